Background: an optimization exercise with open tools, aiming at small area, a short achievable clock period and few clock cycles. Do not read the settings as production practice. RTL that was checked went through simulation tests only; none was proved equivalent to the original. Order is by start time. A run may have started before the one above it ended, and the first run may already hold edits. Not every run is shown, and edits may drop behaviour that the tests do not exercise. The RTL of runs 13 to 16, 20, 22, 25, 26 and 28 was laid out without a check of its function. Power figures rest on the tool's default switching activity, not on a simulated workload.

--- flow/run.sh ---
#!/bin/bash
# synth_recipe.tcl (not shown) runs the flow's synth.tcl, then flattens the netlist and writes it again
# the make line also repeats each setting of config.mk as NAME=value (left out here)
make -C /OpenROAD-flow-scripts/flow DESIGN_CONFIG=/design/flow/config.mk WORK_HOME=/design/flow/orfs CLKGATE_MAP_FILE= SYNTH_SCRIPT=/design/flow/synth_recipe.tcl finish
--- flow/config.mk ---
export PLATFORM = sky130hd
export DESIGN_NAME = dither_mono
export DESIGN_NICKNAME = dither_mono
export VERILOG_FILES = /design/flow/design.v
export SDC_FILE = /design/flow/constraint.sdc
export NUM_CORES = 4
export LEC_CHECK = 0
export CAP_MARGIN = 20
export CORE_MARGIN = 2
export CORE_UTILIZATION = 40
export PLACE_DENSITY = 0.6
export SLEW_MARGIN = 20
--- flow/constraint.sdc ---
create_clock -name core_clock -period 13.0 [get_ports {clk}]
set_input_delay 2.6000 -clock core_clock [delete_from_list [all_inputs] [get_ports {clk}]]
set_output_delay 2.6000 -clock core_clock [all_outputs]
set_load 0.01 [all_outputs]
--- flow/design.v ---
module dither_mono #(
    parameter W = 32
) (
    input  wire        clk,
    input  wire        rst,
    input  wire        in_valid,
    output wire        in_ready,
    input  wire [15:0] in_pixel,
    input  wire        in_sof,
    input  wire [7:0]  cfg_thr,
    input  wire        cfg_dither,
    output wire        out_valid,
    input  wire        out_ready,
    output wire [7:0]  out_byte
);
    localparam XB = $clog2(W);
    localparam NB = W / 8;
    localparam BB = (NB > 1) ? $clog2(NB) : 1;
    localparam S_LOAD = 2'd0;
    localparam S_PROC = 2'd1;
    localparam S_EMIT = 2'd2;
    reg [1:0]        state;
    reg [XB-1:0]     x;           
    reg [BB-1:0]     bidx;        
    reg              odd;         
    reg [5:0]        t6;          
    reg              dith;        
    reg [5:0]        ibuf [0:W-1];    
    reg signed [7:0] cur_err [0:W-1];  
    reg signed [7:0] nxt_err [0:W-1];  
    reg [W-1:0]      dec;             
    reg signed [7:0] carry;           
    function [5:0] intensity(input [15:0] p);
        reg [5:0] a, b, c, m;
        begin
            a = {p[4:0], 1'b0};
            b = p[10:5];
            c = {p[15:11], 1'b0};
            m = (a > b) ? a : b;
            intensity = (m > c) ? m : c;
        end
    endfunction
    assign in_ready  = (state == S_LOAD);
    assign out_valid = (state == S_EMIT);
    assign out_byte  = dec[bidx*8 +: 8];
    wire signed [9:0] acc   = $signed({4'b0, ibuf[x]}) + carry + cur_err[x];
    wire              on    = dith ? (acc > $signed({4'b0, t6}))
                                   : (ibuf[x] > t6);
    wire signed [9:0] e     = on ? acc - 10'sd63 : acc;
    wire signed [12:0] e7   = e * 7;
    wire signed [12:0] e3   = e * 3;
    wire signed [12:0] e5   = e * 5;
    wire signed [7:0] q7    = e7 >>> 4;
    wire signed [7:0] q3    = e3 >>> 4;
    wire signed [7:0] q5    = e5 >>> 4;
    wire signed [7:0] q1    = e - q7 - q3 - q5;
    wire              last_px = odd ? (x == 0) : (x == W - 1);
    wire [XB-1:0]     x_ahead  = odd ? x - 1'b1 : x + 1'b1;
    wire [XB-1:0]     x_behind = odd ? x + 1'b1 : x - 1'b1;
    wire              has_ahead  = !last_px;
    wire              has_behind = odd ? (x != W - 1) : (x != 0);
    integer i;
    always @(posedge clk) begin
        if (rst) begin
            state <= S_LOAD;
            x     <= 0;
            bidx  <= 0;
            odd   <= 1'b0;
            carry <= 8'sd0;
        end else begin
            case (state)
            S_LOAD: begin
                if (in_valid) begin
                    ibuf[x] <= intensity(in_pixel);
                    if (x == 0 && in_sof) begin
                        t6   <= cfg_thr[7:2];
                        dith <= cfg_dither;
                        odd  <= 1'b0;
                        for (i = 0; i < W; i = i + 1) begin
                            cur_err[i] <= 8'sd0;
                            nxt_err[i] <= 8'sd0;
                        end
                    end
                    if (x == W - 1) begin
                        state <= S_PROC;
                        carry <= 8'sd0;
                        x     <= odd ? W - 1 : 0;
                    end else begin
                        x <= x + 1'b1;
                    end
                end
            end
            S_PROC: begin
                dec[x] <= on;
                carry  <= q7;
                if (has_behind)
                    nxt_err[x_behind] <= nxt_err[x_behind] + q3;
                nxt_err[x] <= nxt_err[x] + q5;
                if (has_ahead)
                    nxt_err[x_ahead] <= nxt_err[x_ahead] + q1;
                if (last_px) begin
                    state <= S_EMIT;
                    bidx  <= 0;
                    x     <= 0;
                end else begin
                    x <= x_ahead;
                end
            end
            S_EMIT: begin
                if (out_ready) begin
                    if (bidx == NB - 1) begin
                        state <= S_LOAD;
                        odd   <= ~odd;
                        for (i = 0; i < W; i = i + 1) begin
                            cur_err[i] <= nxt_err[i];
                            nxt_err[i] <= 8'sd0;
                        end
                    end else begin
                        bidx <= bidx + 1'b1;
                    end
                end
            end
            default: state <= S_LOAD;
            endcase
        end
    end
endmodule
==> results.cfg, run 1 <==
[run_status]
status = no timing/DRC/antenna violations

[clocking]
cts_tree = done
numClockSinks = 766
cts_buffers = 87
cts_root_buf = clkbuf_16
hold_buffers = 0
path_clk_slew_ns = 0.06
cts_max_level = 3
ctsLongestPathBuffers = 3
insertion_delay_ns = 0.70

[yosys]
synth-edff-count = 743
synth-seq-cells = 766
yosys_warnings = 2
syn_nets = 3750
synth_largest_area_cell = edfxtp_1
ys_seq_area_frac = 0.5122
netlist_top_cells_area = edfxtp_1, mux4_2, o22ai_1
synth.most_common_cell = edfxtp_1
syn_area_mm2 = 0.04446
yosys.area.top_type_share = 0.5018
netlist_top_cells_count = edfxtp_1, nand2_1, o22ai_1, mux4_2, and2_1
ys.flop_type = edfxtp_1
synthCells = 3579
async_flop_share = 0
postSynthAreaPerCell_um2 = 12.42
synth_cell_types = 73

[floorplan]
die_x_um = 337.4
fp.dieArea_mm2 = 0.1138
num_rows = 122
start_util = 0.4023
die_y_um = 337.4
coreArea_mm2 = 0.1105
num_io_pins = 40

[global_route]
antenna_found_initial = 8
grt_usage = 0.2928
grt_first_pass_wirelength_mm = 235.8
grt_overflow = 0
grt_max_degree = 183
grt_pass1_vias = 31420

[sta]
slew_viol_final = 0
rsz0062_at_grt = no
worst_pin_slew_ns = 1.229
setup_violations = 0
fin_skew_ns = 0.05856
slew_headroom = 0.1730
max_freq_ghz = 0.08086
timing.setup.tns_ns = 0
layout_worst_path_cycle_share = 0.9513
timing.final.ws_setup_ns = 0.6328
hold_violations = 0
fin_crit_ns = 12.37

[worst_hold_path]
hp-start = carry[6]
hp-class = reg2reg

[routing]
drt_iter0_drc = 4966
drc = 0
routed_via_density = 6.526
wl_per_cell_um = 32.47
routed_wl_mm = 168.7
vias = 33910
detail-route-antenna-nets = 0
first_pass_iters = 8

[setup_path]
startpoint = x[0]
arrival_ns = 12.78
cpPeakStageDelay_ns = 0.51
worstSetupStartpointType = flip-flop
cp_common_cell = fa_1
cp_slowest_cell = fa_1
critical_path_class = reg2reg
critPathRequiredTime_ns = 13.41
cp_max_fo = 19
end_kind = flip-flop
reg2reg_from = x[0]

[placed_design]
dp_hpwl_mm = 118.6
gp_congestion = 1.064
dp_slack_ns = 0.1571
port_buffers = 37

[cells_and_area]
nNetsFinal = 3803
fillers = 10080
multi_input_area_mm2 = 0.02068
regArea_mm2 = 0.02278
area_delta_synth_final_pct = 13.48
layout-drive-gt1-share = 0.1919

[run]
maxCapViolCount = 0
critical path: cells and delay by family, from the launching register on:
kind | cells | cell delay [ns]
buffers and inverters | 10 | 1.42
AO/OA/AOI/OAI | 13 | 2.26
AND/OR/NAND/NOR | 13 | 1.84
XOR/XNOR | 7 | 1.52
flip-flops | 1 | 0.36
adder cells (fa/ha/maj) | 12 | 4.58
state kept, by name, summed over array words and instances, names as in the netlist, 5 cells and up, named ones only:
name,count
carry,8
dec,32
nxt_err,256
cur_err,256
ibuf,192
t6,6
x,5
final cells by class:
class	count	area share
flip-flops and latches	766	0.4515
multi-input cells	2464	0.4100
clock buffers	103	0.04434
well taps	1488	0.03690
repair buffers	215	0.03521
clock inverters	59	0.01443
inverters	98	0.007464
diodes	3	0.0001488
metrics by stage:
stage               std cells  hold WS [ns]  instance area [um2]  utilization
global route             5194        0.4981                50450       0.4565
global placement         5017        0.4444                47290       0.4279
CTS                      5180        0.4662                50270       0.4549
detailed placement       5018        0.4538                47300       0.4280
finish                   5196        0.4697                50450       0.4565
floorplan                3579        0.4315                44470            -
cells in the final DEF, fill, tap and decap left out, types with 13 or more instances in the layout:
master,count
a22o_1,45
mux2i_1,18
clkbuf_16,87
dfxtp_1,19
a221oi_1,53
a21o_1,18
ha_1,105
and2_1,259
clkinv_2,17
nor2_1,106
clkinv_1,18
mux2_2,21
xnor2_1,39
clkbuf_1,16
clkdlybuf4s50_1,37
nand2_1,421
mux4_2,276
nand4_1,25
o21ai_2,29
edfxtp_1,743
o22ai_1,276
buf_4,170
xnor2_2,14
o221ai_1,23
nor4_1,13
o21a_1,28
a222oi_1,16
nor2b_1,14
nor3_1,58
inv_1,92
fa_1,34
nand3_1,66
o21ai_0,224
xor2_1,17
a21oi_1,65
a22oi_1,49
worst paths after layout:
path	endpoint	slack, ns	cells after the start
worst min-delay path	carry[6]	0.47	2
worst min register to register	carry[6]	0.47	2
worst max-delay path	nxt_err[18][7]	0.63	55
worst max register to register	nxt_err[18][7]	0.63	55
layer usage:
layer / wire (um) / track usage
met2: 73560 / 0.4324
met3: 21580 / 0.08879
met1: 61890 / 0.3785
met4: 11610 / 0.1783
met5: 61 / 0
cell families after synthesis:
family                     Yosys count  share of synthesized area
AOI/OAI and AO/OA                  890                     0.1317
buffers and inverters              349                    0.03081
and+or+nand+nor                   1036                     0.1130
DFF                                766                     0.5122
muxes                              315                     0.1492
adders and majority gates          141                    0.04542
xor gates and xnor gates            82                    0.01770
what timing repair did:
item,4_1_cts,5_1_grt
setup buffers,0,12
endpoints found under the setup margin,0,32
hold endpoints to repair,0,0
gates resized for setup,0,17
Testbench counts, summed over its fixed seeds: cycles 43,180.
Power of run 1 is not shown: default switching activity piles up to over one toggle a cycle in this logic, so the estimate is an artifact.
==> run 2, diff against run 1 <==
==> flow/design.v (replaced) <==
module dither_mono #(
    parameter W = 32
) (
    input  wire        clk,
    input  wire        rst,
    input  wire        in_valid,
    output wire        in_ready,
    input  wire [15:0] in_pixel,
    input  wire        in_sof,
    input  wire [7:0]  cfg_thr,
    input  wire        cfg_dither,
    output wire        out_valid,
    input  wire        out_ready,
    output wire [7:0]  out_byte
);
    function [5:0] intensity(input [15:0] p);
        reg [5:0] a, b, c, m;
        begin
            a = {p[4:0], 1'b0};
            b = p[10:5];
            c = {p[15:11], 1'b0};
            m = (a > b) ? a : b;
            intensity = (m > c) ? m : c;
        end
    endfunction
    reg        in_ready_r;
    reg        iv;
    reg [15:0] ipix;
    reg        isof;
    reg [5:0]  ithr;
    reg        idith;
    wire acc_in = in_valid & in_ready_r;
    assign in_ready = in_ready_r;
    always @(posedge clk) begin
        if (in_ready_r) begin
            ipix  <= in_pixel;
            isof  <= in_sof;
            ithr  <= cfg_thr[7:2];
            idith <= cfg_dither;
        end
    end
    reg [5:0]  pb [0:31];
    reg [5:0]  cnt;           
    reg [4:0]  wx;            
    reg        w_wdir;        
    reg        w_rdir;        
    reg        w_odd, w_first, w_dith;
    reg [5:0]  w_t6;
    wire       f_go;
    wire       pb_wr = iv & (~cnt[5] | f_go);
    wire       w_new = (wx == 5'd0);
    wire       wdir_eff = w_new ? w_rdir : w_wdir;
    wire [4:0] wp = wx ^ {5{wdir_eff}};
    wire       iv_n  = acc_in | (iv & ~pb_wr);
    wire [5:0] cnt_n = cnt + {5'd0, pb_wr} - {5'd0, f_go};
    always @(posedge clk) begin
        if (pb_wr)
            pb[wp] <= intensity(ipix);
    end
    always @(posedge clk) begin
        if (rst) begin
            in_ready_r <= 1'b1;
            iv         <= 1'b0;
            cnt        <= 6'd0;
            wx         <= 5'd0;
            w_rdir     <= 1'b0;
            w_wdir     <= 1'b0;
            w_odd      <= 1'b1;
        end else begin
            in_ready_r <= ~iv_n | ~cnt_n[5];
            iv         <= iv_n;
            cnt        <= cnt_n;
            if (pb_wr) begin
                wx <= wx + 5'd1;
                if (w_new) begin
                    w_wdir <= w_rdir;
                    if (isof) begin
                        w_odd   <= 1'b0;
                        w_first <= 1'b1;
                        w_t6    <= ithr;
                        w_dith  <= idith;
                    end else begin
                        w_odd   <= ~w_odd;
                        w_first <= 1'b0;
                        w_rdir  <= w_rdir ^ ~w_odd;
                    end
                end
            end
        end
    end
    reg [4:0]  rk;            
    reg        r_odd, r_first, r_dith, r_rdir;
    reg [5:0]  r_t6;
    wire       rs      = (rk == 5'd0);
    wire       f_odd   = rs ? w_odd   : r_odd;
    wire       f_first = rs ? w_first : r_first;
    wire       f_dith  = rs ? w_dith  : r_dith;
    wire       f_rdir  = rs ? w_rdir  : r_rdir;
    wire [5:0] f_t6    = rs ? w_t6    : r_t6;
    wire [4:0] rp      = rk ^ {5{f_rdir}};
    wire [4:0] fx      = rk ^ {5{f_odd}};
    wire [5:0] rk_cnt  = {1'b0, rk} + cnt;
    wire       avail   = f_odd ? rk_cnt[5] : (cnt != 6'd0);
    reg               fr_valid;
    reg signed [7:0]  fr_base, fr_bt, fr_bm;
    reg               fr_ndon, fr_dith, fr_odd, fr_last, fr_rs;
    reg [4:0]         fr_x;
    reg signed [6:0]  el [0:31];   
    reg signed [5:0]  accA;        
    reg signed [3:0]  accB;        
    wire signed [5:0] accA_n;
    wire signed [3:0] accB_n;
    wire              a_we;
    wire [4:0]        a_wpos;
    wire signed [6:0] a_wdata;
    wire              x_go;
    wire              caseA = x_go & fr_last;
    wire signed [6:0] err0  = caseA ? {{3{accB_n[3]}}, accB_n} : {accA_n[5], accA_n};
    wire signed [6:0] errl  = (a_we && a_wpos == fx) ? a_wdata : el[fx];
    wire signed [6:0] err   = f_first ? 7'sd0 : (rs ? err0 : errl);
    wire [5:0]        v     = pb[rp];
    wire signed [7:0] base  = $signed({2'b00, v}) + err;
    assign f_go = avail & (~fr_valid | x_go);
    always @(posedge clk) begin
        if (rst) begin
            rk       <= 5'd0;
            fr_valid <= 1'b0;
        end else begin
            if (f_go) begin
                rk <= rk + 5'd1;
                if (rs) begin
                    r_odd   <= w_odd;
                    r_first <= w_first;
                    r_dith  <= w_dith;
                    r_rdir  <= w_rdir;
                    r_t6    <= w_t6;
                end
            end
            if (f_go)
                fr_valid <= 1'b1;
            else if (x_go)
                fr_valid <= 1'b0;
        end
        if (f_go) begin
            fr_base <= base;
            fr_bt   <= base + $signed({2'b11, ~f_t6});
            fr_bm   <= base - 8'sd63;
            fr_ndon <= (v > f_t6);
            fr_dith <= f_dith;
            fr_odd  <= f_odd;
            fr_last <= (rk == 5'd31);
            fr_rs   <= rs;
            fr_x    <= fx;
        end
    end
    reg signed [5:0]  carry;
    wire signed [7:0] xacc = fr_base + carry;
    wire signed [7:0] xs   = fr_bt + carry;
    wire signed [7:0] xa63 = fr_bm + carry;
    wire              on   = ~xs[7];
    wire signed [6:0] e    = on ? xa63[6:0] : xacc[6:0];
    wire signed [10:0] e7x = e * 7;
    wire signed [10:0] e5x = e * 5;
    wire signed [5:0] q7   = e7x >>> 4;
    wire signed [5:0] q5   = e5x >>> 4;
    wire              dbit = fr_dith ? on : fr_ndon;
    reg  [31:0] dec;
    reg  [3:0]  pend;
    reg  [1:0]  nb;
    reg         ov;
    reg  [7:0]  ob;
    wire        cap       = ~ov & pend[nb];
    wire [1:0]  xg        = fr_x[4:3];
    wire        dec_block = pend[xg] & ~(cap & (nb == xg));
    assign x_go = fr_valid & ~dec_block;
    wire        bdone     = fr_odd ? (fr_x[2:0] == 3'd0) : (fr_x[2:0] == 3'd7);
    reg               er_valid, er_rs, er_odd;
    reg signed [6:0]  er_e;
    reg [4:0]         er_x;
    always @(posedge clk) begin
        if (rst) begin
            carry    <= 6'sd0;
            er_valid <= 1'b0;
            pend     <= 4'd0;
            nb       <= 2'd0;
            ov       <= 1'b0;
        end else begin
            if (x_go) begin
                if (fr_last)
                    carry <= (f_go & ~f_first) ? q5 : 6'sd0;
                else
                    carry <= q7;
            end
            er_valid <= x_go;
            pend <= (pend & ~(cap ? (4'd1 << nb) : 4'd0))
                  | ((x_go & bdone) ? (4'd1 << xg) : 4'd0);
            if (cap)
                nb <= nb + 2'd1;
            ov <= cap | (ov & ~out_ready);
        end
        if (x_go) begin
            dec[fr_x] <= dbit;
            er_e      <= e;
            er_rs     <= fr_rs;
            er_x      <= fr_x;
            er_odd    <= fr_odd;
        end
        if (cap)
            ob <= dec[nb*8 +: 8];
    end
    assign out_valid = ov;
    assign out_byte  = ob;
    wire signed [10:0] a7x = er_e * 7;
    wire signed [10:0] a5x = er_e * 5;
    wire signed [10:0] a3x = er_e * 3;
    wire signed [5:0]  aq7 = a7x >>> 4;
    wire signed [5:0]  aq5 = a5x >>> 4;
    wire signed [4:0]  aq3 = a3x >>> 4;
    wire signed [6:0]  aq1w = er_e - aq7 - aq5 - aq3;
    wire signed [3:0]  aq1 = aq1w[3:0];
    assign a_we    = er_valid & ~er_rs;
    assign a_wpos  = er_odd ? er_x + 5'd1 : er_x - 5'd1;
    assign a_wdata = accA + aq3;
    assign accA_n  = er_valid ? (er_rs ? aq5 : accB + aq5) : accA;
    assign accB_n  = er_valid ? aq1 : accB;
    always @(posedge clk) begin
        accA <= accA_n;
        accB <= accB_n;
        if (a_we)
            el[a_wpos] <= a_wdata;
    end
endmodule
==> results.cfg, run 2 <==
[sta]
fin_crit_ns = 8.005
slew_viol_final = 0
slew_headroom = 0.2838
timing.setup.tns_ns = 0
fin_skew_ns = 0.02175
max_freq_ghz = 0.1249
worst_pin_slew_ns = 1.067
layout_worst_path_cycle_share = 0.6158
hold_violations = 0
rsz0062_at_grt = no
setup_violations = 0

[floorplan]
die_x_um = 270.1
die_y_um = 270.1
fp.dieArea_mm2 = 0.07298
num_rows = 97
start_util = 0.4046
coreArea_mm2 = 0.07003
num_io_pins = 40

[setup_path]
arrival_ns = 8.39
reg2reg_from = er_e[2]
r2r_setup_slack_ns = 4.99
worst-path-stages = 34
endpoint = fr_bt[7]
cpPeakStageDelay_ns = 0.51
critPathTopFamily = adder cells
cp_max_fo = 7
startpoint = er_e[2]
r2r_end = fr_bt[7]
cp_slowest_cell = edfxtp_1
critPathRequiredTime_ns = 13.38
crit_buf_inv = 5
critical_path_class = reg2reg
worst-r2r-cell-count = 34
worstSetupStartpointType = flip-flop
end_kind = flip-flop

[cells_and_area]
fillers = 6135
layout-drive-gt1-share = 0.1437
final_common_cell = edfxtp_1
area_delta_synth_final_pct = 12.75
n_antenna_cell = 0
largest_reg_flops = 224
mostFrequentLayoutCells = edfxtp_1, nor2_1, ha_1
largestRegisters = el: 224 flops, pb: 192 flops, dec: 32 flops
regMostFlops = el
nNetsFinal = 2213

[routing]
wl_per_cell_um = 19.85
detail-route-antenna-nets = 0
routed_wl_mm = 59.83
routed_via_density = 5.364
drt_iter0_drc = 1211
vias = 16170
first_pass_iters = 6
drc = 0

[yosys]
synth-seq-cells = 590
ys_seq_area_frac = 0.6091
synth_largest_area_cell = edfxtp_1
netlist_top_cells_area = edfxtp_1, mux4_2, ha_1
synth.most_common_cell = edfxtp_1
synth_cell_types = 77
synthCells = 1967
async_flop_share = 0
syn_nets = 2156
yosys.area.top_type_share = 0.5766
yosys_warnings = 1
synth-edff-count = 544
postSynthAreaPerCell_um2 = 14.40
ys.flop_type = edfxtp_1
netlist_top_cells_count = edfxtp_1, nor2_1, ha_1, nand2_1, inv_1
syn_area_mm2 = 0.02833

[clocking]
insertion_delay_ns = 0.63
numClockSinks = 590
path_clk_slew_ns = 0.07
cts_resized = 0
cts_buffers = 60
cts_max_level = 2
cts_root_buf = clkbuf_16
ctsLongestPathBuffers = 3
cts_tree = done
cts_setup_buffers = 0
hold_buffers = 0

[global_route]
grt_max_degree = 58
grt_pass1_vias = 16580
grt_overflow = 0
grt_usage = 0.1637
antenna_found_initial = 1
grt_first_pass_wirelength_mm = 93.61

[worst_hold_path]
hp-class = reg2reg

[placed_design]
port_buffers = 37
dp_hpwl_mm = 39.86
gp_congestion = 0.8655

[run_status]
status = no timing/DRC/antenna violations

[run]
maxCapViolCount = 0
run 2: changes by cell type after synthesis, sizes merged, moves of 169 or more:
cell    before  now
o22ai      277    5
mux4       276  107
and2       260   14
edfxtp     743  544
o21ai      256   67
nand2      425  131
clkbuf     206   37
run 2: worst register-to-register path, delay by kind of cell, from the launching register on:
| kind | cells | cell delay, ns |
|---|---|---|
| simple gates | 7 | 0.75 |
| xor+xnor | 5 | 1.53 |
| buf+inv | 5 | 0.31 |
| flops | 1 | 0.51 |
| compound gates | 9 | 1.62 |
| fa+ha+maj | 8 | 3.05 |
run 2: kinds of logic (layout without fill, tap and decap cells):
group,after synthesis,after routing,synth area share
buf+inv,194,301,0.02729
compound gates,291,291,0.06646
mux,202,202,0.1209
flops,590,590,0.6091
fa+ha+maj,159,159,0.07631
xor+xnor,97,97,0.03127
simple gates,434,434,0.06872
run 2: layout make-up:
class                   instances  area (um2)  share of cell area
multi-input cells            1183       10450              0.3271
inverters                     129       486.7             0.01524
clock inverters                45       511.7             0.01602
flip-flops and latches        590       17260              0.5402
clock buffers                  67        1528             0.04782
repair buffers                 60       538.0             0.01684
well taps                     940        1176             0.03682
run 2: how the worst min path moves through the flow:
stage          cells after the start       to    start
2_1_floorplan                      0    er_rs    fr_rs
3_3_place_gp                       0    er_rs    fr_rs
3_5_place_dp                       0    er_rs    fr_rs
4_1_cts                            0    er_rs    fr_rs
5_1_grt                            0  w_t6[2]  ithr[2]
6_report                           0    er_rs    fr_rs
run 2: stage by stage:
step	hold WS [ns]	setup slack, ns	cell area (um2)	util	instances
6_report	0.4210	4.995	31940	0.4562	3014
5_1_grt	0.4396	4.311	31940	0.4562	3014
4_1_cts	0.4223	4.940	31930	0.4559	3014
3_5_place_dp	0.4070	4.978	29890	0.4268	2902
3_3_place_gp	0.4043	5.059	29880	0.4267	2902
2_1_floorplan	0.4003	6.019	28330	-	1967
run 2: layer usage:
| layer | wire [um] | track usage | share of wire | vias to the layer above |
|---|---|---|---|---|
| met4 | 1785 | 0.05541 | 0.030 | 0 |
| met2 | 29040 | 0.2766 | 0.49 | 366 |
| met3 | 2790 | 0.02649 | 0.047 | 103 |
| li1 | - | - | - | 7560 |
| met5 | 0 | 0 | 0 | - |
| met1 | 26210 | 0.2148 | 0.44 | 8138 |
Testbench counts for the RTL of run 2, summed over its fixed seeds: cycles 20,933.
Power of run 2 is left out for the same reason.
==> run 3, diff against run 2 <==
==> flow/design.v (replaced) <==
module dither_mono #(
    parameter W = 32
) (
    input  wire        clk,
    input  wire        rst,
    input  wire        in_valid,
    output wire        in_ready,
    input  wire [15:0] in_pixel,
    input  wire        in_sof,
    input  wire [7:0]  cfg_thr,
    input  wire        cfg_dither,
    output wire        out_valid,
    input  wire        out_ready,
    output wire [7:0]  out_byte
);
    function [5:0] q7_off(input [6:0] s);
        case (s)
        7'd0: q7_off = 6'd0;
        7'd1: q7_off = 6'd0;
        7'd2: q7_off = 6'd0;
        7'd3: q7_off = 6'd1;
        7'd4: q7_off = 6'd1;
        7'd5: q7_off = 6'd2;
        7'd6: q7_off = 6'd2;
        7'd7: q7_off = 6'd3;
        7'd8: q7_off = 6'd3;
        7'd9: q7_off = 6'd3;
        7'd10: q7_off = 6'd4;
        7'd11: q7_off = 6'd4;
        7'd12: q7_off = 6'd5;
        7'd13: q7_off = 6'd5;
        7'd14: q7_off = 6'd6;
        7'd15: q7_off = 6'd6;
        7'd16: q7_off = 6'd7;
        7'd17: q7_off = 6'd7;
        7'd18: q7_off = 6'd7;
        7'd19: q7_off = 6'd8;
        7'd20: q7_off = 6'd8;
        7'd21: q7_off = 6'd9;
        7'd22: q7_off = 6'd9;
        7'd23: q7_off = 6'd10;
        7'd24: q7_off = 6'd10;
        7'd25: q7_off = 6'd10;
        7'd26: q7_off = 6'd11;
        7'd27: q7_off = 6'd11;
        7'd28: q7_off = 6'd12;
        7'd29: q7_off = 6'd12;
        7'd30: q7_off = 6'd13;
        7'd31: q7_off = 6'd13;
        7'd32: q7_off = 6'd14;
        7'd33: q7_off = 6'd14;
        7'd34: q7_off = 6'd14;
        7'd35: q7_off = 6'd15;
        7'd36: q7_off = 6'd15;
        7'd37: q7_off = 6'd16;
        7'd38: q7_off = 6'd16;
        7'd39: q7_off = 6'd17;
        7'd40: q7_off = 6'd17;
        7'd41: q7_off = 6'd17;
        7'd42: q7_off = 6'd18;
        7'd43: q7_off = 6'd18;
        7'd44: q7_off = 6'd19;
        7'd45: q7_off = 6'd19;
        7'd46: q7_off = 6'd20;
        7'd47: q7_off = 6'd20;
        7'd48: q7_off = 6'd21;
        7'd49: q7_off = 6'd21;
        7'd50: q7_off = 6'd21;
        7'd51: q7_off = 6'd22;
        7'd52: q7_off = 6'd22;
        7'd53: q7_off = 6'd23;
        7'd54: q7_off = 6'd23;
        7'd55: q7_off = 6'd24;
        7'd56: q7_off = 6'd24;
        7'd57: q7_off = 6'd24;
        7'd58: q7_off = 6'd25;
        7'd59: q7_off = 6'd25;
        7'd60: q7_off = 6'd26;
        7'd61: q7_off = 6'd26;
        7'd62: q7_off = 6'd27;
        7'd63: q7_off = 6'd27;
        7'd64: q7_off = 6'd36;
        7'd65: q7_off = 6'd36;
        7'd66: q7_off = 6'd36;
        7'd67: q7_off = 6'd37;
        7'd68: q7_off = 6'd37;
        7'd69: q7_off = 6'd38;
        7'd70: q7_off = 6'd38;
        7'd71: q7_off = 6'd39;
        7'd72: q7_off = 6'd39;
        7'd73: q7_off = 6'd39;
        7'd74: q7_off = 6'd40;
        7'd75: q7_off = 6'd40;
        7'd76: q7_off = 6'd41;
        7'd77: q7_off = 6'd41;
        7'd78: q7_off = 6'd42;
        7'd79: q7_off = 6'd42;
        7'd80: q7_off = 6'd43;
        7'd81: q7_off = 6'd43;
        7'd82: q7_off = 6'd43;
        7'd83: q7_off = 6'd44;
        7'd84: q7_off = 6'd44;
        7'd85: q7_off = 6'd45;
        7'd86: q7_off = 6'd45;
        7'd87: q7_off = 6'd46;
        7'd88: q7_off = 6'd46;
        7'd89: q7_off = 6'd46;
        7'd90: q7_off = 6'd47;
        7'd91: q7_off = 6'd47;
        7'd92: q7_off = 6'd48;
        7'd93: q7_off = 6'd48;
        7'd94: q7_off = 6'd49;
        7'd95: q7_off = 6'd49;
        7'd96: q7_off = 6'd50;
        7'd97: q7_off = 6'd50;
        7'd98: q7_off = 6'd50;
        7'd99: q7_off = 6'd51;
        7'd100: q7_off = 6'd51;
        7'd101: q7_off = 6'd52;
        7'd102: q7_off = 6'd52;
        7'd103: q7_off = 6'd53;
        7'd104: q7_off = 6'd53;
        7'd105: q7_off = 6'd53;
        7'd106: q7_off = 6'd54;
        7'd107: q7_off = 6'd54;
        7'd108: q7_off = 6'd55;
        7'd109: q7_off = 6'd55;
        7'd110: q7_off = 6'd56;
        7'd111: q7_off = 6'd56;
        7'd112: q7_off = 6'd57;
        7'd113: q7_off = 6'd57;
        7'd114: q7_off = 6'd57;
        7'd115: q7_off = 6'd58;
        7'd116: q7_off = 6'd58;
        7'd117: q7_off = 6'd59;
        7'd118: q7_off = 6'd59;
        7'd119: q7_off = 6'd60;
        7'd120: q7_off = 6'd60;
        7'd121: q7_off = 6'd60;
        7'd122: q7_off = 6'd61;
        7'd123: q7_off = 6'd61;
        7'd124: q7_off = 6'd62;
        7'd125: q7_off = 6'd62;
        7'd126: q7_off = 6'd63;
        7'd127: q7_off = 6'd63;
        endcase
    endfunction
    function [5:0] q7_on(input [6:0] s);
        case (s)
        7'd0: q7_on = 6'd36;
        7'd1: q7_on = 6'd36;
        7'd2: q7_on = 6'd37;
        7'd3: q7_on = 6'd37;
        7'd4: q7_on = 6'd38;
        7'd5: q7_on = 6'd38;
        7'd6: q7_on = 6'd39;
        7'd7: q7_on = 6'd39;
        7'd8: q7_on = 6'd39;
        7'd9: q7_on = 6'd40;
        7'd10: q7_on = 6'd40;
        7'd11: q7_on = 6'd41;
        7'd12: q7_on = 6'd41;
        7'd13: q7_on = 6'd42;
        7'd14: q7_on = 6'd42;
        7'd15: q7_on = 6'd43;
        7'd16: q7_on = 6'd43;
        7'd17: q7_on = 6'd43;
        7'd18: q7_on = 6'd44;
        7'd19: q7_on = 6'd44;
        7'd20: q7_on = 6'd45;
        7'd21: q7_on = 6'd45;
        7'd22: q7_on = 6'd46;
        7'd23: q7_on = 6'd46;
        7'd24: q7_on = 6'd46;
        7'd25: q7_on = 6'd47;
        7'd26: q7_on = 6'd47;
        7'd27: q7_on = 6'd48;
        7'd28: q7_on = 6'd48;
        7'd29: q7_on = 6'd49;
        7'd30: q7_on = 6'd49;
        7'd31: q7_on = 6'd50;
        7'd32: q7_on = 6'd50;
        7'd33: q7_on = 6'd50;
        7'd34: q7_on = 6'd51;
        7'd35: q7_on = 6'd51;
        7'd36: q7_on = 6'd52;
        7'd37: q7_on = 6'd52;
        7'd38: q7_on = 6'd53;
        7'd39: q7_on = 6'd53;
        7'd40: q7_on = 6'd53;
        7'd41: q7_on = 6'd54;
        7'd42: q7_on = 6'd54;
        7'd43: q7_on = 6'd55;
        7'd44: q7_on = 6'd55;
        7'd45: q7_on = 6'd56;
        7'd46: q7_on = 6'd56;
        7'd47: q7_on = 6'd57;
        7'd48: q7_on = 6'd57;
        7'd49: q7_on = 6'd57;
        7'd50: q7_on = 6'd58;
        7'd51: q7_on = 6'd58;
        7'd52: q7_on = 6'd59;
        7'd53: q7_on = 6'd59;
        7'd54: q7_on = 6'd60;
        7'd55: q7_on = 6'd60;
        7'd56: q7_on = 6'd60;
        7'd57: q7_on = 6'd61;
        7'd58: q7_on = 6'd61;
        7'd59: q7_on = 6'd62;
        7'd60: q7_on = 6'd62;
        7'd61: q7_on = 6'd63;
        7'd62: q7_on = 6'd63;
        7'd63: q7_on = 6'd0;
        7'd64: q7_on = 6'd0;
        7'd65: q7_on = 6'd0;
        7'd66: q7_on = 6'd1;
        7'd67: q7_on = 6'd1;
        7'd68: q7_on = 6'd2;
        7'd69: q7_on = 6'd2;
        7'd70: q7_on = 6'd3;
        7'd71: q7_on = 6'd3;
        7'd72: q7_on = 6'd3;
        7'd73: q7_on = 6'd4;
        7'd74: q7_on = 6'd4;
        7'd75: q7_on = 6'd5;
        7'd76: q7_on = 6'd5;
        7'd77: q7_on = 6'd6;
        7'd78: q7_on = 6'd6;
        7'd79: q7_on = 6'd7;
        7'd80: q7_on = 6'd7;
        7'd81: q7_on = 6'd7;
        7'd82: q7_on = 6'd8;
        7'd83: q7_on = 6'd8;
        7'd84: q7_on = 6'd9;
        7'd85: q7_on = 6'd9;
        7'd86: q7_on = 6'd10;
        7'd87: q7_on = 6'd10;
        7'd88: q7_on = 6'd10;
        7'd89: q7_on = 6'd11;
        7'd90: q7_on = 6'd11;
        7'd91: q7_on = 6'd12;
        7'd92: q7_on = 6'd12;
        7'd93: q7_on = 6'd13;
        7'd94: q7_on = 6'd13;
        7'd95: q7_on = 6'd14;
        7'd96: q7_on = 6'd14;
        7'd97: q7_on = 6'd14;
        7'd98: q7_on = 6'd15;
        7'd99: q7_on = 6'd15;
        7'd100: q7_on = 6'd16;
        7'd101: q7_on = 6'd16;
        7'd102: q7_on = 6'd17;
        7'd103: q7_on = 6'd17;
        7'd104: q7_on = 6'd17;
        7'd105: q7_on = 6'd18;
        7'd106: q7_on = 6'd18;
        7'd107: q7_on = 6'd19;
        7'd108: q7_on = 6'd19;
        7'd109: q7_on = 6'd20;
        7'd110: q7_on = 6'd20;
        7'd111: q7_on = 6'd21;
        7'd112: q7_on = 6'd21;
        7'd113: q7_on = 6'd21;
        7'd114: q7_on = 6'd22;
        7'd115: q7_on = 6'd22;
        7'd116: q7_on = 6'd23;
        7'd117: q7_on = 6'd23;
        7'd118: q7_on = 6'd24;
        7'd119: q7_on = 6'd24;
        7'd120: q7_on = 6'd24;
        7'd121: q7_on = 6'd25;
        7'd122: q7_on = 6'd25;
        7'd123: q7_on = 6'd26;
        7'd124: q7_on = 6'd26;
        7'd125: q7_on = 6'd27;
        7'd126: q7_on = 6'd27;
        7'd127: q7_on = 6'd28;
        endcase
    endfunction
    function [5:0] q5_off(input [6:0] s);
        case (s)
        7'd0: q5_off = 6'd0;
        7'd1: q5_off = 6'd0;
        7'd2: q5_off = 6'd0;
        7'd3: q5_off = 6'd0;
        7'd4: q5_off = 6'd1;
        7'd5: q5_off = 6'd1;
        7'd6: q5_off = 6'd1;
        7'd7: q5_off = 6'd2;
        7'd8: q5_off = 6'd2;
        7'd9: q5_off = 6'd2;
        7'd10: q5_off = 6'd3;
        7'd11: q5_off = 6'd3;
        7'd12: q5_off = 6'd3;
        7'd13: q5_off = 6'd4;
        7'd14: q5_off = 6'd4;
        7'd15: q5_off = 6'd4;
        7'd16: q5_off = 6'd5;
        7'd17: q5_off = 6'd5;
        7'd18: q5_off = 6'd5;
        7'd19: q5_off = 6'd5;
        7'd20: q5_off = 6'd6;
        7'd21: q5_off = 6'd6;
        7'd22: q5_off = 6'd6;
        7'd23: q5_off = 6'd7;
        7'd24: q5_off = 6'd7;
        7'd25: q5_off = 6'd7;
        7'd26: q5_off = 6'd8;
        7'd27: q5_off = 6'd8;
        7'd28: q5_off = 6'd8;
        7'd29: q5_off = 6'd9;
        7'd30: q5_off = 6'd9;
        7'd31: q5_off = 6'd9;
        7'd32: q5_off = 6'd10;
        7'd33: q5_off = 6'd10;
        7'd34: q5_off = 6'd10;
        7'd35: q5_off = 6'd10;
        7'd36: q5_off = 6'd11;
        7'd37: q5_off = 6'd11;
        7'd38: q5_off = 6'd11;
        7'd39: q5_off = 6'd12;
        7'd40: q5_off = 6'd12;
        7'd41: q5_off = 6'd12;
        7'd42: q5_off = 6'd13;
        7'd43: q5_off = 6'd13;
        7'd44: q5_off = 6'd13;
        7'd45: q5_off = 6'd14;
        7'd46: q5_off = 6'd14;
        7'd47: q5_off = 6'd14;
        7'd48: q5_off = 6'd15;
        7'd49: q5_off = 6'd15;
        7'd50: q5_off = 6'd15;
        7'd51: q5_off = 6'd15;
        7'd52: q5_off = 6'd16;
        7'd53: q5_off = 6'd16;
        7'd54: q5_off = 6'd16;
        7'd55: q5_off = 6'd17;
        7'd56: q5_off = 6'd17;
        7'd57: q5_off = 6'd17;
        7'd58: q5_off = 6'd18;
        7'd59: q5_off = 6'd18;
        7'd60: q5_off = 6'd18;
        7'd61: q5_off = 6'd19;
        7'd62: q5_off = 6'd19;
        7'd63: q5_off = 6'd19;
        7'd64: q5_off = 6'd44;
        7'd65: q5_off = 6'd44;
        7'd66: q5_off = 6'd44;
        7'd67: q5_off = 6'd44;
        7'd68: q5_off = 6'd45;
        7'd69: q5_off = 6'd45;
        7'd70: q5_off = 6'd45;
        7'd71: q5_off = 6'd46;
        7'd72: q5_off = 6'd46;
        7'd73: q5_off = 6'd46;
        7'd74: q5_off = 6'd47;
        7'd75: q5_off = 6'd47;
        7'd76: q5_off = 6'd47;
        7'd77: q5_off = 6'd48;
        7'd78: q5_off = 6'd48;
        7'd79: q5_off = 6'd48;
        7'd80: q5_off = 6'd49;
        7'd81: q5_off = 6'd49;
        7'd82: q5_off = 6'd49;
        7'd83: q5_off = 6'd49;
        7'd84: q5_off = 6'd50;
        7'd85: q5_off = 6'd50;
        7'd86: q5_off = 6'd50;
        7'd87: q5_off = 6'd51;
        7'd88: q5_off = 6'd51;
        7'd89: q5_off = 6'd51;
        7'd90: q5_off = 6'd52;
        7'd91: q5_off = 6'd52;
        7'd92: q5_off = 6'd52;
        7'd93: q5_off = 6'd53;
        7'd94: q5_off = 6'd53;
        7'd95: q5_off = 6'd53;
        7'd96: q5_off = 6'd54;
        7'd97: q5_off = 6'd54;
        7'd98: q5_off = 6'd54;
        7'd99: q5_off = 6'd54;
        7'd100: q5_off = 6'd55;
        7'd101: q5_off = 6'd55;
        7'd102: q5_off = 6'd55;
        7'd103: q5_off = 6'd56;
        7'd104: q5_off = 6'd56;
        7'd105: q5_off = 6'd56;
        7'd106: q5_off = 6'd57;
        7'd107: q5_off = 6'd57;
        7'd108: q5_off = 6'd57;
        7'd109: q5_off = 6'd58;
        7'd110: q5_off = 6'd58;
        7'd111: q5_off = 6'd58;
        7'd112: q5_off = 6'd59;
        7'd113: q5_off = 6'd59;
        7'd114: q5_off = 6'd59;
        7'd115: q5_off = 6'd59;
        7'd116: q5_off = 6'd60;
        7'd117: q5_off = 6'd60;
        7'd118: q5_off = 6'd60;
        7'd119: q5_off = 6'd61;
        7'd120: q5_off = 6'd61;
        7'd121: q5_off = 6'd61;
        7'd122: q5_off = 6'd62;
        7'd123: q5_off = 6'd62;
        7'd124: q5_off = 6'd62;
        7'd125: q5_off = 6'd63;
        7'd126: q5_off = 6'd63;
        7'd127: q5_off = 6'd63;
        endcase
    endfunction
    function [5:0] q5_on(input [6:0] s);
        case (s)
        7'd0: q5_on = 6'd44;
        7'd1: q5_on = 6'd44;
        7'd2: q5_on = 6'd44;
        7'd3: q5_on = 6'd45;
        7'd4: q5_on = 6'd45;
        7'd5: q5_on = 6'd45;
        7'd6: q5_on = 6'd46;
        7'd7: q5_on = 6'd46;
        7'd8: q5_on = 6'd46;
        7'd9: q5_on = 6'd47;
        7'd10: q5_on = 6'd47;
        7'd11: q5_on = 6'd47;
        7'd12: q5_on = 6'd48;
        7'd13: q5_on = 6'd48;
        7'd14: q5_on = 6'd48;
        7'd15: q5_on = 6'd49;
        7'd16: q5_on = 6'd49;
        7'd17: q5_on = 6'd49;
        7'd18: q5_on = 6'd49;
        7'd19: q5_on = 6'd50;
        7'd20: q5_on = 6'd50;
        7'd21: q5_on = 6'd50;
        7'd22: q5_on = 6'd51;
        7'd23: q5_on = 6'd51;
        7'd24: q5_on = 6'd51;
        7'd25: q5_on = 6'd52;
        7'd26: q5_on = 6'd52;
        7'd27: q5_on = 6'd52;
        7'd28: q5_on = 6'd53;
        7'd29: q5_on = 6'd53;
        7'd30: q5_on = 6'd53;
        7'd31: q5_on = 6'd54;
        7'd32: q5_on = 6'd54;
        7'd33: q5_on = 6'd54;
        7'd34: q5_on = 6'd54;
        7'd35: q5_on = 6'd55;
        7'd36: q5_on = 6'd55;
        7'd37: q5_on = 6'd55;
        7'd38: q5_on = 6'd56;
        7'd39: q5_on = 6'd56;
        7'd40: q5_on = 6'd56;
        7'd41: q5_on = 6'd57;
        7'd42: q5_on = 6'd57;
        7'd43: q5_on = 6'd57;
        7'd44: q5_on = 6'd58;
        7'd45: q5_on = 6'd58;
        7'd46: q5_on = 6'd58;
        7'd47: q5_on = 6'd59;
        7'd48: q5_on = 6'd59;
        7'd49: q5_on = 6'd59;
        7'd50: q5_on = 6'd59;
        7'd51: q5_on = 6'd60;
        7'd52: q5_on = 6'd60;
        7'd53: q5_on = 6'd60;
        7'd54: q5_on = 6'd61;
        7'd55: q5_on = 6'd61;
        7'd56: q5_on = 6'd61;
        7'd57: q5_on = 6'd62;
        7'd58: q5_on = 6'd62;
        7'd59: q5_on = 6'd62;
        7'd60: q5_on = 6'd63;
        7'd61: q5_on = 6'd63;
        7'd62: q5_on = 6'd63;
        7'd63: q5_on = 6'd0;
        7'd64: q5_on = 6'd0;
        7'd65: q5_on = 6'd0;
        7'd66: q5_on = 6'd0;
        7'd67: q5_on = 6'd1;
        7'd68: q5_on = 6'd1;
        7'd69: q5_on = 6'd1;
        7'd70: q5_on = 6'd2;
        7'd71: q5_on = 6'd2;
        7'd72: q5_on = 6'd2;
        7'd73: q5_on = 6'd3;
        7'd74: q5_on = 6'd3;
        7'd75: q5_on = 6'd3;
        7'd76: q5_on = 6'd4;
        7'd77: q5_on = 6'd4;
        7'd78: q5_on = 6'd4;
        7'd79: q5_on = 6'd5;
        7'd80: q5_on = 6'd5;
        7'd81: q5_on = 6'd5;
        7'd82: q5_on = 6'd5;
        7'd83: q5_on = 6'd6;
        7'd84: q5_on = 6'd6;
        7'd85: q5_on = 6'd6;
        7'd86: q5_on = 6'd7;
        7'd87: q5_on = 6'd7;
        7'd88: q5_on = 6'd7;
        7'd89: q5_on = 6'd8;
        7'd90: q5_on = 6'd8;
        7'd91: q5_on = 6'd8;
        7'd92: q5_on = 6'd9;
        7'd93: q5_on = 6'd9;
        7'd94: q5_on = 6'd9;
        7'd95: q5_on = 6'd10;
        7'd96: q5_on = 6'd10;
        7'd97: q5_on = 6'd10;
        7'd98: q5_on = 6'd10;
        7'd99: q5_on = 6'd11;
        7'd100: q5_on = 6'd11;
        7'd101: q5_on = 6'd11;
        7'd102: q5_on = 6'd12;
        7'd103: q5_on = 6'd12;
        7'd104: q5_on = 6'd12;
        7'd105: q5_on = 6'd13;
        7'd106: q5_on = 6'd13;
        7'd107: q5_on = 6'd13;
        7'd108: q5_on = 6'd14;
        7'd109: q5_on = 6'd14;
        7'd110: q5_on = 6'd14;
        7'd111: q5_on = 6'd15;
        7'd112: q5_on = 6'd15;
        7'd113: q5_on = 6'd15;
        7'd114: q5_on = 6'd15;
        7'd115: q5_on = 6'd16;
        7'd116: q5_on = 6'd16;
        7'd117: q5_on = 6'd16;
        7'd118: q5_on = 6'd17;
        7'd119: q5_on = 6'd17;
        7'd120: q5_on = 6'd17;
        7'd121: q5_on = 6'd18;
        7'd122: q5_on = 6'd18;
        7'd123: q5_on = 6'd18;
        7'd124: q5_on = 6'd19;
        7'd125: q5_on = 6'd19;
        7'd126: q5_on = 6'd19;
        7'd127: q5_on = 6'd20;
        endcase
    endfunction
    function [4:0] q3_of(input [6:0] s);
        case (s)
        7'd0: q3_of = 5'd0;
        7'd1: q3_of = 5'd0;
        7'd2: q3_of = 5'd0;
        7'd3: q3_of = 5'd0;
        7'd4: q3_of = 5'd0;
        7'd5: q3_of = 5'd0;
        7'd6: q3_of = 5'd1;
        7'd7: q3_of = 5'd1;
        7'd8: q3_of = 5'd1;
        7'd9: q3_of = 5'd1;
        7'd10: q3_of = 5'd1;
        7'd11: q3_of = 5'd2;
        7'd12: q3_of = 5'd2;
        7'd13: q3_of = 5'd2;
        7'd14: q3_of = 5'd2;
        7'd15: q3_of = 5'd2;
        7'd16: q3_of = 5'd3;
        7'd17: q3_of = 5'd3;
        7'd18: q3_of = 5'd3;
        7'd19: q3_of = 5'd3;
        7'd20: q3_of = 5'd3;
        7'd21: q3_of = 5'd3;
        7'd22: q3_of = 5'd4;
        7'd23: q3_of = 5'd4;
        7'd24: q3_of = 5'd4;
        7'd25: q3_of = 5'd4;
        7'd26: q3_of = 5'd4;
        7'd27: q3_of = 5'd5;
        7'd28: q3_of = 5'd5;
        7'd29: q3_of = 5'd5;
        7'd30: q3_of = 5'd5;
        7'd31: q3_of = 5'd5;
        7'd32: q3_of = 5'd6;
        7'd33: q3_of = 5'd6;
        7'd34: q3_of = 5'd6;
        7'd35: q3_of = 5'd6;
        7'd36: q3_of = 5'd6;
        7'd37: q3_of = 5'd6;
        7'd38: q3_of = 5'd7;
        7'd39: q3_of = 5'd7;
        7'd40: q3_of = 5'd7;
        7'd41: q3_of = 5'd7;
        7'd42: q3_of = 5'd7;
        7'd43: q3_of = 5'd8;
        7'd44: q3_of = 5'd8;
        7'd45: q3_of = 5'd8;
        7'd46: q3_of = 5'd8;
        7'd47: q3_of = 5'd8;
        7'd48: q3_of = 5'd9;
        7'd49: q3_of = 5'd9;
        7'd50: q3_of = 5'd9;
        7'd51: q3_of = 5'd9;
        7'd52: q3_of = 5'd9;
        7'd53: q3_of = 5'd9;
        7'd54: q3_of = 5'd10;
        7'd55: q3_of = 5'd10;
        7'd56: q3_of = 5'd10;
        7'd57: q3_of = 5'd10;
        7'd58: q3_of = 5'd10;
        7'd59: q3_of = 5'd11;
        7'd60: q3_of = 5'd11;
        7'd61: q3_of = 5'd11;
        7'd62: q3_of = 5'd11;
        7'd63: q3_of = 5'd11;
        7'd64: q3_of = 5'd20;
        7'd65: q3_of = 5'd20;
        7'd66: q3_of = 5'd20;
        7'd67: q3_of = 5'd20;
        7'd68: q3_of = 5'd20;
        7'd69: q3_of = 5'd20;
        7'd70: q3_of = 5'd21;
        7'd71: q3_of = 5'd21;
        7'd72: q3_of = 5'd21;
        7'd73: q3_of = 5'd21;
        7'd74: q3_of = 5'd21;
        7'd75: q3_of = 5'd22;
        7'd76: q3_of = 5'd22;
        7'd77: q3_of = 5'd22;
        7'd78: q3_of = 5'd22;
        7'd79: q3_of = 5'd22;
        7'd80: q3_of = 5'd23;
        7'd81: q3_of = 5'd23;
        7'd82: q3_of = 5'd23;
        7'd83: q3_of = 5'd23;
        7'd84: q3_of = 5'd23;
        7'd85: q3_of = 5'd23;
        7'd86: q3_of = 5'd24;
        7'd87: q3_of = 5'd24;
        7'd88: q3_of = 5'd24;
        7'd89: q3_of = 5'd24;
        7'd90: q3_of = 5'd24;
        7'd91: q3_of = 5'd25;
        7'd92: q3_of = 5'd25;
        7'd93: q3_of = 5'd25;
        7'd94: q3_of = 5'd25;
        7'd95: q3_of = 5'd25;
        7'd96: q3_of = 5'd26;
        7'd97: q3_of = 5'd26;
        7'd98: q3_of = 5'd26;
        7'd99: q3_of = 5'd26;
        7'd100: q3_of = 5'd26;
        7'd101: q3_of = 5'd26;
        7'd102: q3_of = 5'd27;
        7'd103: q3_of = 5'd27;
        7'd104: q3_of = 5'd27;
        7'd105: q3_of = 5'd27;
        7'd106: q3_of = 5'd27;
        7'd107: q3_of = 5'd28;
        7'd108: q3_of = 5'd28;
        7'd109: q3_of = 5'd28;
        7'd110: q3_of = 5'd28;
        7'd111: q3_of = 5'd28;
        7'd112: q3_of = 5'd29;
        7'd113: q3_of = 5'd29;
        7'd114: q3_of = 5'd29;
        7'd115: q3_of = 5'd29;
        7'd116: q3_of = 5'd29;
        7'd117: q3_of = 5'd29;
        7'd118: q3_of = 5'd30;
        7'd119: q3_of = 5'd30;
        7'd120: q3_of = 5'd30;
        7'd121: q3_of = 5'd30;
        7'd122: q3_of = 5'd30;
        7'd123: q3_of = 5'd31;
        7'd124: q3_of = 5'd31;
        7'd125: q3_of = 5'd31;
        7'd126: q3_of = 5'd31;
        7'd127: q3_of = 5'd31;
        endcase
    endfunction
    function [5:0] q5_of(input [6:0] s);
        case (s)
        7'd0: q5_of = 6'd0;
        7'd1: q5_of = 6'd0;
        7'd2: q5_of = 6'd0;
        7'd3: q5_of = 6'd0;
        7'd4: q5_of = 6'd1;
        7'd5: q5_of = 6'd1;
        7'd6: q5_of = 6'd1;
        7'd7: q5_of = 6'd2;
        7'd8: q5_of = 6'd2;
        7'd9: q5_of = 6'd2;
        7'd10: q5_of = 6'd3;
        7'd11: q5_of = 6'd3;
        7'd12: q5_of = 6'd3;
        7'd13: q5_of = 6'd4;
        7'd14: q5_of = 6'd4;
        7'd15: q5_of = 6'd4;
        7'd16: q5_of = 6'd5;
        7'd17: q5_of = 6'd5;
        7'd18: q5_of = 6'd5;
        7'd19: q5_of = 6'd5;
        7'd20: q5_of = 6'd6;
        7'd21: q5_of = 6'd6;
        7'd22: q5_of = 6'd6;
        7'd23: q5_of = 6'd7;
        7'd24: q5_of = 6'd7;
        7'd25: q5_of = 6'd7;
        7'd26: q5_of = 6'd8;
        7'd27: q5_of = 6'd8;
        7'd28: q5_of = 6'd8;
        7'd29: q5_of = 6'd9;
        7'd30: q5_of = 6'd9;
        7'd31: q5_of = 6'd9;
        7'd32: q5_of = 6'd10;
        7'd33: q5_of = 6'd10;
        7'd34: q5_of = 6'd10;
        7'd35: q5_of = 6'd10;
        7'd36: q5_of = 6'd11;
        7'd37: q5_of = 6'd11;
        7'd38: q5_of = 6'd11;
        7'd39: q5_of = 6'd12;
        7'd40: q5_of = 6'd12;
        7'd41: q5_of = 6'd12;
        7'd42: q5_of = 6'd13;
        7'd43: q5_of = 6'd13;
        7'd44: q5_of = 6'd13;
        7'd45: q5_of = 6'd14;
        7'd46: q5_of = 6'd14;
        7'd47: q5_of = 6'd14;
        7'd48: q5_of = 6'd15;
        7'd49: q5_of = 6'd15;
        7'd50: q5_of = 6'd15;
        7'd51: q5_of = 6'd15;
        7'd52: q5_of = 6'd16;
        7'd53: q5_of = 6'd16;
        7'd54: q5_of = 6'd16;
        7'd55: q5_of = 6'd17;
        7'd56: q5_of = 6'd17;
        7'd57: q5_of = 6'd17;
        7'd58: q5_of = 6'd18;
        7'd59: q5_of = 6'd18;
        7'd60: q5_of = 6'd18;
        7'd61: q5_of = 6'd19;
        7'd62: q5_of = 6'd19;
        7'd63: q5_of = 6'd19;
        7'd64: q5_of = 6'd44;
        7'd65: q5_of = 6'd44;
        7'd66: q5_of = 6'd44;
        7'd67: q5_of = 6'd44;
        7'd68: q5_of = 6'd45;
        7'd69: q5_of = 6'd45;
        7'd70: q5_of = 6'd45;
        7'd71: q5_of = 6'd46;
        7'd72: q5_of = 6'd46;
        7'd73: q5_of = 6'd46;
        7'd74: q5_of = 6'd47;
        7'd75: q5_of = 6'd47;
        7'd76: q5_of = 6'd47;
        7'd77: q5_of = 6'd48;
        7'd78: q5_of = 6'd48;
        7'd79: q5_of = 6'd48;
        7'd80: q5_of = 6'd49;
        7'd81: q5_of = 6'd49;
        7'd82: q5_of = 6'd49;
        7'd83: q5_of = 6'd49;
        7'd84: q5_of = 6'd50;
        7'd85: q5_of = 6'd50;
        7'd86: q5_of = 6'd50;
        7'd87: q5_of = 6'd51;
        7'd88: q5_of = 6'd51;
        7'd89: q5_of = 6'd51;
        7'd90: q5_of = 6'd52;
        7'd91: q5_of = 6'd52;
        7'd92: q5_of = 6'd52;
        7'd93: q5_of = 6'd53;
        7'd94: q5_of = 6'd53;
        7'd95: q5_of = 6'd53;
        7'd96: q5_of = 6'd54;
        7'd97: q5_of = 6'd54;
        7'd98: q5_of = 6'd54;
        7'd99: q5_of = 6'd54;
        7'd100: q5_of = 6'd55;
        7'd101: q5_of = 6'd55;
        7'd102: q5_of = 6'd55;
        7'd103: q5_of = 6'd56;
        7'd104: q5_of = 6'd56;
        7'd105: q5_of = 6'd56;
        7'd106: q5_of = 6'd57;
        7'd107: q5_of = 6'd57;
        7'd108: q5_of = 6'd57;
        7'd109: q5_of = 6'd58;
        7'd110: q5_of = 6'd58;
        7'd111: q5_of = 6'd58;
        7'd112: q5_of = 6'd59;
        7'd113: q5_of = 6'd59;
        7'd114: q5_of = 6'd59;
        7'd115: q5_of = 6'd59;
        7'd116: q5_of = 6'd60;
        7'd117: q5_of = 6'd60;
        7'd118: q5_of = 6'd60;
        7'd119: q5_of = 6'd61;
        7'd120: q5_of = 6'd61;
        7'd121: q5_of = 6'd61;
        7'd122: q5_of = 6'd62;
        7'd123: q5_of = 6'd62;
        7'd124: q5_of = 6'd62;
        7'd125: q5_of = 6'd63;
        7'd126: q5_of = 6'd63;
        7'd127: q5_of = 6'd63;
        endcase
    endfunction
    function [3:0] q1_of(input [6:0] s);
        case (s)
        7'd0: q1_of = 4'd0;
        7'd1: q1_of = 4'd1;
        7'd2: q1_of = 4'd2;
        7'd3: q1_of = 4'd2;
        7'd4: q1_of = 4'd2;
        7'd5: q1_of = 4'd2;
        7'd6: q1_of = 4'd2;
        7'd7: q1_of = 4'd1;
        7'd8: q1_of = 4'd2;
        7'd9: q1_of = 4'd3;
        7'd10: q1_of = 4'd2;
        7'd11: q1_of = 4'd2;
        7'd12: q1_of = 4'd2;
        7'd13: q1_of = 4'd2;
        7'd14: q1_of = 4'd2;
        7'd15: q1_of = 4'd3;
        7'd16: q1_of = 4'd1;
        7'd17: q1_of = 4'd2;
        7'd18: q1_of = 4'd3;
        7'd19: q1_of = 4'd3;
        7'd20: q1_of = 4'd3;
        7'd21: q1_of = 4'd3;
        7'd22: q1_of = 4'd3;
        7'd23: q1_of = 4'd2;
        7'd24: q1_of = 4'd3;
        7'd25: q1_of = 4'd4;
        7'd26: q1_of = 4'd3;
        7'd27: q1_of = 4'd3;
        7'd28: q1_of = 4'd3;
        7'd29: q1_of = 4'd3;
        7'd30: q1_of = 4'd3;
        7'd31: q1_of = 4'd4;
        7'd32: q1_of = 4'd2;
        7'd33: q1_of = 4'd3;
        7'd34: q1_of = 4'd4;
        7'd35: q1_of = 4'd4;
        7'd36: q1_of = 4'd4;
        7'd37: q1_of = 4'd4;
        7'd38: q1_of = 4'd4;
        7'd39: q1_of = 4'd3;
        7'd40: q1_of = 4'd4;
        7'd41: q1_of = 4'd5;
        7'd42: q1_of = 4'd4;
        7'd43: q1_of = 4'd4;
        7'd44: q1_of = 4'd4;
        7'd45: q1_of = 4'd4;
        7'd46: q1_of = 4'd4;
        7'd47: q1_of = 4'd5;
        7'd48: q1_of = 4'd3;
        7'd49: q1_of = 4'd4;
        7'd50: q1_of = 4'd5;
        7'd51: q1_of = 4'd5;
        7'd52: q1_of = 4'd5;
        7'd53: q1_of = 4'd5;
        7'd54: q1_of = 4'd5;
        7'd55: q1_of = 4'd4;
        7'd56: q1_of = 4'd5;
        7'd57: q1_of = 4'd6;
        7'd58: q1_of = 4'd5;
        7'd59: q1_of = 4'd5;
        7'd60: q1_of = 4'd5;
        7'd61: q1_of = 4'd5;
        7'd62: q1_of = 4'd5;
        7'd63: q1_of = 4'd6;
        7'd64: q1_of = 4'd12;
        7'd65: q1_of = 4'd13;
        7'd66: q1_of = 4'd14;
        7'd67: q1_of = 4'd14;
        7'd68: q1_of = 4'd14;
        7'd69: q1_of = 4'd14;
        7'd70: q1_of = 4'd14;
        7'd71: q1_of = 4'd13;
        7'd72: q1_of = 4'd14;
        7'd73: q1_of = 4'd15;
        7'd74: q1_of = 4'd14;
        7'd75: q1_of = 4'd14;
        7'd76: q1_of = 4'd14;
        7'd77: q1_of = 4'd14;
        7'd78: q1_of = 4'd14;
        7'd79: q1_of = 4'd15;
        7'd80: q1_of = 4'd13;
        7'd81: q1_of = 4'd14;
        7'd82: q1_of = 4'd15;
        7'd83: q1_of = 4'd15;
        7'd84: q1_of = 4'd15;
        7'd85: q1_of = 4'd15;
        7'd86: q1_of = 4'd15;
        7'd87: q1_of = 4'd14;
        7'd88: q1_of = 4'd15;
        7'd89: q1_of = 4'd0;
        7'd90: q1_of = 4'd15;
        7'd91: q1_of = 4'd15;
        7'd92: q1_of = 4'd15;
        7'd93: q1_of = 4'd15;
        7'd94: q1_of = 4'd15;
        7'd95: q1_of = 4'd0;
        7'd96: q1_of = 4'd14;
        7'd97: q1_of = 4'd15;
        7'd98: q1_of = 4'd0;
        7'd99: q1_of = 4'd0;
        7'd100: q1_of = 4'd0;
        7'd101: q1_of = 4'd0;
        7'd102: q1_of = 4'd0;
        7'd103: q1_of = 4'd15;
        7'd104: q1_of = 4'd0;
        7'd105: q1_of = 4'd1;
        7'd106: q1_of = 4'd0;
        7'd107: q1_of = 4'd0;
        7'd108: q1_of = 4'd0;
        7'd109: q1_of = 4'd0;
        7'd110: q1_of = 4'd0;
        7'd111: q1_of = 4'd1;
        7'd112: q1_of = 4'd15;
        7'd113: q1_of = 4'd0;
        7'd114: q1_of = 4'd1;
        7'd115: q1_of = 4'd1;
        7'd116: q1_of = 4'd1;
        7'd117: q1_of = 4'd1;
        7'd118: q1_of = 4'd1;
        7'd119: q1_of = 4'd0;
        7'd120: q1_of = 4'd1;
        7'd121: q1_of = 4'd2;
        7'd122: q1_of = 4'd1;
        7'd123: q1_of = 4'd1;
        7'd124: q1_of = 4'd1;
        7'd125: q1_of = 4'd1;
        7'd126: q1_of = 4'd1;
        7'd127: q1_of = 4'd2;
        endcase
    endfunction
    function [5:0] intensity(input [15:0] p);
        reg [5:0] a, b, c;
        reg       ab, cb, ac;
        begin
            a  = {p[4:0], 1'b0};
            b  = p[10:5];
            c  = {p[15:11], 1'b0};
            ab = a > b;
            cb = c > b;
            ac = p[4:0] > p[15:11];
            if (ac)
                intensity = ab ? a : b;
            else
                intensity = cb ? c : b;
        end
    endfunction
    wire       f1_go, f2_go, x_go;
    wire       g_valid_n, fr_valid_n, x_sure_n;
    wire              a_we;
    wire [4:0]        a_wpos;
    wire signed [6:0] a_wdata;
    reg        in_ready_r;
    reg        iv;
    reg [15:0] ipix;
    reg        isof, idith;
    reg [5:0]  ithr;
    wire acc_in = in_valid & in_ready_r;
    assign in_ready = in_ready_r;
    always @(posedge clk) begin
        if (in_ready_r) begin
            ipix  <= in_pixel;
            isof  <= in_sof;
            ithr  <= cfg_thr[7:2];
            idith <= cfg_dither;
        end
    end
    reg [5:0]  pb [0:31];
    reg [5:0]  cnt;           
    reg [5:0]  cr;            
    reg [4:0]  wx;            
    reg        w_wdir;        
    reg        w_rdir;        
    reg        w_odd, w_first, w_dith;
    reg [5:0]  w_t6;
    reg [4:0]  rk;            
    wire       pb_wr    = iv & (~cnt[5] | f1_go);
    wire       w_new    = (wx == 5'd0);
    wire       wdir_eff = w_new ? w_rdir : w_wdir;
    wire [4:0] wp       = wx ^ {5{wdir_eff}};
    wire       iv_n     = acc_in | (iv & ~pb_wr);
    wire [5:0] cnt_n    = cnt + {5'd0, pb_wr} - {5'd0, f1_go};
    wire       full_n   = (cnt[5] & (pb_wr | ~f1_go)) | ((cnt == 6'd31) & pb_wr & ~f1_go);
    wire       f1_sure_n = ~g_valid_n | ~fr_valid_n | x_sure_n;
    always @(posedge clk) begin
        if (pb_wr)
            pb[wp] <= intensity(ipix);
    end
    always @(posedge clk) begin
        if (rst) begin
            in_ready_r <= 1'b1;
            iv         <= 1'b0;
            cnt        <= 6'd0;
            cr         <= 6'd0;
            wx         <= 5'd0;
            w_rdir     <= 1'b0;
            w_wdir     <= 1'b0;
            w_odd      <= 1'b1;
        end else begin
            in_ready_r <= ~iv_n | ~full_n | f1_sure_n;
            iv         <= iv_n;
            cnt        <= cnt_n;
            cr         <= cr + {5'd0, pb_wr} - {(f1_go & (rk == 5'd31)), 5'd0};
            if (pb_wr) begin
                wx <= wx + 5'd1;
                if (w_new) begin
                    w_wdir <= w_rdir;
                    if (isof) begin
                        w_odd   <= 1'b0;
                        w_first <= 1'b1;
                        w_t6    <= ithr;
                        w_dith  <= idith;
                    end else begin
                        w_odd   <= ~w_odd;
                        w_first <= 1'b0;
                        w_rdir  <= w_rdir ^ ~w_odd;
                    end
                end
            end
        end
    end
    reg        rs;            
    reg        r_odd, r_zero, r_dith, r_rdir;
    reg [5:0]  r_t6;
    reg [4:0]  rp_r, fx_r;    
    wire       f_odd  = rs ? w_odd   : r_odd;
    wire       f_rdir = rs ? w_rdir  : r_rdir;
    wire       f_zero = rs ? (w_first | ~w_dith) : r_zero;
    wire       f_dith = rs ? w_dith  : r_dith;
    wire [5:0] f_t6   = rs ? w_t6    : r_t6;
    wire [4:0] rp     = rs ? {5{w_rdir}} : rp_r;
    wire [4:0] fx     = rs ? {5{w_odd}}  : fx_r;
    wire       avail  = f_odd ? cr[5] : (cnt != 6'd0);
    reg signed [6:0]  el [0:31];   
    wire [5:0]        v      = pb[rp];
    wire signed [6:0] el_rd  = (a_we && a_wpos == fx) ? a_wdata : el[fx];
    reg               g_valid;
    reg [5:0]         g_v;
    reg signed [6:0]  g_tv;        
    reg signed [6:0]  g_el;
    reg [4:0]         g_x;
    reg               g_rs, g_last, g_zero, g_dith, g_odd;
    assign f1_go     = avail & (~g_valid | f2_go);
    assign g_valid_n = f1_go | (g_valid & ~f2_go);
    always @(posedge clk) begin
        if (rst) begin
            rk      <= 5'd0;
            rs      <= 1'b1;
            g_valid <= 1'b0;
        end else begin
            if (f1_go) begin
                rk   <= rk + 5'd1;
                rs   <= (rk == 5'd31);
                rp_r <= f_rdir ? rp - 5'd1 : rp + 5'd1;
                fx_r <= f_odd  ? fx - 5'd1 : fx + 5'd1;
                if (rs) begin
                    r_odd  <= w_odd;
                    r_zero <= w_first | ~w_dith;
                    r_dith <= w_dith;
                    r_rdir <= w_rdir;
                    r_t6   <= w_t6;
                end
            end
            g_valid <= g_valid_n;
        end
        if (f1_go) begin
            g_v    <= v;
            g_tv   <= $signed({1'b0, f_t6}) - $signed({1'b0, v});
            g_el   <= el_rd;
            g_x    <= fx;
            g_rs   <= rs;
            g_last <= (rk == 5'd31);
            g_zero <= f_zero;
            g_dith <= f_dith;
            g_odd  <= f_odd;
        end else if (a_we && a_wpos == g_x) begin
            g_el   <= a_wdata;
        end
    end
    reg               fr_valid;
    reg [6:0]         fr_b0;      
    reg signed [7:0]  fr_t;       
    reg               fr_dith, fr_odd, fr_last, fr_rs;
    reg [4:0]         fr_x;
    reg signed [5:0]  accA;        
    reg signed [3:0]  accB;        
    wire signed [5:0] accA_n;
    wire signed [3:0] accB_n;
    wire              caseA = x_go & fr_last;
    wire signed [6:0] err0  = caseA ? {{3{accB_n[3]}}, accB_n} : {accA_n[5], accA_n};
    wire signed [6:0] errl  = (a_we && a_wpos == g_x) ? a_wdata : g_el;
    wire signed [6:0] err   = g_zero ? 7'sd0 : (g_rs ? err0 : errl);
    wire signed [7:0] base  = $signed({2'b00, g_v}) + err;
    assign f2_go      = g_valid & (~fr_valid | x_go);
    assign fr_valid_n = f2_go | (fr_valid & ~x_go);
    always @(posedge clk) begin
        if (rst)
            fr_valid <= 1'b0;
        else
            fr_valid <= fr_valid_n;
        if (f2_go) begin
            fr_b0   <= base[6:0];
            fr_t    <= g_tv - err;
            fr_dith <= g_dith;
            fr_odd  <= g_odd;
            fr_last <= g_last;
            fr_rs   <= g_rs;
            fr_x    <= g_x;
        end
    end
    reg signed [5:0]  carry;
    wire [6:0]        s0   = fr_b0 + {carry[5], carry};
    wire              on   = carry > fr_t;
    wire [6:0]        e    = on ? s0 - 7'd63 : s0;
    wire [5:0]        q7   = on ? q7_on(s0) : q7_off(s0);
    wire [5:0]        q5   = on ? q5_on(s0) : q5_off(s0);
    wire              sel_q5 = g_valid & ~g_zero;
    reg  [31:0] dec;
    reg  [3:0]  pend;
    reg  [1:0]  nb;
    reg         ov;
    reg  [7:0]  ob;
    reg         pxg_r;        
    reg         nbx_r;        
    wire        cap       = ~ov & pend[nb];
    wire [1:0]  xg        = fr_x[4:3];
    wire        dec_block = pxg_r & (ov | ~nbx_r);
    wire        bdone     = fr_odd ? (fr_x[2:0] == 3'd0) : (fr_x[2:0] == 3'd7);
    wire [3:0]  pend_n    = (pend & ~(cap ? (4'd1 << nb) : 4'd0))
                          | ((x_go & bdone) ? (4'd1 << xg) : 4'd0);
    wire [1:0]  xg_n      = f2_go ? g_x[4:3] : xg;
    assign x_go = fr_valid & ~dec_block;
    assign x_sure_n = ~pend_n[xg_n] | (~(cap | ov) & (nb + {1'b0, cap} == xg_n));
    reg               er_valid, er_rs;
    reg [4:0]         er_wpos;
    reg signed [4:0]  er_q3;
    reg signed [5:0]  er_q5;
    reg signed [3:0]  er_q1;
    always @(posedge clk) begin
        if (rst) begin
            carry    <= 6'sd0;
            er_valid <= 1'b0;
            pend     <= 4'd0;
            pxg_r    <= 1'b0;
            nbx_r    <= 1'b0;
            nb       <= 2'd0;
            ov       <= 1'b0;
        end else begin
            if (x_go) begin
                if (fr_last | ~fr_dith)
                    carry <= (fr_last & sel_q5) ? q5 : 6'sd0;
                else
                    carry <= q7;
            end
            er_valid <= x_go;
            pend <= pend_n;
            pxg_r <= pend_n[xg_n];
            nbx_r <= (nb + {1'b0, cap} == xg_n);
            if (cap)
                nb <= nb + 2'd1;
            ov <= cap | (ov & ~out_ready);
        end
        if (x_go) begin
            dec[fr_x] <= on;
            er_rs     <= fr_rs;
            er_wpos   <= fr_odd ? fr_x + 5'd1 : fr_x - 5'd1;
            er_q3     <= q3_of(e);
            er_q5     <= q5_of(e);
            er_q1     <= q1_of(e);
        end
        if (cap)
            ob <= dec[nb*8 +: 8];
    end
    assign out_valid = ov;
    assign out_byte  = ob;
    assign a_we    = er_valid & ~er_rs;
    assign a_wpos  = er_wpos;
    assign a_wdata = accA + er_q3;
    assign accA_n  = er_valid ? (er_rs ? er_q5 : accB + er_q5) : accA;
    assign accB_n  = er_valid ? er_q1 : accB;
    always @(posedge clk) begin
        accA <= accA_n;
        accB <= accB_n;
        if (a_we)
            el[a_wpos] <= a_wdata;
    end
endmodule
==> results.cfg, run 3 <==
[run_status]
status = no timing/DRC/antenna violations

[sta]
slew_headroom = 0.2677
fin_crit_ns = 4.813
fin_skew_ns = 0.02812
max_freq_ghz = 0.2078
hold_violations = 0
worst_pin_slew_ns = 1.098
setup_violations = 0
layout_worst_path_cycle_share = 0.3702
slew_viol_final = 0
whs_ns = 0.4005
timing.setup.tns_ns = 0
rsz0062_at_grt = no

[global_route]
antenna_found_initial = 0
grt_max_degree = 129
grt_usage = 0.1875
grt_first_pass_wirelength_mm = 116.6
grt_overflow = 0
grt_pass1_vias = 20570

[routing]
wl_per_cell_um = 20.11
first_pass_iters = 5
drt_iter0_drc = 1727
detail-route-antenna-nets = 0
vias = 20830
routed_wl_mm = 74.62
drc = 0
routed_via_density = 5.614

[setup_path]
end_kind = flip-flop
critical_path_class = reg2reg
critPathRequiredTime_ns = 13.34
reg2reg_from = rs
worstSetupStartpointType = flip-flop
arrival_ns = 5.15
worst-r2r-cell-count = 17
r2r_end = g_tv[5]
cp_max_fo = 96
r2r_setup_slack_ns = 8.19

[clocking]
cts_tree = done
insertion_delay_ns = 0.61
cts_buffers = 71
cts_max_level = 3
path_clk_slew_ns = 0.06
hold_buffers = 0
cts_root_buf = clkbuf_16
numClockSinks = 638
ctsLongestPathBuffers = 3
cts_setup_buffers = 0
cts_resized = 0

[cells_and_area]
postLayoutCoreUtil = 0.4531
fillers = 6887
area_delta_synth_final_pct = 11.82
layout-drive-gt1-share = 0.09399
n_antenna_cell = 0
regMostFlops = el
nNetsFinal = 2774
mostFrequentLayoutCells = edfxtp_1, nand2_1, nor2_1
instances_no_fill = 3711
largestRegisters = el: 224 flops, pb: 192 flops, dec: 32 flops
largest_reg_flops = 224
final_common_cell = edfxtp_1

[yosys]
synth_xor_area_frac = 0.02654
synthAdderAreaFrac = 0.04984
ys.flop_type = edfxtp_1
synth_cell_types = 97
yosys.area.top_type_share = 0.5592
netlist_top_cells_count = edfxtp_1, nand2_1, nor2_1, nand3_1, a21oi_1
synth.most_common_cell = edfxtp_1
netlist_top_cells_area = edfxtp_1, nand2_1, ha_1
synth_compound_area_frac = 0.1207
synth-edff-count = 575
synth_largest_area_cell = edfxtp_1
syn_area_mm2 = 0.03088
synth-simple-area-share = 0.1363
async_flop_share = 0
synth-seq-cells = 638
synth_comb_area_leader = simple AND/OR/NAND/NOR gates
synthCells = 2627
postSynthAreaPerCell_um2 = 11.75
yosys_warnings = 1
ys_seq_area_frac = 0.6000
syn_nets = 2774
muxShareOfSynthArea = 0.03189

[worst_hold_path]
hp-class = reg2reg
hold_path_depth = 0
hp-start = fr_rs
min_to = er_rs

[placed_design]
dp_hpwl_mm = 46.87
placed_cells = 3583
gp_congestion = 0.8916
port_buffers = 37

[power_and_ir_drop]
vdd_drop_max_v = 0.0001694
power_density_mw_per_mm2 = 245.8
p_clk_frac = 0.228
power_mw = 8.485
power_frac_seq = 0.352
p_leak_nw = 12.07
internal-power_mw = 5.228
switching_share = 0.3839
power_frac_comb = 0.420
p_switching_mw = 3.257

[floorplan]
num_rows = 101
num_io_pins = 40
coreArea_mm2 = 0.07620
die_y_um = 281.8
die_x_um = 281.8
start_util = 0.4052
fp.dieArea_mm2 = 0.07944

[run]
maxCapViolCount = 0
-- run 3: kinds of logic after synthesis --
family | after synthesis
DFF | 638
buffers and inverters | 251
xor gates and xnor gates | 88
AOI/OAI and AO/OA | 531
muxes | 79
adders and majority gates | 117
and+or+nand+nor | 923
-- run 3: final cells by class --
cell class | count | area [um2] | share of cell area
inverter | 99 | 372.9 | 0.01080
clock buffer | 94 | 1946 | 0.05635
multi-input combinational | 1738 | 11400 | 0.3302
timing repair buffer | 79 | 700.7 | 0.02029
sequential | 638 | 18530 | 0.5366
tap | 1030 | 1289 | 0.03732
clock inverter | 33 | 292.8 | 0.008479
-- run 3: worst max-delay path by stage --
stage	from	cells after the start	end	slack, ns
final	rs	17	g_tv[5]	8.19
after global routing	rs	17	g_tv[5]	7.77
after CTS	rs	17	g_tv[5]	8.16
after detailed placement	rs	17	g_tv[5]	8.19
after global placement	rs	17	g_tv[5]	8.24
after floorplan	rst	4	fx_r[0]	8.55
-- run 3: per-stage QoR --
stage	setup WS, ns	area [um2]
after floorplan	8.554	30880
after global placement	8.236	32260
after detailed placement	8.192	32270
after CTS	8.158	34510
after global routing	7.769	34530
final	8.187	34530
-- run 3: per-layer routing --
layer	vias to the layer above	part of all wire	global-route usage
met5	-	0	0
met3	148	0.061	0.03016
met4	0	0.032	0.06792
met2	684	0.48	0.3100
met1	10260	0.43	0.2490
li1	9736	-	-
-- run 3: worst max-delay path, cell delays in order (launching register included) --
cell and delay, ns:
dfxtp_1 0.32, buf_4 0.21, and2_1 0.26, a21o_2 0.39, inv_2 0.12, buf_4 0.77, nand2_1 0.10, and3_1 0.20
a311oi_1 0.29, a311oi_1 0.13, a311oi_1 0.54, a31oi_1 0.10, ha_1 0.31, a21o_1 0.19, a21oi_1 0.22, o21bai_1 0.11
a21oi_1 0.18, xnor2_1 0.08
-- run 3: power groups by stage --
stage / logic [mW] / registers (mW) / clock network (mW)
finish: 3.56 / 2.99 / 1.94
global route: 3.92 / 3.01 / 2.07
CTS: 3.55 / 2.99 / 1.99
detailed placement: 3.54 / 3.03 / 0
global placement: 3.45 / 3.02 / 0
floorplan: 2.56 / 2.98 / 0
Testbench counts for the RTL of run 3, summed over its fixed seeds: cycles 20,640.
==> run 4, diff against run 3 <==
==> flow/config.mk (replaced) <==
export PLATFORM = sky130hd
export DESIGN_NAME = dither_mono
export DESIGN_NICKNAME = dither_mono
export VERILOG_FILES = /design/flow/design.v
export SDC_FILE = /design/flow/constraint.sdc
export NUM_CORES = 4
export LEC_CHECK = 0
export CAP_MARGIN = 70
export CORE_MARGIN = 2
export CORE_UTILIZATION = 60
export PLACE_DENSITY = 0.7
export SLEW_MARGIN = 70
==> results.cfg, run 4 <==
[yosys]
synthCells = 2627
postSynthAreaPerCell_um2 = 11.75
synth-seq-cells = 638
syn_area_mm2 = 0.03088
synth_largest_area_cell = edfxtp_1
syn_nets = 2774
ys.flop_type = edfxtp_1
yosys.area.top_type_share = 0.5592
synth.most_common_cell = edfxtp_1
synth_cell_types = 97
ys_seq_area_frac = 0.6000
synth-edff-count = 575
netlist_top_cells_area = edfxtp_1, nand2_1, ha_1
yosys_warnings = 1
netlist_top_cells_count = edfxtp_1, nand2_1, nor2_1, nand3_1, a21oi_1
async_flop_share = 0

[sta]
max_freq_ghz = 0.2166
timing.setup.tns_ns = 0
layout_worst_path_cycle_share = 0.3551
slew_viol_final = 0
setup_violations = 0
rsz0062_at_grt = no
fin_crit_ns = 4.616
hold_violations = 0
fin_skew_ns = 0.03370
slew_headroom = 0.6909
worst_pin_slew_ns = 0.4605

[routing]
wl_met3_mm = 5.400
routed_wl_mm = 72.13
drc = 0
vias = 21090
drt_iter0_drc = 1994
routed_via_density = 6.219
highest-signal-layer = met4
wl_met2_mm = 34.90
wirelength_met1_mm = 29.66
first_pass_iters = 5
detail-route-antenna-nets = 0
wl_per_cell_um = 21.27

[setup_path]
worstSetupStartpointType = flip-flop
critical_path_class = reg2reg
arrival_ns = 4.97
critPathRequiredTime_ns = 13.35
cp_max_fo = 52
end_kind = flip-flop

[cells_and_area]
largest_reg_flops = 224
regMostFlops = el
area_delta_synth_final_pct = 13.87
mostFrequentLayoutCells = edfxtp_1, nand2_1, nand3_1
nNetsFinal = 2809
layout-drive-gt1-share = 0.1552
instances_no_fill = 3392
n_antenna_cell = 0
final_common_cell = edfxtp_1
stdcell_area_mm2 = 0.03516
largestRegisters = el: 224 flops, pb: 192 flops, dec: 32 flops

[placed_design]
dp_hpwl_mm = 46.54
placed_cells = 3265
port_buffers = 37
place_area_mm2 = 0.03283
gp_congestion = 0.9092

[floorplan]
coreArea_mm2 = 0.05109
die_y_um = 230.9
num_rows = 83
die_x_um = 230.9
start_util = 0.6044
num_io_pins = 40
fp.dieArea_mm2 = 0.05330

[clocking]
insertion_delay_ns = 0.63
hold_buffers = 0
cts_tree = done
path_clk_slew_ns = 0.06
cts_resized = 0
cts_max_level = 3
ctsLongestPathBuffers = 3
numClockSinks = 638
cts_root_buf = clkbuf_16
cts_buffers = 66
cts_setup_buffers = 0

[global_route]
antenna_found_initial = 0
grt_overflow = 0
grt_max_degree = 61
grt_usage = 0.2730
grt_pass1_vias = 20610
grt_first_pass_wirelength_mm = 113.4

[run]
maxCapViolCount = 0

[power_and_ir_drop]
p_leak_nw = 12.31
vdd_drop_max_v = 0.0001933
power_density_mw_per_mm2 = 245.9

[worst_hold_path]
hp-class = reg2reg

[run_status]
status = no timing/DRC/antenna violations
==> run 4: cell counts after synthesis <==
Identical to the previous run, type by type.
==> run 4: cells by family (layout without fill, tap and decap cells) <==
group / Yosys count / count (layout) / synth area share
and+or+nand+nor: 923 / 923 / 0.1363
DFF: 638 / 638 / 0.6000
AOI/OAI and AO/OA: 531 / 531 / 0.1207
buffers and inverters: 251 / 336 / 0.03472
adders and majority gates: 117 / 117 / 0.04984
xor gates and xnor gates: 88 / 88 / 0.02654
muxes: 79 / 79 / 0.03189
==> run 4: cell type report <==
cell class                 instances  area (um2)
fill                            3612       15930
tap                              680       850.8
clock inverter                    45       356.6
clock buffer                      73        1709
timing repair buffer             119        1130
sequential                       638       18540
multi-input combinational       1738       12180
inverter                          99       394.1
==> run 4: power breakdown <==
group          internal, mW  switching [mW]
clock network          1.03           0.793
registers              2.86           0.122
logic                  1.39            2.45
total                  5.28            3.37
==> run 4: layer usage <==
layer | global-route usage | up-vias
li1 | - | 9813
met1 | 0.3747 | 10310
met2 | 0.4442 | 822
met4 | 0.1024 | 0
met3 | 0.04027 | 151
met5 | 0 | -
==> run 4: through the flow <==
stage          setup WS [ns]  hold slack (ns)    util  total power [mW]
2_1_floorplan          8.554           0.4003       -             5.544
3_3_place_gp           7.327           0.4030  0.6217             6.416
3_5_place_dp           8.395           0.4098  0.6426             6.716
4_1_cts                8.389           0.4234  0.6830             8.548
5_1_grt                8.218           0.4390  0.6882             9.113
6_report               8.384           0.4225  0.6882             8.646
==> run 4: worst max-delay path: stages, from the launching register on <==
cell	delay [ns]
dfxtp_4	0.52
inv_2	0.21
a21o_4	0.33
buf_16	0.19
inv_6	0.28
buf_6	0.42
nand2_1	0.09
and3_1	0.17
a311oi_1	0.36
a311oi_1	0.10
a311oi_1	0.41
a31oi_1	0.15
ha_1	0.31
a21o_1	0.17
a21oi_1	0.22
o21bai_1	0.09
a21oi_1	0.18
xnor2_1	0.08
==> run 4: final timing paths <==
kind | end | cells after the start | startpoint | slack [ns]
setup / recovery | g_tv[5] | 17 | rs | 8.38
hold / removal | fr_dith | 0 | g_dith | 0.42
setup reg to reg | g_tv[5] | 17 | rs | 8.38
hold reg to reg | fr_dith | 0 | g_dith | 0.42
==> run 5, diff against run 4 <==
==> flow/config.mk (replaced) <==
export PLATFORM = sky130hd
export DESIGN_NAME = dither_mono
export DESIGN_NICKNAME = dither_mono
export VERILOG_FILES = /design/flow/design.v
export SDC_FILE = /design/flow/constraint.sdc
export NUM_CORES = 4
export LEC_CHECK = 0
export CAP_MARGIN = 20
export CORE_MARGIN = 2
export CORE_UTILIZATION = 40
export CTS_BUF_LIST = sky130_fd_sc_hd__clkbuf_4 sky130_fd_sc_hd__clkbuf_8
export PLACE_DENSITY = 0.6
export SLEW_MARGIN = 20
==> results.cfg, run 5 <==
[run_status]
status = no timing/DRC/antenna violations

[yosys]
syn_area_mm2 = 0.03088
postSynthAreaPerCell_um2 = 11.75
yosys.area.top_type_share = 0.5592
synth-edff-count = 575
synth_cell_types = 97
synth.most_common_cell = edfxtp_1
ys.flop_type = edfxtp_1
ys_seq_area_frac = 0.6000
netlist_top_cells_count = edfxtp_1, nand2_1, nor2_1, nand3_1, a21oi_1
yosys_warnings = 1
synth-seq-cells = 638
syn_nets = 2774
synthCells = 2627
netlist_top_cells_area = edfxtp_1, nand2_1, ha_1
async_flop_share = 0
synth_largest_area_cell = edfxtp_1

[clocking]
numClockSinks = 638
cts_root_buf = clkbuf_8
cts_setup_buffers = 0
path_clk_slew_ns = 0.06
insertion_delay_ns = 0.72
ctsLongestPathBuffers = 3
cts_tree = done
hold_buffers = 0
cts_buffers = 106
cts_max_level = 3
cts_resized = 0

[sta]
slew_viol_final = 0
fin_crit_ns = 4.854
timing.final.ws_setup_ns = 8.146
slew_headroom = 0.2677
layout_worst_path_cycle_share = 0.3734
setup_violations = 0
whs_ns = 0.4148
hold_violations = 0
rsz0062_at_grt = no
timing.setup.tns_ns = 0
fin_skew_ns = 0.07101
worst_pin_slew_ns = 1.099
max_freq_ghz = 0.2060

[routing]
wl_per_cell_um = 19.80
detail-route-antenna-nets = 0
routed_wl_mm = 74.77
drc = 0
first_pass_iters = 5
drt_iter0_drc = 1719
routed_via_density = 5.555
vias = 20980

[floorplan]
coreArea_mm2 = 0.07620
fp.dieArea_mm2 = 0.07944
num_rows = 101
start_util = 0.4052
die_x_um = 281.8
num_io_pins = 40
die_y_um = 281.8

[power_and_ir_drop]
switching_share = 0.3926
vdd_drop_max_v = 0.0001749
p_leak_nw = 12.15
power_frac_comb = 0.427
internal-power_mw = 5.079
p_switching_mw = 3.284
power_density_mw_per_mm2 = 242.5
p_clk_frac = 0.216
power_mw = 8.363
power_frac_seq = 0.357

[placed_design]
dp_hpwl_mm = 46.87
place_area_mm2 = 0.03227
placed_cells = 3583
gp_congestion = 0.8916
dp_slack_ns = 8.192
port_buffers = 37

[cells_and_area]
regMostFlops = el
instances_no_fill = 3777
largestRegisters = el: 224 flops, pb: 192 flops, dec: 32 flops
postLayoutCoreUtil = 0.4525
layout-drive-gt1-share = 0.1199
largest_reg_flops = 224
fillers = 6942
stdcell_area_mm2 = 0.03448
final_common_cell = edfxtp_1
mostFrequentLayoutCells = edfxtp_1, nand2_1, nor2_1
nNetsFinal = 2809
area_delta_synth_final_pct = 11.65

[global_route]
grt_overflow = 0
antenna_found_initial = 1
grt_max_degree = 129
grt_first_pass_wirelength_mm = 116.7
grt_usage = 0.1871
grt_pass1_vias = 20820

[setup_path]
worstSetupStartpointType = flip-flop
end_kind = flip-flop
r2r_setup_slack_ns = 8.15
arrival_ns = 5.26
r2r_end = g_tv[5]
worst-r2r-cell-count = 17
reg2reg_from = rs
critPathRequiredTime_ns = 13.40
critical_path_class = reg2reg
cp_max_fo = 96

[run]
maxCapViolCount = 0

[worst_hold_path]
hold_path_depth = 0
min_to = fr_dith
hp-start = g_dith
hp-class = reg2reg
[run 5: cell counts after synthesis]
No cell type changed its count.
[run 5: how the worst max path moves through the flow]
| stage | slack [ns] | endpoint | from | depth (start not counted) |
|---|---|---|---|---|
| 6_report | 8.15 | g_tv[5] | rs | 17 |
| 5_1_grt | 7.76 | g_tv[5] | rs | 17 |
| 4_1_cts | 8.10 | g_tv[5] | rs | 17 |
| 3_5_place_dp | 8.19 | g_tv[5] | rs | 17 |
| 3_3_place_gp | 8.24 | g_tv[5] | rs | 17 |
| 2_1_floorplan | 8.55 | fx_r[0] | rst | 4 |
[run 5: final cells by class]
type / count / area, um2 / area share
multi-input combinational: 1738 / 11400 / 0.3306
clock buffer: 151 / 1847 / 0.05356
inverter: 99 / 372.9 / 0.01081
antenna: 2 / 5.005 / 0.0001452
tap: 1030 / 1289 / 0.03738
timing repair buffer: 79 / 704.4 / 0.02043
sequential: 638 / 18530 / 0.5374
clock inverter: 40 / 332.8 / 0.009653
[run 5: worst max-delay path, cell delays in order, from the launching register on]
cell	delay, ns
dfxtp_1	0.32
buf_4	0.21
and2_1	0.26
a21o_2	0.39
inv_2	0.12
buf_4	0.79
nand2_1	0.10
and3_1	0.20
a311oi_1	0.29
a311oi_1	0.13
a311oi_1	0.52
a31oi_1	0.10
ha_1	0.31
a21o_1	0.18
a21oi_1	0.23
o21bai_1	0.11
a21oi_1	0.18
xnor2_1	0.08
[run 5: kinds of logic (layout without fill, tap and decap cells)]
family / count (synthesis) / after routing / share of synthesized area
AOI/OAI and AO/OA: 531 / 531 / 0.1207
xor gates and xnor gates: 88 / 88 / 0.02654
adders and majority gates: 117 / 117 / 0.04984
buffers and inverters: 251 / 369 / 0.03472
DFF: 638 / 638 / 0.6000
muxes: 79 / 79 / 0.03189
other: 0 / 2 / 0
and+or+nand+nor: 923 / 923 / 0.1363
[run 5: per-layer routing]
metal / share of wire / wire length [um] / vias up / track usage
met1: 0.44 / 32600 / 10320 / 0.2488
met3: 0.059 / 4422 / 140 / 0.03025
li1: - / - / 9833 / -
met5: 0 / 0 / - / 0
met2: 0.47 / 35450 / 689 / 0.3082
met4: 0.031 / 2294 / 0 / 0.06969
[run 5: power groups by stage]
stage | sequential [mW] | clock [mW] | combinational [mW]
2_1_floorplan | 2.98 | 0 | 2.56
3_3_place_gp | 3.02 | 0 | 3.45
3_5_place_dp | 3.03 | 0 | 3.54
4_1_cts | 2.99 | 1.85 | 3.55
5_1_grt | 3.01 | 1.93 | 3.92
6_report | 2.99 | 1.80 | 3.57
==> run 6, diff against run 5 <==
--- a/flow/design.v
+++ b/flow/design.v
@@ -954,6 +954,7 @@
         end
     endfunction
     wire       f1_go, f2_go, x_go;
+    wire       pb_wr;
     wire       g_valid_n, fr_valid_n, x_sure_n;
     wire              a_we;
     wire [4:0]        a_wpos;
@@ -966,7 +967,7 @@
     wire acc_in = in_valid & in_ready_r;
     assign in_ready = in_ready_r;
     always @(posedge clk) begin
-        if (in_ready_r) begin
+        if (~iv | pb_wr) begin
             ipix  <= in_pixel;
             isof  <= in_sof;
             ithr  <= cfg_thr[7:2];
@@ -982,11 +983,17 @@
     reg        w_odd, w_first, w_dith;
     reg [5:0]  w_t6;
     reg [4:0]  rk;            
-    wire       pb_wr    = iv & (~cnt[5] | f1_go);
+    assign     pb_wr    = iv & (~cnt[5] | f1_go);
     wire       w_new    = (wx == 5'd0);
     wire       wdir_eff = w_new ? w_rdir : w_wdir;
     wire [4:0] wp       = wx ^ {5{wdir_eff}};
     wire       iv_n     = acc_in | (iv & ~pb_wr);
+    wire       w_row    = pb_wr & w_new;
+    wire       w_odd_n  = w_row ? (~isof & ~w_odd) : w_odd;
+    wire       w_first_n = w_row ? isof : w_first;
+    wire       w_dith_n = (w_row & isof) ? idith : w_dith;
+    wire [5:0] w_t6_n   = (w_row & isof) ? ithr : w_t6;
+    wire       w_rdir_n = (w_row & ~isof) ? (w_rdir ^ ~w_odd) : w_rdir;
     wire [5:0] cnt_n    = cnt + {5'd0, pb_wr} - {5'd0, f1_go};
     wire       full_n   = (cnt[5] & (pb_wr | ~f1_go)) | ((cnt == 6'd31) & pb_wr & ~f1_go);
     wire       f1_sure_n = ~g_valid_n | ~fr_valid_n | x_sure_n;
@@ -1009,35 +1016,28 @@
             iv         <= iv_n;
             cnt        <= cnt_n;
             cr         <= cr + {5'd0, pb_wr} - {(f1_go & (rk == 5'd31)), 5'd0};
-            if (pb_wr) begin
+            if (pb_wr)
                 wx <= wx + 5'd1;
-                if (w_new) begin
-                    w_wdir <= w_rdir;
-                    if (isof) begin
-                        w_odd   <= 1'b0;
-                        w_first <= 1'b1;
-                        w_t6    <= ithr;
-                        w_dith  <= idith;
-                    end else begin
-                        w_odd   <= ~w_odd;
-                        w_first <= 1'b0;
-                        w_rdir  <= w_rdir ^ ~w_odd;
-                    end
-                end
-            end
+            if (w_row)
+                w_wdir <= w_rdir;
+            w_odd   <= w_odd_n;
+            w_first <= w_first_n;
+            w_dith  <= w_dith_n;
+            w_t6    <= w_t6_n;
+            w_rdir  <= w_rdir_n;
         end
     end
     reg        rs;            
     reg        r_odd, r_zero, r_dith, r_rdir;
     reg [5:0]  r_t6;
     reg [4:0]  rp_r, fx_r;    
-    wire       f_odd  = rs ? w_odd   : r_odd;
-    wire       f_rdir = rs ? w_rdir  : r_rdir;
-    wire       f_zero = rs ? (w_first | ~w_dith) : r_zero;
-    wire       f_dith = rs ? w_dith  : r_dith;
-    wire [5:0] f_t6   = rs ? w_t6    : r_t6;
-    wire [4:0] rp     = rs ? {5{w_rdir}} : rp_r;
-    wire [4:0] fx     = rs ? {5{w_odd}}  : fx_r;
+    wire       rs_n   = f1_go ? (rk == 5'd31) : rs;
+    wire       f_odd  = r_odd;
+    wire       f_zero = r_zero;
+    wire       f_dith = r_dith;
+    wire [5:0] f_t6   = r_t6;
+    wire [4:0] rp     = rp_r;
+    wire [4:0] fx     = fx_r;
     wire       avail  = f_odd ? cr[5] : (cnt != 6'd0);
     reg signed [6:0]  el [0:31];   
     wire [5:0]        v      = pb[rp];
@@ -1056,18 +1056,20 @@
             rs      <= 1'b1;
             g_valid <= 1'b0;
         end else begin
-            if (f1_go) begin
-                rk   <= rk + 5'd1;
-                rs   <= (rk == 5'd31);
-                rp_r <= f_rdir ? rp - 5'd1 : rp + 5'd1;
-                fx_r <= f_odd  ? fx - 5'd1 : fx + 5'd1;
-                if (rs) begin
-                    r_odd  <= w_odd;
-                    r_zero <= w_first | ~w_dith;
-                    r_dith <= w_dith;
-                    r_rdir <= w_rdir;
-                    r_t6   <= w_t6;
-                end
+            if (f1_go)
+                rk <= rk + 5'd1;
+            rs <= rs_n;
+            if (rs_n) begin
+                r_odd  <= w_odd_n;
+                r_zero <= w_first_n | ~w_dith_n;
+                r_dith <= w_dith_n;
+                r_rdir <= w_rdir_n;
+                r_t6   <= w_t6_n;
+                rp_r   <= {5{w_rdir_n}};
+                fx_r   <= {5{w_odd_n}};
+            end else if (f1_go) begin
+                rp_r <= r_rdir ? rp_r - 5'd1 : rp_r + 5'd1;
+                fx_r <= r_odd  ? fx_r - 5'd1 : fx_r + 5'd1;
             end
             g_valid <= g_valid_n;
         end
@@ -1094,7 +1096,7 @@
     reg signed [3:0]  accB;        
     wire signed [5:0] accA_n;
     wire signed [3:0] accB_n;
-    wire              caseA = x_go & fr_last;
+    wire              caseA = fr_valid;
     wire signed [6:0] err0  = caseA ? {{3{accB_n[3]}}, accB_n} : {accA_n[5], accA_n};
     wire signed [6:0] errl  = (a_we && a_wpos == g_x) ? a_wdata : g_el;
     wire signed [6:0] err   = g_zero ? 7'sd0 : (g_rs ? err0 : errl);
--- a/flow/config.mk
+++ b/flow/config.mk
@@ -8,6 +8,5 @@
 export CAP_MARGIN = 20
 export CORE_MARGIN = 2
 export CORE_UTILIZATION = 40
-export CTS_BUF_LIST = sky130_fd_sc_hd__clkbuf_4 sky130_fd_sc_hd__clkbuf_8
 export PLACE_DENSITY = 0.6
 export SLEW_MARGIN = 20
==> results.cfg, run 6 <==
[run_status]
status = no timing/DRC/antenna violations

[floorplan]
fp.dieArea_mm2 = 0.07872
coreArea_mm2 = 0.07582
die_y_um = 280.6
die_x_um = 280.6
num_rows = 101
start_util = 0.4035
num_io_pins = 40

[sta]
timing.setup.tns_ns = 0
worst_pin_slew_ns = 1.065
layout_worst_path_cycle_share = 0.3366
slew_viol_final = 0
timing.final.ws_setup_ns = 8.624
slew_headroom = 0.2900
rsz0062_at_grt = no
max_freq_ghz = 0.2285
setup_violations = 0
fin_crit_ns = 4.376
fin_skew_ns = 0.03377
hold_violations = 0

[routing]
first_pass_iters = 5
vias = 17980
drt_iter0_drc = 1517
detail-route-antenna-nets = 0
wl_per_cell_um = 21.22
routed_via_density = 5.644
routed_wl_mm = 67.62
drc = 0

[cells_and_area]
nNetsFinal = 2298
stdcell_area_mm2 = 0.03434
largestRegisters = el: 224 flops, pb: 192 flops, dec: 32 flops
regMostFlops = el
multi_input_area_mm2 = 0.01109
regArea_mm2 = 0.01874
final_common_cell = edfxtp_1
layout-drive-gt1-share = 0.1621
mostFrequentLayoutCells = edfxtp_1, nor2_1, mux4_2
largest_reg_flops = 224
fillers = 6605
area_delta_synth_final_pct = 12.22
n_antenna_cell = 0

[setup_path]
arrival_ns = 4.71
worstSetupStartpointType = flip-flop
end_kind = flip-flop
cp_max_fo = 12
critical_path_class = reg2reg
critPathRequiredTime_ns = 13.33

[global_route]
grt_overflow = 0
grt_usage = 0.1741
antenna_found_initial = 1
grt_max_degree = 57
grt_first_pass_wirelength_mm = 105.9
grt_pass1_vias = 18210

[clocking]
cts_resized = 0
cts_buffers = 73
cts_tree = done
ctsLongestPathBuffers = 3
path_clk_slew_ns = 0.06
cts_root_buf = clkbuf_16
insertion_delay_ns = 0.63
cts_max_level = 3
numClockSinks = 648
cts_setup_buffers = 0
hold_buffers = 0

[yosys]
netlist_top_cells_count = edfxtp_1, nor2_1, mux4_2, nand2_1, ha_1
synth_largest_area_cell = edfxtp_1
synthCells = 2110
yosys_warnings = 1
async_flop_share = 0
syn_nets = 2257
syn_area_mm2 = 0.03060
synth-seq-cells = 648
synth-edff-count = 575
netlist_top_cells_area = edfxtp_1, mux4_2, dfxtp_1
yosys.area.top_type_share = 0.5643
postSynthAreaPerCell_um2 = 14.50
synth_cell_types = 97
ys_seq_area_frac = 0.6121
synth.most_common_cell = edfxtp_1
ys.flop_type = edfxtp_1

[placed_design]
gp_congestion = 0.8819
dp_slack_ns = 8.502
port_buffers = 37
place_area_mm2 = 0.03200
dp_hpwl_mm = 44.09

[worst_hold_path]
hp-class = reg2reg

[run]
maxCapViolCount = 0
run 6: cell count changes after synthesis, moves of 11 or more:
cell	before	now
a211oi_1	24	13
nor2b_1	40	18
a21oi_1	120	91
clkbuf_1	67	53
buf_2	56	23
and3_1	46	8
a31oi_1	27	9
a311oi_1	73	4
mux4_2	13	139
nand2_1	429	112
o21ai_0	90	72
a22o_1	2	15
nand3_1	125	32
run 6: final cells by class:
type / instances / share of cell area
clock inverters: 43 / 0.01195
multi-input cells: 1261 / 0.3229
well taps: 978 / 0.03564
inverters: 102 / 0.01115
clock buffers: 89 / 0.05582
flip-flops and latches: 648 / 0.5457
repair buffers: 65 / 0.01676
run 6: per-layer routing:
metal  GRT usage  up-vias  share of wire
met4     0.05060        0          0.019
met1      0.2377     9061           0.44
li1            -     8277              -
met3     0.02606       95          0.056
met2      0.2888      548           0.49
met5           0        -              0
run 6: path summary, 6_finish.rpt:
path | endpoint | slack (ns) | from | cells after the start
worst min register to register | er_rs | 0.42 | fr_rs | 0
worst max-delay path | er_q5[2] | 8.62 | fr_b0[0] | 10
worst min-delay path | er_rs | 0.42 | fr_rs | 0
worst max register to register | er_q5[2] | 8.62 | fr_b0[0] | 10
run 6: cells by family (layout without fill, tap and decap cells):
family / after synthesis / count (layout) / synth area share
compound gates: 385 / 385 / 0.08608
xor+xnor: 87 / 87 / 0.02564
fa+ha+maj: 119 / 119 / 0.05099
buf+inv: 201 / 299 / 0.02719
flops: 648 / 648 / 0.6121
mux: 206 / 206 / 0.1254
simple gates: 464 / 464 / 0.07259
run 6: metrics by stage:
| stage | cells | util | hold slack (ns) |
|---|---|---|---|
| floorplan | 2110 | - | 0.4003 |
| global placement | 3054 | 0.4221 | 0.4043 |
| detailed placement | 3054 | 0.4221 | 0.4045 |
| CTS | 3186 | 0.4528 | 0.4186 |
| global route | 3186 | 0.4529 | 0.4218 |
| finish | 3186 | 0.4529 | 0.4192 |
run 6: worst max-delay path, cell delays in order (launching register included):
cell and delay [ns]:
edfxtp_1 0.38, ha_1 0.26, fa_1 0.88, ha_1 0.59, nand2_1 0.22, nor3_1 0.27
nand3_1 0.18, xnor2_1 0.79, o41a_1 0.33, a2bb2oi_2 0.08, xnor2_1 0.12
Testbench counts for the RTL of run 6, summed over its fixed seeds: cycles 20,640.
Power of run 6 is not shown: the default activity estimate is doubtful for this run.
==> run 7, diff against run 6 <==
--- a/flow/design.v
+++ b/flow/design.v
@@ -541,402 +541,550 @@
         7'd127: q5_on = 6'd20;
         endcase
     endfunction
-    function [4:0] q3_of(input [6:0] s);
+    function [4:0] q3_off(input [6:0] s);
         case (s)
-        7'd0: q3_of = 5'd0;
-        7'd1: q3_of = 5'd0;
-        7'd2: q3_of = 5'd0;
-        7'd3: q3_of = 5'd0;
-        7'd4: q3_of = 5'd0;
-        7'd5: q3_of = 5'd0;
-        7'd6: q3_of = 5'd1;
-        7'd7: q3_of = 5'd1;
-        7'd8: q3_of = 5'd1;
-        7'd9: q3_of = 5'd1;
-        7'd10: q3_of = 5'd1;
-        7'd11: q3_of = 5'd2;
-        7'd12: q3_of = 5'd2;
-        7'd13: q3_of = 5'd2;
-        7'd14: q3_of = 5'd2;
-        7'd15: q3_of = 5'd2;
-        7'd16: q3_of = 5'd3;
-        7'd17: q3_of = 5'd3;
-        7'd18: q3_of = 5'd3;
-        7'd19: q3_of = 5'd3;
-        7'd20: q3_of = 5'd3;
-        7'd21: q3_of = 5'd3;
-        7'd22: q3_of = 5'd4;
-        7'd23: q3_of = 5'd4;
-        7'd24: q3_of = 5'd4;
-        7'd25: q3_of = 5'd4;
-        7'd26: q3_of = 5'd4;
-        7'd27: q3_of = 5'd5;
-        7'd28: q3_of = 5'd5;
-        7'd29: q3_of = 5'd5;
-        7'd30: q3_of = 5'd5;
-        7'd31: q3_of = 5'd5;
-        7'd32: q3_of = 5'd6;
-        7'd33: q3_of = 5'd6;
-        7'd34: q3_of = 5'd6;
-        7'd35: q3_of = 5'd6;
-        7'd36: q3_of = 5'd6;
-        7'd37: q3_of = 5'd6;
-        7'd38: q3_of = 5'd7;
-        7'd39: q3_of = 5'd7;
-        7'd40: q3_of = 5'd7;
-        7'd41: q3_of = 5'd7;
-        7'd42: q3_of = 5'd7;
-        7'd43: q3_of = 5'd8;
-        7'd44: q3_of = 5'd8;
-        7'd45: q3_of = 5'd8;
-        7'd46: q3_of = 5'd8;
-        7'd47: q3_of = 5'd8;
-        7'd48: q3_of = 5'd9;
-        7'd49: q3_of = 5'd9;
-        7'd50: q3_of = 5'd9;
-        7'd51: q3_of = 5'd9;
-        7'd52: q3_of = 5'd9;
-        7'd53: q3_of = 5'd9;
-        7'd54: q3_of = 5'd10;
-        7'd55: q3_of = 5'd10;
-        7'd56: q3_of = 5'd10;
-        7'd57: q3_of = 5'd10;
-        7'd58: q3_of = 5'd10;
-        7'd59: q3_of = 5'd11;
-        7'd60: q3_of = 5'd11;
-        7'd61: q3_of = 5'd11;
-        7'd62: q3_of = 5'd11;
-        7'd63: q3_of = 5'd11;
-        7'd64: q3_of = 5'd20;
-        7'd65: q3_of = 5'd20;
-        7'd66: q3_of = 5'd20;
-        7'd67: q3_of = 5'd20;
-        7'd68: q3_of = 5'd20;
-        7'd69: q3_of = 5'd20;
-        7'd70: q3_of = 5'd21;
-        7'd71: q3_of = 5'd21;
-        7'd72: q3_of = 5'd21;
-        7'd73: q3_of = 5'd21;
-        7'd74: q3_of = 5'd21;
-        7'd75: q3_of = 5'd22;
-        7'd76: q3_of = 5'd22;
-        7'd77: q3_of = 5'd22;
-        7'd78: q3_of = 5'd22;
-        7'd79: q3_of = 5'd22;
-        7'd80: q3_of = 5'd23;
-        7'd81: q3_of = 5'd23;
-        7'd82: q3_of = 5'd23;
-        7'd83: q3_of = 5'd23;
-        7'd84: q3_of = 5'd23;
-        7'd85: q3_of = 5'd23;
-        7'd86: q3_of = 5'd24;
-        7'd87: q3_of = 5'd24;
-        7'd88: q3_of = 5'd24;
-        7'd89: q3_of = 5'd24;
-        7'd90: q3_of = 5'd24;
-        7'd91: q3_of = 5'd25;
-        7'd92: q3_of = 5'd25;
-        7'd93: q3_of = 5'd25;
-        7'd94: q3_of = 5'd25;
-        7'd95: q3_of = 5'd25;
-        7'd96: q3_of = 5'd26;
-        7'd97: q3_of = 5'd26;
-        7'd98: q3_of = 5'd26;
-        7'd99: q3_of = 5'd26;
-        7'd100: q3_of = 5'd26;
-        7'd101: q3_of = 5'd26;
-        7'd102: q3_of = 5'd27;
-        7'd103: q3_of = 5'd27;
-        7'd104: q3_of = 5'd27;
-        7'd105: q3_of = 5'd27;
-        7'd106: q3_of = 5'd27;
-        7'd107: q3_of = 5'd28;
-        7'd108: q3_of = 5'd28;
-        7'd109: q3_of = 5'd28;
-        7'd110: q3_of = 5'd28;
-        7'd111: q3_of = 5'd28;
-        7'd112: q3_of = 5'd29;
-        7'd113: q3_of = 5'd29;
-        7'd114: q3_of = 5'd29;
-        7'd115: q3_of = 5'd29;
-        7'd116: q3_of = 5'd29;
-        7'd117: q3_of = 5'd29;
-        7'd118: q3_of = 5'd30;
-        7'd119: q3_of = 5'd30;
-        7'd120: q3_of = 5'd30;
-        7'd121: q3_of = 5'd30;
-        7'd122: q3_of = 5'd30;
-        7'd123: q3_of = 5'd31;
-        7'd124: q3_of = 5'd31;
-        7'd125: q3_of = 5'd31;
-        7'd126: q3_of = 5'd31;
-        7'd127: q3_of = 5'd31;
+        7'd0: q3_off = 5'd0;
+        7'd1: q3_off = 5'd0;
+        7'd2: q3_off = 5'd0;
+        7'd3: q3_off = 5'd0;
+        7'd4: q3_off = 5'd0;
+        7'd5: q3_off = 5'd0;
+        7'd6: q3_off = 5'd1;
+        7'd7: q3_off = 5'd1;
+        7'd8: q3_off = 5'd1;
+        7'd9: q3_off = 5'd1;
+        7'd10: q3_off = 5'd1;
+        7'd11: q3_off = 5'd2;
+        7'd12: q3_off = 5'd2;
+        7'd13: q3_off = 5'd2;
+        7'd14: q3_off = 5'd2;
+        7'd15: q3_off = 5'd2;
+        7'd16: q3_off = 5'd3;
+        7'd17: q3_off = 5'd3;
+        7'd18: q3_off = 5'd3;
+        7'd19: q3_off = 5'd3;
+        7'd20: q3_off = 5'd3;
+        7'd21: q3_off = 5'd3;
+        7'd22: q3_off = 5'd4;
+        7'd23: q3_off = 5'd4;
+        7'd24: q3_off = 5'd4;
+        7'd25: q3_off = 5'd4;
+        7'd26: q3_off = 5'd4;
+        7'd27: q3_off = 5'd5;
+        7'd28: q3_off = 5'd5;
+        7'd29: q3_off = 5'd5;
+        7'd30: q3_off = 5'd5;
+        7'd31: q3_off = 5'd5;
+        7'd32: q3_off = 5'd6;
+        7'd33: q3_off = 5'd6;
+        7'd34: q3_off = 5'd6;
+        7'd35: q3_off = 5'd6;
+        7'd36: q3_off = 5'd6;
+        7'd37: q3_off = 5'd6;
+        7'd38: q3_off = 5'd7;
+        7'd39: q3_off = 5'd7;
+        7'd40: q3_off = 5'd7;
+        7'd41: q3_off = 5'd7;
+        7'd42: q3_off = 5'd7;
+        7'd43: q3_off = 5'd8;
+        7'd44: q3_off = 5'd8;
+        7'd45: q3_off = 5'd8;
+        7'd46: q3_off = 5'd8;
+        7'd47: q3_off = 5'd8;
+        7'd48: q3_off = 5'd9;
+        7'd49: q3_off = 5'd9;
+        7'd50: q3_off = 5'd9;
+        7'd51: q3_off = 5'd9;
+        7'd52: q3_off = 5'd9;
+        7'd53: q3_off = 5'd9;
+        7'd54: q3_off = 5'd10;
+        7'd55: q3_off = 5'd10;
+        7'd56: q3_off = 5'd10;
+        7'd57: q3_off = 5'd10;
+        7'd58: q3_off = 5'd10;
+        7'd59: q3_off = 5'd11;
+        7'd60: q3_off = 5'd11;
+        7'd61: q3_off = 5'd11;
+        7'd62: q3_off = 5'd11;
+        7'd63: q3_off = 5'd11;
+        7'd64: q3_off = 5'd20;
+        7'd65: q3_off = 5'd20;
+        7'd66: q3_off = 5'd20;
+        7'd67: q3_off = 5'd20;
+        7'd68: q3_off = 5'd20;
+        7'd69: q3_off = 5'd20;
+        7'd70: q3_off = 5'd21;
+        7'd71: q3_off = 5'd21;
+        7'd72: q3_off = 5'd21;
+        7'd73: q3_off = 5'd21;
+        7'd74: q3_off = 5'd21;
+        7'd75: q3_off = 5'd22;
+        7'd76: q3_off = 5'd22;
+        7'd77: q3_off = 5'd22;
+        7'd78: q3_off = 5'd22;
+        7'd79: q3_off = 5'd22;
+        7'd80: q3_off = 5'd23;
+        7'd81: q3_off = 5'd23;
+        7'd82: q3_off = 5'd23;
+        7'd83: q3_off = 5'd23;
+        7'd84: q3_off = 5'd23;
+        7'd85: q3_off = 5'd23;
+        7'd86: q3_off = 5'd24;
+        7'd87: q3_off = 5'd24;
+        7'd88: q3_off = 5'd24;
+        7'd89: q3_off = 5'd24;
+        7'd90: q3_off = 5'd24;
+        7'd91: q3_off = 5'd25;
+        7'd92: q3_off = 5'd25;
+        7'd93: q3_off = 5'd25;
+        7'd94: q3_off = 5'd25;
+        7'd95: q3_off = 5'd25;
+        7'd96: q3_off = 5'd26;
+        7'd97: q3_off = 5'd26;
+        7'd98: q3_off = 5'd26;
+        7'd99: q3_off = 5'd26;
+        7'd100: q3_off = 5'd26;
+        7'd101: q3_off = 5'd26;
+        7'd102: q3_off = 5'd27;
+        7'd103: q3_off = 5'd27;
+        7'd104: q3_off = 5'd27;
+        7'd105: q3_off = 5'd27;
+        7'd106: q3_off = 5'd27;
+        7'd107: q3_off = 5'd28;
+        7'd108: q3_off = 5'd28;
+        7'd109: q3_off = 5'd28;
+        7'd110: q3_off = 5'd28;
+        7'd111: q3_off = 5'd28;
+        7'd112: q3_off = 5'd29;
+        7'd113: q3_off = 5'd29;
+        7'd114: q3_off = 5'd29;
+        7'd115: q3_off = 5'd29;
+        7'd116: q3_off = 5'd29;
+        7'd117: q3_off = 5'd29;
+        7'd118: q3_off = 5'd30;
+        7'd119: q3_off = 5'd30;
+        7'd120: q3_off = 5'd30;
+        7'd121: q3_off = 5'd30;
+        7'd122: q3_off = 5'd30;
+        7'd123: q3_off = 5'd31;
+        7'd124: q3_off = 5'd31;
+        7'd125: q3_off = 5'd31;
+        7'd126: q3_off = 5'd31;
+        7'd127: q3_off = 5'd31;
         endcase
     endfunction
-    function [5:0] q5_of(input [6:0] s);
+    function [4:0] q3_on(input [6:0] s);
         case (s)
-        7'd0: q5_of = 6'd0;
-        7'd1: q5_of = 6'd0;
-        7'd2: q5_of = 6'd0;
-        7'd3: q5_of = 6'd0;
-        7'd4: q5_of = 6'd1;
-        7'd5: q5_of = 6'd1;
-        7'd6: q5_of = 6'd1;
-        7'd7: q5_of = 6'd2;
-        7'd8: q5_of = 6'd2;
-        7'd9: q5_of = 6'd2;
-        7'd10: q5_of = 6'd3;
-        7'd11: q5_of = 6'd3;
-        7'd12: q5_of = 6'd3;
-        7'd13: q5_of = 6'd4;
-        7'd14: q5_of = 6'd4;
-        7'd15: q5_of = 6'd4;
-        7'd16: q5_of = 6'd5;
-        7'd17: q5_of = 6'd5;
-        7'd18: q5_of = 6'd5;
-        7'd19: q5_of = 6'd5;
-        7'd20: q5_of = 6'd6;
-        7'd21: q5_of = 6'd6;
-        7'd22: q5_of = 6'd6;
-        7'd23: q5_of = 6'd7;
-        7'd24: q5_of = 6'd7;
-        7'd25: q5_of = 6'd7;
-        7'd26: q5_of = 6'd8;
-        7'd27: q5_of = 6'd8;
-        7'd28: q5_of = 6'd8;
-        7'd29: q5_of = 6'd9;
-        7'd30: q5_of = 6'd9;
-        7'd31: q5_of = 6'd9;
-        7'd32: q5_of = 6'd10;
-        7'd33: q5_of = 6'd10;
-        7'd34: q5_of = 6'd10;
-        7'd35: q5_of = 6'd10;
-        7'd36: q5_of = 6'd11;
-        7'd37: q5_of = 6'd11;
-        7'd38: q5_of = 6'd11;
-        7'd39: q5_of = 6'd12;
-        7'd40: q5_of = 6'd12;
-        7'd41: q5_of = 6'd12;
-        7'd42: q5_of = 6'd13;
-        7'd43: q5_of = 6'd13;
-        7'd44: q5_of = 6'd13;
-        7'd45: q5_of = 6'd14;
-        7'd46: q5_of = 6'd14;
-        7'd47: q5_of = 6'd14;
-        7'd48: q5_of = 6'd15;
-        7'd49: q5_of = 6'd15;
-        7'd50: q5_of = 6'd15;
-        7'd51: q5_of = 6'd15;
-        7'd52: q5_of = 6'd16;
-        7'd53: q5_of = 6'd16;
-        7'd54: q5_of = 6'd16;
-        7'd55: q5_of = 6'd17;
-        7'd56: q5_of = 6'd17;
-        7'd57: q5_of = 6'd17;
-        7'd58: q5_of = 6'd18;
-        7'd59: q5_of = 6'd18;
-        7'd60: q5_of = 6'd18;
-        7'd61: q5_of = 6'd19;
-        7'd62: q5_of = 6'd19;
-        7'd63: q5_of = 6'd19;
-        7'd64: q5_of = 6'd44;
-        7'd65: q5_of = 6'd44;
-        7'd66: q5_of = 6'd44;
-        7'd67: q5_of = 6'd44;
-        7'd68: q5_of = 6'd45;
-        7'd69: q5_of = 6'd45;
-        7'd70: q5_of = 6'd45;
-        7'd71: q5_of = 6'd46;
-        7'd72: q5_of = 6'd46;
-        7'd73: q5_of = 6'd46;
-        7'd74: q5_of = 6'd47;
-        7'd75: q5_of = 6'd47;
-        7'd76: q5_of = 6'd47;
-        7'd77: q5_of = 6'd48;
-        7'd78: q5_of = 6'd48;
-        7'd79: q5_of = 6'd48;
-        7'd80: q5_of = 6'd49;
-        7'd81: q5_of = 6'd49;
-        7'd82: q5_of = 6'd49;
-        7'd83: q5_of = 6'd49;
-        7'd84: q5_of = 6'd50;
-        7'd85: q5_of = 6'd50;
-        7'd86: q5_of = 6'd50;
-        7'd87: q5_of = 6'd51;
-        7'd88: q5_of = 6'd51;
-        7'd89: q5_of = 6'd51;
-        7'd90: q5_of = 6'd52;
-        7'd91: q5_of = 6'd52;
-        7'd92: q5_of = 6'd52;
-        7'd93: q5_of = 6'd53;
-        7'd94: q5_of = 6'd53;
-        7'd95: q5_of = 6'd53;
-        7'd96: q5_of = 6'd54;
-        7'd97: q5_of = 6'd54;
-        7'd98: q5_of = 6'd54;
-        7'd99: q5_of = 6'd54;
-        7'd100: q5_of = 6'd55;
-        7'd101: q5_of = 6'd55;
-        7'd102: q5_of = 6'd55;
-        7'd103: q5_of = 6'd56;
-        7'd104: q5_of = 6'd56;
-        7'd105: q5_of = 6'd56;
-        7'd106: q5_of = 6'd57;
-        7'd107: q5_of = 6'd57;
-        7'd108: q5_of = 6'd57;
-        7'd109: q5_of = 6'd58;
-        7'd110: q5_of = 6'd58;
-        7'd111: q5_of = 6'd58;
-        7'd112: q5_of = 6'd59;
-        7'd113: q5_of = 6'd59;
-        7'd114: q5_of = 6'd59;
-        7'd115: q5_of = 6'd59;
-        7'd116: q5_of = 6'd60;
-        7'd117: q5_of = 6'd60;
-        7'd118: q5_of = 6'd60;
-        7'd119: q5_of = 6'd61;
-        7'd120: q5_of = 6'd61;
-        7'd121: q5_of = 6'd61;
-        7'd122: q5_of = 6'd62;
-        7'd123: q5_of = 6'd62;
-        7'd124: q5_of = 6'd62;
-        7'd125: q5_of = 6'd63;
-        7'd126: q5_of = 6'd63;
-        7'd127: q5_of = 6'd63;
+        7'd0: q3_on = 5'd20;
+        7'd1: q3_on = 5'd20;
+        7'd2: q3_on = 5'd20;
+        7'd3: q3_on = 5'd20;
+        7'd4: q3_on = 5'd20;
+        7'd5: q3_on = 5'd21;
+        7'd6: q3_on = 5'd21;
+        7'd7: q3_on = 5'd21;
+        7'd8: q3_on = 5'd21;
+        7'd9: q3_on = 5'd21;
+        7'd10: q3_on = 5'd22;
+        7'd11: q3_on = 5'd22;
+        7'd12: q3_on = 5'd22;
+        7'd13: q3_on = 5'd22;
+        7'd14: q3_on = 5'd22;
+        7'd15: q3_on = 5'd23;
+        7'd16: q3_on = 5'd23;
+        7'd17: q3_on = 5'd23;
+        7'd18: q3_on = 5'd23;
+        7'd19: q3_on = 5'd23;
+        7'd20: q3_on = 5'd23;
+        7'd21: q3_on = 5'd24;
+        7'd22: q3_on = 5'd24;
+        7'd23: q3_on = 5'd24;
+        7'd24: q3_on = 5'd24;
+        7'd25: q3_on = 5'd24;
+        7'd26: q3_on = 5'd25;
+        7'd27: q3_on = 5'd25;
+        7'd28: q3_on = 5'd25;
+        7'd29: q3_on = 5'd25;
+        7'd30: q3_on = 5'd25;
+        7'd31: q3_on = 5'd26;
+        7'd32: q3_on = 5'd26;
+        7'd33: q3_on = 5'd26;
+        7'd34: q3_on = 5'd26;
+        7'd35: q3_on = 5'd26;
+        7'd36: q3_on = 5'd26;
+        7'd37: q3_on = 5'd27;
+        7'd38: q3_on = 5'd27;
+        7'd39: q3_on = 5'd27;
+        7'd40: q3_on = 5'd27;
+        7'd41: q3_on = 5'd27;
+        7'd42: q3_on = 5'd28;
+        7'd43: q3_on = 5'd28;
+        7'd44: q3_on = 5'd28;
+        7'd45: q3_on = 5'd28;
+        7'd46: q3_on = 5'd28;
+        7'd47: q3_on = 5'd29;
+        7'd48: q3_on = 5'd29;
+        7'd49: q3_on = 5'd29;
+        7'd50: q3_on = 5'd29;
+        7'd51: q3_on = 5'd29;
+        7'd52: q3_on = 5'd29;
+        7'd53: q3_on = 5'd30;
+        7'd54: q3_on = 5'd30;
+        7'd55: q3_on = 5'd30;
+        7'd56: q3_on = 5'd30;
+        7'd57: q3_on = 5'd30;
+        7'd58: q3_on = 5'd31;
+        7'd59: q3_on = 5'd31;
+        7'd60: q3_on = 5'd31;
+        7'd61: q3_on = 5'd31;
+        7'd62: q3_on = 5'd31;
+        7'd63: q3_on = 5'd0;
+        7'd64: q3_on = 5'd0;
+        7'd65: q3_on = 5'd0;
+        7'd66: q3_on = 5'd0;
+        7'd67: q3_on = 5'd0;
+        7'd68: q3_on = 5'd0;
+        7'd69: q3_on = 5'd1;
+        7'd70: q3_on = 5'd1;
+        7'd71: q3_on = 5'd1;
+        7'd72: q3_on = 5'd1;
+        7'd73: q3_on = 5'd1;
+        7'd74: q3_on = 5'd2;
+        7'd75: q3_on = 5'd2;
+        7'd76: q3_on = 5'd2;
+        7'd77: q3_on = 5'd2;
+        7'd78: q3_on = 5'd2;
+        7'd79: q3_on = 5'd3;
+        7'd80: q3_on = 5'd3;
+        7'd81: q3_on = 5'd3;
+        7'd82: q3_on = 5'd3;
+        7'd83: q3_on = 5'd3;
+        7'd84: q3_on = 5'd3;
+        7'd85: q3_on = 5'd4;
+        7'd86: q3_on = 5'd4;
+        7'd87: q3_on = 5'd4;
+        7'd88: q3_on = 5'd4;
+        7'd89: q3_on = 5'd4;
+        7'd90: q3_on = 5'd5;
+        7'd91: q3_on = 5'd5;
+        7'd92: q3_on = 5'd5;
+        7'd93: q3_on = 5'd5;
+        7'd94: q3_on = 5'd5;
+        7'd95: q3_on = 5'd6;
+        7'd96: q3_on = 5'd6;
+        7'd97: q3_on = 5'd6;
+        7'd98: q3_on = 5'd6;
+        7'd99: q3_on = 5'd6;
+        7'd100: q3_on = 5'd6;
+        7'd101: q3_on = 5'd7;
+        7'd102: q3_on = 5'd7;
+        7'd103: q3_on = 5'd7;
+        7'd104: q3_on = 5'd7;
+        7'd105: q3_on = 5'd7;
+        7'd106: q3_on = 5'd8;
+        7'd107: q3_on = 5'd8;
+        7'd108: q3_on = 5'd8;
+        7'd109: q3_on = 5'd8;
+        7'd110: q3_on = 5'd8;
+        7'd111: q3_on = 5'd9;
+        7'd112: q3_on = 5'd9;
+        7'd113: q3_on = 5'd9;
+        7'd114: q3_on = 5'd9;
+        7'd115: q3_on = 5'd9;
+        7'd116: q3_on = 5'd9;
+        7'd117: q3_on = 5'd10;
+        7'd118: q3_on = 5'd10;
+        7'd119: q3_on = 5'd10;
+        7'd120: q3_on = 5'd10;
+        7'd121: q3_on = 5'd10;
+        7'd122: q3_on = 5'd11;
+        7'd123: q3_on = 5'd11;
+        7'd124: q3_on = 5'd11;
+        7'd125: q3_on = 5'd11;
+        7'd126: q3_on = 5'd11;
+        7'd127: q3_on = 5'd12;
         endcase
     endfunction
-    function [3:0] q1_of(input [6:0] s);
+    function [3:0] q1_off(input [6:0] s);
         case (s)
-        7'd0: q1_of = 4'd0;
-        7'd1: q1_of = 4'd1;
-        7'd2: q1_of = 4'd2;
-        7'd3: q1_of = 4'd2;
-        7'd4: q1_of = 4'd2;
-        7'd5: q1_of = 4'd2;
-        7'd6: q1_of = 4'd2;
-        7'd7: q1_of = 4'd1;
-        7'd8: q1_of = 4'd2;
-        7'd9: q1_of = 4'd3;
-        7'd10: q1_of = 4'd2;
-        7'd11: q1_of = 4'd2;
-        7'd12: q1_of = 4'd2;
-        7'd13: q1_of = 4'd2;
-        7'd14: q1_of = 4'd2;
-        7'd15: q1_of = 4'd3;
-        7'd16: q1_of = 4'd1;
-        7'd17: q1_of = 4'd2;
-        7'd18: q1_of = 4'd3;
-        7'd19: q1_of = 4'd3;
-        7'd20: q1_of = 4'd3;
-        7'd21: q1_of = 4'd3;
-        7'd22: q1_of = 4'd3;
-        7'd23: q1_of = 4'd2;
-        7'd24: q1_of = 4'd3;
-        7'd25: q1_of = 4'd4;
-        7'd26: q1_of = 4'd3;
-        7'd27: q1_of = 4'd3;
-        7'd28: q1_of = 4'd3;
-        7'd29: q1_of = 4'd3;
-        7'd30: q1_of = 4'd3;
-        7'd31: q1_of = 4'd4;
-        7'd32: q1_of = 4'd2;
-        7'd33: q1_of = 4'd3;
-        7'd34: q1_of = 4'd4;
-        7'd35: q1_of = 4'd4;
-        7'd36: q1_of = 4'd4;
-        7'd37: q1_of = 4'd4;
-        7'd38: q1_of = 4'd4;
-        7'd39: q1_of = 4'd3;
-        7'd40: q1_of = 4'd4;
-        7'd41: q1_of = 4'd5;
-        7'd42: q1_of = 4'd4;
-        7'd43: q1_of = 4'd4;
-        7'd44: q1_of = 4'd4;
-        7'd45: q1_of = 4'd4;
-        7'd46: q1_of = 4'd4;
-        7'd47: q1_of = 4'd5;
-        7'd48: q1_of = 4'd3;
-        7'd49: q1_of = 4'd4;
-        7'd50: q1_of = 4'd5;
-        7'd51: q1_of = 4'd5;
-        7'd52: q1_of = 4'd5;
-        7'd53: q1_of = 4'd5;
-        7'd54: q1_of = 4'd5;
-        7'd55: q1_of = 4'd4;
-        7'd56: q1_of = 4'd5;
-        7'd57: q1_of = 4'd6;
-        7'd58: q1_of = 4'd5;
-        7'd59: q1_of = 4'd5;
-        7'd60: q1_of = 4'd5;
-        7'd61: q1_of = 4'd5;
-        7'd62: q1_of = 4'd5;
-        7'd63: q1_of = 4'd6;
-        7'd64: q1_of = 4'd12;
-        7'd65: q1_of = 4'd13;
-        7'd66: q1_of = 4'd14;
-        7'd67: q1_of = 4'd14;
-        7'd68: q1_of = 4'd14;
-        7'd69: q1_of = 4'd14;
-        7'd70: q1_of = 4'd14;
-        7'd71: q1_of = 4'd13;
-        7'd72: q1_of = 4'd14;
-        7'd73: q1_of = 4'd15;
-        7'd74: q1_of = 4'd14;
-        7'd75: q1_of = 4'd14;
-        7'd76: q1_of = 4'd14;
-        7'd77: q1_of = 4'd14;
-        7'd78: q1_of = 4'd14;
-        7'd79: q1_of = 4'd15;
-        7'd80: q1_of = 4'd13;
-        7'd81: q1_of = 4'd14;
-        7'd82: q1_of = 4'd15;
-        7'd83: q1_of = 4'd15;
-        7'd84: q1_of = 4'd15;
-        7'd85: q1_of = 4'd15;
-        7'd86: q1_of = 4'd15;
-        7'd87: q1_of = 4'd14;
-        7'd88: q1_of = 4'd15;
-        7'd89: q1_of = 4'd0;
-        7'd90: q1_of = 4'd15;
-        7'd91: q1_of = 4'd15;
-        7'd92: q1_of = 4'd15;
-        7'd93: q1_of = 4'd15;
-        7'd94: q1_of = 4'd15;
-        7'd95: q1_of = 4'd0;
-        7'd96: q1_of = 4'd14;
-        7'd97: q1_of = 4'd15;
-        7'd98: q1_of = 4'd0;
-        7'd99: q1_of = 4'd0;
-        7'd100: q1_of = 4'd0;
-        7'd101: q1_of = 4'd0;
-        7'd102: q1_of = 4'd0;
-        7'd103: q1_of = 4'd15;
-        7'd104: q1_of = 4'd0;
-        7'd105: q1_of = 4'd1;
-        7'd106: q1_of = 4'd0;
-        7'd107: q1_of = 4'd0;
-        7'd108: q1_of = 4'd0;
-        7'd109: q1_of = 4'd0;
-        7'd110: q1_of = 4'd0;
-        7'd111: q1_of = 4'd1;
-        7'd112: q1_of = 4'd15;
-        7'd113: q1_of = 4'd0;
-        7'd114: q1_of = 4'd1;
-        7'd115: q1_of = 4'd1;
-        7'd116: q1_of = 4'd1;
-        7'd117: q1_of = 4'd1;
-        7'd118: q1_of = 4'd1;
-        7'd119: q1_of = 4'd0;
-        7'd120: q1_of = 4'd1;
-        7'd121: q1_of = 4'd2;
-        7'd122: q1_of = 4'd1;
-        7'd123: q1_of = 4'd1;
-        7'd124: q1_of = 4'd1;
-        7'd125: q1_of = 4'd1;
-        7'd126: q1_of = 4'd1;
-        7'd127: q1_of = 4'd2;
+        7'd0: q1_off = 4'd0;
+        7'd1: q1_off = 4'd1;
+        7'd2: q1_off = 4'd2;
+        7'd3: q1_off = 4'd2;
+        7'd4: q1_off = 4'd2;
+        7'd5: q1_off = 4'd2;
+        7'd6: q1_off = 4'd2;
+        7'd7: q1_off = 4'd1;
+        7'd8: q1_off = 4'd2;
+        7'd9: q1_off = 4'd3;
+        7'd10: q1_off = 4'd2;
+        7'd11: q1_off = 4'd2;
+        7'd12: q1_off = 4'd2;
+        7'd13: q1_off = 4'd2;
+        7'd14: q1_off = 4'd2;
+        7'd15: q1_off = 4'd3;
+        7'd16: q1_off = 4'd1;
+        7'd17: q1_off = 4'd2;
+        7'd18: q1_off = 4'd3;
+        7'd19: q1_off = 4'd3;
+        7'd20: q1_off = 4'd3;
+        7'd21: q1_off = 4'd3;
+        7'd22: q1_off = 4'd3;
+        7'd23: q1_off = 4'd2;
+        7'd24: q1_off = 4'd3;
+        7'd25: q1_off = 4'd4;
+        7'd26: q1_off = 4'd3;
+        7'd27: q1_off = 4'd3;
+        7'd28: q1_off = 4'd3;
+        7'd29: q1_off = 4'd3;
+        7'd30: q1_off = 4'd3;
+        7'd31: q1_off = 4'd4;
+        7'd32: q1_off = 4'd2;
+        7'd33: q1_off = 4'd3;
+        7'd34: q1_off = 4'd4;
+        7'd35: q1_off = 4'd4;
+        7'd36: q1_off = 4'd4;
+        7'd37: q1_off = 4'd4;
+        7'd38: q1_off = 4'd4;
+        7'd39: q1_off = 4'd3;
+        7'd40: q1_off = 4'd4;
+        7'd41: q1_off = 4'd5;
+        7'd42: q1_off = 4'd4;
+        7'd43: q1_off = 4'd4;
+        7'd44: q1_off = 4'd4;
+        7'd45: q1_off = 4'd4;
+        7'd46: q1_off = 4'd4;
+        7'd47: q1_off = 4'd5;
+        7'd48: q1_off = 4'd3;
+        7'd49: q1_off = 4'd4;
+        7'd50: q1_off = 4'd5;
+        7'd51: q1_off = 4'd5;
+        7'd52: q1_off = 4'd5;
+        7'd53: q1_off = 4'd5;
+        7'd54: q1_off = 4'd5;
+        7'd55: q1_off = 4'd4;
+        7'd56: q1_off = 4'd5;
+        7'd57: q1_off = 4'd6;
+        7'd58: q1_off = 4'd5;
+        7'd59: q1_off = 4'd5;
+        7'd60: q1_off = 4'd5;
+        7'd61: q1_off = 4'd5;
+        7'd62: q1_off = 4'd5;
+        7'd63: q1_off = 4'd6;
+        7'd64: q1_off = 4'd12;
+        7'd65: q1_off = 4'd13;
+        7'd66: q1_off = 4'd14;
+        7'd67: q1_off = 4'd14;
+        7'd68: q1_off = 4'd14;
+        7'd69: q1_off = 4'd14;
+        7'd70: q1_off = 4'd14;
+        7'd71: q1_off = 4'd13;
+        7'd72: q1_off = 4'd14;
+        7'd73: q1_off = 4'd15;
+        7'd74: q1_off = 4'd14;
+        7'd75: q1_off = 4'd14;
+        7'd76: q1_off = 4'd14;
+        7'd77: q1_off = 4'd14;
+        7'd78: q1_off = 4'd14;
+        7'd79: q1_off = 4'd15;
+        7'd80: q1_off = 4'd13;
+        7'd81: q1_off = 4'd14;
+        7'd82: q1_off = 4'd15;
+        7'd83: q1_off = 4'd15;
+        7'd84: q1_off = 4'd15;
+        7'd85: q1_off = 4'd15;
+        7'd86: q1_off = 4'd15;
+        7'd87: q1_off = 4'd14;
+        7'd88: q1_off = 4'd15;
+        7'd89: q1_off = 4'd0;
+        7'd90: q1_off = 4'd15;
+        7'd91: q1_off = 4'd15;
+        7'd92: q1_off = 4'd15;
+        7'd93: q1_off = 4'd15;
+        7'd94: q1_off = 4'd15;
+        7'd95: q1_off = 4'd0;
+        7'd96: q1_off = 4'd14;
+        7'd97: q1_off = 4'd15;
+        7'd98: q1_off = 4'd0;
+        7'd99: q1_off = 4'd0;
+        7'd100: q1_off = 4'd0;
+        7'd101: q1_off = 4'd0;
+        7'd102: q1_off = 4'd0;
+        7'd103: q1_off = 4'd15;
+        7'd104: q1_off = 4'd0;
+        7'd105: q1_off = 4'd1;
+        7'd106: q1_off = 4'd0;
+        7'd107: q1_off = 4'd0;
+        7'd108: q1_off = 4'd0;
+        7'd109: q1_off = 4'd0;
+        7'd110: q1_off = 4'd0;
+        7'd111: q1_off = 4'd1;
+        7'd112: q1_off = 4'd15;
+        7'd113: q1_off = 4'd0;
+        7'd114: q1_off = 4'd1;
+        7'd115: q1_off = 4'd1;
+        7'd116: q1_off = 4'd1;
+        7'd117: q1_off = 4'd1;
+        7'd118: q1_off = 4'd1;
+        7'd119: q1_off = 4'd0;
+        7'd120: q1_off = 4'd1;
+        7'd121: q1_off = 4'd2;
+        7'd122: q1_off = 4'd1;
+        7'd123: q1_off = 4'd1;
+        7'd124: q1_off = 4'd1;
+        7'd125: q1_off = 4'd1;
+        7'd126: q1_off = 4'd1;
+        7'd127: q1_off = 4'd2;
         endcase
     endfunction
+    function [3:0] q1_on(input [6:0] s);
+        case (s)
+        7'd0: q1_on = 4'd13;
+        7'd1: q1_on = 4'd14;
+        7'd2: q1_on = 4'd14;
+        7'd3: q1_on = 4'd14;
+        7'd4: q1_on = 4'd14;
+        7'd5: q1_on = 4'd14;
+        7'd6: q1_on = 4'd13;
+        7'd7: q1_on = 4'd14;
+        7'd8: q1_on = 4'd15;
+        7'd9: q1_on = 4'd14;
+        7'd10: q1_on = 4'd14;
+        7'd11: q1_on = 4'd14;
+        7'd12: q1_on = 4'd14;
+        7'd13: q1_on = 4'd14;
+        7'd14: q1_on = 4'd15;
+        7'd15: q1_on = 4'd13;
+        7'd16: q1_on = 4'd14;
+        7'd17: q1_on = 4'd15;
+        7'd18: q1_on = 4'd15;
+        7'd19: q1_on = 4'd15;
+        7'd20: q1_on = 4'd15;
+        7'd21: q1_on = 4'd15;
+        7'd22: q1_on = 4'd14;
+        7'd23: q1_on = 4'd15;
+        7'd24: q1_on = 4'd0;
+        7'd25: q1_on = 4'd15;
+        7'd26: q1_on = 4'd15;
+        7'd27: q1_on = 4'd15;
+        7'd28: q1_on = 4'd15;
+        7'd29: q1_on = 4'd15;
+        7'd30: q1_on = 4'd0;
+        7'd31: q1_on = 4'd14;
+        7'd32: q1_on = 4'd15;
+        7'd33: q1_on = 4'd0;
+        7'd34: q1_on = 4'd0;
+        7'd35: q1_on = 4'd0;
+        7'd36: q1_on = 4'd0;
+        7'd37: q1_on = 4'd0;
+        7'd38: q1_on = 4'd15;
+        7'd39: q1_on = 4'd0;
+        7'd40: q1_on = 4'd1;
+        7'd41: q1_on = 4'd0;
+        7'd42: q1_on = 4'd0;
+        7'd43: q1_on = 4'd0;
+        7'd44: q1_on = 4'd0;
+        7'd45: q1_on = 4'd0;
+        7'd46: q1_on = 4'd1;
+        7'd47: q1_on = 4'd15;
+        7'd48: q1_on = 4'd0;
+        7'd49: q1_on = 4'd1;
+        7'd50: q1_on = 4'd1;
+        7'd51: q1_on = 4'd1;
+        7'd52: q1_on = 4'd1;
+        7'd53: q1_on = 4'd1;
+        7'd54: q1_on = 4'd0;
+        7'd55: q1_on = 4'd1;
+        7'd56: q1_on = 4'd2;
+        7'd57: q1_on = 4'd1;
+        7'd58: q1_on = 4'd1;
+        7'd59: q1_on = 4'd1;
+        7'd60: q1_on = 4'd1;
+        7'd61: q1_on = 4'd1;
+        7'd62: q1_on = 4'd2;
+        7'd63: q1_on = 4'd0;
+        7'd64: q1_on = 4'd1;
+        7'd65: q1_on = 4'd2;
+        7'd66: q1_on = 4'd2;
+        7'd67: q1_on = 4'd2;
+        7'd68: q1_on = 4'd2;
+        7'd69: q1_on = 4'd2;
+        7'd70: q1_on = 4'd1;
+        7'd71: q1_on = 4'd2;
+        7'd72: q1_on = 4'd3;
+        7'd73: q1_on = 4'd2;
+        7'd74: q1_on = 4'd2;
+        7'd75: q1_on = 4'd2;
+        7'd76: q1_on = 4'd2;
+        7'd77: q1_on = 4'd2;
+        7'd78: q1_on = 4'd3;
+        7'd79: q1_on = 4'd1;
+        7'd80: q1_on = 4'd2;
+        7'd81: q1_on = 4'd3;
+        7'd82: q1_on = 4'd3;
+        7'd83: q1_on = 4'd3;
+        7'd84: q1_on = 4'd3;
+        7'd85: q1_on = 4'd3;
+        7'd86: q1_on = 4'd2;
+        7'd87: q1_on = 4'd3;
+        7'd88: q1_on = 4'd4;
+        7'd89: q1_on = 4'd3;
+        7'd90: q1_on = 4'd3;
+        7'd91: q1_on = 4'd3;
+        7'd92: q1_on = 4'd3;
+        7'd93: q1_on = 4'd3;
+        7'd94: q1_on = 4'd4;
+        7'd95: q1_on = 4'd2;
+        7'd96: q1_on = 4'd3;
+        7'd97: q1_on = 4'd4;
+        7'd98: q1_on = 4'd4;
+        7'd99: q1_on = 4'd4;
+        7'd100: q1_on = 4'd4;
+        7'd101: q1_on = 4'd4;
+        7'd102: q1_on = 4'd3;
+        7'd103: q1_on = 4'd4;
+        7'd104: q1_on = 4'd5;
+        7'd105: q1_on = 4'd4;
+        7'd106: q1_on = 4'd4;
+        7'd107: q1_on = 4'd4;
+        7'd108: q1_on = 4'd4;
+        7'd109: q1_on = 4'd4;
+        7'd110: q1_on = 4'd5;
+        7'd111: q1_on = 4'd3;
+        7'd112: q1_on = 4'd4;
+        7'd113: q1_on = 4'd5;
+        7'd114: q1_on = 4'd5;
+        7'd115: q1_on = 4'd5;
+        7'd116: q1_on = 4'd5;
+        7'd117: q1_on = 4'd5;
+        7'd118: q1_on = 4'd4;
+        7'd119: q1_on = 4'd5;
+        7'd120: q1_on = 4'd6;
+        7'd121: q1_on = 4'd5;
+        7'd122: q1_on = 4'd5;
+        7'd123: q1_on = 4'd5;
+        7'd124: q1_on = 4'd5;
+        7'd125: q1_on = 4'd5;
+        7'd126: q1_on = 4'd6;
+        7'd127: q1_on = 4'd4;
+        endcase
+    endfunction
+    function [7:0] ks8(input [7:0] a, input [7:0] b);
+        reg [7:0] p, g, pp, gg;
+        integer   i, d;
+        begin
+            p  = a ^ b;
+            g  = a & b;
+            pp = p;
+            gg = g;
+            for (d = 1; d < 8; d = d * 2)
+                for (i = 7; i >= d; i = i - 1) begin
+                    gg[i] = gg[i] | (pp[i] & gg[i-d]);
+                    pp[i] = pp[i] & pp[i-d];
+                end
+            ks8 = p ^ {gg[6:0], 1'b0};
+        end
+    endfunction
     function [5:0] intensity(input [15:0] p);
         reg [5:0] a, b, c;
         reg       ab, cb, ac;
@@ -1075,7 +1223,7 @@
         end
         if (f1_go) begin
             g_v    <= v;
-            g_tv   <= $signed({1'b0, f_t6}) - $signed({1'b0, v});
+            g_tv   <= ~ks8({2'b11, ~f_t6}, {2'b00, v});    
             g_el   <= el_rd;
             g_x    <= fx;
             g_rs   <= rs;
@@ -1100,7 +1248,7 @@
     wire signed [6:0] err0  = caseA ? {{3{accB_n[3]}}, accB_n} : {accA_n[5], accA_n};
     wire signed [6:0] errl  = (a_we && a_wpos == g_x) ? a_wdata : g_el;
     wire signed [6:0] err   = g_zero ? 7'sd0 : (g_rs ? err0 : errl);
-    wire signed [7:0] base  = $signed({2'b00, g_v}) + err;
+    wire signed [7:0] base  = ks8({2'b00, g_v}, {err[6], err});
     assign f2_go      = g_valid & (~fr_valid | x_go);
     assign fr_valid_n = f2_go | (fr_valid & ~x_go);
     always @(posedge clk) begin
@@ -1110,7 +1258,7 @@
             fr_valid <= fr_valid_n;
         if (f2_go) begin
             fr_b0   <= base[6:0];
-            fr_t    <= g_tv - err;
+            fr_t    <= ~ks8(~{g_tv[6], g_tv}, {err[6], err});    
             fr_dith <= g_dith;
             fr_odd  <= g_odd;
             fr_last <= g_last;
@@ -1119,9 +1267,9 @@
         end
     end
     reg signed [5:0]  carry;
-    wire [6:0]        s0   = fr_b0 + {carry[5], carry};
+    wire [7:0]        s0w  = ks8({1'b0, fr_b0}, {{2{carry[5]}}, carry});
+    wire [6:0]        s0   = s0w[6:0];
     wire              on   = carry > fr_t;
-    wire [6:0]        e    = on ? s0 - 7'd63 : s0;
     wire [5:0]        q7   = on ? q7_on(s0) : q7_off(s0);
     wire [5:0]        q5   = on ? q5_on(s0) : q5_off(s0);
     wire              sel_q5 = g_valid & ~g_zero;
@@ -1174,9 +1322,9 @@
             dec[fr_x] <= on;
             er_rs     <= fr_rs;
             er_wpos   <= fr_odd ? fr_x + 5'd1 : fr_x - 5'd1;
-            er_q3     <= q3_of(e);
-            er_q5     <= q5_of(e);
-            er_q1     <= q1_of(e);
+            er_q3     <= on ? q3_on(s0) : q3_off(s0);
+            er_q5     <= q5;
+            er_q1     <= on ? q1_on(s0) : q1_off(s0);
         end
         if (cap)
             ob <= dec[nb*8 +: 8];
@@ -1185,8 +1333,10 @@
     assign out_byte  = ob;
     assign a_we    = er_valid & ~er_rs;
     assign a_wpos  = er_wpos;
-    assign a_wdata = accA + er_q3;
-    assign accA_n  = er_valid ? (er_rs ? er_q5 : accB + er_q5) : accA;
+    wire [7:0] a_sum3 = ks8({{2{accA[5]}}, accA}, {{3{er_q3[4]}}, er_q3});
+    wire [7:0] a_sum5 = ks8({{4{accB[3]}}, accB}, {{2{er_q5[5]}}, er_q5});
+    assign a_wdata = a_sum3[6:0];
+    assign accA_n  = er_valid ? (er_rs ? er_q5 : a_sum5[5:0]) : accA;
     assign accB_n  = er_valid ? er_q1 : accB;
     always @(posedge clk) begin
         accA <= accA_n;
==> results.cfg, run 7 <==
[yosys]
syn_area_mm2 = 0.03035
syn_nets = 2281
synthCells = 2134
synth-edff-count = 575
synthAdderAreaFrac = 0.05170
ys.flop_type = edfxtp_1
synth-simple-area-share = 0.07062
synth_compound_area_frac = 0.08823
synth-seq-cells = 648
yosys_warnings = 1
synth_comb_area_leader = multiplexers
yosys.area.top_type_share = 0.5689
netlist_top_cells_count = edfxtp_1, nor2_1, mux4_2, nand2_1, a21oi_1
postSynthAreaPerCell_um2 = 14.22
synth_cell_types = 80
muxShareOfSynthArea = 0.1239
synth_xor_area_frac = 0.02020
synth_largest_area_cell = edfxtp_1
ys_seq_area_frac = 0.6171
synth.most_common_cell = edfxtp_1
netlist_top_cells_area = edfxtp_1, mux4_2, dfxtp_1
async_flop_share = 0

[cells_and_area]
nNetsFinal = 2312
final_common_cell = edfxtp_1
regMostFlops = el
largest_reg_flops = 224
stdcell_area_mm2 = 0.03407
mostFrequentLayoutCells = edfxtp_1, nor2_1, mux4_2
area_delta_synth_final_pct = 12.26
layout-drive-gt1-share = 0.1518
n_antenna_cell = 0
largestRegisters = el: 224 flops, pb: 192 flops, dec: 32 flops

[clocking]
cts_buffers = 69
cts_setup_buffers = 0
ctsLongestPathBuffers = 3
path_clk_slew_ns = 0.06
cts_root_buf = clkbuf_16
cts_resized = 0
cts_tree = done
numClockSinks = 648
hold_buffers = 0
cts_max_level = 3
insertion_delay_ns = 0.62

[floorplan]
num_rows = 101
die_y_um = 279.5
start_util = 0.4016
coreArea_mm2 = 0.07557
num_io_pins = 40
die_x_um = 279.5
fp.dieArea_mm2 = 0.07809

[global_route]
grt_first_pass_wirelength_mm = 104.6
antenna_found_initial = 1
grt_overflow = 0
grt_max_degree = 57
grt_usage = 0.1718
grt_pass1_vias = 18140

[power_and_ir_drop]
power_density_mw_per_mm2 = 253.2
vdd_drop_max_v = 0.0001729
p_leak_nw = 11.75

[setup_path]
crit_buf_inv = 2
worst-r2r-cell-count = 13
arrival_ns = 5.04
worst-path-stages = 13
crit_chain = ha_1 -> fa_1 -> inv_1 -> ha_1 -> inv_1 -> nand2_1 -> a21oi_1 -> a211oi_1 -> a21oi_1 -> a211oi_1 -> a31oi_1 -> a221oi_1 -> nor2_1
cp_slowest_cell = a211oi_1
critPathRequiredTime_ns = 13.49
cpPeakStageDelay_ns = 0.74
critPathTopFamily = compound AO/OA/AOI/OAI gates
worstSetupStartpointType = flip-flop
end_kind = flip-flop
critical_path_class = reg2reg
cp_max_fo = 15

[placed_design]
dp_hpwl_mm = 42.45
port_buffers = 37
gp_congestion = 0.8864
dp_slack_ns = 8.554
place_area_mm2 = 0.03181

[sta]
fin_crit_ns = 4.556
setup_violations = 0
hold_violations = 0
layout_worst_path_cycle_share = 0.3504
worst_pin_slew_ns = 1.069
fin_skew_ns = 0.02597
slew_headroom = 0.2865
slew_viol_final = 0
rsz0062_at_grt = no
timing.final.ws_setup_ns = 8.444
max_freq_ghz = 0.2195
timing.setup.tns_ns = 0

[worst_hold_path]
hold_path_depth = 0
hp-class = reg2reg

[routing]
routed_wl_mm = 66.00
routed_via_density = 5.587
vias = 17870
first_pass_iters = 5
drt_iter0_drc = 1610
wl_per_cell_um = 20.64
detail-route-antenna-nets = 0
drc = 0

[run]
maxCapViolCount = 0

[run_status]
status = no timing/DRC/antenna violations
run 7: cell types whose count changed in the layout (fill, tap and decap cells not counted), moves of 10 or more:
cell / change
a21oi_1: +35
a31oi_1: +13
clkbuf_1: +10
mux2i_1: -13
nand2_1: +23
xnor2_1: -14
run 7: worst paths after layout:
| kind | slack (ns) | to | start |
|---|---|---|---|
| max reg2reg | 8.44 | carry[4] | fr_b0[0] |
| min | 0.42 | er_rs | fr_rs |
| min reg2reg | 0.42 | er_rs | fr_rs |
| max | 8.44 | carry[4] | fr_b0[0] |
run 7: through the flow:
step / utilization / hold WS (ns) / cells / total power [mW]
after detailed placement: 0.4210 / 0.4057 / 3071 / 6.711
final: 0.4508 / 0.4197 / 3198 / 8.627
after CTS: 0.4504 / 0.4181 / 3197 / 8.676
after floorplan: - / 0.4003 / 2134 / 5.666
after global routing: 0.4508 / 0.4305 / 3198 / 9.155
after global placement: 0.4210 / 0.4013 / 3071 / 6.632
run 7: final cells by class:
class	count	area (um2)
Fill cell	6614	41500
Tap cell	978	1224
Sequential cell	648	18740
Clock inverter	30	341.6
Inverter	108	405.4
Multi-Input combinational cell	1269	10850
Clock buffer	96	1879
Timing Repair Buffer	69	625.6
run 7: cell families after synthesis:
logic type / Yosys count
compound gates: 412
xor+xnor: 70
fa+ha+maj: 120
buf+inv: 217
flops: 648
mux: 196
simple gates: 471
run 7: layer usage:
metal  wire length, um  GRT usage  share of wire
met2             32100     0.2813           0.49
met4              1599    0.05581          0.024
met1             29050     0.2335           0.44
met5                 0          0              0
met3              3254    0.03003          0.049
run 7: worst reg2reg max path: stages (launching register included):
cell      delay [ns]
edfxtp_1        0.40
ha_1            0.28
fa_1            0.71
inv_1           0.28
ha_1            0.54
inv_1           0.32
nand2_1         0.14
a21oi_1         0.08
a211oi_1        0.74
a21oi_1         0.15
a211oi_1        0.25
a31oi_1         0.09
a221oi_1        0.35
nor2_1          0.10
run 7: power by group:
group	total, mW	switching [mW]	internal [mW]
logic	3.50	2.11	1.39
clock network	1.94	0.814	1.12
registers	3.19	0.261	2.93
total	8.63	3.19	5.44
Testbench counts for the RTL of run 7, summed over its fixed seeds: cycles 20,640.
==> run 8, diff against run 7 <==
--- a/flow/config.mk
+++ b/flow/config.mk
@@ -8,5 +8,7 @@
 export CAP_MARGIN = 20
 export CORE_MARGIN = 2
 export CORE_UTILIZATION = 40
+export CTS_CLUSTER_DIAMETER = 80
+export CTS_CLUSTER_SIZE = 30
 export PLACE_DENSITY = 0.6
 export SLEW_MARGIN = 20
==> results.cfg, run 8 <==
[cells_and_area]
nNetsFinal = 2274
largest_reg_flops = 224
regMostFlops = el
area_delta_synth_final_pct = 8.452
largestRegisters = el: 224 flops, pb: 192 flops, dec: 32 flops
layout-drive-gt1-share = 0.1352
mostFrequentLayoutCells = edfxtp_1, nor2_1, mux4_2
final_common_cell = edfxtp_1
n_antenna_cell = 0
fillers = 6735

[setup_path]
cp_max_fo = 15
critical_path_class = reg2reg
critPathRequiredTime_ns = 13.51
worstSetupStartpointType = flip-flop
end_kind = flip-flop
arrival_ns = 5.10

[floorplan]
start_util = 0.4016
fp.dieArea_mm2 = 0.07809
die_y_um = 279.5
coreArea_mm2 = 0.07557
die_x_um = 279.5
num_io_pins = 40
num_rows = 101

[sta]
fin_skew_ns = 0.02820
whs_ns = 0.4154
rsz0062_at_grt = no
worst_pin_slew_ns = 1.084
max_freq_ghz = 0.2179
hold_violations = 0
slew_viol_final = 0
slew_headroom = 0.2766
timing.setup.tns_ns = 0
layout_worst_path_cycle_share = 0.3529
setup_violations = 0
fin_crit_ns = 4.588

[power_and_ir_drop]
vdd_drop_max_v = 0.0001728
power_frac_seq = 0.405
switching_share = 0.3909
p_clk_frac = 0.151
p_switching_mw = 3.079
power_frac_comb = 0.445
internal-power_mw = 4.799
power_density_mw_per_mm2 = 239.3
p_leak_nw = 11.19

[yosys]
synth.most_common_cell = edfxtp_1
synth-edff-count = 575
syn_area_mm2 = 0.03035
ys.flop_type = edfxtp_1
netlist_top_cells_count = edfxtp_1, nor2_1, mux4_2, nand2_1, a21oi_1
netlist_top_cells_area = edfxtp_1, mux4_2, dfxtp_1
synthCells = 2134
syn_nets = 2281
async_flop_share = 0
synth_largest_area_cell = edfxtp_1
postSynthAreaPerCell_um2 = 14.22
yosys_warnings = 1
synth_cell_types = 80
synth-seq-cells = 648
yosys.area.top_type_share = 0.5689
ys_seq_area_frac = 0.6171

[clocking]
cts_max_level = 1
path_clk_slew_ns = 0.12
cts_tree = done
numClockSinks = 648
cts_setup_buffers = 0
ctsLongestPathBuffers = 3
cts_root_buf = clkbuf_16
insertion_delay_ns = 0.64
hold_buffers = 0
cts_buffers = 31
cts_resized = 0

[global_route]
grt_pass1_vias = 17710
grt_first_pass_wirelength_mm = 102.4
grt_max_degree = 57
antenna_found_initial = 1
grt_usage = 0.1664
grt_overflow = 0

[routing]
vias = 17570
first_pass_iters = 5
drc = 0
wl_per_cell_um = 20.69
routed_via_density = 5.613
routed_wl_mm = 64.75
detail-route-antenna-nets = 0
drt_iter0_drc = 1628

[placed_design]
dp_hpwl_mm = 42.45
gp_congestion = 0.8864
port_buffers = 37

[run]
maxCapViolCount = 0

[worst_hold_path]
hp-class = reg2reg

[run_status]
status = no timing/DRC/antenna violations
-- run 8: cell types whose count changed in the layout (fill, tap and decap cells not counted), moves of 4 or more --
cell       delta
bufinv_16     -5
clkbuf_1     -15
clkbuf_16    -39
clkinv_1      -7
clkinv_2      -4
-- run 8: layout make-up --
class | count | area [um2] | area share
Sequential cell | 648 | 18740 | 0.5694
Timing Repair Buffer | 69 | 625.6 | 0.01901
Inverter | 108 | 405.4 | 0.01232
Tap cell | 978 | 1224 | 0.03718
Clock inverter | 18 | 246.5 | 0.007489
Clock buffer | 40 | 819.5 | 0.02490
Multi-Input combinational cell | 1269 | 10850 | 0.3297
-- run 8: final timing paths --
kind,from,end,slack [ns],depth (start not counted)
worst max-delay path,fr_b0[0],carry[4],8.41,13
worst min-delay path,fr_rs,er_rs,0.42,0
worst max register to register,fr_b0[0],carry[4],8.41,13
worst min register to register,fr_rs,er_rs,0.42,0
-- run 8: routing by layer --
metal / track usage / part of all wire
met4: 0.03209 / 0.016
met2: 0.2840 / 0.49
met1: 0.2293 / 0.45
met3: 0.02244 / 0.043
met5: 0 / 0
-- run 8: logic make-up after synthesis --
family,after synthesis,share of synthesized area
xor+xnor,70,0.02020
simple gates,471,0.07062
mux,196,0.1239
buf+inv,217,0.02828
compound gates,412,0.08823
flops,648,0.6171
fa+ha+maj,120,0.05170
-- run 8: power by group through the flow --
stage / combinational (mW) / clock (mW) / sequential (mW)
6_report: 3.50 / 1.19 / 3.19
5_1_grt: 3.86 / 1.29 / 3.23
4_1_cts: 3.46 / 1.22 / 3.23
3_5_place_dp: 3.43 / 0 / 3.28
3_3_place_gp: 3.36 / 0 / 3.27
2_1_floorplan: 2.60 / 0 / 3.06
-- run 8: worst max-delay path, cell delays in order (launching register included) --
cell	delay (ns)
edfxtp_1	0.41
ha_1	0.28
fa_1	0.72
inv_1	0.28
ha_1	0.53
inv_1	0.30
nand2_1	0.13
a21oi_1	0.08
a211oi_1	0.78
a21oi_1	0.15
a211oi_1	0.26
a31oi_1	0.09
a221oi_1	0.35
nor2_1	0.10
-- run 8: metrics by stage --
stage	setup slack (ns)	instances	instance area (um2)	util	power, mW
floorplan	9.011	2134	30350	-	5.666
global placement	8.604	3071	31810	0.4210	6.632
detailed placement	8.554	3071	31810	0.4210	6.711
CTS	8.478	3129	32880	0.4351	7.908
global route	8.129	3130	32910	0.4355	8.378
finish	8.412	3130	32910	0.4355	7.878
==> run 9, diff against run 8 <==
==> flow/flow/run.sh (new file) <==
#!/bin/bash
# The standard layout, with every port buffered by a buf_4 instead of the
# default port buffer.
set -euo pipefail
export BUFFER_PORTS_ARGS="-buffer_cell sky130_fd_sc_hd__buf_4"
bash standard.sh finish > flow_make.log 2>&1
==> flow/standard.sh (new file) <==
#!/bin/bash
# synth_recipe.tcl (not shown) runs the flow's synth.tcl, then flattens the netlist and writes it again
# the make line also repeats each setting of config.mk as NAME=value (left out here)
make -C /OpenROAD-flow-scripts/flow DESIGN_CONFIG=/design/flow/config.mk WORK_HOME=/design/flow/orfs CLKGATE_MAP_FILE= SYNTH_SCRIPT=/design/flow/synth_recipe.tcl "${@:-finish}"
--- a/flow/config.mk
+++ b/flow/config.mk
@@ -8,7 +8,5 @@
 export CAP_MARGIN = 20
 export CORE_MARGIN = 2
 export CORE_UTILIZATION = 40
-export CTS_CLUSTER_DIAMETER = 80
-export CTS_CLUSTER_SIZE = 30
 export PLACE_DENSITY = 0.6
 export SLEW_MARGIN = 20
removed: flow/run.sh
==> results.cfg, run 9 <==
[sta]
timing.setup.tns_ns = 0
worst_pin_slew_ns = 1.001
fin_skew_ns = 0.02692
slew_viol_final = 0
slew_headroom = 0.3273
max_freq_ghz = 0.2245
fin_crit_ns = 4.454
layout_worst_path_cycle_share = 0.3426
setup_violations = 0
timing.final.ws_setup_ns = 8.546
rsz0062_at_grt = no
hold_violations = 0

[clocking]
numClockSinks = 648
ctsLongestPathBuffers = 3
cts_tree = done
cts_setup_buffers = 0
cts_root_buf = clkbuf_16
cts_buffers = 72
insertion_delay_ns = 0.62
hold_buffers = 0
cts_max_level = 3
cts_resized = 0
path_clk_slew_ns = 0.06

[cells_and_area]
largestRegisters = el: 224 flops, pb: 192 flops, dec: 32 flops
layout-drive-gt1-share = 0.1698
nNetsFinal = 2316
mostFrequentLayoutCells = edfxtp_1, nor2_1, mux4_2
n_antenna_cell = 0
largest_reg_flops = 224
regMostFlops = el
final_common_cell = edfxtp_1
area_delta_synth_final_pct = 12.24

[yosys]
synth-seq-cells = 648
syn_area_mm2 = 0.03035
yosys.area.top_type_share = 0.5689
synth.most_common_cell = edfxtp_1
synthCells = 2134
synth_cell_types = 80
ys_seq_area_frac = 0.6171
async_flop_share = 0
synth_largest_area_cell = edfxtp_1
syn_nets = 2281
postSynthAreaPerCell_um2 = 14.22
netlist_top_cells_count = edfxtp_1, nor2_1, mux4_2, nand2_1, a21oi_1
synth-edff-count = 575
netlist_top_cells_area = edfxtp_1, mux4_2, dfxtp_1
yosys_warnings = 1
ys.flop_type = edfxtp_1

[setup_path]
cp_slowest_cell = a211oi_1
critPathRequiredTime_ns = 13.47
worstSetupStartpointType = flip-flop
crit_chain = ha_1 -> fa_1 -> inv_1 -> ha_1 -> inv_1 -> nand2_1 -> a21oi_1 -> a211oi_1 -> a21oi_1 -> a211oi_1 -> a31oi_1 -> a221oi_1 -> nor2_1
arrival_ns = 4.93
end_kind = flip-flop
cp_max_fo = 15
worst-r2r-cell-count = 13
critical_path_class = reg2reg
crit_buf_inv = 2
critPathTopFamily = compound AO/OA/AOI/OAI gates
cpPeakStageDelay_ns = 0.78
worst-path-stages = 13

[floorplan]
num_io_pins = 40
die_x_um = 279.5
start_util = 0.4016
die_y_um = 279.5
num_rows = 101
fp.dieArea_mm2 = 0.07809
coreArea_mm2 = 0.07557

[routing]
wl_met3_mm = 3.465
first_pass_iters = 5
routed_wl_mm = 66.41
wl_met2_mm = 32.11
vias = 17870
highest-signal-layer = met4
wirelength_met1_mm = 29.16
drt_iter0_drc = 1557
routed_via_density = 5.579
drc = 0
wl_per_cell_um = 20.73
detail-route-antenna-nets = 0

[run]
maxCapViolCount = 0

[global_route]
grt_first_pass_wirelength_mm = 105.0
grt_pass1_vias = 18330
grt_usage = 0.1726
antenna_found_initial = 2
grt_overflow = 0
grt_max_degree = 57

[worst_hold_path]
hold_path_depth = 0
hp-class = reg2reg

[power_and_ir_drop]
p_leak_nw = 11.83
power_density_mw_per_mm2 = 255.4
vdd_drop_max_v = 0.0002042

[placed_design]
dp_hpwl_mm = 42.76
dp_slack_ns = 8.661
gp_congestion = 0.8757
port_buffers = 37

[run_status]
status = no timing/DRC/antenna violations
run 9: stage by stage:
step / hold WS, ns / util / power [mW] / area, um2 / instances
final: 0.4207 / 0.4507 / 8.698 / 34060 / 3204
after floorplan: 0.4003 / - / 5.666 / 30350 / 2134
after CTS: 0.4225 / 0.4505 / 8.748 / 34040 / 3203
after global routing: 0.4329 / 0.4507 / 9.223 / 34060 / 3204
after detailed placement: 0.4081 / 0.4199 / 6.717 / 31730 / 3072
after global placement: 0.4043 / 0.4199 / 6.633 / 31730 / 3072
run 9: where the power goes:
group / total [mW] / switching, mW / internal [mW]
clock: 1.99 / 0.822 / 1.17
combinational: 3.53 / 2.14 / 1.39
sequential: 3.18 / 0.249 / 2.93
total: 8.70 / 3.21 / 5.49
run 9: cell type report:
class / instances / area [um2]
clock buffer: 88 / 1872
clock inverter: 43 / 440.4
fill: 6633 / 41510
inverter: 108 / 405.4
multi-input combinational: 1269 / 10850
sequential: 648 / 18740
tap: 978 / 1224
timing repair buffer: 70 / 533.0
run 9: kinds of logic (layout without fill, tap and decap cells):
group,after synthesis,count (layout),synth area share
XOR/XNOR,70,70,0.02020
multiplexers,196,196,0.1239
adder cells (fa/ha/maj),120,120,0.05170
buffers and inverters,217,309,0.02828
AND/OR/NAND/NOR,471,471,0.07062
flip-flops,648,648,0.6171
AO/OA/AOI/OAI,412,412,0.08823
run 9: metal layers:
metal / up-vias / GRT usage
met4: 0 / 0.05457
li1: 8278 / -
met5: - / 0
met1: 8956 / 0.2323
met3: 119 / 0.02611
met2: 521 / 0.2891
run 9: path summary, 6_finish.rpt:
kind,from,endpoint,slack [ns]
hold / removal,g_dith,fr_dith,0.42
setup / recovery,fr_b0[0],carry[4],8.55
setup reg to reg,fr_b0[0],carry[4],8.55
hold reg to reg,g_dith,fr_dith,0.42
==> run 10, diff against run 9 <==
==> flow/flow/run.sh (replaced) <==
#!/bin/bash
# The standard layout, with every port buffered by a buf_4 instead of the
# default port buffer, and timing repair aiming for more setup slack than
# the clock period needs.
set -euo pipefail
export BUFFER_PORTS_ARGS="-buffer_cell sky130_fd_sc_hd__buf_4"
export SETUP_SLACK_MARGIN=9.3
bash standard.sh finish > flow_make.log 2>&1
==> results.cfg, run 10 <==
[setup_path]
arrival_ns = 4.26
critPathRequiredTime_ns = 13.49
r2r_end = carry[4]
startpoint = fr_b0[0]
cp_slowest_cell = fa_2
critical_path_class = reg2reg
crit_buf_inv = 2
worst-r2r-cell-count = 13
cpPeakStageDelay_ns = 0.60
crit_chain = ha_1 -> fa_2 -> inv_1 -> ha_4 -> clkinvlp_4 -> nand2_1 -> a21oi_1 -> a211oi_2 -> a21oi_1 -> a211oi_1 -> a31oi_1 -> a221oi_1 -> nor2_1
critPathTopFamily = compound AO/OA/AOI/OAI gates
end_kind = flip-flop
worstSetupStartpointType = flip-flop
cp_max_fo = 9
cp_common_cell = a21oi_1
reg2reg_from = fr_b0[0]
r2r_setup_slack_ns = 9.23

[yosys]
ys.flop_type = edfxtp_1
netlist_top_cells_count = edfxtp_1, nor2_1, mux4_2, nand2_1, a21oi_1
async_flop_share = 0
synth_largest_area_cell = edfxtp_1
synth_cell_types = 80
synth-edff-count = 575
synth-seq-cells = 648
yosys.area.top_type_share = 0.5689
syn_area_mm2 = 0.03035
synth.most_common_cell = edfxtp_1
postSynthAreaPerCell_um2 = 14.22
syn_nets = 2281
netlist_top_cells_area = edfxtp_1, mux4_2, dfxtp_1
yosys_warnings = 1
ys_seq_area_frac = 0.6171
synthCells = 2134

[global_route]
grt_max_degree = 57
grt_first_pass_wirelength_mm = 104.0
grt_pass1_vias = 18030
grt_overflow = 0
grt_usage = 0.1721
antenna_found_initial = 1

[routing]
drc = 0
drt_iter0_drc = 1676
vias = 18010
detail-route-antenna-nets = 0
wl_per_cell_um = 21.16
routed_wl_mm = 68.29
first_pass_iters = 8
routed_via_density = 5.579

[floorplan]
fp.dieArea_mm2 = 0.07809
start_util = 0.4016
die_y_um = 279.5
die_x_um = 279.5
num_rows = 101
coreArea_mm2 = 0.07557
num_io_pins = 40

[placed_design]
port_buffers = 37
gp_congestion = 0.9048
dp_hpwl_mm = 42.67

[worst_hold_path]
hp-start = fr_rs
hp-class = reg2reg
min_to = er_rs
hold_path_depth = 0

[sta]
worst_pin_slew_ns = 0.9996
slew_viol_final = 0
hold_violations = 0
fin_crit_ns = 3.767
slew_headroom = 0.3329
max_freq_ghz = 0.2654
setup_violations = 0
fin_skew_ns = 0.02267
layout_worst_path_cycle_share = 0.2898
rsz0062_at_grt = yes
timing.setup.tns_ns = 0

[power_and_ir_drop]
p_leak_nw = 12.03
power_density_mw_per_mm2 = 258.8
vdd_drop_max_v = 0.0001944
power_mw = 8.975

[cells_and_area]
regMostFlops = el
layout-drive-gt1-share = 0.2116
regArea_mm2 = 0.01875
fillers = 6580
n_antenna_cell = 0
multi_input_area_mm2 = 0.01110
area_delta_synth_final_pct = 14.28
final_common_cell = edfxtp_1
largest_reg_flops = 224
mostFrequentLayoutCells = edfxtp_1, mux4_2, nor2_1
nNetsFinal = 2340
largestRegisters = el: 224 flops, pb: 192 flops, dec: 32 flops

[clocking]
cts_max_level = 3
insertion_delay_ns = 0.61
path_clk_slew_ns = 0.06
ctsLongestPathBuffers = 3
cts_tree = done
numClockSinks = 648
cts_buffers = 71
cts_root_buf = clkbuf_16

[run_status]
status = no timing/DRC/antenna violations

[run]
maxCapViolCount = 0
[run 10: cell counts after synthesis]
No cell type changed its count.
[run 10: routing by layer]
| layer | vias up | wire, um | global-route usage | share of wire |
|---|---|---|---|---|
| li1 | 8321 | - | - | - |
| met1 | 9084 | 29700 | 0.2340 | 0.43 |
| met2 | 496 | 33670 | 0.2901 | 0.49 |
| met3 | 105 | 3470 | 0.02527 | 0.051 |
| met4 | 2 | 1443 | 0.04593 | 0.021 |
| met5 | - | 12 | 0 | 0.00018 |
[run 10: cell type report]
type	count	share of cell area
clock inverters	43	0.01154
multi-input cells	1271	0.3200
flip-flops and latches	648	0.5406
clock buffers	87	0.05595
repair buffers	93	0.02453
well taps	978	0.03528
inverters	108	0.01212
[run 10: how the worst max path moves through the flow]
stage | to | slack (ns) | depth (start not counted)
final | carry[4] | 9.23 | 13
after CTS | carry[4] | 9.13 | 13
after detailed placement | carry[4] | 8.54 | 13
after global placement | carry[4] | 8.56 | 13
after floorplan | flip-flop | 9.31 | 3
after global routing | carry[4] | 9.13 | 12
[run 10: power by group]
| group | internal [mW] | switching, mW |
|---|---|---|
| Combinational | 1.54 | 2.29 |
| Clock | 1.17 | 0.825 |
| Sequential | 2.93 | 0.224 |
| Total | 5.64 | 3.34 |
[run 10: logic make-up after synthesis]
group / count (synthesis) / share of synthesized area
AOI/OAI and AO/OA: 412 / 0.08823
xor gates and xnor gates: 70 / 0.02020
adders and majority gates: 120 / 0.05170
buffers and inverters: 217 / 0.02828
DFF: 648 / 0.6171
muxes: 196 / 0.1239
and+or+nand+nor: 471 / 0.07062
[run 10: repair_timing]
item | CTS | global route
hold buffers | 0 | 0
pin swaps | 0 | 6
resized for setup | 76 | 34
hold endpoints to repair | 0 | 0
setup buffers | 7 | 13
setup endpoints to repair | 250 | 41
gates cloned | 0 | 4
[run 10: through the flow]
stage	std cells	cell area, um2	hold slack [ns]	setup WS (ns)	utilization
detailed placement	3074	31760	0.4057	8.545	0.4202
finish	3228	34680	0.4177	9.233	0.4590
global route	3228	34680	0.4262	9.134	0.4590
floorplan	2134	30370	0.4003	9.308	-
CTS	3211	34400	0.4192	9.128	0.4551
global placement	3073	31740	0.4024	8.555	0.4200
==> run 11, diff against run 10 <==
--- a/flow/config.mk
+++ b/flow/config.mk
@@ -8,5 +8,7 @@
 export CAP_MARGIN = 20
 export CORE_MARGIN = 2
 export CORE_UTILIZATION = 40
+export CTS_CLUSTER_DIAMETER = 60
+export CTS_CLUSTER_SIZE = 25
 export PLACE_DENSITY = 0.6
 export SLEW_MARGIN = 20
==> results.cfg, run 11 <==
[routing]
drc = 0
first_pass_iters = 5
wl_per_cell_um = 21.11
routed_wl_mm = 67.36
routed_via_density = 5.618
drt_iter0_drc = 1612
vias = 17930
detail-route-antenna-nets = 0

[placed_design]
port_buffers = 37
gp_congestion = 0.9048
dp_hpwl_mm = 42.67
placed_cells = 3074
place_area_mm2 = 0.03176

[clocking]
cts_tree = done
numClockSinks = 648
ctsLongestPathBuffers = 3
cts_max_level = 2
path_clk_slew_ns = 0.08
insertion_delay_ns = 0.64
hold_buffers = 0
cts_buffers = 49
cts_root_buf = clkbuf_16

[worst_hold_path]
hp-class = reg2reg

[sta]
rsz0062_at_grt = yes
fin_crit_ns = 3.743
timing.setup.tns_ns = 0
setup_violations = 0
worst_pin_slew_ns = 0.9952
slew_viol_final = 0
slew_headroom = 0.3358
max_freq_ghz = 0.2672
fin_skew_ns = 0.05233
layout_worst_path_cycle_share = 0.2879
hold_violations = 0

[yosys]
postSynthAreaPerCell_um2 = 14.22
synth.most_common_cell = edfxtp_1
synth-seq-cells = 648
syn_area_mm2 = 0.03035
yosys_warnings = 1
synth_cell_types = 80
netlist_top_cells_area = edfxtp_1, mux4_2, dfxtp_1
async_flop_share = 0
ys.flop_type = edfxtp_1
ys_seq_area_frac = 0.6171
synth_largest_area_cell = edfxtp_1
syn_nets = 2281
yosys.area.top_type_share = 0.5689
synthCells = 2134
netlist_top_cells_count = edfxtp_1, nor2_1, mux4_2, nand2_1, a21oi_1
synth-edff-count = 575

[global_route]
grt_pass1_vias = 17760
grt_first_pass_wirelength_mm = 103.3
grt_max_degree = 57
grt_usage = 0.1702
grt_overflow = 0
antenna_found_initial = 0

[power_and_ir_drop]
power_density_mw_per_mm2 = 251.1
vdd_drop_max_v = 0.0001912
p_leak_nw = 11.75

[cells_and_area]
largest_reg_flops = 224
largestRegisters = el: 224 flops, pb: 192 flops, dec: 32 flops
area_delta_synth_final_pct = 12.32
layout-drive-gt1-share = 0.2065
stdcell_area_mm2 = 0.03409
mostFrequentLayoutCells = edfxtp_1, mux4_2, nor2_1
n_antenna_cell = 0
final_common_cell = edfxtp_1
regMostFlops = el
instances_no_fill = 3191
nNetsFinal = 2320

[setup_path]
worstSetupStartpointType = flip-flop
cp_slowest_cell = edfxtp_1
critPathTopFamily = flip-flops
cpPeakStageDelay_ns = 0.39
crit_chain = buf_6
crit_buf_inv = 1
cp_max_fo = 1
critPathRequiredTime_ns = 10.40
critical_path_class = reg2out
arrival_ns = 1.14
end_kind = output pin

[floorplan]
die_y_um = 279.5
fp.dieArea_mm2 = 0.07809
num_io_pins = 40
start_util = 0.4016
die_x_um = 279.5
num_rows = 101
coreArea_mm2 = 0.07557

[run]
maxCapViolCount = 0

[run_status]
status = no timing/DRC/antenna violations
run 11: cell count changes in the layout (fill, tap and decap cells not counted), moves of 3 or more:
cell       before  now
clkinv_2       11    2
clkbuf_1        9    3
clkbuf_8        5    1
inv_12          0    6
clkinv_8        2    5
clkbuf_16      76   50
inv_8           2    9
bufinv_16       5    0
clkinv_1       13    0
run 11: power breakdown:
group,switching [mW],total [mW],internal (mW)
sequential,0.225,3.15,2.92
combinational,2.26,3.78,1.52
clock,0.847,1.63,0.779
total,3.33,8.56,5.22
run 11: area by class of cell:
cell class	instances	area, um2
multi-input combinational	1271	11080
tap	978	1224
fill	6649	41480
inverter	108	421.7
clock buffer	54	1276
timing repair buffer	95	860.8
sequential	648	18750
clock inverter	37	473.0
run 11: cell families after synthesis:
| family | count (synthesis) | share of synthesized area |
|---|---|---|
| AOI/OAI and AO/OA | 412 | 0.08823 |
| xor gates and xnor gates | 70 | 0.02020 |
| adders and majority gates | 120 | 0.05170 |
| buffers and inverters | 217 | 0.02828 |
| DFF | 648 | 0.6171 |
| muxes | 196 | 0.1239 |
| and+or+nand+nor | 471 | 0.07062 |
run 11: path summary, 6_finish.rpt:
| kind | cells past startpoint | slack (ns) | end | startpoint |
|---|---|---|---|---|
| worst min-delay path | 0 | 0.42 | er_rs | fr_rs |
| worst min register to register | 0 | 0.42 | er_rs | fr_rs |
| worst max register to register | 12 | 9.31 | carry[4] | fr_b0[0] |
| worst max-delay path | 1 | 9.26 | out_byte[6] | ob[6] |
run 11: layer usage:
metal,global-route usage,vias up,wire length [um]
met5,0,-,0
met4,0.04155,0,1368
met3,0.02102,92,2959
met2,0.2884,468,33310
met1,0.2342,9088,29720
li1,-,8280,-
run 11: metrics by stage:
step	util	power, mW	worst slack (ns)	hold slack [ns]
floorplan	-	5.673	9.308	0.4003
global placement	0.4200	6.646	8.555	0.4024
detailed placement	0.4202	6.736	8.545	0.4057
CTS	0.4478	8.470	9.119	0.4234
global route	0.4511	9.043	9.181	0.4300
finish	0.4511	8.559	9.257	0.4206
run 11: worst reg2reg max path, delay by kind of cell, from the launching register on:
family	cells	cell delay, ns
buffers and inverters	2	0.47
adder cells (fa/ha/maj)	2	0.77
AO/OA/AOI/OAI	2	0.61
flip-flops	1	0.40
AND/OR/NAND/NOR	5	1.15
XOR/XNOR	1	0.17
run 11: what timing repair did:
| item | CTS | global route |
|---|---|---|
| gates resized for setup | 77 | 34 |
| cloned | 1 | 2 |
| setup endpoints to repair | 257 | 29 |
| pin swaps | 0 | 5 |
| setup buffers | 7 | 16 |
| hold endpoints to repair | 0 | 0 |
==> run 12, diff against run 11 <==
--- a/flow/flow/run.sh
+++ b/flow/flow/run.sh
@@ -4,5 +4,5 @@
 # the clock period needs.
 set -euo pipefail
 export BUFFER_PORTS_ARGS="-buffer_cell sky130_fd_sc_hd__buf_4"
-export SETUP_SLACK_MARGIN=9.3
+export SETUP_SLACK_MARGIN=9.6
 bash standard.sh finish > flow_make.log 2>&1
--- a/flow/config.mk
+++ b/flow/config.mk
@@ -7,8 +7,8 @@
 export LEC_CHECK = 0
 export CAP_MARGIN = 20
 export CORE_MARGIN = 2
-export CORE_UTILIZATION = 40
+export CORE_UTILIZATION = 60
 export CTS_CLUSTER_DIAMETER = 60
 export CTS_CLUSTER_SIZE = 25
-export PLACE_DENSITY = 0.6
+export PLACE_DENSITY = 0.7
 export SLEW_MARGIN = 20
==> results.cfg, run 12 <==
[yosys]
yosys_warnings = 1
netlist_top_cells_area = edfxtp_1, mux4_2, dfxtp_1
synth-seq-cells = 648
syn_area_mm2 = 0.03035
synth_largest_area_cell = edfxtp_1
synth-edff-count = 575
netlist_top_cells_count = edfxtp_1, nor2_1, mux4_2, nand2_1, a21oi_1
syn_nets = 2281
synth_cell_types = 80
yosys.area.top_type_share = 0.5689
synth.most_common_cell = edfxtp_1
postSynthAreaPerCell_um2 = 14.22
async_flop_share = 0
ys_seq_area_frac = 0.6171
ys.flop_type = edfxtp_1
synthCells = 2134

[sta]
slew_headroom = 0.3169
whs_ns = 0.4239
layout_worst_path_cycle_share = 0.2858
timing.setup.tns_ns = 0
hold_violations = 0
timing.final.ws_setup_ns = 9.285
fin_crit_ns = 3.715
slew_viol_final = 0
max_freq_ghz = 0.2692
rsz0062_at_grt = yes
setup_violations = 0
fin_skew_ns = 0.02408
worst_pin_slew_ns = 1.024

[cells_and_area]
nNetsFinal = 2346
stdcell_area_mm2 = 0.03398
n_antenna_cell = 0
area_delta_synth_final_pct = 11.97
final_common_cell = edfxtp_1
regMostFlops = el
largestRegisters = el: 224 flops, pb: 192 flops, dec: 32 flops
fillers = 3463
largest_reg_flops = 224
mostFrequentLayoutCells = edfxtp_1, mux4_2, nor2_1
layout-drive-gt1-share = 0.2310

[floorplan]
num_io_pins = 40
fp.dieArea_mm2 = 0.05240
coreArea_mm2 = 0.05007
die_x_um = 228.9
num_rows = 82
start_util = 0.6062
die_y_um = 228.9

[global_route]
antenna_found_initial = 0
grt_max_degree = 57
grt_first_pass_wirelength_mm = 105.5
grt_usage = 0.2604
grt_overflow = 0
grt_pass1_vias = 18400

[clocking]
cts_tree = done
path_clk_slew_ns = 0.09
cts_root_buf = clkbuf_16
numClockSinks = 648
insertion_delay_ns = 0.60
ctsLongestPathBuffers = 3
cts_max_level = 2
cts_buffers = 42

[placed_design]
gp_congestion = 0.9270
dp_hpwl_mm = 42.32
place_area_mm2 = 0.03137
dp_slack_ns = 8.657
port_buffers = 37

[routing]
routed_wl_mm = 68.14
first_pass_iters = 5
detail-route-antenna-nets = 0
routed_via_density = 6.338
wl_per_cell_um = 23.49
drc = 0
vias = 18390
drt_iter0_drc = 1885

[setup_path]
end_kind = output pin
arrival_ns = 1.11
crit_buf_inv = 1
crit_chain = buf_6
critPathTopFamily = flip-flops
worstSetupStartpointType = flip-flop
cpPeakStageDelay_ns = 0.40
cp_max_fo = 1
critPathRequiredTime_ns = 10.40
cp_slowest_cell = edfxtp_1
critical_path_class = reg2out

[worst_hold_path]
hp-class = reg2reg

[run]
maxCapViolCount = 0

[run_status]
status = no timing/DRC/antenna violations
[run 12: cell counts after synthesis]
Identical to the previous run, type by type.
[run 12: metal layers]
layer	vias to the layer above	part of all wire	track usage
met2	715	0.50	0.4392
li1	8311	-	-
met4	0	0.031	0.07508
met1	9215	0.41	0.3575
met5	-	0	0
met3	146	0.065	0.03693
[run 12: area by class of cell]
type / instances / area [um2] / area share
clock buffer: 43 / 1076 / 0.03167
sequential: 648 / 18750 / 0.5516
multi-input combinational: 1274 / 11350 / 0.3340
clock inverter: 31 / 392.9 / 0.01156
tap: 672 / 840.8 / 0.02474
inverter: 108 / 417.9 / 0.01230
timing repair buffer: 125 / 1157 / 0.03406
[run 12: logic make-up after synthesis]
kind of cell / share of synthesized area
AOI/OAI and AO/OA: 0.08823
xor gates and xnor gates: 0.02020
adders and majority gates: 0.05170
buffers and inverters: 0.02828
DFF: 0.6171
muxes: 0.1239
and+or+nand+nor: 0.07062
[run 12: path summary, 6_finish.rpt]
check            from           to  slack, ns  cells after the start
min reg2reg     g_odd       fr_odd       0.42                      0
max reg2reg  er_q5[0]      fr_t[7]       9.62                     17
max             ob[0]  out_byte[0]       9.29                      1
min             g_odd       fr_odd       0.42                      0
[run 12: stage by stage]
step / std cells / util
6_report: 2901 / 0.6787
5_1_grt: 2901 / 0.6787
4_1_cts: 2871 / 0.6690
3_5_place_dp: 2764 / 0.6265
3_3_place_gp: 2764 / 0.6265
2_1_floorplan: 2134 / -
[run 12: what timing repair did]
item / CTS / global route
endpoints found under the hold margin: 0 / 0
pin swaps: 9 / 28
resized for setup: 100 / 56
gates cloned: 6 / 5
hold buffers: 0 / 0
endpoints found under the setup margin: 303 / 82
setup buffers: 27 / 25
Power of run 12 is not shown: the default activity estimate is doubtful for this run.
==> run 13, diff against run 12 <==
--- a/flow/design.v
+++ b/flow/design.v
@@ -1108,20 +1108,8 @@
     wire [4:0]        a_wpos;
     wire signed [6:0] a_wdata;
     reg        in_ready_r;
-    reg        iv;
-    reg [15:0] ipix;
-    reg        isof, idith;
-    reg [5:0]  ithr;
-    wire acc_in = in_valid & in_ready_r;
+    wire       acc_in = in_valid & in_ready_r;
     assign in_ready = in_ready_r;
-    always @(posedge clk) begin
-        if (~iv | pb_wr) begin
-            ipix  <= in_pixel;
-            isof  <= in_sof;
-            ithr  <= cfg_thr[7:2];
-            idith <= cfg_dither;
-        end
-    end
     reg [5:0]  pb [0:31];
     reg [5:0]  cnt;           
     reg [5:0]  cr;            
@@ -1131,28 +1119,26 @@
     reg        w_odd, w_first, w_dith;
     reg [5:0]  w_t6;
     reg [4:0]  rk;            
-    assign     pb_wr    = iv & (~cnt[5] | f1_go);
+    assign     pb_wr    = acc_in;
     wire       w_new    = (wx == 5'd0);
     wire       wdir_eff = w_new ? w_rdir : w_wdir;
     wire [4:0] wp       = wx ^ {5{wdir_eff}};
-    wire       iv_n     = acc_in | (iv & ~pb_wr);
     wire       w_row    = pb_wr & w_new;
-    wire       w_odd_n  = w_row ? (~isof & ~w_odd) : w_odd;
-    wire       w_first_n = w_row ? isof : w_first;
-    wire       w_dith_n = (w_row & isof) ? idith : w_dith;
-    wire [5:0] w_t6_n   = (w_row & isof) ? ithr : w_t6;
-    wire       w_rdir_n = (w_row & ~isof) ? (w_rdir ^ ~w_odd) : w_rdir;
+    wire       w_odd_n  = w_row ? (~in_sof & ~w_odd) : w_odd;
+    wire       w_first_n = w_row ? in_sof : w_first;
+    wire       w_dith_n = (w_row & in_sof) ? cfg_dither : w_dith;
+    wire [5:0] w_t6_n   = (w_row & in_sof) ? cfg_thr[7:2] : w_t6;
+    wire       w_rdir_n = (w_row & ~in_sof) ? (w_rdir ^ ~w_odd) : w_rdir;
     wire [5:0] cnt_n    = cnt + {5'd0, pb_wr} - {5'd0, f1_go};
     wire       full_n   = (cnt[5] & (pb_wr | ~f1_go)) | ((cnt == 6'd31) & pb_wr & ~f1_go);
     wire       f1_sure_n = ~g_valid_n | ~fr_valid_n | x_sure_n;
     always @(posedge clk) begin
         if (pb_wr)
-            pb[wp] <= intensity(ipix);
+            pb[wp] <= intensity(in_pixel);
     end
     always @(posedge clk) begin
         if (rst) begin
             in_ready_r <= 1'b1;
-            iv         <= 1'b0;
             cnt        <= 6'd0;
             cr         <= 6'd0;
             wx         <= 5'd0;
@@ -1160,8 +1146,7 @@
             w_wdir     <= 1'b0;
             w_odd      <= 1'b1;
         end else begin
-            in_ready_r <= ~iv_n | ~full_n | f1_sure_n;
-            iv         <= iv_n;
+            in_ready_r <= ~full_n | f1_sure_n;
             cnt        <= cnt_n;
             cr         <= cr + {5'd0, pb_wr} - {(f1_go & (rk == 5'd31)), 5'd0};
             if (pb_wr)
==> results.cfg, run 13 <==
[run_status]
status = no timing/DRC/antenna violations

[setup_path]
worstSetupStartpointType = primary input
cp_slowest_cell = a221o_2
cpPeakStageDelay_ns = 0.43
critPathTopFamily = compound AO/OA/AOI/OAI gates
crit_buf_inv = 5
cp_max_fo = 8
crit_chain = buf_12 -> inv_12 -> ha_4 -> nor2b_4 -> o21a_1 -> o21ai_1 -> a21oi_1 -> o22a_2 -> buf_6 -> o311a_4 -> buf_6 -> a221o_2 -> clkbuf_16
worst-r2r-cell-count = 17
worst-path-stages = 13
r2r_setup_slack_ns = 9.56
arrival_ns = 4.73
cp_common_cell = buf_6
critical_path_class = in2reg
critPathRequiredTime_ns = 13.36
r2r_end = fr_t[7]
reg2reg_from = er_q5[0]
end_kind = flip-flop

[worst_hold_path]
min_to = fr_odd
hp-start = g_odd
hp-class = reg2reg
hold_path_depth = 0

[cells_and_area]
regMostFlops = el
postLayoutCoreUtil = 0.7171
final_common_cell = edfxtp_1
nNetsFinal = 2381
area_delta_synth_final_pct = 17.98
mostFrequentLayoutCells = edfxtp_1, mux4_2, nor2_1
layout-drive-gt1-share = 0.2877
largest_reg_flops = 224
largestRegisters = el: 224 flops, pb: 192 flops, dec: 32 flops

[yosys]
synthCells = 2118
synth-seq-cells = 623
synth-edff-count = 551
yosys.area.top_type_share = 0.5572
syn_nets = 2265
yosys_warnings = 1
netlist_top_cells_area = edfxtp_1, mux4_2, dfxtp_1
syn_area_mm2 = 0.02969
synth_cell_types = 83
synth.most_common_cell = edfxtp_1
synth_largest_area_cell = edfxtp_1
postSynthAreaPerCell_um2 = 14.02
netlist_top_cells_count = edfxtp_1, nor2_1, mux4_2, nand2_1, a21oi_1
ys_seq_area_frac = 0.6058
async_flop_share = 0
ys.flop_type = edfxtp_1

[routing]
routed_wl_mm = 74.13
first_pass_iters = 6
wl_per_cell_um = 25.28
vias = 18890
drc = 0
routed_via_density = 6.442
drt_iter0_drc = 2116
detail-route-antenna-nets = 0

[floorplan]
fp.dieArea_mm2 = 0.05128
coreArea_mm2 = 0.04885
num_rows = 81
die_y_um = 226.5
start_util = 0.6079
die_x_um = 226.5
num_io_pins = 40

[global_route]
grt_overflow = 0
grt_pass1_vias = 18370
grt_max_degree = 57
grt_first_pass_wirelength_mm = 109.1
antenna_found_initial = 2
grt_usage = 0.2867

[sta]
setup_violations = 0
max_freq_ghz = 0.2284
layout_worst_path_cycle_share = 0.3367
fin_skew_ns = 0.02852
slew_viol_final = 0
whs_ns = 0.4298
rsz0062_at_grt = yes
timing.setup.tns_ns = 0
fin_crit_ns = 4.377
worst_pin_slew_ns = 1.061
slew_headroom = 0.2924
hold_violations = 0
timing.final.ws_setup_ns = 8.623

[clocking]
cts_tree = done
numClockSinks = 623
cts_root_buf = clkbuf_16
ctsLongestPathBuffers = 3
cts_max_level = 2
insertion_delay_ns = 0.61
path_clk_slew_ns = 0.09
cts_buffers = 43

[power_and_ir_drop]
vdd_drop_max_v = 0.0001843
p_leak_nw = 12.13
power_density_mw_per_mm2 = 254.6

[run]
maxCapViolCount = 0

[placed_design]
port_buffers = 37
dp_hpwl_mm = 43.29
gp_congestion = 0.8872
dp_slack_ns = 7.339
-- run 13: where the power goes --
group          total, mW  internal [mW]  switching (mW)
sequential          3.07           2.82           0.252
clock               1.56          0.782           0.781
combinational       4.29           1.80            2.49
total               8.92           5.40            3.52
-- run 13: logic make-up after synthesis --
group,after synthesis,share of synthesized area
compound gates,396,0.08739
xor+xnor,72,0.02149
fa+ha+maj,117,0.05183
buf+inv,220,0.02924
flops,623,0.6058
mux,203,0.1288
simple gates,487,0.07547
-- run 13: how the worst max path moves through the flow --
stage,from,end,slack (ns)
after global placement,in_pixel[12],pb[16][4],7.46
final,in_pixel[12],pb[22][3],8.62
after floorplan,in_pixel[12],pb[0][4],8.17
after CTS,in_pixel[12],pb[8][2],8.71
after detailed placement,in_pixel[12],pb[16][4],7.34
after global routing,in_pixel[9],pb[30][3],8.58
-- run 13: per-layer routing --
metal  track usage  vias up  wire length [um]
li1              -     8403                 -
met1        0.4018     9483             30330
met2        0.4514      850             35480
met3       0.06039      153              5926
met4       0.09656        0              2397
met5             0        -                 0
-- run 13: worst register-to-register path, cell delays in order (launching register included) --
cell and delay [ns]:
edfxtp_1 0.43, ha_2 0.22, fa_2 0.51, mux2i_1 0.08, a21oi_1 0.19, nand2b_1 0.10
a21oi_2 0.15, o21bai_1 0.13, nand2b_1 0.14, inv_2 0.10, ha_1 0.23, a21o_1 0.20
a21oi_2 0.16, o21bai_1 0.09, a21oi_2 0.16, nor2b_1 0.06, nor4_1 0.17, a21oi_1 0.07
-- run 13: final cells by class --
class                           instances  area (um2)
Inverter                              109       446.7
Tap cell                              664       830.8
Sequential cell                       623       18010
Multi-Input combinational cell       1290       12270
Antenna cell                            2       5.005
Fill cell                            3180       13820
Timing Repair Buffer                  167        1846
Clock buffer                           43        1076
Clock inverter                         34       550.5
-- run 13: repair_timing --
| action | CTS | global route |
|---|---|---|
| setup buffers | 59 | 40 |
| endpoints found under the hold margin | 0 | 0 |
| hold buffers | 0 | 0 |
| endpoints found under the setup margin | 447 | 442 |
| pin swaps | 45 | 57 |
| cloned | 20 | 6 |
| gates resized for setup | 158 | 86 |
-- run 13: per-stage QoR --
stage	power (mW)	instance area, um2	instances
2_1_floorplan	5.674	30350	2118
3_5_place_dp	6.686	31080	2727
4_1_cts	8.627	34150	2883
3_3_place_gp	6.576	31080	2727
6_report	8.920	35030	2932
5_1_grt	9.350	35030	2932
==> run 14, diff against run 13 <==
--- a/flow/flow/run.sh
+++ b/flow/flow/run.sh
@@ -4,5 +4,5 @@
 # the clock period needs.
 set -euo pipefail
 export BUFFER_PORTS_ARGS="-buffer_cell sky130_fd_sc_hd__buf_4"
-export SETUP_SLACK_MARGIN=9.6
+export SETUP_SLACK_MARGIN=10.0
 bash standard.sh finish > flow_make.log 2>&1
==> results.cfg, run 14 <==
[cells_and_area]
largest_reg_flops = 224
regArea_mm2 = 0.01802
final_common_cell = edfxtp_1
n_antenna_cell = 0
area_delta_synth_final_pct = 23.61
nNetsFinal = 2496
fillers = 2950
mostFrequentLayoutCells = edfxtp_1, buf_4, mux4_2
regMostFlops = el
layout-drive-gt1-share = 0.3652
largestRegisters = el: 224 flops, pb: 192 flops, dec: 32 flops
multi_input_area_mm2 = 0.01323

[yosys]
yosys_warnings = 1
netlist_top_cells_count = edfxtp_1, nor2_1, mux4_2, nand2_1, a21oi_1
yosys.area.top_type_share = 0.5572
ys_seq_area_frac = 0.6058
synth-seq-cells = 623
synth_cell_types = 83
ys.flop_type = edfxtp_1
synth.most_common_cell = edfxtp_1
netlist_top_cells_area = edfxtp_1, mux4_2, dfxtp_1
synth-edff-count = 551
async_flop_share = 0
synthCells = 2118
synth_largest_area_cell = edfxtp_1
syn_area_mm2 = 0.02969
syn_nets = 2265
postSynthAreaPerCell_um2 = 14.02

[routing]
first_pass_iters = 8
vias = 19780
drc = 0
wl_per_cell_um = 25.75
detail-route-antenna-nets = 0
routed_via_density = 6.494
routed_wl_mm = 78.42
drt_iter0_drc = 2448

[clocking]
numClockSinks = 623
path_clk_slew_ns = 0.09
hold_buffers = 0
cts_buffers = 41
cts_tree = done
cts_root_buf = clkbuf_16
insertion_delay_ns = 0.61
ctsLongestPathBuffers = 3
cts_max_level = 2

[sta]
layout_worst_path_cycle_share = 0.3285
rsz0062_at_grt = yes
setup_violations = 0
timing.setup.tns_ns = 0
slew_headroom = 0.2573
slew_viol_final = 0
worst_pin_slew_ns = 1.114
hold_violations = 0
fin_skew_ns = 0.02282
max_freq_ghz = 0.2342
fin_crit_ns = 4.270

[placed_design]
gp_congestion = 0.8874
dp_hpwl_mm = 44.02
port_buffers = 37

[setup_path]
critical_path_class = in2reg
worstSetupStartpointType = primary input
critPathTopFamily = compound AO/OA/AOI/OAI gates
critPathRequiredTime_ns = 13.31
cp_max_fo = 8
crit_buf_inv = 4
crit_chain = buf_4 -> inv_1 -> ha_1 -> o21ai_1 -> a21oi_1 -> o22a_2 -> nor3_4 -> buf_6 -> buf_6 -> nor3_4 -> a221o_2
arrival_ns = 4.58
end_kind = flip-flop
cpPeakStageDelay_ns = 0.44
cp_slowest_cell = a221o_2

[global_route]
grt_overflow = 0
grt_pass1_vias = 19360
grt_usage = 0.3067
grt_first_pass_wirelength_mm = 116.4
antenna_found_initial = 0
grt_max_degree = 57

[run]
maxCapViolCount = 0

[run_status]
status = no timing/DRC/antenna violations

[floorplan]
coreArea_mm2 = 0.04885
num_rows = 81
num_io_pins = 40
fp.dieArea_mm2 = 0.05128
die_y_um = 226.5
die_x_um = 226.5
start_util = 0.6079

[worst_hold_path]
hp-class = reg2reg
==> run 14: cell counts after synthesis <==
Identical to the previous run, type by type.
==> run 14: through the flow <==
stage          cell area (um2)    util  hold slack, ns  cells  worst slack, ns
5_1_grt                  36700  0.7513          0.4335   3046            8.710
4_1_cts                  35670  0.7302          0.4251   2997            8.700
3_5_place_dp             31270  0.6401          0.4057   2724            7.402
6_report                 36700  0.7513          0.4243   3046            8.730
3_3_place_gp             31270  0.6401          0.4027   2724            7.479
2_1_floorplan            30680       -          0.4003   2118            8.166
==> run 14: worst paths after layout <==
check / start / to / slack, ns / cells after the start
setup / recovery: in_pixel[14] / pb[6][3] / 8.73 / 11
hold / removal: r_dith / g_dith / 0.42 / 0
setup reg to reg: flip-flop / g_tv[5] / 9.62 / 11
hold reg to reg: r_dith / g_dith / 0.42 / 0
==> run 14: layout make-up <==
type,instances,area share
Clock buffer,45,0.02836
Tap cell,664,0.02264
Multi-Input combinational cell,1301,0.3603
Sequential cell,623,0.4909
Inverter,109,0.01244
Clock inverter,31,0.009920
Timing Repair Buffer,273,0.07544
==> run 14: cells by family after synthesis <==
family,synth area share
xor+xnor,0.02149
mux,0.1288
buf+inv,0.02924
simple gates,0.07547
compound gates,0.08739
fa+ha+maj,0.05183
flops,0.6058
==> run 14: repair_timing <==
action | in CTS | in global routing
hold endpoints to repair | 0 | 0
setup buffers | 165 | 47
cloned | 32 | 1
endpoints found under the setup margin | 534 | 523
gates resized for setup | 270 | 142
pin swaps | 136 | 90
==> run 14: routing by layer <==
layer | up-vias | share of wire | global-route usage
met1 | 9876 | 0.40 | 0.4304
li1 | 8665 | - | -
met5 | - | 0 | 0
met4 | 0 | 0.039 | 0.09868
met3 | 227 | 0.087 | 0.05585
met2 | 1014 | 0.47 | 0.4912
Power of run 14 is not shown: the default activity estimate is doubtful for this run.
==> run 15, diff against run 14 <==
--- a/flow/design.v
+++ b/flow/design.v
@@ -1108,8 +1108,20 @@
     wire [4:0]        a_wpos;
     wire signed [6:0] a_wdata;
     reg        in_ready_r;
-    wire       acc_in = in_valid & in_ready_r;
+    reg        iv;
+    reg [5:0]  iint;          
+    reg        isof, idith;
+    reg [5:0]  ithr;
+    wire acc_in = in_valid & in_ready_r;
     assign in_ready = in_ready_r;
+    always @(posedge clk) begin
+        if (~iv | pb_wr) begin
+            iint  <= intensity(in_pixel);
+            isof  <= in_sof;
+            ithr  <= cfg_thr[7:2];
+            idith <= cfg_dither;
+        end
+    end
     reg [5:0]  pb [0:31];
     reg [5:0]  cnt;           
     reg [5:0]  cr;            
@@ -1119,26 +1131,28 @@
     reg        w_odd, w_first, w_dith;
     reg [5:0]  w_t6;
     reg [4:0]  rk;            
-    assign     pb_wr    = acc_in;
+    assign     pb_wr    = iv & (~cnt[5] | f1_go);
     wire       w_new    = (wx == 5'd0);
     wire       wdir_eff = w_new ? w_rdir : w_wdir;
     wire [4:0] wp       = wx ^ {5{wdir_eff}};
+    wire       iv_n     = acc_in | (iv & ~pb_wr);
     wire       w_row    = pb_wr & w_new;
-    wire       w_odd_n  = w_row ? (~in_sof & ~w_odd) : w_odd;
-    wire       w_first_n = w_row ? in_sof : w_first;
-    wire       w_dith_n = (w_row & in_sof) ? cfg_dither : w_dith;
-    wire [5:0] w_t6_n   = (w_row & in_sof) ? cfg_thr[7:2] : w_t6;
-    wire       w_rdir_n = (w_row & ~in_sof) ? (w_rdir ^ ~w_odd) : w_rdir;
+    wire       w_odd_n  = w_row ? (~isof & ~w_odd) : w_odd;
+    wire       w_first_n = w_row ? isof : w_first;
+    wire       w_dith_n = (w_row & isof) ? idith : w_dith;
+    wire [5:0] w_t6_n   = (w_row & isof) ? ithr : w_t6;
+    wire       w_rdir_n = (w_row & ~isof) ? (w_rdir ^ ~w_odd) : w_rdir;
     wire [5:0] cnt_n    = cnt + {5'd0, pb_wr} - {5'd0, f1_go};
     wire       full_n   = (cnt[5] & (pb_wr | ~f1_go)) | ((cnt == 6'd31) & pb_wr & ~f1_go);
     wire       f1_sure_n = ~g_valid_n | ~fr_valid_n | x_sure_n;
     always @(posedge clk) begin
         if (pb_wr)
-            pb[wp] <= intensity(in_pixel);
+            pb[wp] <= iint;
     end
     always @(posedge clk) begin
         if (rst) begin
             in_ready_r <= 1'b1;
+            iv         <= 1'b0;
             cnt        <= 6'd0;
             cr         <= 6'd0;
             wx         <= 5'd0;
@@ -1146,7 +1160,8 @@
             w_wdir     <= 1'b0;
             w_odd      <= 1'b1;
         end else begin
-            in_ready_r <= ~full_n | f1_sure_n;
+            in_ready_r <= ~iv_n | ~full_n | f1_sure_n;
+            iv         <= iv_n;
             cnt        <= cnt_n;
             cr         <= cr + {5'd0, pb_wr} - {(f1_go & (rk == 5'd31)), 5'd0};
             if (pb_wr)
--- a/flow/flow/run.sh
+++ b/flow/flow/run.sh
@@ -4,5 +4,5 @@
 # the clock period needs.
 set -euo pipefail
 export BUFFER_PORTS_ARGS="-buffer_cell sky130_fd_sc_hd__buf_4"
-export SETUP_SLACK_MARGIN=10.0
+export SETUP_SLACK_MARGIN=9.5
 bash standard.sh finish > flow_make.log 2>&1
==> results.cfg, run 15 <==
[run_status]
status = no timing/DRC/antenna violations

[global_route]
grt_overflow = 0
antenna_found_initial = 0
grt_usage = 0.2630
grt_pass1_vias = 18150
grt_max_degree = 57
grt_first_pass_wirelength_mm = 105.7

[yosys]
syn_area_mm2 = 0.03008
postSynthAreaPerCell_um2 = 14.13
yosys.area.top_type_share = 0.5640
async_flop_share = 0
ys.flop_type = edfxtp_1
ys_seq_area_frac = 0.6126
synth_largest_area_cell = edfxtp_1
synth-edff-count = 565
synth_cell_types = 79
synth_comb_area_leader = multiplexers
netlist_top_cells_count = edfxtp_1, nor2_1, mux4_2, nand2_1, ha_1
synth.most_common_cell = edfxtp_1
synthCells = 2129
muxShareOfSynthArea = 0.1267
synthAdderAreaFrac = 0.05149
synth-simple-area-share = 0.07287
syn_nets = 2276
synth_compound_area_frac = 0.08797
netlist_top_cells_area = edfxtp_1, mux4_2, dfxtp_1
yosys_warnings = 1
synth_xor_area_frac = 0.02038
synth-seq-cells = 638

[cells_and_area]
regMostFlops = el
largest_reg_flops = 224
nNetsFinal = 2336
stdcell_area_mm2 = 0.03366
fillers = 3508
area_delta_synth_final_pct = 11.90
final_common_cell = edfxtp_1
mostFrequentLayoutCells = edfxtp_1, nor2_1, mux4_2
postLayoutCoreUtil = 0.6751
instances_no_fill = 2894
n_antenna_cell = 0
layout-drive-gt1-share = 0.2151
largestRegisters = el: 224 flops, pb: 192 flops, dec: 32 flops

[sta]
timing.setup.tns_ns = 0
fin_crit_ns = 3.898
slew_viol_final = 0
slew_headroom = 0.2603
worst_pin_slew_ns = 1.110
rsz0062_at_grt = yes
timing.final.ws_setup_ns = 9.102
max_freq_ghz = 0.2565
fin_skew_ns = 0.03099
layout_worst_path_cycle_share = 0.2999
hold_violations = 0
whs_ns = 0.4205
setup_violations = 0

[power_and_ir_drop]
internal-power_mw = 5.181
p_clk_frac = 0.172
p_leak_nw = 11.70
power_frac_comb = 0.455
power_frac_seq = 0.373
power_density_mw_per_mm2 = 249.9
vdd_drop_max_v = 0.0001718
power_mw = 8.411
p_switching_mw = 3.231
switching_share = 0.3841

[routing]
wl_per_cell_um = 23.92
routed_wl_mm = 69.22
detail-route-antenna-nets = 0
drt_iter0_drc = 1775
routed_via_density = 6.356
vias = 18390
drc = 0
first_pass_iters = 6

[floorplan]
coreArea_mm2 = 0.04986
fp.dieArea_mm2 = 0.05195
die_y_um = 227.9
die_x_um = 227.9
num_rows = 82
start_util = 0.6033
num_io_pins = 40

[setup_path]
critPathRequiredTime_ns = 13.32
end_kind = flip-flop
worstSetupStartpointType = primary input
cp_max_fo = 6
arrival_ns = 4.22
critical_path_class = in2reg

[placed_design]
dp_hpwl_mm = 44.43
gp_congestion = 0.9090
placed_cells = 2749
port_buffers = 37
dp_slack_ns = 8.425
place_area_mm2 = 0.03105

[clocking]
insertion_delay_ns = 0.60
path_clk_slew_ns = 0.08
cts_buffers = 41
numClockSinks = 638
cts_tree = done
cts_max_level = 2
ctsLongestPathBuffers = 3
cts_root_buf = clkbuf_16

[worst_hold_path]
hp-class = reg2reg

[run]
maxCapViolCount = 0
## run 15: cell types whose count changed after synthesis, sizes merged, moves of 7 or more
cell     delta
clkbuf      +9
nor3       -14
buf         -8
o21ai      +20
a21oi      -13
a31oi       +7
a22o       -22
a21o        +8
o2bb2ai     +9
edfxtp     +14
## run 15: area by class of cell
type                       instances  area [um2]  share of cell area
clock buffer                      49        1097             0.03260
timing repair inverter             1       5.005           0.0001487
timing repair buffer             125        1162             0.03453
inverter                         106       412.9             0.01227
multi-input combinational       1276       11310              0.3361
tap                              672       840.8             0.02498
sequential                       638       18450              0.5481
clock inverter                    27       379.1             0.01126
## run 15: kinds of logic after synthesis
kind of cell	Yosys count
and+or+nand+nor	471
xor gates and xnor gates	70
muxes	202
buffers and inverters	218
DFF	638
AOI/OAI and AO/OA	412
adders and majority gates	118
## run 15: routing by layer
layer  GRT usage  part of all wire  vias up
li1            -                 -     8297
met2      0.4493              0.51      704
met3     0.02638             0.058      115
met5           0                 0        -
met4     0.07761             0.026        0
met1      0.3629              0.41     9278
## run 15: power groups by stage
stage	registers, mW	logic, mW	clock network (mW)
3_5_place_dp	3.20	3.33	0
2_1_floorplan	3.00	2.52	0
6_report	3.13	3.83	1.45
4_1_cts	3.14	3.51	1.47
3_3_place_gp	3.19	3.27	0
5_1_grt	3.17	4.14	1.54
## run 15: worst max-delay path: stages
cell,delay [ns]
buf_8,0.09
inv_8,0.03
ha_4,0.25
nor2b_4,0.12
o21a_1,0.10
o21a_1,0.10
o21a_1,0.16
o22ai_4,0.09
a311o_2,0.43
o22ai_1,0.19
a31oi_1,0.06
## run 15: what timing repair did
action / in CTS / in global routing
cloned: 3 / 4
setup buffers: 19 / 41
gates resized for setup: 71 / 79
endpoints found under the hold margin: 0 / 0
endpoints found under the setup margin: 62 / 126
hold buffers: 0 / 0
pin swaps: 8 / 25
## run 15: path summary, 6_finish.rpt
kind | start | end | slack [ns] | cells after the start
min reg2reg | r_zero | g_zero | 0.42 | 0
max reg2reg | flip-flop | g_tv[6] | 9.55 | 12
min | r_zero | g_zero | 0.42 | 0
max | in_pixel[12] | iint[3] | 9.10 | 11
==> run 16, diff against run 15 <==
--- a/flow/flow/run.sh
+++ b/flow/flow/run.sh
@@ -4,5 +4,5 @@
 # the clock period needs.
 set -euo pipefail
 export BUFFER_PORTS_ARGS="-buffer_cell sky130_fd_sc_hd__buf_4"
-export SETUP_SLACK_MARGIN=9.5
+export SETUP_SLACK_MARGIN=9.3
 bash standard.sh finish > flow_make.log 2>&1
==> results.cfg, run 16 <==
[yosys]
synthCells = 2129
netlist_top_cells_count = edfxtp_1, nor2_1, mux4_2, nand2_1, ha_1
yosys.area.top_type_share = 0.5640
synth.most_common_cell = edfxtp_1
async_flop_share = 0
synth_compound_area_frac = 0.08797
synth-seq-cells = 638
ys.flop_type = edfxtp_1
ys_seq_area_frac = 0.6126
synth_comb_area_leader = multiplexers
postSynthAreaPerCell_um2 = 14.13
muxShareOfSynthArea = 0.1267
yosys_warnings = 1
synthAdderAreaFrac = 0.05149
syn_area_mm2 = 0.03008
synth_cell_types = 79
netlist_top_cells_area = edfxtp_1, mux4_2, dfxtp_1
synth-simple-area-share = 0.07287
synth_largest_area_cell = edfxtp_1
synth-edff-count = 565
syn_nets = 2276
synth_xor_area_frac = 0.02038

[global_route]
grt_use_met2 = 0.4357
grt_max_degree = 57
grt_first_pass_wirelength_mm = 104.4
busiest_layer = met2
grt_usage = 0.2600
use_met1 = 0.3606
grt_overflow = 0
grt_pass1_vias = 17860
met3_usage = 0.03113
antenna_found_initial = 0

[floorplan]
die_x_um = 227.9
start_util = 0.6033
coreArea_mm2 = 0.04986
num_io_pins = 40
num_rows = 82
die_y_um = 227.9
fp.dieArea_mm2 = 0.05195

[cells_and_area]
final_common_cell = edfxtp_1
largest_reg_flops = 224
n_antenna_cell = 0
instances_no_fill = 2849
layout-drive-gt1-share = 0.1828
nNetsFinal = 2297
mostFrequentLayoutCells = edfxtp_1, nor2_1, mux4_2
fillers = 3594
largestRegisters = el: 224 flops, pb: 192 flops, dec: 32 flops
postLayoutCoreUtil = 0.6596
area_delta_synth_final_pct = 9.329
regMostFlops = el

[power_and_ir_drop]
power_mw = 8.037
internal-power_mw = 4.915
power_frac_seq = 0.389
p_leak_nw = 11.35
power_frac_comb = 0.443
switching_share = 0.3885
p_clk_frac = 0.168
vdd_drop_max_v = 0.0002116
p_switching_mw = 3.123
power_density_mw_per_mm2 = 244.4

[sta]
timing.setup.tns_ns = 0
layout_worst_path_cycle_share = 0.2997
worst_pin_slew_ns = 1.079
max_freq_ghz = 0.2567
setup_violations = 0
fin_skew_ns = 0.03273
fin_crit_ns = 3.896
hold_violations = 0
slew_viol_final = 0
timing.final.ws_setup_ns = 9.105
slew_headroom = 0.2810
rsz0062_at_grt = yes

[placed_design]
port_buffers = 37
dp_hpwl_mm = 44.57
gp_congestion = 0.9344
placed_cells = 2749
dp_slack_ns = 8.403

[setup_path]
critical_path_class = in2reg
critPathRequiredTime_ns = 13.34
cp_max_fo = 5
worstSetupStartpointType = primary input
end_kind = flip-flop
arrival_ns = 4.24

[routing]
routed_wl_mm = 66.98
vias = 18000
first_pass_iters = 7
wl_per_cell_um = 23.51
drc = 0
detail-route-antenna-nets = 0
routed_via_density = 6.319
drt_iter0_drc = 1782

[clocking]
insertion_delay_ns = 0.59
cts_max_level = 2
cts_root_buf = clkbuf_16
path_clk_slew_ns = 0.09
ctsLongestPathBuffers = 3
cts_tree = done
numClockSinks = 638
cts_buffers = 41

[worst_hold_path]
hp-class = reg2reg

[run_status]
status = no timing/DRC/antenna violations

[run]
maxCapViolCount = 0
==> run 16: critical path, cell delays in order <==
cell	delay [ns]
buf_8	0.09
inv_8	0.03
ha_4	0.25
nor2b_1	0.13
o21a_1	0.12
o21a_1	0.10
o21a_1	0.15
o22ai_4	0.10
a311o_1	0.40
o22ai_1	0.20
a31oi_1	0.06
==> run 16: layout make-up <==
class                           instances  area, um2  area share
Sequential cell                       638      18450      0.5608
Multi-Input combinational cell       1275      11060      0.3364
Clock buffer                           45       1072     0.03260
Tap cell                              672      840.8     0.02556
Timing Repair Buffer                   87      768.2     0.02336
Inverter                              106      412.9     0.01255
Clock inverter                         25      281.5    0.008560
Timing Repair inverter                  1      5.005   0.0001522
==> run 16: final timing paths <==
path / startpoint / to / slack (ns) / cells after the start
setup / recovery: in_pixel[12] / iint[5] / 9.10 / 11
hold / removal: fr_rs / er_rs / 0.43 / 0
setup reg to reg: flip-flop / g_tv[6] / 9.31 / 11
hold reg to reg: fr_rs / er_rs / 0.43 / 0
==> run 16: layer usage <==
metal / share of wire / wire length, um / vias up
met5: 0 / 0 / -
met1: 0.42 / 28130 / 9100
met4: 0.030 / 2038 / 0
met3: 0.054 / 3614 / 110
li1: - / - / 8219
met2: 0.50 / 33200 / 573
==> run 16: cell families after synthesis <==
group | after synthesis
adder cells (fa/ha/maj) | 118
multiplexers | 202
AND/OR/NAND/NOR | 471
XOR/XNOR | 70
AO/OA/AOI/OAI | 412
buffers and inverters | 218
flip-flops | 638
==> run 16: metrics by stage <==
| step | area, um2 | hold WS (ns) |
|---|---|---|
| floorplan | 30170 | 0.4003 |
| global placement | 31040 | 0.4008 |
| detailed placement | 31040 | 0.4111 |
| CTS | 32590 | 0.4255 |
| global route | 32890 | 0.4270 |
| finish | 32890 | 0.4268 |
==> run 16: repair_timing <==
item                       4_1_cts  5_1_grt
setup buffers                    6       20
pin swaps                        2        8
hold buffers                     0        0
setup endpoints to repair       34       40
cloned                           2        1
gates resized for setup         39       36
==> run 16: power groups by stage <==
stage               Combinational, mW  Sequential (mW)  Clock, mW
finish                           3.56             3.13       1.35
CTS                              3.42             3.14       1.38
floorplan                        2.49             3.00          0
global route                     3.87             3.17       1.45
detailed placement               3.34             3.20          0
global placement                 3.27             3.19          0
==> run 17, diff against run 16 <==
--- a/flow/design.v
+++ b/flow/design.v
@@ -1085,6 +1085,19 @@
             ks8 = p ^ {gg[6:0], 1'b0};
         end
     endfunction
+    function gtu8(input [7:0] a, input [7:0] b);
+        reg     g, e;
+        integer i;
+        begin
+            g = 1'b0;
+            e = 1'b1;
+            for (i = 7; i >= 0; i = i - 1) begin
+                g = g | (e & a[i] & ~b[i]);
+                e = e & (a[i] | ~b[i]) & (~a[i] | b[i]);
+            end
+            gtu8 = g;
+        end
+    endfunction
     function [5:0] intensity(input [15:0] p);
         reg [5:0] a, b, c;
         reg       ab, cb, ac;
@@ -1092,9 +1105,9 @@
             a  = {p[4:0], 1'b0};
             b  = p[10:5];
             c  = {p[15:11], 1'b0};
-            ab = a > b;
-            cb = c > b;
-            ac = p[4:0] > p[15:11];
+            ab = gtu8({2'b00, a}, {2'b00, b});
+            cb = gtu8({2'b00, c}, {2'b00, b});
+            ac = gtu8({3'b000, p[4:0]}, {3'b000, p[15:11]});
             if (ac)
                 intensity = ab ? a : b;
             else
@@ -1109,14 +1122,14 @@
     wire signed [6:0] a_wdata;
     reg        in_ready_r;
     reg        iv;
-    reg [5:0]  iint;          
+    reg [15:0] ipix;
     reg        isof, idith;
     reg [5:0]  ithr;
     wire acc_in = in_valid & in_ready_r;
     assign in_ready = in_ready_r;
     always @(posedge clk) begin
         if (~iv | pb_wr) begin
-            iint  <= intensity(in_pixel);
+            ipix  <= in_pixel;
             isof  <= in_sof;
             ithr  <= cfg_thr[7:2];
             idith <= cfg_dither;
@@ -1147,7 +1160,7 @@
     wire       f1_sure_n = ~g_valid_n | ~fr_valid_n | x_sure_n;
     always @(posedge clk) begin
         if (pb_wr)
-            pb[wp] <= iint;
+            pb[wp] <= intensity(ipix);
     end
     always @(posedge clk) begin
         if (rst) begin
@@ -1269,7 +1282,7 @@
     reg signed [5:0]  carry;
     wire [7:0]        s0w  = ks8({1'b0, fr_b0}, {{2{carry[5]}}, carry});
     wire [6:0]        s0   = s0w[6:0];
-    wire              on   = carry > fr_t;
+    wire              on   = gtu8({~carry[5], {2{carry[5]}}, carry[4:0]}, {~fr_t[7], fr_t[6:0]});
     wire [5:0]        q7   = on ? q7_on(s0) : q7_off(s0);
     wire [5:0]        q5   = on ? q5_on(s0) : q5_off(s0);
     wire              sel_q5 = g_valid & ~g_zero;
--- a/flow/config.mk
+++ b/flow/config.mk
@@ -9,6 +9,6 @@
 export CORE_MARGIN = 2
 export CORE_UTILIZATION = 60
 export CTS_CLUSTER_DIAMETER = 60
-export CTS_CLUSTER_SIZE = 25
+export CTS_CLUSTER_SIZE = 35
 export PLACE_DENSITY = 0.7
 export SLEW_MARGIN = 20
==> results.cfg, run 17 <==
[yosys]
ys.flop_type = edfxtp_1
synth-edff-count = 575
netlist_top_cells_count = edfxtp_1, nor2_1, mux4_2, nand2_1, a21oi_1
yosys_warnings = 1
ys_seq_area_frac = 0.6336
postSynthAreaPerCell_um2 = 14.94
synthCells = 1978
synth_largest_area_cell = edfxtp_1
synth_cell_types = 89
yosys.area.top_type_share = 0.5841
netlist_top_cells_area = edfxtp_1, mux4_2, dfxtp_1
synth.most_common_cell = edfxtp_1
syn_nets = 2106
async_flop_share = 0
synth-seq-cells = 648
syn_area_mm2 = 0.02956

[setup_path]
critPathTopFamily = flip-flops
arrival_ns = 1.11
critical_path_class = reg2out
crit_buf_inv = 1
worstSetupStartpointType = flip-flop
critPathRequiredTime_ns = 10.40
cp_slowest_cell = edfxtp_1
cpPeakStageDelay_ns = 0.39
crit_chain = buf_6
cp_max_fo = 1
end_kind = output pin

[floorplan]
num_io_pins = 40
start_util = 0.6064
die_y_um = 226.0
coreArea_mm2 = 0.04875
die_x_um = 226.0
num_rows = 81
fp.dieArea_mm2 = 0.05106

[routing]
vias = 16760
wl_per_cell_um = 22.64
first_pass_iters = 5
routed_via_density = 6.149
routed_wl_mm = 61.70
drc = 0
detail-route-antenna-nets = 0
drt_iter0_drc = 1873

[clocking]
cts_buffers = 40
numClockSinks = 648
cts_max_level = 2
ctsLongestPathBuffers = 3
cts_root_buf = clkbuf_16
cts_tree = done
insertion_delay_ns = 0.60
path_clk_slew_ns = 0.08

[run_status]
status = no timing/DRC/antenna violations

[power_and_ir_drop]
power_frac_comb = 0.430
p_leak_nw = 11.28
power_mw = 8.011
power_density_mw_per_mm2 = 245.5
vdd_drop_max_v = 0.0001825
p_switching_mw = 2.969
power_frac_seq = 0.395
switching_share = 0.3706
p_clk_frac = 0.175
internal-power_mw = 5.042

[sta]
worst_pin_slew_ns = 1.014
max_freq_ghz = 0.2698
slew_headroom = 0.3192
timing.final.ws_setup_ns = 9.294
whs_ns = 0.4236
hold_violations = 0
setup_violations = 0
layout_worst_path_cycle_share = 0.2851
slew_viol_final = 0
fin_crit_ns = 3.706
fin_skew_ns = 0.04573
timing.setup.tns_ns = 0
rsz0062_at_grt = yes

[cells_and_area]
regMostFlops = el
largest_reg_flops = 224
area_delta_synth_final_pct = 10.39
final_common_cell = edfxtp_1
layout-drive-gt1-share = 0.2023
mostFrequentLayoutCells = edfxtp_1, nor2_1, mux4_2
nNetsFinal = 2157
n_antenna_cell = 0
largestRegisters = el: 224 flops, pb: 192 flops, dec: 32 flops

[placed_design]
gp_congestion = 0.8676
dp_hpwl_mm = 38.88
port_buffers = 37
dp_slack_ns = 8.548

[global_route]
grt_usage = 0.2449
grt_overflow = 0
grt_first_pass_wirelength_mm = 94.59
grt_pass1_vias = 16440
grt_max_degree = 61
antenna_found_initial = 0

[worst_hold_path]
hp-class = reg2reg

[run]
maxCapViolCount = 0
[run 17: cell types whose count changed in the layout (fill, tap and decap cells not counted), sizes merged, moves of 11 or more]
cell and change:
o21ai -59, a22o +22, ha -19, nand2 -19
o211ai -13, nor3 +11
[run 17: path summary, 6_finish.rpt]
path         startpoint          end  slack [ns]  depth (start not counted)
min               fr_rs        er_rs        0.42                          0
min reg2reg       fr_rs        er_rs        0.42                          0
max reg2reg      cnt[5]    pb[13][4]        9.47                         10
max               ob[7]  out_byte[7]        9.29                          1
[run 17: logic make-up after synthesis]
kind of cell,after synthesis,share of synthesized area
xor+xnor,80,0.02447
compound gates,311,0.07001
fa+ha+maj,108,0.04745
simple gates,433,0.06781
buf+inv,192,0.02662
flops,648,0.6336
mux,206,0.1301
[run 17: stage by stage]
stage	utilization	instance area, um2	instances
finish	0.6694	32630	2725
global route	0.6694	32630	2725
detailed placement	0.6271	30570	2612
floorplan	-	29580	1978
CTS	0.6598	32160	2694
global placement	0.6266	30550	2610
[run 17: timing repair]
item / CTS / global route
endpoints found under the setup margin: 166 / 200
resized for setup: 23 / 39
hold buffers: 0 / 0
cloned: 3 / 3
setup buffers: 5 / 28
pin swaps: 5 / 4
[run 17: area by class of cell]
class	instances	area, um2
Clock inverter	30	346.6
Fill cell	3371	16120
Tap cell	664	830.8
Sequential cell	648	18750
Timing Repair Buffer	99	958.4
Inverter	98	374.1
Multi-Input combinational cell	1141	10300
Timing Repair inverter	1	5.005
Clock buffer	44	1069
[run 17: power groups by stage]
stage	Clock, mW	Sequential [mW]	Combinational, mW
floorplan	0	3.07	2.37
global placement	0	3.22	3.06
detailed placement	0	3.23	3.14
CTS	1.43	3.17	3.22
global route	1.49	3.19	3.75
finish	1.40	3.16	3.45
[run 17: routing by layer]
layer	global-route usage	wire [um]	vias up
met5	0	0	-
met4	0.06281	1422	0
met3	0.03123	3756	81
met2	0.4053	30670	563
met1	0.3491	25850	8448
li1	-	-	7665
Testbench counts for the RTL of run 17, summed over its fixed seeds: cycles 20,640.
==> run 18, diff against run 17 <==
--- a/flow/config.mk
+++ b/flow/config.mk
@@ -9,6 +9,6 @@
 export CORE_MARGIN = 2
 export CORE_UTILIZATION = 60
 export CTS_CLUSTER_DIAMETER = 60
-export CTS_CLUSTER_SIZE = 35
+export CTS_CLUSTER_SIZE = 25
 export PLACE_DENSITY = 0.7
 export SLEW_MARGIN = 20
==> results.cfg, run 18 <==
[run_status]
status = no timing/DRC/antenna violations

[cells_and_area]
area_delta_synth_final_pct = 10.30
fillers = 3385
layout-drive-gt1-share = 0.2010
n_antenna_cell = 0
largest_reg_flops = 224
final_common_cell = edfxtp_1
nNetsFinal = 2156
mostFrequentLayoutCells = edfxtp_1, nor2_1, mux4_2
largestRegisters = el: 224 flops, pb: 192 flops, dec: 32 flops
regMostFlops = el

[power_and_ir_drop]
power_mw = 8.017
power_frac_seq = 0.395
p_leak_nw = 11.24
internal-power_mw = 5.058
power_density_mw_per_mm2 = 245.9
switching_share = 0.3690
p_switching_mw = 2.959
p_clk_frac = 0.170
vdd_drop_max_v = 0.0001510
power_frac_comb = 0.436

[yosys]
synthCells = 1978
synth_largest_area_cell = edfxtp_1
synth.most_common_cell = edfxtp_1
muxShareOfSynthArea = 0.1301
async_flop_share = 0
synth_cell_types = 89
postSynthAreaPerCell_um2 = 14.94
synth_xor_area_frac = 0.02447
ys.flop_type = edfxtp_1
yosys_warnings = 1
syn_area_mm2 = 0.02956
synth_compound_area_frac = 0.07001
netlist_top_cells_area = edfxtp_1, mux4_2, dfxtp_1
yosys.area.top_type_share = 0.5841
netlist_top_cells_count = edfxtp_1, nor2_1, mux4_2, nand2_1, a21oi_1
syn_nets = 2106
synth-edff-count = 575
ys_seq_area_frac = 0.6336
synth-simple-area-share = 0.06781
synth_comb_area_leader = multiplexers
synthAdderAreaFrac = 0.04745
synth-seq-cells = 648

[run]
maxCapViolCount = 0

[clocking]
cts_tree = done
hold_buffers = 0
cts_root_buf = clkbuf_16
numClockSinks = 648
cts_max_level = 2
ctsLongestPathBuffers = 3
path_clk_slew_ns = 0.08
insertion_delay_ns = 0.59
cts_buffers = 40

[placed_design]
gp_congestion = 0.8676
dp_slack_ns = 8.548
dp_hpwl_mm = 38.88
port_buffers = 37

[routing]
drt_iter0_drc = 1882
vias = 16860
first_pass_iters = 6
drc = 0
wl_per_cell_um = 22.81
routed_wl_mm = 62.02
detail-route-antenna-nets = 0
routed_via_density = 6.199

[global_route]
grt_pass1_vias = 16460
grt_usage = 0.2451
grt_max_degree = 61
grt_overflow = 0
grt_first_pass_wirelength_mm = 94.29
antenna_found_initial = 0

[floorplan]
num_rows = 81
coreArea_mm2 = 0.04875
die_x_um = 226.0
fp.dieArea_mm2 = 0.05106
start_util = 0.6064
num_io_pins = 40
die_y_um = 226.0

[setup_path]
crit_chain = buf_6
cpPeakStageDelay_ns = 0.39
startpoint = ob[7]
worst-path-stages = 1
end_kind = output pin
critPathRequiredTime_ns = 10.40
worst-r2r-cell-count = 11
cp_max_fo = 1
critPathTopFamily = flip-flops
arrival_ns = 1.09
critical_path_class = reg2out
worstSetupStartpointType = flip-flop
crit_buf_inv = 1
cp_slowest_cell = edfxtp_1

[worst_hold_path]
hp-start = fr_rs
hp-class = reg2reg
hold_path_depth = 0

[sta]
fin_crit_ns = 3.693
fin_skew_ns = 0.01986
hold_violations = 0
slew_headroom = 0.3351
setup_violations = 0
layout_worst_path_cycle_share = 0.2841
slew_viol_final = 0
worst_pin_slew_ns = 0.9907
timing.setup.tns_ns = 0
rsz0062_at_grt = yes
max_freq_ghz = 0.2707
timing.final.ws_setup_ns = 9.307
whs_ns = 0.4237
## run 18: cell types whose count changed in the layout (fill, tap and decap cells not counted), sizes merged
cell / change
buf: -2
bufinv: +1
clkinv: -5
clkinvlp: +2
inv: -2
## run 18: power by group through the flow
| stage | Sequential [mW] | Clock (mW) | Combinational (mW) |
|---|---|---|---|
| 3_5_place_dp | 3.23 | 0 | 3.14 |
| 5_1_grt | 3.20 | 1.45 | 3.79 |
| 2_1_floorplan | 3.07 | 0 | 2.37 |
| 3_3_place_gp | 3.22 | 0 | 3.06 |
| 4_1_cts | 3.17 | 1.39 | 3.23 |
| 6_report | 3.16 | 1.36 | 3.49 |
## run 18: metal layers
layer	track usage	wire length, um	vias to the layer above
met3	0.02914	3801	92
met2	0.4070	31000	596
li1	-	-	7675
met1	0.3454	25620	8493
met4	0.07221	1601	0
met5	0	0	-
## run 18: final cells by class
| class | instances | area [um2] | area share |
|---|---|---|---|
| multi-input cells | 1141 | 10330 | 0.3169 |
| clock inverters | 26 | 304.0 | 0.009325 |
| repair inverters | 1 | 5.005 | 0.0001535 |
| well taps | 664 | 830.8 | 0.02548 |
| flip-flops and latches | 648 | 18750 | 0.5751 |
| repair buffers | 98 | 975.9 | 0.02993 |
| inverters | 98 | 374.1 | 0.01147 |
| clock buffers | 43 | 1033 | 0.03170 |
## run 18: timing repair
item	CTS	global route
setup buffers	5	26
gates resized for setup	25	46
setup endpoints to repair	169	173
cloned	3	4
pin swaps	5	7
hold endpoints to repair	0	0
## run 18: kinds of logic after synthesis
family | count (synthesis)
flip-flops | 648
AND/OR/NAND/NOR | 433
AO/OA/AOI/OAI | 311
multiplexers | 206
buffers and inverters | 192
adder cells (fa/ha/maj) | 108
XOR/XNOR | 80
## run 18: worst paths after layout
check	end	slack, ns
setup / recovery	out_byte[7]	9.31
hold / removal	er_rs	0.42
setup reg to reg	g_tv[6]	9.44
hold reg to reg	er_rs	0.42
## run 18: through the flow
| step | area [um2] | utilization | cells |
|---|---|---|---|
| 2_1_floorplan | 29580 | - | 1978 |
| 3_3_place_gp | 30550 | 0.6266 | 2610 |
| 3_5_place_dp | 30570 | 0.6271 | 2612 |
| 4_1_cts | 32090 | 0.6584 | 2689 |
| 5_1_grt | 32600 | 0.6688 | 2719 |
| 6_report | 32600 | 0.6688 | 2719 |
==> run 19, diff against run 18 <==
--- a/flow/config.mk
+++ b/flow/config.mk
@@ -8,7 +8,7 @@
 export CAP_MARGIN = 20
 export CORE_MARGIN = 2
 export CORE_UTILIZATION = 60
-export CTS_CLUSTER_DIAMETER = 60
-export CTS_CLUSTER_SIZE = 25
+export CTS_CLUSTER_DIAMETER = 70
+export CTS_CLUSTER_SIZE = 45
 export PLACE_DENSITY = 0.7
 export SLEW_MARGIN = 20
==> results.cfg, run 19 <==
[run_status]
status = no timing/DRC/antenna violations

[clocking]
ctsLongestPathBuffers = 3
insertion_delay_ns = 0.59
cts_root_buf = clkbuf_16
cts_max_level = 2
cts_tree = done
path_clk_slew_ns = 0.10
numClockSinks = 648
cts_buffers = 34

[setup_path]
arrival_ns = 1.10
critical_path_class = reg2out
end_kind = output pin
crit_buf_inv = 1
cpPeakStageDelay_ns = 0.39
cp_max_fo = 1
worstSetupStartpointType = flip-flop
critPathTopFamily = flip-flops
cp_slowest_cell = edfxtp_1
critPathRequiredTime_ns = 10.40
crit_chain = buf_6

[cells_and_area]
largest_reg_flops = 224
n_antenna_cell = 0
final_common_cell = edfxtp_1
largestRegisters = el: 224 flops, pb: 192 flops, dec: 32 flops
area_delta_synth_final_pct = 9.452
regMostFlops = el
layout-drive-gt1-share = 0.1943
nNetsFinal = 2146
postLayoutCoreUtil = 0.6637
mostFrequentLayoutCells = edfxtp_1, nor2_1, mux4_2

[routing]
wl_per_cell_um = 22.75
detail-route-antenna-nets = 0
drt_iter0_drc = 1830
wirelength_met1_mm = 25.79
routed_via_density = 6.154
drc = 0
highest-signal-layer = met4
wl_met3_mm = 3.715
wl_met2_mm = 30.29
routed_wl_mm = 61.58
vias = 16660
first_pass_iters = 6

[yosys]
async_flop_share = 0
synthCells = 1978
netlist_top_cells_count = edfxtp_1, nor2_1, mux4_2, nand2_1, a21oi_1
synth_cell_types = 89
postSynthAreaPerCell_um2 = 14.94
ys.flop_type = edfxtp_1
synth-edff-count = 575
ys_seq_area_frac = 0.6336
synth_largest_area_cell = edfxtp_1
syn_nets = 2106
synth.most_common_cell = edfxtp_1
synth-seq-cells = 648
syn_area_mm2 = 0.02956
yosys_warnings = 1
netlist_top_cells_area = edfxtp_1, mux4_2, dfxtp_1
yosys.area.top_type_share = 0.5841

[placed_design]
port_buffers = 37
gp_congestion = 0.8676
dp_slack_ns = 8.548
dp_hpwl_mm = 38.88

[floorplan]
num_io_pins = 40
num_rows = 81
coreArea_mm2 = 0.04875
start_util = 0.6064
die_x_um = 226.0
fp.dieArea_mm2 = 0.05106
die_y_um = 226.0

[sta]
hold_violations = 0
whs_ns = 0.4236
setup_violations = 0
layout_worst_path_cycle_share = 0.2848
max_freq_ghz = 0.2701
timing.final.ws_setup_ns = 9.297
slew_viol_final = 0
fin_skew_ns = 0.05586
slew_headroom = 0.2802
worst_pin_slew_ns = 1.073
fin_crit_ns = 3.703
timing.setup.tns_ns = 0
rsz0062_at_grt = yes

[global_route]
grt_pass1_vias = 16330
grt_max_degree = 61
grt_first_pass_wirelength_mm = 93.74
grt_usage = 0.2438
antenna_found_initial = 0
grt_overflow = 0

[power_and_ir_drop]
p_switching_mw = 2.935
switching_share = 0.3726
power_frac_seq = 0.402
internal-power_mw = 4.941
power_frac_comb = 0.436
p_leak_nw = 11.14
vdd_drop_max_v = 0.0001810
p_clk_frac = 0.162
power_density_mw_per_mm2 = 243.4

[run]
maxCapViolCount = 0

[worst_hold_path]
hp-class = reg2reg
run 19: cell type report:
class	instances	area, um2
fillers	3411	16390
clock buffers	38	907.1
inverters	98	374.1
repair buffers	94	889.6
clock inverters	23	304.0
repair inverters	1	5.005
flip-flops and latches	648	18750
multi-input cells	1141	10300
well taps	664	830.8
run 19: metrics by stage:
stage | instances | power, mW | instance area (um2)
after floorplan | 1978 | 5.445 | 29580
after global placement | 2610 | 6.279 | 30550
after detailed placement | 2612 | 6.362 | 30570
after CTS | 2683 | 7.694 | 32000
after global routing | 2707 | 8.289 | 32350
final | 2707 | 7.875 | 32350
run 19: per-layer routing:
layer / vias to the layer above / GRT usage
li1: 7650 / -
met2: 511 / 0.4001
met5: - / 0
met3: 94 / 0.03097
met4: 0 / 0.07434
met1: 8404 / 0.3454
run 19: cell families after synthesis:
family,synth area share
DFF,0.6336
muxes,0.1301
buffers and inverters,0.02662
xor gates and xnor gates,0.02447
AOI/OAI and AO/OA,0.07001
and+or+nand+nor,0.06781
adders and majority gates,0.04745
run 19: final timing paths:
path / cells after the start / startpoint / slack (ns) / to
worst max-delay path: 1 / ob[6] / 9.30 / out_byte[6]
worst min-delay path: 0 / fr_rs / 0.42 / er_rs
worst max register to register: 11 / flip-flop / 9.46 / g_tv[6]
worst min register to register: 0 / fr_rs / 0.42 / er_rs
run 19: power groups by stage:
stage,logic (mW),registers [mW],clock network [mW]
finish,3.43,3.17,1.28
global placement,3.06,3.22,0
detailed placement,3.14,3.23,0
global route,3.73,3.20,1.36
CTS,3.23,3.17,1.30
floorplan,2.37,3.07,0
run 19: timing repair:
action | CTS | global route
setup buffers | 7 | 21
pin swaps | 4 | 1
gates cloned | 3 | 3
endpoints found under the setup margin | 171 | 141
hold endpoints to repair | 0 | 0
gates resized for setup | 22 | 34
hold buffers | 0 | 0
==> run 20, diff against run 19 <==
--- a/flow/design.v
+++ b/flow/design.v
@@ -1114,9 +1114,9 @@
                 intensity = cb ? c : b;
         end
     endfunction
-    wire       f1_go, f2_go, x_go;
+    wire       f_go, x_go;
     wire       pb_wr;
-    wire       g_valid_n, fr_valid_n, x_sure_n;
+    wire       fr_valid_n, x_sure_n;
     wire              a_we;
     wire [4:0]        a_wpos;
     wire signed [6:0] a_wdata;
@@ -1144,7 +1144,7 @@
     reg        w_odd, w_first, w_dith;
     reg [5:0]  w_t6;
     reg [4:0]  rk;            
-    assign     pb_wr    = iv & (~cnt[5] | f1_go);
+    assign     pb_wr    = iv & (~cnt[5] | f_go);
     wire       w_new    = (wx == 5'd0);
     wire       wdir_eff = w_new ? w_rdir : w_wdir;
     wire [4:0] wp       = wx ^ {5{wdir_eff}};
@@ -1155,9 +1155,9 @@
     wire       w_dith_n = (w_row & isof) ? idith : w_dith;
     wire [5:0] w_t6_n   = (w_row & isof) ? ithr : w_t6;
     wire       w_rdir_n = (w_row & ~isof) ? (w_rdir ^ ~w_odd) : w_rdir;
-    wire [5:0] cnt_n    = cnt + {5'd0, pb_wr} - {5'd0, f1_go};
-    wire       full_n   = (cnt[5] & (pb_wr | ~f1_go)) | ((cnt == 6'd31) & pb_wr & ~f1_go);
-    wire       f1_sure_n = ~g_valid_n | ~fr_valid_n | x_sure_n;
+    wire [5:0] cnt_n    = cnt + {5'd0, pb_wr} - {5'd0, f_go};
+    wire       full_n   = (cnt[5] & (pb_wr | ~f_go)) | ((cnt == 6'd31) & pb_wr & ~f_go);
+    wire       f_sure_n = ~fr_valid_n | x_sure_n;
     always @(posedge clk) begin
         if (pb_wr)
             pb[wp] <= intensity(ipix);
@@ -1173,10 +1173,10 @@
             w_wdir     <= 1'b0;
             w_odd      <= 1'b1;
         end else begin
-            in_ready_r <= ~iv_n | ~full_n | f1_sure_n;
+            in_ready_r <= ~iv_n | ~full_n | f_sure_n;
             iv         <= iv_n;
             cnt        <= cnt_n;
-            cr         <= cr + {5'd0, pb_wr} - {(f1_go & (rk == 5'd31)), 5'd0};
+            cr         <= cr + {5'd0, pb_wr} - {(f_go & (rk == 5'd31)), 5'd0};
             if (pb_wr)
                 wx <= wx + 5'd1;
             if (w_row)
@@ -1192,32 +1192,34 @@
     reg        r_odd, r_zero, r_dith, r_rdir;
     reg [5:0]  r_t6;
     reg [4:0]  rp_r, fx_r;    
-    wire       rs_n   = f1_go ? (rk == 5'd31) : rs;
-    wire       f_odd  = r_odd;
-    wire       f_zero = r_zero;
-    wire       f_dith = r_dith;
-    wire [5:0] f_t6   = r_t6;
-    wire [4:0] rp     = rp_r;
-    wire [4:0] fx     = fx_r;
-    wire       avail  = f_odd ? cr[5] : (cnt != 6'd0);
+    wire       rs_n   = f_go ? (rk == 5'd31) : rs;
+    wire       avail  = r_odd ? cr[5] : (cnt != 6'd0);
+    reg               fr_valid;
+    reg [6:0]         fr_b0;      
+    reg signed [7:0]  fr_t;       
+    reg               fr_dith, fr_odd, fr_last, fr_rs;
+    reg [4:0]         fr_x;
     reg signed [6:0]  el [0:31];   
-    wire [5:0]        v      = pb[rp];
-    wire signed [6:0] el_rd  = (a_we && a_wpos == fx) ? a_wdata : el[fx];
-    reg               g_valid;
-    reg [5:0]         g_v;
-    reg signed [6:0]  g_tv;        
-    reg signed [6:0]  g_el;
-    reg [4:0]         g_x;
-    reg               g_rs, g_last, g_zero, g_dith, g_odd;
-    assign f1_go     = avail & (~g_valid | f2_go);
-    assign g_valid_n = f1_go | (g_valid & ~f2_go);
+    reg signed [5:0]  accA;        
+    reg signed [3:0]  accB;        
+    wire signed [5:0] accA_n;
+    wire signed [3:0] accB_n;
+    wire [5:0]        v     = pb[rp_r];
+    wire signed [6:0] tv    = ~ks8({2'b11, ~r_t6}, {2'b00, v});    
+    wire              caseA = fr_valid;
+    wire signed [6:0] err0  = caseA ? {{3{accB_n[3]}}, accB_n} : {accA_n[5], accA_n};
+    wire signed [6:0] errl  = (a_we && a_wpos == fx_r) ? a_wdata : el[fx_r];
+    wire signed [6:0] err   = r_zero ? 7'sd0 : (rs ? err0 : errl);
+    wire signed [7:0] base  = ks8({2'b00, v}, {err[6], err});
+    assign f_go       = avail & (~fr_valid | x_go);
+    assign fr_valid_n = f_go | (fr_valid & ~x_go);
     always @(posedge clk) begin
         if (rst) begin
-            rk      <= 5'd0;
-            rs      <= 1'b1;
-            g_valid <= 1'b0;
+            rk       <= 5'd0;
+            rs       <= 1'b1;
+            fr_valid <= 1'b0;
         end else begin
-            if (f1_go)
+            if (f_go)
                 rk <= rk + 5'd1;
             rs <= rs_n;
             if (rs_n) begin
@@ -1228,55 +1230,20 @@
                 r_t6   <= w_t6_n;
                 rp_r   <= {5{w_rdir_n}};
                 fx_r   <= {5{w_odd_n}};
-            end else if (f1_go) begin
+            end else if (f_go) begin
                 rp_r <= r_rdir ? rp_r - 5'd1 : rp_r + 5'd1;
                 fx_r <= r_odd  ? fx_r - 5'd1 : fx_r + 5'd1;
             end
-            g_valid <= g_valid_n;
-        end
-        if (f1_go) begin
-            g_v    <= v;
-            g_tv   <= ~ks8({2'b11, ~f_t6}, {2'b00, v});    
-            g_el   <= el_rd;
-            g_x    <= fx;
-            g_rs   <= rs;
-            g_last <= (rk == 5'd31);
-            g_zero <= f_zero;
-            g_dith <= f_dith;
-            g_odd  <= f_odd;
-        end else if (a_we && a_wpos == g_x) begin
-            g_el   <= a_wdata;
-        end
-    end
-    reg               fr_valid;
-    reg [6:0]         fr_b0;      
-    reg signed [7:0]  fr_t;       
-    reg               fr_dith, fr_odd, fr_last, fr_rs;
-    reg [4:0]         fr_x;
-    reg signed [5:0]  accA;        
-    reg signed [3:0]  accB;        
-    wire signed [5:0] accA_n;
-    wire signed [3:0] accB_n;
-    wire              caseA = fr_valid;
-    wire signed [6:0] err0  = caseA ? {{3{accB_n[3]}}, accB_n} : {accA_n[5], accA_n};
-    wire signed [6:0] errl  = (a_we && a_wpos == g_x) ? a_wdata : g_el;
-    wire signed [6:0] err   = g_zero ? 7'sd0 : (g_rs ? err0 : errl);
-    wire signed [7:0] base  = ks8({2'b00, g_v}, {err[6], err});
-    assign f2_go      = g_valid & (~fr_valid | x_go);
-    assign fr_valid_n = f2_go | (fr_valid & ~x_go);
-    always @(posedge clk) begin
-        if (rst)
-            fr_valid <= 1'b0;
-        else
             fr_valid <= fr_valid_n;
-        if (f2_go) begin
+        end
+        if (f_go) begin
             fr_b0   <= base[6:0];
-            fr_t    <= ~ks8(~{g_tv[6], g_tv}, {err[6], err});    
-            fr_dith <= g_dith;
-            fr_odd  <= g_odd;
-            fr_last <= g_last;
-            fr_rs   <= g_rs;
-            fr_x    <= g_x;
+            fr_t    <= ~ks8(~{tv[6], tv}, {err[6], err});    
+            fr_dith <= r_dith;
+            fr_odd  <= r_odd;
+            fr_last <= (rk == 5'd31);
+            fr_rs   <= rs;
+            fr_x    <= fx_r;
         end
     end
     reg signed [5:0]  carry;
@@ -1285,7 +1252,7 @@
     wire              on   = gtu8({~carry[5], {2{carry[5]}}, carry[4:0]}, {~fr_t[7], fr_t[6:0]});
     wire [5:0]        q7   = on ? q7_on(s0) : q7_off(s0);
     wire [5:0]        q5   = on ? q5_on(s0) : q5_off(s0);
-    wire              sel_q5 = g_valid & ~g_zero;
+    wire              sel_q5 = avail & ~r_zero;
     reg  [31:0] dec;
     reg  [3:0]  pend;
     reg  [1:0]  nb;
@@ -1299,7 +1266,7 @@
     wire        bdone     = fr_odd ? (fr_x[2:0] == 3'd0) : (fr_x[2:0] == 3'd7);
     wire [3:0]  pend_n    = (pend & ~(cap ? (4'd1 << nb) : 4'd0))
                           | ((x_go & bdone) ? (4'd1 << xg) : 4'd0);
-    wire [1:0]  xg_n      = f2_go ? g_x[4:3] : xg;
+    wire [1:0]  xg_n      = f_go ? fx_r[4:3] : xg;
     assign x_go = fr_valid & ~dec_block;
     assign x_sure_n = ~pend_n[xg_n] | (~(cap | ov) & (nb + {1'b0, cap} == xg_n));
     reg               er_valid, er_rs;
--- a/flow/config.mk
+++ b/flow/config.mk
@@ -8,7 +8,7 @@
 export CAP_MARGIN = 20
 export CORE_MARGIN = 2
 export CORE_UTILIZATION = 60
-export CTS_CLUSTER_DIAMETER = 70
-export CTS_CLUSTER_SIZE = 45
+export CTS_CLUSTER_DIAMETER = 60
+export CTS_CLUSTER_SIZE = 25
 export PLACE_DENSITY = 0.7
 export SLEW_MARGIN = 20
==> results.cfg, run 20 <==
[run_status]
status = no timing/DRC/antenna violations

[clocking]
path_clk_slew_ns = 0.09
ctsLongestPathBuffers = 3
numClockSinks = 617
cts_root_buf = clkbuf_16
cts_max_level = 2
cts_tree = done
hold_buffers = 0
cts_buffers = 42
insertion_delay_ns = 0.61

[routing]
vias = 16490
drc = 0
wl_per_cell_um = 23.04
routed_via_density = 6.299
first_pass_iters = 5
routed_wl_mm = 60.31
detail-route-antenna-nets = 0
drt_iter0_drc = 1631

[worst_hold_path]
hp-class = reg2reg
min_to = er_rs
hold_path_depth = 0
hp-start = fr_rs

[sta]
timing.setup.tns_ns = 0
slew_headroom = 0.2574
max_freq_ghz = 0.2473
fin_crit_ns = 4.044
fin_skew_ns = 0.03951
slew_viol_final = 0
worst_pin_slew_ns = 1.106
hold_violations = 0
setup_violations = 0
rsz0062_at_grt = yes
layout_worst_path_cycle_share = 0.3111

[yosys]
synth-seq-cells = 617
yosys_warnings = 1
syn_nets = 2039
synth-edff-count = 552
syn_area_mm2 = 0.02839
synth.most_common_cell = edfxtp_1
yosys.area.top_type_share = 0.5838
ys.flop_type = edfxtp_1
netlist_top_cells_count = edfxtp_1, nor2_1, mux4_2, a21oi_1, inv_1
ys_seq_area_frac = 0.6296
async_flop_share = 0
synth_largest_area_cell = edfxtp_1
synth_cell_types = 82
postSynthAreaPerCell_um2 = 14.84
synthCells = 1913
netlist_top_cells_area = edfxtp_1, mux4_2, dfxtp_1

[cells_and_area]
mostFrequentLayoutCells = edfxtp_1, nor2_1, mux4_2
final_common_cell = edfxtp_1
area_delta_synth_final_pct = 12.02
regMostFlops = el
largestRegisters = el: 224 flops, pb: 192 flops, dec: 32 flops
n_antenna_cell = 0
largest_reg_flops = 224
nNetsFinal = 2106
layout-drive-gt1-share = 0.2218

[setup_path]
worstSetupStartpointType = flip-flop
worst-r2r-cell-count = 15
critical_path_class = reg2reg
cp_max_fo = 48
cp_slowest_cell = mux4_2
critPathRequiredTime_ns = 13.35
critPathTopFamily = multiplexers
end_kind = flip-flop
r2r_end = fr_t[5]
arrival_ns = 4.39
crit_chain = buf_8 -> mux4_2 -> mux4_2 -> mux2_4 -> ha_4 -> inv_2 -> fa_1 -> inv_1 -> ha_1 -> a21o_1 -> a21oi_2 -> nor2b_1 -> o21a_1 -> nor2_1 -> xor2_1
r2r_setup_slack_ns = 8.96
crit_buf_inv = 3
cp_common_cell = mux4_2
cpPeakStageDelay_ns = 0.51

[run]
maxCapViolCount = 0

[floorplan]
num_io_pins = 40
num_rows = 79
fp.dieArea_mm2 = 0.04908
die_y_um = 221.5
start_util = 0.6086
die_x_um = 221.5
coreArea_mm2 = 0.04665

[placed_design]
gp_congestion = 0.8660
port_buffers = 37
dp_hpwl_mm = 38.02

[global_route]
grt_max_degree = 61
grt_overflow = 0
grt_pass1_vias = 16110
grt_usage = 0.2464
grt_first_pass_wirelength_mm = 92.60
antenna_found_initial = 0
run 20: final cells by class:
type / instances / area (um2)
Tap cell: 607 / 759.5
Clock buffer: 50 / 1134
Inverter: 96 / 366.6
Timing Repair inverter: 1 / 5.005
Sequential cell: 617 / 17890
Multi-Input combinational cell: 1099 / 10030
Timing Repair Buffer: 123 / 1254
Fill cell: 3145 / 14850
Clock inverter: 25 / 361.6
run 20: worst register-to-register path, stage by stage, from the launching register on:
cell and delay, ns:
dfxtp_2 0.35, buf_8 0.34, mux4_2 0.47, mux4_2 0.51, mux2_4 0.32, ha_4 0.17, inv_2 0.05, fa_1 0.42
inv_1 0.08, ha_1 0.22, a21o_1 0.17, a21oi_2 0.16, nor2b_1 0.06, o21a_1 0.19, nor2_1 0.16, xor2_1 0.10
run 20: logic make-up (layout without fill, tap and decap cells):
| kind of cell | after synthesis | count (layout) | share of synthesized area |
|---|---|---|---|
| flops | 617 | 617 | 0.6296 |
| simple gates | 391 | 391 | 0.06399 |
| compound gates | 340 | 340 | 0.07787 |
| buf+inv | 197 | 295 | 0.02754 |
| mux | 190 | 190 | 0.1304 |
| fa+ha+maj | 101 | 101 | 0.04676 |
| xor+xnor | 77 | 77 | 0.02375 |
run 20: metrics by stage:
step,std cells,cell area [um2],hold WS [ns],utilization,setup slack [ns]
floorplan,1913,28500,0.4003,-,9.210
global placement,2484,29350,0.4018,0.6291,8.150
detailed placement,2484,29350,0.4062,0.6291,8.158
CTS,2602,31570,0.4253,0.6767,8.975
global route,2618,31800,0.4467,0.6817,8.866
finish,2618,31800,0.4233,0.6817,8.956
run 20: worst max path at each step:
stage	startpoint	to	slack, ns	depth (start not counted)
finish	flip-flop	fr_t[5]	8.96	15
global route	flip-flop	fr_t[5]	8.87	15
CTS	flip-flop	fr_t[7]	8.97	15
detailed placement	flip-flop	fr_t[7]	8.16	14
global placement	flip-flop	fr_t[7]	8.15	14
floorplan	flip-flop	fr_t[7]	9.21	16
run 20: timing repair:
item,in CTS,in global routing
resized for setup,52,25
pin swaps,28,9
cloned,8,1
setup buffers,35,14
setup endpoints to repair,35,42
run 20: routing by layer:
metal,vias up,wire [um],global-route usage
li1,7525,-,-
met1,8313,25790,0.3635
met2,564,28730,0.3853
met3,90,4112,0.03909
met4,0,1678,0.07389
met5,-,0,0
Power of run 20 is not shown: the default activity estimate is doubtful for this run.
==> run 21, diff against run 20 <==
==> flow/design.v: back to that of run 17 <==
--- a/flow/config.mk
+++ b/flow/config.mk
@@ -7,8 +7,8 @@
 export LEC_CHECK = 0
 export CAP_MARGIN = 20
 export CORE_MARGIN = 2
-export CORE_UTILIZATION = 60
+export CORE_UTILIZATION = 70
 export CTS_CLUSTER_DIAMETER = 60
 export CTS_CLUSTER_SIZE = 25
-export PLACE_DENSITY = 0.7
+export PLACE_DENSITY = 0.8
 export SLEW_MARGIN = 20
==> results.cfg, run 21 <==
[routing]
routed_wl_mm = 61.95
wl_met3_mm = 4.201
wirelength_met1_mm = 24.43
detail-route-antenna-nets = 0
wl_met2_mm = 31.69
highest-signal-layer = met4
drt_iter0_drc = 1894
drc = 0
wl_per_cell_um = 24.08
vias = 16950
first_pass_iters = 5
routed_via_density = 6.586

[clocking]
cts_buffers = 39
cts_root_buf = clkbuf_16
numClockSinks = 648
path_clk_slew_ns = 0.09
cts_tree = done
insertion_delay_ns = 0.60
ctsLongestPathBuffers = 3
cts_max_level = 2

[floorplan]
num_rows = 75
fp.dieArea_mm2 = 0.04389
start_util = 0.7063
die_x_um = 209.5
coreArea_mm2 = 0.04185
die_y_um = 209.5
num_io_pins = 40

[sta]
worst_pin_slew_ns = 1.090
fin_skew_ns = 0.03400
slew_viol_final = 0
fin_crit_ns = 3.713
setup_violations = 0
rsz0062_at_grt = yes
slew_headroom = 0.2688
hold_violations = 0
layout_worst_path_cycle_share = 0.2856
timing.setup.tns_ns = 0
max_freq_ghz = 0.2693

[worst_hold_path]
hp-class = reg2reg

[setup_path]
critical_path_class = reg2out
arrival_ns = 1.11
crit_chain = buf_6
critPathRequiredTime_ns = 10.40
worstSetupStartpointType = flip-flop
cp_slowest_cell = edfxtp_1
critPathTopFamily = flip-flops
cpPeakStageDelay_ns = 0.40
cp_max_fo = 1
crit_buf_inv = 1
end_kind = output pin

[global_route]
grt_pass1_vias = 16970
grt_first_pass_wirelength_mm = 96.06
grt_usage = 0.2889
grt_max_degree = 60
antenna_found_initial = 0
grt_overflow = 0

[cells_and_area]
largestRegisters = el: 224 flops, pb: 192 flops, dec: 32 flops
mostFrequentLayoutCells = edfxtp_1, nor2_1, mux4_2
largest_reg_flops = 224
area_delta_synth_final_pct = 8.677
regMostFlops = el
nNetsFinal = 2136
final_common_cell = edfxtp_1
instances_no_fill = 2573
layout-drive-gt1-share = 0.1898
n_antenna_cell = 0
fillers = 2417

[yosys]
async_flop_share = 0
synth_cell_types = 89
ys.flop_type = edfxtp_1
syn_area_mm2 = 0.02956
synthCells = 1978
netlist_top_cells_area = edfxtp_1, mux4_2, dfxtp_1
postSynthAreaPerCell_um2 = 14.94
synth.most_common_cell = edfxtp_1
synth-edff-count = 575
synth_largest_area_cell = edfxtp_1
syn_nets = 2106
ys_seq_area_frac = 0.6336
netlist_top_cells_count = edfxtp_1, nor2_1, mux4_2, nand2_1, a21oi_1
synth-seq-cells = 648
yosys.area.top_type_share = 0.5841
yosys_warnings = 1

[placed_design]
gp_congestion = 0.9012
placed_cells = 2488
dp_hpwl_mm = 39.16
port_buffers = 37

[run_status]
status = no timing/DRC/antenna violations

[power_and_ir_drop]
power_frac_comb = 0.427
internal-power_mw = 4.959
switching_share = 0.3661
vdd_drop_max_v = 0.0002127
p_clk_frac = 0.172
p_leak_nw = 11.12
power_frac_seq = 0.402
p_switching_mw = 2.864
power_density_mw_per_mm2 = 243.5

[run]
maxCapViolCount = 0
[run 21: kinds of logic (layout without fill, tap and decap cells)]
group	count (synthesis)	count (layout)	synth area share
adders and majority gates	108	108	0.04745
and+or+nand+nor	433	433	0.06781
AOI/OAI and AO/OA	311	311	0.07001
DFF	648	648	0.6336
muxes	206	207	0.1301
xor gates and xnor gates	80	80	0.02447
buffers and inverters	192	247	0.02662
[run 21: power by group through the flow]
stage / clock network, mW / registers, mW / logic (mW)
5_1_grt: 1.42 / 3.17 / 3.61
6_report: 1.34 / 3.14 / 3.34
2_1_floorplan: 0 / 3.07 / 2.37
3_3_place_gp: 0 / 3.19 / 2.99
4_1_cts: 1.36 / 3.15 / 3.21
3_5_place_dp: 0 / 3.20 / 3.09
[run 21: routing by layer]
| metal | up-vias | global-route usage |
|---|---|---|
| met5 | - | 0 |
| met4 | 0 | 0.07630 |
| met3 | 107 | 0.04175 |
| met2 | 665 | 0.4982 |
| met1 | 8550 | 0.3942 |
| li1 | 7624 | - |
[run 21: metrics by stage]
step | cell area [um2] | setup slack (ns) | hold WS [ns] | utilization | power (mW)
6_report | 32120 | 9.287 | 0.4195 | 0.7676 | 7.823
5_1_grt | 32120 | 9.240 | 0.4444 | 0.7676 | 8.205
4_1_cts | 31920 | 9.217 | 0.4213 | 0.7628 | 7.725
3_5_place_dp | 30410 | 8.634 | 0.4061 | 0.7266 | 6.292
3_3_place_gp | 30410 | 8.691 | 0.4021 | 0.7266 | 6.178
2_1_floorplan | 29580 | 9.156 | 0.4003 | - | 5.445
[run 21: final timing paths]
check,startpoint,endpoint,slack (ns),depth (start not counted)
worst min register to register,fr_rs,er_rs,0.42,0
worst max register to register,er_q3[0],fr_t[7],9.41,14
worst min-delay path,fr_rs,er_rs,0.42,0
worst max-delay path,ob[5],out_byte[5],9.29,1
[run 21: what timing repair did]
action,in CTS,in global routing
setup endpoints to repair,185,20
resized for setup,36,19
pin swaps,1,0
hold buffers,0,0
setup buffers,4,11
gates cloned,2,1
[run 21: cell type report]
| class | instances | area, um2 | area share |
|---|---|---|---|
| repair inverters | 1 | 5.005 | 0.0001558 |
| clock buffers | 45 | 1041 | 0.03241 |
| multi-input cells | 1139 | 10250 | 0.3189 |
| clock inverters | 22 | 277.8 | 0.008647 |
| inverters | 98 | 371.6 | 0.01157 |
| flip-flops and latches | 648 | 18750 | 0.5836 |
| well taps | 539 | 674.4 | 0.02099 |
| repair buffers | 81 | 762.0 | 0.02372 |
[run 21: worst reg2reg max path: cells and delay by family, from the launching register on]
family	cells	cell delay [ns]
xor+xnor	1	0.16
buf+inv	1	0.22
fa+ha+maj	3	0.94
mux	1	0.11
compound gates	5	0.88
flops	1	0.46
simple gates	3	0.55
Testbench counts for the RTL of run 21, summed over its fixed seeds: cycles 20,640.
==> run 22, diff against run 21 <==
--- a/flow/design.v
+++ b/flow/design.v
@@ -1114,9 +1114,9 @@
                 intensity = cb ? c : b;
         end
     endfunction
-    wire       f1_go, f2_go, x_go;
+    wire       f_go, x_go;
     wire       pb_wr;
-    wire       g_valid_n, fr_valid_n, x_sure_n;
+    wire       fr_valid_n, x_sure_n;
     wire              a_we;
     wire [4:0]        a_wpos;
     wire signed [6:0] a_wdata;
@@ -1144,7 +1144,7 @@
     reg        w_odd, w_first, w_dith;
     reg [5:0]  w_t6;
     reg [4:0]  rk;            
-    assign     pb_wr    = iv & (~cnt[5] | f1_go);
+    assign     pb_wr    = iv & (~cnt[5] | f_go);
     wire       w_new    = (wx == 5'd0);
     wire       wdir_eff = w_new ? w_rdir : w_wdir;
     wire [4:0] wp       = wx ^ {5{wdir_eff}};
@@ -1155,9 +1155,9 @@
     wire       w_dith_n = (w_row & isof) ? idith : w_dith;
     wire [5:0] w_t6_n   = (w_row & isof) ? ithr : w_t6;
     wire       w_rdir_n = (w_row & ~isof) ? (w_rdir ^ ~w_odd) : w_rdir;
-    wire [5:0] cnt_n    = cnt + {5'd0, pb_wr} - {5'd0, f1_go};
-    wire       full_n   = (cnt[5] & (pb_wr | ~f1_go)) | ((cnt == 6'd31) & pb_wr & ~f1_go);
-    wire       f1_sure_n = ~g_valid_n | ~fr_valid_n | x_sure_n;
+    wire [5:0] cnt_n    = cnt + {5'd0, pb_wr} - {5'd0, f_go};
+    wire       full_n   = (cnt[5] & (pb_wr | ~f_go)) | ((cnt == 6'd31) & pb_wr & ~f_go);
+    wire       f_sure_n = ~fr_valid_n | x_sure_n;
     always @(posedge clk) begin
         if (pb_wr)
             pb[wp] <= intensity(ipix);
@@ -1173,10 +1173,10 @@
             w_wdir     <= 1'b0;
             w_odd      <= 1'b1;
         end else begin
-            in_ready_r <= ~iv_n | ~full_n | f1_sure_n;
+            in_ready_r <= ~iv_n | ~full_n | f_sure_n;
             iv         <= iv_n;
             cnt        <= cnt_n;
-            cr         <= cr + {5'd0, pb_wr} - {(f1_go & (rk == 5'd31)), 5'd0};
+            cr         <= cr + {5'd0, pb_wr} - {(f_go & (rk == 5'd31)), 5'd0};
             if (pb_wr)
                 wx <= wx + 5'd1;
             if (w_row)
@@ -1192,32 +1192,33 @@
     reg        r_odd, r_zero, r_dith, r_rdir;
     reg [5:0]  r_t6;
     reg [4:0]  rp_r, fx_r;    
-    wire       rs_n   = f1_go ? (rk == 5'd31) : rs;
-    wire       f_odd  = r_odd;
-    wire       f_zero = r_zero;
-    wire       f_dith = r_dith;
-    wire [5:0] f_t6   = r_t6;
-    wire [4:0] rp     = rp_r;
-    wire [4:0] fx     = fx_r;
-    wire       avail  = f_odd ? cr[5] : (cnt != 6'd0);
+    wire       rs_n   = f_go ? (rk == 5'd31) : rs;
+    wire       avail  = r_odd ? cr[5] : (cnt != 6'd0);
+    reg               fr_valid;
+    reg signed [7:0]  fr_b;       
+    reg [5:0]         fr_t6;
+    reg               fr_dith, fr_odd, fr_last, fr_rs;
+    reg [4:0]         fr_x;
     reg signed [6:0]  el [0:31];   
-    wire [5:0]        v      = pb[rp];
-    wire signed [6:0] el_rd  = (a_we && a_wpos == fx) ? a_wdata : el[fx];
-    reg               g_valid;
-    reg [5:0]         g_v;
-    reg signed [6:0]  g_tv;        
-    reg signed [6:0]  g_el;
-    reg [4:0]         g_x;
-    reg               g_rs, g_last, g_zero, g_dith, g_odd;
-    assign f1_go     = avail & (~g_valid | f2_go);
-    assign g_valid_n = f1_go | (g_valid & ~f2_go);
+    reg signed [5:0]  accA;        
+    reg signed [3:0]  accB;        
+    wire signed [5:0] accA_n;
+    wire signed [3:0] accB_n;
+    wire [5:0]        v     = pb[rp_r];
+    wire              caseA = fr_valid;
+    wire signed [6:0] err0  = caseA ? {{3{accB_n[3]}}, accB_n} : {accA_n[5], accA_n};
+    wire signed [6:0] errl  = (a_we && a_wpos == fx_r) ? a_wdata : el[fx_r];
+    wire signed [6:0] err   = r_zero ? 7'sd0 : (rs ? err0 : errl);
+    wire signed [7:0] base  = ks8({2'b00, v}, {err[6], err});
+    assign f_go       = avail & (~fr_valid | x_go);
+    assign fr_valid_n = f_go | (fr_valid & ~x_go);
     always @(posedge clk) begin
         if (rst) begin
-            rk      <= 5'd0;
-            rs      <= 1'b1;
-            g_valid <= 1'b0;
+            rk       <= 5'd0;
+            rs       <= 1'b1;
+            fr_valid <= 1'b0;
         end else begin
-            if (f1_go)
+            if (f_go)
                 rk <= rk + 5'd1;
             rs <= rs_n;
             if (rs_n) begin
@@ -1228,64 +1229,30 @@
                 r_t6   <= w_t6_n;
                 rp_r   <= {5{w_rdir_n}};
                 fx_r   <= {5{w_odd_n}};
-            end else if (f1_go) begin
+            end else if (f_go) begin
                 rp_r <= r_rdir ? rp_r - 5'd1 : rp_r + 5'd1;
                 fx_r <= r_odd  ? fx_r - 5'd1 : fx_r + 5'd1;
             end
-            g_valid <= g_valid_n;
-        end
-        if (f1_go) begin
-            g_v    <= v;
-            g_tv   <= ~ks8({2'b11, ~f_t6}, {2'b00, v});    
-            g_el   <= el_rd;
-            g_x    <= fx;
-            g_rs   <= rs;
-            g_last <= (rk == 5'd31);
-            g_zero <= f_zero;
-            g_dith <= f_dith;
-            g_odd  <= f_odd;
-        end else if (a_we && a_wpos == g_x) begin
-            g_el   <= a_wdata;
-        end
-    end
-    reg               fr_valid;
-    reg [6:0]         fr_b0;      
-    reg signed [7:0]  fr_t;       
-    reg               fr_dith, fr_odd, fr_last, fr_rs;
-    reg [4:0]         fr_x;
-    reg signed [5:0]  accA;        
-    reg signed [3:0]  accB;        
-    wire signed [5:0] accA_n;
-    wire signed [3:0] accB_n;
-    wire              caseA = fr_valid;
-    wire signed [6:0] err0  = caseA ? {{3{accB_n[3]}}, accB_n} : {accA_n[5], accA_n};
-    wire signed [6:0] errl  = (a_we && a_wpos == g_x) ? a_wdata : g_el;
-    wire signed [6:0] err   = g_zero ? 7'sd0 : (g_rs ? err0 : errl);
-    wire signed [7:0] base  = ks8({2'b00, g_v}, {err[6], err});
-    assign f2_go      = g_valid & (~fr_valid | x_go);
-    assign fr_valid_n = f2_go | (fr_valid & ~x_go);
-    always @(posedge clk) begin
-        if (rst)
-            fr_valid <= 1'b0;
-        else
             fr_valid <= fr_valid_n;
-        if (f2_go) begin
-            fr_b0   <= base[6:0];
-            fr_t    <= ~ks8(~{g_tv[6], g_tv}, {err[6], err});    
-            fr_dith <= g_dith;
-            fr_odd  <= g_odd;
-            fr_last <= g_last;
-            fr_rs   <= g_rs;
-            fr_x    <= g_x;
+        end
+        if (f_go) begin
+            fr_b    <= base;
+            fr_t6   <= r_t6;
+            fr_dith <= r_dith;
+            fr_odd  <= r_odd;
+            fr_last <= (rk == 5'd31);
+            fr_rs   <= rs;
+            fr_x    <= fx_r;
         end
     end
     reg signed [5:0]  carry;
-    wire [7:0]        s0w  = ks8({1'b0, fr_b0}, {{2{carry[5]}}, carry});
+    wire [7:0]        s0w  = ks8({1'b0, fr_b[6:0]}, {{2{carry[5]}}, carry});
+    wire [7:0]        fr_t = ~ks8({2'b11, ~fr_t6}, fr_b);
     wire [6:0]        s0   = s0w[6:0];
     wire              on   = gtu8({~carry[5], {2{carry[5]}}, carry[4:0]}, {~fr_t[7], fr_t[6:0]});
     wire [5:0]        q7   = on ? q7_on(s0) : q7_off(s0);
     wire [5:0]        q5   = on ? q5_on(s0) : q5_off(s0);
-    wire              sel_q5 = g_valid & ~g_zero;
+    wire              sel_q5 = avail & ~r_zero;
     reg  [31:0] dec;
     reg  [3:0]  pend;
     reg  [1:0]  nb;
@@ -1299,7 +1266,7 @@
     wire        bdone     = fr_odd ? (fr_x[2:0] == 3'd0) : (fr_x[2:0] == 3'd7);
     wire [3:0]  pend_n    = (pend & ~(cap ? (4'd1 << nb) : 4'd0))
                           | ((x_go & bdone) ? (4'd1 << xg) : 4'd0);
-    wire [1:0]  xg_n      = f2_go ? g_x[4:3] : xg;
+    wire [1:0]  xg_n      = f_go ? fx_r[4:3] : xg;
     assign x_go = fr_valid & ~dec_block;
     assign x_sure_n = ~pend_n[xg_n] | (~(cap | ov) & (nb + {1'b0, cap} == xg_n));
     reg               er_valid, er_rs;
--- a/flow/config.mk
+++ b/flow/config.mk
@@ -7,8 +7,8 @@
 export LEC_CHECK = 0
 export CAP_MARGIN = 20
 export CORE_MARGIN = 2
-export CORE_UTILIZATION = 70
+export CORE_UTILIZATION = 60
 export CTS_CLUSTER_DIAMETER = 60
 export CTS_CLUSTER_SIZE = 25
-export PLACE_DENSITY = 0.8
+export PLACE_DENSITY = 0.7
 export SLEW_MARGIN = 20
==> results.cfg, run 22 <==
[run_status]
status = no timing/DRC/antenna violations

[clocking]
cts_buffers = 39
insertion_delay_ns = 0.59
path_clk_slew_ns = 0.09
numClockSinks = 616
ctsLongestPathBuffers = 3
cts_root_buf = clkbuf_16
cts_tree = done
cts_max_level = 2

[routing]
detail-route-antenna-nets = 0
first_pass_iters = 6
drt_iter0_drc = 1771
vias = 16700
routed_via_density = 6.359
drc = 0
wl_per_cell_um = 23.92
routed_wl_mm = 62.80

[sta]
slew_viol_final = 0
timing.setup.tns_ns = 0
fin_crit_ns = 3.891
layout_worst_path_cycle_share = 0.2993
hold_violations = 0
setup_violations = 0
fin_skew_ns = 0.01947
worst_pin_slew_ns = 1.067
max_freq_ghz = 0.2570
whs_ns = 0.4192
slew_headroom = 0.2873
rsz0062_at_grt = yes

[global_route]
antenna_found_initial = 0
grt_overflow = 0
grt_pass1_vias = 16450
grt_usage = 0.2549
grt_max_degree = 57
grt_first_pass_wirelength_mm = 95.73

[yosys]
syn_nets = 2026
async_flop_share = 0
synth_compound_area_frac = 0.08292
muxShareOfSynthArea = 0.1333
synth-edff-count = 551
synth-simple-area-share = 0.06145
syn_area_mm2 = 0.02826
synth_comb_area_leader = multiplexers
synthAdderAreaFrac = 0.04392
synth_cell_types = 79
ys_seq_area_frac = 0.6315
netlist_top_cells_count = edfxtp_1, nor2_1, mux4_2, a21oi_1, inv_1
synth-seq-cells = 616
synth.most_common_cell = edfxtp_1
yosys.area.top_type_share = 0.5854
synth_largest_area_cell = edfxtp_1
synthCells = 1907
postSynthAreaPerCell_um2 = 14.82
netlist_top_cells_area = edfxtp_1, mux4_2, dfxtp_1
yosys_warnings = 1
ys.flop_type = edfxtp_1
synth_xor_area_frac = 0.02160

[setup_path]
cpPeakStageDelay_ns = 0.46
cp_common_cell = buf_4
cp_max_fo = 6
crit_chain = ha_4 -> o21ai_2 -> o21bai_1 -> a21oi_2 -> buf_4 -> buf_4 -> buf_4 -> buf_4 -> buf_4 -> buf_4 -> buf_4 -> xnor2_2 -> a2111oi_4 -> or2_4 -> buf_12 -> mux2i_4 -> mux2_4 -> a31oi_1
startpoint = fr_b[2]
reg2reg_from = fr_b[2]
crit_buf_inv = 8
critPathTopFamily = buffers and inverters
cp_slowest_cell = edfxtp_1
critPathRequiredTime_ns = 13.50
end_kind = flip-flop
worstSetupStartpointType = flip-flop
critical_path_class = reg2reg
arrival_ns = 4.40

[cells_and_area]
postLayoutCoreUtil = 0.6907
mostFrequentLayoutCells = edfxtp_1, nor2_1, mux4_2
multi_input_area_mm2 = 0.01054
largest_reg_flops = 224
largestRegisters = el: 224 flops, pb: 192 flops, dec: 32 flops
fillers = 3122
regMostFlops = el
area_delta_synth_final_pct = 13.78
nNetsFinal = 2108
regArea_mm2 = 0.01786
n_antenna_cell = 0
final_common_cell = edfxtp_1
layout-drive-gt1-share = 0.2472

[floorplan]
die_x_um = 221.0
num_rows = 79
coreArea_mm2 = 0.04656
num_io_pins = 40
fp.dieArea_mm2 = 0.04886
start_util = 0.6071
die_y_um = 221.0

[worst_hold_path]
hp-class = reg2reg
hp-start = r_t6[4]

[placed_design]
port_buffers = 37
gp_congestion = 0.9122
dp_hpwl_mm = 38.46

[run]
maxCapViolCount = 0
-- run 22: cell count changes in the layout (fill, tap and decap cells not counted), moves of 9 or more --
| cell | change |
|---|---|
| buf_4 | +24 |
| mux2i_1 | -12 |
| o21ai_2 | +15 |
| xnor2_1 | -12 |
| o21ai_0 | +22 |
| ha_1 | -12 |
| a22o_1 | -21 |
| nand2_1 | -26 |
| buf_6 | +13 |
| nor2b_1 | -10 |
| edfxtp_1 | -24 |
| nor3_1 | -9 |
| nand3_1 | -9 |
-- run 22: cell type report --
type                       instances  area share
sequential                       616      0.5554
multi-input combinational       1112      0.3278
inverter                          91     0.01086
tap                              607     0.02362
timing repair buffer             129     0.04097
clock inverter                    26    0.008949
clock buffer                      45     0.03237
-- run 22: cell families after synthesis --
kind of cell             Yosys count
AND/OR/NAND/NOR                  383
adder cells (fa/ha/maj)           95
multiplexers                     199
flip-flops                       616
AO/OA/AOI/OAI                    365
XOR/XNOR                          68
buffers and inverters            181
-- run 22: final timing paths --
path,end,slack (ns),depth (start not counted)
worst max-delay path,carry[2],9.11,18
worst min-delay path,fr_t6[4],0.42,0
worst max register to register,carry[2],9.11,18
worst min register to register,fr_t6[4],0.42,0
-- run 22: through the flow --
| step | cells | setup slack, ns | cell area [um2] |
|---|---|---|---|
| 5_1_grt | 2626 | 8.985 | 32160 |
| 2_1_floorplan | 1907 | 8.957 | 28300 |
| 4_1_cts | 2611 | 9.065 | 31510 |
| 6_report | 2626 | 9.109 | 32160 |
| 3_3_place_gp | 2487 | 8.218 | 29240 |
| 3_5_place_dp | 2488 | 8.226 | 29260 |
-- run 22: routing by layer --
layer  global-route usage  wire length, um
met5                    0                0
met4              0.07123             1629
met3              0.05683             5020
met2               0.4098            30650
met1               0.3550            25500
-- run 22: repair_timing --
action | 4_1_cts | 5_1_grt
pin swaps | 29 | 41
setup buffers | 46 | 14
endpoints found under the setup margin | 156 | 198
resized for setup | 99 | 104
hold buffers | 0 | 0
gates cloned | 6 | 1
Power of run 22 is not shown: the default activity estimate is doubtful for this run.
==> run 23, diff against run 22 <==
==> flow/design.v: back to that of run 17 <==
--- a/flow/config.mk
+++ b/flow/config.mk
@@ -8,6 +8,7 @@
 export CAP_MARGIN = 20
 export CORE_MARGIN = 2
 export CORE_UTILIZATION = 60
+export CTS_BUF_LIST = sky130_fd_sc_hd__clkbuf_8 sky130_fd_sc_hd__clkbuf_16
 export CTS_CLUSTER_DIAMETER = 60
 export CTS_CLUSTER_SIZE = 25
 export PLACE_DENSITY = 0.7
==> results.cfg, run 23 <==
[clocking]
hold_buffers = 0
cts_tree = done
path_clk_slew_ns = 0.08
cts_max_level = 2
cts_buffers = 40
insertion_delay_ns = 0.58
ctsLongestPathBuffers = 3
numClockSinks = 648
cts_root_buf = clkbuf_16

[power_and_ir_drop]
power_frac_seq = 0.394
power_frac_comb = 0.436
power_mw = 8.022
switching_share = 0.3696
p_leak_nw = 11.25
p_switching_mw = 2.965
p_clk_frac = 0.169
power_density_mw_per_mm2 = 246.0
internal-power_mw = 5.057
vdd_drop_max_v = 0.0001505

[setup_path]
r2r_setup_slack_ns = 9.44
cp_max_fo = 1
crit_buf_inv = 1
critPathRequiredTime_ns = 10.40
arrival_ns = 1.09
worstSetupStartpointType = flip-flop
worst-r2r-cell-count = 11
cpPeakStageDelay_ns = 0.39
critical_path_class = reg2out
end_kind = output pin
crit_chain = buf_6
worst-path-stages = 1
critPathTopFamily = flip-flops
cp_slowest_cell = edfxtp_1

[yosys]
syn_area_mm2 = 0.02956
synth_largest_area_cell = edfxtp_1
synthCells = 1978
synth_cell_types = 89
synth-edff-count = 575
synth-seq-cells = 648
async_flop_share = 0
netlist_top_cells_area = edfxtp_1, mux4_2, dfxtp_1
syn_nets = 2106
ys_seq_area_frac = 0.6336
ys.flop_type = edfxtp_1
postSynthAreaPerCell_um2 = 14.94
yosys.area.top_type_share = 0.5841
yosys_warnings = 1
synth.most_common_cell = edfxtp_1
netlist_top_cells_count = edfxtp_1, nor2_1, mux4_2, nand2_1, a21oi_1

[placed_design]
gp_congestion = 0.8676
dp_slack_ns = 8.548
placed_cells = 2612
port_buffers = 37
dp_hpwl_mm = 38.88

[floorplan]
fp.dieArea_mm2 = 0.05106
die_y_um = 226.0
num_io_pins = 40
coreArea_mm2 = 0.04875
num_rows = 81
start_util = 0.6064
die_x_um = 226.0

[cells_and_area]
mostFrequentLayoutCells = edfxtp_1, nor2_1, mux4_2
area_delta_synth_final_pct = 10.30
n_antenna_cell = 0
final_common_cell = edfxtp_1
largest_reg_flops = 224
layout-drive-gt1-share = 0.2010
postLayoutCoreUtil = 0.6688
regMostFlops = el
largestRegisters = el: 224 flops, pb: 192 flops, dec: 32 flops
instances_no_fill = 2719
nNetsFinal = 2156

[routing]
vias = 16810
first_pass_iters = 6
routed_wl_mm = 61.97
wl_per_cell_um = 22.79
drt_iter0_drc = 1927
routed_via_density = 6.183
drc = 0
detail-route-antenna-nets = 0

[worst_hold_path]
hp-class = reg2reg
hold_path_depth = 0

[run_status]
status = no timing/DRC/antenna violations

[global_route]
grt_max_degree = 61
grt_usage = 0.2450
grt_first_pass_wirelength_mm = 94.25
grt_pass1_vias = 16430
antenna_found_initial = 0
grt_overflow = 0

[sta]
layout_worst_path_cycle_share = 0.2841
setup_violations = 0
timing.setup.tns_ns = 0
hold_violations = 0
fin_skew_ns = 0.02138
fin_crit_ns = 3.693
timing.final.ws_setup_ns = 9.307
rsz0062_at_grt = yes
slew_headroom = 0.3149
worst_pin_slew_ns = 1.021
slew_viol_final = 0
max_freq_ghz = 0.2708

[run]
maxCapViolCount = 0
[run 23: area by class of cell]
cell class	count	area, um2
flip-flops and latches	648	18750
fillers	3388	16140
multi-input cells	1141	10330
clock buffers	41	1026
repair buffers	98	975.9
well taps	664	830.8
inverters	98	374.1
clock inverters	28	311.5
repair inverters	1	5.005
[run 23: per-stage QoR]
| step | hold WS [ns] | instance area [um2] |
|---|---|---|
| after floorplan | 0.4003 | 29580 |
| after global placement | 0.4030 | 30550 |
| after detailed placement | 0.4070 | 30570 |
| after CTS | 0.4265 | 32090 |
| after global routing | 0.4439 | 32600 |
| final | 0.4247 | 32600 |
[run 23: kinds of logic after synthesis]
kind of cell,Yosys count,share of synthesized area
xor+xnor,80,0.02447
fa+ha+maj,108,0.04745
mux,206,0.1301
compound gates,311,0.07001
simple gates,433,0.06781
flops,648,0.6336
buf+inv,192,0.02662
[run 23: worst paths after layout]
path | from | end
setup / recovery | ob[7] | out_byte[7]
hold / removal | fr_rs | er_rs
setup reg to reg | flip-flop | g_tv[6]
hold reg to reg | fr_rs | er_rs
[run 23: what timing repair did]
item | CTS | global route
gates cloned | 3 | 4
setup buffers | 5 | 26
endpoints found under the setup margin | 169 | 173
pin swaps | 5 | 7
resized for setup | 25 | 46
[run 23: metal layers]
metal / vias up / global-route usage / share of wire
li1: 7672 / - / -
met1: 8487 / 0.3462 / 0.42
met2: 558 / 0.4061 / 0.50
met3: 94 / 0.02940 / 0.060
met4: 0 / 0.07093 / 0.027
met5: - / 0 / 0
[run 23: power groups by stage]
stage	Sequential (mW)	Combinational (mW)	Clock, mW
2_1_floorplan	3.07	2.37	0
3_3_place_gp	3.22	3.06	0
3_5_place_dp	3.23	3.14	0
4_1_cts	3.17	3.23	1.39
5_1_grt	3.20	3.80	1.45
6_report	3.16	3.50	1.36
Testbench counts for the RTL of run 23, summed over its fixed seeds: cycles 20,640.
==> run 24, diff against run 23 <==
--- a/flow/config.mk
+++ b/flow/config.mk
@@ -8,8 +8,8 @@
 export CAP_MARGIN = 20
 export CORE_MARGIN = 2
 export CORE_UTILIZATION = 60
-export CTS_BUF_LIST = sky130_fd_sc_hd__clkbuf_8 sky130_fd_sc_hd__clkbuf_16
-export CTS_CLUSTER_DIAMETER = 60
-export CTS_CLUSTER_SIZE = 25
+export CTS_BUF_LIST = sky130_fd_sc_hd__clkbuf_8
+export CTS_CLUSTER_DIAMETER = 45
+export CTS_CLUSTER_SIZE = 18
 export PLACE_DENSITY = 0.7
 export SLEW_MARGIN = 20
==> results.cfg, run 24 <==
[clocking]
cts_tree = done
cts_max_level = 3
cts_root_buf = clkbuf_8
cts_buffers = 68
numClockSinks = 648
path_clk_slew_ns = 0.11
ctsLongestPathBuffers = 3
insertion_delay_ns = 0.67

[yosys]
postSynthAreaPerCell_um2 = 14.94
netlist_top_cells_area = edfxtp_1, mux4_2, dfxtp_1
netlist_top_cells_count = edfxtp_1, nor2_1, mux4_2, nand2_1, a21oi_1
yosys_warnings = 1
synth.most_common_cell = edfxtp_1
syn_area_mm2 = 0.02956
yosys.area.top_type_share = 0.5841
syn_nets = 2106
synth-seq-cells = 648
ys.flop_type = edfxtp_1
synthCells = 1978
synth_cell_types = 89
async_flop_share = 0
ys_seq_area_frac = 0.6336
synth_largest_area_cell = edfxtp_1
synth-edff-count = 575

[floorplan]
start_util = 0.6064
num_io_pins = 40
coreArea_mm2 = 0.04875
num_rows = 81
fp.dieArea_mm2 = 0.05106
die_x_um = 226.0
die_y_um = 226.0

[setup_path]
cp_max_fo = 1
end_kind = output pin
worst-path-stages = 1
worstSetupStartpointType = flip-flop
cpPeakStageDelay_ns = 0.40
crit_buf_inv = 1
cp_slowest_cell = edfxtp_1
critical_path_class = reg2out
critPathTopFamily = flip-flops
reg2reg_from = er_q5[0]
worst-r2r-cell-count = 15
arrival_ns = 1.20
critPathRequiredTime_ns = 10.40
startpoint = ob[4]
crit_chain = buf_6

[sta]
max_freq_ghz = 0.2630
fin_skew_ns = 0.03238
slew_headroom = 0.3248
worst_pin_slew_ns = 1.006
rsz0062_at_grt = yes
slew_viol_final = 0
layout_worst_path_cycle_share = 0.2925
fin_crit_ns = 3.802
setup_violations = 0
timing.setup.tns_ns = 0
hold_violations = 0

[power_and_ir_drop]
p_leak_nw = 11.26
vdd_drop_max_v = 0.0002594
power_mw = 7.843
power_density_mw_per_mm2 = 241.5

[cells_and_area]
largest_reg_flops = 224
nNetsFinal = 2169
area_delta_synth_final_pct = 9.879
regMostFlops = el
final_common_cell = edfxtp_1
layout-drive-gt1-share = 0.2109
largestRegisters = el: 224 flops, pb: 192 flops, dec: 32 flops
n_antenna_cell = 0
mostFrequentLayoutCells = edfxtp_1, nor2_1, mux4_2

[global_route]
grt_first_pass_wirelength_mm = 95.12
antenna_found_initial = 0
grt_pass1_vias = 16650
grt_overflow = 0
grt_usage = 0.2474
grt_max_degree = 61

[routing]
detail-route-antenna-nets = 0
drt_iter0_drc = 1727
wl_per_cell_um = 22.13
drc = 0
first_pass_iters = 7
vias = 16770
routed_via_density = 6.075
routed_wl_mm = 61.09

[worst_hold_path]
hold_path_depth = 0
hp-class = reg2reg
hp-start = r_zero

[placed_design]
port_buffers = 37
gp_congestion = 0.8676
dp_hpwl_mm = 38.88

[run]
maxCapViolCount = 0

[run_status]
status = no timing/DRC/antenna violations
[run 24: per-layer routing]
metal  global-route usage  up-vias  share of wire
met2               0.4052      555           0.50
met1               0.3457     8428           0.42
met5                    0        -              0
li1                     -     7710              -
met3              0.04007       73          0.064
met4              0.07434        0          0.021
[run 24: power by group]
group	total, mW	internal, mW	switching (mW)
clock network	1.39	0.602	0.787
logic	3.29	1.36	1.93
registers	3.16	2.93	0.231
[run 24: logic make-up (layout without fill, tap and decap cells)]
| kind of cell | Yosys count | after routing | share of synthesized area |
|---|---|---|---|
| AOI/OAI and AO/OA | 311 | 313 | 0.07001 |
| xor gates and xnor gates | 80 | 80 | 0.02447 |
| buffers and inverters | 192 | 308 | 0.02662 |
| DFF | 648 | 648 | 0.6336 |
| muxes | 206 | 206 | 0.1301 |
| and+or+nand+nor | 433 | 433 | 0.06781 |
| adders and majority gates | 108 | 108 | 0.04745 |
[run 24: timing repair]
item | CTS | global route
setup endpoints to repair | 171 | 145
gates cloned | 3 | 1
hold buffers | 0 | 0
pin swaps | 4 | 3
setup buffers | 5 | 14
gates resized for setup | 26 | 24
[run 24: final timing paths]
| check | end | slack (ns) |
|---|---|---|
| setup reg to reg | fr_t[7] | 9.36 |
| setup / recovery | out_byte[4] | 9.20 |
| hold reg to reg | g_zero | 0.44 |
| hold / removal | g_zero | 0.44 |
[run 24: area by class of cell]
type | count | area [um2]
Sequential cell | 648 | 18750
Fill cell | 3398 | 16270
Multi-Input combinational cell | 1140 | 10240
Clock buffer | 71 | 977.2
Tap cell | 664 | 830.8
Timing Repair Buffer | 84 | 809.5
Clock inverter | 54 | 496.7
Inverter | 98 | 374.1
Timing Repair inverter | 1 | 5.005
[run 24: metrics by stage]
step                  util  worst slack [ns]  std cells  area (um2)  hold slack (ns)
floorplan                -             9.156       1978       29580           0.4003
global placement    0.6266             8.568       2610       30550           0.4030
detailed placement  0.6271             8.548       2612       30570           0.4070
CTS                 0.6612             9.154       2745       32230           0.4369
global route        0.6663             9.122       2760       32480           0.4515
finish              0.6663             9.198       2760       32480           0.4357
==> run 25, diff against run 24 <==
--- a/flow/design.v
+++ b/flow/design.v
@@ -1137,7 +1137,7 @@
     end
     reg [5:0]  pb [0:31];
     reg [5:0]  cnt;           
-    reg [5:0]  cr;            
+    reg        rowfull;       
     reg [4:0]  wx;            
     reg        w_wdir;        
     reg        w_rdir;        
@@ -1167,7 +1167,7 @@
             in_ready_r <= 1'b1;
             iv         <= 1'b0;
             cnt        <= 6'd0;
-            cr         <= 6'd0;
+            rowfull    <= 1'b0;
             wx         <= 5'd0;
             w_rdir     <= 1'b0;
             w_wdir     <= 1'b0;
@@ -1176,7 +1176,7 @@
             in_ready_r <= ~iv_n | ~full_n | f1_sure_n;
             iv         <= iv_n;
             cnt        <= cnt_n;
-            cr         <= cr + {5'd0, pb_wr} - {(f1_go & (rk == 5'd31)), 5'd0};
+            rowfull    <= (pb_wr & (wx == 5'd31)) | (rowfull & ~(f1_go & (rk == 5'd31)));
             if (pb_wr)
                 wx <= wx + 5'd1;
             if (w_row)
@@ -1199,7 +1199,7 @@
     wire [5:0] f_t6   = r_t6;
     wire [4:0] rp     = rp_r;
     wire [4:0] fx     = fx_r;
-    wire       avail  = f_odd ? cr[5] : (cnt != 6'd0);
+    wire       avail  = f_odd ? rowfull : (cnt != 6'd0);
     reg signed [6:0]  el [0:31];   
     wire [5:0]        v      = pb[rp];
     wire signed [6:0] el_rd  = (a_we && a_wpos == fx) ? a_wdata : el[fx];
==> flow/config.mk (replaced) <==
export PLATFORM = sky130hd
export DESIGN_NAME = dither_mono
export DESIGN_NICKNAME = dither_mono
export VERILOG_FILES = /design/flow/design.v
export SDC_FILE = /design/flow/constraint.sdc
export NUM_CORES = 4
export LEC_CHECK = 0
export CAP_MARGIN = 20
export CORE_MARGIN = 2
export CORE_UTILIZATION = 70
export CTS_CLUSTER_DIAMETER = 60
export CTS_CLUSTER_SIZE = 25
export PLACE_DENSITY = 0.8
export SLEW_MARGIN = 20
==> results.cfg, run 25 <==
[yosys]
ys_seq_area_frac = 0.6369
synth_largest_area_cell = edfxtp_1
netlist_top_cells_count = edfxtp_1, nor2_1, mux4_2, a21oi_1, inv_1
syn_nets = 2071
synth.most_common_cell = edfxtp_1
synthAdderAreaFrac = 0.04419
synth-edff-count = 575
synth_xor_area_frac = 0.02212
ys.flop_type = edfxtp_1
synth_cell_types = 82
yosys.area.top_type_share = 0.5904
synthCells = 1951
netlist_top_cells_area = edfxtp_1, mux4_2, dfxtp_1
async_flop_share = 0
yosys_warnings = 1
syn_area_mm2 = 0.02925
synth-simple-area-share = 0.06422
muxShareOfSynthArea = 0.1336
synth_compound_area_frac = 0.07397
synth-seq-cells = 643
postSynthAreaPerCell_um2 = 14.99
synth_comb_area_leader = multiplexers

[global_route]
grt_usage = 0.2971
grt_first_pass_wirelength_mm = 98.24
grt_overflow = 0
grt_pass1_vias = 17010
antenna_found_initial = 0
grt_max_degree = 57

[clocking]
cts_max_level = 2
ctsLongestPathBuffers = 3
path_clk_slew_ns = 0.10
numClockSinks = 643
hold_buffers = 0
cts_tree = done
cts_root_buf = clkbuf_16
insertion_delay_ns = 0.61
cts_buffers = 39

[placed_design]
port_buffers = 37
dp_hpwl_mm = 39.97
placed_cells = 2450
gp_congestion = 0.9053
dp_slack_ns = 8.740

[floorplan]
num_rows = 74
die_y_um = 208.4
fp.dieArea_mm2 = 0.04343
die_x_um = 208.4
num_io_pins = 40
start_util = 0.7130
coreArea_mm2 = 0.04102

[power_and_ir_drop]
power_frac_seq = 0.433
power_frac_comb = 0.362
p_clk_frac = 0.206
p_leak_nw = 11.07
power_density_mw_per_mm2 = 210.0
switching_share = 0.3426
vdd_drop_max_v = 0.0001937
p_switching_mw = 2.313
internal-power_mw = 4.439

[routing]
routed_via_density = 6.781
wl_met2_mm = 31.71
vias = 17390
detail-route-antenna-nets = 0
wl_met3_mm = 4.741
routed_wl_mm = 64.16
wl_per_cell_um = 25.01
highest-signal-layer = met4
drc = 0
drt_iter0_drc = 1971
first_pass_iters = 6
wirelength_met1_mm = 25.30

[sta]
setup_violations = 0
rsz0062_at_grt = yes
worst_pin_slew_ns = 1.103
slew_headroom = 0.2589
fin_skew_ns = 0.03712
max_freq_ghz = 0.2690
timing.final.ws_setup_ns = 9.283
slew_viol_final = 0
timing.setup.tns_ns = 0
fin_crit_ns = 3.717
hold_violations = 0
layout_worst_path_cycle_share = 0.2859

[setup_path]
critPathTopFamily = compound AO/OA/AOI/OAI gates
cp_max_fo = 3
critPathRequiredTime_ns = 13.32
cp_slowest_cell = fa_1
crit_buf_inv = 1
cp_common_cell = a21oi_1
critical_path_class = reg2reg
crit_chain = ha_1 -> fa_1 -> mux2i_1 -> a21oi_1 -> a211oi_1 -> a211o_1 -> inv_1 -> ha_1 -> a21o_1 -> a21oi_1 -> o21bai_1 -> a21oi_1 -> nor2b_1 -> nor4_1 -> a21oi_1
worstSetupStartpointType = flip-flop
end_kind = flip-flop
cpPeakStageDelay_ns = 0.49
arrival_ns = 4.04

[cells_and_area]
largestRegisters = el: 224 flops, pb: 192 flops, dec: 32 flops
regMostFlops = el
fillers = 2245
area_delta_synth_final_pct = 9.934
nNetsFinal = 2124
mostFrequentLayoutCells = edfxtp_1, nor2_1, mux4_2
layout-drive-gt1-share = 0.2056
n_antenna_cell = 0
final_common_cell = edfxtp_1
largest_reg_flops = 224
instances_no_fill = 2565

[run]
maxCapViolCount = 0

[worst_hold_path]
hp-class = reg2reg

[run_status]
status = no timing/DRC/antenna violations
-- run 25: cell count changes in the layout (fill, tap and decap cells not counted), moves of 9 or more --
cell / before / now
clkbuf_16: 1 / 41
ha_1: 87 / 78
inv_1: 99 / 90
nand2_1: 107 / 82
a22o_1: 22 / 10
clkbuf_8: 72 / 1
buf_4: 60 / 78
o21ai_0: 43 / 60
-- run 25: logic make-up after synthesis --
kind of cell	after synthesis
buffers and inverters	187
flip-flops	643
AO/OA/AOI/OAI	333
XOR/XNOR	73
adder cells (fa/ha/maj)	99
multiplexers	212
AND/OR/NAND/NOR	404
-- run 25: path summary, 6_finish.rpt --
path,slack [ns],end,depth (start not counted),from
worst max-delay path,9.28,fr_t[7],15,er_q5[0]
worst min-delay path,0.42,er_rs,0,fr_rs
worst max register to register,9.28,fr_t[7],15,er_q5[0]
worst min register to register,0.42,er_rs,0,fr_rs
-- run 25: per-layer routing --
layer | up-vias | global-route usage
li1 | 7614 | -
met1 | 8710 | 0.4149
met2 | 899 | 0.4960
met3 | 169 | 0.03849
met4 | 0 | 0.09501
met5 | - | 0
-- run 25: power by group through the flow --
stage               registers [mW]  clock network (mW)  logic [mW]
floorplan                     2.87                   0        1.68
global placement              2.96                   0        2.17
detailed placement            2.97                   0        2.25
CTS                           2.92                1.40        2.33
global route                  2.95                1.46        2.63
finish                        2.92                1.39        2.44
-- run 25: layout make-up --
type | instances | area, um2 | area share
multi-input cells | 1124 | 10170 | 0.3162
clock inverters | 27 | 352.8 | 0.01097
clock buffers | 43 | 1012 | 0.03148
inverters | 96 | 375.4 | 0.01167
well taps | 532 | 665.6 | 0.02070
repair buffers | 100 | 933.4 | 0.02903
flip-flops and latches | 643 | 18650 | 0.5799
-- run 25: repair_timing --
item / 4_1_cts / 5_1_grt
setup buffers: 10 / 30
cloned: 3 / 2
endpoints found under the setup margin: 97 / 244
gates resized for setup: 29 / 31
pin swaps: 4 / 7
-- run 25: stage by stage --
stage | hold WS (ns) | cell area (um2) | util | power [mW]
5_1_grt | 0.4336 | 32150 | 0.7838 | 7.041
2_1_floorplan | 0.4003 | 29280 | - | 4.545
3_5_place_dp | 0.4065 | 30110 | 0.7342 | 5.214
6_report | 0.4235 | 32150 | 0.7838 | 6.752
3_3_place_gp | 0.4015 | 30080 | 0.7334 | 5.123
4_1_cts | 0.4240 | 31750 | 0.7740 | 6.657
==> run 26, diff against run 25 <==
--- a/flow/config.mk
+++ b/flow/config.mk
@@ -7,8 +7,8 @@
 export LEC_CHECK = 0
 export CAP_MARGIN = 20
 export CORE_MARGIN = 2
-export CORE_UTILIZATION = 70
+export CORE_UTILIZATION = 60
 export CTS_CLUSTER_DIAMETER = 60
 export CTS_CLUSTER_SIZE = 25
-export PLACE_DENSITY = 0.8
+export PLACE_DENSITY = 0.7
 export SLEW_MARGIN = 20
==> results.cfg, run 26 <==
[run_status]
status = no timing/DRC/antenna violations

[cells_and_area]
mostFrequentLayoutCells = edfxtp_1, nor2_1, mux4_2
instances_no_fill = 2634
layout-drive-gt1-share = 0.2006
largestRegisters = el: 224 flops, pb: 192 flops, dec: 32 flops
final_common_cell = edfxtp_1
regMostFlops = el
n_antenna_cell = 0
nNetsFinal = 2109
largest_reg_flops = 224
fillers = 3320
area_delta_synth_final_pct = 9.767

[routing]
highest-signal-layer = met4
detail-route-antenna-nets = 0
wl_met3_mm = 3.654
wirelength_met1_mm = 26.67
first_pass_iters = 5
wl_per_cell_um = 23.11
drt_iter0_drc = 1567
routed_via_density = 6.336
drc = 0
wl_met2_mm = 29.48
vias = 16690
routed_wl_mm = 60.86

[sta]
rsz0062_at_grt = yes
whs_ns = 0.4217
fin_skew_ns = 0.02635
layout_worst_path_cycle_share = 0.2860
max_freq_ghz = 0.2690
fin_crit_ns = 3.718
slew_viol_final = 0
slew_headroom = 0.2975
timing.setup.tns_ns = 0
hold_violations = 0
setup_violations = 0
worst_pin_slew_ns = 1.054

[global_route]
grt_overflow = 0
grt_pass1_vias = 16360
grt_max_degree = 57
antenna_found_initial = 0
grt_first_pass_wirelength_mm = 93.44
grt_usage = 0.2432

[floorplan]
coreArea_mm2 = 0.04795
start_util = 0.6100
fp.dieArea_mm2 = 0.05052
die_y_um = 224.8
die_x_um = 224.8
num_io_pins = 40
num_rows = 80

[setup_path]
cp_slowest_cell = edfxtp_1
critPathTopFamily = flip-flops
arrival_ns = 1.12
critPathRequiredTime_ns = 10.40
end_kind = output pin
cp_max_fo = 1
crit_chain = buf_6
worstSetupStartpointType = flip-flop
crit_buf_inv = 1
cpPeakStageDelay_ns = 0.39
critical_path_class = reg2out

[worst_hold_path]
hp-class = reg2reg

[yosys]
netlist_top_cells_area = edfxtp_1, mux4_2, dfxtp_1
ys_seq_area_frac = 0.6369
yosys_warnings = 1
syn_area_mm2 = 0.02925
postSynthAreaPerCell_um2 = 14.99
synth_cell_types = 82
synth-seq-cells = 643
ys.flop_type = edfxtp_1
syn_nets = 2071
yosys.area.top_type_share = 0.5904
synth.most_common_cell = edfxtp_1
async_flop_share = 0
netlist_top_cells_count = edfxtp_1, nor2_1, mux4_2, a21oi_1, inv_1
synthCells = 1951
synth_largest_area_cell = edfxtp_1
synth-edff-count = 575

[power_and_ir_drop]
power_density_mw_per_mm2 = 209.8
power_mw = 6.734
p_leak_nw = 10.99
vdd_drop_max_v = 0.0001891

[clocking]
cts_max_level = 2
path_clk_slew_ns = 0.09
cts_buffers = 41
insertion_delay_ns = 0.60
ctsLongestPathBuffers = 3
cts_tree = done
numClockSinks = 643
hold_buffers = 0
cts_root_buf = clkbuf_16

[placed_design]
gp_congestion = 0.8992
placed_cells = 2536
port_buffers = 37
dp_hpwl_mm = 39.50

[run]
maxCapViolCount = 0
==> run 26: kinds of logic (layout without fill, tap and decap cells) <==
family | Yosys count | after routing | synth area share
adders and majority gates | 99 | 99 | 0.04419
xor gates and xnor gates | 73 | 73 | 0.02212
DFF | 643 | 643 | 0.6369
muxes | 212 | 213 | 0.1336
and+or+nand+nor | 404 | 404 | 0.06422
buffers and inverters | 187 | 254 | 0.02494
AOI/OAI and AO/OA | 333 | 333 | 0.07397
==> run 26: power by group <==
part	internal, mW	total, mW	switching (mW)	leakage, nW
clock	0.665	1.40	0.740	0.682
sequential	2.76	2.95	0.191	5.82
combinational	1.01	2.38	1.37	4.50
==> run 26: stage by stage <==
step | cell area, um2 | setup slack [ns] | util
2_1_floorplan | 29280 | 9.004 | -
3_3_place_gp | 30210 | 8.726 | 0.6302
3_5_place_dp | 30240 | 8.678 | 0.6307
4_1_cts | 31840 | 9.243 | 0.6641
5_1_grt | 32100 | 9.237 | 0.6695
6_report | 32100 | 9.282 | 0.6695
==> run 26: repair_timing <==
item,4_1_cts,5_1_grt
setup endpoints to repair,33,46
setup buffers,10,13
gates resized for setup,26,29
cloned,0,2
pin swaps,1,2
==> run 26: cell type report <==
| cell class | instances | area (um2) | share of cell area |
|---|---|---|---|
| clock buffer | 45 | 1084 | 0.03375 |
| multi-input combinational | 1122 | 10120 | 0.3154 |
| tap | 615 | 769.5 | 0.02397 |
| timing repair buffer | 85 | 773.2 | 0.02409 |
| inverter | 96 | 371.6 | 0.01158 |
| sequential | 643 | 18650 | 0.5809 |
| clock inverter | 28 | 332.8 | 0.01037 |
==> run 26: path summary, 6_finish.rpt <==
kind                 start           to  slack, ns  depth (start not counted)
setup / recovery     ob[0]  out_byte[0]       9.28                          1
hold / removal       fr_rs        er_rs       0.42                          0
setup reg to reg  carry[0]     carry[1]       9.43                         10
hold reg to reg      fr_rs        er_rs       0.42                          0
==> run 26: routing by layer <==
metal / vias to the layer above / global-route usage
li1: 7589 / -
met1: 8434 / 0.3569
met2: 581 / 0.3965
met3: 86 / 0.03096
met4: 0 / 0.05277
met5: - / 0
==> run 27, diff against run 26 <==
--- a/flow/design.v
+++ b/flow/design.v
@@ -1191,14 +1191,13 @@
     reg        rs;            
     reg        r_odd, r_zero, r_dith, r_rdir;
     reg [5:0]  r_t6;
-    reg [4:0]  rp_r, fx_r;    
     wire       rs_n   = f1_go ? (rk == 5'd31) : rs;
     wire       f_odd  = r_odd;
     wire       f_zero = r_zero;
     wire       f_dith = r_dith;
     wire [5:0] f_t6   = r_t6;
-    wire [4:0] rp     = rp_r;
-    wire [4:0] fx     = fx_r;
+    wire [4:0] rp     = rk ^ {5{r_rdir}};    
+    wire [4:0] fx     = rk ^ {5{r_odd}};     
     wire       avail  = f_odd ? rowfull : (cnt != 6'd0);
     reg signed [6:0]  el [0:31];   
     wire [5:0]        v      = pb[rp];
@@ -1226,11 +1225,6 @@
                 r_dith <= w_dith_n;
                 r_rdir <= w_rdir_n;
                 r_t6   <= w_t6_n;
-                rp_r   <= {5{w_rdir_n}};
-                fx_r   <= {5{w_odd_n}};
-            end else if (f1_go) begin
-                rp_r <= r_rdir ? rp_r - 5'd1 : rp_r + 5'd1;
-                fx_r <= r_odd  ? fx_r - 5'd1 : fx_r + 5'd1;
             end
             g_valid <= g_valid_n;
         end
==> results.cfg, run 27 <==
[run_status]
status = no timing/DRC/antenna violations

[yosys]
synth_largest_area_cell = edfxtp_1
ys.flop_type = edfxtp_1
postSynthAreaPerCell_um2 = 15.10
yosys_warnings = 1
synth_cell_types = 72
async_flop_share = 0
ys_seq_area_frac = 0.6414
synth-edff-count = 565
syn_area_mm2 = 0.02826
netlist_top_cells_area = edfxtp_1, mux4_2, dfxtp_1
syn_nets = 1984
netlist_top_cells_count = edfxtp_1, nor2_1, mux4_2, a21oi_1, nand2_1
synth-seq-cells = 623
yosys.area.top_type_share = 0.6003
synthCells = 1872
synth.most_common_cell = edfxtp_1

[power_and_ir_drop]
vdd_drop_max_v = 0.0001828
power_frac_comb = 0.349
switching_share = 0.3243
p_leak_nw = 10.65
power_frac_seq = 0.434
power_density_mw_per_mm2 = 199.4
p_switching_mw = 2.027
internal-power_mw = 4.224
p_clk_frac = 0.217

[setup_path]
crit_chain = xnor2_4 -> buf_6 -> buf_12 -> buf_16 -> buf_12 -> mux4_2 -> mux4_2 -> mux2_2 -> ha_4 -> a21oi_2 -> o21bai_1 -> a21o_1 -> a21o_1
cp_slowest_cell = mux4_2
end_kind = flip-flop
critPathRequiredTime_ns = 13.33
r2r_setup_slack_ns = 9.27
worstSetupStartpointType = flip-flop
cp_max_fo = 3
critical_path_class = reg2reg
cpPeakStageDelay_ns = 0.53
arrival_ns = 4.06

[cells_and_area]
largestRegisters = el: 224 flops, pb: 192 flops, dec: 32 flops
stdcell_area_mm2 = 0.03134
layout-drive-gt1-share = 0.2036
final_common_cell = edfxtp_1
n_antenna_cell = 0
fillers = 3095
mostFrequentLayoutCells = edfxtp_1, nor2_1, mux4_2
area_delta_synth_final_pct = 10.90
nNetsFinal = 2038
regMostFlops = el
multi_input_area_mm2 = 0.009729
regArea_mm2 = 0.01813
instances_no_fill = 2557
largest_reg_flops = 224

[global_route]
grt_pass1_vias = 16050
grt_overflow = 0
grt_max_degree = 59
grt_usage = 0.2383
antenna_found_initial = 0
grt_first_pass_wirelength_mm = 90.53

[worst_hold_path]
hp-class = reg2reg

[sta]
max_freq_ghz = 0.2682
slew_viol_final = 0
layout_worst_path_cycle_share = 0.2868
fin_skew_ns = 0.04070
slew_headroom = 0.2970
setup_violations = 0
fin_crit_ns = 3.729
worst_pin_slew_ns = 1.055
timing.setup.tns_ns = 0
hold_violations = 0
rsz0062_at_grt = yes

[clocking]
cts_root_buf = clkbuf_16
cts_buffers = 39
cts_max_level = 2
numClockSinks = 623
ctsLongestPathBuffers = 3
insertion_delay_ns = 0.59
cts_tree = done
path_clk_slew_ns = 0.08

[floorplan]
start_util = 0.6070
num_rows = 79
die_y_um = 221.0
num_io_pins = 40
coreArea_mm2 = 0.04656
die_x_um = 221.0
fp.dieArea_mm2 = 0.04885

[routing]
vias = 16030
wl_per_cell_um = 22.60
drc = 0
detail-route-antenna-nets = 0
routed_via_density = 6.268
drt_iter0_drc = 1715
routed_wl_mm = 57.79
first_pass_iters = 5

[run]
maxCapViolCount = 0

[placed_design]
port_buffers = 37
placed_cells = 2455
gp_congestion = 0.8588
dp_hpwl_mm = 36.34
place_area_mm2 = 0.02932
run 27: changes by cell type after synthesis, moves of 7 or more:
cell	previous run	this run
o22ai_1	11	18
a31oi_1	13	35
a211oi_1	18	10
edfxtp_1	575	565
a21oi_1	98	87
inv_1	95	85
nor2_1	170	154
buf_2	13	24
clkbuf_1	59	52
mux2_2	37	21
dfxtp_1	68	58
run 27: through the flow:
stage	setup slack, ns	total power, mW	util	hold slack [ns]
2_1_floorplan	9.332	4.175	-	0.4003
6_report	9.272	6.251	0.6732	0.4235
3_5_place_dp	7.874	4.763	0.6298	0.4063
5_1_grt	9.181	6.564	0.6732	0.4305
4_1_cts	9.242	6.245	0.6690	0.4253
3_3_place_gp	7.904	4.699	0.6298	0.4004
run 27: kinds of logic (layout without fill, tap and decap cells):
| family | Yosys count | in the layout | share of synthesized area |
|---|---|---|---|
| AO/OA/AOI/OAI | 329 | 329 | 0.07389 |
| XOR/XNOR | 78 | 78 | 0.02417 |
| adder cells (fa/ha/maj) | 88 | 88 | 0.04055 |
| buffers and inverters | 181 | 259 | 0.02590 |
| flip-flops | 623 | 623 | 0.6414 |
| multiplexers | 198 | 198 | 0.1326 |
| AND/OR/NAND/NOR | 375 | 375 | 0.06145 |
run 27: worst paths after layout:
path / startpoint / end / cells past startpoint
setup / recovery: r_rdir / g_tv[6] / 13
hold / removal: g_odd / fr_odd / 0
setup reg to reg: r_rdir / g_tv[6] / 13
hold reg to reg: g_odd / fr_odd / 0
run 27: metal layers:
layer  vias to the layer above  wire (um)  track usage
met3                       125       3805      0.04143
li1                       7352          -            -
met5                         -          0            0
met2                       580      28720       0.3984
met1                      7969      23730       0.3245
met4                         0       1541      0.07101
run 27: power by group through the flow:
stage	registers [mW]	clock network, mW	logic (mW)
floorplan	2.74	0	1.44
global placement	2.76	0	1.94
detailed placement	2.77	0	2.00
CTS	2.72	1.39	2.14
global route	2.73	1.45	2.38
finish	2.71	1.36	2.18
run 27: critical path: cells and delay by family, from the launching register on:
kind            cells  cell delay (ns)
compound gates      4             0.54
mux                 3             1.42
fa+ha+maj           1             0.25
buf+inv             4             0.52
xor+xnor            1             0.24
flops               1             0.52
run 27: area by class of cell:
| type | count | share of cell area |
|---|---|---|
| sequential | 623 | 0.5786 |
| multi-input combinational | 1068 | 0.3104 |
| timing repair buffer | 108 | 0.03393 |
| clock buffer | 40 | 0.03126 |
| tap | 607 | 0.02423 |
| clock inverter | 25 | 0.01114 |
| inverter | 86 | 0.01042 |
run 27: what timing repair did:
item                                    CTS  global route
setup buffers                            17            14
hold buffers                              0             0
endpoints found under the hold margin     0             0
gates resized for setup                  53            19
pin swaps                                10            10
cloned                                    5             0
endpoints found under the setup margin   41            81
Testbench counts for the RTL of run 27, summed over its fixed seeds: cycles 20,640.
==> run 28, diff against run 27 <==
--- a/flow/design.v
+++ b/flow/design.v
@@ -1191,12 +1191,13 @@
     reg        rs;            
     reg        r_odd, r_zero, r_dith, r_rdir;
     reg [5:0]  r_t6;
+    reg [4:0]  rp_r;          
     wire       rs_n   = f1_go ? (rk == 5'd31) : rs;
     wire       f_odd  = r_odd;
     wire       f_zero = r_zero;
     wire       f_dith = r_dith;
     wire [5:0] f_t6   = r_t6;
-    wire [4:0] rp     = rk ^ {5{r_rdir}};    
+    wire [4:0] rp     = rp_r;
     wire [4:0] fx     = rk ^ {5{r_odd}};     
     wire       avail  = f_odd ? rowfull : (cnt != 6'd0);
     reg signed [6:0]  el [0:31];   
@@ -1225,6 +1226,9 @@
                 r_dith <= w_dith_n;
                 r_rdir <= w_rdir_n;
                 r_t6   <= w_t6_n;
+                rp_r   <= {5{w_rdir_n}};
+            end else if (f1_go) begin
+                rp_r <= r_rdir ? rp_r - 5'd1 : rp_r + 5'd1;
             end
             g_valid <= g_valid_n;
         end
==> results.cfg, run 28 <==
[sta]
whs_ns = 0.4251
timing.setup.tns_ns = 0
hold_violations = 0
max_freq_ghz = 0.2696
rsz0062_at_grt = yes
fin_crit_ns = 3.709
worst_pin_slew_ns = 1.108
slew_headroom = 0.2561
fin_skew_ns = 0.02252
setup_violations = 0
slew_viol_final = 0
layout_worst_path_cycle_share = 0.2853

[global_route]
grt_first_pass_wirelength_mm = 91.43
grt_pass1_vias = 16090
grt_overflow = 0
antenna_found_initial = 0
grt_usage = 0.2400
grt_max_degree = 59

[worst_hold_path]
hold_path_depth = 0
hp-start = r_zero
min_to = g_zero
hp-class = reg2reg

[yosys]
synth-seq-cells = 633
synth_cell_types = 81
yosys_warnings = 1
async_flop_share = 0
synthCells = 1910
synth.most_common_cell = edfxtp_1
ys.flop_type = edfxtp_1
syn_nets = 2027
synth-edff-count = 570
yosys.area.top_type_share = 0.5947
postSynthAreaPerCell_um2 = 15.07
syn_area_mm2 = 0.02878
netlist_top_cells_count = edfxtp_1, nor2_1, mux4_2, nand2_1, inv_1
netlist_top_cells_area = edfxtp_1, mux4_2, dfxtp_1
ys_seq_area_frac = 0.6385
synth_largest_area_cell = edfxtp_1

[floorplan]
coreArea_mm2 = 0.04755
die_y_um = 223.0
die_x_um = 223.0
fp.dieArea_mm2 = 0.04974
num_rows = 80
start_util = 0.6053
num_io_pins = 40

[routing]
first_pass_iters = 6
drt_iter0_drc = 1748
routed_wl_mm = 59.23
drc = 0
vias = 16370
wl_per_cell_um = 22.75
routed_via_density = 6.288
detail-route-antenna-nets = 0

[power_and_ir_drop]
internal-power_mw = 4.346
p_switching_mw = 2.231
power_frac_comb = 0.365
p_leak_nw = 10.82
p_clk_frac = 0.207
power_density_mw_per_mm2 = 206.8
switching_share = 0.3392
vdd_drop_max_v = 0.0001486
power_frac_seq = 0.428

[placed_design]
port_buffers = 37
gp_congestion = 0.8838
dp_hpwl_mm = 37.96

[setup_path]
r2r_end = fr_t[7]
arrival_ns = 1.11
r2r_setup_slack_ns = 9.37
worst-r2r-cell-count = 14
crit_buf_inv = 1
critPathRequiredTime_ns = 10.40
reg2reg_from = er_q3[0]
cpPeakStageDelay_ns = 0.40
cp_max_fo = 1
crit_chain = buf_6
critical_path_class = reg2out
worstSetupStartpointType = flip-flop
end_kind = output pin
cp_slowest_cell = edfxtp_1
critPathTopFamily = flip-flops

[run]
maxCapViolCount = 0

[cells_and_area]
area_delta_synth_final_pct = 10.51
n_antenna_cell = 0
postLayoutCoreUtil = 0.6689
fillers = 3221
layout-drive-gt1-share = 0.2143
nNetsFinal = 2077
largest_reg_flops = 224
mostFrequentLayoutCells = edfxtp_1, mux4_2, nor2_1
regMostFlops = el
final_common_cell = edfxtp_1
largestRegisters = el: 224 flops, pb: 192 flops, dec: 32 flops

[clocking]
numClockSinks = 633
insertion_delay_ns = 0.58
cts_buffers = 40
hold_buffers = 0
cts_tree = done
path_clk_slew_ns = 0.09
cts_max_level = 2
ctsLongestPathBuffers = 3
cts_root_buf = clkbuf_16

[run_status]
status = no timing/DRC/antenna violations
## run 28: cell types whose count changed after synthesis, sizes merged, moves of 6 or more
cell,change
mux2,+6
o22ai,-10
nor2,+13
a31oi,-15
nor3,+9
clkbuf,-8
a221oi,+6
inv,+9
## run 28: worst max-delay path by stage
stage / end / depth (start not counted) / startpoint
finish: out_byte[4] / 1 / ob[4]
global route: fr_t[7] / 15 / er_q3[1]
CTS: out_byte[4] / 1 / ob[4]
detailed placement: g_tv[6] / 11 / flip-flop
global placement: g_tv[6] / 11 / flip-flop
floorplan: pb[0][1] / 9 / ipix[6]
## run 28: routing by layer
metal | vias up | GRT usage | wire length (um)
met5 | - | 0 | 0
met1 | 8265 | 0.3367 | 24990
met4 | 0 | 0.06235 | 1417
li1 | 7490 | - | -
met2 | 509 | 0.4037 | 29670
met3 | 103 | 0.03055 | 3146
## run 28: what timing repair did
| action | CTS | global route |
|---|---|---|
| cloned | 2 | 2 |
| setup buffers | 11 | 14 |
| pin swaps | 5 | 6 |
| gates resized for setup | 60 | 38 |
| setup endpoints to repair | 328 | 260 |
## run 28: power by group through the flow
stage                     Clock, mW  Combinational (mW)  Sequential, mW
after CTS                      1.39                2.32            2.82
after detailed placement          0                2.23            2.88
after floorplan                   0                1.63            2.82
final                          1.36                2.40            2.81
after global routing           1.46                2.62            2.84
after global placement            0                2.16            2.87
## run 28: final cells by class
class	count	area, um2	area share
Clock buffer	42	1030	0.03238
Clock inverter	28	311.5	0.009795
Inverter	96	367.9	0.01157
Multi-Input combinational cell	1097	10050	0.3159
Sequential cell	633	18390	0.5782
Tap cell	615	769.5	0.02419
Timing Repair Buffer	92	888.4	0.02793
## run 28: cells by family (layout without fill, tap and decap cells)
kind of cell,after synthesis,after routing,share of synthesized area
DFF,633,633,0.6385
buffers and inverters,182,258,0.02565
adders and majority gates,92,92,0.04191
muxes,200,200,0.1312
and+or+nand+nor,397,397,0.06369
xor gates and xnor gates,76,76,0.02365
AOI/OAI and AO/OA,330,332,0.07543
## run 28: stage by stage
step | setup WS (ns) | instances | power (mW) | instance area [um2]
global route | 9.064 | 2603 | 6.911 | 31810
finish | 9.291 | 2603 | 6.577 | 31810
detailed placement | 8.743 | 2504 | 5.111 | 29820
CTS | 9.249 | 2587 | 6.529 | 31490
floorplan | 9.139 | 1910 | 4.452 | 28810
global placement | 8.764 | 2502 | 5.033 | 29790
==> run 29, diff against run 28 <==
--- a/flow/design.v
+++ b/flow/design.v
@@ -1191,13 +1191,12 @@
     reg        rs;            
     reg        r_odd, r_zero, r_dith, r_rdir;
     reg [5:0]  r_t6;
-    reg [4:0]  rp_r;          
     wire       rs_n   = f1_go ? (rk == 5'd31) : rs;
     wire       f_odd  = r_odd;
     wire       f_zero = r_zero;
     wire       f_dith = r_dith;
     wire [5:0] f_t6   = r_t6;
-    wire [4:0] rp     = rp_r;
+    wire [4:0] rp     = rk ^ {5{r_rdir}};    
     wire [4:0] fx     = rk ^ {5{r_odd}};     
     wire       avail  = f_odd ? rowfull : (cnt != 6'd0);
     reg signed [6:0]  el [0:31];   
@@ -1205,7 +1204,7 @@
     wire signed [6:0] el_rd  = (a_we && a_wpos == fx) ? a_wdata : el[fx];
     reg               g_valid;
     reg [5:0]         g_v;
-    reg signed [6:0]  g_tv;        
+    reg [5:0]         g_t6;
     reg signed [6:0]  g_el;
     reg [4:0]         g_x;
     reg               g_rs, g_last, g_zero, g_dith, g_odd;
@@ -1226,15 +1225,12 @@
                 r_dith <= w_dith_n;
                 r_rdir <= w_rdir_n;
                 r_t6   <= w_t6_n;
-                rp_r   <= {5{w_rdir_n}};
-            end else if (f1_go) begin
-                rp_r <= r_rdir ? rp_r - 5'd1 : rp_r + 5'd1;
             end
             g_valid <= g_valid_n;
         end
         if (f1_go) begin
             g_v    <= v;
-            g_tv   <= ~ks8({2'b11, ~f_t6}, {2'b00, v});    
+            g_t6   <= f_t6;
             g_el   <= el_rd;
             g_x    <= fx;
             g_rs   <= rs;
@@ -1260,6 +1256,7 @@
     wire signed [6:0] errl  = (a_we && a_wpos == g_x) ? a_wdata : g_el;
     wire signed [6:0] err   = g_zero ? 7'sd0 : (g_rs ? err0 : errl);
     wire signed [7:0] base  = ks8({2'b00, g_v}, {err[6], err});
+    wire [7:0]        g_tv  = ~ks8({2'b11, ~g_t6}, {2'b00, g_v});
     assign f2_go      = g_valid & (~fr_valid | x_go);
     assign fr_valid_n = f2_go | (fr_valid & ~x_go);
     always @(posedge clk) begin
@@ -1269,7 +1266,7 @@
             fr_valid <= fr_valid_n;
         if (f2_go) begin
             fr_b0   <= base[6:0];
-            fr_t    <= ~ks8(~{g_tv[6], g_tv}, {err[6], err});    
+            fr_t    <= ~ks8(~g_tv, {err[6], err});    
             fr_dith <= g_dith;
             fr_odd  <= g_odd;
             fr_last <= g_last;
==> results.cfg, run 29 <==
[cells_and_area]
fillers = 3225
nNetsFinal = 2031
regMostFlops = el
multi_input_area_mm2 = 0.009768
final_common_cell = edfxtp_1
largestRegisters = el: 224 flops, pb: 192 flops, dec: 32 flops
layout-drive-gt1-share = 0.1888
mostFrequentLayoutCells = edfxtp_1, nor2_1, mux4_2
regArea_mm2 = 0.01810
area_delta_synth_final_pct = 9.712
largest_reg_flops = 224
instances_no_fill = 2556
n_antenna_cell = 0

[setup_path]
cp_slowest_cell = edfxtp_1
cpPeakStageDelay_ns = 0.40
critical_path_class = reg2out
critPathTopFamily = flip-flops
crit_buf_inv = 1
arrival_ns = 1.12
crit_chain = buf_6
worstSetupStartpointType = flip-flop
cp_max_fo = 1
critPathRequiredTime_ns = 10.40
end_kind = output pin

[yosys]
synthCells = 1880
synth_cell_types = 80
netlist_top_cells_area = edfxtp_1, mux4_2, dfxtp_1
async_flop_share = 0
postSynthAreaPerCell_um2 = 15.03
yosys.area.top_type_share = 0.5995
syn_area_mm2 = 0.02825
ys_seq_area_frac = 0.6406
syn_nets = 1992
yosys_warnings = 1
synth-seq-cells = 622
synth.most_common_cell = edfxtp_1
synth_largest_area_cell = edfxtp_1
netlist_top_cells_count = edfxtp_1, nor2_1, mux4_2, nand2_1, a21oi_1
ys.flop_type = edfxtp_1
synth-edff-count = 564

[global_route]
grt_pass1_vias = 16100
grt_overflow = 0
grt_max_degree = 59
grt_first_pass_wirelength_mm = 93.22
grt_usage = 0.2470
antenna_found_initial = 0

[floorplan]
start_util = 0.6068
num_io_pins = 40
fp.dieArea_mm2 = 0.04884
die_x_um = 221.0
coreArea_mm2 = 0.04656
num_rows = 79
die_y_um = 221.0

[placed_design]
placed_cells = 2467
dp_hpwl_mm = 38.88
port_buffers = 37
gp_congestion = 0.8802

[run]
maxCapViolCount = 0

[sta]
setup_violations = 0
max_freq_ghz = 0.2687
fin_skew_ns = 0.03277
slew_headroom = 0.3424
layout_worst_path_cycle_share = 0.2863
fin_crit_ns = 3.722
timing.setup.tns_ns = 0
worst_pin_slew_ns = 0.9799
rsz0062_at_grt = yes
slew_viol_final = 0
hold_violations = 0

[clocking]
cts_max_level = 2
insertion_delay_ns = 0.60
cts_root_buf = clkbuf_16
numClockSinks = 622
hold_buffers = 0
cts_buffers = 40
ctsLongestPathBuffers = 3
path_clk_slew_ns = 0.08
cts_tree = done

[routing]
drc = 0
detail-route-antenna-nets = 0
vias = 16030
routed_via_density = 6.270
first_pass_iters = 7
drt_iter0_drc = 1678
wl_per_cell_um = 23.33
routed_wl_mm = 59.63

[run_status]
status = no timing/DRC/antenna violations

[power_and_ir_drop]
vdd_drop_max_v = 0.0001558
power_density_mw_per_mm2 = 224.3
p_leak_nw = 10.42

[worst_hold_path]
hp-class = reg2reg
[run 29: worst paths after layout]
kind / depth (start not counted) / endpoint / from / slack [ns]
max reg2reg: 16 / fr_t[7] / er_q3[0] / 9.41
max: 1 / out_byte[7] / ob[7] / 9.28
min: 0 / g_t6[3] / r_t6[3] / 0.42
min reg2reg: 0 / g_t6[3] / r_t6[3] / 0.42
[run 29: kinds of logic after synthesis]
| kind of cell | Yosys count | synth area share |
|---|---|---|
| flip-flops | 622 | 0.6406 |
| AND/OR/NAND/NOR | 391 | 0.06422 |
| AO/OA/AOI/OAI | 338 | 0.07449 |
| multiplexers | 196 | 0.1320 |
| buffers and inverters | 167 | 0.02400 |
| adder cells (fa/ha/maj) | 87 | 0.04021 |
| XOR/XNOR | 79 | 0.02449 |
[run 29: timing repair]
| action | in CTS | in global routing |
|---|---|---|
| setup buffers | 9 | 6 |
| cloned | 2 | 0 |
| gates resized for setup | 22 | 20 |
| setup endpoints to repair | 26 | 21 |
| pin swaps | 1 | 2 |
[run 29: through the flow]
step	worst slack, ns	hold slack, ns	total power, mW	util	cell area (um2)
2_1_floorplan	9.216	0.4003	4.775	-	28270
3_3_place_gp	8.540	0.4027	5.486	0.6298	29320
3_5_place_dp	8.851	0.4054	5.565	0.6302	29340
4_1_cts	9.197	0.4259	6.935	0.6627	30850
5_1_grt	9.216	0.4344	7.316	0.6658	31000
6_report	9.278	0.4241	6.952	0.6658	31000
[run 29: where the power goes]
part | total [mW] | switching [mW] | internal [mW]
Sequential | 2.80 | 0.0997 | 2.70
Combinational | 2.81 | 1.68 | 1.14
Clock | 1.33 | 0.694 | 0.640
[run 29: per-layer routing]
layer / up-vias / routed length (um) / global-route usage
li1: 7362 / - / -
met5: - / 0 / 0
met2: 458 / 31050 / 0.4321
met1: 8116 / 24350 / 0.3321
met3: 89 / 2771 / 0.02815
met4: 0 / 1454 / 0.06668
[run 29: worst register-to-register path, cell delays in order (launching register included)]
cell and delay [ns]:
edfxtp_1 0.40, ha_2 0.20, fa_1 0.43, a21o_1 0.20, a21oi_2 0.20, nor2b_1 0.09
nor3_2 0.20, mux2_4 0.19, mux2_1 0.14, nor2_1 0.04, or3_1 0.39, inv_1 0.08
ha_1 0.25, a21oi_1 0.13, o21ai_0 0.11, xnor2_1 0.21, xnor2_1 0.08
[run 29: area by class of cell]
class / instances / share of cell area
Multi-Input combinational cell: 1092 / 0.3151
Clock inverter: 26 / 0.008961
Timing Repair inverter: 1 / 0.0001615
Sequential cell: 622 / 0.5840
Inverter: 78 / 0.009567
Clock buffer: 46 / 0.03439
Timing Repair Buffer: 84 / 0.02325
Tap cell: 607 / 0.02450
Testbench counts for the RTL of run 29, summed over its fixed seeds: cycles 20,640.
==> run 30, diff against run 29 <==
--- a/flow/config.mk
+++ b/flow/config.mk
@@ -7,8 +7,8 @@
 export LEC_CHECK = 0
 export CAP_MARGIN = 20
 export CORE_MARGIN = 2
-export CORE_UTILIZATION = 60
+export CORE_UTILIZATION = 55
 export CTS_CLUSTER_DIAMETER = 60
 export CTS_CLUSTER_SIZE = 25
-export PLACE_DENSITY = 0.7
+export PLACE_DENSITY = 0.65
 export SLEW_MARGIN = 20
==> results.cfg, run 30 <==
[power_and_ir_drop]
p_leak_nw = 10.48
power_mw = 7.038
p_switching_mw = 2.509
power_frac_seq = 0.399
vdd_drop_max_v = 0.0001859
power_density_mw_per_mm2 = 225.2
power_frac_comb = 0.398
switching_share = 0.3565
p_clk_frac = 0.203
internal-power_mw = 4.529

[placed_design]
placed_cells = 2544
dp_slack_ns = 8.876
place_area_mm2 = 0.02947
gp_congestion = 0.8686
dp_hpwl_mm = 38.91
port_buffers = 37

[worst_hold_path]
hp-class = reg2reg
hp-start = g_last

[sta]
timing.setup.tns_ns = 0
max_freq_ghz = 0.2700
setup_violations = 0
timing.final.ws_setup_ns = 9.296
whs_ns = 0.4254
hold_violations = 0
slew_viol_final = 0
slew_headroom = 0.2067
fin_crit_ns = 3.704
worst_pin_slew_ns = 1.182
rsz0062_at_grt = yes
layout_worst_path_cycle_share = 0.2849
fin_skew_ns = 0.04830

[routing]
drt_iter0_drc = 1247
first_pass_iters = 5
routed_wl_mm = 60.06
wl_per_cell_um = 22.78
detail-route-antenna-nets = 0
vias = 16080
routed_via_density = 6.098
drc = 0

[setup_path]
cp_max_fo = 1
critical_path_class = reg2out
reg2reg_from = carry[0]
cp_slowest_cell = edfxtp_1
worstSetupStartpointType = flip-flop
cpPeakStageDelay_ns = 0.40
critPathTopFamily = flip-flops
arrival_ns = 1.10
crit_buf_inv = 1
critPathRequiredTime_ns = 10.40
crit_chain = buf_6
startpoint = ob[7]
end_kind = output pin

[yosys]
syn_area_mm2 = 0.02825
async_flop_share = 0
ys_seq_area_frac = 0.6406
ys.flop_type = edfxtp_1
synthCells = 1880
postSynthAreaPerCell_um2 = 15.03
netlist_top_cells_area = edfxtp_1, mux4_2, dfxtp_1
synth-edff-count = 564
yosys_warnings = 1
synth-seq-cells = 622
synth_cell_types = 80
syn_nets = 1992
synth_largest_area_cell = edfxtp_1
synth.most_common_cell = edfxtp_1
yosys.area.top_type_share = 0.5995
netlist_top_cells_count = edfxtp_1, nor2_1, mux4_2, nand2_1, a21oi_1

[cells_and_area]
mostFrequentLayoutCells = edfxtp_1, nor2_1, mux4_2
layout-drive-gt1-share = 0.1942
postLayoutCoreUtil = 0.6116
instances_no_fill = 2637
n_antenna_cell = 0
area_delta_synth_final_pct = 10.61
final_common_cell = edfxtp_1
largest_reg_flops = 224
stdcell_area_mm2 = 0.03125
largestRegisters = el: 224 flops, pb: 192 flops, dec: 32 flops
regMostFlops = el
nNetsFinal = 2035

[floorplan]
num_rows = 83
coreArea_mm2 = 0.05109
num_io_pins = 40
start_util = 0.5529
die_x_um = 230.6
fp.dieArea_mm2 = 0.05320
die_y_um = 230.6

[global_route]
grt_max_degree = 59
grt_pass1_vias = 16030
grt_overflow = 0
grt_first_pass_wirelength_mm = 93.69
antenna_found_initial = 0
grt_usage = 0.2306

[clocking]
insertion_delay_ns = 0.61
hold_buffers = 0
ctsLongestPathBuffers = 3
cts_tree = done
numClockSinks = 622
cts_root_buf = clkbuf_16
cts_buffers = 43
cts_max_level = 2
path_clk_slew_ns = 0.07

[run_status]
status = no timing/DRC/antenna violations

[run]
maxCapViolCount = 0
run 30: cells by family (layout without fill, tap and decap cells):
group | count (synthesis) | in the layout | share of synthesized area
DFF | 622 | 622 | 0.6406
and+or+nand+nor | 391 | 391 | 0.06422
AOI/OAI and AO/OA | 338 | 338 | 0.07449
muxes | 196 | 197 | 0.1320
buffers and inverters | 167 | 243 | 0.02400
adders and majority gates | 87 | 87 | 0.04021
xor gates and xnor gates | 79 | 79 | 0.02449
run 30: path summary, 6_finish.rpt:
check	to	slack, ns	depth (start not counted)
max	out_byte[7]	9.30	1
min reg2reg	fr_last	0.43	0
max reg2reg	carry[2]	9.46	14
min	fr_last	0.43	0
run 30: repair_timing:
item	CTS	global route
resized for setup	17	25
setup buffers	7	4
pin swaps	1	4
setup endpoints to repair	15	27
gates cloned	2	1
run 30: metal layers:
metal | up-vias | share of wire | global-route usage
met2 | 482 | 0.51 | 0.3968
met3 | 97 | 0.052 | 0.03137
li1 | 7384 | - | -
met1 | 8117 | 0.41 | 0.3115
met4 | 0 | 0.025 | 0.06169
met5 | - | 0 | 0
run 30: area by class of cell:
class | count | area [um2]
inverter | 78 | 296.5
timing repair inverter | 1 | 5.005
sequential | 622 | 18100
multi-input combinational | 1092 | 9797
fill | 3795 | 19840
tap | 680 | 850.8
clock inverter | 30 | 372.9
timing repair buffer | 85 | 705.7
clock buffer | 49 | 1120
run 30: power groups by stage:
stage / combinational [mW] / clock [mW] / sequential [mW]
detailed placement: 2.72 / 0 / 2.86
CTS: 2.76 / 1.46 / 2.81
global route: 3.07 / 1.53 / 2.83
floorplan: 1.96 / 0 / 2.81
finish: 2.80 / 1.43 / 2.81
global placement: 2.65 / 0 / 2.85
==> run 31, diff against run 30 <==
--- a/flow/design.v
+++ b/flow/design.v
@@ -1098,20 +1098,15 @@
             gtu8 = g;
         end
     endfunction
-    function [5:0] intensity(input [15:0] p);
-        reg [5:0] a, b, c;
-        reg       ab, cb, ac;
+    function [4:0] max_lh(input [15:0] p);
+        max_lh = gtu8({3'b000, p[4:0]}, {3'b000, p[15:11]}) ? p[4:0] : p[15:11];
+    endfunction
+    function [5:0] intensity(input [10:0] mp);    
+        reg [5:0] a, b;
         begin
-            a  = {p[4:0], 1'b0};
-            b  = p[10:5];
-            c  = {p[15:11], 1'b0};
-            ab = gtu8({2'b00, a}, {2'b00, b});
-            cb = gtu8({2'b00, c}, {2'b00, b});
-            ac = gtu8({3'b000, p[4:0]}, {3'b000, p[15:11]});
-            if (ac)
-                intensity = ab ? a : b;
-            else
-                intensity = cb ? c : b;
+            a = {mp[10:6], 1'b0};
+            b = mp[5:0];
+            intensity = gtu8({2'b00, a}, {2'b00, b}) ? a : b;
         end
     endfunction
     wire       f1_go, f2_go, x_go;
@@ -1122,14 +1117,14 @@
     wire signed [6:0] a_wdata;
     reg        in_ready_r;
     reg        iv;
-    reg [15:0] ipix;
+    reg [10:0] ipix;          
     reg        isof, idith;
     reg [5:0]  ithr;
     wire acc_in = in_valid & in_ready_r;
     assign in_ready = in_ready_r;
     always @(posedge clk) begin
         if (~iv | pb_wr) begin
-            ipix  <= in_pixel;
+            ipix  <= {max_lh(in_pixel), in_pixel[10:5]};
             isof  <= in_sof;
             ithr  <= cfg_thr[7:2];
             idith <= cfg_dither;
--- a/flow/config.mk
+++ b/flow/config.mk
@@ -7,8 +7,8 @@
 export LEC_CHECK = 0
 export CAP_MARGIN = 20
 export CORE_MARGIN = 2
-export CORE_UTILIZATION = 55
+export CORE_UTILIZATION = 60
 export CTS_CLUSTER_DIAMETER = 60
 export CTS_CLUSTER_SIZE = 25
-export PLACE_DENSITY = 0.65
+export PLACE_DENSITY = 0.7
 export SLEW_MARGIN = 20
==> results.cfg, run 31 <==
[sta]
fin_skew_ns = 0.04160
setup_violations = 0
fin_crit_ns = 3.897
timing.setup.tns_ns = 0
worst_pin_slew_ns = 1.114
max_freq_ghz = 0.2566
layout_worst_path_cycle_share = 0.2998
rsz0062_at_grt = yes
slew_headroom = 0.2539
slew_viol_final = 0
hold_violations = 0
whs_ns = 0.4198

[floorplan]
num_rows = 79
fp.dieArea_mm2 = 0.04851
die_y_um = 220.3
start_util = 0.6053
coreArea_mm2 = 0.04636
num_io_pins = 40
die_x_um = 220.3

[yosys]
synthCells = 1848
ys_seq_area_frac = 0.6396
synth_largest_area_cell = edfxtp_1
async_flop_share = 0
yosys_warnings = 1
yosys.area.top_type_share = 0.5982
synth-seq-cells = 617
syn_area_mm2 = 0.02806
syn_nets = 1959
synth-edff-count = 559
ys.flop_type = edfxtp_1
netlist_top_cells_count = edfxtp_1, nor2_1, mux4_2, nand2_1, a21oi_1
synth.most_common_cell = edfxtp_1
postSynthAreaPerCell_um2 = 15.18
synth_cell_types = 76
netlist_top_cells_area = edfxtp_1, mux4_2, dfxtp_1

[clocking]
path_clk_slew_ns = 0.08
numClockSinks = 617
ctsLongestPathBuffers = 3
cts_tree = done
insertion_delay_ns = 0.60
cts_max_level = 2
cts_root_buf = clkbuf_16
cts_buffers = 42
hold_buffers = 0

[worst_hold_path]
hold_path_depth = 0
hp-class = reg2reg

[placed_design]
placed_cells = 2427
gp_congestion = 0.8680
dp_hpwl_mm = 36.47
port_buffers = 37

[power_and_ir_drop]
internal-power_mw = 4.512
vdd_drop_max_v = 0.0002351
p_switching_mw = 2.456
switching_share = 0.3525
power_frac_seq = 0.398
p_leak_nw = 10.48
p_clk_frac = 0.207
power_frac_comb = 0.396
power_mw = 6.968
power_density_mw_per_mm2 = 224.9

[routing]
routed_wl_mm = 56.29
first_pass_iters = 5
drt_iter0_drc = 1666
detail-route-antenna-nets = 0
wl_per_cell_um = 22.38
vias = 15730
routed_via_density = 6.256
drc = 0

[cells_and_area]
largest_reg_flops = 224
area_delta_synth_final_pct = 10.41
mostFrequentLayoutCells = edfxtp_1, mux4_2, nor2_1
instances_no_fill = 2515
regMostFlops = el
final_common_cell = edfxtp_1
largestRegisters = el: 224 flops, pb: 192 flops, dec: 32 flops
n_antenna_cell = 0
nNetsFinal = 1990
layout-drive-gt1-share = 0.2144

[setup_path]
worstSetupStartpointType = primary input
arrival_ns = 4.22
end_kind = flip-flop
critPathRequiredTime_ns = 13.32
worst-r2r-cell-count = 14
critical_path_class = in2reg
cp_max_fo = 5

[run_status]
status = no timing/DRC/antenna violations

[global_route]
grt_max_degree = 59
grt_usage = 0.2364
grt_pass1_vias = 15560
grt_overflow = 0
grt_first_pass_wirelength_mm = 87.77
antenna_found_initial = 0

[run]
maxCapViolCount = 0
-- run 31: cell types whose count changed in the layout (fill, tap and decap cells not counted), sizes merged, moves of 6 or more --
cell | previous run | this run
nand2 | 99 | 91
buf | 85 | 76
a22o | 0 | 8
o21ai | 89 | 79
mux2 | 24 | 33
a21oi | 95 | 78
a31oi | 31 | 22
clkinvlp | 6 | 0
-- run 31: path summary, 6_finish.rpt --
| kind | start | endpoint | slack, ns |
|---|---|---|---|
| hold / removal | g_odd | fr_odd | 0.42 |
| hold reg to reg | g_odd | fr_odd | 0.42 |
| setup / recovery | in_pixel[11] | ipix[6] | 9.10 |
| setup reg to reg | er_q3[0] | fr_t[7] | 9.30 |
-- run 31: power by group through the flow --
| stage | Sequential (mW) | Clock, mW | Combinational [mW] |
|---|---|---|---|
| 2_1_floorplan | 2.78 | 0 | 1.97 |
| 3_3_place_gp | 2.82 | 0 | 2.58 |
| 3_5_place_dp | 2.83 | 0 | 2.65 |
| 4_1_cts | 2.78 | 1.47 | 2.71 |
| 5_1_grt | 2.79 | 1.53 | 3.01 |
| 6_report | 2.77 | 1.44 | 2.76 |
-- run 31: repair_timing --
action,CTS,global route
cloned,0,0
gates resized for setup,57,32
pin swaps,6,5
setup buffers,10,5
endpoints found under the setup margin,237,143
-- run 31: metal layers --
metal,global-route usage,share of wire,vias to the layer above,routed length (um)
met5,0,0,-,0
met4,0.05459,0.021,0,1172
met3,0.03354,0.047,74,2645
met2,0.3892,0.49,403,27700
met1,0.3394,0.44,8038,24770
li1,-,-,7219,-
-- run 31: through the flow --
step | instance area, um2 | utilization | setup WS [ns]
6_report | 30980 | 0.6683 | 9.103
5_1_grt | 30980 | 0.6683 | 9.080
4_1_cts | 30820 | 0.6649 | 9.123
3_5_place_dp | 29050 | 0.6267 | 8.517
3_3_place_gp | 29050 | 0.6266 | 8.554
2_1_floorplan | 28140 | - | 8.730
-- run 31: critical path: stages --
cell and delay (ns):
buf_6 0.07, nand2b_4 0.11, nor2_2 0.05, nor2_2 0.11, a21oi_2 0.05, maj3_2 0.30, maj3_2 0.33, a21oi_4 0.26
mux2_4 0.33
-- run 31: layout make-up --
cell class,instances,area (um2)
sequential,617,17950
fill,3134,15380
multi-input combinational,1069,9794
clock buffer,47,1122
tap,607,759.5
timing repair buffer,76,684.4
clock inverter,26,386.6
inverter,73,281.5
-- run 31: kinds of logic (layout without fill, tap and decap cells) --
family / Yosys count / count (layout) / synth area share
flops: 617 / 617 / 0.6396
buf+inv: 162 / 222 / 0.02403
xor+xnor: 80 / 80 / 0.02497
simple gates: 394 / 394 / 0.06568
compound gates: 301 / 301 / 0.06800
fa+ha+maj: 87 / 87 / 0.04040
mux: 207 / 207 / 0.1373
Testbench counts for the RTL of run 31, summed over its fixed seeds: cycles 20,640.
==> run 32, diff against run 31 <==
--- a/flow/config.mk
+++ b/flow/config.mk
@@ -7,8 +7,8 @@
 export LEC_CHECK = 0
 export CAP_MARGIN = 20
 export CORE_MARGIN = 2
-export CORE_UTILIZATION = 60
+export CORE_UTILIZATION = 55
 export CTS_CLUSTER_DIAMETER = 60
 export CTS_CLUSTER_SIZE = 25
-export PLACE_DENSITY = 0.7
+export PLACE_DENSITY = 0.65
 export SLEW_MARGIN = 20
==> results.cfg, run 32 <==
[run_status]
status = no timing/DRC/antenna violations

[setup_path]
r2r_end = fr_t[7]
cp_max_fo = 5
end_kind = flip-flop
crit_chain = buf_6 -> nand2b_4 -> nor2_1 -> nor2_1 -> a21oi_1 -> maj3_2 -> maj3_2 -> a21oi_4 -> mux2_4
startpoint = in_pixel[11]
critical_path_class = in2reg
worst-r2r-cell-count = 14
cp_slowest_cell = maj3_2
critPathRequiredTime_ns = 13.34
cpPeakStageDelay_ns = 0.33
arrival_ns = 4.17
worst-path-stages = 9
worstSetupStartpointType = primary input
reg2reg_from = er_q3[0]
endpoint = ipix[7]
critPathTopFamily = adder cells
r2r_setup_slack_ns = 9.22
crit_buf_inv = 1

[yosys]
ys.flop_type = edfxtp_1
synth_largest_area_cell = edfxtp_1
synth-seq-cells = 617
synth_cell_types = 76
postSynthAreaPerCell_um2 = 15.18
syn_nets = 1959
netlist_top_cells_area = edfxtp_1, mux4_2, dfxtp_1
yosys_warnings = 1
synth.most_common_cell = edfxtp_1
netlist_top_cells_count = edfxtp_1, nor2_1, mux4_2, nand2_1, a21oi_1
synth-edff-count = 559
syn_area_mm2 = 0.02806
yosys.area.top_type_share = 0.5982
synthCells = 1848
ys_seq_area_frac = 0.6396
async_flop_share = 0

[routing]
vias = 15740
routed_wl_mm = 58.00
wl_per_cell_um = 22.47
drc = 0
drt_iter0_drc = 1504
routed_via_density = 6.100
first_pass_iters = 6
detail-route-antenna-nets = 0

[floorplan]
num_rows = 82
fp.dieArea_mm2 = 0.05284
die_x_um = 229.9
start_util = 0.5581
num_io_pins = 40
die_y_um = 229.9
coreArea_mm2 = 0.05027

[clocking]
path_clk_slew_ns = 0.08
insertion_delay_ns = 0.61
ctsLongestPathBuffers = 3
cts_max_level = 2
cts_buffers = 42
cts_tree = done
numClockSinks = 617
cts_root_buf = clkbuf_16

[sta]
rsz0062_at_grt = yes
timing.final.ws_setup_ns = 9.170
hold_violations = 0
layout_worst_path_cycle_share = 0.2946
fin_crit_ns = 3.830
setup_violations = 0
fin_skew_ns = 0.02949
whs_ns = 0.4236
timing.setup.tns_ns = 0
max_freq_ghz = 0.2611
slew_headroom = 0.3363
worst_pin_slew_ns = 0.9955
slew_viol_final = 0

[power_and_ir_drop]
p_switching_mw = 2.467
power_frac_seq = 0.398
internal-power_mw = 4.492
p_clk_frac = 0.210
power_mw = 6.960
vdd_drop_max_v = 0.0001221
p_leak_nw = 10.47
switching_share = 0.3545
power_frac_comb = 0.392
power_density_mw_per_mm2 = 224.3

[cells_and_area]
final_common_cell = edfxtp_1
largestRegisters = el: 224 flops, pb: 192 flops, dec: 32 flops
largest_reg_flops = 224
n_antenna_cell = 0
area_delta_synth_final_pct = 10.58
mostFrequentLayoutCells = edfxtp_1, mux4_2, nor2_1
postLayoutCoreUtil = 0.6172
nNetsFinal = 1987
instances_no_fill = 2581
regMostFlops = el
stdcell_area_mm2 = 0.03103
layout-drive-gt1-share = 0.2116

[global_route]
grt_usage = 0.2239
grt_overflow = 0
grt_first_pass_wirelength_mm = 91.56
grt_pass1_vias = 15630
antenna_found_initial = 0
grt_max_degree = 59

[placed_design]
dp_slack_ns = 8.542
placed_cells = 2495
place_area_mm2 = 0.02917
port_buffers = 37
dp_hpwl_mm = 37.33
gp_congestion = 0.8484

[worst_hold_path]
hp-class = reg2reg

[run]
maxCapViolCount = 0
run 32: timing repair:
action                     4_1_cts  5_1_grt
setup endpoints to repair      237      147
resized for setup               40       32
setup buffers                    7        2
pin swaps                        6        3
hold buffers                     0        0
run 32: cells by family after synthesis:
kind of cell    after synthesis  synth area share
compound gates              301           0.06800
mux                         207            0.1373
fa+ha+maj                    87           0.04040
buf+inv                     162           0.02403
simple gates                394           0.06568
flops                       617            0.6396
xor+xnor                     80           0.02497
run 32: final cells by class:
| class | count | area [um2] |
|---|---|---|
| Fill cell | 3718 | 19240 |
| Sequential cell | 617 | 17950 |
| Multi-Input combinational cell | 1069 | 9764 |
| Clock buffer | 43 | 1065 |
| Tap cell | 672 | 840.8 |
| Timing Repair Buffer | 73 | 664.4 |
| Clock inverter | 34 | 462.9 |
| Inverter | 73 | 279.0 |
run 32: layer usage:
metal	vias up	routed length, um	global-route usage
met1	7972	25440	0.3232
met5	-	0	0
met2	465	28150	0.3629
li1	7210	-	-
met4	0	1409	0.06048
met3	96	2991	0.02976
run 32: how the worst min path moves through the flow:
stage,start,end,cells after the start
after global routing,r_t6[3],g_t6[3],0
after floorplan,fr_rs,er_rs,0
after CTS,fr_rs,er_rs,0
final,fr_rs,er_rs,0
after detailed placement,r_t6[4],g_t6[4],0
after global placement,r_t6[4],g_t6[4],0
run 32: worst register-to-register path: stages (launching register included):
cell and delay (ns):
edfxtp_1 0.39, ha_2 0.20, fa_1 0.49, buf_4 0.33, mux2i_1 0.17, a211o_1 0.41
inv_1 0.12, ha_1 0.24, a21o_1 0.19, a21oi_1 0.23, o21bai_1 0.09, a21oi_1 0.22
o21ai_0 0.15, xor2_1 0.19, xnor2_1 0.12
run 32: power groups by stage:
stage	Sequential, mW	Clock, mW	Combinational [mW]
floorplan	2.78	0	1.97
global placement	2.81	0	2.62
detailed placement	2.82	0	2.67
CTS	2.77	1.50	2.71
global route	2.79	1.57	2.99
finish	2.77	1.46	2.73
==> run 33, diff against run 32 <==
--- a/flow/design.v
+++ b/flow/design.v
@@ -1098,15 +1098,20 @@
             gtu8 = g;
         end
     endfunction
-    function [4:0] max_lh(input [15:0] p);
-        max_lh = gtu8({3'b000, p[4:0]}, {3'b000, p[15:11]}) ? p[4:0] : p[15:11];
-    endfunction
-    function [5:0] intensity(input [10:0] mp);    
-        reg [5:0] a, b;
+    function [5:0] intensity(input [15:0] p);
+        reg [5:0] a, b, c;
+        reg       ab, cb, ac;
         begin
-            a = {mp[10:6], 1'b0};
-            b = mp[5:0];
-            intensity = gtu8({2'b00, a}, {2'b00, b}) ? a : b;
+            a  = {p[4:0], 1'b0};
+            b  = p[10:5];
+            c  = {p[15:11], 1'b0};
+            ab = gtu8({2'b00, a}, {2'b00, b});
+            cb = gtu8({2'b00, c}, {2'b00, b});
+            ac = gtu8({3'b000, p[4:0]}, {3'b000, p[15:11]});
+            if (ac)
+                intensity = ab ? a : b;
+            else
+                intensity = cb ? c : b;
         end
     endfunction
     wire       f1_go, f2_go, x_go;
@@ -1117,14 +1122,14 @@
     wire signed [6:0] a_wdata;
     reg        in_ready_r;
     reg        iv;
-    reg [10:0] ipix;          
+    reg [15:0] ipix;
     reg        isof, idith;
     reg [5:0]  ithr;
     wire acc_in = in_valid & in_ready_r;
     assign in_ready = in_ready_r;
     always @(posedge clk) begin
         if (~iv | pb_wr) begin
-            ipix  <= {max_lh(in_pixel), in_pixel[10:5]};
+            ipix  <= in_pixel;
             isof  <= in_sof;
             ithr  <= cfg_thr[7:2];
             idith <= cfg_dither;
--- a/flow/config.mk
+++ b/flow/config.mk
@@ -7,8 +7,8 @@
 export LEC_CHECK = 0
 export CAP_MARGIN = 20
 export CORE_MARGIN = 2
-export CORE_UTILIZATION = 55
+export CORE_UTILIZATION = 65
 export CTS_CLUSTER_DIAMETER = 60
 export CTS_CLUSTER_SIZE = 25
-export PLACE_DENSITY = 0.65
+export PLACE_DENSITY = 0.75
 export SLEW_MARGIN = 20
==> results.cfg, run 33 <==
[run_status]
status = no timing/DRC/antenna violations

[power_and_ir_drop]
p_switching_mw = 2.516
internal-power_mw = 4.499
p_leak_nw = 10.48
power_frac_comb = 0.412
power_density_mw_per_mm2 = 225.8
p_clk_frac = 0.189
vdd_drop_max_v = 0.0001534
power_frac_seq = 0.400
switching_share = 0.3586
power_mw = 7.014

[cells_and_area]
multi_input_area_mm2 = 0.009792
n_antenna_cell = 0
final_common_cell = edfxtp_1
nNetsFinal = 2041
instances_no_fill = 2538
regMostFlops = el
largestRegisters = el: 224 flops, pb: 192 flops, dec: 32 flops
area_delta_synth_final_pct = 9.969
regArea_mm2 = 0.01810
mostFrequentLayoutCells = edfxtp_1, nor2_1, mux4_2
layout-drive-gt1-share = 0.1966
fillers = 2725
largest_reg_flops = 224

[sta]
fin_skew_ns = 0.03370
max_freq_ghz = 0.2689
slew_headroom = 0.3544
worst_pin_slew_ns = 0.9620
rsz0062_at_grt = yes
timing.setup.tns_ns = 0
hold_violations = 0
layout_worst_path_cycle_share = 0.2861
whs_ns = 0.4227
fin_crit_ns = 3.719
setup_violations = 0
slew_viol_final = 0

[routing]
wl_per_cell_um = 23.71
detail-route-antenna-nets = 0
routed_wl_mm = 60.18
routed_via_density = 6.424
vias = 16300
drc = 0
first_pass_iters = 6
drt_iter0_drc = 1979

[clocking]
ctsLongestPathBuffers = 3
hold_buffers = 0
insertion_delay_ns = 0.60
cts_tree = done
cts_max_level = 2
path_clk_slew_ns = 0.09
numClockSinks = 622
cts_buffers = 40
cts_root_buf = clkbuf_16

[global_route]
grt_max_degree = 59
grt_pass1_vias = 16120
antenna_found_initial = 0
grt_first_pass_wirelength_mm = 92.47
grt_overflow = 0
grt_usage = 0.2741

[setup_path]
crit_buf_inv = 1
worstSetupStartpointType = flip-flop
end_kind = output pin
critPathRequiredTime_ns = 10.40
arrival_ns = 1.12
cp_slowest_cell = edfxtp_1
cp_max_fo = 1
critical_path_class = reg2out
crit_chain = buf_6
critPathTopFamily = flip-flops
cpPeakStageDelay_ns = 0.40

[yosys]
netlist_top_cells_count = edfxtp_1, nor2_1, mux4_2, nand2_1, a21oi_1
synth-edff-count = 564
ys_seq_area_frac = 0.6406
synth.most_common_cell = edfxtp_1
ys.flop_type = edfxtp_1
synth_largest_area_cell = edfxtp_1
syn_nets = 1992
synth-seq-cells = 622
yosys.area.top_type_share = 0.5995
synth_cell_types = 80
synthCells = 1880
netlist_top_cells_area = edfxtp_1, mux4_2, dfxtp_1
yosys_warnings = 1
postSynthAreaPerCell_um2 = 15.03
async_flop_share = 0
syn_area_mm2 = 0.02825

[floorplan]
die_x_um = 212.5
num_io_pins = 40
coreArea_mm2 = 0.04298
fp.dieArea_mm2 = 0.04515
die_y_um = 212.5
start_util = 0.6573
num_rows = 76

[placed_design]
placed_cells = 2449
gp_congestion = 0.8720
port_buffers = 37
dp_hpwl_mm = 38.71

[run]
maxCapViolCount = 0

[worst_hold_path]
hp-class = reg2reg
## run 33: logic make-up after synthesis
logic type	after synthesis	share of synthesized area
XOR/XNOR	79	0.02449
adder cells (fa/ha/maj)	87	0.04021
AO/OA/AOI/OAI	338	0.07449
AND/OR/NAND/NOR	391	0.06422
buffers and inverters	167	0.02400
flip-flops	622	0.6406
multiplexers	196	0.1320
## run 33: path summary, 6_finish.rpt
check / from / end / slack [ns] / cells after the start
hold / removal: fr_rs / er_rs / 0.42 / 0
setup reg to reg: er_q3[0] / fr_t[7] / 9.45 / 15
hold reg to reg: fr_rs / er_rs / 0.42 / 0
setup / recovery: ob[2] / out_byte[2] / 9.28 / 1
## run 33: area by class of cell
class,instances,area share
Clock buffer,41,0.03302
Clock inverter,25,0.009424
Timing Repair inverter,1,0.0001611
Tap cell,585,0.02356
Sequential cell,622,0.5827
Multi-Input combinational cell,1092,0.3152
Inverter,78,0.009545
Timing Repair Buffer,94,0.02646
## run 33: layer usage
layer / up-vias / track usage / wire length (um)
li1: 7362 / - / -
met1: 8181 / 0.3688 / 23490
met2: 635 / 0.4719 / 30960
met3: 126 / 0.03708 / 3966
met4: 0 / 0.08199 / 1772
met5: - / 0 / 0
## run 33: power by group through the flow
stage                     clock network, mW  registers (mW)  logic, mW
final                                  1.32            2.80       2.89
after CTS                              1.35            2.81       2.77
after floorplan                           0            2.81       1.96
after global routing                   1.41            2.82       3.14
after global placement                    0            2.85       2.62
after detailed placement                  0            2.85       2.70
## run 33: repair_timing
action / CTS / global route
gates resized for setup: 24 / 31
endpoints found under the setup margin: 16 / 34
setup buffers: 5 / 14
gates cloned: 2 / 2
pin swaps: 1 / 3
## run 33: stage by stage
stage / util / setup slack (ns) / instance area [um2]
floorplan: - / 9.216 / 28270
global placement: 0.6823 / 8.944 / 29320
detailed placement: 0.6824 / 8.800 / 29330
CTS: 0.7168 / 9.239 / 30810
global route: 0.7228 / 9.225 / 31070
finish: 0.7228 / 9.281 / 31070
## run 33: worst register-to-register path, stage by stage (launching register included)
cell and delay [ns]:
edfxtp_1 0.40, ha_1 0.23, fa_1 0.43, a21o_1 0.19, a21oi_2 0.14, buf_4 0.13
xnor2_2 0.17, buf_12 0.15, mux2i_1 0.09, or2_2 0.29, a21oi_2 0.19, ha_1 0.30
a21oi_2 0.17, o21ai_0 0.13, xnor2_1 0.15, xnor2_1 0.12
Testbench counts for the RTL of run 33, summed over its fixed seeds: cycles 20,640.
==> run 34, diff against run 33 <==
--- a/flow/flow/run.sh
+++ b/flow/flow/run.sh
@@ -4,5 +4,5 @@
 # the clock period needs.
 set -euo pipefail
 export BUFFER_PORTS_ARGS="-buffer_cell sky130_fd_sc_hd__buf_4"
-export SETUP_SLACK_MARGIN=9.3
+export SETUP_SLACK_MARGIN=9.2
 bash standard.sh finish > flow_make.log 2>&1
--- a/flow/config.mk
+++ b/flow/config.mk
@@ -7,8 +7,8 @@
 export LEC_CHECK = 0
 export CAP_MARGIN = 20
 export CORE_MARGIN = 2
-export CORE_UTILIZATION = 65
+export CORE_UTILIZATION = 60
 export CTS_CLUSTER_DIAMETER = 60
 export CTS_CLUSTER_SIZE = 25
-export PLACE_DENSITY = 0.75
+export PLACE_DENSITY = 0.7
 export SLEW_MARGIN = 20
==> results.cfg, run 34 <==
[yosys]
netlist_top_cells_count = edfxtp_1, nor2_1, mux4_2, nand2_1, a21oi_1
synth_cell_types = 80
synth.most_common_cell = edfxtp_1
synth-edff-count = 564
async_flop_share = 0
ys.flop_type = edfxtp_1
syn_nets = 1992
syn_area_mm2 = 0.02825
postSynthAreaPerCell_um2 = 15.03
synth-seq-cells = 622
ys_seq_area_frac = 0.6406
synth_largest_area_cell = edfxtp_1
yosys_warnings = 1
netlist_top_cells_area = edfxtp_1, mux4_2, dfxtp_1
synthCells = 1880
yosys.area.top_type_share = 0.5995

[cells_and_area]
instances_no_fill = 2556
regArea_mm2 = 0.01810
layout-drive-gt1-share = 0.1848
multi_input_area_mm2 = 0.009734
nNetsFinal = 2030
mostFrequentLayoutCells = edfxtp_1, nor2_1, mux4_2
regMostFlops = el
fillers = 3225
final_common_cell = edfxtp_1
largestRegisters = el: 224 flops, pb: 192 flops, dec: 32 flops
largest_reg_flops = 224
area_delta_synth_final_pct = 9.367

[setup_path]
critPathRequiredTime_ns = 10.40
crit_chain = buf_4
worst-r2r-cell-count = 14
r2r_end = fr_t[7]
cpPeakStageDelay_ns = 0.38
arrival_ns = 1.11
end_kind = output pin
worstSetupStartpointType = flip-flop
r2r_setup_slack_ns = 9.30
critPathTopFamily = flip-flops
reg2reg_from = er_q3[0]
cp_slowest_cell = edfxtp_1
critical_path_class = reg2out
cp_max_fo = 1
crit_buf_inv = 1

[sta]
layout_worst_path_cycle_share = 0.2856
max_freq_ghz = 0.2693
fin_crit_ns = 3.713
timing.setup.tns_ns = 0
slew_viol_final = 0
worst_pin_slew_ns = 0.9826
rsz0062_at_grt = yes
hold_violations = 0
setup_violations = 0
slew_headroom = 0.3405
fin_skew_ns = 0.03478

[clocking]
cts_tree = done
ctsLongestPathBuffers = 3
hold_buffers = 0
insertion_delay_ns = 0.60
numClockSinks = 622
cts_root_buf = clkbuf_16
cts_buffers = 40
path_clk_slew_ns = 0.08
cts_max_level = 2

[routing]
wl_per_cell_um = 23.24
detail-route-antenna-nets = 0
first_pass_iters = 6
routed_wl_mm = 59.41
routed_via_density = 6.255
drc = 0
drt_iter0_drc = 1671
vias = 15990

[global_route]
antenna_found_initial = 1
grt_pass1_vias = 16020
grt_max_degree = 59
grt_overflow = 0
grt_usage = 0.2448
grt_first_pass_wirelength_mm = 91.99

[placed_design]
dp_hpwl_mm = 38.88
port_buffers = 37
gp_congestion = 0.8802
placed_cells = 2467

[floorplan]
start_util = 0.6068
fp.dieArea_mm2 = 0.04884
num_rows = 79
die_y_um = 221.0
coreArea_mm2 = 0.04656
die_x_um = 221.0
num_io_pins = 40

[worst_hold_path]
min_to = g_t6[3]
hold_path_depth = 0
hp-class = reg2reg
hp-start = r_t6[3]

[run]
maxCapViolCount = 0

[run_status]
status = no timing/DRC/antenna violations

[power_and_ir_drop]
vdd_drop_max_v = 0.0001574
p_leak_nw = 10.39
power_density_mw_per_mm2 = 223.6
-- run 34: cells by family after synthesis --
kind of cell             after synthesis  synth area share
multiplexers                         196            0.1320
AO/OA/AOI/OAI                        338           0.07449
flip-flops                           622            0.6406
XOR/XNOR                              79           0.02449
buffers and inverters                167           0.02400
adder cells (fa/ha/maj)               87           0.04021
AND/OR/NAND/NOR                      391           0.06422
-- run 34: layout make-up --
type | instances | share of cell area
diodes | 1 | 0.00008099
clock buffers | 46 | 0.03450
clock inverters | 26 | 0.008990
inverters | 78 | 0.009597
multi-input cells | 1092 | 0.3150
flip-flops and latches | 622 | 0.5859
well taps | 607 | 0.02458
repair buffers | 83 | 0.02118
repair inverters | 1 | 0.0001620
-- run 34: repair_timing --
item | 4_1_cts | 5_1_grt
setup buffers | 0 | 14
resized for setup | 7 | 12
cloned | 0 | 2
endpoints found under the setup margin | 9 | 26
pin swaps | 1 | 1
-- run 34: where the power goes --
part,switching [mW],internal (mW)
Combinational,1.66,1.11
Sequential,0.101,2.70
Clock,0.695,0.640
-- run 34: how the worst max path moves through the flow --
stage / start / end / slack (ns) / cells past startpoint
after CTS: er_q3[0] / fr_t[7] / 9.07 / 16
after global routing: er_q3[0] / fr_t[7] / 9.06 / 14
after detailed placement: er_q3[0] / fr_t[7] / 8.85 / 16
after floorplan: accA[0] / fr_t[7] / 9.22 / 13
after global placement: r_odd / g_el[5] / 8.54 / 8
final: ob[4] / out_byte[4] / 9.29 / 1
-- run 34: layer usage --
metal	global-route usage	wire (um)	vias to the layer above
met4	0.07989	1750	0
li1	-	-	7352
met1	0.3269	24080	8053
met5	0	0	-
met3	0.03266	3187	100
met2	0.4205	30390	482
-- run 34: through the flow --
| step | cell area [um2] | setup slack (ns) | util | total power [mW] | hold slack (ns) |
|---|---|---|---|---|---|
| finish | 30900 | 9.287 | 0.6637 | 6.909 | 0.4243 |
| global route | 30900 | 9.064 | 0.6636 | 7.274 | 0.4344 |
| CTS | 30700 | 9.072 | 0.6595 | 6.894 | 0.4259 |
| detailed placement | 29340 | 8.851 | 0.6302 | 5.565 | 0.4054 |
| global placement | 29320 | 8.540 | 0.6298 | 5.486 | 0.4027 |
| floorplan | 28270 | 9.216 | - | 4.775 | 0.4003 |

## afterwards: timing with drivers on the ports
No port has a modelled driver above. Below, the same layouts with a new extraction and two added sets of constraints. Step 1 assumes that a clkbuf_16 drives the clock port and a buf_2 every other input. Step 2 also shifts input and output timing later by t, the mid clock arrival at the registers, as if the neighbouring blocks saw the same clock. a / b / c = ideal / step 1 / step 2; a / b = the first two.
| run | t, ns | setup slack, ns | worst data-port slew with drivers (ns) |
|---|---|---|---|
| run 1 | 0.747 | 0.633 / 0.633 / 0.633 | 0.04 |
| run 2 | 0.680 | 4.995 / 4.995 / 4.995 | 0.05 |
| run 3 | 0.653 | 8.187 / 8.187 / 8.187 | 0.05 |
| run 4 | 0.672 | 8.384 / 8.384 / 8.384 | 0.06 |
| run 5 | 0.748 | 8.146 / 8.146 / 8.146 | 0.06 |
| run 6 | 0.669 | 8.624 / 8.624 / 8.511 | 0.04 |
| run 7 | 0.665 | 8.444 / 8.444 / 8.444 | 0.06 |
| run 8 | 0.686 | 8.412 / 8.412 / 8.412 | 0.06 |
| run 9 | 0.665 | 8.546 / 8.546 / 8.546 | 0.06 |
| run 10 | 0.663 | 9.233 / 9.220 / 8.784 | 0.07 |
| run 11 | 0.684 | 9.257 / 9.191 / 8.763 | 0.07 |
| run 12 | 0.644 | 9.285 / 9.229 / 9.089 | 0.04 |
| run 13 | 0.652 | 8.623 / 8.605 / 7.953 | 0.14 |
| run 14 | 0.663 | 8.730 / 8.727 / 8.064 | 0.10 |
| run 15 | 0.645 | 9.102 / 9.110 / 8.465 | 0.05 |
| run 16 | 0.633 | 9.105 / 9.113 / 8.480 | 0.05 |
| run 17 | 0.635 | 9.294 / 9.235 / 8.899 | 0.03 |
| run 18 | 0.629 | 9.307 / 9.251 / 8.910 | 0.03 |
| run 19 | 0.622 | 9.297 / 9.238 / 8.908 | 0.04 |
| run 20 | 0.647 | 8.956 / 8.956 / 8.956 | 0.07 |
| run 21 | 0.638 | 9.287 / 9.228 / 8.896 | 0.04 |
| run 22 | 0.643 | 9.109 / 9.109 / 8.742 | 0.05 |
| run 23 | 0.629 | 9.307 / 9.252 / 8.913 | 0.03 |
| run 24 | 0.708 | 9.198 / 9.146 / 8.906 | 0.04 |
| run 25 | 0.642 | 9.283 / 9.232 / 8.938 | 0.04 |
| run 26 | 0.639 | 9.282 / 9.225 / 8.949 | 0.03 |
| run 27 | 0.629 | 9.272 / 9.262 / 9.210 | 0.04 |
| run 28 | 0.625 | 9.291 / 9.237 / 8.908 | 0.04 |
| run 29 | 0.632 | 9.278 / 9.225 / 9.057 | 0.07 |
| run 30 | 0.637 | 9.296 / 9.239 / 9.035 | 0.05 |
| run 31 | 0.637 | 9.103 / 9.124 / 8.488 | 0.05 |
| run 32 | 0.651 | 9.170 / 9.189 / 8.540 | 0.06 |
| run 33 | 0.639 | 9.281 / 9.224 / 9.049 | 0.05 |
| run 34 | 0.637 | 9.287 / 9.232 / 9.066 | 0.07 |
After both steps every run listed still meets setup and hold. The setup slack of run 13, which loses most, moves by -0.018 ns with the drivers and by -0.670 ns with both steps.
